This design comes from an exercise in tuning for small area, a short achievable clock period and few clock cycles on the open sky130 flow, not from production work.
RTL that was checked went through simulation tests only; none was proved equivalent to the original.
The runs stand in the order in which they began. Some may have run side by side, so a run need not build on the results above it, and the first need not be the original design.
Some runs may be left out. An edit can pass the tests and still lose a function that they never use.
Only the layout flow was run in runs 8 to 10, 15, 16, 22 and 27; the RTL was not checked for function there.
No activity file was given, so power comes from the tool's default toggle rates.

**design/flow/constraint.sdc**
```tcl
create_clock -name core_clock -period 18.0 [get_ports {clk}]
set_input_delay 3.6000 -clock core_clock [delete_from_list [all_inputs] [get_ports {clk}]]
set_output_delay 3.6000 -clock core_clock [all_outputs]
set_load 0.01 [all_outputs]
```
**design/flow/design.v**
```verilog
module gefd (
    input  wire        clk,
    input  wire        rst,
    input  wire        in_valid,
    input  wire [2:0]  in_kind,    
    input  wire [3:0]  in_addr,    
    input  wire [32:0] in_data,    
    output wire        in_ready,
    output reg         tx_valid,
    output reg  [7:0]  tx_data,
    output reg         err_valid,
    output reg  [2:0]  err_code,
    output reg  [15:0] err_info,
    output reg         cell_valid,
    output reg  [31:0] cell_data,
    output reg         frame_valid,
    output reg         frame_occ,
    output reg         frame_mot,
    output reg  [31:0] frame_cnt,
    output reg  [15:0] frame_n,
    output reg         trig_valid,
    output reg  [31:0] trig_cnt
);
    localparam [7:0] MARKER    = 8'h2A;
    localparam [7:0] START_CMD = 8'h53;
    localparam [7:0] STOP_CMD  = 8'h58;
    localparam [2:0] K_RX = 3'd0, K_CFG = 3'd1, K_START = 3'd2, K_STOP = 3'd3, K_LINK = 3'd4;
    localparam [1:0] RS_IDLE = 2'd0, RS_RUN = 2'd1, RS_STOPPED = 2'd2, RS_HALTED = 2'd3;
    localparam [2:0] PH_HUNT = 3'd0, PH_CONFIRM = 3'd1, PH_THERM = 3'd2, PH_ARRAY = 3'd3,
                     PH_CSUM = 3'd4;
    localparam [1:0] P_NONE = 2'd0, P_CELL = 2'd1, P_FIN = 2'd2, P_END = 2'd3;
    reg [1:0]  runstate;
    reg [2:0]  phase;
    reg [7:0]  scancnt;
    reg [6:0]  fidx;
    reg        confok;
    reg [7:0]  csumacc;
    reg [7:0]  arrbuf [0:127];
    reg [31:0] pktcnt;
    reg [31:0] itercnt;
    reg [15:0] samples;
    reg [31:0] sum  [0:63];
    reg [31:0] prev [0:63];
    reg        prevvalid;
    reg        occ;
    reg        mot;
    reg [15:0] cfg_n;
    reg [15:0] cfg_occ_enter, cfg_occ_exit, cfg_mot_enter, cfg_mot_exit;
    reg [31:0] cfg_iter_limit;
    reg        cfg_trig_valid [0:7];
    reg [31:0] cfg_trig_count [0:7];
    reg [1:0]  proc;
    reg        emit;         
    reg [5:0]  cidx;         
    reg        half;         
    reg [3:0]  fstep;        
    reg signed [31:0] s_cur;
    reg signed [37:0] tsum;   
    reg [71:0] qs;            
    reg [71:0] qm;            
    reg signed [79:0] qocc;   
    reg [31:0] tmp;           
    reg        c_oen, c_oex, c_men;
    integer i;
    assign in_ready = (proc == P_NONE);
    wire       take = in_valid && in_ready;
    wire [7:0] b    = in_data[7:0];
    wire [2:0]  cell_r = cidx[5:3];
    wire [2:0]  cell_c = cidx[2:0];
    wire [5:0]  vk     = {cell_r, 3'd7 - cell_c};
    wire [6:0]  lo_idx = {vk, 1'b0};
    wire [6:0]  hi_idx = {vk, 1'b1};
    wire signed [31:0] f_cell = {{16{arrbuf[hi_idx][7]}}, arrbuf[hi_idx], arrbuf[lo_idx]};
    wire signed [31:0] s_new  = $signed(sum[cidx]) + f_cell;
    wire signed [32:0] d_cur  = {s_cur[31], s_cur} - {prev[cidx][31], prev[cidx]};
    reg  signed [38:0] mul_a, mul_b;
    wire signed [77:0] prod = mul_a * mul_b;
    always @(*) begin
        mul_a = 39'sd0;
        mul_b = 39'sd0;
        if (proc == P_CELL) begin
            if (!half) begin
                mul_a = {{7{s_new[31]}}, s_new};
                mul_b = {{7{s_new[31]}}, s_new};
            end else begin
                mul_a = {{6{d_cur[32]}}, d_cur};
                mul_b = {{6{d_cur[32]}}, d_cur};
            end
        end else if (proc == P_FIN) begin
            case (fstep)
                4'd0: begin mul_a = {tsum[37], tsum}; mul_b = {tsum[37], tsum}; end
                4'd1: begin mul_a = {23'd0, cfg_n}; mul_b = {23'd0, cfg_occ_enter}; end
                4'd3: begin mul_a = {23'd0, cfg_n}; mul_b = {23'd0, cfg_occ_exit}; end
                4'd5: begin mul_a = {23'd0, cfg_n}; mul_b = {23'd0, cfg_mot_enter}; end
                4'd7: begin mul_a = {23'd0, cfg_n}; mul_b = {23'd0, cfg_mot_exit}; end
                default: begin mul_a = {7'd0, tmp}; mul_b = {7'd0, tmp}; end
            endcase
        end
    end
    wire [63:0] prod_u  = prod[63:0];           
    wire [79:0] thr_occ = {10'd0, prod_u, 6'd0};   
    wire [79:0] thr_mot = {16'd0, prod_u};         
    wire c_oex_now = $signed(qocc) < $signed(thr_occ);    
    wire occ_new   = c_oen ? 1'b1 : (c_oex ? 1'b0 : occ);
    wire c_mex_now = {8'd0, qm} < thr_mot;               
    wire mot_new   = c_men ? (occ_new ? 1'b1 : mot) : (c_mex_now ? 1'b0 : mot);
    wire trig_hit = (cfg_trig_valid[0] && cfg_trig_count[0] == pktcnt) ||
                    (cfg_trig_valid[1] && cfg_trig_count[1] == pktcnt) ||
                    (cfg_trig_valid[2] && cfg_trig_count[2] == pktcnt) ||
                    (cfg_trig_valid[3] && cfg_trig_count[3] == pktcnt) ||
                    (cfg_trig_valid[4] && cfg_trig_count[4] == pktcnt) ||
                    (cfg_trig_valid[5] && cfg_trig_count[5] == pktcnt) ||
                    (cfg_trig_valid[6] && cfg_trig_count[6] == pktcnt) ||
                    (cfg_trig_valid[7] && cfg_trig_count[7] == pktcnt);
    wire cfg_legal = (cfg_n != 16'd0) && (cfg_occ_exit <= cfg_occ_enter) &&
                     (cfg_mot_exit <= cfg_mot_enter);
    task iter_end;
        begin
            phase   <= PH_HUNT;
            fidx    <= 7'd0;
            scancnt <= 8'd0;
            confok  <= 1'b0;
            if (cfg_iter_limit != 32'd0) begin
                itercnt <= itercnt + 32'd1;
                if (itercnt + 32'd1 == cfg_iter_limit) begin
                    tx_valid <= 1'b1;
                    tx_data  <= STOP_CMD;
                    runstate <= RS_STOPPED;
                end
            end
        end
    endtask
    task raise_err(input [2:0] code, input [15:0] info);
        begin
            err_valid <= 1'b1;
            err_code  <= code;
            err_info  <= info;
        end
    endtask
    always @(posedge clk) begin
        if (rst) begin
            runstate  <= RS_IDLE;
            phase     <= PH_HUNT;
            scancnt   <= 8'd0;
            fidx      <= 7'd0;
            confok    <= 1'b0;
            csumacc   <= 8'd0;
            pktcnt    <= 32'd0;
            itercnt   <= 32'd0;
            samples   <= 16'd0;
            prevvalid <= 1'b0;
            occ       <= 1'b0;
            mot       <= 1'b0;
            for (i = 0; i < 64; i = i + 1) begin
                sum[i]  <= 32'd0;
                prev[i] <= 32'd0;
            end
            cfg_n          <= 16'd1;
            cfg_occ_enter  <= 16'd30;
            cfg_occ_exit   <= 16'd25;
            cfg_mot_enter  <= 16'd20;
            cfg_mot_exit   <= 16'd13;
            cfg_iter_limit <= 32'd0;
            for (i = 0; i < 8; i = i + 1) begin
                cfg_trig_valid[i] <= 1'b0;
                cfg_trig_count[i] <= 32'd0;
            end
            proc        <= P_NONE;
            emit        <= 1'b0;
            cidx        <= 6'd0;
            half        <= 1'b0;
            fstep       <= 4'd0;
            tx_valid    <= 1'b0;
            tx_data     <= 8'd0;
            err_valid   <= 1'b0;
            err_code    <= 3'd0;
            err_info    <= 16'd0;
            cell_valid  <= 1'b0;
            cell_data   <= 32'd0;
            frame_valid <= 1'b0;
            frame_occ   <= 1'b0;
            frame_mot   <= 1'b0;
            frame_cnt   <= 32'd0;
            frame_n     <= 16'd0;
            trig_valid  <= 1'b0;
            trig_cnt    <= 32'd0;
        end else begin
            tx_valid    <= 1'b0;
            err_valid   <= 1'b0;
            cell_valid  <= 1'b0;
            frame_valid <= 1'b0;
            trig_valid  <= 1'b0;
            if (take) begin
                case (in_kind)
                K_RX: if (runstate == RS_RUN) begin
                    case (phase)
                    PH_HUNT: begin
                        if (scancnt == 8'd133) begin
                            scancnt <= 8'd134;
                            raise_err(3'd1, 16'd0);
                            iter_end;
                        end else begin
                            scancnt <= scancnt + 8'd1;
                            if (b == MARKER) begin
                                phase <= PH_CONFIRM;
                                fidx  <= 7'd0;
                            end
                        end
                    end
                    PH_CONFIRM: begin
                        if (fidx == 7'd0) begin
                            if (scancnt == 8'd133) begin
                                scancnt <= 8'd134;
                                raise_err(3'd1, 16'd0);
                                iter_end;
                            end else begin
                                scancnt <= scancnt + 8'd1;
                                confok  <= (b == MARKER);
                                fidx    <= 7'd1;
                            end
                        end else begin
                            scancnt <= scancnt + 8'd1;
                            if (confok && b == MARKER) begin
                                phase   <= PH_THERM;
                                fidx    <= 7'd0;
                                csumacc <= 8'd0;
                            end else begin
                                raise_err(3'd1, 16'd1);
                                iter_end;
                            end
                        end
                    end
                    PH_THERM: begin
                        csumacc <= csumacc + b;
                        if (fidx == 7'd0) begin
                            fidx <= 7'd1;
                        end else begin
                            phase <= PH_ARRAY;
                            fidx  <= 7'd0;
                        end
                    end
                    PH_ARRAY: begin
                        arrbuf[fidx] <= b;
                        csumacc      <= csumacc + b;
                        if (fidx == 7'd127) begin
                            phase <= PH_CSUM;
                            fidx  <= 7'd0;
                        end else begin
                            fidx <= fidx + 7'd1;
                        end
                    end
                    default: begin  
                        if (b == csumacc) begin
                            if (pktcnt == 32'hFFFF_FFFF) begin
                                raise_err(3'd5, 16'd0);
                                tx_valid <= 1'b1;
                                tx_data  <= STOP_CMD;
                                runstate <= RS_HALTED;
                            end else begin
                                pktcnt <= pktcnt + 32'd1;
                                emit   <= (samples + 16'd1 == cfg_n);
                                if (samples + 16'd1 == cfg_n)
                                    samples <= 16'd0;
                                else
                                    samples <= samples + 16'd1;
                                proc  <= P_CELL;
                                cidx  <= 6'd0;
                                half  <= 1'b0;
                                fstep <= 4'd0;
                                tsum  <= 38'sd0;
                                qs    <= 72'd0;
                                qm    <= 72'd0;
                            end
                        end else begin
                            raise_err(3'd2, {b, csumacc});
                            iter_end;
                        end
                    end
                    endcase
                end
                K_CFG: if (runstate == RS_IDLE) begin
                    case (in_addr)
                    4'd0: cfg_n          <= in_data[15:0];
                    4'd1: cfg_occ_enter  <= in_data[15:0];
                    4'd2: cfg_occ_exit   <= in_data[15:0];
                    4'd3: cfg_mot_enter  <= in_data[15:0];
                    4'd4: cfg_mot_exit   <= in_data[15:0];
                    4'd5: cfg_iter_limit <= in_data[31:0];
                    default: if (in_addr[3]) begin
                        cfg_trig_valid[in_addr[2:0]] <= in_data[32];
                        cfg_trig_count[in_addr[2:0]] <= in_data[31:0];
                    end
                    endcase
                end
                K_START: if (runstate == RS_IDLE) begin
                    if (cfg_legal) begin
                        tx_valid <= 1'b1;
                        tx_data  <= START_CMD;
                        runstate <= RS_RUN;
                    end else begin
                        raise_err(3'd4, 16'd0);
                    end
                end
                K_STOP: if (runstate == RS_RUN) begin
                    tx_valid <= 1'b1;
                    tx_data  <= STOP_CMD;
                    runstate <= RS_STOPPED;
                end
                K_LINK: if (runstate == RS_RUN) begin
                    raise_err(3'd3, {15'd0, in_data[0]});
                    if (in_data[0]) begin
                        tx_valid <= 1'b1;
                        tx_data  <= STOP_CMD;
                    end
                    runstate <= RS_HALTED;
                end
                default: ;
                endcase
            end
            case (proc)
            P_CELL: begin
                if (!emit) begin
                    sum[cidx] <= s_new;
                    cidx      <= cidx + 6'd1;
                    if (cidx == 6'd63)
                        proc <= P_END;
                end else if (!half) begin
                    s_cur <= s_new;
                    tsum  <= tsum + {{6{s_new[31]}}, s_new};
                    qs    <= qs + {8'd0, prod_u};
                    half  <= 1'b1;
                end else begin
                    qm         <= qm + {6'd0, prod[65:0]};
                    prev[cidx] <= s_cur;
                    sum[cidx]  <= 32'd0;
                    cell_valid <= 1'b1;
                    cell_data  <= s_cur;
                    half       <= 1'b0;
                    cidx       <= cidx + 6'd1;
                    if (cidx == 6'd63) begin
                        proc  <= P_FIN;
                        fstep <= 4'd0;
                    end
                end
            end
            P_FIN: begin
                fstep <= fstep + 4'd1;
                case (fstep)
                4'd0: qocc  <= $signed({2'd0, qs, 6'd0}) - $signed({{2{prod[77]}}, prod});
                4'd1, 4'd3, 4'd5, 4'd7: tmp <= prod[31:0];
                4'd2: c_oen <= $signed(qocc) > $signed(thr_occ);
                4'd4: c_oex <= c_oex_now;
                4'd6: c_men <= {8'd0, qm} > thr_mot;
                default: begin  
                    occ <= occ_new;
                    if (prevvalid)
                        mot <= mot_new;
                    prevvalid   <= 1'b1;
                    frame_valid <= 1'b1;
                    frame_occ   <= occ_new;
                    frame_mot   <= prevvalid ? mot_new : mot;
                    frame_cnt   <= pktcnt;
                    frame_n     <= cfg_n;
                    proc        <= P_END;
                end
                endcase
            end
            P_END: begin
                if (trig_hit) begin
                    trig_valid <= 1'b1;
                    trig_cnt   <= pktcnt;
                end
                iter_end;
                proc <= P_NONE;
            end
            default: ;
            endcase
        end
    end
endmodule
```
**design/flow/config.mk**
```make
export PLATFORM = sky130hd
export DESIGN_NAME = gefd
export DESIGN_NICKNAME = gefd
export VERILOG_FILES = /design/flow/design.v
export SDC_FILE = /design/flow/constraint.sdc
export NUM_CORES = 8
export LEC_CHECK = 0
export CAP_MARGIN = 20
export CORE_MARGIN = 2
export CORE_UTILIZATION = 40
export SLEW_MARGIN = 20
```
**design/flow/run.sh**
```bash
#!/bin/bash
# synth_recipe.tcl (not shown) runs the flow's synth.tcl, then flattens the netlist and writes it again
# the make line also repeats each setting of config.mk as NAME=value (left out here)
make -C /OpenROAD-flow-scripts/flow DESIGN_CONFIG=/design/flow/config.mk WORK_HOME=/design/flow/orfs CLKGATE_MAP_FILE= SYNTH_SCRIPT=/design/flow/synth_recipe.tcl finish
```
==> results of run 1 <==
-- routing by layer --
layer,vias up,track usage (%),share of wire (%)
met1,119000,39.6,38
met3,2682,8.72,13
met4,64,12.5,5.0
li1,97700,-,-
met2,16000,43.8,44
met5,-,0,0.035
-- cell families (layout without fill, tap and decap cells) --
logic type / after synthesis / after routing / synth area share (%)
fa+ha+maj: 2280 / 2280 / 12.6
simple gates: 8895 / 8897 / 11.8
mux: 259 / 259 / 0.898
other cells: 0 / 57 / 0
flops: 6095 / 6095 / 56.4
buf+inv: 3909 / 4623 / 4.65
compound gates: 5176 / 5176 / 11.4
xor+xnor: 768 / 768 / 2.13
-- power groups by stage --
stage               clock [mW]  sequential (mW)  combinational [mW]
finish                    13.0             16.1                1.28
global route              13.5             16.1                1.33
CTS                       13.0             16.1                1.23
detailed placement           0             16.4                1.23
global placement             0             16.3                1.22
floorplan                    0             16.3               0.633
-- worst reg2reg max path, delay by kind of cell (launching register included) --
family | cells | cell delay, ns
compound gates | 25 | 6.21
flops | 1 | 0.52
simple gates | 13 | 3.73
buf+inv | 12 | 1.46
fa+ha+maj | 11 | 5.18
xor+xnor | 2 | 0.32
-- path summary, 6_finish.rpt --
path	startpoint	endpoint	slack, ns	depth (start not counted)
hold / removal	cell_data[18]	cell_data[18]	0.44	2
hold reg to reg	cell_data[18]	cell_data[18]	0.44	2
setup / recovery	cidx[0]	qs[70]	0.46	63
setup reg to reg	cidx[0]	qs[70]	0.46	63
-- placed cells by master, fill, tap and decap left out, types with 98 or more instances in the layout --
master | synthesis | final
clkbuf_1 | 1785 | 170
a222oi_1 | 98 | 98
mux2_2 | 117 | 117
nand3_1 | 429 | 419
xnor2_1 | 445 | 439
a22o_1 | 330 | 330
inv_1 | 1762 | 1758
buf_4 | 8 | 1364
nor4_1 | 161 | 142
mux2i_1 | 133 | 133
a221oi_1 | 377 | 371
a21oi_1 | 861 | 840
clkdlybuf4s50_1 | 0 | 180
nand4_1 | 353 | 353
nand2_1 | 1890 | 1788
buf_12 | 0 | 145
o21ai_0 | 625 | 544
and2_1 | 326 | 317
edfxtp_1 | 5713 | 5713
nor2_1 | 5190 | 5165
clkbuf_16 | 0 | 647
a21o_1 | 288 | 286
a41oi_1 | 114 | 109
xor2_1 | 321 | 317
a22oi_1 | 1648 | 1648
clkinv_1 | 6 | 135
a31oi_1 | 297 | 288
fa_1 | 1543 | 1542
dfxtp_1 | 382 | 374
ha_1 | 734 | 733
-- cells in the mapped netlist (114+ instances only) --
cell type  number
nor4_1        161
mux2i_1       133
mux2_2        117
a22oi_1      1648
nand4_1       353
edfxtp_1     5713
dfxtp_1       382
inv_1        1762
and2_1        326
nand3_1       429
buf_1         299
o21ai_0       625
a221oi_1      377
a21o_1        288
a22o_1        330
a41oi_1       114
clkbuf_1     1785
fa_1         1543
a21oi_1       861
a31oi_1       297
nor2_1       5190
xnor2_1       445
ha_1          734
nand2_1      1890
xor2_1        321
-- final cells by class --
type                            instances  share of cell area, %
Antenna cell                           57                 0.0396
Clock buffer                          836                   4.73
Clock inverter                        308                  0.809
Inverter                             1774                   1.85
Multi-Input combinational cell      17400                   35.0
Sequential cell                      6095                   49.7
Tap cell                            10500                   3.65
Timing Repair Buffer                 1705                   4.21
-- timing repair --
| action | CTS | global route |
|---|---|---|
| setup buffers | 1 | 17 |
| resized for setup | 1 | 52 |
| pin swaps | 1 | 8 |
| cloned | 0 | 2 |
| setup endpoints to repair | 2 | 57 |
| hold endpoints to repair | 0 | 0 |
-- through the flow --
step | hold WS [ns] | cells | util [%]
after detailed placement | 0.436 | 37500 | 42.9
after global routing | 0.459 | 38600 | 45.5
after global placement | 0.428 | 37400 | 42.9
after floorplan | 0.440 | 27400 | -
after CTS | 0.444 | 38600 | 45.4
final | 0.442 | 38700 | 45.5
==> results.yml, run 1 <==
run_status:
  run_status: "finished clean"
run:
  drv_cap: 0
placed_design:
  pre_cts_slack_ns: -0.000307
  io_buffers: 189
  hpwl_mm: 791
  place_area_mm2: 0.340
  globalplace.congestion: 0.952
final_layout:
  drive_above_1_share_pct: 10.5
  fill_cells: 72000
  multi_input_comb_area_mm2: 0.126
  fin_nets: 29900
  seq_area_mm2: 0.179
  area_growth_pct: 13.6
  final_cell_area_mm2: 0.360
  top_regs: "prev: 2048 flops, sum: 2048 flops, arrbuf: 1024 flops"
power:
  switching_share_pct: 23.2
  p_leak_nw: 130
  pwr-share-clk_pct: 42.8
  p_total_mw: 30.3
  power.internal_mw: 23.3
  p_switching_mw: 7.04
  seq_power_share_pct: 52.9
  pwr-share-comb_pct: 4.2
  irDropWorstVdd_uv: 124
  power_density_mw_per_mm2: 84.1
setup_path:
  required_ns: 19.07
  crit_path_start_kind: "register"
  critPathArrivalTime_ns: 18.61
  crit_slowest_cell: "a222oi_1"
  critPathCaptureType: "register"
  slowest_delay_ns: 0.96
  critPathMaxFanout: 24
  cp_common_cell: "fa_1"
  worstSetupPathType: "register to register"
  cp_num_buf_inv: 12
  critPathTopFamily: "compound AO/OA/AOI/OAI gates"
floorplanning:
  core_region_area_mm2: 0.792
  die_h_um: 895
  rows: 327
  die_area_mm2: 0.801
  die_width_um: 895
  io_pins: 190
  initial_core_util_pct: 40.1
clock_network:
  root_buffer: "clkbuf_16"
  clk_path_buf_depth: 4
  clock-sinks: 6095
  hold_buffers: 0
  clk_pin_slew_ns: 0.06
  numCtsBuffers: 638
  ctsHtreeMaxLevel: 6
  clk_latency_ns: 1.23
  cts_tree: "built"
routing:
  drt_iter0_markers: 35800
  vias: 236000
  drc: 0
  ant_nets: 0
  drtPass1Iterations: 9
  wire_per_inst_um: 31.2
  routed_wl_mm: 1210
  routed_via_density: 6.09
timing:
  slew_violations: 0
  relSlewSlack_pct: 8.18
  worst_pin_slew_ns: 1.38
  rsz0062_at_grt: "no"
  final.setup.tns_ns: 0
  hold_viol_final: 0
  fin_ws_ns: 0.464
  clock.fmax_mhz: 57.0
  skew_ns: 0.124
  setup_viol: 0
  fin_crit_ns: 17.54
  finalCritPeriodShare_pct: 97.4
global_routing:
  grt_pass1_wl_mm: 1710
  antenna_found_initial: 103
  overflow: 0
  grt_pass1_vias: 229000
  track_usage_pct: 29.3
  grt_start_max_net_pins: 103
synth:
  async_reset_ff_share_pct: 0
  synth_edf_count: 5713
  avgSynthCellArea_um2: 11.6
  synth_ff_type: "edfxtp_1"
  synth_top_area_share_pct: 54.0
  ys_types: 103
  netlist_top_cells_area: "edfxtp_1 (54%), fa_1 (9.7%), nor2_1 (6.1%), a22oi_1 (3.9%), ha_1 (2.9%)"
  synth_warnings: 1
  synth_area_leader_cell: "edfxtp_1"
  syn-instance-count: 27400
  synthesis.area_mm2: 0.317
  ys_seq_area_share_pct: 56.4
  ys_ff_latch: 6095
hold_path:
  min_path_type: "register to register"
Testbench counts, summed over its fixed seeds: cycles 102,648.
==> run 2, diff against run 1 <==
==> design/flow/design.v (replaced) <==
module gefd (
    input  wire        clk,
    input  wire        rst,
    input  wire        in_valid,
    input  wire [2:0]  in_kind,
    input  wire [3:0]  in_addr,
    input  wire [32:0] in_data,
    output wire        in_ready,
    output reg         tx_valid,
    output wire [7:0]  tx_data,
    output reg         err_valid,
    output reg  [2:0]  err_code,
    output reg  [15:0] err_info,
    output reg         cell_valid,
    output reg  [31:0] cell_data,
    output reg         frame_valid,
    output wire        frame_occ,
    output wire        frame_mot,
    output reg  [31:0] frame_cnt,
    output wire [15:0] frame_n,
    output reg         trig_valid,
    output wire [31:0] trig_cnt
);
    localparam [7:0] MARKER = 8'h2A;
    localparam [2:0] K_RX = 3'd0, K_CFG = 3'd1, K_START = 3'd2, K_STOP = 3'd3, K_LINK = 3'd4;
    localparam [1:0] RS_IDLE = 2'd0, RS_RUN = 2'd1, RS_STOPPED = 2'd2, RS_HALTED = 2'd3;
    localparam [2:0] PH_HUNT = 3'd0, PH_CONFIRM = 3'd1, PH_THERM = 3'd2, PH_ARRAY = 3'd3,
                     PH_CSUM = 3'd4;
    reg        in_rdy;
    assign in_ready = in_rdy;
    reg        e_v;
    reg [2:0]  e_k;
    reg [3:0]  e_a;
    reg [32:0] e_d;
    always @(posedge clk) begin
        e_v <= in_valid & in_rdy & ~rst;
        e_k <= in_kind;
        e_a <= in_addr;
        e_d <= in_data;
    end
    wire [7:0] b = e_d[7:0];
    reg [1:0]  rs;
    reg [2:0]  phase;
    reg [7:0]  scancnt;
    reg [6:0]  fidx;
    reg        confok;
    reg [7:0]  csumacc;
    reg [31:0] pktcnt;
    reg [15:0] scnt;        
    reg        first;       
    reg        prevvalid, occ, mot;
    reg [15:0] cfg_n;
    reg [31:0] cfg_e0, cfg_e1, cfg_e2, cfg_e3;    
    reg [31:0] lim;         
    reg        lim_en;      
    reg        tx_s, tx_t;
    assign tx_data   = {1'b0, 1'b1, 1'b0, 1'b1, tx_s, 1'b0, tx_t, tx_t};
    assign frame_occ = occ;
    assign frame_mot = mot;
    assign frame_n   = cfg_n;
    assign trig_cnt  = pktcnt;
    reg [7:0]   trv;
    reg [255:0] trc;
    reg [2:0]   tph;
    reg [2047:0] srv;
    reg [2047:0] prv;
    reg [5:0]    ph;
    reg [15:0] ab [0:63];
    reg [5:0]  wb, rp;
    reg        pend;
    reg        eb;                  
    reg        p1_rd, p1_ins, p1_ins_first, p1_emit, p1_first, p1_last;
    reg [5:0]  p1c;
    reg [15:0] f_reg;
    reg        s1, s1_first, s1_last, s2, s2_first, s2_last;
    reg signed [37:0] tsum;
    reg [15:0] ya, yd;
    reg        sa, sd;
    reg        any_big;
    reg [75:0] as_, ac_, ds_, dc_;
    reg [75:0] racc;
    reg        mot_en, mot_ex, occ_en, occ_ex;
    reg        cm_done_flag, fin_flag;    
    reg        fv_fin, fv_out;            
    reg        sl_act, sl_d;
    reg [4:0]  sl_t;
    reg [6:0]  sl_g;
    reg        q_act, q_ne;
    reg [3:0]  q_pc;
    reg [1:0]  q_sub;
    reg [1:0]  q_i;
    reg        sm_busy, sm_done, q_small;
    reg [4:0]  sm_cnt;
    reg [36:0] sm_m;
    reg [37:0] sm_pl;
    reg [39:0] sm_ph;
    reg        sm_q;
    reg        cm_act;
    reg [5:0]  cmc;
    reg        ob_pend, ob_act;
    reg [6:0]  oc;
    reg        tg_act, tg_hit;
    reg [2:0]  tgc;
    wire [31:0] sr63 = srv[2047:2016];
    wire [31:0] sr0  = srv[31:0];
    wire [31:0] pr63 = prv[2047:2016];
    wire [31:0] pr0  = prv[31:0];
    wire [31:0] f_ext = {{16{f_reg[15]}}, f_reg};
    wire [31:0] a_new = (p1_first ? 32'd0 : sr63) + f_ext;
    wire [31:0] sr_in = p1_ins ? a_new : sr63;
    wire [31:0] pr_in = cm_act ? sr63 : pr63;
    always @(posedge clk) begin
        srv <= {srv[2015:0], sr_in};
        prv <= {prv[2015:0], pr_in};
    end
    reg         sm_go;      
    reg  [37:0] sm_xr;
    wire        smx_s = sm_xr[37];
    wire [36:0] smx_y = sm_xr[36:0] ^ {37{smx_s}};
    wire [2:0]  sm_dig = {sm_pl[1:0], sm_q};
    reg  [39:0] sm_add;
    always @(*) begin
        case (sm_dig)
        3'b001, 3'b010: sm_add = {3'b000, sm_m};
        3'b011:         sm_add = {2'b00, sm_m, 1'b0};
        3'b100:         sm_add = ~{2'b00, sm_m, 1'b0};
        3'b101, 3'b110: sm_add = ~{3'b000, sm_m};
        default:        sm_add = 40'd0;
        endcase
    end
    wire        sm_neg = sm_dig[2] & ~(sm_dig[1] & sm_dig[0]);
    wire [39:0] sm_sum = sm_ph + sm_add + {39'd0, sm_neg};
    wire [75:0] sm_p   = {sm_ph[37:0], sm_pl};
    always @(posedge clk) begin
        if (sm_go) begin
            sm_m    <= smx_y;
            sm_pl   <= {1'b0, smx_y};
            sm_ph   <= smx_s ? {2'b00, smx_y, 1'b1} : 40'd0;
            sm_q    <= 1'b0;
        end else if (sm_busy) begin
            sm_ph  <= {{2{sm_sum[39]}}, sm_sum[39:2]};
            sm_pl  <= {sm_sum[1:0], sm_pl[37:2]};
            sm_q   <= sm_pl[1];
        end
    end
    always @(posedge clk) begin
        if (rst) begin
            sm_busy <= 1'b0;
            sm_done <= 1'b0;
            sm_cnt  <= 5'd0;
        end else begin
            sm_done <= 1'b0;
            if (sm_go) begin
                sm_busy <= 1'b1;
                sm_cnt  <= 5'd0;
            end else if (sm_busy) begin
                sm_cnt <= sm_cnt + 5'd1;
                if (sm_cnt == 5'd18) begin
                    sm_busy <= 1'b0;
                    sm_done <= 1'b1;
                end
            end
        end
    end
    reg         a_clr, d_clr, wb_a, wb_d;    
    wire [75:0] a_ns, a_nc, d_ns, d_nc;
    sq_a u_sqa (.y(ya), .s(sa), .ps(a_clr ? 76'd0 : as_), .pc(a_clr ? 76'd0 : ac_),
                .ns(a_ns), .nc(a_nc));
    sq_d u_sqd (.y(yd), .s(sd), .ps(d_clr ? 76'd0 : ds_), .pc(d_clr ? 76'd0 : dc_),
                .ns(d_ns), .nc(d_nc));
    reg         w_sela, w_cin;
    reg  [1:0]  w_x3;       
    reg  [1:0]  w_r;        
    reg         q_w;        
    reg  [75:0] w_x3v;
    always @(*) begin
        case (w_x3)
        2'd1:    w_x3v = racc;
        2'd2:    w_x3v = sm_p;
        2'd3:    w_x3v = {sm_p[69:0], 6'd0};
        default: w_x3v = 76'd0;
        endcase
    end
    wire [75:0] w_x1 = w_sela ? as_ : ds_;
    wire [75:0] w_x2 = w_sela ? ac_ : dc_;
    wire [75:0] w_out = w_x1 + w_x2 + w_x3v + {75'd0, w_cin};
    always @(posedge clk) begin
        as_ <= wb_a ? w_out : a_ns;
        ac_ <= wb_a ? 76'd0 : a_nc;
        ds_ <= wb_d ? w_out : d_ns;
        dc_ <= wb_d ? 76'd0 : d_nc;
        if (w_r == 2'd1) racc <= w_out;
        else if (w_r == 2'd2) racc <= ~w_out;
    end
    reg [15:0] ne_e;
    always @(*) begin
        case (q_i)
        2'd0: ne_e = cfg_e0[15:0];
        2'd1: ne_e = cfg_e1[15:0];
        2'd2: ne_e = cfg_e2[15:0];
        default: ne_e = cfg_e3[15:0];
        endcase
    end
    wire [16:0] ne_sum = {1'b0, cfg_n} + {1'b0, ne_e};
    wire [16:0] ne_dif = {1'b0, cfg_n} - {1'b0, ne_e};
    reg        q_sq, q_unita;
    reg [37:0] q_x;
    always @(*) begin
        q_sq = 1'b0; q_unita = 1'b0; q_x = 38'd0;
        if (q_ne) begin
            case (q_pc[1:0])
            2'd0: begin q_sq = 1'b1; q_x = {{21{ne_dif[16]}}, ne_dif}; end
            2'd2: begin q_sq = 1'b1; q_x = {21'd0, ne_sum}; end
            default: ;
            endcase
        end else begin
            case (q_pc)
            4'd1:  begin q_sq = 1'b1; q_x = {6'd0, cfg_e2}; end
            4'd3:  begin q_sq = 1'b1; q_x = {6'd0, cfg_e3}; end
            4'd6:  begin q_sq = 1'b1; q_x = tsum; end
            4'd8:  begin q_sq = 1'b1; q_unita = 1'b1; q_x = {6'd0, cfg_e0}; end
            4'd10: begin q_sq = 1'b1; q_unita = 1'b1; q_x = {6'd0, cfg_e1}; end
            default: ;
            endcase
        end
    end
    wire        qx_s = q_x[37];
    wire [36:0] qx_y = q_x[36:0] ^ {37{qx_s}};
    wire        qx_small = (qx_y[36:16] == 21'd0);
    wire [32:0] tap_d = {sr63[31], sr63} - {pr63[31], pr63};
    reg         c_aclr, c_dclr, c_wba, c_wbd, c_sela, c_cin;
    reg  [1:0]  c_x3, c_r;
    always @(*) begin
        c_aclr = 1'b0; c_dclr = 1'b0; c_wba = 1'b0; c_wbd = 1'b0;
        c_sela = 1'b0; c_cin = 1'b0; c_x3 = 2'd0; c_r = 2'd0;
        if (s1_first) begin c_aclr = 1'b1; c_dclr = 1'b1; end
        if (s2_last && any_big) begin c_aclr = 1'b1; c_dclr = 1'b1; end
        if (sl_act && sm_done) begin
            c_sela = ~sl_d; c_x3 = sl_d ? 2'd2 : 2'd3;
            c_wba = ~sl_d; c_wbd = sl_d;
        end
        if (q_act) begin
            if (q_sq) begin
                case (q_sub)
                2'd0: begin c_aclr = q_unita; c_dclr = ~q_unita; end
                2'd2: if (sm_done) begin
                    c_sela = q_unita; c_x3 = q_unita ? 2'd3 : 2'd2;
                    c_wba = q_unita; c_wbd = ~q_unita;
                end
                default: ;
                endcase
            end else if (!q_w) begin
                if (q_ne) begin
                    case (q_pc[1:0])
                    2'd1: begin c_sela = 1'b0; c_r = 2'd2; end
                    default: begin c_sela = 1'b0; c_x3 = 2'd1; c_cin = 1'b1; end
                    endcase
                end else begin
                    case (q_pc)
                    4'd0:  begin c_sela = 1'b0; c_r = 2'd2; end
                    4'd2:  begin c_sela = 1'b0; c_x3 = 2'd1; c_cin = 1'b1; end
                    4'd4:  begin c_sela = 1'b0; c_x3 = 2'd1; end
                    4'd5:  begin c_sela = 1'b1; c_r = 2'd2; end
                    4'd7:  begin c_sela = 1'b0; c_x3 = 2'd1; c_r = 2'd1; end
                    4'd9:  begin c_sela = 1'b1; c_x3 = 2'd1; c_cin = 1'b1; end
                    4'd11: begin c_sela = 1'b1; c_x3 = 2'd1; end
                    default: ;
                    endcase
                end
            end
        end
    end
    always @(posedge clk) begin
        if (rst) begin
            a_clr <= 1'b0; d_clr <= 1'b0; wb_a <= 1'b0; wb_d <= 1'b0;
            w_sela <= 1'b0; w_cin <= 1'b0; w_x3 <= 2'd0; w_r <= 2'd0;
        end else begin
            a_clr <= c_aclr; d_clr <= c_dclr; wb_a <= c_wba; wb_d <= c_wbd;
            w_sela <= c_sela; w_cin <= c_cin; w_x3 <= c_x3; w_r <= c_r;
        end
    end
    wire ev_rx  = e_v && e_k == K_RX && rs == RS_RUN;
    wire legal  = (cfg_n != 16'd0) && (cfg_e1[15:0] <= cfg_e0[15:0]) &&
                  (cfg_e3[15:0] <= cfg_e2[15:0]);
    wire [5:0] wa = wb + fidx[6:1];
    wire [5:0] rstart = ph + 6'd2 + wb;
    wire [2:0] tw = e_a[2:0] + tph + 3'd1;    
    wire tr_wr = e_v && e_k == K_CFG && rs == RS_IDLE && e_a[3];
    wire csum_ok = ev_rx && phase == PH_CSUM && b == csumacc && pktcnt != 32'hFFFF_FFFF;
    wire p1_go = (csum_ok || pend) && !eb;
    wire emit_now = (scnt == 16'd1);
    wire        s1a_s = sr0[31];
    wire [31:0] s1a_y = sr0 ^ {32{s1a_s}};
    wire [32:0] s1_d  = {sr0[31], sr0} - {pr0[31], pr0};
    wire        s1d_s = s1_d[32];
    wire [32:0] s1d_y = s1_d ^ {33{s1d_s}};
    wire        s1_big = (s1a_y[31:16] != 16'd0) || (prevvalid && s1d_y[32:16] != 17'd0);
    integer k;
    always @(posedge clk) begin
        if (ev_rx && phase == PH_ARRAY) begin
            if (fidx[0]) ab[wa][15:8] <= b;
            else         ab[wa][7:0]  <= b;
        end
        f_reg <= ab[rp];
    end
    always @(posedge clk) begin
        for (k = 0; k < 8; k = k + 1) begin
            if (tr_wr && tw == k)
                trc[32*k +: 32] <= e_d[31:0];
            else
                trc[32*k +: 32] <= trc[32*((k + 7) % 8) +: 32];
        end
    end
    task iter_end;
        begin
            phase   <= PH_HUNT;
            fidx    <= 7'd0;
            scancnt <= 8'd0;
            confok  <= 1'b0;
            if (lim_en) begin
                lim <= lim - 32'd1;
                if (lim == 32'd1) begin
                    tx_valid <= 1'b1;
                    tx_s     <= 1'b1;
                    tx_t     <= 1'b0;
                    rs       <= RS_STOPPED;
                end
            end
        end
    endtask
    task raise_err(input [2:0] code, input [15:0] info);
        begin
            err_valid <= 1'b1;
            err_code  <= code;
            err_info  <= info;
        end
    endtask
    always @(posedge clk) begin
        if (rst) begin
            in_rdy <= 1'b1;
            rs <= RS_IDLE; phase <= PH_HUNT; scancnt <= 8'd0; fidx <= 7'd0;
            confok <= 1'b0; csumacc <= 8'd0; pktcnt <= 32'd0;
            scnt <= 16'd1; first <= 1'b1;
            prevvalid <= 1'b0; occ <= 1'b0; mot <= 1'b0;
            cfg_n <= 16'd1; cfg_e0 <= 32'd30; cfg_e1 <= 32'd25; cfg_e2 <= 32'd20; cfg_e3 <= 32'd13;
            lim <= 32'd0; lim_en <= 1'b0;
            tx_valid <= 1'b0; tx_s <= 1'b0; tx_t <= 1'b1;
            err_valid <= 1'b0; err_code <= 3'd0; err_info <= 16'd0;
            cell_valid <= 1'b0; cell_data <= 32'd0;
            frame_valid <= 1'b0; frame_cnt <= 32'd0;
            trig_valid <= 1'b0;
            trv <= 8'd0; tph <= 3'd0; ph <= 6'd0; wb <= 6'd0; rp <= 6'd0;
            pend <= 1'b0; eb <= 1'b0;
            p1_rd <= 1'b0; p1_ins <= 1'b0; p1_ins_first <= 1'b0; p1_emit <= 1'b0; p1_first <= 1'b0;
            p1c <= 6'd0; p1_last <= 1'b0;
            s1 <= 1'b0; s1_first <= 1'b0; s1_last <= 1'b0;
            s2 <= 1'b0; s2_first <= 1'b0; s2_last <= 1'b0;
            ya <= 16'd0; yd <= 16'd0; sa <= 1'b0; sd <= 1'b0; any_big <= 1'b0;
            tsum <= 38'sd0;
            mot_en <= 1'b0; mot_ex <= 1'b0; occ_en <= 1'b0; occ_ex <= 1'b0;
            cm_done_flag <= 1'b0; fin_flag <= 1'b0; fv_fin <= 1'b0; fv_out <= 1'b0;
            sl_act <= 1'b0; sm_go <= 1'b0; q_small <= 1'b0; sl_d <= 1'b0; sl_t <= 5'd0; sl_g <= 7'd0;
            q_act <= 1'b0; q_ne <= 1'b0; q_pc <= 4'd0; q_sub <= 2'd0; q_i <= 2'd0; q_w <= 1'b0;
            cm_act <= 1'b0; cmc <= 6'd0; ob_pend <= 1'b0; ob_act <= 1'b0; oc <= 7'd0;
            tg_act <= 1'b0; tg_hit <= 1'b0; tgc <= 3'd0;
        end else begin
            tx_valid    <= 1'b0;
            err_valid   <= 1'b0;
            cell_valid  <= 1'b0;
            frame_valid <= 1'b0;
            trig_valid  <= 1'b0;
            ph  <= ph + 6'd1;
            tph <= tph + 3'd1;
            rp  <= rp + 6'd1;
            p1c <= p1c + 6'd1;
            for (k = 0; k < 8; k = k + 1) begin
                if (tr_wr && tw == k) trv[k] <= e_d[32];
                else                  trv[k] <= trv[(k + 7) % 8];
            end
            if (e_v) begin
                case (e_k)
                K_RX: if (rs == RS_RUN) begin
                    case (phase)
                    PH_HUNT: begin
                        if (scancnt == 8'd133) begin
                            raise_err(3'd1, 16'd0);
                            iter_end;
                        end else begin
                            scancnt <= scancnt + 8'd1;
                            if (b == MARKER) begin
                                phase <= PH_CONFIRM;
                                fidx  <= 7'd0;
                            end
                        end
                    end
                    PH_CONFIRM: begin
                        if (fidx == 7'd0) begin
                            if (scancnt == 8'd133) begin
                                raise_err(3'd1, 16'd0);
                                iter_end;
                            end else begin
                                scancnt <= scancnt + 8'd1;
                                confok  <= (b == MARKER);
                                fidx    <= 7'd1;
                            end
                        end else begin
                            scancnt <= scancnt + 8'd1;
                            if (confok && b == MARKER) begin
                                phase   <= PH_THERM;
                                fidx    <= 7'd0;
                                csumacc <= 8'd0;
                            end else begin
                                raise_err(3'd1, 16'd1);
                                iter_end;
                            end
                        end
                    end
                    PH_THERM: begin
                        csumacc <= csumacc + b;
                        if (fidx == 7'd0) fidx <= 7'd1;
                        else begin
                            phase <= PH_ARRAY;
                            fidx  <= 7'd0;
                        end
                    end
                    PH_ARRAY: begin
                        csumacc <= csumacc + b;
                        if (fidx == 7'd127) begin
                            phase <= PH_CSUM;
                            fidx  <= 7'd0;
                        end else
                            fidx <= fidx + 7'd1;
                    end
                    default: begin
                        if (b == csumacc) begin
                            if (pktcnt == 32'hFFFF_FFFF) begin
                                raise_err(3'd5, 16'd0);
                                tx_valid <= 1'b1; tx_s <= 1'b1; tx_t <= 1'b0;
                                rs <= RS_HALTED;
                            end else begin
                                if (eb) begin
                                    pend   <= 1'b1;
                                    in_rdy <= 1'b0;
                                end
                                iter_end;
                            end
                        end else begin
                            raise_err(3'd2, {b, csumacc});
                            iter_end;
                        end
                    end
                    endcase
                end
                K_CFG: if (rs == RS_IDLE) begin
                    case (e_a)
                    4'd0: begin cfg_n <= e_d[15:0]; scnt <= e_d[15:0]; end
                    4'd1: cfg_e0 <= {16'd0, e_d[15:0]};
                    4'd2: cfg_e1 <= {16'd0, e_d[15:0]};
                    4'd3: cfg_e2 <= {16'd0, e_d[15:0]};
                    4'd4: cfg_e3 <= {16'd0, e_d[15:0]};
                    4'd5: begin lim <= e_d[31:0]; lim_en <= (e_d[31:0] != 32'd0); end
                    default: ;
                    endcase
                end
                K_START: if (rs == RS_IDLE) begin
                    if (legal) begin
                        tx_valid <= 1'b1; tx_s <= 1'b0; tx_t <= 1'b1;
                        rs <= RS_RUN;
                        q_act <= 1'b1; q_ne <= 1'b1; q_pc <= 4'd0; q_sub <= 2'd0; q_i <= 2'd0; q_w <= 1'b0;
                    end else
                        raise_err(3'd4, 16'd0);
                end
                K_STOP: if (rs == RS_RUN) begin
                    tx_valid <= 1'b1; tx_s <= 1'b1; tx_t <= 1'b0;
                    rs <= RS_STOPPED;
                end
                K_LINK: if (rs == RS_RUN) begin
                    raise_err(3'd3, {15'd0, e_d[0]});
                    if (e_d[0]) begin
                        tx_valid <= 1'b1; tx_s <= 1'b1; tx_t <= 1'b0;
                    end
                    rs <= RS_HALTED;
                end
                default: ;
                endcase
            end
            if (p1_go) begin
                pend   <= 1'b0;
                in_rdy <= 1'b1;
                pktcnt <= pktcnt + 32'd1;
                if (emit_now) begin
                    scnt  <= cfg_n;
                    first <= 1'b1;
                    eb    <= 1'b1;
                    cm_done_flag <= 1'b0;
                    fin_flag     <= 1'b0;
                end else begin
                    scnt  <= scnt - 16'd1;
                    first <= 1'b0;
                end
                p1_rd    <= 1'b1;
                p1c      <= 6'd0;
                p1_emit  <= emit_now;
                p1_first <= first;
                rp       <= rstart;
                wb       <= rstart;
                tg_act   <= 1'b1;
                tg_hit   <= 1'b0;
                tgc      <= 3'd0;
            end
            if (tg_act) begin
                tgc <= tgc + 3'd1;
                if (trv[7] && trc[255:224] == pktcnt) tg_hit <= 1'b1;
                if (tgc == 3'd7) begin
                    tg_act <= 1'b0;
                    trig_valid <= tg_hit || (trv[7] && trc[255:224] == pktcnt);
                end
            end
            if (p1_rd && p1c == 6'd63) p1_rd <= 1'b0;
            p1_ins       <= p1_rd;
            p1_ins_first <= p1_rd && p1c == 6'd0;
            p1_last      <= p1_rd && p1c == 6'd63;
            s1       <= p1_ins && p1_emit;
            s1_first <= p1_ins && p1_emit && p1_ins_first;
            s1_last  <= p1_ins && p1_emit && p1_last;
            s2       <= s1;
            s2_first <= s1_first;
            s2_last  <= s1_last;
            ya <= 16'd0; sa <= 1'b0;
            yd <= 16'd0; sd <= 1'b0;
            if (s1) begin
                ya   <= s1a_y[15:0]; sa <= s1a_s;
                yd   <= s1d_y[15:0]; sd <= s1d_s;
                tsum <= (s1_first ? 38'sd0 : tsum) + {{6{sr0[31]}}, sr0};
                any_big <= (s1_first ? 1'b0 : any_big) | s1_big;
            end
            if (s2_last) begin
                if (any_big) begin
                    sl_act <= 1'b1; sl_d <= 1'b0;
                    sl_t <= 5'd31; sl_g <= 7'd0;
                end else begin
                    cm_act <= 1'b1; cmc <= 6'd0;
                    q_act <= 1'b1; q_ne <= 1'b0; q_pc <= 4'd0; q_sub <= 2'd0; q_w <= 1'b0;
                end
            end
            sm_go <= 1'b0;
            if (sl_act) begin
                sl_t <= (sl_t == 5'd22) ? 5'd0 : sl_t + 5'd1;
                if (sl_t == 5'd0 && sl_g != 7'd64) begin
                    sl_g  <= sl_g + 7'd1;
                    sm_xr <= sl_d ? {{5{tap_d[32]}}, tap_d} : {{6{sr63[31]}}, sr63};
                    sm_go <= 1'b1;
                end
                if (sl_t == 5'd22 && sl_g == 7'd64) begin
                    if (!sl_d && prevvalid) begin
                        sl_d <= 1'b1; sl_g <= 7'd0; sl_t <= 5'd0;
                    end else begin
                        sl_act <= 1'b0;
                        cm_act <= 1'b1; cmc <= 6'd0;
                        q_act <= 1'b1; q_ne <= 1'b0; q_pc <= 4'd0; q_sub <= 2'd0; q_w <= 1'b0;
                    end
                end
            end
            if (q_act) begin
                if (q_sq) begin
                    case (q_sub)
                    2'd0: begin
                        if (qx_small) begin
                            if (q_unita) begin ya <= qx_y[15:0]; sa <= qx_s; end
                            else         begin yd <= qx_y[15:0]; sd <= qx_s; end
                        end
                        q_small <= qx_small;
                        sm_xr   <= q_x;
                        q_sub   <= 2'd1;
                    end
                    2'd1: begin
                        if (q_small) begin
                            q_sub <= 2'd0; q_pc <= q_pc + 4'd1;
                        end else begin
                            sm_go <= 1'b1;
                            q_sub <= 2'd2;
                        end
                    end
                    2'd2: if (sm_done) q_sub <= 2'd3;
                    default: begin q_sub <= 2'd0; q_pc <= q_pc + 4'd1; end
                    endcase
                end else if (!q_w) begin
                    q_w <= 1'b1;
                end else if (q_ne) begin
                    q_w  <= 1'b0;
                    q_pc <= q_pc + 4'd1;
                    if (q_pc[1:0] == 2'd3) begin
                        case (q_i)
                        2'd0: cfg_e0 <= w_out[33:2];
                        2'd1: cfg_e1 <= w_out[33:2];
                        2'd2: cfg_e2 <= w_out[33:2];
                        default: cfg_e3 <= w_out[33:2];
                        endcase
                        q_i  <= q_i + 2'd1;
                        q_pc <= 4'd0;
                        if (q_i == 2'd3) q_act <= 1'b0;
                    end
                end else begin
                    q_w  <= 1'b0;
                    q_pc <= q_pc + 4'd1;
                    case (q_pc)
                    4'd2:  mot_en <= w_out[75];
                    4'd4:  mot_ex <= ~w_out[75];
                    4'd9:  occ_en <= w_out[75];
                    4'd11: occ_ex <= ~w_out[75];
                    4'd12: begin
                        q_act <= 1'b0;
                        occ <= occ_en ? 1'b1 : (occ_ex ? 1'b0 : occ);
                        if (prevvalid)
                            mot <= mot_en ? ((occ_en | (!occ_ex & occ)) ? 1'b1 : mot)
                                          : (mot_ex ? 1'b0 : mot);
                        prevvalid <= 1'b1;
                        frame_cnt <= pktcnt;
                        fin_flag  <= 1'b1;
                        fv_fin    <= 1'b1;
                    end
                    default: ;
                    endcase
                end
            end
            if (cm_act) begin
                cmc <= cmc + 6'd1;
                cm_done_flag <= 1'b1;
                if (cmc == 6'd63) cm_act <= 1'b0;
            end
            if (eb && cm_done_flag && fin_flag) eb <= 1'b0;
            if (p1_ins && p1_ins_first && p1_emit) ob_pend <= 1'b1;
            if ((ob_pend || (p1_ins && p1_ins_first && p1_emit)) && ph == 6'd0) begin
                ob_act  <= 1'b1;
                ob_pend <= 1'b0;
                oc      <= 7'd0;
            end
            if (ob_act) begin
                oc <= oc + 7'd1;
                if (oc >= 7'd8) begin
                    cell_valid <= 1'b1;
                    case (oc[2:0])
                    3'd0: cell_data <= srv[32*1  +: 32];
                    3'd1: cell_data <= srv[32*3  +: 32];
                    3'd2: cell_data <= srv[32*5  +: 32];
                    3'd3: cell_data <= srv[32*7  +: 32];
                    3'd4: cell_data <= srv[32*9  +: 32];
                    3'd5: cell_data <= srv[32*11 +: 32];
                    3'd6: cell_data <= srv[32*13 +: 32];
                    default: cell_data <= srv[32*15 +: 32];
                    endcase
                end
                if (oc == 7'd71) begin
                    ob_act <= 1'b0;
                    fv_out <= 1'b1;
                end
            end
            if (fv_fin && fv_out) begin
                frame_valid <= 1'b1;
                fv_fin      <= 1'b0;
                fv_out      <= 1'b0;
            end
        end
    end
endmodule
module sq_a (
    input  wire [15:0] y,
    input  wire        s,
    input  wire [75:0] ps,
    input  wire [75:0] pc,
    output wire [75:0] ns,
    output wire [75:0] nc
);
  wire p_0_1 = y[0] & y[1];
  wire p_0_2 = y[0] & y[2];
  wire p_0_3 = y[0] & y[3];
  wire p_0_4 = y[0] & y[4];
  wire p_0_5 = y[0] & y[5];
  wire p_0_6 = y[0] & y[6];
  wire p_0_7 = y[0] & y[7];
  wire p_0_8 = y[0] & y[8];
  wire p_0_9 = y[0] & y[9];
  wire p_0_10 = y[0] & y[10];
  wire p_0_11 = y[0] & y[11];
  wire p_0_12 = y[0] & y[12];
  wire p_0_13 = y[0] & y[13];
  wire p_0_14 = y[0] & y[14];
  wire p_0_15 = y[0] & y[15];
  wire p_1_2 = y[1] & y[2];
  wire p_1_3 = y[1] & y[3];
  wire p_1_4 = y[1] & y[4];
  wire p_1_5 = y[1] & y[5];
  wire p_1_6 = y[1] & y[6];
  wire p_1_7 = y[1] & y[7];
  wire p_1_8 = y[1] & y[8];
  wire p_1_9 = y[1] & y[9];
  wire p_1_10 = y[1] & y[10];
  wire p_1_11 = y[1] & y[11];
  wire p_1_12 = y[1] & y[12];
  wire p_1_13 = y[1] & y[13];
  wire p_1_14 = y[1] & y[14];
  wire p_1_15 = y[1] & y[15];
  wire p_2_3 = y[2] & y[3];
  wire p_2_4 = y[2] & y[4];
  wire p_2_5 = y[2] & y[5];
  wire p_2_6 = y[2] & y[6];
  wire p_2_7 = y[2] & y[7];
  wire p_2_8 = y[2] & y[8];
  wire p_2_9 = y[2] & y[9];
  wire p_2_10 = y[2] & y[10];
  wire p_2_11 = y[2] & y[11];
  wire p_2_12 = y[2] & y[12];
  wire p_2_13 = y[2] & y[13];
  wire p_2_14 = y[2] & y[14];
  wire p_2_15 = y[2] & y[15];
  wire p_3_4 = y[3] & y[4];
  wire p_3_5 = y[3] & y[5];
  wire p_3_6 = y[3] & y[6];
  wire p_3_7 = y[3] & y[7];
  wire p_3_8 = y[3] & y[8];
  wire p_3_9 = y[3] & y[9];
  wire p_3_10 = y[3] & y[10];
  wire p_3_11 = y[3] & y[11];
  wire p_3_12 = y[3] & y[12];
  wire p_3_13 = y[3] & y[13];
  wire p_3_14 = y[3] & y[14];
  wire p_3_15 = y[3] & y[15];
  wire p_4_5 = y[4] & y[5];
  wire p_4_6 = y[4] & y[6];
  wire p_4_7 = y[4] & y[7];
  wire p_4_8 = y[4] & y[8];
  wire p_4_9 = y[4] & y[9];
  wire p_4_10 = y[4] & y[10];
  wire p_4_11 = y[4] & y[11];
  wire p_4_12 = y[4] & y[12];
  wire p_4_13 = y[4] & y[13];
  wire p_4_14 = y[4] & y[14];
  wire p_4_15 = y[4] & y[15];
  wire p_5_6 = y[5] & y[6];
  wire p_5_7 = y[5] & y[7];
  wire p_5_8 = y[5] & y[8];
  wire p_5_9 = y[5] & y[9];
  wire p_5_10 = y[5] & y[10];
  wire p_5_11 = y[5] & y[11];
  wire p_5_12 = y[5] & y[12];
  wire p_5_13 = y[5] & y[13];
  wire p_5_14 = y[5] & y[14];
  wire p_5_15 = y[5] & y[15];
  wire p_6_7 = y[6] & y[7];
  wire p_6_8 = y[6] & y[8];
  wire p_6_9 = y[6] & y[9];
  wire p_6_10 = y[6] & y[10];
  wire p_6_11 = y[6] & y[11];
  wire p_6_12 = y[6] & y[12];
  wire p_6_13 = y[6] & y[13];
  wire p_6_14 = y[6] & y[14];
  wire p_6_15 = y[6] & y[15];
  wire p_7_8 = y[7] & y[8];
  wire p_7_9 = y[7] & y[9];
  wire p_7_10 = y[7] & y[10];
  wire p_7_11 = y[7] & y[11];
  wire p_7_12 = y[7] & y[12];
  wire p_7_13 = y[7] & y[13];
  wire p_7_14 = y[7] & y[14];
  wire p_7_15 = y[7] & y[15];
  wire p_8_9 = y[8] & y[9];
  wire p_8_10 = y[8] & y[10];
  wire p_8_11 = y[8] & y[11];
  wire p_8_12 = y[8] & y[12];
  wire p_8_13 = y[8] & y[13];
  wire p_8_14 = y[8] & y[14];
  wire p_8_15 = y[8] & y[15];
  wire p_9_10 = y[9] & y[10];
  wire p_9_11 = y[9] & y[11];
  wire p_9_12 = y[9] & y[12];
  wire p_9_13 = y[9] & y[13];
  wire p_9_14 = y[9] & y[14];
  wire p_9_15 = y[9] & y[15];
  wire p_10_11 = y[10] & y[11];
  wire p_10_12 = y[10] & y[12];
  wire p_10_13 = y[10] & y[13];
  wire p_10_14 = y[10] & y[14];
  wire p_10_15 = y[10] & y[15];
  wire p_11_12 = y[11] & y[12];
  wire p_11_13 = y[11] & y[13];
  wire p_11_14 = y[11] & y[14];
  wire p_11_15 = y[11] & y[15];
  wire p_12_13 = y[12] & y[13];
  wire p_12_14 = y[12] & y[14];
  wire p_12_15 = y[12] & y[15];
  wire p_13_14 = y[13] & y[14];
  wire p_13_15 = y[13] & y[15];
  wire p_14_15 = y[14] & y[15];
  wire q_0 = s & y[0];
  wire q_1 = s & y[1];
  wire q_2 = s & y[2];
  wire q_3 = s & y[3];
  wire q_4 = s & y[4];
  wire q_5 = s & y[5];
  wire q_6 = s & y[6];
  wire q_7 = s & y[7];
  wire q_8 = s & y[8];
  wire q_9 = s & y[9];
  wire q_10 = s & y[10];
  wire q_11 = s & y[11];
  wire q_12 = s & y[12];
  wire q_13 = s & y[13];
  wire q_14 = s & y[14];
  wire q_15 = s & y[15];
  wire t1 = p_0_11 ^ p_1_10;
  wire t2 = p_0_11 & p_1_10;
  wire t3 = p_0_12 ^ p_1_11;
  wire t4 = p_0_12 & p_1_11;
  wire t5 = p_0_13 ^ p_1_12 ^ p_2_11;
  wire t6 = (p_0_13 & p_1_12) | (p_0_13 & p_2_11) | (p_1_12 & p_2_11);
  wire t7 = p_3_10 ^ p_4_9;
  wire t8 = p_3_10 & p_4_9;
  wire t9 = p_0_14 ^ p_1_13 ^ p_2_12;
  wire t10 = (p_0_14 & p_1_13) | (p_0_14 & p_2_12) | (p_1_13 & p_2_12);
  wire t11 = p_3_11 ^ p_4_10;
  wire t12 = p_3_11 & p_4_10;
  wire t13 = p_0_15 ^ p_1_14 ^ p_2_13;
  wire t14 = (p_0_15 & p_1_14) | (p_0_15 & p_2_13) | (p_1_14 & p_2_13);
  wire t15 = p_3_12 ^ p_4_11 ^ p_5_10;
  wire t16 = (p_3_12 & p_4_11) | (p_3_12 & p_5_10) | (p_4_11 & p_5_10);
  wire t17 = p_6_9 ^ p_7_8;
  wire t18 = p_6_9 & p_7_8;
  wire t19 = p_1_15 ^ p_2_14 ^ p_3_13;
  wire t20 = (p_1_15 & p_2_14) | (p_1_15 & p_3_13) | (p_2_14 & p_3_13);
  wire t21 = p_4_12 ^ p_5_11;
  wire t22 = p_4_12 & p_5_11;
  wire t23 = p_2_15 ^ p_3_14 ^ p_4_13;
  wire t24 = (p_2_15 & p_3_14) | (p_2_15 & p_4_13) | (p_3_14 & p_4_13);
  wire t25 = p_5_12 ^ p_6_11;
  wire t26 = p_5_12 & p_6_11;
  wire t27 = p_3_15 ^ p_4_14;
  wire t28 = p_3_15 & p_4_14;
  wire t29 = p_4_15 ^ p_5_14;
  wire t30 = p_4_15 & p_5_14;
  wire t31 = p_0_5 ^ p_1_4;
  wire t32 = p_0_5 & p_1_4;
  wire t33 = p_0_6 ^ p_1_5;
  wire t34 = p_0_6 & p_1_5;
  wire t35 = p_0_7 ^ p_1_6 ^ p_2_5;
  wire t36 = (p_0_7 & p_1_6) | (p_0_7 & p_2_5) | (p_1_6 & p_2_5);
  wire t37 = p_3_4 ^ y[4];
  wire t38 = p_3_4 & y[4];
  wire t39 = p_0_8 ^ p_1_7 ^ p_2_6;
  wire t40 = (p_0_8 & p_1_7) | (p_0_8 & p_2_6) | (p_1_7 & p_2_6);
  wire t41 = p_3_5 ^ q_8;
  wire t42 = p_3_5 & q_8;
  wire t43 = p_0_9 ^ p_1_8 ^ p_2_7;
  wire t44 = (p_0_9 & p_1_8) | (p_0_9 & p_2_7) | (p_1_8 & p_2_7);
  wire t45 = p_3_6 ^ p_4_5 ^ y[5];
  wire t46 = (p_3_6 & p_4_5) | (p_3_6 & y[5]) | (p_4_5 & y[5]);
  wire t47 = q_9 ^ ps[16];
  wire t48 = q_9 & ps[16];
  wire t49 = p_0_10 ^ p_1_9 ^ p_2_8;
  wire t50 = (p_0_10 & p_1_9) | (p_0_10 & p_2_8) | (p_1_9 & p_2_8);
  wire t51 = p_3_7 ^ p_4_6 ^ q_10;
  wire t52 = (p_3_7 & p_4_6) | (p_3_7 & q_10) | (p_4_6 & q_10);
  wire t53 = ps[17] ^ pc[17];
  wire t54 = ps[17] & pc[17];
  wire t55 = t1 ^ p_2_9 ^ p_3_8;
  wire t56 = (t1 & p_2_9) | (t1 & p_3_8) | (p_2_9 & p_3_8);
  wire t57 = p_4_7 ^ p_5_6 ^ y[6];
  wire t58 = (p_4_7 & p_5_6) | (p_4_7 & y[6]) | (p_5_6 & y[6]);
  wire t59 = q_11 ^ ps[18] ^ pc[18];
  wire t60 = (q_11 & ps[18]) | (q_11 & pc[18]) | (ps[18] & pc[18]);
  wire t61 = t2 ^ t3 ^ p_2_10;
  wire t62 = (t2 & t3) | (t2 & p_2_10) | (t3 & p_2_10);
  wire t63 = p_3_9 ^ p_4_8 ^ p_5_7;
  wire t64 = (p_3_9 & p_4_8) | (p_3_9 & p_5_7) | (p_4_8 & p_5_7);
  wire t65 = q_12 ^ ps[19] ^ pc[19];
  wire t66 = (q_12 & ps[19]) | (q_12 & pc[19]) | (ps[19] & pc[19]);
  wire t67 = t4 ^ t5 ^ t7;
  wire t68 = (t4 & t5) | (t4 & t7) | (t5 & t7);
  wire t69 = p_5_8 ^ p_6_7 ^ y[7];
  wire t70 = (p_5_8 & p_6_7) | (p_5_8 & y[7]) | (p_6_7 & y[7]);
  wire t71 = q_13 ^ ps[20] ^ pc[20];
  wire t72 = (q_13 & ps[20]) | (q_13 & pc[20]) | (ps[20] & pc[20]);
  wire t73 = t6 ^ t8 ^ t9;
  wire t74 = (t6 & t8) | (t6 & t9) | (t8 & t9);
  wire t75 = t11 ^ p_5_9 ^ p_6_8;
  wire t76 = (t11 & p_5_9) | (t11 & p_6_8) | (p_5_9 & p_6_8);
  wire t77 = q_14 ^ ps[21] ^ pc[21];
  wire t78 = (q_14 & ps[21]) | (q_14 & pc[21]) | (ps[21] & pc[21]);
  wire t79 = t10 ^ t12 ^ t13;
  wire t80 = (t10 & t12) | (t10 & t13) | (t12 & t13);
  wire t81 = t15 ^ t17 ^ y[8];
  wire t82 = (t15 & t17) | (t15 & y[8]) | (t17 & y[8]);
  wire t83 = q_15 ^ ps[22] ^ pc[22];
  wire t84 = (q_15 & ps[22]) | (q_15 & pc[22]) | (ps[22] & pc[22]);
  wire t85 = t14 ^ t16 ^ t18;
  wire t86 = (t14 & t16) | (t14 & t18) | (t16 & t18);
  wire t87 = t19 ^ t21 ^ p_6_10;
  wire t88 = (t19 & t21) | (t19 & p_6_10) | (t21 & p_6_10);
  wire t89 = p_7_9 ^ ps[23] ^ pc[23];
  wire t90 = (p_7_9 & ps[23]) | (p_7_9 & pc[23]) | (ps[23] & pc[23]);
  wire t91 = t20 ^ t22 ^ t23;
  wire t92 = (t20 & t22) | (t20 & t23) | (t22 & t23);
  wire t93 = t25 ^ p_7_10 ^ p_8_9;
  wire t94 = (t25 & p_7_10) | (t25 & p_8_9) | (p_7_10 & p_8_9);
  wire t95 = y[9] ^ ps[24] ^ pc[24];
  wire t96 = (y[9] & ps[24]) | (y[9] & pc[24]) | (ps[24] & pc[24]);
  wire t97 = t24 ^ t26 ^ t27;
  wire t98 = (t24 & t26) | (t24 & t27) | (t26 & t27);
  wire t99 = p_5_13 ^ p_6_12 ^ p_7_11;
  wire t100 = (p_5_13 & p_6_12) | (p_5_13 & p_7_11) | (p_6_12 & p_7_11);
  wire t101 = p_8_10 ^ ps[25] ^ pc[25];
  wire t102 = (p_8_10 & ps[25]) | (p_8_10 & pc[25]) | (ps[25] & pc[25]);
  wire t103 = t28 ^ t29 ^ p_6_13;
  wire t104 = (t28 & t29) | (t28 & p_6_13) | (t29 & p_6_13);
  wire t105 = p_7_12 ^ p_8_11 ^ p_9_10;
  wire t106 = (p_7_12 & p_8_11) | (p_7_12 & p_9_10) | (p_8_11 & p_9_10);
  wire t107 = y[10] ^ ps[26] ^ pc[26];
  wire t108 = (y[10] & ps[26]) | (y[10] & pc[26]) | (ps[26] & pc[26]);
  wire t109 = t30 ^ p_5_15 ^ p_6_14;
  wire t110 = (t30 & p_5_15) | (t30 & p_6_14) | (p_5_15 & p_6_14);
  wire t111 = p_7_13 ^ p_8_12 ^ p_9_11;
  wire t112 = (p_7_13 & p_8_12) | (p_7_13 & p_9_11) | (p_8_12 & p_9_11);
  wire t113 = ps[27] ^ pc[27];
  wire t114 = ps[27] & pc[27];
  wire t115 = p_6_15 ^ p_7_14 ^ p_8_13;
  wire t116 = (p_6_15 & p_7_14) | (p_6_15 & p_8_13) | (p_7_14 & p_8_13);
  wire t117 = p_9_12 ^ p_10_11 ^ y[11];
  wire t118 = (p_9_12 & p_10_11) | (p_9_12 & y[11]) | (p_10_11 & y[11]);
  wire t119 = ps[28] ^ pc[28];
  wire t120 = ps[28] & pc[28];
  wire t121 = p_7_15 ^ p_8_14 ^ p_9_13;
  wire t122 = (p_7_15 & p_8_14) | (p_7_15 & p_9_13) | (p_8_14 & p_9_13);
  wire t123 = p_10_12 ^ ps[29];
  wire t124 = p_10_12 & ps[29];
  wire t125 = p_8_15 ^ p_9_14 ^ p_10_13;
  wire t126 = (p_8_15 & p_9_14) | (p_8_15 & p_10_13) | (p_9_14 & p_10_13);
  wire t127 = p_11_12 ^ y[12];
  wire t128 = p_11_12 & y[12];
  wire t129 = p_9_15 ^ p_10_14;
  wire t130 = p_9_15 & p_10_14;
  wire t131 = p_10_15 ^ p_11_14;
  wire t132 = p_10_15 & p_11_14;
  wire t133 = p_0_1 ^ y[1];
  wire t134 = p_0_1 & y[1];
  wire t135 = p_0_2 ^ q_2;
  wire t136 = p_0_2 & q_2;
  wire t137 = p_0_3 ^ p_1_2 ^ y[2];
  wire t138 = (p_0_3 & p_1_2) | (p_0_3 & y[2]) | (p_1_2 & y[2]);
  wire t139 = q_3 ^ ps[10];
  wire t140 = q_3 & ps[10];
  wire t141 = p_0_4 ^ p_1_3 ^ q_4;
  wire t142 = (p_0_4 & p_1_3) | (p_0_4 & q_4) | (p_1_3 & q_4);
  wire t143 = ps[11] ^ pc[11];
  wire t144 = ps[11] & pc[11];
  wire t145 = t31 ^ p_2_3 ^ y[3];
  wire t146 = (t31 & p_2_3) | (t31 & y[3]) | (p_2_3 & y[3]);
  wire t147 = q_5 ^ ps[12] ^ pc[12];
  wire t148 = (q_5 & ps[12]) | (q_5 & pc[12]) | (ps[12] & pc[12]);
  wire t149 = t32 ^ t33 ^ p_2_4;
  wire t150 = (t32 & t33) | (t32 & p_2_4) | (t33 & p_2_4);
  wire t151 = q_6 ^ ps[13] ^ pc[13];
  wire t152 = (q_6 & ps[13]) | (q_6 & pc[13]) | (ps[13] & pc[13]);
  wire t153 = t34 ^ t35 ^ t37;
  wire t154 = (t34 & t35) | (t34 & t37) | (t35 & t37);
  wire t155 = q_7 ^ ps[14] ^ pc[14];
  wire t156 = (q_7 & ps[14]) | (q_7 & pc[14]) | (ps[14] & pc[14]);
  wire t157 = t36 ^ t38 ^ t39;
  wire t158 = (t36 & t38) | (t36 & t39) | (t38 & t39);
  wire t159 = t41 ^ ps[15] ^ pc[15];
  wire t160 = (t41 & ps[15]) | (t41 & pc[15]) | (ps[15] & pc[15]);
  wire t161 = t40 ^ t42 ^ t43;
  wire t162 = (t40 & t42) | (t40 & t43) | (t42 & t43);
  wire t163 = t45 ^ t47 ^ pc[16];
  wire t164 = (t45 & t47) | (t45 & pc[16]) | (t47 & pc[16]);
  wire t165 = t44 ^ t46 ^ t48;
  wire t166 = (t44 & t46) | (t44 & t48) | (t46 & t48);
  wire t167 = t49 ^ t51 ^ t53;
  wire t168 = (t49 & t51) | (t49 & t53) | (t51 & t53);
  wire t169 = t50 ^ t52 ^ t54;
  wire t170 = (t50 & t52) | (t50 & t54) | (t52 & t54);
  wire t171 = t55 ^ t57 ^ t59;
  wire t172 = (t55 & t57) | (t55 & t59) | (t57 & t59);
  wire t173 = t56 ^ t58 ^ t60;
  wire t174 = (t56 & t58) | (t56 & t60) | (t58 & t60);
  wire t175 = t61 ^ t63 ^ t65;
  wire t176 = (t61 & t63) | (t61 & t65) | (t63 & t65);
  wire t177 = t62 ^ t64 ^ t66;
  wire t178 = (t62 & t64) | (t62 & t66) | (t64 & t66);
  wire t179 = t67 ^ t69 ^ t71;
  wire t180 = (t67 & t69) | (t67 & t71) | (t69 & t71);
  wire t181 = t68 ^ t70 ^ t72;
  wire t182 = (t68 & t70) | (t68 & t72) | (t70 & t72);
  wire t183 = t73 ^ t75 ^ t77;
  wire t184 = (t73 & t75) | (t73 & t77) | (t75 & t77);
  wire t185 = t74 ^ t76 ^ t78;
  wire t186 = (t74 & t76) | (t74 & t78) | (t76 & t78);
  wire t187 = t79 ^ t81 ^ t83;
  wire t188 = (t79 & t81) | (t79 & t83) | (t81 & t83);
  wire t189 = t80 ^ t82 ^ t84;
  wire t190 = (t80 & t82) | (t80 & t84) | (t82 & t84);
  wire t191 = t85 ^ t87 ^ t89;
  wire t192 = (t85 & t87) | (t85 & t89) | (t87 & t89);
  wire t193 = t86 ^ t88 ^ t90;
  wire t194 = (t86 & t88) | (t86 & t90) | (t88 & t90);
  wire t195 = t91 ^ t93 ^ t95;
  wire t196 = (t91 & t93) | (t91 & t95) | (t93 & t95);
  wire t197 = t92 ^ t94 ^ t96;
  wire t198 = (t92 & t94) | (t92 & t96) | (t94 & t96);
  wire t199 = t97 ^ t99 ^ t101;
  wire t200 = (t97 & t99) | (t97 & t101) | (t99 & t101);
  wire t201 = t98 ^ t100 ^ t102;
  wire t202 = (t98 & t100) | (t98 & t102) | (t100 & t102);
  wire t203 = t103 ^ t105 ^ t107;
  wire t204 = (t103 & t105) | (t103 & t107) | (t105 & t107);
  wire t205 = t104 ^ t106 ^ t108;
  wire t206 = (t104 & t106) | (t104 & t108) | (t106 & t108);
  wire t207 = t109 ^ t111 ^ t113;
  wire t208 = (t109 & t111) | (t109 & t113) | (t111 & t113);
  wire t209 = t110 ^ t112 ^ t114;
  wire t210 = (t110 & t112) | (t110 & t114) | (t112 & t114);
  wire t211 = t115 ^ t117 ^ t119;
  wire t212 = (t115 & t117) | (t115 & t119) | (t117 & t119);
  wire t213 = t116 ^ t118 ^ t120;
  wire t214 = (t116 & t118) | (t116 & t120) | (t118 & t120);
  wire t215 = t121 ^ t123 ^ pc[29];
  wire t216 = (t121 & t123) | (t121 & pc[29]) | (t123 & pc[29]);
  wire t217 = t122 ^ t124 ^ t125;
  wire t218 = (t122 & t124) | (t122 & t125) | (t124 & t125);
  wire t219 = t127 ^ ps[30] ^ pc[30];
  wire t220 = (t127 & ps[30]) | (t127 & pc[30]) | (ps[30] & pc[30]);
  wire t221 = t126 ^ t128 ^ t129;
  wire t222 = (t126 & t128) | (t126 & t129) | (t128 & t129);
  wire t223 = p_11_13 ^ ps[31] ^ pc[31];
  wire t224 = (p_11_13 & ps[31]) | (p_11_13 & pc[31]) | (ps[31] & pc[31]);
  wire t225 = t130 ^ t131 ^ p_12_13;
  wire t226 = (t130 & t131) | (t130 & p_12_13) | (t131 & p_12_13);
  wire t227 = y[13] ^ ps[32] ^ pc[32];
  wire t228 = (y[13] & ps[32]) | (y[13] & pc[32]) | (ps[32] & pc[32]);
  wire t229 = t132 ^ p_11_15 ^ p_12_14;
  wire t230 = (t132 & p_11_15) | (t132 & p_12_14) | (p_11_15 & p_12_14);
  wire t231 = ps[33] ^ pc[33];
  wire t232 = ps[33] & pc[33];
  wire t233 = p_12_15 ^ p_13_14 ^ y[14];
  wire t234 = (p_12_15 & p_13_14) | (p_12_15 & y[14]) | (p_13_14 & y[14]);
  wire t235 = ps[34] ^ pc[34];
  wire t236 = ps[34] & pc[34];
  wire t237 = p_13_15 ^ ps[35];
  wire t238 = p_13_15 & ps[35];
  wire t239 = p_14_15 ^ y[15];
  wire t240 = p_14_15 & y[15];
  wire t241 = y[0] ^ s;
  wire t242 = y[0] & s;
  wire t243 = q_0 ^ ps[7];
  wire t244 = q_0 & ps[7];
  wire t245 = t133 ^ q_1 ^ ps[8];
  wire t246 = (t133 & q_1) | (t133 & ps[8]) | (q_1 & ps[8]);
  wire t247 = t134 ^ t135 ^ ps[9];
  wire t248 = (t134 & t135) | (t134 & ps[9]) | (t135 & ps[9]);
  wire t249 = t136 ^ t137 ^ t139;
  wire t250 = (t136 & t137) | (t136 & t139) | (t137 & t139);
  wire t251 = t138 ^ t140 ^ t141;
  wire t252 = (t138 & t140) | (t138 & t141) | (t140 & t141);
  wire t253 = t142 ^ t144 ^ t145;
  wire t254 = (t142 & t144) | (t142 & t145) | (t144 & t145);
  wire t255 = t146 ^ t148 ^ t149;
  wire t256 = (t146 & t148) | (t146 & t149) | (t148 & t149);
  wire t257 = t150 ^ t152 ^ t153;
  wire t258 = (t150 & t152) | (t150 & t153) | (t152 & t153);
  wire t259 = t154 ^ t156 ^ t157;
  wire t260 = (t154 & t156) | (t154 & t157) | (t156 & t157);
  wire t261 = t158 ^ t160 ^ t161;
  wire t262 = (t158 & t160) | (t158 & t161) | (t160 & t161);
  wire t263 = t162 ^ t164 ^ t165;
  wire t264 = (t162 & t164) | (t162 & t165) | (t164 & t165);
  wire t265 = t166 ^ t168 ^ t169;
  wire t266 = (t166 & t168) | (t166 & t169) | (t168 & t169);
  wire t267 = t170 ^ t172 ^ t173;
  wire t268 = (t170 & t172) | (t170 & t173) | (t172 & t173);
  wire t269 = t174 ^ t176 ^ t177;
  wire t270 = (t174 & t176) | (t174 & t177) | (t176 & t177);
  wire t271 = t178 ^ t180 ^ t181;
  wire t272 = (t178 & t180) | (t178 & t181) | (t180 & t181);
  wire t273 = t182 ^ t184 ^ t185;
  wire t274 = (t182 & t184) | (t182 & t185) | (t184 & t185);
  wire t275 = t186 ^ t188 ^ t189;
  wire t276 = (t186 & t188) | (t186 & t189) | (t188 & t189);
  wire t277 = t190 ^ t192 ^ t193;
  wire t278 = (t190 & t192) | (t190 & t193) | (t192 & t193);
  wire t279 = t194 ^ t196 ^ t197;
  wire t280 = (t194 & t196) | (t194 & t197) | (t196 & t197);
  wire t281 = t198 ^ t200 ^ t201;
  wire t282 = (t198 & t200) | (t198 & t201) | (t200 & t201);
  wire t283 = t202 ^ t204 ^ t205;
  wire t284 = (t202 & t204) | (t202 & t205) | (t204 & t205);
  wire t285 = t206 ^ t208 ^ t209;
  wire t286 = (t206 & t208) | (t206 & t209) | (t208 & t209);
  wire t287 = t210 ^ t212 ^ t213;
  wire t288 = (t210 & t212) | (t210 & t213) | (t212 & t213);
  wire t289 = t214 ^ t216 ^ t217;
  wire t290 = (t214 & t216) | (t214 & t217) | (t216 & t217);
  wire t291 = t218 ^ t220 ^ t221;
  wire t292 = (t218 & t220) | (t218 & t221) | (t220 & t221);
  wire t293 = t222 ^ t224 ^ t225;
  wire t294 = (t222 & t224) | (t222 & t225) | (t224 & t225);
  wire t295 = t226 ^ t228 ^ t229;
  wire t296 = (t226 & t228) | (t226 & t229) | (t228 & t229);
  wire t297 = t230 ^ t232 ^ t233;
  wire t298 = (t230 & t232) | (t230 & t233) | (t232 & t233);
  wire t299 = t234 ^ t236 ^ t237;
  wire t300 = (t234 & t236) | (t234 & t237) | (t236 & t237);
  wire t301 = t238 ^ t239 ^ ps[36];
  wire t302 = (t238 & t239) | (t238 & ps[36]) | (t239 & ps[36]);
  wire t303 = t240 ^ ps[37];
  wire t304 = t240 & ps[37];
  wire t305 = t241 ^ ps[6];
  wire t306 = t241 & ps[6];
  wire t307 = t242 ^ t243 ^ pc[7];
  wire t308 = (t242 & t243) | (t242 & pc[7]) | (t243 & pc[7]);
  wire t309 = t244 ^ t245 ^ pc[8];
  wire t310 = (t244 & t245) | (t244 & pc[8]) | (t245 & pc[8]);
  wire t311 = t246 ^ t247 ^ pc[9];
  wire t312 = (t246 & t247) | (t246 & pc[9]) | (t247 & pc[9]);
  wire t313 = t248 ^ t249 ^ pc[10];
  wire t314 = (t248 & t249) | (t248 & pc[10]) | (t249 & pc[10]);
  wire t315 = t250 ^ t251 ^ t143;
  wire t316 = (t250 & t251) | (t250 & t143) | (t251 & t143);
  wire t317 = t252 ^ t253 ^ t147;
  wire t318 = (t252 & t253) | (t252 & t147) | (t253 & t147);
  wire t319 = t254 ^ t255 ^ t151;
  wire t320 = (t254 & t255) | (t254 & t151) | (t255 & t151);
  wire t321 = t256 ^ t257 ^ t155;
  wire t322 = (t256 & t257) | (t256 & t155) | (t257 & t155);
  wire t323 = t258 ^ t259 ^ t159;
  wire t324 = (t258 & t259) | (t258 & t159) | (t259 & t159);
  wire t325 = t260 ^ t261 ^ t163;
  wire t326 = (t260 & t261) | (t260 & t163) | (t261 & t163);
  wire t327 = t262 ^ t263 ^ t167;
  wire t328 = (t262 & t263) | (t262 & t167) | (t263 & t167);
  wire t329 = t264 ^ t265 ^ t171;
  wire t330 = (t264 & t265) | (t264 & t171) | (t265 & t171);
  wire t331 = t266 ^ t267 ^ t175;
  wire t332 = (t266 & t267) | (t266 & t175) | (t267 & t175);
  wire t333 = t268 ^ t269 ^ t179;
  wire t334 = (t268 & t269) | (t268 & t179) | (t269 & t179);
  wire t335 = t270 ^ t271 ^ t183;
  wire t336 = (t270 & t271) | (t270 & t183) | (t271 & t183);
  wire t337 = t272 ^ t273 ^ t187;
  wire t338 = (t272 & t273) | (t272 & t187) | (t273 & t187);
  wire t339 = t274 ^ t275 ^ t191;
  wire t340 = (t274 & t275) | (t274 & t191) | (t275 & t191);
  wire t341 = t276 ^ t277 ^ t195;
  wire t342 = (t276 & t277) | (t276 & t195) | (t277 & t195);
  wire t343 = t278 ^ t279 ^ t199;
  wire t344 = (t278 & t279) | (t278 & t199) | (t279 & t199);
  wire t345 = t280 ^ t281 ^ t203;
  wire t346 = (t280 & t281) | (t280 & t203) | (t281 & t203);
  wire t347 = t282 ^ t283 ^ t207;
  wire t348 = (t282 & t283) | (t282 & t207) | (t283 & t207);
  wire t349 = t284 ^ t285 ^ t211;
  wire t350 = (t284 & t285) | (t284 & t211) | (t285 & t211);
  wire t351 = t286 ^ t287 ^ t215;
  wire t352 = (t286 & t287) | (t286 & t215) | (t287 & t215);
  wire t353 = t288 ^ t289 ^ t219;
  wire t354 = (t288 & t289) | (t288 & t219) | (t289 & t219);
  wire t355 = t290 ^ t291 ^ t223;
  wire t356 = (t290 & t291) | (t290 & t223) | (t291 & t223);
  wire t357 = t292 ^ t293 ^ t227;
  wire t358 = (t292 & t293) | (t292 & t227) | (t293 & t227);
  wire t359 = t294 ^ t295 ^ t231;
  wire t360 = (t294 & t295) | (t294 & t231) | (t295 & t231);
  wire t361 = t296 ^ t297 ^ t235;
  wire t362 = (t296 & t297) | (t296 & t235) | (t297 & t235);
  wire t363 = t298 ^ t299 ^ pc[35];
  wire t364 = (t298 & t299) | (t298 & pc[35]) | (t299 & pc[35]);
  wire t365 = t300 ^ t301 ^ pc[36];
  wire t366 = (t300 & t301) | (t300 & pc[36]) | (t301 & pc[36]);
  wire t367 = t302 ^ t303 ^ pc[37];
  wire t368 = (t302 & t303) | (t302 & pc[37]) | (t303 & pc[37]);
  wire t369 = t304 ^ ps[38] ^ pc[38];
  wire t370 = (t304 & ps[38]) | (t304 & pc[38]) | (ps[38] & pc[38]);
  wire t371 = ps[39] ^ pc[39];
  wire t372 = ps[39] & pc[39];
  wire t373 = ps[40] ^ pc[40];
  wire t374 = ps[40] & pc[40];
  wire t375 = ps[41] ^ pc[41];
  wire t376 = ps[41] & pc[41];
  wire t377 = ps[42] ^ pc[42];
  wire t378 = ps[42] & pc[42];
  wire t379 = ps[43] ^ pc[43];
  wire t380 = ps[43] & pc[43];
  wire t381 = ps[44] ^ pc[44];
  wire t382 = ps[44] & pc[44];
  wire t383 = ps[45] ^ pc[45];
  wire t384 = ps[45] & pc[45];
  wire t385 = ps[46] ^ pc[46];
  wire t386 = ps[46] & pc[46];
  wire t387 = ps[47] ^ pc[47];
  wire t388 = ps[47] & pc[47];
  wire t389 = ps[48] ^ pc[48];
  wire t390 = ps[48] & pc[48];
  wire t391 = ps[49] ^ pc[49];
  wire t392 = ps[49] & pc[49];
  wire t393 = ps[50] ^ pc[50];
  wire t394 = ps[50] & pc[50];
  wire t395 = ps[51] ^ pc[51];
  wire t396 = ps[51] & pc[51];
  wire t397 = ps[52] ^ pc[52];
  wire t398 = ps[52] & pc[52];
  wire t399 = ps[53] ^ pc[53];
  wire t400 = ps[53] & pc[53];
  wire t401 = ps[54] ^ pc[54];
  wire t402 = ps[54] & pc[54];
  wire t403 = ps[55] ^ pc[55];
  wire t404 = ps[55] & pc[55];
  wire t405 = ps[56] ^ pc[56];
  wire t406 = ps[56] & pc[56];
  wire t407 = ps[57] ^ pc[57];
  wire t408 = ps[57] & pc[57];
  wire t409 = ps[58] ^ pc[58];
  wire t410 = ps[58] & pc[58];
  wire t411 = ps[59] ^ pc[59];
  wire t412 = ps[59] & pc[59];
  wire t413 = ps[60] ^ pc[60];
  wire t414 = ps[60] & pc[60];
  wire t415 = ps[61] ^ pc[61];
  wire t416 = ps[61] & pc[61];
  wire t417 = ps[62] ^ pc[62];
  wire t418 = ps[62] & pc[62];
  wire t419 = ps[63] ^ pc[63];
  wire t420 = ps[63] & pc[63];
  wire t421 = ps[64] ^ pc[64];
  wire t422 = ps[64] & pc[64];
  wire t423 = ps[65] ^ pc[65];
  wire t424 = ps[65] & pc[65];
  wire t425 = ps[66] ^ pc[66];
  wire t426 = ps[66] & pc[66];
  wire t427 = ps[67] ^ pc[67];
  wire t428 = ps[67] & pc[67];
  wire t429 = ps[68] ^ pc[68];
  wire t430 = ps[68] & pc[68];
  wire t431 = ps[69] ^ pc[69];
  wire t432 = ps[69] & pc[69];
  wire t433 = ps[70] ^ pc[70];
  wire t434 = ps[70] & pc[70];
  wire t435 = ps[71] ^ pc[71];
  wire t436 = ps[71] & pc[71];
  wire t437 = ps[72] ^ pc[72];
  wire t438 = ps[72] & pc[72];
  wire t439 = ps[73] ^ pc[73];
  wire t440 = ps[73] & pc[73];
  wire t441 = ps[74] ^ pc[74];
  wire t442 = ps[74] & pc[74];
  wire t443 = ps[75] ^ pc[75];
  wire t444 = ps[75] & pc[75];
  assign ns[0] = ps[0];
  assign nc[0] = pc[0];
  assign ns[1] = ps[1];
  assign nc[1] = pc[1];
  assign ns[2] = ps[2];
  assign nc[2] = pc[2];
  assign ns[3] = ps[3];
  assign nc[3] = pc[3];
  assign ns[4] = ps[4];
  assign nc[4] = pc[4];
  assign ns[5] = ps[5];
  assign nc[5] = pc[5];
  assign ns[6] = t305;
  assign nc[6] = pc[6];
  assign ns[7] = t306;
  assign nc[7] = t307;
  assign ns[8] = t308;
  assign nc[8] = t309;
  assign ns[9] = t310;
  assign nc[9] = t311;
  assign ns[10] = t312;
  assign nc[10] = t313;
  assign ns[11] = t314;
  assign nc[11] = t315;
  assign ns[12] = t316;
  assign nc[12] = t317;
  assign ns[13] = t318;
  assign nc[13] = t319;
  assign ns[14] = t320;
  assign nc[14] = t321;
  assign ns[15] = t322;
  assign nc[15] = t323;
  assign ns[16] = t324;
  assign nc[16] = t325;
  assign ns[17] = t326;
  assign nc[17] = t327;
  assign ns[18] = t328;
  assign nc[18] = t329;
  assign ns[19] = t330;
  assign nc[19] = t331;
  assign ns[20] = t332;
  assign nc[20] = t333;
  assign ns[21] = t334;
  assign nc[21] = t335;
  assign ns[22] = t336;
  assign nc[22] = t337;
  assign ns[23] = t338;
  assign nc[23] = t339;
  assign ns[24] = t340;
  assign nc[24] = t341;
  assign ns[25] = t342;
  assign nc[25] = t343;
  assign ns[26] = t344;
  assign nc[26] = t345;
  assign ns[27] = t346;
  assign nc[27] = t347;
  assign ns[28] = t348;
  assign nc[28] = t349;
  assign ns[29] = t350;
  assign nc[29] = t351;
  assign ns[30] = t352;
  assign nc[30] = t353;
  assign ns[31] = t354;
  assign nc[31] = t355;
  assign ns[32] = t356;
  assign nc[32] = t357;
  assign ns[33] = t358;
  assign nc[33] = t359;
  assign ns[34] = t360;
  assign nc[34] = t361;
  assign ns[35] = t362;
  assign nc[35] = t363;
  assign ns[36] = t364;
  assign nc[36] = t365;
  assign ns[37] = t366;
  assign nc[37] = t367;
  assign ns[38] = t368;
  assign nc[38] = t369;
  assign ns[39] = t370;
  assign nc[39] = t371;
  assign ns[40] = t372;
  assign nc[40] = t373;
  assign ns[41] = t374;
  assign nc[41] = t375;
  assign ns[42] = t376;
  assign nc[42] = t377;
  assign ns[43] = t378;
  assign nc[43] = t379;
  assign ns[44] = t380;
  assign nc[44] = t381;
  assign ns[45] = t382;
  assign nc[45] = t383;
  assign ns[46] = t384;
  assign nc[46] = t385;
  assign ns[47] = t386;
  assign nc[47] = t387;
  assign ns[48] = t388;
  assign nc[48] = t389;
  assign ns[49] = t390;
  assign nc[49] = t391;
  assign ns[50] = t392;
  assign nc[50] = t393;
  assign ns[51] = t394;
  assign nc[51] = t395;
  assign ns[52] = t396;
  assign nc[52] = t397;
  assign ns[53] = t398;
  assign nc[53] = t399;
  assign ns[54] = t400;
  assign nc[54] = t401;
  assign ns[55] = t402;
  assign nc[55] = t403;
  assign ns[56] = t404;
  assign nc[56] = t405;
  assign ns[57] = t406;
  assign nc[57] = t407;
  assign ns[58] = t408;
  assign nc[58] = t409;
  assign ns[59] = t410;
  assign nc[59] = t411;
  assign ns[60] = t412;
  assign nc[60] = t413;
  assign ns[61] = t414;
  assign nc[61] = t415;
  assign ns[62] = t416;
  assign nc[62] = t417;
  assign ns[63] = t418;
  assign nc[63] = t419;
  assign ns[64] = t420;
  assign nc[64] = t421;
  assign ns[65] = t422;
  assign nc[65] = t423;
  assign ns[66] = t424;
  assign nc[66] = t425;
  assign ns[67] = t426;
  assign nc[67] = t427;
  assign ns[68] = t428;
  assign nc[68] = t429;
  assign ns[69] = t430;
  assign nc[69] = t431;
  assign ns[70] = t432;
  assign nc[70] = t433;
  assign ns[71] = t434;
  assign nc[71] = t435;
  assign ns[72] = t436;
  assign nc[72] = t437;
  assign ns[73] = t438;
  assign nc[73] = t439;
  assign ns[74] = t440;
  assign nc[74] = t441;
  assign ns[75] = t442;
  assign nc[75] = t443;
endmodule
module sq_d (
    input  wire [15:0] y,
    input  wire        s,
    input  wire [75:0] ps,
    input  wire [75:0] pc,
    output wire [75:0] ns,
    output wire [75:0] nc
);
  wire p_0_1 = y[0] & y[1];
  wire p_0_2 = y[0] & y[2];
  wire p_0_3 = y[0] & y[3];
  wire p_0_4 = y[0] & y[4];
  wire p_0_5 = y[0] & y[5];
  wire p_0_6 = y[0] & y[6];
  wire p_0_7 = y[0] & y[7];
  wire p_0_8 = y[0] & y[8];
  wire p_0_9 = y[0] & y[9];
  wire p_0_10 = y[0] & y[10];
  wire p_0_11 = y[0] & y[11];
  wire p_0_12 = y[0] & y[12];
  wire p_0_13 = y[0] & y[13];
  wire p_0_14 = y[0] & y[14];
  wire p_0_15 = y[0] & y[15];
  wire p_1_2 = y[1] & y[2];
  wire p_1_3 = y[1] & y[3];
  wire p_1_4 = y[1] & y[4];
  wire p_1_5 = y[1] & y[5];
  wire p_1_6 = y[1] & y[6];
  wire p_1_7 = y[1] & y[7];
  wire p_1_8 = y[1] & y[8];
  wire p_1_9 = y[1] & y[9];
  wire p_1_10 = y[1] & y[10];
  wire p_1_11 = y[1] & y[11];
  wire p_1_12 = y[1] & y[12];
  wire p_1_13 = y[1] & y[13];
  wire p_1_14 = y[1] & y[14];
  wire p_1_15 = y[1] & y[15];
  wire p_2_3 = y[2] & y[3];
  wire p_2_4 = y[2] & y[4];
  wire p_2_5 = y[2] & y[5];
  wire p_2_6 = y[2] & y[6];
  wire p_2_7 = y[2] & y[7];
  wire p_2_8 = y[2] & y[8];
  wire p_2_9 = y[2] & y[9];
  wire p_2_10 = y[2] & y[10];
  wire p_2_11 = y[2] & y[11];
  wire p_2_12 = y[2] & y[12];
  wire p_2_13 = y[2] & y[13];
  wire p_2_14 = y[2] & y[14];
  wire p_2_15 = y[2] & y[15];
  wire p_3_4 = y[3] & y[4];
  wire p_3_5 = y[3] & y[5];
  wire p_3_6 = y[3] & y[6];
  wire p_3_7 = y[3] & y[7];
  wire p_3_8 = y[3] & y[8];
  wire p_3_9 = y[3] & y[9];
  wire p_3_10 = y[3] & y[10];
  wire p_3_11 = y[3] & y[11];
  wire p_3_12 = y[3] & y[12];
  wire p_3_13 = y[3] & y[13];
  wire p_3_14 = y[3] & y[14];
  wire p_3_15 = y[3] & y[15];
  wire p_4_5 = y[4] & y[5];
  wire p_4_6 = y[4] & y[6];
  wire p_4_7 = y[4] & y[7];
  wire p_4_8 = y[4] & y[8];
  wire p_4_9 = y[4] & y[9];
  wire p_4_10 = y[4] & y[10];
  wire p_4_11 = y[4] & y[11];
  wire p_4_12 = y[4] & y[12];
  wire p_4_13 = y[4] & y[13];
  wire p_4_14 = y[4] & y[14];
  wire p_4_15 = y[4] & y[15];
  wire p_5_6 = y[5] & y[6];
  wire p_5_7 = y[5] & y[7];
  wire p_5_8 = y[5] & y[8];
  wire p_5_9 = y[5] & y[9];
  wire p_5_10 = y[5] & y[10];
  wire p_5_11 = y[5] & y[11];
  wire p_5_12 = y[5] & y[12];
  wire p_5_13 = y[5] & y[13];
  wire p_5_14 = y[5] & y[14];
  wire p_5_15 = y[5] & y[15];
  wire p_6_7 = y[6] & y[7];
  wire p_6_8 = y[6] & y[8];
  wire p_6_9 = y[6] & y[9];
  wire p_6_10 = y[6] & y[10];
  wire p_6_11 = y[6] & y[11];
  wire p_6_12 = y[6] & y[12];
  wire p_6_13 = y[6] & y[13];
  wire p_6_14 = y[6] & y[14];
  wire p_6_15 = y[6] & y[15];
  wire p_7_8 = y[7] & y[8];
  wire p_7_9 = y[7] & y[9];
  wire p_7_10 = y[7] & y[10];
  wire p_7_11 = y[7] & y[11];
  wire p_7_12 = y[7] & y[12];
  wire p_7_13 = y[7] & y[13];
  wire p_7_14 = y[7] & y[14];
  wire p_7_15 = y[7] & y[15];
  wire p_8_9 = y[8] & y[9];
  wire p_8_10 = y[8] & y[10];
  wire p_8_11 = y[8] & y[11];
  wire p_8_12 = y[8] & y[12];
  wire p_8_13 = y[8] & y[13];
  wire p_8_14 = y[8] & y[14];
  wire p_8_15 = y[8] & y[15];
  wire p_9_10 = y[9] & y[10];
  wire p_9_11 = y[9] & y[11];
  wire p_9_12 = y[9] & y[12];
  wire p_9_13 = y[9] & y[13];
  wire p_9_14 = y[9] & y[14];
  wire p_9_15 = y[9] & y[15];
  wire p_10_11 = y[10] & y[11];
  wire p_10_12 = y[10] & y[12];
  wire p_10_13 = y[10] & y[13];
  wire p_10_14 = y[10] & y[14];
  wire p_10_15 = y[10] & y[15];
  wire p_11_12 = y[11] & y[12];
  wire p_11_13 = y[11] & y[13];
  wire p_11_14 = y[11] & y[14];
  wire p_11_15 = y[11] & y[15];
  wire p_12_13 = y[12] & y[13];
  wire p_12_14 = y[12] & y[14];
  wire p_12_15 = y[12] & y[15];
  wire p_13_14 = y[13] & y[14];
  wire p_13_15 = y[13] & y[15];
  wire p_14_15 = y[14] & y[15];
  wire q_0 = s & y[0];
  wire q_1 = s & y[1];
  wire q_2 = s & y[2];
  wire q_3 = s & y[3];
  wire q_4 = s & y[4];
  wire q_5 = s & y[5];
  wire q_6 = s & y[6];
  wire q_7 = s & y[7];
  wire q_8 = s & y[8];
  wire q_9 = s & y[9];
  wire q_10 = s & y[10];
  wire q_11 = s & y[11];
  wire q_12 = s & y[12];
  wire q_13 = s & y[13];
  wire q_14 = s & y[14];
  wire q_15 = s & y[15];
  wire t1 = p_0_11 ^ p_1_10;
  wire t2 = p_0_11 & p_1_10;
  wire t3 = p_0_12 ^ p_1_11;
  wire t4 = p_0_12 & p_1_11;
  wire t5 = p_0_13 ^ p_1_12 ^ p_2_11;
  wire t6 = (p_0_13 & p_1_12) | (p_0_13 & p_2_11) | (p_1_12 & p_2_11);
  wire t7 = p_3_10 ^ p_4_9;
  wire t8 = p_3_10 & p_4_9;
  wire t9 = p_0_14 ^ p_1_13 ^ p_2_12;
  wire t10 = (p_0_14 & p_1_13) | (p_0_14 & p_2_12) | (p_1_13 & p_2_12);
  wire t11 = p_3_11 ^ p_4_10;
  wire t12 = p_3_11 & p_4_10;
  wire t13 = p_0_15 ^ p_1_14 ^ p_2_13;
  wire t14 = (p_0_15 & p_1_14) | (p_0_15 & p_2_13) | (p_1_14 & p_2_13);
  wire t15 = p_3_12 ^ p_4_11 ^ p_5_10;
  wire t16 = (p_3_12 & p_4_11) | (p_3_12 & p_5_10) | (p_4_11 & p_5_10);
  wire t17 = p_6_9 ^ p_7_8;
  wire t18 = p_6_9 & p_7_8;
  wire t19 = p_1_15 ^ p_2_14 ^ p_3_13;
  wire t20 = (p_1_15 & p_2_14) | (p_1_15 & p_3_13) | (p_2_14 & p_3_13);
  wire t21 = p_4_12 ^ p_5_11;
  wire t22 = p_4_12 & p_5_11;
  wire t23 = p_2_15 ^ p_3_14 ^ p_4_13;
  wire t24 = (p_2_15 & p_3_14) | (p_2_15 & p_4_13) | (p_3_14 & p_4_13);
  wire t25 = p_5_12 ^ p_6_11;
  wire t26 = p_5_12 & p_6_11;
  wire t27 = p_3_15 ^ p_4_14;
  wire t28 = p_3_15 & p_4_14;
  wire t29 = p_4_15 ^ p_5_14;
  wire t30 = p_4_15 & p_5_14;
  wire t31 = p_0_5 ^ p_1_4;
  wire t32 = p_0_5 & p_1_4;
  wire t33 = p_0_6 ^ p_1_5;
  wire t34 = p_0_6 & p_1_5;
  wire t35 = p_0_7 ^ p_1_6 ^ p_2_5;
  wire t36 = (p_0_7 & p_1_6) | (p_0_7 & p_2_5) | (p_1_6 & p_2_5);
  wire t37 = p_3_4 ^ y[4];
  wire t38 = p_3_4 & y[4];
  wire t39 = p_0_8 ^ p_1_7 ^ p_2_6;
  wire t40 = (p_0_8 & p_1_7) | (p_0_8 & p_2_6) | (p_1_7 & p_2_6);
  wire t41 = p_3_5 ^ q_8;
  wire t42 = p_3_5 & q_8;
  wire t43 = p_0_9 ^ p_1_8 ^ p_2_7;
  wire t44 = (p_0_9 & p_1_8) | (p_0_9 & p_2_7) | (p_1_8 & p_2_7);
  wire t45 = p_3_6 ^ p_4_5 ^ y[5];
  wire t46 = (p_3_6 & p_4_5) | (p_3_6 & y[5]) | (p_4_5 & y[5]);
  wire t47 = q_9 ^ ps[10];
  wire t48 = q_9 & ps[10];
  wire t49 = p_0_10 ^ p_1_9 ^ p_2_8;
  wire t50 = (p_0_10 & p_1_9) | (p_0_10 & p_2_8) | (p_1_9 & p_2_8);
  wire t51 = p_3_7 ^ p_4_6 ^ q_10;
  wire t52 = (p_3_7 & p_4_6) | (p_3_7 & q_10) | (p_4_6 & q_10);
  wire t53 = ps[11] ^ pc[11];
  wire t54 = ps[11] & pc[11];
  wire t55 = t1 ^ p_2_9 ^ p_3_8;
  wire t56 = (t1 & p_2_9) | (t1 & p_3_8) | (p_2_9 & p_3_8);
  wire t57 = p_4_7 ^ p_5_6 ^ y[6];
  wire t58 = (p_4_7 & p_5_6) | (p_4_7 & y[6]) | (p_5_6 & y[6]);
  wire t59 = q_11 ^ ps[12] ^ pc[12];
  wire t60 = (q_11 & ps[12]) | (q_11 & pc[12]) | (ps[12] & pc[12]);
  wire t61 = t2 ^ t3 ^ p_2_10;
  wire t62 = (t2 & t3) | (t2 & p_2_10) | (t3 & p_2_10);
  wire t63 = p_3_9 ^ p_4_8 ^ p_5_7;
  wire t64 = (p_3_9 & p_4_8) | (p_3_9 & p_5_7) | (p_4_8 & p_5_7);
  wire t65 = q_12 ^ ps[13] ^ pc[13];
  wire t66 = (q_12 & ps[13]) | (q_12 & pc[13]) | (ps[13] & pc[13]);
  wire t67 = t4 ^ t5 ^ t7;
  wire t68 = (t4 & t5) | (t4 & t7) | (t5 & t7);
  wire t69 = p_5_8 ^ p_6_7 ^ y[7];
  wire t70 = (p_5_8 & p_6_7) | (p_5_8 & y[7]) | (p_6_7 & y[7]);
  wire t71 = q_13 ^ ps[14] ^ pc[14];
  wire t72 = (q_13 & ps[14]) | (q_13 & pc[14]) | (ps[14] & pc[14]);
  wire t73 = t6 ^ t8 ^ t9;
  wire t74 = (t6 & t8) | (t6 & t9) | (t8 & t9);
  wire t75 = t11 ^ p_5_9 ^ p_6_8;
  wire t76 = (t11 & p_5_9) | (t11 & p_6_8) | (p_5_9 & p_6_8);
  wire t77 = q_14 ^ ps[15] ^ pc[15];
  wire t78 = (q_14 & ps[15]) | (q_14 & pc[15]) | (ps[15] & pc[15]);
  wire t79 = t10 ^ t12 ^ t13;
  wire t80 = (t10 & t12) | (t10 & t13) | (t12 & t13);
  wire t81 = t15 ^ t17 ^ y[8];
  wire t82 = (t15 & t17) | (t15 & y[8]) | (t17 & y[8]);
  wire t83 = q_15 ^ ps[16] ^ pc[16];
  wire t84 = (q_15 & ps[16]) | (q_15 & pc[16]) | (ps[16] & pc[16]);
  wire t85 = t14 ^ t16 ^ t18;
  wire t86 = (t14 & t16) | (t14 & t18) | (t16 & t18);
  wire t87 = t19 ^ t21 ^ p_6_10;
  wire t88 = (t19 & t21) | (t19 & p_6_10) | (t21 & p_6_10);
  wire t89 = p_7_9 ^ ps[17] ^ pc[17];
  wire t90 = (p_7_9 & ps[17]) | (p_7_9 & pc[17]) | (ps[17] & pc[17]);
  wire t91 = t20 ^ t22 ^ t23;
  wire t92 = (t20 & t22) | (t20 & t23) | (t22 & t23);
  wire t93 = t25 ^ p_7_10 ^ p_8_9;
  wire t94 = (t25 & p_7_10) | (t25 & p_8_9) | (p_7_10 & p_8_9);
  wire t95 = y[9] ^ ps[18] ^ pc[18];
  wire t96 = (y[9] & ps[18]) | (y[9] & pc[18]) | (ps[18] & pc[18]);
  wire t97 = t24 ^ t26 ^ t27;
  wire t98 = (t24 & t26) | (t24 & t27) | (t26 & t27);
  wire t99 = p_5_13 ^ p_6_12 ^ p_7_11;
  wire t100 = (p_5_13 & p_6_12) | (p_5_13 & p_7_11) | (p_6_12 & p_7_11);
  wire t101 = p_8_10 ^ ps[19] ^ pc[19];
  wire t102 = (p_8_10 & ps[19]) | (p_8_10 & pc[19]) | (ps[19] & pc[19]);
  wire t103 = t28 ^ t29 ^ p_6_13;
  wire t104 = (t28 & t29) | (t28 & p_6_13) | (t29 & p_6_13);
  wire t105 = p_7_12 ^ p_8_11 ^ p_9_10;
  wire t106 = (p_7_12 & p_8_11) | (p_7_12 & p_9_10) | (p_8_11 & p_9_10);
  wire t107 = y[10] ^ ps[20] ^ pc[20];
  wire t108 = (y[10] & ps[20]) | (y[10] & pc[20]) | (ps[20] & pc[20]);
  wire t109 = t30 ^ p_5_15 ^ p_6_14;
  wire t110 = (t30 & p_5_15) | (t30 & p_6_14) | (p_5_15 & p_6_14);
  wire t111 = p_7_13 ^ p_8_12 ^ p_9_11;
  wire t112 = (p_7_13 & p_8_12) | (p_7_13 & p_9_11) | (p_8_12 & p_9_11);
  wire t113 = ps[21] ^ pc[21];
  wire t114 = ps[21] & pc[21];
  wire t115 = p_6_15 ^ p_7_14 ^ p_8_13;
  wire t116 = (p_6_15 & p_7_14) | (p_6_15 & p_8_13) | (p_7_14 & p_8_13);
  wire t117 = p_9_12 ^ p_10_11 ^ y[11];
  wire t118 = (p_9_12 & p_10_11) | (p_9_12 & y[11]) | (p_10_11 & y[11]);
  wire t119 = ps[22] ^ pc[22];
  wire t120 = ps[22] & pc[22];
  wire t121 = p_7_15 ^ p_8_14 ^ p_9_13;
  wire t122 = (p_7_15 & p_8_14) | (p_7_15 & p_9_13) | (p_8_14 & p_9_13);
  wire t123 = p_10_12 ^ ps[23];
  wire t124 = p_10_12 & ps[23];
  wire t125 = p_8_15 ^ p_9_14 ^ p_10_13;
  wire t126 = (p_8_15 & p_9_14) | (p_8_15 & p_10_13) | (p_9_14 & p_10_13);
  wire t127 = p_11_12 ^ y[12];
  wire t128 = p_11_12 & y[12];
  wire t129 = p_9_15 ^ p_10_14;
  wire t130 = p_9_15 & p_10_14;
  wire t131 = p_10_15 ^ p_11_14;
  wire t132 = p_10_15 & p_11_14;
  wire t133 = p_0_1 ^ y[1];
  wire t134 = p_0_1 & y[1];
  wire t135 = p_0_2 ^ q_2;
  wire t136 = p_0_2 & q_2;
  wire t137 = p_0_3 ^ p_1_2 ^ y[2];
  wire t138 = (p_0_3 & p_1_2) | (p_0_3 & y[2]) | (p_1_2 & y[2]);
  wire t139 = q_3 ^ ps[4];
  wire t140 = q_3 & ps[4];
  wire t141 = p_0_4 ^ p_1_3 ^ q_4;
  wire t142 = (p_0_4 & p_1_3) | (p_0_4 & q_4) | (p_1_3 & q_4);
  wire t143 = ps[5] ^ pc[5];
  wire t144 = ps[5] & pc[5];
  wire t145 = t31 ^ p_2_3 ^ y[3];
  wire t146 = (t31 & p_2_3) | (t31 & y[3]) | (p_2_3 & y[3]);
  wire t147 = q_5 ^ ps[6] ^ pc[6];
  wire t148 = (q_5 & ps[6]) | (q_5 & pc[6]) | (ps[6] & pc[6]);
  wire t149 = t32 ^ t33 ^ p_2_4;
  wire t150 = (t32 & t33) | (t32 & p_2_4) | (t33 & p_2_4);
  wire t151 = q_6 ^ ps[7] ^ pc[7];
  wire t152 = (q_6 & ps[7]) | (q_6 & pc[7]) | (ps[7] & pc[7]);
  wire t153 = t34 ^ t35 ^ t37;
  wire t154 = (t34 & t35) | (t34 & t37) | (t35 & t37);
  wire t155 = q_7 ^ ps[8] ^ pc[8];
  wire t156 = (q_7 & ps[8]) | (q_7 & pc[8]) | (ps[8] & pc[8]);
  wire t157 = t36 ^ t38 ^ t39;
  wire t158 = (t36 & t38) | (t36 & t39) | (t38 & t39);
  wire t159 = t41 ^ ps[9] ^ pc[9];
  wire t160 = (t41 & ps[9]) | (t41 & pc[9]) | (ps[9] & pc[9]);
  wire t161 = t40 ^ t42 ^ t43;
  wire t162 = (t40 & t42) | (t40 & t43) | (t42 & t43);
  wire t163 = t45 ^ t47 ^ pc[10];
  wire t164 = (t45 & t47) | (t45 & pc[10]) | (t47 & pc[10]);
  wire t165 = t44 ^ t46 ^ t48;
  wire t166 = (t44 & t46) | (t44 & t48) | (t46 & t48);
  wire t167 = t49 ^ t51 ^ t53;
  wire t168 = (t49 & t51) | (t49 & t53) | (t51 & t53);
  wire t169 = t50 ^ t52 ^ t54;
  wire t170 = (t50 & t52) | (t50 & t54) | (t52 & t54);
  wire t171 = t55 ^ t57 ^ t59;
  wire t172 = (t55 & t57) | (t55 & t59) | (t57 & t59);
  wire t173 = t56 ^ t58 ^ t60;
  wire t174 = (t56 & t58) | (t56 & t60) | (t58 & t60);
  wire t175 = t61 ^ t63 ^ t65;
  wire t176 = (t61 & t63) | (t61 & t65) | (t63 & t65);
  wire t177 = t62 ^ t64 ^ t66;
  wire t178 = (t62 & t64) | (t62 & t66) | (t64 & t66);
  wire t179 = t67 ^ t69 ^ t71;
  wire t180 = (t67 & t69) | (t67 & t71) | (t69 & t71);
  wire t181 = t68 ^ t70 ^ t72;
  wire t182 = (t68 & t70) | (t68 & t72) | (t70 & t72);
  wire t183 = t73 ^ t75 ^ t77;
  wire t184 = (t73 & t75) | (t73 & t77) | (t75 & t77);
  wire t185 = t74 ^ t76 ^ t78;
  wire t186 = (t74 & t76) | (t74 & t78) | (t76 & t78);
  wire t187 = t79 ^ t81 ^ t83;
  wire t188 = (t79 & t81) | (t79 & t83) | (t81 & t83);
  wire t189 = t80 ^ t82 ^ t84;
  wire t190 = (t80 & t82) | (t80 & t84) | (t82 & t84);
  wire t191 = t85 ^ t87 ^ t89;
  wire t192 = (t85 & t87) | (t85 & t89) | (t87 & t89);
  wire t193 = t86 ^ t88 ^ t90;
  wire t194 = (t86 & t88) | (t86 & t90) | (t88 & t90);
  wire t195 = t91 ^ t93 ^ t95;
  wire t196 = (t91 & t93) | (t91 & t95) | (t93 & t95);
  wire t197 = t92 ^ t94 ^ t96;
  wire t198 = (t92 & t94) | (t92 & t96) | (t94 & t96);
  wire t199 = t97 ^ t99 ^ t101;
  wire t200 = (t97 & t99) | (t97 & t101) | (t99 & t101);
  wire t201 = t98 ^ t100 ^ t102;
  wire t202 = (t98 & t100) | (t98 & t102) | (t100 & t102);
  wire t203 = t103 ^ t105 ^ t107;
  wire t204 = (t103 & t105) | (t103 & t107) | (t105 & t107);
  wire t205 = t104 ^ t106 ^ t108;
  wire t206 = (t104 & t106) | (t104 & t108) | (t106 & t108);
  wire t207 = t109 ^ t111 ^ t113;
  wire t208 = (t109 & t111) | (t109 & t113) | (t111 & t113);
  wire t209 = t110 ^ t112 ^ t114;
  wire t210 = (t110 & t112) | (t110 & t114) | (t112 & t114);
  wire t211 = t115 ^ t117 ^ t119;
  wire t212 = (t115 & t117) | (t115 & t119) | (t117 & t119);
  wire t213 = t116 ^ t118 ^ t120;
  wire t214 = (t116 & t118) | (t116 & t120) | (t118 & t120);
  wire t215 = t121 ^ t123 ^ pc[23];
  wire t216 = (t121 & t123) | (t121 & pc[23]) | (t123 & pc[23]);
  wire t217 = t122 ^ t124 ^ t125;
  wire t218 = (t122 & t124) | (t122 & t125) | (t124 & t125);
  wire t219 = t127 ^ ps[24] ^ pc[24];
  wire t220 = (t127 & ps[24]) | (t127 & pc[24]) | (ps[24] & pc[24]);
  wire t221 = t126 ^ t128 ^ t129;
  wire t222 = (t126 & t128) | (t126 & t129) | (t128 & t129);
  wire t223 = p_11_13 ^ ps[25] ^ pc[25];
  wire t224 = (p_11_13 & ps[25]) | (p_11_13 & pc[25]) | (ps[25] & pc[25]);
  wire t225 = t130 ^ t131 ^ p_12_13;
  wire t226 = (t130 & t131) | (t130 & p_12_13) | (t131 & p_12_13);
  wire t227 = y[13] ^ ps[26] ^ pc[26];
  wire t228 = (y[13] & ps[26]) | (y[13] & pc[26]) | (ps[26] & pc[26]);
  wire t229 = t132 ^ p_11_15 ^ p_12_14;
  wire t230 = (t132 & p_11_15) | (t132 & p_12_14) | (p_11_15 & p_12_14);
  wire t231 = ps[27] ^ pc[27];
  wire t232 = ps[27] & pc[27];
  wire t233 = p_12_15 ^ p_13_14 ^ y[14];
  wire t234 = (p_12_15 & p_13_14) | (p_12_15 & y[14]) | (p_13_14 & y[14]);
  wire t235 = ps[28] ^ pc[28];
  wire t236 = ps[28] & pc[28];
  wire t237 = p_13_15 ^ ps[29];
  wire t238 = p_13_15 & ps[29];
  wire t239 = p_14_15 ^ y[15];
  wire t240 = p_14_15 & y[15];
  wire t241 = y[0] ^ s;
  wire t242 = y[0] & s;
  wire t243 = q_0 ^ ps[1];
  wire t244 = q_0 & ps[1];
  wire t245 = t133 ^ q_1 ^ ps[2];
  wire t246 = (t133 & q_1) | (t133 & ps[2]) | (q_1 & ps[2]);
  wire t247 = t134 ^ t135 ^ ps[3];
  wire t248 = (t134 & t135) | (t134 & ps[3]) | (t135 & ps[3]);
  wire t249 = t136 ^ t137 ^ t139;
  wire t250 = (t136 & t137) | (t136 & t139) | (t137 & t139);
  wire t251 = t138 ^ t140 ^ t141;
  wire t252 = (t138 & t140) | (t138 & t141) | (t140 & t141);
  wire t253 = t142 ^ t144 ^ t145;
  wire t254 = (t142 & t144) | (t142 & t145) | (t144 & t145);
  wire t255 = t146 ^ t148 ^ t149;
  wire t256 = (t146 & t148) | (t146 & t149) | (t148 & t149);
  wire t257 = t150 ^ t152 ^ t153;
  wire t258 = (t150 & t152) | (t150 & t153) | (t152 & t153);
  wire t259 = t154 ^ t156 ^ t157;
  wire t260 = (t154 & t156) | (t154 & t157) | (t156 & t157);
  wire t261 = t158 ^ t160 ^ t161;
  wire t262 = (t158 & t160) | (t158 & t161) | (t160 & t161);
  wire t263 = t162 ^ t164 ^ t165;
  wire t264 = (t162 & t164) | (t162 & t165) | (t164 & t165);
  wire t265 = t166 ^ t168 ^ t169;
  wire t266 = (t166 & t168) | (t166 & t169) | (t168 & t169);
  wire t267 = t170 ^ t172 ^ t173;
  wire t268 = (t170 & t172) | (t170 & t173) | (t172 & t173);
  wire t269 = t174 ^ t176 ^ t177;
  wire t270 = (t174 & t176) | (t174 & t177) | (t176 & t177);
  wire t271 = t178 ^ t180 ^ t181;
  wire t272 = (t178 & t180) | (t178 & t181) | (t180 & t181);
  wire t273 = t182 ^ t184 ^ t185;
  wire t274 = (t182 & t184) | (t182 & t185) | (t184 & t185);
  wire t275 = t186 ^ t188 ^ t189;
  wire t276 = (t186 & t188) | (t186 & t189) | (t188 & t189);
  wire t277 = t190 ^ t192 ^ t193;
  wire t278 = (t190 & t192) | (t190 & t193) | (t192 & t193);
  wire t279 = t194 ^ t196 ^ t197;
  wire t280 = (t194 & t196) | (t194 & t197) | (t196 & t197);
  wire t281 = t198 ^ t200 ^ t201;
  wire t282 = (t198 & t200) | (t198 & t201) | (t200 & t201);
  wire t283 = t202 ^ t204 ^ t205;
  wire t284 = (t202 & t204) | (t202 & t205) | (t204 & t205);
  wire t285 = t206 ^ t208 ^ t209;
  wire t286 = (t206 & t208) | (t206 & t209) | (t208 & t209);
  wire t287 = t210 ^ t212 ^ t213;
  wire t288 = (t210 & t212) | (t210 & t213) | (t212 & t213);
  wire t289 = t214 ^ t216 ^ t217;
  wire t290 = (t214 & t216) | (t214 & t217) | (t216 & t217);
  wire t291 = t218 ^ t220 ^ t221;
  wire t292 = (t218 & t220) | (t218 & t221) | (t220 & t221);
  wire t293 = t222 ^ t224 ^ t225;
  wire t294 = (t222 & t224) | (t222 & t225) | (t224 & t225);
  wire t295 = t226 ^ t228 ^ t229;
  wire t296 = (t226 & t228) | (t226 & t229) | (t228 & t229);
  wire t297 = t230 ^ t232 ^ t233;
  wire t298 = (t230 & t232) | (t230 & t233) | (t232 & t233);
  wire t299 = t234 ^ t236 ^ t237;
  wire t300 = (t234 & t236) | (t234 & t237) | (t236 & t237);
  wire t301 = t238 ^ t239 ^ ps[30];
  wire t302 = (t238 & t239) | (t238 & ps[30]) | (t239 & ps[30]);
  wire t303 = t240 ^ ps[31];
  wire t304 = t240 & ps[31];
  wire t305 = t241 ^ ps[0];
  wire t306 = t241 & ps[0];
  wire t307 = t242 ^ t243 ^ pc[1];
  wire t308 = (t242 & t243) | (t242 & pc[1]) | (t243 & pc[1]);
  wire t309 = t244 ^ t245 ^ pc[2];
  wire t310 = (t244 & t245) | (t244 & pc[2]) | (t245 & pc[2]);
  wire t311 = t246 ^ t247 ^ pc[3];
  wire t312 = (t246 & t247) | (t246 & pc[3]) | (t247 & pc[3]);
  wire t313 = t248 ^ t249 ^ pc[4];
  wire t314 = (t248 & t249) | (t248 & pc[4]) | (t249 & pc[4]);
  wire t315 = t250 ^ t251 ^ t143;
  wire t316 = (t250 & t251) | (t250 & t143) | (t251 & t143);
  wire t317 = t252 ^ t253 ^ t147;
  wire t318 = (t252 & t253) | (t252 & t147) | (t253 & t147);
  wire t319 = t254 ^ t255 ^ t151;
  wire t320 = (t254 & t255) | (t254 & t151) | (t255 & t151);
  wire t321 = t256 ^ t257 ^ t155;
  wire t322 = (t256 & t257) | (t256 & t155) | (t257 & t155);
  wire t323 = t258 ^ t259 ^ t159;
  wire t324 = (t258 & t259) | (t258 & t159) | (t259 & t159);
  wire t325 = t260 ^ t261 ^ t163;
  wire t326 = (t260 & t261) | (t260 & t163) | (t261 & t163);
  wire t327 = t262 ^ t263 ^ t167;
  wire t328 = (t262 & t263) | (t262 & t167) | (t263 & t167);
  wire t329 = t264 ^ t265 ^ t171;
  wire t330 = (t264 & t265) | (t264 & t171) | (t265 & t171);
  wire t331 = t266 ^ t267 ^ t175;
  wire t332 = (t266 & t267) | (t266 & t175) | (t267 & t175);
  wire t333 = t268 ^ t269 ^ t179;
  wire t334 = (t268 & t269) | (t268 & t179) | (t269 & t179);
  wire t335 = t270 ^ t271 ^ t183;
  wire t336 = (t270 & t271) | (t270 & t183) | (t271 & t183);
  wire t337 = t272 ^ t273 ^ t187;
  wire t338 = (t272 & t273) | (t272 & t187) | (t273 & t187);
  wire t339 = t274 ^ t275 ^ t191;
  wire t340 = (t274 & t275) | (t274 & t191) | (t275 & t191);
  wire t341 = t276 ^ t277 ^ t195;
  wire t342 = (t276 & t277) | (t276 & t195) | (t277 & t195);
  wire t343 = t278 ^ t279 ^ t199;
  wire t344 = (t278 & t279) | (t278 & t199) | (t279 & t199);
  wire t345 = t280 ^ t281 ^ t203;
  wire t346 = (t280 & t281) | (t280 & t203) | (t281 & t203);
  wire t347 = t282 ^ t283 ^ t207;
  wire t348 = (t282 & t283) | (t282 & t207) | (t283 & t207);
  wire t349 = t284 ^ t285 ^ t211;
  wire t350 = (t284 & t285) | (t284 & t211) | (t285 & t211);
  wire t351 = t286 ^ t287 ^ t215;
  wire t352 = (t286 & t287) | (t286 & t215) | (t287 & t215);
  wire t353 = t288 ^ t289 ^ t219;
  wire t354 = (t288 & t289) | (t288 & t219) | (t289 & t219);
  wire t355 = t290 ^ t291 ^ t223;
  wire t356 = (t290 & t291) | (t290 & t223) | (t291 & t223);
  wire t357 = t292 ^ t293 ^ t227;
  wire t358 = (t292 & t293) | (t292 & t227) | (t293 & t227);
  wire t359 = t294 ^ t295 ^ t231;
  wire t360 = (t294 & t295) | (t294 & t231) | (t295 & t231);
  wire t361 = t296 ^ t297 ^ t235;
  wire t362 = (t296 & t297) | (t296 & t235) | (t297 & t235);
  wire t363 = t298 ^ t299 ^ pc[29];
  wire t364 = (t298 & t299) | (t298 & pc[29]) | (t299 & pc[29]);
  wire t365 = t300 ^ t301 ^ pc[30];
  wire t366 = (t300 & t301) | (t300 & pc[30]) | (t301 & pc[30]);
  wire t367 = t302 ^ t303 ^ pc[31];
  wire t368 = (t302 & t303) | (t302 & pc[31]) | (t303 & pc[31]);
  wire t369 = t304 ^ ps[32] ^ pc[32];
  wire t370 = (t304 & ps[32]) | (t304 & pc[32]) | (ps[32] & pc[32]);
  wire t371 = ps[33] ^ pc[33];
  wire t372 = ps[33] & pc[33];
  wire t373 = ps[34] ^ pc[34];
  wire t374 = ps[34] & pc[34];
  wire t375 = ps[35] ^ pc[35];
  wire t376 = ps[35] & pc[35];
  wire t377 = ps[36] ^ pc[36];
  wire t378 = ps[36] & pc[36];
  wire t379 = ps[37] ^ pc[37];
  wire t380 = ps[37] & pc[37];
  wire t381 = ps[38] ^ pc[38];
  wire t382 = ps[38] & pc[38];
  wire t383 = ps[39] ^ pc[39];
  wire t384 = ps[39] & pc[39];
  wire t385 = ps[40] ^ pc[40];
  wire t386 = ps[40] & pc[40];
  wire t387 = ps[41] ^ pc[41];
  wire t388 = ps[41] & pc[41];
  wire t389 = ps[42] ^ pc[42];
  wire t390 = ps[42] & pc[42];
  wire t391 = ps[43] ^ pc[43];
  wire t392 = ps[43] & pc[43];
  wire t393 = ps[44] ^ pc[44];
  wire t394 = ps[44] & pc[44];
  wire t395 = ps[45] ^ pc[45];
  wire t396 = ps[45] & pc[45];
  wire t397 = ps[46] ^ pc[46];
  wire t398 = ps[46] & pc[46];
  wire t399 = ps[47] ^ pc[47];
  wire t400 = ps[47] & pc[47];
  wire t401 = ps[48] ^ pc[48];
  wire t402 = ps[48] & pc[48];
  wire t403 = ps[49] ^ pc[49];
  wire t404 = ps[49] & pc[49];
  wire t405 = ps[50] ^ pc[50];
  wire t406 = ps[50] & pc[50];
  wire t407 = ps[51] ^ pc[51];
  wire t408 = ps[51] & pc[51];
  wire t409 = ps[52] ^ pc[52];
  wire t410 = ps[52] & pc[52];
  wire t411 = ps[53] ^ pc[53];
  wire t412 = ps[53] & pc[53];
  wire t413 = ps[54] ^ pc[54];
  wire t414 = ps[54] & pc[54];
  wire t415 = ps[55] ^ pc[55];
  wire t416 = ps[55] & pc[55];
  wire t417 = ps[56] ^ pc[56];
  wire t418 = ps[56] & pc[56];
  wire t419 = ps[57] ^ pc[57];
  wire t420 = ps[57] & pc[57];
  wire t421 = ps[58] ^ pc[58];
  wire t422 = ps[58] & pc[58];
  wire t423 = ps[59] ^ pc[59];
  wire t424 = ps[59] & pc[59];
  wire t425 = ps[60] ^ pc[60];
  wire t426 = ps[60] & pc[60];
  wire t427 = ps[61] ^ pc[61];
  wire t428 = ps[61] & pc[61];
  wire t429 = ps[62] ^ pc[62];
  wire t430 = ps[62] & pc[62];
  wire t431 = ps[63] ^ pc[63];
  wire t432 = ps[63] & pc[63];
  wire t433 = ps[64] ^ pc[64];
  wire t434 = ps[64] & pc[64];
  wire t435 = ps[65] ^ pc[65];
  wire t436 = ps[65] & pc[65];
  wire t437 = ps[66] ^ pc[66];
  wire t438 = ps[66] & pc[66];
  wire t439 = ps[67] ^ pc[67];
  wire t440 = ps[67] & pc[67];
  wire t441 = ps[68] ^ pc[68];
  wire t442 = ps[68] & pc[68];
  wire t443 = ps[69] ^ pc[69];
  wire t444 = ps[69] & pc[69];
  wire t445 = ps[70] ^ pc[70];
  wire t446 = ps[70] & pc[70];
  wire t447 = ps[71] ^ pc[71];
  wire t448 = ps[71] & pc[71];
  wire t449 = ps[72] ^ pc[72];
  wire t450 = ps[72] & pc[72];
  wire t451 = ps[73] ^ pc[73];
  wire t452 = ps[73] & pc[73];
  wire t453 = ps[74] ^ pc[74];
  wire t454 = ps[74] & pc[74];
  wire t455 = ps[75] ^ pc[75];
  wire t456 = ps[75] & pc[75];
  assign ns[0] = t305;
  assign nc[0] = pc[0];
  assign ns[1] = t306;
  assign nc[1] = t307;
  assign ns[2] = t308;
  assign nc[2] = t309;
  assign ns[3] = t310;
  assign nc[3] = t311;
  assign ns[4] = t312;
  assign nc[4] = t313;
  assign ns[5] = t314;
  assign nc[5] = t315;
  assign ns[6] = t316;
  assign nc[6] = t317;
  assign ns[7] = t318;
  assign nc[7] = t319;
  assign ns[8] = t320;
  assign nc[8] = t321;
  assign ns[9] = t322;
  assign nc[9] = t323;
  assign ns[10] = t324;
  assign nc[10] = t325;
  assign ns[11] = t326;
  assign nc[11] = t327;
  assign ns[12] = t328;
  assign nc[12] = t329;
  assign ns[13] = t330;
  assign nc[13] = t331;
  assign ns[14] = t332;
  assign nc[14] = t333;
  assign ns[15] = t334;
  assign nc[15] = t335;
  assign ns[16] = t336;
  assign nc[16] = t337;
  assign ns[17] = t338;
  assign nc[17] = t339;
  assign ns[18] = t340;
  assign nc[18] = t341;
  assign ns[19] = t342;
  assign nc[19] = t343;
  assign ns[20] = t344;
  assign nc[20] = t345;
  assign ns[21] = t346;
  assign nc[21] = t347;
  assign ns[22] = t348;
  assign nc[22] = t349;
  assign ns[23] = t350;
  assign nc[23] = t351;
  assign ns[24] = t352;
  assign nc[24] = t353;
  assign ns[25] = t354;
  assign nc[25] = t355;
  assign ns[26] = t356;
  assign nc[26] = t357;
  assign ns[27] = t358;
  assign nc[27] = t359;
  assign ns[28] = t360;
  assign nc[28] = t361;
  assign ns[29] = t362;
  assign nc[29] = t363;
  assign ns[30] = t364;
  assign nc[30] = t365;
  assign ns[31] = t366;
  assign nc[31] = t367;
  assign ns[32] = t368;
  assign nc[32] = t369;
  assign ns[33] = t370;
  assign nc[33] = t371;
  assign ns[34] = t372;
  assign nc[34] = t373;
  assign ns[35] = t374;
  assign nc[35] = t375;
  assign ns[36] = t376;
  assign nc[36] = t377;
  assign ns[37] = t378;
  assign nc[37] = t379;
  assign ns[38] = t380;
  assign nc[38] = t381;
  assign ns[39] = t382;
  assign nc[39] = t383;
  assign ns[40] = t384;
  assign nc[40] = t385;
  assign ns[41] = t386;
  assign nc[41] = t387;
  assign ns[42] = t388;
  assign nc[42] = t389;
  assign ns[43] = t390;
  assign nc[43] = t391;
  assign ns[44] = t392;
  assign nc[44] = t393;
  assign ns[45] = t394;
  assign nc[45] = t395;
  assign ns[46] = t396;
  assign nc[46] = t397;
  assign ns[47] = t398;
  assign nc[47] = t399;
  assign ns[48] = t400;
  assign nc[48] = t401;
  assign ns[49] = t402;
  assign nc[49] = t403;
  assign ns[50] = t404;
  assign nc[50] = t405;
  assign ns[51] = t406;
  assign nc[51] = t407;
  assign ns[52] = t408;
  assign nc[52] = t409;
  assign ns[53] = t410;
  assign nc[53] = t411;
  assign ns[54] = t412;
  assign nc[54] = t413;
  assign ns[55] = t414;
  assign nc[55] = t415;
  assign ns[56] = t416;
  assign nc[56] = t417;
  assign ns[57] = t418;
  assign nc[57] = t419;
  assign ns[58] = t420;
  assign nc[58] = t421;
  assign ns[59] = t422;
  assign nc[59] = t423;
  assign ns[60] = t424;
  assign nc[60] = t425;
  assign ns[61] = t426;
  assign nc[61] = t427;
  assign ns[62] = t428;
  assign nc[62] = t429;
  assign ns[63] = t430;
  assign nc[63] = t431;
  assign ns[64] = t432;
  assign nc[64] = t433;
  assign ns[65] = t434;
  assign nc[65] = t435;
  assign ns[66] = t436;
  assign nc[66] = t437;
  assign ns[67] = t438;
  assign nc[67] = t439;
  assign ns[68] = t440;
  assign nc[68] = t441;
  assign ns[69] = t442;
  assign nc[69] = t443;
  assign ns[70] = t444;
  assign nc[70] = t445;
  assign ns[71] = t446;
  assign nc[71] = t447;
  assign ns[72] = t448;
  assign nc[72] = t449;
  assign ns[73] = t450;
  assign nc[73] = t451;
  assign ns[74] = t452;
  assign nc[74] = t453;
  assign ns[75] = t454;
  assign nc[75] = t455;
endmodule
==> results.yml, run 2 <==
placed_design:
  globalplace.congestion: 0.892
  hpwl_mm: 341
  place_inst: 22800
  io_buffers: 184
setup_path:
  required_ns: 18.79
  r2r_slack_ns: 10.72
  endpoint: "racc[75]"
  worstSetupPathType: "register to register"
  critPathCaptureType: "register"
  crit_path_start_kind: "register"
  worst_r2r_path_depth: 17
  r2r_start: "w_sela"
  startpoint: "w_sela"
  critPathArrivalTime_ns: 8.07
  critPathMaxFanout: 44
  reg2reg_to: "racc[75]"
clock_network:
  clk_path_buf_depth: 4
  root_buffer: "clkbuf_16"
  ctsResizeCount: 0
  cts_setup_buffers: 0
  ctsHtreeMaxLevel: 6
  clk_pin_slew_ns: 0.06
  clk_latency_ns: 1.12
  clock-sinks: 6500
  numCtsBuffers: 625
  cts_tree: "built"
  hold_buffers: 0
final_layout:
  top_regs: "prv: 2048 flops, srv: 2048 flops, ab: 1024 flops"
  final_cell_mix: "dfxtp_1 (5217), edfxtp_1 (1257), nor2_1 (880), inv_1 (877), nand2_1 (737)"
  fill_cells: 47100
  area_growth_pct: 14.5
  stdcell_count: 23900
  drive_above_1_share_pct: 12.6
  fin_nets: 17400
  layout_commonest_cell: "dfxtp_1"
synth:
  avgSynthCellArea_um2: 13.3
  synthesis.area_mm2: 0.214
  synth_ff_type: "dfxtp_1"
  synth_common_cells: "dfxtp_1 (5243), edfxtp_1 (1257), nor2_1 (889), inv_1 (880), nand2_1 (740)"
  synth_top_area_share_pct: 49.1
  synth_most_common_cell: "dfxtp_1"
  synth_warnings: 1
  ys_ff_latch: 6500
  netlist_top_cells_area: "dfxtp_1 (49%), edfxtp_1 (18%), mux4_2 (3.5%), fa_1 (3.5%), ha_1 (3.3%)"
  syn-instance-count: 16100
  async_reset_ff_share_pct: 0
  synth_edf_count: 1257
  synth_area_leader_cell: "dfxtp_1"
  ys_seq_area_share_pct: 66.7
  ys_types: 96
run:
  drv_cap: 0
power:
  power_density_mw_per_mm2: 120
  irDropWorstVdd_uv: 114
  p_leak_nw: 95.8
global_routing:
  grt_pass1_vias: 118000
  grt_pass1_wl_mm: 758
  track_usage_pct: 18.3
  antenna_found_initial: 33
  grt_start_max_net_pins: 148
  overflow: 0
routing:
  vias: 120000
  drc: 0
  drtPass1Iterations: 6
  routed_via_density: 5.00
  drt_iter0_markers: 10400
  routed_wl_mm: 508
  ant_nets: 0
  wire_per_inst_um: 21.2
timing:
  fin_crit_ns: 7.28
  hold_viol_final: 0
  relSlewSlack_pct: 10.7
  slew_violations: 0
  setup_viol: 0
  rsz0062_at_grt: "no"
  final.setup.tns_ns: 0
  worst_pin_slew_ns: 1.33
  finalCritPeriodShare_pct: 40.5
  skew_ns: 0.105
  clock.fmax_mhz: 137
floorplanning:
  die_area_mm2: 0.541
  core_region_area_mm2: 0.533
  initial_core_util_pct: 40.2
  die_width_um: 735
  io_pins: 190
  rows: 268
  die_h_um: 735
run_status:
  run_status: "finished clean"
hold_path:
  min_path_type: "register to register"
-- run 2: cell types whose count changed after synthesis, moves of 465 or more --
cell | previous run | this run
dfxtp_1 | 382 | 5243
edfxtp_1 | 5713 | 1257
nor2_1 | 5190 | 889
a22oi_1 | 1648 | 181
clkbuf_1 | 1785 | 564
fa_1 | 1543 | 376
nand2_1 | 1890 | 740
inv_1 | 1762 | 880
nor2b_1 | 99 | 564
-- run 2: kinds of logic after synthesis --
family / count (synthesis) / share of synthesized area, %
AOI/OAI and AO/OA: 2204 / 6.70
xor gates and xnor gates: 508 / 2.11
adders and majority gates: 933 / 6.78
buffers and inverters: 1575 / 2.79
DFF: 6500 / 66.7
muxes: 1105 / 7.42
other: 2 / 0.00351
and+or+nand+nor: 3245 / 7.51
-- run 2: report_power, final --
| group | leakage, nW | internal (mW) | switching [mW] | total (mW) |
|---|---|---|---|---|
| Combinational | 31.8 | 0.424 | 0.659 | 1.08 |
| Sequential | 53.7 | 14.9 | 0.102 | 15.0 |
| Clock | 10.3 | 7.57 | 5.62 | 13.2 |
| Total | 95.8 | 22.9 | 6.38 | 29.3 |
-- run 2: metal layers --
layer / GRT usage [%] / wire, um / part of all wire, %
met1: 25.6 / 227000 / 45
met2: 28.8 / 228000 / 45
met3: 3.19 / 34400 / 6.8
met4: 6.47 / 18500 / 3.6
met5: 0 / 41 / 0.0081
-- run 2: worst min-delay path by stage --
| stage | from | to | slack [ns] | cells after the start |
|---|---|---|---|---|
| final | prv[1855] | prv[1887] | 0.26 | 0 |
| after global routing | prv[939] | prv[971] | 0.28 | 0 |
| after CTS | prv[1855] | prv[1887] | 0.27 | 0 |
| after detailed placement | prv[1212] | prv[1244] | 0.31 | 0 |
| after global placement | srv[839] | srv[871] | 0.31 | 0 |
| after floorplan | prv[968] | prv[1000] | 0.31 | 0 |
-- run 2: final cells by class --
type	count	area, um^2	share of cell area (%)
timing repair buffer	383	3390	1.39
tap	7020	8780	3.58
inverter	880	3310	1.35
sequential	6500	143000	58.3
multi-input combinational	8000	65600	26.8
antenna	22	55.1	0.0225
clock inverter	260	3340	1.36
clock buffer	884	17800	7.27
-- run 2: stage by stage --
stage / utilization [%] / setup WS (ns) / total power [mW] / hold slack, ns / area (um^2)
2_1_floorplan: - / 11.91 / 16.0 / 0.310 / 214000
3_3_place_gp: 42.0 / 10.88 / 16.4 / 0.310 / 224000
3_5_place_dp: 42.0 / 10.75 / 16.4 / 0.312 / 224000
4_1_cts: 46.0 / 10.69 / 29.6 / 0.271 / 245000
5_1_grt: 46.0 / 10.32 / 30.3 / 0.280 / 245000
6_report: 46.0 / 10.72 / 29.3 / 0.264 / 245000
-- run 2: worst max-delay path: stages (launching register included) --
cell and delay, ns:
dfxtp_4 0.72, buf_4 0.55, buf_4 0.71, mux2i_1 0.24
fa_1 0.57, inv_1 0.05, ha_1 0.69, nand4_1 0.29
nor3_1 0.29, nand3_1 0.14, nor2_1 0.18, inv_1 0.06
a2111o_1 0.44, a21oi_1 0.40, o31a_1 0.46, a21oi_1 0.37
xor2_1 0.62, xnor2_1 0.12
Testbench counts for the RTL of run 2, summed over its fixed seeds: cycles 57,971.
==> run 3, diff against run 2 <==
--- a/design/flow/design.v
+++ b/design/flow/design.v
@@ -14,12 +14,12 @@
     output reg         cell_valid,
     output reg  [31:0] cell_data,
     output reg         frame_valid,
-    output wire        frame_occ,
-    output wire        frame_mot,
+    output reg         frame_occ,
+    output reg         frame_mot,
     output reg  [31:0] frame_cnt,
-    output wire [15:0] frame_n,
+    output reg  [15:0] frame_n,
     output reg         trig_valid,
-    output wire [31:0] trig_cnt
+    output reg  [31:0] trig_cnt
 );
     localparam [7:0] MARKER = 8'h2A;
     localparam [2:0] K_RX = 3'd0, K_CFG = 3'd1, K_START = 3'd2, K_STOP = 3'd3, K_LINK = 3'd4;
@@ -55,10 +55,12 @@
     reg        lim_en;      
     reg        tx_s, tx_t;
     assign tx_data   = {1'b0, 1'b1, 1'b0, 1'b1, tx_s, 1'b0, tx_t, tx_t};
-    assign frame_occ = occ;
-    assign frame_mot = mot;
-    assign frame_n   = cfg_n;
-    assign trig_cnt  = pktcnt;
+    always @(posedge clk) begin
+        frame_occ <= occ;
+        frame_mot <= mot;
+        frame_n   <= cfg_n;
+        trig_cnt  <= pktcnt;
+    end
     reg [7:0]   trv;
     reg [255:0] trc;
     reg [2:0]   tph;
@@ -296,6 +298,40 @@
     wire [32:0] s1d_y = s1_d ^ {33{s1d_s}};
     wire        s1_big = (s1a_y[31:16] != 16'd0) || (prevvalid && s1d_y[32:16] != 17'd0);
     integer k;
+    wire q_sq_load = q_act && q_sq && q_sub == 2'd0;
+    always @(posedge clk) begin
+        ya <= 16'd0; sa <= 1'b0;
+        yd <= 16'd0; sd <= 1'b0;
+        if (s1) begin
+            ya   <= s1a_y[15:0]; sa <= s1a_s;
+            yd   <= s1d_y[15:0]; sd <= s1d_s;
+            tsum <= (s1_first ? 38'sd0 : tsum) + {{6{sr0[31]}}, sr0};
+        end
+        if (q_sq_load) begin
+            if (qx_small) begin
+                if (q_unita) begin ya <= qx_y[15:0]; sa <= qx_s; end
+                else         begin yd <= qx_y[15:0]; sd <= qx_s; end
+            end
+            q_small <= qx_small;
+            sm_xr   <= q_x;
+        end
+        if (sl_act && sl_t == 5'd0)
+            sm_xr <= sl_d ? {{5{tap_d[32]}}, tap_d} : {{6{sr63[31]}}, sr63};
+        if (q_act && !q_sq && q_w && !q_ne && q_pc == 4'd12)
+            frame_cnt <= pktcnt;
+        if (ob_act) begin
+            case (oc[2:0])
+            3'd0: cell_data <= srv[32*1  +: 32];
+            3'd1: cell_data <= srv[32*3  +: 32];
+            3'd2: cell_data <= srv[32*5  +: 32];
+            3'd3: cell_data <= srv[32*7  +: 32];
+            3'd4: cell_data <= srv[32*9  +: 32];
+            3'd5: cell_data <= srv[32*11 +: 32];
+            3'd6: cell_data <= srv[32*13 +: 32];
+            default: cell_data <= srv[32*15 +: 32];
+            endcase
+        end
+    end
     always @(posedge clk) begin
         if (ev_rx && phase == PH_ARRAY) begin
             if (fidx[0]) ab[wa][15:8] <= b;
@@ -346,8 +382,8 @@
             lim <= 32'd0; lim_en <= 1'b0;
             tx_valid <= 1'b0; tx_s <= 1'b0; tx_t <= 1'b1;
             err_valid <= 1'b0; err_code <= 3'd0; err_info <= 16'd0;
-            cell_valid <= 1'b0; cell_data <= 32'd0;
-            frame_valid <= 1'b0; frame_cnt <= 32'd0;
+            cell_valid <= 1'b0;
+            frame_valid <= 1'b0;
             trig_valid <= 1'b0;
             trv <= 8'd0; tph <= 3'd0; ph <= 6'd0; wb <= 6'd0; rp <= 6'd0;
             pend <= 1'b0; eb <= 1'b0;
@@ -355,11 +391,10 @@
             p1c <= 6'd0; p1_last <= 1'b0;
             s1 <= 1'b0; s1_first <= 1'b0; s1_last <= 1'b0;
             s2 <= 1'b0; s2_first <= 1'b0; s2_last <= 1'b0;
-            ya <= 16'd0; yd <= 16'd0; sa <= 1'b0; sd <= 1'b0; any_big <= 1'b0;
-            tsum <= 38'sd0;
+            any_big <= 1'b0;
             mot_en <= 1'b0; mot_ex <= 1'b0; occ_en <= 1'b0; occ_ex <= 1'b0;
             cm_done_flag <= 1'b0; fin_flag <= 1'b0; fv_fin <= 1'b0; fv_out <= 1'b0;
-            sl_act <= 1'b0; sm_go <= 1'b0; q_small <= 1'b0; sl_d <= 1'b0; sl_t <= 5'd0; sl_g <= 7'd0;
+            sl_act <= 1'b0; sm_go <= 1'b0; sl_d <= 1'b0; sl_t <= 5'd0; sl_g <= 7'd0;
             q_act <= 1'b0; q_ne <= 1'b0; q_pc <= 4'd0; q_sub <= 2'd0; q_i <= 2'd0; q_w <= 1'b0;
             cm_act <= 1'b0; cmc <= 6'd0; ob_pend <= 1'b0; ob_act <= 1'b0; oc <= 7'd0;
             tg_act <= 1'b0; tg_hit <= 1'b0; tgc <= 3'd0;
@@ -526,14 +561,7 @@
             s2       <= s1;
             s2_first <= s1_first;
             s2_last  <= s1_last;
-            ya <= 16'd0; sa <= 1'b0;
-            yd <= 16'd0; sd <= 1'b0;
-            if (s1) begin
-                ya   <= s1a_y[15:0]; sa <= s1a_s;
-                yd   <= s1d_y[15:0]; sd <= s1d_s;
-                tsum <= (s1_first ? 38'sd0 : tsum) + {{6{sr0[31]}}, sr0};
-                any_big <= (s1_first ? 1'b0 : any_big) | s1_big;
-            end
+            if (s1) any_big <= (s1_first ? 1'b0 : any_big) | s1_big;
             if (s2_last) begin
                 if (any_big) begin
                     sl_act <= 1'b1; sl_d <= 1'b0;
@@ -548,7 +576,6 @@
                 sl_t <= (sl_t == 5'd22) ? 5'd0 : sl_t + 5'd1;
                 if (sl_t == 5'd0 && sl_g != 7'd64) begin
                     sl_g  <= sl_g + 7'd1;
-                    sm_xr <= sl_d ? {{5{tap_d[32]}}, tap_d} : {{6{sr63[31]}}, sr63};
                     sm_go <= 1'b1;
                 end
                 if (sl_t == 5'd22 && sl_g == 7'd64) begin
@@ -564,15 +591,7 @@
             if (q_act) begin
                 if (q_sq) begin
                     case (q_sub)
-                    2'd0: begin
-                        if (qx_small) begin
-                            if (q_unita) begin ya <= qx_y[15:0]; sa <= qx_s; end
-                            else         begin yd <= qx_y[15:0]; sd <= qx_s; end
-                        end
-                        q_small <= qx_small;
-                        sm_xr   <= q_x;
-                        q_sub   <= 2'd1;
-                    end
+                    2'd0: q_sub <= 2'd1;
                     2'd1: begin
                         if (q_small) begin
                             q_sub <= 2'd0; q_pc <= q_pc + 4'd1;
@@ -615,7 +634,6 @@
                             mot <= mot_en ? ((occ_en | (!occ_ex & occ)) ? 1'b1 : mot)
                                           : (mot_ex ? 1'b0 : mot);
                         prevvalid <= 1'b1;
-                        frame_cnt <= pktcnt;
                         fin_flag  <= 1'b1;
                         fv_fin    <= 1'b1;
                     end
@@ -637,19 +655,7 @@
             end
             if (ob_act) begin
                 oc <= oc + 7'd1;
-                if (oc >= 7'd8) begin
-                    cell_valid <= 1'b1;
-                    case (oc[2:0])
-                    3'd0: cell_data <= srv[32*1  +: 32];
-                    3'd1: cell_data <= srv[32*3  +: 32];
-                    3'd2: cell_data <= srv[32*5  +: 32];
-                    3'd3: cell_data <= srv[32*7  +: 32];
-                    3'd4: cell_data <= srv[32*9  +: 32];
-                    3'd5: cell_data <= srv[32*11 +: 32];
-                    3'd6: cell_data <= srv[32*13 +: 32];
-                    default: cell_data <= srv[32*15 +: 32];
-                    endcase
-                end
+                if (oc >= 7'd8) cell_valid <= 1'b1;
                 if (oc == 7'd71) begin
                     ob_act <= 1'b0;
                     fv_out <= 1'b1;
==> results.yml, run 3 <==
power:
  irDropWorstVdd_uv: 94.7
  power_density_mw_per_mm2: 120
  p_leak_nw: 96.2
synth:
  netlist_top_cells_area: "dfxtp_1 (49%), edfxtp_1 (19%), mux4_2 (3.5%), fa_1 (3.5%), ha_1 (3.3%)"
  synth_warnings: 1
  synth_most_common_cell: "dfxtp_1"
  synth_common_cells: "dfxtp_1 (5190), edfxtp_1 (1360), inv_1 (846), nor2_1 (840), nand2_1 (685)"
  synthesis.area_mm2: 0.214
  ys_seq_area_share_pct: 67.6
  synth_edf_count: 1360
  synth_area_leader_cell: "dfxtp_1"
  ys_ff_latch: 6550
  ys_types: 102
  async_reset_ff_share_pct: 0
  synth_top_area_share_pct: 48.6
  avgSynthCellArea_um2: 13.6
  syn-instance-count: 15700
  synth_ff_type: "dfxtp_1"
run:
  drv_cap: 0
setup_path:
  r2r_start: "w_sela"
  required_ns: 18.74
  r2r_slack_ns: 10.94
  critPathArrivalTime_ns: 7.79
  critPathMaxFanout: 44
  startpoint: "w_sela"
  slowest_delay_ns: 0.75
  worstSetupPathType: "register to register"
  cp_cell_sequence: "buf_4 > buf_4 > mux2i_1 > fa_1 > inv_1 > ha_1 > nand4_1 > or4_1 > a21oi_1 > nand4_1 > o211ai_1 > a21o_1 > nand3_1 > o311ai_1 > a21oi_1 > xnor2_1 > xnor2_1"
  critPathCaptureType: "register"
  crit_slowest_cell: "buf_4"
  crit_path_start_kind: "register"
routing:
  ant_nets: 0
  routed_wl_mm: 492
  vias: 117000
  drc: 0
  drt_iter0_markers: 9327
  wire_per_inst_um: 20.8
  routed_via_density: 4.95
  drtPass1Iterations: 9
timing:
  finalCritPeriodShare_pct: 39.2
  clock.fmax_mhz: 142
  setup_viol: 0
  hold_viol_final: 0
  relSlewSlack_pct: 16.6
  final.setup.tns_ns: 0
  fin_crit_ns: 7.06
  worst_pin_slew_ns: 1.24
  skew_ns: 0.0943
  rsz0062_at_grt: "no"
  slew_violations: 0
final_layout:
  fin_nets: 17100
  drive_above_1_share_pct: 12.6
  final_cell_mix: "dfxtp_1 (5163), edfxtp_1 (1360), inv_1 (846), nor2_1 (831), nand2_1 (684)"
  seq_area_mm2: 0.145
  final_cell_area_mm2: 0.245
  area_growth_pct: 14.7
  multi_input_comb_area_mm2: 0.0635
  layout_commonest_cell: "dfxtp_1"
  fill_cells: 46800
  top_regs: "prv: 2048 flops, srv: 2048 flops, ab: 1024 flops"
global_routing:
  grt_pass1_vias: 115000
  overflow: 0
  antenna_found_initial: 34
  grt_start_max_net_pins: 169
  track_usage_pct: 17.8
  grt_pass1_wl_mm: 736
clock_network:
  ctsHtreeMaxLevel: 6
  ctsResizeCount: 0
  cts_tree: "built"
  clk_path_buf_depth: 4
  cts_setup_buffers: 0
  clk_pin_slew_ns: 0.07
  hold_buffers: 0
  numCtsBuffers: 637
  clock-sinks: 6550
  root_buffer: "clkbuf_16"
  clk_latency_ns: 1.08
floorplanning:
  rows: 268
  io_pins: 190
  die_h_um: 735
  initial_core_util_pct: 40.2
  die_width_um: 735
  die_area_mm2: 0.541
  core_region_area_mm2: 0.533
run_status:
  run_status: "finished clean"
placed_design:
  place_area_mm2: 0.224
  globalplace.congestion: 0.887
  io_buffers: 184
  hpwl_mm: 325
hold_path:
  holdCritStartpoint: "srv[1268]"
  min_path_type: "register to register"
-- run 3: cell count changes after synthesis, sizes merged, moves of 27 or more --
cell    before   now
a22oi      181   151
edfxtp    1257  1360
or3         62    32
nand3      161   188
a221oi      57    23
a31oi      123    79
nor2       889   844
nand2      740   686
dfxtp     5243  5190
clkbuf     564   525
inv        880   849
-- run 3: cell families (layout without fill, tap and decap cells) --
family / Yosys count / in the layout / share of synthesized area, %
compound gates: 2009 / 2009 / 6.08
xor+xnor: 535 / 535 / 2.19
fa+ha+maj: 936 / 936 / 6.79
buf+inv: 1522 / 2378 / 2.75
flops: 6550 / 6550 / 67.6
mux: 1098 / 1098 / 7.37
other cells: 2 / 16 / 0.00351
simple gates: 3090 / 3090 / 7.17
-- run 3: worst paths after layout --
kind / end / cells past startpoint
min reg2reg: srv[1300] / 0
max reg2reg: racc[75] / 17
max: racc[75] / 17
min: srv[1300] / 0
-- run 3: stage by stage --
stage	power [mW]	hold WS [ns]	cells	setup WS (ns)	util (%)
after global placement	16.3	0.310	22500	11.17	41.9
after CTS	29.8	0.274	23600	11.04	46.1
after detailed placement	16.3	0.312	22500	11.04	42.0
final	29.5	0.283	23600	10.94	46.1
after global routing	30.5	0.283	23600	10.50	46.1
after floorplan	16.0	0.310	15700	13.12	-
-- run 3: critical path, delay by kind of cell (launching register included) --
| family | cells | cell delay, ns |
|---|---|---|
| AND/OR/NAND/NOR | 4 | 1.16 |
| XOR/XNOR | 2 | 0.52 |
| adder cells (fa/ha/maj) | 2 | 0.99 |
| buffers and inverters | 3 | 1.44 |
| multiplexers | 1 | 0.23 |
| AO/OA/AOI/OAI | 5 | 1.65 |
| flip-flops | 1 | 0.66 |
-- run 3: layout make-up --
type,count,area share [%]
diodes,11,0.0112
clock buffers,884,7.46
clock inverters,279,1.43
inverters,851,1.30
multi-input cells,7673,25.9
flip-flops and latches,6550,59.0
well taps,7020,3.58
repair buffers,364,1.35
-- run 3: metal layers --
| metal | routed length (um) | share of wire, % | GRT usage, % | up-vias |
|---|---|---|---|---|
| li1 | - | - | - | 55000 |
| met1 | 226000 | 46 | 25.2 | 57800 |
| met2 | 219000 | 45 | 27.8 | 3294 |
| met3 | 28500 | 5.8 | 2.79 | 890 |
| met4 | 17600 | 3.6 | 5.96 | 10 |
| met5 | 69 | 0.014 | 0 | - |
-- run 3: power breakdown --
part	leakage, nW	total, mW	internal, mW	switching, mW
Combinational	31.3	0.782	0.330	0.452
Clock	10.7	13.5	7.84	5.70
Sequential	54.2	15.2	15.1	0.0838
Testbench counts for the RTL of run 3, summed over its fixed seeds: cycles 57,971.
==> run 4, diff against run 3 <==
--- a/design/flow/design.v
+++ b/design/flow/design.v
@@ -89,7 +89,7 @@
     reg [6:0]  sl_g;
     reg        q_act, q_ne;
     reg [3:0]  q_pc;
-    reg [1:0]  q_sub;
+    reg [2:0]  q_sub;
     reg [1:0]  q_i;
     reg        sm_busy, sm_done, q_small;
     reg [4:0]  sm_cnt;
@@ -173,7 +173,10 @@
     reg         w_sela, w_cin;
     reg  [1:0]  w_x3;       
     reg  [1:0]  w_r;        
-    reg         q_w;        
+    reg  [1:0]  q_w;        
+    reg  [1:0]  w2_r;       
+    reg         w2_wba, w2_wbd;
+    reg  [75:0] w_s, w_c;   
     reg  [75:0] w_x3v;
     always @(*) begin
         case (w_x3)
@@ -185,14 +188,20 @@
     end
     wire [75:0] w_x1 = w_sela ? as_ : ds_;
     wire [75:0] w_x2 = w_sela ? ac_ : dc_;
-    wire [75:0] w_out = w_x1 + w_x2 + w_x3v + {75'd0, w_cin};
+    wire [75:0] w_fs = w_x1 ^ w_x2 ^ w_x3v;
+    wire [75:0] w_fc = (w_x1 & w_x2) | (w_x1 & w_x3v) | (w_x2 & w_x3v);
     always @(posedge clk) begin
-        as_ <= wb_a ? w_out : a_ns;
-        ac_ <= wb_a ? 76'd0 : a_nc;
-        ds_ <= wb_d ? w_out : d_ns;
-        dc_ <= wb_d ? 76'd0 : d_nc;
-        if (w_r == 2'd1) racc <= w_out;
-        else if (w_r == 2'd2) racc <= ~w_out;
+        w_s <= w_fs;
+        w_c <= {w_fc[74:0], w_cin};
+    end
+    wire [75:0] w_out = w_s + w_c;
+    always @(posedge clk) begin
+        as_ <= w2_wba ? w_out : a_ns;
+        ac_ <= w2_wba ? 76'd0 : a_nc;
+        ds_ <= w2_wbd ? w_out : d_ns;
+        dc_ <= w2_wbd ? 76'd0 : d_nc;
+        if (w2_r == 2'd1) racc <= w_out;
+        else if (w2_r == 2'd2) racc <= ~w_out;
     end
     reg [15:0] ne_e;
     always @(*) begin
@@ -244,14 +253,14 @@
         if (q_act) begin
             if (q_sq) begin
                 case (q_sub)
-                2'd0: begin c_aclr = q_unita; c_dclr = ~q_unita; end
-                2'd2: if (sm_done) begin
+                3'd0: begin c_aclr = q_unita; c_dclr = ~q_unita; end
+                3'd2: if (sm_done) begin
                     c_sela = q_unita; c_x3 = q_unita ? 2'd3 : 2'd2;
                     c_wba = q_unita; c_wbd = ~q_unita;
                 end
                 default: ;
                 endcase
-            end else if (!q_w) begin
+            end else if (q_w == 2'd0) begin
                 if (q_ne) begin
                     case (q_pc[1:0])
                     2'd1: begin c_sela = 1'b0; c_r = 2'd2; end
@@ -276,9 +285,11 @@
         if (rst) begin
             a_clr <= 1'b0; d_clr <= 1'b0; wb_a <= 1'b0; wb_d <= 1'b0;
             w_sela <= 1'b0; w_cin <= 1'b0; w_x3 <= 2'd0; w_r <= 2'd0;
+            w2_r <= 2'd0; w2_wba <= 1'b0; w2_wbd <= 1'b0;
         end else begin
             a_clr <= c_aclr; d_clr <= c_dclr; wb_a <= c_wba; wb_d <= c_wbd;
             w_sela <= c_sela; w_cin <= c_cin; w_x3 <= c_x3; w_r <= c_r;
+            w2_r <= w_r; w2_wba <= wb_a; w2_wbd <= wb_d;
         end
     end
     wire ev_rx  = e_v && e_k == K_RX && rs == RS_RUN;
@@ -298,7 +309,7 @@
     wire [32:0] s1d_y = s1_d ^ {33{s1d_s}};
     wire        s1_big = (s1a_y[31:16] != 16'd0) || (prevvalid && s1d_y[32:16] != 17'd0);
     integer k;
-    wire q_sq_load = q_act && q_sq && q_sub == 2'd0;
+    wire q_sq_load = q_act && q_sq && q_sub == 3'd0;
     always @(posedge clk) begin
         ya <= 16'd0; sa <= 1'b0;
         yd <= 16'd0; sd <= 1'b0;
@@ -317,7 +328,7 @@
         end
         if (sl_act && sl_t == 5'd0)
             sm_xr <= sl_d ? {{5{tap_d[32]}}, tap_d} : {{6{sr63[31]}}, sr63};
-        if (q_act && !q_sq && q_w && !q_ne && q_pc == 4'd12)
+        if (q_act && !q_sq && q_w == 2'd2 && !q_ne && q_pc == 4'd12)
             frame_cnt <= pktcnt;
         if (ob_act) begin
             case (oc[2:0])
@@ -395,7 +406,7 @@
             mot_en <= 1'b0; mot_ex <= 1'b0; occ_en <= 1'b0; occ_ex <= 1'b0;
             cm_done_flag <= 1'b0; fin_flag <= 1'b0; fv_fin <= 1'b0; fv_out <= 1'b0;
             sl_act <= 1'b0; sm_go <= 1'b0; sl_d <= 1'b0; sl_t <= 5'd0; sl_g <= 7'd0;
-            q_act <= 1'b0; q_ne <= 1'b0; q_pc <= 4'd0; q_sub <= 2'd0; q_i <= 2'd0; q_w <= 1'b0;
+            q_act <= 1'b0; q_ne <= 1'b0; q_pc <= 4'd0; q_sub <= 3'd0; q_i <= 2'd0; q_w <= 2'd0;
             cm_act <= 1'b0; cmc <= 6'd0; ob_pend <= 1'b0; ob_act <= 1'b0; oc <= 7'd0;
             tg_act <= 1'b0; tg_hit <= 1'b0; tgc <= 3'd0;
         end else begin
@@ -501,7 +512,7 @@
                     if (legal) begin
                         tx_valid <= 1'b1; tx_s <= 1'b0; tx_t <= 1'b1;
                         rs <= RS_RUN;
-                        q_act <= 1'b1; q_ne <= 1'b1; q_pc <= 4'd0; q_sub <= 2'd0; q_i <= 2'd0; q_w <= 1'b0;
+                        q_act <= 1'b1; q_ne <= 1'b1; q_pc <= 4'd0; q_sub <= 3'd0; q_i <= 2'd0; q_w <= 2'd0;
                     end else
                         raise_err(3'd4, 16'd0);
                 end
@@ -568,45 +579,46 @@
                     sl_t <= 5'd31; sl_g <= 7'd0;
                 end else begin
                     cm_act <= 1'b1; cmc <= 6'd0;
-                    q_act <= 1'b1; q_ne <= 1'b0; q_pc <= 4'd0; q_sub <= 2'd0; q_w <= 1'b0;
+                    q_act <= 1'b1; q_ne <= 1'b0; q_pc <= 4'd0; q_sub <= 3'd0; q_w <= 2'd0;
                 end
             end
             sm_go <= 1'b0;
             if (sl_act) begin
-                sl_t <= (sl_t == 5'd22) ? 5'd0 : sl_t + 5'd1;
+                sl_t <= (sl_t == 5'd24) ? 5'd0 : sl_t + 5'd1;
                 if (sl_t == 5'd0 && sl_g != 7'd64) begin
                     sl_g  <= sl_g + 7'd1;
                     sm_go <= 1'b1;
                 end
-                if (sl_t == 5'd22 && sl_g == 7'd64) begin
+                if (sl_t == 5'd24 && sl_g == 7'd64) begin
                     if (!sl_d && prevvalid) begin
                         sl_d <= 1'b1; sl_g <= 7'd0; sl_t <= 5'd0;
                     end else begin
                         sl_act <= 1'b0;
                         cm_act <= 1'b1; cmc <= 6'd0;
-                        q_act <= 1'b1; q_ne <= 1'b0; q_pc <= 4'd0; q_sub <= 2'd0; q_w <= 1'b0;
+                        q_act <= 1'b1; q_ne <= 1'b0; q_pc <= 4'd0; q_sub <= 3'd0; q_w <= 2'd0;
                     end
                 end
             end
             if (q_act) begin
                 if (q_sq) begin
                     case (q_sub)
-                    2'd0: q_sub <= 2'd1;
-                    2'd1: begin
+                    3'd0: q_sub <= 3'd1;
+                    3'd1: begin
                         if (q_small) begin
-                            q_sub <= 2'd0; q_pc <= q_pc + 4'd1;
+                            q_sub <= 3'd0; q_pc <= q_pc + 4'd1;
                         end else begin
                             sm_go <= 1'b1;
-                            q_sub <= 2'd2;
+                            q_sub <= 3'd2;
                         end
                     end
-                    2'd2: if (sm_done) q_sub <= 2'd3;
-                    default: begin q_sub <= 2'd0; q_pc <= q_pc + 4'd1; end
+                    3'd2: if (sm_done) q_sub <= 3'd3;
+                    3'd3: q_sub <= 3'd4;
+                    default: begin q_sub <= 3'd0; q_pc <= q_pc + 4'd1; end
                     endcase
-                end else if (!q_w) begin
-                    q_w <= 1'b1;
+                end else if (q_w != 2'd2) begin
+                    q_w <= q_w + 2'd1;
                 end else if (q_ne) begin
-                    q_w  <= 1'b0;
+                    q_w  <= 2'd0;
                     q_pc <= q_pc + 4'd1;
                     if (q_pc[1:0] == 2'd3) begin
                         case (q_i)
@@ -620,7 +632,7 @@
                         if (q_i == 2'd3) q_act <= 1'b0;
                     end
                 end else begin
-                    q_w  <= 1'b0;
+                    q_w  <= 2'd0;
                     q_pc <= q_pc + 4'd1;
                     case (q_pc)
                     4'd2:  mot_en <= w_out[75];
==> results.yml, run 4 <==
run_status:
  run_status: "finished clean"
synth:
  synth_area_leader_cell: "dfxtp_1"
  synth_edf_count: 1360
  syn-instance-count: 15500
  synth_most_common_cell: "dfxtp_1"
  ys_seq_area_share_pct: 68.6
  ys_types: 102
  avgSynthCellArea_um2: 14.0
  synth_ff_type: "dfxtp_1"
  netlist_top_cells_area: "dfxtp_1 (50%), edfxtp_1 (19%), mux4_2 (3.5%), fa_1 (3.5%), mux2_2 (3.4%)"
  synth_warnings: 1
  ys_ff_latch: 6708
  synth_common_cells: "dfxtp_1 (5348), edfxtp_1 (1360), nor2_1 (746), inv_1 (668), nand2_1 (652)"
  async_reset_ff_share_pct: 0
  synthesis.area_mm2: 0.216
  synth_top_area_share_pct: 49.6
clock_network:
  numCtsBuffers: 648
  clk_latency_ns: 1.09
  clk_pin_slew_ns: 0.06
  clk_path_buf_depth: 4
  root_buffer: "clkbuf_16"
  hold_buffers: 0
  clock-sinks: 6708
  ctsResizeCount: 0
  ctsHtreeMaxLevel: 6
  cts_tree: "built"
  cts_setup_buffers: 0
timing:
  worst_pin_slew_ns: 1.22
  setup_viol: 0
  relSlewSlack_pct: 18.3
  fin_ws_ns: 12.12
  skew_ns: 0.0899
  clock.fmax_mhz: 170
  final.setup.tns_ns: 0
  rsz0062_at_grt: "no"
  fin_crit_ns: 5.88
  slew_violations: 0
  finalCritPeriodShare_pct: 32.6
  hold_viol_final: 0
hold_path:
  holdCritStartpoint: "prv[121]"
  min_path_type: "register to register"
final_layout:
  final_cell_mix: "dfxtp_1 (5322), edfxtp_1 (1360), nor2_1 (743), inv_1 (667), clkbuf_16 (663)"
  utilization_pct: 46.2
  top_regs: "prv: 2048 flops, srv: 2048 flops, ab: 1024 flops"
  seq_area_mm2: 0.148
  area_growth_pct: 15.0
  drive_above_1_share_pct: 14.0
  layout_commonest_cell: "dfxtp_1"
  fin_nets: 16800
  multi_input_comb_area_mm2: 0.0630
  fill_cells: 47000
setup_path:
  crit_slowest_cell: "clkdlybuf4s50_1"
  cp_cell_sequence: "clkdlybuf4s50_1"
  worstSetupPathType: "register to output port"
  slowest_delay_ns: 0.64
  required_ns: 14.40
  critPathTopFamily: "buffers and inverters"
  crit_path_start_kind: "register"
  critPathArrivalTime_ns: 2.28
  startpoint: "frame_n[1]"
  critPathMaxFanout: 1
  r2r_start: "q_i[0]"
  critPathCaptureType: "output port"
  cp_num_buf_inv: 1
floorplanning:
  die_h_um: 738
  io_pins: 190
  initial_core_util_pct: 40.2
  die_area_mm2: 0.545
  rows: 269
  core_region_area_mm2: 0.537
  die_width_um: 738
global_routing:
  grt.met2_usage_pct: 27.4
  grt_pass1_vias: 114000
  grt_pass1_wl_mm: 721
  overflow: 0
  use_met1_pct: 24.0
  met3_usage_pct: 2.78
  grt_start_max_net_pins: 126
  antenna_found_initial: 30
  grt.busiest_layer: "met2"
  track_usage_pct: 17.1
placed_design:
  hpwl_mm: 319
  pre_cts_slack_ns: 11.97
  io_buffers: 184
  globalplace.congestion: 0.898
routing:
  drc: 0
  drt_iter0_markers: 8254
  routed_via_density: 4.87
  routed_wl_mm: 477
  drtPass1Iterations: 10
  vias: 115000
  wire_per_inst_um: 20.3
  ant_nets: 0
run:
  drv_cap: 0
power:
  power_density_mw_per_mm2: 121
  p_leak_nw: 98.1
  irDropWorstVdd_uv: 108
run 4: layout make-up:
class                           instances  share of cell area, %
Sequential cell                      6708                   59.6
Multi-Input combinational cell       7460                   25.4
Clock buffer                          920                   7.55
Inverter                              672                   1.02
Antenna cell                           14                 0.0141
Tap cell                             7181                   3.62
Clock inverter                        262                   1.48
Timing Repair Buffer                  356                   1.28
run 4: path summary, 6_finish.rpt:
kind	cells past startpoint	end	slack, ns
min	0	prv[153]	0.29
max	1	frame_n[1]	12.12
max reg2reg	18	sa	12.31
min reg2reg	0	prv[153]	0.29
run 4: stage by stage:
stage / hold WS (ns) / power [mW] / cells / instance area, um^2
after floorplan: 0.310 / 16.2 / 15500 / 216000
after global placement: 0.310 / 16.4 / 22400 / 226000
after detailed placement: 0.312 / 16.4 / 22400 / 226000
after CTS: 0.289 / 30.3 / 23600 / 248000
after global routing: 0.292 / 30.9 / 23600 / 248000
final: 0.289 / 29.9 / 23600 / 248000
run 4: power breakdown:
group          internal [mW]  switching (mW)  total [mW]
logic                  0.261           0.323       0.584
registers               15.4          0.0778        15.5
clock network           8.11            5.78        13.9
total                   23.8            6.18        29.9
run 4: cells by family after synthesis:
group                      synth area share [%]
buffers and inverters                      2.30
muxes                                      7.71
and+or+nand+nor                            6.74
AOI/OAI and AO/OA                          5.76
DFF                                        68.6
adders and majority gates                  6.73
xor gates and xnor gates                   2.19
other                                   0.00348
run 4: layer usage:
| layer | part of all wire (%) | vias up |
|---|---|---|
| met5 | 0.012 | - |
| met4 | 2.8 | 8 |
| met3 | 5.8 | 807 |
| met2 | 46 | 2850 |
| met1 | 46 | 56800 |
| li1 | - | 54300 |
Testbench counts for the RTL of run 4, summed over its fixed seeds: cycles 58,000.
==> run 5, diff against run 4 <==
--- a/design/flow/config.mk
+++ b/design/flow/config.mk
@@ -8,4 +8,6 @@
 export CAP_MARGIN = 20
 export CORE_MARGIN = 2
 export CORE_UTILIZATION = 40
+export CTS_BUF_LIST = sky130_fd_sc_hd__clkbuf_4 sky130_fd_sc_hd__clkbuf_8
+export CTS_CLUSTER_SIZE = 40
 export SLEW_MARGIN = 20
==> results.yml, run 5 <==
timing:
  finalCritPeriodShare_pct: 34.3
  setup_viol: 0
  hold_ws_ns: 0.254
  fin_crit_ns: 6.18
  hold_viol_final: 0
  skew_ns: 0.144
  rsz0062_at_grt: "no"
  worst_pin_slew_ns: 1.16
  clock.fmax_mhz: 162
  slew_violations: 0
  relSlewSlack_pct: 22.7
  final.setup.tns_ns: 0
placed_design:
  globalplace.congestion: 0.898
  io_buffers: 184
  hpwl_mm: 319
floorplanning:
  rows: 269
  die_width_um: 738
  initial_core_util_pct: 40.2
  die_h_um: 738
  die_area_mm2: 0.545
  io_pins: 190
  core_region_area_mm2: 0.537
routing:
  wire_per_inst_um: 19.9
  vias: 117000
  drtPass1Iterations: 8
  routed_wl_mm: 483
  drc: 0
  drt_iter0_markers: 8112
  ant_nets: 0
  routed_via_density: 4.84
setup_path:
  critPathArrivalTime_ns: 2.58
  crit_cells: 1
  crit_path_start_kind: "register"
  cp_cell_sequence: "clkdlybuf4s50_1"
  r2r_slack_ns: 12.28
  reg2reg_to: "sa"
  startpoint: "frame_n[0]"
  worst_r2r_path_depth: 18
  r2r_start: "q_i[0]"
  critPathCaptureType: "output port"
  worstSetupPathType: "register to output port"
  slowest_delay_ns: 0.67
  critPathTopFamily: "buffers and inverters"
  crit_slowest_cell: "clkdlybuf4s50_1"
  cp_num_buf_inv: 1
  required_ns: 14.40
  critPathMaxFanout: 1
clock_network:
  cts_tree: "built"
  hold_buffers: 0
  ctsResizeCount: 0
  clk_path_buf_depth: 5
  clk_latency_ns: 1.35
  numCtsBuffers: 1113
  clk_pin_slew_ns: 0.07
  root_buffer: "clkbuf_8"
  ctsHtreeMaxLevel: 7
  clock-sinks: 6708
  cts_setup_buffers: 0
global_routing:
  track_usage_pct: 17.6
  grt_start_max_net_pins: 126
  antenna_found_initial: 27
  grt_pass1_vias: 118000
  overflow: 0
  grt_pass1_wl_mm: 730
synth:
  ys_ff_latch: 6708
  synth_common_cells: "dfxtp_1 (5348), edfxtp_1 (1360), nor2_1 (746), inv_1 (668), nand2_1 (652)"
  async_reset_ff_share_pct: 0
  synth_area_leader_cell: "dfxtp_1"
  synth_warnings: 1
  synth_most_common_cell: "dfxtp_1"
  syn-instance-count: 15500
  synth_edf_count: 1360
  avgSynthCellArea_um2: 14.0
  ys_types: 102
  synth_top_area_share_pct: 49.6
  synth_ff_type: "dfxtp_1"
  netlist_top_cells_area: "dfxtp_1 (50%), edfxtp_1 (19%), mux4_2 (3.5%), fa_1 (3.5%), mux2_2 (3.4%)"
  synthesis.area_mm2: 0.216
  ys_seq_area_share_pct: 68.6
hold_path:
  min_path_type: "register to register"
  hold_path_end: "srv[1895]"
  holdCritStartpoint: "srv[1863]"
  hold_depth: 0
final_layout:
  drive_above_1_share_pct: 18.0
  final_cell_mix: "dfxtp_1 (5322), edfxtp_1 (1360), clkbuf_8 (1308), nor2_1 (743), inv_1 (666)"
  layout_commonest_cell: "dfxtp_1"
  top_regs: "prv: 2048 flops, srv: 2048 flops, ab: 1024 flops"
  area_growth_pct: 14.8
  utilization_pct: 46.1
  fin_nets: 17300
run:
  drv_cap: 0
run_status:
  run_status: "finished clean"
power:
  p_leak_nw: 98.8
  power_density_mw_per_mm2: 118
  irDropWorstVdd_uv: 92.1
[run 5: cell types whose count changed in the layout (fill, tap and decap cells not counted), sizes merged]
cell and delta:
bufinv -41, clkbuf +761, clkinv -52, clkinvlp +10, diode +1, inv -25
[run 5: per-layer routing]
metal	vias to the layer above	track usage [%]	routed length [um]
met2	3257	27.5	220000
li1	55300	-	-
met5	-	0	13
met1	57600	23.9	220000
met3	1037	3.64	27100
met4	2	6.82	15500
[run 5: power by group]
group,internal [mW],switching (mW),leakage [nW]
combinational,0.261,0.324,31.6
clock,7.51,5.61,11.7
sequential,15.4,0.0775,55.5
[run 5: layout make-up]
type / instances / area (um^2)
multi-input combinational: 7460 / 63000
timing repair buffer: 356 / 3170
antenna: 15 / 37.5
tap: 7181 / 8980
clock buffer: 1681 / 20800
sequential: 6708 / 148000
inverter: 672 / 2520
clock inverter: 154 / 1170
fill: 47300 / 289000
[run 5: kinds of logic after synthesis]
family          Yosys count  share of synthesized area (%)
flops                  6708                           68.6
simple gates           2914                           6.74
mux                    1160                           7.71
compound gates         1905                           5.76
fa+ha+maj               936                           6.73
xor+xnor                540                           2.19
other cells               2                        0.00348
buf+inv                1297                           2.30
[run 5: how the worst max path moves through the flow]
stage,endpoint
after floorplan,csumacc[7]
after global placement,sm_cnt[1]
after detailed placement,sm_cnt[1]
after CTS,in_ready
after global routing,frame_n[0]
final,frame_n[0]
[run 5: stage by stage]
| step | area (um^2) | power, mW | setup WS (ns) | std cells |
|---|---|---|---|---|
| after CTS | 248000 | 29.6 | 11.71 | 24200 |
| after floorplan | 216000 | 16.2 | 13.19 | 15500 |
| after detailed placement | 226000 | 16.4 | 11.97 | 22400 |
| after global placement | 226000 | 16.4 | 11.96 | 22400 |
| final | 248000 | 29.2 | 11.82 | 24200 |
| after global routing | 248000 | 30.3 | 11.76 | 24200 |
[run 5: worst reg2reg max path: cells and delay by family (launching register included)]
family / cells / cell delay [ns]
buf+inv: 2 / 0.17
fa+ha+maj: 3 / 1.31
flops: 1 / 0.33
simple gates: 3 / 0.85
compound gates: 9 / 2.66
mux: 1 / 0.27
==> run 6, diff against run 5 <==
--- a/design/flow/design.v
+++ b/design/flow/design.v
@@ -235,9 +235,6 @@
             endcase
         end
     end
-    wire        qx_s = q_x[37];
-    wire [36:0] qx_y = q_x[36:0] ^ {37{qx_s}};
-    wire        qx_small = (qx_y[36:16] == 21'd0);
     wire [32:0] tap_d = {sr63[31], sr63} - {pr63[31], pr63};
     reg         c_aclr, c_dclr, c_wba, c_wbd, c_sela, c_cin;
     reg  [1:0]  c_x3, c_r;
@@ -253,8 +250,8 @@
         if (q_act) begin
             if (q_sq) begin
                 case (q_sub)
-                3'd0: begin c_aclr = q_unita; c_dclr = ~q_unita; end
-                3'd2: if (sm_done) begin
+                3'd1: begin c_aclr = q_unita; c_dclr = ~q_unita; end
+                3'd3: if (sm_done) begin
                     c_sela = q_unita; c_x3 = q_unita ? 2'd3 : 2'd2;
                     c_wba = q_unita; c_wbd = ~q_unita;
                 end
@@ -310,6 +307,8 @@
     wire        s1_big = (s1a_y[31:16] != 16'd0) || (prevvalid && s1d_y[32:16] != 17'd0);
     integer k;
     wire q_sq_load = q_act && q_sq && q_sub == 3'd0;
+    wire q_sq_sub1 = q_act && q_sq && q_sub == 3'd1;
+    wire smx_small = (smx_y[36:16] == 21'd0);
     always @(posedge clk) begin
         ya <= 16'd0; sa <= 1'b0;
         yd <= 16'd0; sd <= 1'b0;
@@ -318,13 +317,14 @@
             yd   <= s1d_y[15:0]; sd <= s1d_s;
             tsum <= (s1_first ? 38'sd0 : tsum) + {{6{sr0[31]}}, sr0};
         end
-        if (q_sq_load) begin
-            if (qx_small) begin
-                if (q_unita) begin ya <= qx_y[15:0]; sa <= qx_s; end
-                else         begin yd <= qx_y[15:0]; sd <= qx_s; end
+        if (q_sq_load)
+            sm_xr <= q_x;
+        if (q_sq_sub1) begin
+            if (smx_small) begin
+                if (q_unita) begin ya <= smx_y[15:0]; sa <= smx_s; end
+                else         begin yd <= smx_y[15:0]; sd <= smx_s; end
             end
-            q_small <= qx_small;
-            sm_xr   <= q_x;
+            q_small <= smx_small;
         end
         if (sl_act && sl_t == 5'd0)
             sm_xr <= sl_d ? {{5{tap_d[32]}}, tap_d} : {{6{sr63[31]}}, sr63};
@@ -603,16 +603,17 @@
                 if (q_sq) begin
                     case (q_sub)
                     3'd0: q_sub <= 3'd1;
-                    3'd1: begin
+                    3'd1: q_sub <= 3'd2;
+                    3'd2: begin
                         if (q_small) begin
                             q_sub <= 3'd0; q_pc <= q_pc + 4'd1;
                         end else begin
                             sm_go <= 1'b1;
-                            q_sub <= 3'd2;
+                            q_sub <= 3'd3;
                         end
                     end
-                    3'd2: if (sm_done) q_sub <= 3'd3;
-                    3'd3: q_sub <= 3'd4;
+                    3'd3: if (sm_done) q_sub <= 3'd4;
+                    3'd4: q_sub <= 3'd5;
                     default: begin q_sub <= 3'd0; q_pc <= q_pc + 4'd1; end
                     endcase
                 end else if (q_w != 2'd2) begin
==> design/flow/flow/run.sh (new file) <==
#!/bin/bash
# The standard layout (standard.sh, all steps unchanged), except that the port
# buffers the placement step inserts are sky130_fd_sc_hd__buf_4 cells instead of the
# default choice. make's full output goes to flow_make.log; each ORFS step keeps its own
# log under orfs/logs/.
set -euo pipefail
export BUFFER_PORTS_ARGS="-buffer_cell sky130_fd_sc_hd__buf_4"
bash standard.sh > flow_make.log 2>&1
==> design/flow/standard.sh (new file) <==
#!/bin/bash
# synth_recipe.tcl (not shown) runs the flow's synth.tcl, then flattens the netlist and writes it again
# the make line also repeats each setting of config.mk as NAME=value (left out here)
make -C /OpenROAD-flow-scripts/flow DESIGN_CONFIG=/design/flow/config.mk WORK_HOME=/design/flow/orfs CLKGATE_MAP_FILE= SYNTH_SCRIPT=/design/flow/synth_recipe.tcl "${@:-finish}"
--- a/design/flow/config.mk
+++ b/design/flow/config.mk
@@ -8,6 +8,4 @@
 export CAP_MARGIN = 20
 export CORE_MARGIN = 2
 export CORE_UTILIZATION = 40
-export CTS_BUF_LIST = sky130_fd_sc_hd__clkbuf_4 sky130_fd_sc_hd__clkbuf_8
-export CTS_CLUSTER_SIZE = 40
 export SLEW_MARGIN = 20
removed: design/flow/run.sh
==> results.yml, run 6 <==
global_routing:
  antenna_found_initial: 42
  grt_pass1_vias: 116000
  grt_start_max_net_pins: 156
  track_usage_pct: 17.8
  grt_pass1_wl_mm: 744
  overflow: 0
clock_network:
  ctsResizeCount: 0
  clk_path_buf_depth: 4
  root_buffer: "clkbuf_16"
  cts_tree: "built"
  clk_latency_ns: 1.09
  ctsHtreeMaxLevel: 6
  clk_pin_slew_ns: 0.06
  numCtsBuffers: 646
  clock-sinks: 6708
  cts_setup_buffers: 0
  hold_buffers: 0
hold_path:
  min_path_type: "register to register"
placed_design:
  io_buffers: 184
  hpwl_mm: 334
  globalplace.congestion: 0.899
  place_inst: 22500
  pre_cts_slack_ns: 12.30
floorplanning:
  initial_core_util_pct: 40.1
  die_area_mm2: 0.546
  rows: 270
  die_width_um: 739
  core_region_area_mm2: 0.540
  io_pins: 190
  die_h_um: 739
setup_path:
  crit_path_start_kind: "register"
  worstSetupPathType: "register to output port"
  critPathTopFamily: "flip-flops"
  cp_num_buf_inv: 1
  critPathMaxFanout: 4
  critPathArrivalTime_ns: 2.07
  crit_slowest_cell: "dfxtp_1"
  required_ns: 14.40
  critPathCaptureType: "output port"
  slowest_delay_ns: 0.75
  cp_cell_sequence: "buf_4"
final_layout:
  fin_nets: 16900
  utilization_pct: 45.9
  final_cell_mix: "dfxtp_1 (5320), edfxtp_1 (1360), nor2_1 (735), inv_1 (690), clkbuf_16 (661)"
  layout_commonest_cell: "dfxtp_1"
  stdcell_count: 23700
  top_regs: "prv: 2048 flops, srv: 2048 flops, ab: 1024 flops"
  fill_cells: 47400
  drive_above_1_share_pct: 15.2
  area_growth_pct: 14.5
routing:
  met2WireLength_mm: 221
  drc: 0
  ant_nets: 0
  wire_per_inst_um: 21.0
  routed_via_density: 4.95
  routed_wl_mm: 498
  wl_met1_mm: 228
  drt_iter0_markers: 9955
  dr.max_layer_used: "met5"
  vias: 117000
  wl_met3_mm: 31.0
  drtPass1Iterations: 7
synth:
  avgSynthCellArea_um2: 13.9
  synth_common_cells: "dfxtp_1 (5348), edfxtp_1 (1360), nor2_1 (738), inv_1 (691), mux2_2 (655)"
  synthesis.area_mm2: 0.216
  netlist_top_cells_area: "dfxtp_1 (50%), edfxtp_1 (19%), mux4_2 (3.5%), fa_1 (3.5%), mux2_2 (3.4%)"
  synth_ff_type: "dfxtp_1"
  syn-instance-count: 15600
  ys_types: 109
  synth_top_area_share_pct: 49.5
  synth_most_common_cell: "dfxtp_1"
  ys_seq_area_share_pct: 68.4
  synth_area_leader_cell: "dfxtp_1"
  synth_warnings: 1
  ys_ff_latch: 6708
  synth_edf_count: 1360
  async_reset_ff_share_pct: 0
power:
  irDropWorstVdd_uv: 105
  switching_share_pct: 20.7
  p_switching_mw: 6.12
  pwr-share-clk_pct: 46.1
  p_leak_nw: 97.9
  seq_power_share_pct: 52.2
  p_total_mw: 29.6
  power_density_mw_per_mm2: 120
  power.internal_mw: 23.5
  pwr-share-comb_pct: 1.7
run_status:
  run_status: "finished clean"
timing:
  rsz0062_at_grt: "no"
  slew_violations: 0
  relSlewSlack_pct: 18.7
  fin_crit_ns: 5.67
  worst_pin_slew_ns: 1.22
  finalCritPeriodShare_pct: 31.5
  fin_ws_ns: 12.33
  hold_viol_final: 0
  setup_viol: 0
  clock.fmax_mhz: 176
  final.setup.tns_ns: 0
  skew_ns: 0.0918
run:
  drv_cap: 0
[run 6: power groups by stage]
stage	sequential (mW)	combinational [mW]	clock [mW]
after global placement	15.8	0.513	0
after CTS	15.5	0.521	14.0
after global routing	15.4	0.559	14.6
after detailed placement	15.8	0.518	0
after floorplan	15.7	0.363	0
final	15.5	0.517	13.6
[run 6: kinds of logic (layout without fill, tap and decap cells)]
| kind of cell | after synthesis | in the layout | share of synthesized area [%] |
|---|---|---|---|
| DFF | 6708 | 6708 | 68.4 |
| and+or+nand+nor | 2970 | 2970 | 6.88 |
| AOI/OAI and AO/OA | 2006 | 2006 | 6.09 |
| adders and majority gates | 931 | 931 | 6.69 |
| buffers and inverters | 1356 | 2235 | 2.39 |
| muxes | 1104 | 1104 | 7.43 |
| other | 2 | 16 | 0.00347 |
| xor gates and xnor gates | 521 | 521 | 2.11 |
[run 6: final timing paths]
kind | from | end | slack [ns] | cells past startpoint
worst max-delay path | tx_t | tx_data[0] | 12.33 | 1
worst min-delay path | srv[1652] | srv[1684] | 0.27 | 0
worst max register to register | q_i[1] | sm_xr[19] | 12.66 | 17
worst min register to register | srv[1652] | srv[1684] | 0.27 | 0
[run 6: stage by stage]
step / area [um^2] / hold WS, ns
2_1_floorplan: 216000 / 0.310
3_3_place_gp: 226000 / 0.310
3_5_place_dp: 226000 / 0.312
4_1_cts: 248000 / 0.263
5_1_grt: 248000 / 0.267
6_report: 248000 / 0.268
[run 6: cell type report]
type	instances	area [um^2]	area share [%]
multi-input combinational	7537	63400	25.6
clock buffer	899	18500	7.48
inverter	694	2610	1.05
tap	7208	9020	3.64
timing repair buffer	358	2720	1.10
sequential	6708	148000	59.7
clock inverter	284	3440	1.39
antenna	11	27.5	0.0111
[run 6: per-layer routing]
layer | vias up | track usage (%)
li1 | 54700 | -
met1 | 58300 | 25.3
met2 | 3419 | 27.6
met3 | 867 | 2.92
met4 | 10 | 6.16
met5 | - | 0
Testbench counts for the RTL of run 6, summed over its fixed seeds: cycles 58,024.
==> run 7, diff against run 6 <==
==> design/flow/run.sh (new file) <==
#!/bin/bash
# synth_recipe.tcl (not shown) runs the flow's synth.tcl, then flattens the netlist and writes it again
# the make line also repeats each setting of config.mk as NAME=value (left out here)
make -C /OpenROAD-flow-scripts/flow DESIGN_CONFIG=/design/flow/config.mk WORK_HOME=/design/flow/orfs CLKGATE_MAP_FILE= SYNTH_SCRIPT=/design/flow/synth_recipe.tcl finish
removed: design/flow/flow/run.sh
removed: design/flow/standard.sh
==> results.yml, run 7 <==
timing:
  setup_viol: 0
  slew_violations: 0
  clock.fmax_mhz: 164
  fin_crit_ns: 6.09
  fin_ws_ns: 11.91
  relSlewSlack_pct: 21.3
  skew_ns: 0.0888
  final.setup.tns_ns: 0
  finalCritPeriodShare_pct: 33.9
  worst_pin_slew_ns: 1.18
  hold_viol_final: 0
  hold_ws_ns: 0.272
  rsz0062_at_grt: "no"
placed_design:
  hpwl_mm: 330
  place_area_mm2: 0.226
  place_inst: 22500
  io_buffers: 184
  pre_cts_slack_ns: 12.12
  globalplace.congestion: 0.897
power:
  power_density_mw_per_mm2: 120
  p_leak_nw: 97.7
  power.internal_mw: 23.5
  switching_share_pct: 20.9
  pwr-share-comb_pct: 1.8
  seq_power_share_pct: 52.0
  irDropWorstVdd_uv: 116
  pwr-share-clk_pct: 46.3
  p_total_mw: 29.7
  p_switching_mw: 6.20
synth:
  synth_ff_type: "dfxtp_1"
  ys_seq_area_share_pct: 68.4
  syn-instance-count: 15600
  ys_types: 109
  synth_edf_count: 1360
  synthesis.area_mm2: 0.216
  synth_area_leader_cell: "dfxtp_1"
  ys_ff_latch: 6708
  synth_warnings: 1
  avgSynthCellArea_um2: 13.9
  netlist_top_cells_area: "dfxtp_1 (50%), edfxtp_1 (19%), mux4_2 (3.5%), fa_1 (3.5%), mux2_2 (3.4%)"
  synth_top_area_share_pct: 49.5
  async_reset_ff_share_pct: 0
  synth_most_common_cell: "dfxtp_1"
  synth_common_cells: "dfxtp_1 (5348), edfxtp_1 (1360), nor2_1 (738), inv_1 (691), mux2_2 (655)"
floorplanning:
  die_width_um: 739
  io_pins: 190
  die_h_um: 739
  core_region_area_mm2: 0.540
  rows: 270
  die_area_mm2: 0.546
  initial_core_util_pct: 40.1
global_routing:
  grt_pass1_vias: 115000
  overflow: 0
  antenna_found_initial: 46
  grt_pass1_wl_mm: 740
  grt_start_max_net_pins: 141
  track_usage_pct: 17.7
setup_path:
  crit_slowest_cell: "dfxtp_1"
  worstSetupPathType: "register to output port"
  crit_path_start_kind: "register"
  r2r_start: "q_i[0]"
  reg2reg_to: "sm_xr[28]"
  worst_r2r_path_depth: 17
  slowest_delay_ns: 0.73
  r2r_slack_ns: 12.44
  cp_cell_sequence: "clkdlybuf4s50_1"
  critPathTopFamily: "flip-flops"
  critPathMaxFanout: 4
  required_ns: 14.40
  cp_num_buf_inv: 1
  critPathCaptureType: "output port"
  critPathArrivalTime_ns: 2.49
run:
  drv_cap: 0
final_layout:
  stdcell_count: 23700
  fin_nets: 16900
  layout_commonest_cell: "dfxtp_1"
  area_growth_pct: 14.8
  final_cell_area_mm2: 0.248
  utilization_pct: 46.0
  drive_above_1_share_pct: 14.2
  top_regs: "prv: 2048 flops, srv: 2048 flops, ab: 1024 flops"
  final_cell_mix: "dfxtp_1 (5320), edfxtp_1 (1360), nor2_1 (735), inv_1 (691), clkbuf_16 (661)"
routing:
  drtPass1Iterations: 9
  wire_per_inst_um: 20.9
  drc: 0
  routed_wl_mm: 496
  vias: 117000
  routed_via_density: 4.93
  drt_iter0_markers: 10200
  ant_nets: 0
clock_network:
  cts_tree: "built"
  root_buffer: "clkbuf_16"
  clk_pin_slew_ns: 0.06
  hold_buffers: 0
  ctsResizeCount: 0
  clk_path_buf_depth: 4
  clk_latency_ns: 1.08
  cts_setup_buffers: 0
  clock-sinks: 6708
  numCtsBuffers: 646
  ctsHtreeMaxLevel: 6
run_status:
  run_status: "finished clean"
hold_path:
  holdCritStartpoint: "prv[923]"
  hold_path_end: "prv[955]"
  hold_depth: 0
  min_path_type: "register to register"
-- run 7: cell counts after synthesis --
Identical to the previous run, type by type.
-- run 7: cell families after synthesis --
group | share of synthesized area [%]
flops | 68.4
simple gates | 6.88
compound gates | 6.09
buf+inv | 2.39
mux | 7.43
fa+ha+maj | 6.69
xor+xnor | 2.11
other cells | 0.00347
-- run 7: worst max path at each step --
stage / from / endpoint / slack (ns) / cells after the start
4_1_cts: tx_t / tx_data[1] / 11.73 / 1
2_1_floorplan: rst / q_pc[2] / 13.10 / 5
6_report: tx_t / tx_data[1] / 11.91 / 1
3_5_place_dp: rst / cfg_e3[27] / 12.12 / 5
5_1_grt: tx_t / tx_data[1] / 11.81 / 1
3_3_place_gp: rst / cfg_e3[22] / 12.16 / 5
-- run 7: area by class of cell --
| class | count | area, um^2 |
|---|---|---|
| tap | 7208 | 9020 |
| fill | 47300 | 291000 |
| inverter | 694 | 2610 |
| sequential | 6708 | 148000 |
| antenna | 12 | 30.0 |
| clock buffer | 886 | 18400 |
| timing repair buffer | 351 | 3130 |
| multi-input combinational | 7537 | 63400 |
| clock inverter | 303 | 3780 |
-- run 7: power by group through the flow --
| stage | logic, mW | clock network [mW] | registers (mW) |
|---|---|---|---|
| after floorplan | 0.363 | 0 | 15.7 |
| after global placement | 0.517 | 0 | 15.8 |
| after detailed placement | 0.522 | 0 | 15.8 |
| after CTS | 0.525 | 14.1 | 15.5 |
| after global routing | 0.563 | 14.7 | 15.4 |
| final | 0.521 | 13.8 | 15.5 |
-- run 7: routing by layer --
layer  vias to the layer above  wire length (um)  part of all wire, %  GRT usage (%)
met5                         -                34               0.0069              0
met3                       844             33000                  6.7           3.12
li1                      54700                 -                    -              -
met1                     57900            226000                   46           25.1
met4                         6             16500                  3.3           5.67
met2                      3412            220000                   44           27.6
==> run 8, diff against run 7 <==
--- a/design/flow/design.v
+++ b/design/flow/design.v
@@ -53,8 +53,8 @@
     reg [31:0] cfg_e0, cfg_e1, cfg_e2, cfg_e3;    
     reg [31:0] lim;         
     reg        lim_en;      
-    reg        tx_s, tx_t;
-    assign tx_data   = {1'b0, 1'b1, 1'b0, 1'b1, tx_s, 1'b0, tx_t, tx_t};
+    reg        tx_s, tx_t0, tx_t1;    
+    assign tx_data   = {1'b0, 1'b1, 1'b0, 1'b1, tx_s, 1'b0, tx_t1, tx_t0};
     always @(posedge clk) begin
         frame_occ <= occ;
         frame_mot <= mot;
@@ -67,8 +67,9 @@
     reg [2047:0] srv;
     reg [2047:0] prv;
     reg [5:0]    ph;
-    reg [15:0] ab [0:63];
-    reg [5:0]  wb, rp;
+    reg [1023:0] abv;       
+    reg [5:0]    wb;
+    reg [63:0]   rp_oh;     
     reg        pend;
     reg        eb;                  
     reg        p1_rd, p1_ins, p1_ins_first, p1_emit, p1_first, p1_last;
@@ -96,7 +97,6 @@
     reg [36:0] sm_m;
     reg [37:0] sm_pl;
     reg [39:0] sm_ph;
-    reg        sm_q;
     reg        cm_act;
     reg [5:0]  cmc;
     reg        ob_pend, ob_act;
@@ -119,7 +119,7 @@
     reg  [37:0] sm_xr;
     wire        smx_s = sm_xr[37];
     wire [36:0] smx_y = sm_xr[36:0] ^ {37{smx_s}};
-    wire [2:0]  sm_dig = {sm_pl[1:0], sm_q};
+    reg  [2:0]  sm_dig;     
     reg  [39:0] sm_add;
     always @(*) begin
         case (sm_dig)
@@ -138,11 +138,11 @@
             sm_m    <= smx_y;
             sm_pl   <= {1'b0, smx_y};
             sm_ph   <= smx_s ? {2'b00, smx_y, 1'b1} : 40'd0;
-            sm_q    <= 1'b0;
+            sm_dig  <= {smx_y[1:0], 1'b0};
         end else if (sm_busy) begin
             sm_ph  <= {{2{sm_sum[39]}}, sm_sum[39:2]};
             sm_pl  <= {sm_sum[1:0], sm_pl[37:2]};
-            sm_q   <= sm_pl[1];
+            sm_dig <= {sm_pl[3:2], sm_pl[1]};
         end
     end
     always @(posedge clk) begin
@@ -212,16 +212,19 @@
         default: ne_e = cfg_e3[15:0];
         endcase
     end
-    wire [16:0] ne_sum = {1'b0, cfg_n} + {1'b0, ne_e};
-    wire [16:0] ne_dif = {1'b0, cfg_n} - {1'b0, ne_e};
+    reg  [16:0] ne_sum, ne_dif;    
+    always @(posedge clk) begin
+        ne_sum <= {1'b0, cfg_n} + {1'b0, ne_e};
+        ne_dif <= {1'b0, cfg_n} - {1'b0, ne_e};
+    end
     reg        q_sq, q_unita;
     reg [37:0] q_x;
     always @(*) begin
         q_sq = 1'b0; q_unita = 1'b0; q_x = 38'd0;
         if (q_ne) begin
-            case (q_pc[1:0])
-            2'd0: begin q_sq = 1'b1; q_x = {{21{ne_dif[16]}}, ne_dif}; end
-            2'd2: begin q_sq = 1'b1; q_x = {21'd0, ne_sum}; end
+            case (q_pc)
+            4'd1: begin q_sq = 1'b1; q_x = {{21{ne_dif[16]}}, ne_dif}; end
+            4'd3: begin q_sq = 1'b1; q_x = {21'd0, ne_sum}; end
             default: ;
             endcase
         end else begin
@@ -259,9 +262,10 @@
                 endcase
             end else if (q_w == 2'd0) begin
                 if (q_ne) begin
-                    case (q_pc[1:0])
-                    2'd1: begin c_sela = 1'b0; c_r = 2'd2; end
-                    default: begin c_sela = 1'b0; c_x3 = 2'd1; c_cin = 1'b1; end
+                    case (q_pc)
+                    4'd2: begin c_sela = 1'b0; c_r = 2'd2; end
+                    4'd4: begin c_sela = 1'b0; c_x3 = 2'd1; c_cin = 1'b1; end
+                    default: ;
                     endcase
                 end else begin
                     case (q_pc)
@@ -343,12 +347,22 @@
             endcase
         end
     end
+    reg [15:0] f_rd;
+    integer kr, kw;
+    always @(*) begin
+        f_rd = 16'd0;
+        for (kr = 0; kr < 64; kr = kr + 1)
+            f_rd = f_rd | (abv[16*kr +: 16] & {16{rp_oh[kr]}});
+    end
     always @(posedge clk) begin
         if (ev_rx && phase == PH_ARRAY) begin
-            if (fidx[0]) ab[wa][15:8] <= b;
-            else         ab[wa][7:0]  <= b;
+            for (kw = 0; kw < 64; kw = kw + 1)
+                if (wa == kw) begin
+                    if (fidx[0]) abv[16*kw+8 +: 8] <= b;
+                    else         abv[16*kw   +: 8] <= b;
+                end
         end
-        f_reg <= ab[rp];
+        f_reg <= f_rd;
     end
     always @(posedge clk) begin
         for (k = 0; k < 8; k = k + 1) begin
@@ -369,7 +383,7 @@
                 if (lim == 32'd1) begin
                     tx_valid <= 1'b1;
                     tx_s     <= 1'b1;
-                    tx_t     <= 1'b0;
+                    tx_t0    <= 1'b0; tx_t1 <= 1'b0;
                     rs       <= RS_STOPPED;
                 end
             end
@@ -391,12 +405,12 @@
             prevvalid <= 1'b0; occ <= 1'b0; mot <= 1'b0;
             cfg_n <= 16'd1; cfg_e0 <= 32'd30; cfg_e1 <= 32'd25; cfg_e2 <= 32'd20; cfg_e3 <= 32'd13;
             lim <= 32'd0; lim_en <= 1'b0;
-            tx_valid <= 1'b0; tx_s <= 1'b0; tx_t <= 1'b1;
+            tx_valid <= 1'b0; tx_s <= 1'b0; tx_t0 <= 1'b1; tx_t1 <= 1'b0;
             err_valid <= 1'b0; err_code <= 3'd0; err_info <= 16'd0;
             cell_valid <= 1'b0;
             frame_valid <= 1'b0;
             trig_valid <= 1'b0;
-            trv <= 8'd0; tph <= 3'd0; ph <= 6'd0; wb <= 6'd0; rp <= 6'd0;
+            trv <= 8'd0; tph <= 3'd0; ph <= 6'd0; wb <= 6'd0; rp_oh <= 64'd1;
             pend <= 1'b0; eb <= 1'b0;
             p1_rd <= 1'b0; p1_ins <= 1'b0; p1_ins_first <= 1'b0; p1_emit <= 1'b0; p1_first <= 1'b0;
             p1c <= 6'd0; p1_last <= 1'b0;
@@ -417,7 +431,7 @@
             trig_valid  <= 1'b0;
             ph  <= ph + 6'd1;
             tph <= tph + 3'd1;
-            rp  <= rp + 6'd1;
+            rp_oh <= {rp_oh[62:0], rp_oh[63]};
             p1c <= p1c + 6'd1;
             for (k = 0; k < 8; k = k + 1) begin
                 if (tr_wr && tw == k) trv[k] <= e_d[32];
@@ -481,7 +495,7 @@
                         if (b == csumacc) begin
                             if (pktcnt == 32'hFFFF_FFFF) begin
                                 raise_err(3'd5, 16'd0);
-                                tx_valid <= 1'b1; tx_s <= 1'b1; tx_t <= 1'b0;
+                                tx_valid <= 1'b1; tx_s <= 1'b1; tx_t0 <= 1'b0; tx_t1 <= 1'b0;
                                 rs <= RS_HALTED;
                             end else begin
                                 if (eb) begin
@@ -510,20 +524,20 @@
                 end
                 K_START: if (rs == RS_IDLE) begin
                     if (legal) begin
-                        tx_valid <= 1'b1; tx_s <= 1'b0; tx_t <= 1'b1;
+                        tx_valid <= 1'b1; tx_s <= 1'b0; tx_t0 <= 1'b1; tx_t1 <= 1'b1;
                         rs <= RS_RUN;
                         q_act <= 1'b1; q_ne <= 1'b1; q_pc <= 4'd0; q_sub <= 3'd0; q_i <= 2'd0; q_w <= 2'd0;
                     end else
                         raise_err(3'd4, 16'd0);
                 end
                 K_STOP: if (rs == RS_RUN) begin
-                    tx_valid <= 1'b1; tx_s <= 1'b1; tx_t <= 1'b0;
+                    tx_valid <= 1'b1; tx_s <= 1'b1; tx_t0 <= 1'b0; tx_t1 <= 1'b0;
                     rs <= RS_STOPPED;
                 end
                 K_LINK: if (rs == RS_RUN) begin
                     raise_err(3'd3, {15'd0, e_d[0]});
                     if (e_d[0]) begin
-                        tx_valid <= 1'b1; tx_s <= 1'b1; tx_t <= 1'b0;
+                        tx_valid <= 1'b1; tx_s <= 1'b1; tx_t0 <= 1'b0; tx_t1 <= 1'b0;
                     end
                     rs <= RS_HALTED;
                 end
@@ -548,7 +562,7 @@
                 p1c      <= 6'd0;
                 p1_emit  <= emit_now;
                 p1_first <= first;
-                rp       <= rstart;
+                rp_oh    <= 64'd1 << rstart;
                 wb       <= rstart;
                 tg_act   <= 1'b1;
                 tg_hit   <= 1'b0;
@@ -621,7 +635,7 @@
                 end else if (q_ne) begin
                     q_w  <= 2'd0;
                     q_pc <= q_pc + 4'd1;
-                    if (q_pc[1:0] == 2'd3) begin
+                    if (q_pc == 4'd4) begin
                         case (q_i)
                         2'd0: cfg_e0 <= w_out[33:2];
                         2'd1: cfg_e1 <= w_out[33:2];
==> design/flow/flow/run.sh (new file) <==
#!/bin/bash
# The standard layout (standard.sh, all steps unchanged), except that the port
# buffers the placement step inserts are sky130_fd_sc_hd__buf_4 cells instead of the
# default choice. make's full output goes to flow_make.log; each ORFS step keeps its own
# log under orfs/logs/.
set -euo pipefail
export BUFFER_PORTS_ARGS="-buffer_cell sky130_fd_sc_hd__buf_4"
bash standard.sh > flow_make.log 2>&1
==> design/flow/standard.sh (new file) <==
#!/bin/bash
# synth_recipe.tcl (not shown) runs the flow's synth.tcl, then flattens the netlist and writes it again
# the make line also repeats each setting of config.mk as NAME=value (left out here)
make -C /OpenROAD-flow-scripts/flow DESIGN_CONFIG=/design/flow/config.mk WORK_HOME=/design/flow/orfs CLKGATE_MAP_FILE= SYNTH_SCRIPT=/design/flow/synth_recipe.tcl "${@:-finish}"
removed: design/flow/run.sh
==> results.yml, run 8 <==
run_status:
  run_status: "finished clean"
global_routing:
  grt_pass1_wl_mm: 801
  grt_start_max_net_pins: 189
  grt_pass1_vias: 120000
  antenna_found_initial: 48
  overflow: 0
  track_usage_pct: 19.5
timing:
  final.setup.tns_ns: 0
  hold_viol_final: 0
  relSlewSlack_pct: 15.7
  clock.fmax_mhz: 175
  rsz0062_at_grt: "no"
  fin_crit_ns: 5.70
  setup_viol: 0
  fin_ws_ns: 12.30
  slew_violations: 0
  skew_ns: 0.118
  worst_pin_slew_ns: 1.26
  finalCritPeriodShare_pct: 31.7
synth:
  netlist_top_cells_area: "dfxtp_1 (50%), edfxtp_1 (19%), fa_1 (3.5%), mux2_2 (3.3%), ha_1 (3.2%)"
  ys_seq_area_share_pct: 69.4
  syn-instance-count: 16000
  ys_ff_latch: 6802
  ys_types: 112
  synth_warnings: 1
  synth_most_common_cell: "dfxtp_1"
  synth_area_leader_cell: "dfxtp_1"
  async_reset_ff_share_pct: 0
  synth_ff_type: "dfxtp_1"
  avgSynthCellArea_um2: 13.5
  synth_edf_count: 1362
  synth_top_area_share_pct: 50.4
  synth_common_cells: "dfxtp_1 (5440), edfxtp_1 (1362), nor2_1 (742), inv_1 (691), nand2_1 (688)"
  synthesis.area_mm2: 0.216
final_layout:
  top_regs: "prv: 2048 flops, srv: 2048 flops, abv: 1024 flops"
  fin_nets: 17400
  fill_cells: 47600
  drive_above_1_share_pct: 13.7
  area_growth_pct: 15.2
  final_cell_mix: "dfxtp_1 (5387), edfxtp_1 (1362), nor2_1 (698), inv_1 (688), nand2_1 (688)"
  layout_commonest_cell: "dfxtp_1"
floorplanning:
  die_h_um: 739
  io_pins: 190
  die_area_mm2: 0.546
  core_region_area_mm2: 0.537
  die_width_um: 739
  rows: 269
  initial_core_util_pct: 40.2
power:
  p_leak_nw: 98.8
  irDropWorstVdd_uv: 99.9
  power_density_mw_per_mm2: 120
setup_path:
  worstSetupPathType: "register to register"
  crit_path_start_kind: "register"
  r2r_start: "sm_dig[2]"
  critPathCaptureType: "register"
  endpoint: "sm_ph[38]"
  worst_r2r_path_depth: 16
  reg2reg_to: "sm_ph[38]"
  r2r_slack_ns: 12.30
  required_ns: 18.82
  cp_cell_sequence: "buf_4 > nand2_1 > nor2_1 > a221o_1 > ha_1 > a21o_1 > a21o_1 > a21oi_1 > a21oi_1 > a21boi_2 > o221ai_1 > a2111oi_0 > o41a_1 > o21ai_0 > and3_1 > a211oi_1"
  crit_slowest_cell: "nand2_1"
  startpoint: "sm_dig[2]"
  slowest_delay_ns: 0.76
  critPathArrivalTime_ns: 6.52
  critPathMaxFanout: 44
routing:
  drc: 0
  routed_wl_mm: 548
  wire_per_inst_um: 22.6
  ant_nets: 0
  routed_via_density: 5.11
  drt_iter0_markers: 12700
  vias: 124000
  drtPass1Iterations: 9
clock_network:
  numCtsBuffers: 654
  clk_latency_ns: 1.13
  clk_pin_slew_ns: 0.06
  cts_tree: "built"
  ctsHtreeMaxLevel: 6
  hold_buffers: 0
  ctsResizeCount: 0
  clk_path_buf_depth: 4
  root_buffer: "clkbuf_16"
  cts_setup_buffers: 0
  clock-sinks: 6802
placed_design:
  io_buffers: 184
  pre_cts_slack_ns: 12.03
  globalplace.congestion: 0.934
  hpwl_mm: 362
hold_path:
  min_path_type: "register to register"
run:
  drv_cap: 0
run 8: cell count changes in the layout (fill, tap and decap cells not counted), moves of 29 or more:
cell,change
nor2_2,+37
mux4_2,-336
a221oi_1,+264
o21ai_0,+49
buf_4,+288
clkdlybuf4s50_1,-183
a21oi_1,-29
nand4_1,+68
nand2_1,+45
a22o_1,+289
nor2_1,-37
dfxtp_1,+67
clkbuf_8,+29
run 8: logic make-up after synthesis:
family | Yosys count | share of synthesized area [%]
flops | 6802 | 69.4
other cells | 2 | 0.00348
simple gates | 3065 | 7.13
fa+ha+maj | 929 | 6.69
xor+xnor | 520 | 2.11
buf+inv | 1404 | 2.49
compound gates | 2560 | 8.32
mux | 759 | 3.89
run 8: through the flow:
| stage | instance area [um^2] | total power [mW] | util, % | hold WS, ns | instances |
|---|---|---|---|---|---|
| floorplan | 216000 | 16.2 | - | 0.310 | 16000 |
| global placement | 226000 | 16.3 | 42.1 | 0.310 | 23000 |
| detailed placement | 226000 | 16.3 | 42.1 | 0.312 | 23000 |
| CTS | 249000 | 30.2 | 46.3 | 0.264 | 24200 |
| global route | 249000 | 30.8 | 46.3 | 0.276 | 24200 |
| finish | 249000 | 29.9 | 46.3 | 0.243 | 24200 |
run 8: worst max-delay path: cells and delay by family, from the launching register on:
family	cells	cell delay [ns]
AO/OA/AOI/OAI	11	3.09
flip-flops	1	0.32
buffers and inverters	1	0.53
adder cells (fa/ha/maj)	1	0.23
AND/OR/NAND/NOR	3	1.27
run 8: per-layer routing:
layer  track usage, %  routed length (um)
met4             7.43               23000
met1             27.2              239000
met2             29.8              238000
met5                0                  32
met3             3.91               47400
run 8: where the power goes:
part,internal (mW),switching [mW]
combinational,0.116,0.191
clock,8.06,5.89
sequential,15.6,0.0585
total,23.8,6.14
run 8: worst min path at each step:
| stage | endpoint | depth (start not counted) | from |
|---|---|---|---|
| after CTS | prv[494] | 0 | prv[462] |
| after detailed placement | prv[1568] | 0 | prv[1536] |
| after global routing | srv[232] | 0 | srv[200] |
| after global placement | srv[1501] | 0 | srv[1469] |
| after floorplan | prv[1000] | 0 | prv[968] |
| final | prv[994] | 0 | prv[962] |
run 8: final cells by class:
type	count	area (um^2)	share of cell area [%]
tap	7181	8980	3.61
timing repair buffer	457	3470	1.40
multi-input combinational	7838	61100	24.6
inverter	693	2600	1.05
clock inverter	270	3400	1.37
sequential	6802	150000	60.3
clock buffer	930	19100	7.67
antenna	34	85.1	0.0342
==> run 9, diff against run 8 <==
--- a/design/flow/config.mk
+++ b/design/flow/config.mk
@@ -8,4 +8,7 @@
 export CAP_MARGIN = 20
 export CORE_MARGIN = 2
 export CORE_UTILIZATION = 40
+export CTS_BUF_LIST = sky130_fd_sc_hd__clkbuf_16
+export CTS_CLUSTER_DIAMETER = 120
+export CTS_CLUSTER_SIZE = 27
 export SLEW_MARGIN = 20
==> results.yml, run 9 <==
run_status:
  run_status: "finished clean"
timing:
  worst_pin_slew_ns: 1.27
  final.setup.tns_ns: 0
  clock.fmax_mhz: 177
  relSlewSlack_pct: 15.4
  hold_viol_final: 0
  fin_crit_ns: 5.66
  setup_viol: 0
  finalCritPeriodShare_pct: 31.4
  rsz0062_at_grt: "no"
  skew_ns: 0.0969
  fin_ws_ns: 12.34
  slew_violations: 0
final_layout:
  top_regs: "prv: 2048 flops, srv: 2048 flops, abv: 1024 flops"
  drive_above_1_share_pct: 10.1
  fill_cells: 48900
  layout_commonest_cell: "dfxtp_1"
  fin_nets: 17100
  final_cell_mix: "dfxtp_1 (5387), edfxtp_1 (1362), inv_1 (765), nor2_1 (698), nand2_1 (688)"
  area_growth_pct: 8.64
clock_network:
  root_buffer: "clkbuf_16"
  clock-sinks: 6802
  ctsHtreeMaxLevel: 5
  clk_path_buf_depth: 4
  ctsResizeCount: 0
  cts_setup_buffers: 0
  clk_latency_ns: 1.03
  numCtsBuffers: 294
  clk_pin_slew_ns: 0.11
  cts_tree: "built"
  hold_buffers: 0
synth:
  syn-instance-count: 16000
  synthesis.area_mm2: 0.216
  ys_ff_latch: 6802
  ys_types: 112
  netlist_top_cells_area: "dfxtp_1 (50%), edfxtp_1 (19%), fa_1 (3.5%), mux2_2 (3.3%), ha_1 (3.2%)"
  synth_common_cells: "dfxtp_1 (5440), edfxtp_1 (1362), nor2_1 (742), inv_1 (691), nand2_1 (688)"
  avgSynthCellArea_um2: 13.5
  synth_ff_type: "dfxtp_1"
  synth_top_area_share_pct: 50.4
  synth_most_common_cell: "dfxtp_1"
  synth_area_leader_cell: "dfxtp_1"
  synth_warnings: 1
  synth_edf_count: 1362
  async_reset_ff_share_pct: 0
  ys_seq_area_share_pct: 69.4
setup_path:
  required_ns: 18.77
  critPathArrivalTime_ns: 6.43
  r2r_start: "sm_dig[2]"
  endpoint: "sm_ph[38]"
  startpoint: "sm_dig[2]"
  reg2reg_to: "sm_ph[38]"
  critPathMaxFanout: 44
  critPathCaptureType: "register"
  worstSetupPathType: "register to register"
  worst_r2r_path_depth: 16
  r2r_slack_ns: 12.34
  crit_path_start_kind: "register"
routing:
  routed_via_density: 5.15
  drc: 0
  drt_iter0_markers: 12900
  drtPass1Iterations: 8
  vias: 121000
  ant_nets: 0
  wire_per_inst_um: 23.0
  routed_wl_mm: 538
global_routing:
  use_met1_pct: 26.9
  overflow: 0
  antenna_found_initial: 54
  track_usage_pct: 19.0
  grt_pass1_vias: 115000
  grt.met2_usage_pct: 29.2
  grt.busiest_layer: "met2"
  grt_start_max_net_pins: 189
  grt_pass1_wl_mm: 781
  met3_usage_pct: 3.58
power:
  p_leak_nw: 92.1
  power_density_mw_per_mm2: 101
  irDropWorstVdd_uv: 77.9
floorplanning:
  rows: 269
  core_region_area_mm2: 0.537
  die_area_mm2: 0.546
  die_width_um: 739
  io_pins: 190
  initial_core_util_pct: 40.2
  die_h_um: 739
run:
  drv_cap: 0
placed_design:
  io_buffers: 184
  pre_cts_slack_ns: 12.03
  hpwl_mm: 362
  globalplace.congestion: 0.934
hold_path:
  holdCritStartpoint: "prv[962]"
  min_path_type: "register to register"
==> run 9: kinds of logic (layout without fill, tap and decap cells) <==
family                   Yosys count  after routing  share of synthesized area [%]
flip-flops                      6802           6802                           69.4
multiplexers                     759            759                           3.89
XOR/XNOR                         520            520                           2.11
AO/OA/AOI/OAI                   2560           2560                           8.32
AND/OR/NAND/NOR                 3065           3065                           7.13
adder cells (fa/ha/maj)          929            929                           6.69
buffers and inverters           1404           1564                           2.49
other                              2             37                        0.00348
==> run 9: worst max-delay path, cell delays in order (launching register included) <==
cell and delay (ns):
edfxtp_1 0.34, buf_4 0.53, nand2_1 0.78, nor2_1 0.27, a221o_1 0.18, ha_1 0.23
a21o_1 0.18, a21o_1 0.20, a21oi_1 0.21, a21oi_1 0.18, a21boi_2 0.31, o221ai_1 0.37
a2111oi_0 0.70, o41a_1 0.37, o21ai_0 0.17, and3_1 0.24, a211oi_1 0.21
==> run 9: area by class of cell <==
cell class	instances	area [um^2]	share of cell area, %
Tap cell	7181	8980	3.83
Antenna cell	32	80.1	0.0341
Timing Repair Buffer	457	3470	1.48
Inverter	693	2600	1.11
Clock inverter	115	930	0.396
Clock buffer	299	7480	3.19
Sequential cell	6802	150000	63.9
Multi-Input combinational cell	7838	61100	26.1
==> run 9: how the worst min path moves through the flow <==
stage | cells after the start | to | slack, ns
after floorplan | 0 | prv[1000] | 0.31
after global placement | 0 | srv[1501] | 0.31
after detailed placement | 0 | prv[1568] | 0.31
after CTS | 0 | srv[1568] | 0.29
after global routing | 0 | prv[1828] | 0.29
final | 0 | prv[994] | 0.28
==> run 9: where the power goes <==
group | internal (mW) | switching (mW)
Combinational | 0.116 | 0.190
Clock | 3.11 | 4.59
Sequential | 15.6 | 0.0582
==> run 9: through the flow <==
stage               cell area [um^2]  hold WS, ns  power, mW  util [%]  cells
finish                        235000        0.276       23.6      43.7  23400
floorplan                     216000        0.310       16.2         -  16000
CTS                           234000        0.289       23.9      43.7  23400
global placement              226000        0.310       16.3      42.1  23000
global route                  235000        0.292       24.4      43.7  23400
detailed placement            226000        0.312       16.3      42.1  23000
==> run 9: routing by layer <==
| metal | vias up | routed length, um |
|---|---|---|
| li1 | 55500 | - |
| met1 | 59800 | 237000 |
| met4 | 14 | 21500 |
| met2 | 4399 | 233000 |
| met3 | 859 | 45500 |
| met5 | - | 101 |
==> run 10, diff against run 9 <==
--- a/design/flow/config.mk
+++ b/design/flow/config.mk
@@ -9,6 +9,6 @@
 export CORE_MARGIN = 2
 export CORE_UTILIZATION = 40
 export CTS_BUF_LIST = sky130_fd_sc_hd__clkbuf_16
-export CTS_CLUSTER_DIAMETER = 120
-export CTS_CLUSTER_SIZE = 27
+export CTS_CLUSTER_DIAMETER = 100
+export CTS_CLUSTER_SIZE = 24
 export SLEW_MARGIN = 20
==> results.yml, run 10 <==
run_status:
  run_status: "finished clean"
setup_path:
  slowest_delay_ns: 0.76
  critPathCaptureType: "register"
  r2r_start: "sm_dig[2]"
  required_ns: 18.76
  critPathMaxFanout: 44
  startpoint: "sm_dig[2]"
  worst_r2r_path_depth: 16
  worstSetupPathType: "register to register"
  crit_slowest_cell: "nand2_1"
  critPathArrivalTime_ns: 6.43
  cp_cell_sequence: "buf_4 > nand2_1 > nor2_1 > a221o_1 > ha_1 > a21o_1 > a21o_1 > a21oi_1 > a21oi_1 > a21boi_2 > o221ai_1 > a2111oi_0 > o41a_1 > o21ai_0 > and3_1 > a211oi_1"
  crit_path_start_kind: "register"
synth:
  netlist_top_cells_area: "dfxtp_1 (50%), edfxtp_1 (19%), fa_1 (3.5%), mux2_2 (3.3%), ha_1 (3.2%)"
  synth_most_common_cell: "dfxtp_1"
  synthesis.area_mm2: 0.216
  synth_common_cells: "dfxtp_1 (5440), edfxtp_1 (1362), nor2_1 (742), inv_1 (691), nand2_1 (688)"
  synth_area_leader_cell: "dfxtp_1"
  synth_edf_count: 1362
  synth_ff_type: "dfxtp_1"
  synth_top_area_share_pct: 50.4
  ys_types: 112
  synth_warnings: 1
  async_reset_ff_share_pct: 0
  ys_ff_latch: 6802
  ys_seq_area_share_pct: 69.4
  avgSynthCellArea_um2: 13.5
  syn-instance-count: 16000
clock_network:
  cts_tree: "built"
  numCtsBuffers: 331
  cts_setup_buffers: 0
  root_buffer: "clkbuf_16"
  ctsHtreeMaxLevel: 5
  clk_path_buf_depth: 4
  hold_buffers: 0
  clk_pin_slew_ns: 0.10
  clk_latency_ns: 1.05
  ctsResizeCount: 0
  clock-sinks: 6802
final_layout:
  multi_input_comb_area_mm2: 0.0611
  final_cell_area_mm2: 0.236
  final_cell_mix: "dfxtp_1 (5387), edfxtp_1 (1362), inv_1 (764), nor2_1 (698), nand2_1 (688)"
  utilization_pct: 43.9
  fin_nets: 17100
  drive_above_1_share_pct: 10.3
  top_regs: "prv: 2048 flops, srv: 2048 flops, abv: 1024 flops"
  area_growth_pct: 9.14
  layout_commonest_cell: "dfxtp_1"
  fill_cells: 48800
  seq_area_mm2: 0.150
power:
  irDropWorstVdd_uv: 87.8
  power_density_mw_per_mm2: 102
  p_leak_nw: 92.6
timing:
  fin_crit_ns: 5.68
  slew_violations: 0
  finalCritPeriodShare_pct: 31.5
  relSlewSlack_pct: 16.5
  hold_viol_final: 0
  clock.fmax_mhz: 176
  rsz0062_at_grt: "no"
  setup_viol: 0
  hold_ws_ns: 0.291
  worst_pin_slew_ns: 1.25
  skew_ns: 0.130
  final.setup.tns_ns: 0
hold_path:
  min_path_type: "register to register"
  holdCritStartpoint: "prv[309]"
  hold_depth: 0
routing:
  routed_via_density: 5.15
  drtPass1Iterations: 7
  ant_nets: 0
  vias: 121000
  wire_per_inst_um: 23.0
  drt_iter0_markers: 12800
  routed_wl_mm: 539
  drc: 0
global_routing:
  antenna_found_initial: 56
  overflow: 0
  grt_start_max_net_pins: 189
  track_usage_pct: 19.1
  grt_pass1_vias: 116000
  grt_pass1_wl_mm: 783
floorplanning:
  die_width_um: 739
  io_pins: 190
  die_h_um: 739
  die_area_mm2: 0.546
  core_region_area_mm2: 0.537
  rows: 269
  initial_core_util_pct: 40.2
run:
  drv_cap: 0
placed_design:
  hpwl_mm: 362
  globalplace.congestion: 0.934
  place_area_mm2: 0.226
  io_buffers: 184
[run 10: cell counts after synthesis]
Identical to the previous run, type by type.
[run 10: report_power, final]
group / switching (mW) / internal [mW]
Combinational: 0.191 / 0.116
Sequential: 0.0579 / 15.6
Clock: 4.72 / 3.47
[run 10: critical path: cells and delay by family (launching register included)]
| kind | cells | cell delay (ns) |
|---|---|---|
| AND/OR/NAND/NOR | 3 | 1.26 |
| buffers and inverters | 1 | 0.53 |
| flip-flops | 1 | 0.33 |
| AO/OA/AOI/OAI | 11 | 3.06 |
| adder cells (fa/ha/maj) | 1 | 0.23 |
[run 10: routing by layer]
layer	up-vias	GRT usage, %	part of all wire, %
met5	-	0	0.019
met4	18	6.84	4.2
met3	951	3.65	8.3
met2	4629	29.3	43
met1	59800	26.9	44
li1	55500	-	-
[run 10: path summary, 6_finish.rpt]
check	endpoint	slack, ns
setup reg to reg	sm_ph[38]	12.32
hold reg to reg	prv[341]	0.29
setup / recovery	sm_ph[38]	12.32
hold / removal	prv[341]	0.29
[run 10: area by class of cell]
type	instances	share of cell area [%]
Tap cell	7181	3.81
Clock inverter	128	0.455
Antenna cell	41	0.0435
Inverter	693	1.10
Sequential cell	6802	63.6
Timing Repair Buffer	458	1.48
Multi-Input combinational cell	7838	25.9
Clock buffer	336	3.57
[run 10: cells by family after synthesis]
family	count (synthesis)	synth area share, %
other	2	0.00348
adder cells (fa/ha/maj)	929	6.69
AO/OA/AOI/OAI	2560	8.32
XOR/XNOR	520	2.11
multiplexers	759	3.89
buffers and inverters	1404	2.49
AND/OR/NAND/NOR	3065	7.13
flip-flops	6802	69.4
[run 10: through the flow]
stage,setup WS [ns],std cells,power (mW)
global placement,12.00,23000,16.3
detailed placement,12.03,23000,16.3
floorplan,12.96,16000,16.2
global route,11.88,23500,24.9
CTS,12.34,23400,24.4
finish,12.32,23500,24.1
==> run 11, diff against run 10 <==
--- a/design/flow/design.v
+++ b/design/flow/design.v
@@ -119,30 +119,29 @@
     reg  [37:0] sm_xr;
     wire        smx_s = sm_xr[37];
     wire [36:0] smx_y = sm_xr[36:0] ^ {37{smx_s}};
-    reg  [2:0]  sm_dig;     
-    reg  [39:0] sm_add;
-    always @(*) begin
-        case (sm_dig)
-        3'b001, 3'b010: sm_add = {3'b000, sm_m};
-        3'b011:         sm_add = {2'b00, sm_m, 1'b0};
-        3'b100:         sm_add = ~{2'b00, sm_m, 1'b0};
-        3'b101, 3'b110: sm_add = ~{3'b000, sm_m};
-        default:        sm_add = 40'd0;
+    function [40:0] booth_add(input [2:0] dg, input [36:0] m);
+        case (dg)
+        3'b001, 3'b010: booth_add = {1'b0, 3'b000, m};
+        3'b011:         booth_add = {1'b0, 2'b00, m, 1'b0};
+        3'b100:         booth_add = {1'b1, ~{2'b00, m, 1'b0}};
+        3'b101, 3'b110: booth_add = {1'b1, ~{3'b000, m}};
+        default:        booth_add = 41'd0;
         endcase
-    end
-    wire        sm_neg = sm_dig[2] & ~(sm_dig[1] & sm_dig[0]);
-    wire [39:0] sm_sum = sm_ph + sm_add + {39'd0, sm_neg};
+    endfunction
+    reg  [39:0] sm_ad;      
+    reg         sm_ng;      
+    wire [39:0] sm_sum = sm_ph + sm_ad + {39'd0, sm_ng};
     wire [75:0] sm_p   = {sm_ph[37:0], sm_pl};
     always @(posedge clk) begin
         if (sm_go) begin
             sm_m    <= smx_y;
             sm_pl   <= {1'b0, smx_y};
             sm_ph   <= smx_s ? {2'b00, smx_y, 1'b1} : 40'd0;
-            sm_dig  <= {smx_y[1:0], 1'b0};
+            {sm_ng, sm_ad} <= booth_add({smx_y[1:0], 1'b0}, smx_y);
         end else if (sm_busy) begin
             sm_ph  <= {{2{sm_sum[39]}}, sm_sum[39:2]};
             sm_pl  <= {sm_sum[1:0], sm_pl[37:2]};
-            sm_dig <= {sm_pl[3:2], sm_pl[1]};
+            {sm_ng, sm_ad} <= booth_add({sm_pl[3:2], sm_pl[1]}, sm_m);
         end
     end
     always @(posedge clk) begin
==> results.yml, run 11 <==
setup_path:
  critPathTopFamily: "buffers and inverters"
  required_ns: 18.88
  cp_num_buf_inv: 4
  cp_cell_sequence: "buf_8 > buf_4 > buf_4 > nor2_4 > buf_4 > a22o_1"
  cp_common_cell: "buf_4"
  crit_path_start_kind: "input pin"
  slowest_delay_ns: 0.69
  critPathCaptureType: "register"
  critPathMaxFanout: 90
  crit_slowest_cell: "buf_4"
  worstSetupPathType: "input pin to register"
  critPathArrivalTime_ns: 6.39
floorplanning:
  core_region_area_mm2: 0.541
  die_area_mm2: 0.549
  die_h_um: 741
  io_pins: 190
  die_width_um: 741
  initial_core_util_pct: 40.2
  rows: 270
synth:
  netlist_top_cells_area: "dfxtp_1 (50%), edfxtp_1 (19%), fa_1 (3.5%), mux2_2 (3.3%), ha_1 (3.2%)"
  syn-instance-count: 16100
  synth-simple-area-share_pct: 7.17
  synth_ff_type: "dfxtp_1"
  synth.area.mux_share_pct: 4.10
  synth_most_common_cell: "dfxtp_1"
  synth_area_leader_cell: "dfxtp_1"
  synthAdderAreaFrac_pct: 6.66
  ys_ff_latch: 6838
  ys_seq_area_share_pct: 69.4
  synth_warnings: 1
  synth_edf_count: 1399
  synth_top_area_share_pct: 50.1
  avgSynthCellArea_um2: 13.5
  synthesis.area_mm2: 0.217
  synth_xor_area_share_pct: 2.10
  ys_types: 94
  synth-compound-area-share_pct: 8.10
  synth_common_cells: "dfxtp_1 (5439), edfxtp_1 (1399), nor2_1 (778), inv_1 (694), nand2_1 (671)"
  async_reset_ff_share_pct: 0
  synth_comb_area_leader: "compound AO/OA/AOI/OAI gates"
power:
  power_density_mw_per_mm2: 102
  irDropWorstVdd_uv: 109
  p_leak_nw: 93.0
routing:
  drt_iter0_markers: 12900
  drtPass1Iterations: 8
  routed_wl_mm: 553
  ant_nets: 0
  drc: 0
  wire_per_inst_um: 23.4
  routed_via_density: 5.13
  vias: 121000
global_routing:
  overflow: 0
  track_usage_pct: 19.5
  grt_start_max_net_pins: 157
  grt_pass1_vias: 117000
  antenna_found_initial: 28
  grt_pass1_wl_mm: 798
placed_design:
  pre_cts_slack_ns: 11.58
  globalplace.congestion: 0.937
  hpwl_mm: 369
  io_buffers: 184
timing:
  slew_violations: 0
  fin_ws_ns: 12.49
  skew_ns: 0.119
  worst_pin_slew_ns: 1.26
  hold_ws_ns: 0.247
  hold_viol_final: 0
  rsz0062_at_grt: "no"
  fin_crit_ns: 5.51
  finalCritPeriodShare_pct: 30.6
  final.setup.tns_ns: 0
  relSlewSlack_pct: 15.4
  clock.fmax_mhz: 182
  setup_viol: 0
hold_path:
  min_path_type: "register to register"
clock_network:
  cts_setup_buffers: 0
  clock-sinks: 6838
  clk_latency_ns: 1.07
  numCtsBuffers: 331
  clk_path_buf_depth: 4
  ctsResizeCount: 0
  cts_tree: "built"
  clk_pin_slew_ns: 0.09
  ctsHtreeMaxLevel: 5
  root_buffer: "clkbuf_16"
  hold_buffers: 0
final_layout:
  drive_above_1_share_pct: 10.2
  utilization_pct: 43.8
  fin_nets: 17200
  final_cell_mix: "dfxtp_1 (5380), edfxtp_1 (1399), inv_1 (786), nor2_1 (735), nand2_1 (668)"
  top_regs: "prv: 2048 flops, srv: 2048 flops, abv: 1024 flops"
  fill_cells: 48900
  layout_commonest_cell: "dfxtp_1"
  area_growth_pct: 9.08
run:
  drv_cap: 0
run_status:
  run_status: "finished clean"
==> run 11: final timing paths <==
check             from   endpoint  slack (ns)  cells past startpoint
max                rst  rp_oh[34]       12.49                      6
min          prv[1959]  prv[1991]        0.25                      0
max reg2reg     w_s[0]    ds_[72]       12.76                     14
min reg2reg  prv[1959]  prv[1991]        0.25                      0
==> run 11: per-stage QoR <==
stage,power [mW],area (um^2),std cells
3_3_place_gp,16.4,228000,23100
6_report,24.2,237000,23600
4_1_cts,24.5,237000,23600
3_5_place_dp,16.4,228000,23100
2_1_floorplan,16.3,217000,16100
5_1_grt,25.0,237000,23600
==> run 11: cell type report <==
type | count | area, um^2 | area share, %
antenna | 20 | 50.0 | 0.0211
clock buffer | 334 | 8360 | 3.52
clock inverter | 140 | 1050 | 0.444
inverter | 695 | 2610 | 1.10
multi-input combinational | 7896 | 61500 | 25.9
sequential | 6838 | 151000 | 63.7
tap | 7208 | 9020 | 3.80
timing repair buffer | 464 | 3520 | 1.48
==> run 11: logic make-up (layout without fill, tap and decap cells) <==
family,after synthesis,after routing
adder cells (fa/ha/maj),933,933
XOR/XNOR,520,520
flip-flops,6838,6838
AND/OR/NAND/NOR,3103,3103
other,2,25
AO/OA/AOI/OAI,2524,2524
buffers and inverters,1405,1633
multiplexers,811,811
==> run 11: worst register-to-register path, cell delays in order, from the launching register on <==
cell and delay (ns):
dfxtp_1 0.33, ha_1 0.22, fa_1 0.25, a21o_1 0.12
a21oi_1 0.10, o211ai_1 0.28, nand4_1 0.23, a211oi_1 0.89
o2111ai_1 0.54, a21oi_1 0.42, o2111ai_1 0.33, a31oi_1 0.58
a41oi_1 0.32, xnor2_1 0.22, mux2_2 0.28
==> run 11: metal layers <==
layer / up-vias / part of all wire, % / global-route usage, %
met3: 1085 / 9.2 / 4.74
li1: 55900 / - / -
met2: 4759 / 44 / 30.1
met4: 14 / 5.3 / 8.93
met5: - / 0.018 / 0
met1: 59400 / 42 / 26.0
==> run 11: power by group <==
part           switching [mW]  internal, mW  leakage [nW]  total, mW
sequential             0.0560          15.7          56.7       15.7
combinational           0.205         0.119          31.3      0.324
clock                    4.74          3.43          4.94       8.18
total                    5.01          19.2          93.0       24.2
Testbench counts for the RTL of run 11, summed over its fixed seeds: cycles 58,024.
==> run 12, diff against run 11 <==
==> design/flow/run.sh (new file) <==
#!/bin/bash
# synth_recipe.tcl (not shown) runs the flow's synth.tcl, then flattens the netlist and writes it again
# the make line also repeats each setting of config.mk as NAME=value (left out here)
make -C /OpenROAD-flow-scripts/flow DESIGN_CONFIG=/design/flow/config.mk WORK_HOME=/design/flow/orfs CLKGATE_MAP_FILE= SYNTH_SCRIPT=/design/flow/synth_recipe.tcl finish
removed: design/flow/flow/run.sh
removed: design/flow/standard.sh
==> results.yml, run 12 <==
floorplanning:
  rows: 270
  io_pins: 190
  die_h_um: 741
  core_region_area_mm2: 0.541
  die_width_um: 741
  initial_core_util_pct: 40.2
  die_area_mm2: 0.549
setup_path:
  reg2reg_to: "cfg_e1[3]"
  worst_r2r_path_depth: 12
  crit_slowest_cell: "clkdlybuf4s50_1"
  r2r_slack_ns: 12.45
  crit_path_start_kind: "register"
  endpoint: "in_ready"
  worstSetupPathType: "register to output port"
  cp_num_buf_inv: 1
  critPathArrivalTime_ns: 2.10
  critPathCaptureType: "output port"
  cp_cell_sequence: "clkdlybuf4s50_1"
  slowest_delay_ns: 0.62
  critPathTopFamily: "buffers and inverters"
  crit_cells: 1
  required_ns: 14.40
  critPathMaxFanout: 3
  r2r_start: "q_pc[2]"
  startpoint: "in_rdy"
synth:
  syn-instance-count: 16100
  synth_common_cells: "dfxtp_1 (5439), edfxtp_1 (1399), nor2_1 (778), inv_1 (694), nand2_1 (671)"
  synthesis.area_mm2: 0.217
  synth_most_common_cell: "dfxtp_1"
  avgSynthCellArea_um2: 13.5
  synth_top_area_share_pct: 50.1
  synth_area_leader_cell: "dfxtp_1"
  async_reset_ff_share_pct: 0
  netlist_top_cells_area: "dfxtp_1 (50%), edfxtp_1 (19%), fa_1 (3.5%), mux2_2 (3.3%), ha_1 (3.2%)"
  synth_warnings: 1
  ys_ff_latch: 6838
  synth_ff_type: "dfxtp_1"
  ys_types: 94
  synth_edf_count: 1399
  ys_seq_area_share_pct: 69.4
clock_network:
  cts_setup_buffers: 0
  clk_latency_ns: 1.08
  clock-sinks: 6838
  clk_path_buf_depth: 4
  root_buffer: "clkbuf_16"
  ctsHtreeMaxLevel: 5
  numCtsBuffers: 333
  ctsResizeCount: 0
  clk_pin_slew_ns: 0.09
  cts_tree: "built"
  hold_buffers: 0
power:
  irDropWorstVdd_uv: 117
  p_leak_nw: 92.9
  power_density_mw_per_mm2: 102
timing:
  relSlewSlack_pct: 11.7
  slew_violations: 0
  fin_crit_ns: 5.70
  hold_ws_ns: 0.290
  finalCritPeriodShare_pct: 31.7
  fin_ws_ns: 12.30
  rsz0062_at_grt: "no"
  worst_pin_slew_ns: 1.32
  hold_viol_final: 0
  skew_ns: 0.103
  setup_viol: 0
  final.setup.tns_ns: 0
  clock.fmax_mhz: 175
placed_design:
  hpwl_mm: 373
  place_inst: 23100
  globalplace.congestion: 0.935
  io_buffers: 184
  pre_cts_slack_ns: 12.04
final_layout:
  area_growth_pct: 9.42
  top_regs: "prv: 2048 flops, srv: 2048 flops, abv: 1024 flops"
  utilization_pct: 44.0
  fin_nets: 17200
  final_cell_mix: "dfxtp_1 (5380), edfxtp_1 (1399), inv_1 (785), nor2_1 (735), nand2_1 (669)"
  drive_above_1_share_pct: 9.11
  stdcell_count: 23600
  layout_commonest_cell: "dfxtp_1"
routing:
  drtPass1Iterations: 9
  wire_per_inst_um: 23.4
  drt_iter0_markers: 12300
  vias: 121000
  routed_wl_mm: 553
  ant_nets: 0
  drc: 0
  routed_via_density: 5.14
global_routing:
  antenna_found_initial: 27
  grt_pass1_vias: 116000
  track_usage_pct: 19.5
  overflow: 0
  grt_pass1_wl_mm: 799
  grt_start_max_net_pins: 151
run_status:
  run_status: "finished clean"
run:
  drv_cap: 0
hold_path:
  min_path_type: "register to register"
-- run 12: power breakdown --
group | total, mW | internal [mW] | switching [mW]
Clock | 8.26 | 3.49 | 4.77
Sequential | 15.7 | 15.7 | 0.0549
Combinational | 0.330 | 0.123 | 0.207
-- run 12: area by class of cell --
cell class | instances | area, um^2
clock buffer | 337 | 8430
fill | 48800 | 303000
clock inverter | 139 | 1180
sequential | 6838 | 151000
timing repair buffer | 470 | 4070
multi-input combinational | 7896 | 61500
antenna | 10 | 25.0
inverter | 695 | 2610
tap | 7208 | 9020
-- run 12: worst min-delay path by stage --
stage	startpoint	to	slack, ns	cells after the start
after detailed placement	prv[1045]	prv[1077]	0.31	0
after global routing	prv[734]	prv[766]	0.30	0
after floorplan	prv[968]	prv[1000]	0.31	0
after global placement	prv[874]	prv[906]	0.31	0
after CTS	prv[37]	prv[69]	0.28	0
final	prv[368]	prv[400]	0.29	0
-- run 12: stage by stage --
stage | area, um^2 | power, mW
4_1_cts | 238000 | 24.6
3_3_place_gp | 228000 | 16.4
6_report | 238000 | 24.3
5_1_grt | 238000 | 25.1
3_5_place_dp | 228000 | 16.4
2_1_floorplan | 217000 | 16.3
-- run 12: logic make-up after synthesis --
kind of cell    Yosys count  synth area share (%)
flops                  6838                  69.4
mux                     811                  4.10
fa+ha+maj               933                  6.66
compound gates         2524                  8.10
xor+xnor                520                  2.10
buf+inv                1405                  2.45
simple gates           3103                  7.17
other cells               2               0.00345
-- run 12: metal layers --
metal / global-route usage (%) / wire length [um] / share of wire (%) / up-vias
met5: 0 / 406 / 0.073 / -
met4: 8.83 / 29300 / 5.3 / 18
met3: 4.15 / 49300 / 8.9 / 1064
met2: 30.3 / 242000 / 44 / 4823
met1: 26.3 / 232000 / 42 / 59400
li1: - / - / - / 55900
==> run 13, diff against run 12 <==
--- a/design/flow/design.v
+++ b/design/flow/design.v
@@ -88,6 +88,9 @@
     reg        sl_act, sl_d;
     reg [4:0]  sl_t;
     reg [6:0]  sl_g;
+    reg        ff_act, ne_small;
+    reg [3:0]  ne_we;       
+    reg [3:0]  ff;
     reg        q_act, q_ne;
     reg [3:0]  q_pc;
     reg [2:0]  q_sub;
@@ -115,10 +118,11 @@
         srv <= {srv[2015:0], sr_in};
         prv <= {prv[2015:0], pr_in};
     end
-    reg         sm_go;      
-    reg  [37:0] sm_xr;
-    wire        smx_s = sm_xr[37];
-    wire [36:0] smx_y = sm_xr[36:0] ^ {37{smx_s}};
+    wire        sm_go;      
+    reg  [37:0] q_xr;       
+    wire [37:0] sm_x;
+    wire        smx_s = sm_x[37];
+    wire [36:0] smx_y = sm_x[36:0] ^ {37{smx_s}};
     function [40:0] booth_add(input [2:0] dg, input [36:0] m);
         case (dg)
         3'b001, 3'b010: booth_add = {1'b0, 3'b000, m};
@@ -249,6 +253,20 @@
             c_sela = ~sl_d; c_x3 = sl_d ? 2'd2 : 2'd3;
             c_wba = ~sl_d; c_wbd = sl_d;
         end
+        if (ff_act) begin
+            case (ff)
+            4'd0: begin c_sela = 1'b0; c_r = 2'd2; end                     
+            4'd1: c_dclr = 1'b1;                                          
+            4'd2: begin c_sela = 1'b0; c_x3 = 2'd1; c_cin = 1'b1; c_dclr = 1'b1; end   
+            4'd3: begin c_sela = 1'b0; c_x3 = 2'd1; c_dclr = 1'b1; end     
+            4'd4: begin c_sela = 1'b1; c_r = 2'd2; end                     
+            4'd5: c_aclr = 1'b1;                                          
+            4'd6: begin c_sela = 1'b0; c_x3 = 2'd1; c_r = 2'd1; end        
+            4'd8: begin c_sela = 1'b1; c_x3 = 2'd1; c_cin = 1'b1; c_aclr = 1'b1; end   
+            4'd9: begin c_sela = 1'b1; c_x3 = 2'd1; end                    
+            default: ;
+            endcase
+        end
         if (q_act) begin
             if (q_sq) begin
                 case (q_sub)
@@ -311,7 +329,14 @@
     integer k;
     wire q_sq_load = q_act && q_sq && q_sub == 3'd0;
     wire q_sq_sub1 = q_act && q_sq && q_sub == 3'd1;
-    wire smx_small = (smx_y[36:16] == 21'd0);
+    wire [36:0] t_y = tsum[36:0] ^ {37{tsum[37]}};
+    wire        t_small = (t_y[36:16] == 21'd0);
+    assign sm_x  = sl_act ? (sl_d ? {{5{tap_d[32]}}, tap_d} : {{6{sr63[31]}}, sr63}) : q_xr;
+    wire        qxr_s = q_xr[37];
+    wire [36:0] qxr_y = q_xr[36:0] ^ {37{qxr_s}};
+    wire        qxr_small = (qxr_y[36:16] == 21'd0);
+    assign sm_go = (sl_act && sl_t == 5'd0 && sl_g != 7'd64) ||
+                   (q_act && q_sq && q_sub == 3'd2 && !q_small);
     always @(posedge clk) begin
         ya <= 16'd0; sa <= 1'b0;
         yd <= 16'd0; sd <= 1'b0;
@@ -320,18 +345,25 @@
             yd   <= s1d_y[15:0]; sd <= s1d_s;
             tsum <= (s1_first ? 38'sd0 : tsum) + {{6{sr0[31]}}, sr0};
         end
-        if (q_sq_load)
-            sm_xr <= q_x;
+        if (ff_act) begin
+            case (ff)
+            4'd1: begin yd <= cfg_e2[15:0]; sd <= 1'b0; end
+            4'd2: begin yd <= cfg_e3[15:0]; sd <= 1'b0; end
+            4'd3: begin yd <= t_y[15:0]; sd <= tsum[37]; end
+            4'd5: begin ya <= cfg_e0[15:0]; sa <= 1'b0; end
+            4'd8: begin ya <= cfg_e1[15:0]; sa <= 1'b0; end
+            default: ;
+            endcase
+        end
+        q_xr <= q_x;
         if (q_sq_sub1) begin
-            if (smx_small) begin
-                if (q_unita) begin ya <= smx_y[15:0]; sa <= smx_s; end
-                else         begin yd <= smx_y[15:0]; sd <= smx_s; end
-            end
-            q_small <= smx_small;
-        end
-        if (sl_act && sl_t == 5'd0)
-            sm_xr <= sl_d ? {{5{tap_d[32]}}, tap_d} : {{6{sr63[31]}}, sr63};
-        if (q_act && !q_sq && q_w == 2'd2 && !q_ne && q_pc == 4'd12)
+            if (qxr_small) begin
+                if (q_unita) begin ya <= qxr_y[15:0]; sa <= qxr_s; end
+                else         begin yd <= qxr_y[15:0]; sd <= qxr_s; end
+            end
+            q_small <= qxr_small;
+        end
+        if ((q_act && !q_sq && q_w == 2'd2 && !q_ne && q_pc == 4'd12) || (ff_act && ff == 4'd12))
             frame_cnt <= pktcnt;
         if (ob_act) begin
             case (oc[2:0])
@@ -362,6 +394,7 @@
                 end
         end
         f_reg <= f_rd;
+        rp_oh <= p1_go ? (64'd1 << rstart) : {rp_oh[62:0], rp_oh[63]};
     end
     always @(posedge clk) begin
         for (k = 0; k < 8; k = k + 1) begin
@@ -409,7 +442,7 @@
             cell_valid <= 1'b0;
             frame_valid <= 1'b0;
             trig_valid <= 1'b0;
-            trv <= 8'd0; tph <= 3'd0; ph <= 6'd0; wb <= 6'd0; rp_oh <= 64'd1;
+            trv <= 8'd0; tph <= 3'd0; ph <= 6'd0; wb <= 6'd0;
             pend <= 1'b0; eb <= 1'b0;
             p1_rd <= 1'b0; p1_ins <= 1'b0; p1_ins_first <= 1'b0; p1_emit <= 1'b0; p1_first <= 1'b0;
             p1c <= 6'd0; p1_last <= 1'b0;
@@ -418,7 +451,7 @@
             any_big <= 1'b0;
             mot_en <= 1'b0; mot_ex <= 1'b0; occ_en <= 1'b0; occ_ex <= 1'b0;
             cm_done_flag <= 1'b0; fin_flag <= 1'b0; fv_fin <= 1'b0; fv_out <= 1'b0;
-            sl_act <= 1'b0; sm_go <= 1'b0; sl_d <= 1'b0; sl_t <= 5'd0; sl_g <= 7'd0;
+            sl_act <= 1'b0; ff_act <= 1'b0; ff <= 4'd0; ne_small <= 1'b0; ne_we <= 4'd0; sl_d <= 1'b0; sl_t <= 5'd0; sl_g <= 7'd0;
             q_act <= 1'b0; q_ne <= 1'b0; q_pc <= 4'd0; q_sub <= 3'd0; q_i <= 2'd0; q_w <= 2'd0;
             cm_act <= 1'b0; cmc <= 6'd0; ob_pend <= 1'b0; ob_act <= 1'b0; oc <= 7'd0;
             tg_act <= 1'b0; tg_hit <= 1'b0; tgc <= 3'd0;
@@ -430,7 +463,6 @@
             trig_valid  <= 1'b0;
             ph  <= ph + 6'd1;
             tph <= tph + 3'd1;
-            rp_oh <= {rp_oh[62:0], rp_oh[63]};
             p1c <= p1c + 6'd1;
             for (k = 0; k < 8; k = k + 1) begin
                 if (tr_wr && tw == k) trv[k] <= e_d[32];
@@ -561,7 +593,6 @@
                 p1c      <= 6'd0;
                 p1_emit  <= emit_now;
                 p1_first <= first;
-                rp_oh    <= 64'd1 << rstart;
                 wb       <= rstart;
                 tg_act   <= 1'b1;
                 tg_hit   <= 1'b0;
@@ -592,17 +623,47 @@
                     sl_t <= 5'd31; sl_g <= 7'd0;
                 end else begin
                     cm_act <= 1'b1; cmc <= 6'd0;
-                    q_act <= 1'b1; q_ne <= 1'b0; q_pc <= 4'd0; q_sub <= 3'd0; q_w <= 2'd0;
+                    if (ne_small && t_small) begin
+                        ff_act <= 1'b1; ff <= 4'd0;
+                    end else begin
+                        q_act <= 1'b1; q_ne <= 1'b0; q_pc <= 4'd0; q_sub <= 3'd0; q_w <= 2'd0;
+                    end
+                end
+            end
+            ne_we <= 4'd0;
+            if (q_act && q_ne && !q_sq && q_w == 2'd1 && q_pc == 4'd4)
+                ne_we[q_i] <= 1'b1;
+            if (ne_we[0]) cfg_e0 <= w_out[33:2];
+            if (ne_we[1]) cfg_e1 <= w_out[33:2];
+            if (ne_we[2]) cfg_e2 <= w_out[33:2];
+            if (ne_we[3]) cfg_e3 <= w_out[33:2];
+            ne_small <= (cfg_e0[31:16] == 16'd0) && (cfg_e1[31:16] == 16'd0) &&
+                        (cfg_e2[31:16] == 16'd0) && (cfg_e3[31:16] == 16'd0);
+            if (ff_act) begin
+                ff <= ff + 4'd1;
+                case (ff)
+                4'd4:  mot_en <= w_out[75];
+                4'd5:  mot_ex <= ~w_out[75];
+                4'd10: occ_en <= w_out[75];
+                4'd11: occ_ex <= ~w_out[75];
+                4'd12: begin
+                    ff_act <= 1'b0;
+                    occ <= occ_en ? 1'b1 : (occ_ex ? 1'b0 : occ);
+                    if (prevvalid)
+                        mot <= mot_en ? ((occ_en | (!occ_ex & occ)) ? 1'b1 : mot)
+                                      : (mot_ex ? 1'b0 : mot);
+                    prevvalid <= 1'b1;
+                    fin_flag  <= 1'b1;
+                    fv_fin    <= 1'b1;
                 end
+                default: ;
+                endcase
             end
-            sm_go <= 1'b0;
             if (sl_act) begin
-                sl_t <= (sl_t == 5'd24) ? 5'd0 : sl_t + 5'd1;
-                if (sl_t == 5'd0 && sl_g != 7'd64) begin
+                sl_t <= (sl_t == 5'd22) ? 5'd0 : sl_t + 5'd1;
+                if (sl_t == 5'd0 && sl_g != 7'd64)
                     sl_g  <= sl_g + 7'd1;
-                    sm_go <= 1'b1;
-                end
-                if (sl_t == 5'd24 && sl_g == 7'd64) begin
+                if (sl_t == 5'd22 && sl_g == 7'd64) begin
                     if (!sl_d && prevvalid) begin
                         sl_d <= 1'b1; sl_g <= 7'd0; sl_t <= 5'd0;
                     end else begin
@@ -620,10 +681,8 @@
                     3'd2: begin
                         if (q_small) begin
                             q_sub <= 3'd0; q_pc <= q_pc + 4'd1;
-                        end else begin
-                            sm_go <= 1'b1;
+                        end else
                             q_sub <= 3'd3;
-                        end
                     end
                     3'd3: if (sm_done) q_sub <= 3'd4;
                     3'd4: q_sub <= 3'd5;
@@ -635,12 +694,6 @@
                     q_w  <= 2'd0;
                     q_pc <= q_pc + 4'd1;
                     if (q_pc == 4'd4) begin
-                        case (q_i)
-                        2'd0: cfg_e0 <= w_out[33:2];
-                        2'd1: cfg_e1 <= w_out[33:2];
-                        2'd2: cfg_e2 <= w_out[33:2];
-                        default: cfg_e3 <= w_out[33:2];
-                        endcase
                         q_i  <= q_i + 2'd1;
                         q_pc <= 4'd0;
                         if (q_i == 2'd3) q_act <= 1'b0;
==> design/flow/flow/run.sh (new file) <==
#!/bin/bash
# The standard layout (standard.sh, all steps unchanged), except that the port
# buffers the placement step inserts are sky130_fd_sc_hd__buf_4 cells instead of the
# default choice. make's full output goes to flow_make.log; each ORFS step keeps its own
# log under orfs/logs/.
set -euo pipefail
export BUFFER_PORTS_ARGS="-buffer_cell sky130_fd_sc_hd__buf_4"
bash standard.sh > flow_make.log 2>&1
==> design/flow/standard.sh (new file) <==
#!/bin/bash
# synth_recipe.tcl (not shown) runs the flow's synth.tcl, then flattens the netlist and writes it again
# the make line also repeats each setting of config.mk as NAME=value (left out here)
make -C /OpenROAD-flow-scripts/flow DESIGN_CONFIG=/design/flow/config.mk WORK_HOME=/design/flow/orfs CLKGATE_MAP_FILE= SYNTH_SCRIPT=/design/flow/synth_recipe.tcl "${@:-finish}"
removed: design/flow/run.sh
==> results.yml, run 13 <==
routing:
  routed_wl_mm: 557
  ant_nets: 0
  drt_iter0_markers: 13300
  vias: 124000
  routed_via_density: 5.17
  wire_per_inst_um: 23.2
  drtPass1Iterations: 10
  drc: 0
final_layout:
  fill_cells: 49600
  fin_nets: 17600
  layout_commonest_cell: "dfxtp_1"
  seq_area_mm2: 0.151
  area_growth_pct: 8.99
  multi_input_comb_area_mm2: 0.0638
  utilization_pct: 43.7
  drive_above_1_share_pct: 9.98
  final_cell_mix: "dfxtp_1 (5427), edfxtp_1 (1361), nand2_1 (868), nor2_1 (798), inv_1 (726)"
  top_regs: "prv: 2048 flops, srv: 2048 flops, abv: 1024 flops"
timing:
  rsz0062_at_grt: "no"
  final.setup.tns_ns: 0
  fin_crit_ns: 6.63
  finalCritPeriodShare_pct: 36.8
  skew_ns: 0.191
  hold_viol_final: 0
  clock.fmax_mhz: 151
  relSlewSlack_pct: 12.9
  worst_pin_slew_ns: 1.31
  slew_violations: 0
  setup_viol: 0
placed_design:
  globalplace.congestion: 0.946
  io_buffers: 184
  hpwl_mm: 375
clock_network:
  cts_tree: "built"
  cts_setup_buffers: 0
  clock-sinks: 6847
  clk_path_buf_depth: 4
  clk_pin_slew_ns: 0.09
  numCtsBuffers: 333
  hold_buffers: 0
  root_buffer: "clkbuf_16"
  ctsHtreeMaxLevel: 5
  clk_latency_ns: 1.08
  ctsResizeCount: 0
synth:
  synth_warnings: 1
  synth_common_cells: "dfxtp_1 (5486), edfxtp_1 (1361), nand2_1 (868), nor2_1 (846), a21oi_1 (698)"
  ys_types: 106
  syn-instance-count: 16600
  synth_top_area_share_pct: 50.0
  ys_ff_latch: 6847
  ys_seq_area_share_pct: 68.7
  synth_ff_type: "dfxtp_1"
  async_reset_ff_share_pct: 0
  synth_most_common_cell: "dfxtp_1"
  netlist_top_cells_area: "dfxtp_1 (50%), edfxtp_1 (19%), fa_1 (3.4%), ha_1 (3.2%), mux2_2 (3.2%)"
  synth_edf_count: 1361
  synthesis.area_mm2: 0.220
  avgSynthCellArea_um2: 13.3
  synth_area_leader_cell: "dfxtp_1"
floorplanning:
  io_pins: 190
  die_area_mm2: 0.555
  die_width_um: 745
  die_h_um: 745
  core_region_area_mm2: 0.548
  initial_core_util_pct: 40.1
  rows: 272
power:
  p_total_mw: 24.3
  p_leak_nw: 93.4
  power_density_mw_per_mm2: 102
  irDropWorstVdd_uv: 81.2
global_routing:
  track_usage_pct: 19.5
  overflow: 0
  grt_pass1_vias: 118000
  grt_start_max_net_pins: 144
  grt_pass1_wl_mm: 806
  antenna_found_initial: 44
setup_path:
  critPathArrivalTime_ns: 7.38
  critPathCaptureType: "register"
  slowest_delay_ns: 0.84
  critPathTopFamily: "compound AO/OA/AOI/OAI gates"
  required_ns: 18.76
  cp_common_cell: "inv_1"
  cp_num_buf_inv: 4
  cp_cell_sequence: "inv_1 > ha_1 > inv_1 > fa_1 > a211oi_1 > o21ai_0 > a311oi_1 > o21ai_0 > a32oi_1 > a21oi_1 > a41oi_1 > nor2b_1 > a41o_1 > o21a_1 > buf_4 > ha_1 > inv_1 > ha_2 > a221oi_1 > o31ai_1"
  crit_slowest_cell: "ha_2"
  critPathMaxFanout: 38
  worstSetupPathType: "register to register"
  crit_path_start_kind: "register"
run_status:
  run_status: "finished clean"
hold_path:
  min_path_type: "register to register"
run:
  drv_cap: 0
## run 13: cell type report
type,count,share of cell area (%)
Timing Repair Buffer,457,1.46
Sequential cell,6847,63.0
Tap cell,7261,3.80
Antenna cell,8,0.00837
Inverter,650,1.02
Multi-Input combinational cell,8306,26.7
Clock buffer,338,3.54
Clock inverter,133,0.495
## run 13: report_power, final
group | internal, mW | switching [mW] | leakage (nW)
Clock | 3.53 | 4.77 | 5.01
Sequential | 15.7 | 0.0620 | 56.6
Combinational | 0.113 | 0.182 | 31.8
Total | 19.3 | 5.01 | 93.4
## run 13: worst paths after layout
| kind | start | to | slack (ns) | depth (start not counted) |
|---|---|---|---|---|
| setup reg to reg | srv[2016] | sm_ad[30] | 11.37 | 20 |
| hold reg to reg | srv[1767] | srv[1799] | 0.23 | 0 |
| hold / removal | srv[1767] | srv[1799] | 0.23 | 0 |
| setup / recovery | srv[2016] | sm_ad[30] | 11.37 | 20 |
## run 13: logic make-up after synthesis
| kind of cell | after synthesis | share of synthesized area, % |
|---|---|---|
| buf+inv | 1412 | 2.44 |
| simple gates | 3350 | 7.58 |
| fa+ha+maj | 941 | 6.65 |
| mux | 772 | 3.87 |
| compound gates | 2666 | 8.51 |
| xor+xnor | 572 | 2.29 |
| flops | 6847 | 68.7 |
| other cells | 2 | 0.00342 |
## run 13: worst register-to-register path: stages (launching register included)
cell	delay [ns]
dfxtp_1	0.32
inv_1	0.11
ha_1	0.19
inv_1	0.06
fa_1	0.43
a211oi_1	0.30
o21ai_0	0.20
a311oi_1	0.51
o21ai_0	0.24
a32oi_1	0.40
a21oi_1	0.20
a41oi_1	0.30
nor2b_1	0.26
a41o_1	0.36
o21a_1	0.17
buf_4	0.42
ha_1	0.45
inv_1	0.13
ha_2	0.84
a221oi_1	0.23
o31ai_1	0.26
## run 13: per-layer routing
metal	routed length (um)	GRT usage (%)	up-vias
met5	61	0	-
met4	25100	7.49	10
met3	44600	3.41	1016
met2	242000	29.9	4719
met1	245000	27.5	61200
li1	-	-	57200
## run 13: per-stage QoR
step	area [um^2]	instances	setup slack (ns)	hold slack, ns
floorplan	220000	16600	12.46	0.310
global placement	229000	23500	11.50	0.310
global route	239000	24000	10.91	0.251
detailed placement	230000	23500	11.52	0.312
finish	239000	24000	11.37	0.231
CTS	239000	24000	11.49	0.243
Testbench counts for the RTL of run 13, summed over its fixed seeds: cycles 57,968.
==> run 14, diff against run 13 <==
--- a/design/flow/config.mk
+++ b/design/flow/config.mk
@@ -7,7 +7,7 @@
 export LEC_CHECK = 0
 export CAP_MARGIN = 20
 export CORE_MARGIN = 2
-export CORE_UTILIZATION = 40
+export CORE_UTILIZATION = 55
 export CTS_BUF_LIST = sky130_fd_sc_hd__clkbuf_16
 export CTS_CLUSTER_DIAMETER = 100
 export CTS_CLUSTER_SIZE = 24
==> results.yml, run 14 <==
clock_network:
  clk_path_buf_depth: 4
  numCtsBuffers: 330
  hold_buffers: 0
  root_buffer: "clkbuf_16"
  cts_tree: "built"
  clock-sinks: 6847
  clk_pin_slew_ns: 0.11
  clk_latency_ns: 1.00
  ctsHtreeMaxLevel: 5
  ctsResizeCount: 0
  cts_setup_buffers: 0
timing:
  clock.fmax_mhz: 157
  fin_crit_ns: 6.38
  relSlewSlack_pct: 13.2
  setup_viol: 0
  finalCritPeriodShare_pct: 35.4
  skew_ns: 0.0625
  worst_pin_slew_ns: 1.30
  slew_violations: 0
  rsz0062_at_grt: "no"
  hold_viol_final: 0
  final.setup.tns_ns: 0
placed_design:
  place_inst: 21500
  io_buffers: 184
  globalplace.congestion: 0.948
  hpwl_mm: 382
floorplanning:
  die_width_um: 636
  core_region_area_mm2: 0.397
  initial_core_util_pct: 55.4
  io_pins: 190
  die_area_mm2: 0.404
  rows: 231
  die_h_um: 636
routing:
  drtPass1Iterations: 7
  ant_nets: 0
  drt_iter0_markers: 12900
  routed_via_density: 5.65
  wire_per_inst_um: 25.6
  drc: 0
  vias: 124000
  routed_wl_mm: 562
setup_path:
  critPathCaptureType: "register"
  critPathMaxFanout: 27
  critPathArrivalTime_ns: 7.14
  cp_cell_sequence: "inv_1 > ha_1 > inv_1 > fa_1 > a211oi_1 > o21ai_0 > a311oi_1 > o21ai_0 > a32oi_1 > a21oi_1 > a41oi_1 > nor2b_1 > a41o_1 > o21a_1 > ha_1 > inv_1 > ha_1 > buf_4 > and2_1 > a221oi_1 > o31ai_1"
  crit_path_start_kind: "register"
  slowest_delay_ns: 0.49
  worstSetupPathType: "register to register"
  crit_slowest_cell: "a32oi_1"
  required_ns: 18.77
global_routing:
  antenna_found_initial: 31
  track_usage_pct: 27.2
  grt_start_max_net_pins: 144
  grt_pass1_vias: 118000
  overflow: 0
  grt_pass1_wl_mm: 816
power:
  seq_power_share_pct: 65.1
  switching_share_pct: 20.5
  pwr-share-clk_pct: 33.6
  p_leak_nw: 93.2
  p_switching_mw: 4.94
  p_total_mw: 24.2
  pwr-share-comb_pct: 1.3
  power_density_mw_per_mm2: 102
  irDropWorstVdd_uv: 85.0
  power.internal_mw: 19.2
final_layout:
  area_growth_pct: 7.65
  top_regs: "prv: 2048 flops, srv: 2048 flops, abv: 1024 flops"
  final_cell_mix: "dfxtp_1 (5429), edfxtp_1 (1361), nand2_1 (868), nor2_1 (795), inv_1 (733)"
  drive_above_1_share_pct: 9.85
  layout_commonest_cell: "dfxtp_1"
  stdcell_count: 22000
  fin_nets: 17600
synth:
  ys_types: 106
  avgSynthCellArea_um2: 13.3
  synth_area_leader_cell: "dfxtp_1"
  synth_top_area_share_pct: 50.0
  ys_seq_area_share_pct: 68.7
  synth_ff_type: "dfxtp_1"
  synth_warnings: 1
  syn-instance-count: 16600
  synth_common_cells: "dfxtp_1 (5486), edfxtp_1 (1361), nand2_1 (868), nor2_1 (846), a21oi_1 (698)"
  synthesis.area_mm2: 0.220
  synth_edf_count: 1361
  synth_most_common_cell: "dfxtp_1"
  netlist_top_cells_area: "dfxtp_1 (50%), edfxtp_1 (19%), fa_1 (3.4%), ha_1 (3.2%), mux2_2 (3.2%)"
  ys_ff_latch: 6847
  async_reset_ff_share_pct: 0
hold_path:
  min_path_type: "register to register"
run_status:
  run_status: "finished clean"
run:
  drv_cap: 0
[run 14: logic make-up after synthesis]
| logic type | share of synthesized area, % |
|---|---|
| flip-flops | 68.7 |
| AND/OR/NAND/NOR | 7.58 |
| AO/OA/AOI/OAI | 8.51 |
| buffers and inverters | 2.44 |
| adder cells (fa/ha/maj) | 6.65 |
| multiplexers | 3.87 |
| XOR/XNOR | 2.29 |
| other | 0.00342 |
[run 14: cell type report]
class,instances,area (um^2)
clock buffer,334,8360
sequential,6847,151000
tap,5242,6560
inverter,650,2450
fill,31800,160000
antenna,17,42.5
clock inverter,139,962
multi-input combinational,8306,63800
timing repair buffer,437,3330
[run 14: path summary, 6_finish.rpt]
kind	startpoint	to	slack [ns]	cells past startpoint
worst max-delay path	srv[2016]	sm_ad[31]	11.62	21
worst min-delay path	prv[1882]	prv[1914]	0.30	0
worst max register to register	srv[2016]	sm_ad[31]	11.62	21
worst min register to register	prv[1882]	prv[1914]	0.30	0
[run 14: routing by layer]
| metal | vias up | wire [um] | global-route usage [%] |
|---|---|---|---|
| li1 | 57200 | - | - |
| met3 | 931 | 51600 | 5.89 |
| met5 | - | 571 | 0 |
| met2 | 4937 | 244000 | 41.5 |
| met1 | 61000 | 244000 | 38.7 |
| met4 | 10 | 21600 | 9.10 |
[run 14: power by group through the flow]
stage | sequential [mW] | clock [mW] | combinational (mW)
after floorplan | 16.1 | 0 | 0.186
after global placement | 16.1 | 0 | 0.299
after detailed placement | 16.1 | 0 | 0.303
after CTS | 15.7 | 8.32 | 0.304
after global routing | 15.7 | 8.85 | 0.334
final | 15.7 | 8.12 | 0.305
[run 14: critical path, delay by kind of cell, from the launching register on]
| family | cells | cell delay (ns) |
|---|---|---|
| AND/OR/NAND/NOR | 2 | 0.42 |
| AO/OA/AOI/OAI | 11 | 3.25 |
| flip-flops | 1 | 0.32 |
| buffers and inverters | 4 | 0.69 |
| adder cells (fa/ha/maj) | 4 | 1.46 |
[run 14: metrics by stage]
step / hold WS [ns] / utilization [%] / setup slack, ns / instance area (um^2)
after floorplan: 0.310 / - / 12.46 / 220000
after global placement: 0.310 / 57.2 / 11.83 / 227000
after detailed placement: 0.312 / 57.2 / 11.84 / 227000
after CTS: 0.298 / 59.6 / 11.81 / 236000
after global routing: 0.305 / 59.6 / 11.26 / 236000
final: 0.303 / 59.6 / 11.62 / 236000
==> run 15, diff against run 14 <==
--- a/design/flow/design.v
+++ b/design/flow/design.v
@@ -89,13 +89,13 @@
     reg [4:0]  sl_t;
     reg [6:0]  sl_g;
     reg        ff_act, ne_small;
-    reg [3:0]  ne_we;       
+    reg        np_act, np_st;    
+    reg [1:0]  np_i;
     reg [3:0]  ff;
-    reg        q_act, q_ne;
+    reg        q_act;
     reg [3:0]  q_pc;
     reg [2:0]  q_sub;
-    reg [1:0]  q_i;
-    reg        sm_busy, sm_done, q_small;
+    reg        sm_busy, sm_prime, sm_done, q_small;
     reg [4:0]  sm_cnt;
     reg [36:0] sm_m;
     reg [37:0] sm_pl;
@@ -137,11 +137,16 @@
     wire [39:0] sm_sum = sm_ph + sm_ad + {39'd0, sm_ng};
     wire [75:0] sm_p   = {sm_ph[37:0], sm_pl};
     always @(posedge clk) begin
-        if (sm_go) begin
+        if (sm_go && np_act) begin            
+            sm_m    <= {21'd0, cfg_n};
+            sm_pl   <= {22'd0, ne_e};
+            sm_ph   <= 40'd0;
+        end else if (sm_go) begin             
             sm_m    <= smx_y;
             sm_pl   <= {1'b0, smx_y};
             sm_ph   <= smx_s ? {2'b00, smx_y, 1'b1} : 40'd0;
-            {sm_ng, sm_ad} <= booth_add({smx_y[1:0], 1'b0}, smx_y);
+        end else if (sm_prime) begin
+            {sm_ng, sm_ad} <= booth_add({sm_pl[1:0], 1'b0}, sm_m);
         end else if (sm_busy) begin
             sm_ph  <= {{2{sm_sum[39]}}, sm_sum[39:2]};
             sm_pl  <= {sm_sum[1:0], sm_pl[37:2]};
@@ -150,12 +155,14 @@
     end
     always @(posedge clk) begin
         if (rst) begin
-            sm_busy <= 1'b0;
-            sm_done <= 1'b0;
-            sm_cnt  <= 5'd0;
+            sm_busy  <= 1'b0;
+            sm_prime <= 1'b0;
+            sm_done  <= 1'b0;
+            sm_cnt   <= 5'd0;
         end else begin
-            sm_done <= 1'b0;
-            if (sm_go) begin
+            sm_done  <= 1'b0;
+            sm_prime <= sm_go;
+            if (sm_prime) begin
                 sm_busy <= 1'b1;
                 sm_cnt  <= 5'd0;
             end else if (sm_busy) begin
@@ -208,29 +215,18 @@
     end
     reg [15:0] ne_e;
     always @(*) begin
-        case (q_i)
+        case (np_i)
         2'd0: ne_e = cfg_e0[15:0];
         2'd1: ne_e = cfg_e1[15:0];
         2'd2: ne_e = cfg_e2[15:0];
         default: ne_e = cfg_e3[15:0];
         endcase
     end
-    reg  [16:0] ne_sum, ne_dif;    
-    always @(posedge clk) begin
-        ne_sum <= {1'b0, cfg_n} + {1'b0, ne_e};
-        ne_dif <= {1'b0, cfg_n} - {1'b0, ne_e};
-    end
     reg        q_sq, q_unita;
     reg [37:0] q_x;
     always @(*) begin
         q_sq = 1'b0; q_unita = 1'b0; q_x = 38'd0;
-        if (q_ne) begin
-            case (q_pc)
-            4'd1: begin q_sq = 1'b1; q_x = {{21{ne_dif[16]}}, ne_dif}; end
-            4'd3: begin q_sq = 1'b1; q_x = {21'd0, ne_sum}; end
-            default: ;
-            endcase
-        end else begin
+        begin
             case (q_pc)
             4'd1:  begin q_sq = 1'b1; q_x = {6'd0, cfg_e2}; end
             4'd3:  begin q_sq = 1'b1; q_x = {6'd0, cfg_e3}; end
@@ -241,7 +237,6 @@
             endcase
         end
     end
-    wire [32:0] tap_d = {sr63[31], sr63} - {pr63[31], pr63};
     reg         c_aclr, c_dclr, c_wba, c_wbd, c_sela, c_cin;
     reg  [1:0]  c_x3, c_r;
     always @(*) begin
@@ -278,13 +273,7 @@
                 default: ;
                 endcase
             end else if (q_w == 2'd0) begin
-                if (q_ne) begin
-                    case (q_pc)
-                    4'd2: begin c_sela = 1'b0; c_r = 2'd2; end
-                    4'd4: begin c_sela = 1'b0; c_x3 = 2'd1; c_cin = 1'b1; end
-                    default: ;
-                    endcase
-                end else begin
+                begin
                     case (q_pc)
                     4'd0:  begin c_sela = 1'b0; c_r = 2'd2; end
                     4'd2:  begin c_sela = 1'b0; c_x3 = 2'd1; c_cin = 1'b1; end
@@ -331,11 +320,11 @@
     wire q_sq_sub1 = q_act && q_sq && q_sub == 3'd1;
     wire [36:0] t_y = tsum[36:0] ^ {37{tsum[37]}};
     wire        t_small = (t_y[36:16] == 21'd0);
-    assign sm_x  = sl_act ? (sl_d ? {{5{tap_d[32]}}, tap_d} : {{6{sr63[31]}}, sr63}) : q_xr;
+    assign sm_x  = sl_act ? (sl_d ? {{5{s1_d[32]}}, s1_d} : {{6{sr0[31]}}, sr0}) : q_xr;
     wire        qxr_s = q_xr[37];
     wire [36:0] qxr_y = q_xr[36:0] ^ {37{qxr_s}};
     wire        qxr_small = (qxr_y[36:16] == 21'd0);
-    assign sm_go = (sl_act && sl_t == 5'd0 && sl_g != 7'd64) ||
+    assign sm_go = (sl_act && sl_t == 5'd0 && sl_g != 7'd64) || (np_act && !np_st) ||
                    (q_act && q_sq && q_sub == 3'd2 && !q_small);
     always @(posedge clk) begin
         ya <= 16'd0; sa <= 1'b0;
@@ -363,7 +352,7 @@
             end
             q_small <= qxr_small;
         end
-        if ((q_act && !q_sq && q_w == 2'd2 && !q_ne && q_pc == 4'd12) || (ff_act && ff == 4'd12))
+        if ((q_act && !q_sq && q_w == 2'd2 && q_pc == 4'd12) || (ff_act && ff == 4'd12))
             frame_cnt <= pktcnt;
         if (ob_act) begin
             case (oc[2:0])
@@ -451,8 +440,9 @@
             any_big <= 1'b0;
             mot_en <= 1'b0; mot_ex <= 1'b0; occ_en <= 1'b0; occ_ex <= 1'b0;
             cm_done_flag <= 1'b0; fin_flag <= 1'b0; fv_fin <= 1'b0; fv_out <= 1'b0;
-            sl_act <= 1'b0; ff_act <= 1'b0; ff <= 4'd0; ne_small <= 1'b0; ne_we <= 4'd0; sl_d <= 1'b0; sl_t <= 5'd0; sl_g <= 7'd0;
-            q_act <= 1'b0; q_ne <= 1'b0; q_pc <= 4'd0; q_sub <= 3'd0; q_i <= 2'd0; q_w <= 2'd0;
+            sl_act <= 1'b0; ff_act <= 1'b0; ff <= 4'd0; ne_small <= 1'b0; sl_d <= 1'b0; sl_t <= 5'd0; sl_g <= 7'd0;
+            q_act <= 1'b0; q_pc <= 4'd0; q_sub <= 3'd0; q_w <= 2'd0;
+            np_act <= 1'b0; np_st <= 1'b0; np_i <= 2'd0;
             cm_act <= 1'b0; cmc <= 6'd0; ob_pend <= 1'b0; ob_act <= 1'b0; oc <= 7'd0;
             tg_act <= 1'b0; tg_hit <= 1'b0; tgc <= 3'd0;
         end else begin
@@ -557,7 +547,7 @@
                     if (legal) begin
                         tx_valid <= 1'b1; tx_s <= 1'b0; tx_t0 <= 1'b1; tx_t1 <= 1'b1;
                         rs <= RS_RUN;
-                        q_act <= 1'b1; q_ne <= 1'b1; q_pc <= 4'd0; q_sub <= 3'd0; q_i <= 2'd0; q_w <= 2'd0;
+                        np_act <= 1'b1; np_st <= 1'b0; np_i <= 2'd0;
                     end else
                         raise_err(3'd4, 16'd0);
                 end
@@ -626,17 +616,24 @@
                     if (ne_small && t_small) begin
                         ff_act <= 1'b1; ff <= 4'd0;
                     end else begin
-                        q_act <= 1'b1; q_ne <= 1'b0; q_pc <= 4'd0; q_sub <= 3'd0; q_w <= 2'd0;
+                        q_act <= 1'b1; q_pc <= 4'd0; q_sub <= 3'd0; q_w <= 2'd0;
                     end
                 end
             end
-            ne_we <= 4'd0;
-            if (q_act && q_ne && !q_sq && q_w == 2'd1 && q_pc == 4'd4)
-                ne_we[q_i] <= 1'b1;
-            if (ne_we[0]) cfg_e0 <= w_out[33:2];
-            if (ne_we[1]) cfg_e1 <= w_out[33:2];
-            if (ne_we[2]) cfg_e2 <= w_out[33:2];
-            if (ne_we[3]) cfg_e3 <= w_out[33:2];
+            if (np_act) begin
+                if (!np_st) np_st <= 1'b1;
+                else if (sm_done) begin
+                    case (np_i)
+                    2'd0: cfg_e0 <= sm_p[31:0];
+                    2'd1: cfg_e1 <= sm_p[31:0];
+                    2'd2: cfg_e2 <= sm_p[31:0];
+                    default: cfg_e3 <= sm_p[31:0];
+                    endcase
+                    np_i  <= np_i + 2'd1;
+                    np_st <= 1'b0;
+                    if (np_i == 2'd3) np_act <= 1'b0;
+                end
+            end
             ne_small <= (cfg_e0[31:16] == 16'd0) && (cfg_e1[31:16] == 16'd0) &&
                         (cfg_e2[31:16] == 16'd0) && (cfg_e3[31:16] == 16'd0);
             if (ff_act) begin
@@ -660,16 +657,16 @@
                 endcase
             end
             if (sl_act) begin
-                sl_t <= (sl_t == 5'd22) ? 5'd0 : sl_t + 5'd1;
+                sl_t <= (sl_t == 5'd24) ? 5'd0 : sl_t + 5'd1;
                 if (sl_t == 5'd0 && sl_g != 7'd64)
                     sl_g  <= sl_g + 7'd1;
-                if (sl_t == 5'd22 && sl_g == 7'd64) begin
+                if (sl_t == 5'd24 && sl_g == 7'd64) begin
                     if (!sl_d && prevvalid) begin
                         sl_d <= 1'b1; sl_g <= 7'd0; sl_t <= 5'd0;
                     end else begin
                         sl_act <= 1'b0;
                         cm_act <= 1'b1; cmc <= 6'd0;
-                        q_act <= 1'b1; q_ne <= 1'b0; q_pc <= 4'd0; q_sub <= 3'd0; q_w <= 2'd0;
+                        q_act <= 1'b1; q_pc <= 4'd0; q_sub <= 3'd0; q_w <= 2'd0;
                     end
                 end
             end
@@ -690,14 +687,6 @@
                     endcase
                 end else if (q_w != 2'd2) begin
                     q_w <= q_w + 2'd1;
-                end else if (q_ne) begin
-                    q_w  <= 2'd0;
-                    q_pc <= q_pc + 4'd1;
-                    if (q_pc == 4'd4) begin
-                        q_i  <= q_i + 2'd1;
-                        q_pc <= 4'd0;
-                        if (q_i == 2'd3) q_act <= 1'b0;
-                    end
                 end else begin
                     q_w  <= 2'd0;
                     q_pc <= q_pc + 4'd1;
--- a/design/flow/config.mk
+++ b/design/flow/config.mk
@@ -7,7 +7,7 @@
 export LEC_CHECK = 0
 export CAP_MARGIN = 20
 export CORE_MARGIN = 2
-export CORE_UTILIZATION = 55
+export CORE_UTILIZATION = 40
 export CTS_BUF_LIST = sky130_fd_sc_hd__clkbuf_16
 export CTS_CLUSTER_DIAMETER = 100
 export CTS_CLUSTER_SIZE = 24
==> results.yml, run 15 <==
run_status:
  run_status: "finished clean"
final_layout:
  drive_above_1_share_pct: 10.3
  area_growth_pct: 8.90
  layout_commonest_cell: "dfxtp_1"
  top_regs: "prv: 2048 flops, srv: 2048 flops, abv: 1024 flops"
  fin_nets: 17000
  final_cell_mix: "dfxtp_1 (5479), edfxtp_1 (1280), nor2_1 (773), nand2_1 (739), a21oi_1 (707)"
floorplanning:
  die_width_um: 738
  die_area_mm2: 0.544
  core_region_area_mm2: 0.536
  initial_core_util_pct: 40.1
  io_pins: 190
  rows: 269
  die_h_um: 738
setup_path:
  r2r_start: "srv[0]"
  crit_path_start_kind: "register"
  required_ns: 18.91
  worstSetupPathType: "register to register"
  critPathArrivalTime_ns: 6.40
  critPathCaptureType: "register"
  critPathMaxFanout: 38
  startpoint: "srv[0]"
routing:
  drc: 0
  met2WireLength_mm: 243
  drtPass1Iterations: 14
  routed_via_density: 5.18
  wl_met1_mm: 236
  vias: 121000
  dr.max_layer_used: "met5"
  wire_per_inst_um: 23.6
  ant_nets: 0
  routed_wl_mm: 554
  wl_met3_mm: 49.2
  drt_iter0_markers: 13700
clock_network:
  numCtsBuffers: 328
  clk_path_buf_depth: 4
  clk_pin_slew_ns: 0.11
  ctsResizeCount: 0
  clk_latency_ns: 1.07
  cts_tree: "built"
  cts_setup_buffers: 0
  hold_buffers: 0
  clock-sinks: 6812
  ctsHtreeMaxLevel: 5
  root_buffer: "clkbuf_16"
synth:
  async_reset_ff_share_pct: 0
  synth_ff_type: "dfxtp_1"
  ys_ff_latch: 6812
  synth_common_cells: "dfxtp_1 (5532), edfxtp_1 (1280), nor2_1 (823), nand2_1 (743), a21oi_1 (708)"
  netlist_top_cells_area: "dfxtp_1 (51%), edfxtp_1 (18%), mux2_2 (3.5%), fa_1 (3.5%), ha_1 (2.9%)"
  synth_most_common_cell: "dfxtp_1"
  synth_top_area_share_pct: 51.4
  synth_edf_count: 1280
  ys_types: 105
  synthesis.area_mm2: 0.215
  synth_area_leader_cell: "dfxtp_1"
  ys_seq_area_share_pct: 69.3
  avgSynthCellArea_um2: 13.4
  synth_warnings: 1
  syn-instance-count: 16100
global_routing:
  grt_pass1_wl_mm: 797
  overflow: 0
  antenna_found_initial: 54
  track_usage_pct: 19.7
  grt_pass1_vias: 115000
  grt_start_max_net_pins: 129
power:
  pwr-share-comb_pct: 2.9
  pwr-share-clk_pct: 33.0
  power_density_mw_per_mm2: 106
  seq_power_share_pct: 64.2
  p_switching_mw: 5.38
  power.internal_mw: 19.4
  switching_share_pct: 21.7
  p_leak_nw: 90.7
  irDropWorstVdd_uv: 101
timing:
  worst_pin_slew_ns: 1.24
  fin_crit_ns: 5.48
  finalCritPeriodShare_pct: 30.5
  fin_ws_ns: 12.52
  hold_viol_final: 0
  final.setup.tns_ns: 0
  slew_violations: 0
  rsz0062_at_grt: "no"
  relSlewSlack_pct: 17.6
  setup_viol: 0
  skew_ns: 0.132
  clock.fmax_mhz: 182
hold_path:
  min_path_type: "register to register"
  holdCritStartpoint: "prv[660]"
placed_design:
  hpwl_mm: 375
  io_buffers: 184
  pre_cts_slack_ns: 11.91
  globalplace.congestion: 0.929
run:
  drv_cap: 0
run 15: final timing paths:
check,end,slack (ns),depth (start not counted)
max,sm_pl[33],12.52,19
min,prv[692],0.23,0
max reg2reg,sm_pl[33],12.52,19
min reg2reg,prv[692],0.23,0
run 15: area by class of cell:
class / instances / area, um^2
timing repair buffer: 434 / 3310
fill: 48600 / 302000
multi-input combinational: 7940 / 61300
clock buffer: 337 / 8430
inverter: 578 / 2170
clock inverter: 138 / 996
antenna: 32 / 80.1
sequential: 6812 / 149000
tap: 7181 / 8980
run 15: kinds of logic after synthesis:
family / Yosys count / share of synthesized area (%)
flops: 6812 / 69.3
other cells: 2 / 0.00349
compound gates: 2493 / 8.16
mux: 842 / 4.30
xor+xnor: 501 / 2.04
simple gates: 3233 / 7.48
fa+ha+maj: 866 / 6.33
buf+inv: 1375 / 2.42
run 15: critical path, cell delays in order (launching register included):
cell and delay [ns]:
dfxtp_1 0.40, inv_1 0.09, ha_1 0.17, inv_1 0.06
fa_1 0.43, a211oi_1 0.34, o211ai_1 0.21, a21oi_1 0.45
a31o_2 0.30, a2bb2oi_2 0.13, a311oi_1 0.28, a311o_1 0.16
buf_4 0.34, nor2_1 0.07, nor3_1 0.16, buf_4 0.20
a21o_2 0.72, ha_1 0.40, or3_1 0.37, o21ai_0 0.09
run 15: through the flow:
stage	hold WS, ns	utilization, %	power (mW)	instances	instance area [um^2]
4_1_cts	0.230	43.7	25.0	23400	234000
3_5_place_dp	0.312	41.9	16.9	22900	225000
2_1_floorplan	0.310	-	16.6	16100	215000
5_1_grt	0.241	43.7	25.6	23400	234000
6_report	0.225	43.7	24.8	23500	235000
3_3_place_gp	0.309	41.9	16.9	22900	225000
run 15: layer usage:
layer	global-route usage (%)	up-vias
met2	30.5	4735
met5	0	-
met4	7.94	22
met1	26.9	59900
met3	4.22	1065
li1	-	55700
run 15: power by group through the flow:
stage,Sequential (mW),Combinational [mW],Clock [mW]
global route,15.9,0.780,8.90
finish,15.9,0.708,8.16
detailed placement,16.2,0.697,0
global placement,16.2,0.690,0
floorplan,16.1,0.525,0
CTS,15.9,0.702,8.40
==> run 16, diff against run 15 <==
--- a/design/flow/config.mk
+++ b/design/flow/config.mk
@@ -7,7 +7,7 @@
 export LEC_CHECK = 0
 export CAP_MARGIN = 20
 export CORE_MARGIN = 2
-export CORE_UTILIZATION = 40
+export CORE_UTILIZATION = 55
 export CTS_BUF_LIST = sky130_fd_sc_hd__clkbuf_16
 export CTS_CLUSTER_DIAMETER = 100
 export CTS_CLUSTER_SIZE = 24
==> results.yml, run 16 <==
clock_network:
  clk_latency_ns: 1.00
  root_buffer: "clkbuf_16"
  cts_setup_buffers: 0
  ctsResizeCount: 0
  cts_tree: "built"
  clk_path_buf_depth: 4
  numCtsBuffers: 328
  clock-sinks: 6812
  ctsHtreeMaxLevel: 5
  clk_pin_slew_ns: 0.10
  hold_buffers: 0
run_status:
  run_status: "finished clean"
timing:
  slew_violations: 0
  setup_viol: 0
  fin_crit_ns: 5.48
  hold_ws_ns: 0.295
  finalCritPeriodShare_pct: 30.5
  rsz0062_at_grt: "no"
  fin_ws_ns: 12.52
  worst_pin_slew_ns: 1.27
  final.setup.tns_ns: 0
  skew_ns: 0.0632
  clock.fmax_mhz: 182
  hold_viol_final: 0
  relSlewSlack_pct: 14.9
final_layout:
  fin_nets: 17000
  fill_cells: 30900
  top_regs: "prv: 2048 flops, srv: 2048 flops, abv: 1024 flops"
  final_cell_mix: "dfxtp_1 (5476), edfxtp_1 (1280), nor2_1 (777), nand2_1 (741), a21oi_1 (707)"
  layout_commonest_cell: "dfxtp_1"
  final_cell_area_mm2: 0.232
  stdcell_count: 21500
  utilization_pct: 59.6
  area_growth_pct: 7.77
  drive_above_1_share_pct: 10.2
synth:
  synth_area_leader_cell: "dfxtp_1"
  synth-simple-area-share_pct: 7.48
  ys_types: 105
  synth_ff_type: "dfxtp_1"
  synth_top_area_share_pct: 51.4
  synthesis.area_mm2: 0.215
  synth_common_cells: "dfxtp_1 (5532), edfxtp_1 (1280), nor2_1 (823), nand2_1 (743), a21oi_1 (708)"
  synth_comb_area_leader: "compound AO/OA/AOI/OAI gates"
  synth-compound-area-share_pct: 8.16
  synth_most_common_cell: "dfxtp_1"
  netlist_top_cells_area: "dfxtp_1 (51%), edfxtp_1 (18%), mux2_2 (3.5%), fa_1 (3.5%), ha_1 (2.9%)"
  syn-instance-count: 16100
  avgSynthCellArea_um2: 13.4
  synth_edf_count: 1280
  ys_seq_area_share_pct: 69.3
  synth_warnings: 1
  synth.area.mux_share_pct: 4.30
  synth_xor_area_share_pct: 2.04
  synthAdderAreaFrac_pct: 6.33
  ys_ff_latch: 6812
  async_reset_ff_share_pct: 0
floorplanning:
  core_region_area_mm2: 0.389
  die_width_um: 630
  rows: 229
  die_area_mm2: 0.397
  die_h_um: 630
  io_pins: 190
  initial_core_util_pct: 55.3
global_routing:
  grt_start_max_net_pins: 145
  antenna_found_initial: 43
  grt_pass1_wl_mm: 798
  overflow: 0
  grt_pass1_vias: 115000
  track_usage_pct: 27.3
routing:
  routed_via_density: 5.68
  dr.max_layer_used: "met5"
  wl_met3_mm: 54.3
  wire_per_inst_um: 25.7
  routed_wl_mm: 552
  met2WireLength_mm: 236
  ant_nets: 0
  drt_iter0_markers: 13800
  drtPass1Iterations: 11
  wl_met1_mm: 240
  drc: 0
  vias: 122000
placed_design:
  place_inst: 21000
  io_buffers: 184
  globalplace.congestion: 0.960
  hpwl_mm: 369
  place_area_mm2: 0.223
  pre_cts_slack_ns: 11.90
hold_path:
  hold_depth: 0
  hold_path_end: "srv[367]"
  min_path_type: "register to register"
  holdCritStartpoint: "srv[335]"
setup_path:
  critPathArrivalTime_ns: 6.37
  worstSetupPathType: "register to register"
  r2r_slack_ns: 12.52
  critPathCaptureType: "register"
  crit_slowest_cell: "a21o_2"
  worst_r2r_path_depth: 17
  critPathTopFamily: "compound AO/OA/AOI/OAI gates"
  required_ns: 18.89
  cp_cell_sequence: "inv_1 > ha_1 > inv_1 > fa_1 > a211oi_1 > o211ai_1 > a21oi_1 > a31o_2 > a2bb2oi_2 > a311oi_1 > a311o_1 > nor2_1 > nor3_1 > a21o_2 > ha_1 > or3_1 > o21ai_0"
  slowest_delay_ns: 0.88
  critPathMaxFanout: 38
  cp_num_buf_inv: 2
  crit_path_start_kind: "register"
  r2r_start: "srv[0]"
  reg2reg_to: "sm_pl[28]"
power:
  p_total_mw: 24.7
  power_density_mw_per_mm2: 107
  irDropWorstVdd_uv: 85.7
  p_leak_nw: 90.7
run:
  drv_cap: 0
## run 16: cell types whose count changed in the layout (fill, tap and decap cells not counted), moves of 3 or more
cell	delta
dfxtp_1	-3
clkinv_8	+7
inv_12	-3
diode_2	-15
dfxtp_2	+3
nor2_1	+4
nor2_2	-3
inv_6	+3
## run 16: report_power, final
group | total, mW | switching, mW | internal (mW)
logic | 0.714 | 0.419 | 0.296
registers | 15.9 | 0.247 | 15.6
clock network | 8.15 | 4.69 | 3.46
## run 16: worst max-delay path by stage
stage / from / endpoint / cells past startpoint
final: srv[0] / sm_pl[28] / 17
after CTS: err_info[12] / err_info[12] / 1
after floorplan: e_d[4] / pktcnt[20] / 13
after global placement: rst / scancnt[0] / 5
after detailed placement: rst / scancnt[1] / 5
after global routing: srv[0] / sm_pl[28] / 17
## run 16: kinds of logic (layout without fill, tap and decap cells)
| group | after synthesis | after routing |
|---|---|---|
| adders and majority gates | 866 | 866 |
| buffers and inverters | 1375 | 1490 |
| DFF | 6812 | 6812 |
| xor gates and xnor gates | 501 | 501 |
| other | 2 | 22 |
| muxes | 842 | 842 |
| AOI/OAI and AO/OA | 2493 | 2493 |
| and+or+nand+nor | 3233 | 3233 |
## run 16: layout make-up
| class | count | area (um^2) | share of cell area, % |
|---|---|---|---|
| flip-flops and latches | 6812 | 149000 | 64.3 |
| multi-input cells | 7940 | 61300 | 26.4 |
| clock buffers | 335 | 8380 | 3.61 |
| well taps | 5197 | 6500 | 2.80 |
| repair buffers | 435 | 3340 | 1.44 |
| inverters | 578 | 2170 | 0.936 |
| clock inverters | 142 | 1090 | 0.469 |
| diodes | 17 | 42.5 | 0.0183 |
## run 16: metal layers
layer	vias to the layer above	GRT usage, %
met1	60000	39.1
met3	1031	6.23
met4	16	9.30
met2	5197	40.9
met5	-	0
li1	55700	-
==> run 17, diff against run 16 <==
--- a/design/flow/design.v
+++ b/design/flow/design.v
@@ -85,7 +85,7 @@
     reg        mot_en, mot_ex, occ_en, occ_ex;
     reg        cm_done_flag, fin_flag;    
     reg        fv_fin, fv_out;            
-    reg        sl_act, sl_d;
+    reg        sl_act, sl_d, sl_grab;
     reg [4:0]  sl_t;
     reg [6:0]  sl_g;
     reg        ff_act, ne_small;
@@ -320,11 +320,11 @@
     wire q_sq_sub1 = q_act && q_sq && q_sub == 3'd1;
     wire [36:0] t_y = tsum[36:0] ^ {37{tsum[37]}};
     wire        t_small = (t_y[36:16] == 21'd0);
-    assign sm_x  = sl_act ? (sl_d ? {{5{s1_d[32]}}, s1_d} : {{6{sr0[31]}}, sr0}) : q_xr;
+    assign sm_x  = q_xr;
     wire        qxr_s = q_xr[37];
     wire [36:0] qxr_y = q_xr[36:0] ^ {37{qxr_s}};
     wire        qxr_small = (qxr_y[36:16] == 21'd0);
-    assign sm_go = (sl_act && sl_t == 5'd0 && sl_g != 7'd64) || (np_act && !np_st) ||
+    assign sm_go = sl_grab || (np_act && !np_st) ||
                    (q_act && q_sq && q_sub == 3'd2 && !q_small);
     always @(posedge clk) begin
         ya <= 16'd0; sa <= 1'b0;
@@ -344,7 +344,10 @@
             default: ;
             endcase
         end
-        q_xr <= q_x;
+        if (sl_act && sl_t == 5'd0)
+            q_xr <= sl_d ? {{5{s1_d[32]}}, s1_d} : {{6{sr0[31]}}, sr0};
+        else
+            q_xr <= q_x;
         if (q_sq_sub1) begin
             if (qxr_small) begin
                 if (q_unita) begin ya <= qxr_y[15:0]; sa <= qxr_s; end
@@ -440,7 +443,7 @@
             any_big <= 1'b0;
             mot_en <= 1'b0; mot_ex <= 1'b0; occ_en <= 1'b0; occ_ex <= 1'b0;
             cm_done_flag <= 1'b0; fin_flag <= 1'b0; fv_fin <= 1'b0; fv_out <= 1'b0;
-            sl_act <= 1'b0; ff_act <= 1'b0; ff <= 4'd0; ne_small <= 1'b0; sl_d <= 1'b0; sl_t <= 5'd0; sl_g <= 7'd0;
+            sl_act <= 1'b0; sl_grab <= 1'b0; ff_act <= 1'b0; ff <= 4'd0; ne_small <= 1'b0; sl_d <= 1'b0; sl_t <= 5'd0; sl_g <= 7'd0;
             q_act <= 1'b0; q_pc <= 4'd0; q_sub <= 3'd0; q_w <= 2'd0;
             np_act <= 1'b0; np_st <= 1'b0; np_i <= 2'd0;
             cm_act <= 1'b0; cmc <= 6'd0; ob_pend <= 1'b0; ob_act <= 1'b0; oc <= 7'd0;
@@ -660,6 +663,7 @@
                 sl_t <= (sl_t == 5'd24) ? 5'd0 : sl_t + 5'd1;
                 if (sl_t == 5'd0 && sl_g != 7'd64)
                     sl_g  <= sl_g + 7'd1;
+                sl_grab <= (sl_t == 5'd0 && sl_g != 7'd64);
                 if (sl_t == 5'd24 && sl_g == 7'd64) begin
                     if (!sl_d && prevvalid) begin
                         sl_d <= 1'b1; sl_g <= 7'd0; sl_t <= 5'd0;
==> results.yml, run 17 <==
run_status:
  run_status: "finished clean"
power:
  p_leak_nw: 91.3
  power_density_mw_per_mm2: 105
  pwr-share-comb_pct: 2.8
  switching_share_pct: 21.3
  seq_power_share_pct: 64.6
  power.internal_mw: 19.3
  irDropWorstVdd_uv: 94.9
  pwr-share-clk_pct: 32.6
  p_switching_mw: 5.21
routing:
  dr.max_layer_used: "met5"
  met2WireLength_mm: 236
  ant_nets: 0
  routed_wl_mm: 544
  wl_met3_mm: 44.9
  routed_via_density: 5.64
  wl_met1_mm: 236
  wire_per_inst_um: 25.4
  vias: 121000
  drtPass1Iterations: 9
  drc: 0
  drt_iter0_markers: 12800
timing:
  fin_crit_ns: 5.28
  slew_violations: 0
  setup_viol: 0
  skew_ns: 0.0660
  clock.fmax_mhz: 190
  rsz0062_at_grt: "no"
  final.setup.tns_ns: 0
  hold_ws_ns: 0.300
  hold_viol_final: 0
  finalCritPeriodShare_pct: 29.3
  worst_pin_slew_ns: 1.27
  relSlewSlack_pct: 15.3
synth:
  synth_xor_area_share_pct: 1.99
  synth_top_area_share_pct: 51.3
  ys_seq_area_share_pct: 69.2
  synthAdderAreaFrac_pct: 6.32
  synth_edf_count: 1280
  synth-compound-area-share_pct: 8.31
  syn-instance-count: 16100
  synth_warnings: 1
  synth_ff_type: "dfxtp_1"
  netlist_top_cells_area: "dfxtp_1 (51%), edfxtp_1 (18%), fa_1 (3.5%), mux2_2 (3.4%), ha_1 (2.9%)"
  synthesis.area_mm2: 0.216
  synth.area.mux_share_pct: 4.42
  avgSynthCellArea_um2: 13.4
  synth_most_common_cell: "dfxtp_1"
  ys_types: 114
  synth_comb_area_leader: "compound AO/OA/AOI/OAI gates"
  synth_common_cells: "dfxtp_1 (5533), edfxtp_1 (1280), nor2_1 (814), clkbuf_1 (679), a21oi_1 (656)"
  synth-simple-area-share_pct: 7.28
  ys_ff_latch: 6813
  synth_area_leader_cell: "dfxtp_1"
  async_reset_ff_share_pct: 0
clock_network:
  ctsHtreeMaxLevel: 5
  cts_setup_buffers: 0
  root_buffer: "clkbuf_16"
  ctsResizeCount: 0
  numCtsBuffers: 326
  clock-sinks: 6813
  clk_path_buf_depth: 4
  cts_tree: "built"
  clk_pin_slew_ns: 0.10
  clk_latency_ns: 0.98
  hold_buffers: 0
final_layout:
  stdcell_count: 21400
  area_growth_pct: 7.62
  drive_above_1_share_pct: 10.5
  fill_cells: 31300
  utilization_pct: 59.3
  fin_nets: 17000
  top_regs: "prv: 2048 flops, srv: 2048 flops, abv: 1024 flops"
  layout_commonest_cell: "dfxtp_1"
  final_cell_mix: "dfxtp_1 (5469), edfxtp_1 (1280), nor2_1 (773), inv_1 (696), a21oi_1 (656)"
setup_path:
  required_ns: 14.40
  cp_num_buf_inv: 1
  crit_path_start_kind: "register"
  critPathArrivalTime_ns: 1.68
  slowest_delay_ns: 0.51
  crit_slowest_cell: "dfxtp_1"
  worstSetupPathType: "register to output port"
  cp_cell_sequence: "buf_4"
  critPathTopFamily: "flip-flops"
  critPathMaxFanout: 1
  critPathCaptureType: "output port"
placed_design:
  hpwl_mm: 362
  io_buffers: 184
  place_inst: 21000
  globalplace.congestion: 0.938
floorplanning:
  io_pins: 190
  rows: 230
  initial_core_util_pct: 55.1
  core_region_area_mm2: 0.391
  die_area_mm2: 0.397
  die_h_um: 630
  die_width_um: 630
global_routing:
  overflow: 0
  grt_start_max_net_pins: 135
  antenna_found_initial: 48
  grt_pass1_wl_mm: 789
  track_usage_pct: 26.9
  grt_pass1_vias: 115000
hold_path:
  min_path_type: "register to register"
run:
  drv_cap: 0
==> run 17: cell families (layout without fill, tap and decap cells) <==
kind of cell	after synthesis	in the layout
buffers and inverters	1421	1533
flip-flops	6813	6813
AND/OR/NAND/NOR	3103	3103
adder cells (fa/ha/maj)	866	866
multiplexers	871	871
XOR/XNOR	489	489
AO/OA/AOI/OAI	2512	2512
other	2	28
==> run 17: layout make-up <==
cell class / count / area, um^2 / share of cell area, %
Multi-Input combinational cell: 7846 / 61400 / 26.4
Timing Repair Buffer: 458 / 3480 / 1.50
Inverter: 620 / 2330 / 1.00
Tap cell: 5220 / 6530 / 2.81
Clock buffer: 327 / 8180 / 3.52
Clock inverter: 128 / 888 / 0.383
Antenna cell: 23 / 57.6 / 0.0248
Sequential cell: 6813 / 149000 / 64.3
==> run 17: routing by layer <==
metal  vias to the layer above  global-route usage [%]
li1                      55600                       -
met1                     59400                    37.7
met2                      4814                    41.1
met3                      1161                    4.81
met4                        18                    11.5
met5                         -                       0
==> run 17: power by group through the flow <==
| stage | sequential, mW | combinational [mW] | clock [mW] |
|---|---|---|---|
| 4_1_cts | 15.8 | 0.683 | 8.21 |
| 6_report | 15.8 | 0.687 | 7.98 |
| 5_1_grt | 15.8 | 0.766 | 8.72 |
| 2_1_floorplan | 16.1 | 0.524 | 0 |
| 3_3_place_gp | 16.2 | 0.671 | 0 |
| 3_5_place_dp | 16.2 | 0.678 | 0 |
==> run 17: path summary, 6_finish.rpt <==
kind	from	endpoint	slack [ns]	cells after the start
max	cell_valid	cell_valid	12.72	1
min	prv[1134]	prv[1166]	0.30	0
max reg2reg	w_s[0]	racc[68]	13.13	13
min reg2reg	prv[1134]	prv[1166]	0.30	0
==> run 17: through the flow <==
| step | cell area (um^2) | setup WS (ns) | power [mW] |
|---|---|---|---|
| floorplan | 216000 | 12.97 | 16.6 |
| global placement | 223000 | 12.34 | 16.8 |
| detailed placement | 223000 | 12.34 | 16.8 |
| CTS | 232000 | 12.66 | 24.7 |
| global route | 232000 | 12.70 | 25.3 |
| finish | 232000 | 12.72 | 24.5 |
==> run 17: worst reg2reg max path, cell delays in order, from the launching register on <==
cell       delay [ns]
dfxtp_1          0.33
ha_1             0.20
fa_1             0.26
a211oi_1         0.11
o21ai_1          0.34
a31oi_1          0.22
a2111oi_2        0.90
nand2_1          0.20
a31oi_2          0.35
o21ai_1          0.30
a2111oi_2        0.84
o211ai_1         0.25
nand2_1          0.14
xnor3_1          0.22
Testbench counts for the RTL of run 17, summed over its fixed seeds: cycles 57,968.
==> run 18, diff against run 17 <==
--- a/design/flow/config.mk
+++ b/design/flow/config.mk
@@ -7,7 +7,7 @@
 export LEC_CHECK = 0
 export CAP_MARGIN = 20
 export CORE_MARGIN = 2
-export CORE_UTILIZATION = 55
+export CORE_UTILIZATION = 65
 export CTS_BUF_LIST = sky130_fd_sc_hd__clkbuf_16
 export CTS_CLUSTER_DIAMETER = 100
 export CTS_CLUSTER_SIZE = 24
==> results.yml, run 18 <==
final_layout:
  top_regs: "prv: 2048 flops, srv: 2048 flops, abv: 1024 flops"
  utilization_pct: 70.0
  drive_above_1_share_pct: 10.3
  area_growth_pct: 7.17
  final_cell_mix: "dfxtp_1 (5490), edfxtp_1 (1280), nor2_1 (763), inv_1 (704), a21oi_1 (656)"
  fin_nets: 17000
  final_cell_area_mm2: 0.231
  layout_commonest_cell: "dfxtp_1"
synth:
  avgSynthCellArea_um2: 13.4
  synth_most_common_cell: "dfxtp_1"
  synth_edf_count: 1280
  synth_top_area_share_pct: 51.3
  synth_ff_type: "dfxtp_1"
  ys_seq_area_share_pct: 69.2
  synth_warnings: 1
  ys_types: 114
  synth_area_leader_cell: "dfxtp_1"
  synth_common_cells: "dfxtp_1 (5533), edfxtp_1 (1280), nor2_1 (814), clkbuf_1 (679), a21oi_1 (656)"
  synthesis.area_mm2: 0.216
  netlist_top_cells_area: "dfxtp_1 (51%), edfxtp_1 (18%), fa_1 (3.5%), mux2_2 (3.4%), ha_1 (2.9%)"
  syn-instance-count: 16100
  async_reset_ff_share_pct: 0
  ys_ff_latch: 6813
timing:
  worst_pin_slew_ns: 1.23
  fin_ws_ns: 11.57
  hold_viol_final: 0
  clock.fmax_mhz: 155
  relSlewSlack_pct: 17.7
  fin_crit_ns: 6.43
  final.setup.tns_ns: 0
  slew_violations: 0
  skew_ns: 0.0573
  finalCritPeriodShare_pct: 35.7
  rsz0062_at_grt: "no"
  setup_viol: 0
setup_path:
  required_ns: 18.84
  critPathCaptureType: "register"
  worst_r2r_path_depth: 12
  reg2reg_to: "pktcnt[27]"
  critPathMaxFanout: 106
  critPathArrivalTime_ns: 7.28
  worstSetupPathType: "input pin to register"
  r2r_start: "e_d[4]"
  crit_path_start_kind: "input pin"
  r2r_slack_ns: 13.03
run:
  drv_cap: 0
clock_network:
  clk_path_buf_depth: 4
  ctsResizeCount: 0
  numCtsBuffers: 325
  clk_latency_ns: 0.98
  ctsHtreeMaxLevel: 5
  clk_pin_slew_ns: 0.10
  clock-sinks: 6813
  hold_buffers: 0
  cts_setup_buffers: 0
  cts_tree: "built"
  root_buffer: "clkbuf_16"
floorplanning:
  initial_core_util_pct: 65.3
  core_region_area_mm2: 0.330
  die_width_um: 580
  rows: 211
  die_area_mm2: 0.337
  die_h_um: 580
  io_pins: 190
routing:
  drt_iter0_markers: 14800
  vias: 126000
  wire_per_inst_um: 28.1
  ant_nets: 0
  drc: 0
  drtPass1Iterations: 10
  routed_via_density: 6.11
  routed_wl_mm: 579
placed_design:
  place_area_mm2: 0.222
  pre_cts_slack_ns: 10.74
  hpwl_mm: 369
  io_buffers: 184
  globalplace.congestion: 1.03
hold_path:
  min_path_type: "register to register"
  holdCritStartpoint: "srv[1793]"
  hold_depth: 0
  hold_path_end: "srv[1825]"
global_routing:
  grt_pass1_vias: 127000
  antenna_found_initial: 37
  overflow: 0
  grt_pass1_wl_mm: 845
  track_usage_pct: 33.8
  grt_start_max_net_pins: 129
run_status:
  run_status: "finished clean"
power:
  p_leak_nw: 91.4
  power_density_mw_per_mm2: 107
  irDropWorstVdd_uv: 121
-- run 18: kinds of logic (layout without fill, tap and decap cells) --
kind of cell / after synthesis / count (layout) / share of synthesized area [%]
other: 2 / 29 / 0.00348
AND/OR/NAND/NOR: 3103 / 3103 / 7.28
buffers and inverters: 1421 / 1526 / 2.52
XOR/XNOR: 489 / 489 / 1.99
AO/OA/AOI/OAI: 2512 / 2512 / 8.31
adder cells (fa/ha/maj): 866 / 866 / 6.32
multiplexers: 871 / 871 / 4.42
flip-flops: 6813 / 6813 / 69.2
-- run 18: per-stage QoR --
stage | power (mW) | hold slack (ns) | instances
after floorplan | 16.6 | 0.310 | 16100
after global placement | 16.8 | 0.310 | 20100
after detailed placement | 16.8 | 0.312 | 20100
after CTS | 24.7 | 0.297 | 20500
after global routing | 25.3 | 0.304 | 20600
final | 24.7 | 0.299 | 20600
-- run 18: worst max-delay path, cell delays in order --
cell and delay, ns:
buf_8 0.49, buf_4 0.91, buf_4 0.74, buf_4 0.89
or2_2 0.35, nor2_1 0.07
-- run 18: per-layer routing --
layer / share of wire [%] / vias up / routed length [um] / global-route usage, %
li1: - / 55500 / - / -
met1: 39 / 62300 / 228000 / 44.9
met2: 45 / 6475 / 259000 / 52.7
met3: 11 / 1366 / 63600 / 9.21
met4: 4.8 / 20 / 27900 / 13.8
met5: 0.025 / - / 143 / 0
-- run 18: layout make-up --
cell class / instances / area (um^2)
Sequential cell: 6813 / 149000
Inverter: 620 / 2330
Timing Repair Buffer: 447 / 3420
Clock inverter: 128 / 952
Clock buffer: 331 / 8280
Tap cell: 4366 / 5460
Multi-Input combinational cell: 7846 / 61400
Antenna cell: 24 / 60.1
Fill cell: 21700 / 99000
-- run 18: power breakdown --
| part | leakage (nW) | internal [mW] | switching (mW) |
|---|---|---|---|
| clock network | 4.82 | 3.39 | 4.76 |
| logic | 30.4 | 0.286 | 0.388 |
| registers | 56.1 | 15.6 | 0.209 |
-- run 18: worst max path at each step --
stage / cells past startpoint / slack (ns) / from / end
6_report: 6 / 11.57 / rst / sl_g[0]
5_1_grt: 6 / 11.47 / rst / sl_g[6]
4_1_cts: 6 / 11.74 / rst / sl_g[0]
3_5_place_dp: 6 / 10.74 / rst / sl_g[4]
3_3_place_gp: 6 / 10.82 / rst / sl_g[3]
2_1_floorplan: 13 / 12.97 / q_pc[0] / sm_ad[0]
==> run 19, diff against run 18 <==
--- a/design/flow/config.mk
+++ b/design/flow/config.mk
@@ -7,8 +7,9 @@
 export LEC_CHECK = 0
 export CAP_MARGIN = 20
 export CORE_MARGIN = 2
-export CORE_UTILIZATION = 65
+export CORE_UTILIZATION = 55
 export CTS_BUF_LIST = sky130_fd_sc_hd__clkbuf_16
 export CTS_CLUSTER_DIAMETER = 100
 export CTS_CLUSTER_SIZE = 24
+export GPL_TIMING_DRIVEN = 1
 export SLEW_MARGIN = 20
==> results.yml, run 19 <==
run_status:
  run_status: "finished clean"
clock_network:
  cts_setup_buffers: 0
  ctsResizeCount: 0
  clk_path_buf_depth: 4
  root_buffer: "clkbuf_16"
  clk_pin_slew_ns: 0.10
  clock-sinks: 6813
  hold_buffers: 0
  ctsHtreeMaxLevel: 5
  numCtsBuffers: 326
  cts_tree: "built"
  clk_latency_ns: 0.98
setup_path:
  critPathTopFamily: "flip-flops"
  cp_num_buf_inv: 1
  reg2reg_to: "racc[68]"
  critPathArrivalTime_ns: 1.68
  crit_slowest_cell: "dfxtp_1"
  critPathMaxFanout: 1
  cp_cell_sequence: "buf_4"
  slowest_delay_ns: 0.51
  worst_r2r_path_depth: 13
  critPathCaptureType: "output port"
  worstSetupPathType: "register to output port"
  crit_path_start_kind: "register"
  r2r_start: "w_s[0]"
  required_ns: 14.40
  r2r_slack_ns: 13.13
synth:
  ys_seq_area_share_pct: 69.2
  synth_common_cells: "dfxtp_1 (5533), edfxtp_1 (1280), nor2_1 (814), clkbuf_1 (679), a21oi_1 (656)"
  async_reset_ff_share_pct: 0
  synthesis.area_mm2: 0.216
  syn-instance-count: 16100
  synth_warnings: 1
  synth_most_common_cell: "dfxtp_1"
  synth_edf_count: 1280
  netlist_top_cells_area: "dfxtp_1 (51%), edfxtp_1 (18%), fa_1 (3.5%), mux2_2 (3.4%), ha_1 (2.9%)"
  avgSynthCellArea_um2: 13.4
  ys_ff_latch: 6813
  synth_ff_type: "dfxtp_1"
  synth_area_leader_cell: "dfxtp_1"
  ys_types: 114
  synth_top_area_share_pct: 51.3
power:
  irDropWorstVdd_uv: 94.9
  p_leak_nw: 91.3
  power_density_mw_per_mm2: 105
placed_design:
  place_inst: 21000
  globalplace.congestion: 0.938
  hpwl_mm: 362
  pre_cts_slack_ns: 12.34
  io_buffers: 184
floorplanning:
  die_width_um: 630
  core_region_area_mm2: 0.391
  die_h_um: 630
  io_pins: 190
  die_area_mm2: 0.397
  rows: 230
  initial_core_util_pct: 55.1
routing:
  wire_per_inst_um: 25.4
  drc: 0
  routed_via_density: 5.64
  drt_iter0_markers: 12800
  ant_nets: 0
  routed_wl_mm: 544
  drtPass1Iterations: 9
  vias: 121000
final_layout:
  layout_commonest_cell: "dfxtp_1"
  multi_input_comb_area_mm2: 0.0614
  fin_nets: 17000
  area_growth_pct: 7.62
  utilization_pct: 59.3
  seq_area_mm2: 0.149
  top_regs: "prv: 2048 flops, srv: 2048 flops, abv: 1024 flops"
  final_cell_mix: "dfxtp_1 (5469), edfxtp_1 (1280), nor2_1 (773), inv_1 (696), a21oi_1 (656)"
  drive_above_1_share_pct: 10.5
  stdcell_count: 21400
  fill_cells: 31300
timing:
  setup_viol: 0
  hold_viol_final: 0
  hold_ws_ns: 0.300
  final.setup.tns_ns: 0
  clock.fmax_mhz: 190
  fin_ws_ns: 12.72
  worst_pin_slew_ns: 1.27
  rsz0062_at_grt: "no"
  finalCritPeriodShare_pct: 29.3
  fin_crit_ns: 5.28
  relSlewSlack_pct: 15.3
  slew_violations: 0
  skew_ns: 0.0660
global_routing:
  grt_pass1_wl_mm: 789
  antenna_found_initial: 48
  track_usage_pct: 26.9
  grt_start_max_net_pins: 135
  overflow: 0
  grt_pass1_vias: 115000
hold_path:
  min_path_type: "register to register"
  hold_path_end: "prv[1166]"
  holdCritStartpoint: "prv[1134]"
  hold_depth: 0
run:
  drv_cap: 0
-- run 19: cell counts after synthesis --
Identical to the previous run, type by type.
-- run 19: layer usage --
metal | part of all wire, % | vias up | global-route usage [%]
li1 | - | 55600 | -
met1 | 43 | 59400 | 37.7
met2 | 43 | 4814 | 41.1
met3 | 8.3 | 1161 | 4.81
met4 | 5.1 | 18 | 11.5
met5 | 0.022 | - | 0
-- run 19: per-stage QoR --
step	total power, mW	instance area (um^2)
finish	24.5	232000
global route	25.3	232000
CTS	24.7	232000
detailed placement	16.8	223000
global placement	16.8	223000
floorplan	16.6	216000
-- run 19: final cells by class --
class	instances	area share, %
Antenna cell	23	0.0248
Clock buffer	327	3.52
Clock inverter	128	0.383
Inverter	620	1.00
Multi-Input combinational cell	7846	26.4
Sequential cell	6813	64.3
Tap cell	5220	2.81
Timing Repair Buffer	458	1.50
-- run 19: where the power goes --
group          total [mW]  internal, mW  leakage [nW]  switching [mW]
logic               0.687         0.288          30.4           0.399
clock network        7.98          3.34          4.73            4.64
registers            15.8          15.6          56.2           0.177
total                24.5          19.3          91.3            5.21
-- run 19: worst max path at each step --
stage	to	start	cells past startpoint
final	cell_valid	cell_valid	1
after detailed placement	scancnt[0]	rst	4
after CTS	cell_valid	cell_valid	1
after global placement	scancnt[0]	rst	4
after floorplan	sm_ad[0]	q_pc[0]	13
after global routing	cell_valid	cell_valid	1
-- run 19: kinds of logic (layout without fill, tap and decap cells) --
logic type / after synthesis / count (layout) / share of synthesized area (%)
AO/OA/AOI/OAI: 2512 / 2512 / 8.31
XOR/XNOR: 489 / 489 / 1.99
adder cells (fa/ha/maj): 866 / 866 / 6.32
buffers and inverters: 1421 / 1533 / 2.52
flip-flops: 6813 / 6813 / 69.2
multiplexers: 871 / 871 / 4.42
other: 2 / 28 / 0.00348
AND/OR/NAND/NOR: 3103 / 3103 / 7.28
==> run 20, diff against run 19 <==
==> design/flow/run.sh (new file) <==
#!/bin/bash
# synth_recipe.tcl (not shown) runs the flow's synth.tcl, then flattens the netlist and writes it again
# the make line also repeats each setting of config.mk as NAME=value (left out here)
make -C /OpenROAD-flow-scripts/flow DESIGN_CONFIG=/design/flow/config.mk WORK_HOME=/design/flow/orfs CLKGATE_MAP_FILE= SYNTH_SCRIPT=/design/flow/synth_recipe.tcl finish
--- a/design/flow/config.mk
+++ b/design/flow/config.mk
@@ -11,5 +11,4 @@
 export CTS_BUF_LIST = sky130_fd_sc_hd__clkbuf_16
 export CTS_CLUSTER_DIAMETER = 100
 export CTS_CLUSTER_SIZE = 24
-export GPL_TIMING_DRIVEN = 1
 export SLEW_MARGIN = 20
removed: design/flow/flow/run.sh
removed: design/flow/standard.sh
==> results.yml, run 20 <==
run_status:
  run_status: "finished clean"
setup_path:
  required_ns: 14.40
  crit_path_start_kind: "register"
  critPathCaptureType: "output port"
  cp_num_buf_inv: 1
  crit_slowest_cell: "clkdlybuf4s50_1"
  critPathArrivalTime_ns: 1.98
  worstSetupPathType: "register to output port"
  slowest_delay_ns: 0.57
  cp_cell_sequence: "clkdlybuf4s50_1"
  critPathTopFamily: "buffers and inverters"
  critPathMaxFanout: 3
power:
  p_switching_mw: 5.27
  switching_share_pct: 21.4
  p_leak_nw: 91.2
  seq_power_share_pct: 64.2
  pwr-share-comb_pct: 2.7
  pwr-share-clk_pct: 33.0
  power.internal_mw: 19.4
  irDropWorstVdd_uv: 98.0
  p_total_mw: 24.6
  power_density_mw_per_mm2: 106
routing:
  drtPass1Iterations: 10
  routed_wl_mm: 540
  drc: 0
  routed_via_density: 5.64
  drt_iter0_markers: 12800
  ant_nets: 0
  vias: 121000
  wire_per_inst_um: 25.2
placed_design:
  io_buffers: 184
  globalplace.congestion: 0.943
  pre_cts_slack_ns: 11.85
  hpwl_mm: 357
floorplanning:
  die_area_mm2: 0.397
  io_pins: 190
  die_width_um: 630
  die_h_um: 630
  rows: 230
  initial_core_util_pct: 55.1
  core_region_area_mm2: 0.391
final_layout:
  drive_above_1_share_pct: 9.36
  top_regs: "prv: 2048 flops, srv: 2048 flops, abv: 1024 flops"
  area_growth_pct: 7.94
  layout_commonest_cell: "dfxtp_1"
  final_cell_mix: "dfxtp_1 (5468), edfxtp_1 (1280), nor2_1 (764), inv_1 (698), a21oi_1 (656)"
  fin_nets: 17000
clock_network:
  hold_buffers: 0
  root_buffer: "clkbuf_16"
  clk_latency_ns: 1.00
  clk_pin_slew_ns: 0.11
  cts_setup_buffers: 0
  ctsHtreeMaxLevel: 5
  clk_path_buf_depth: 4
  cts_tree: "built"
  clock-sinks: 6813
  numCtsBuffers: 328
  ctsResizeCount: 0
global_routing:
  overflow: 0
  grt_pass1_wl_mm: 781
  track_usage_pct: 26.6
  antenna_found_initial: 46
  grt_start_max_net_pins: 179
  grt_pass1_vias: 114000
synth:
  ys_types: 114
  synth_common_cells: "dfxtp_1 (5533), edfxtp_1 (1280), nor2_1 (814), clkbuf_1 (679), a21oi_1 (656)"
  avgSynthCellArea_um2: 13.4
  ys_seq_area_share_pct: 69.2
  synth_ff_type: "dfxtp_1"
  netlist_top_cells_area: "dfxtp_1 (51%), edfxtp_1 (18%), fa_1 (3.5%), mux2_2 (3.4%), ha_1 (2.9%)"
  syn-instance-count: 16100
  synth_edf_count: 1280
  ys_ff_latch: 6813
  synth_most_common_cell: "dfxtp_1"
  synth_warnings: 1
  synth_area_leader_cell: "dfxtp_1"
  synthesis.area_mm2: 0.216
  synth_top_area_share_pct: 51.3
  async_reset_ff_share_pct: 0
timing:
  fin_ws_ns: 12.42
  clock.fmax_mhz: 179
  hold_ws_ns: 0.303
  rsz0062_at_grt: "no"
  worst_pin_slew_ns: 1.25
  skew_ns: 0.0616
  hold_viol_final: 0
  finalCritPeriodShare_pct: 31.0
  slew_violations: 0
  final.setup.tns_ns: 0
  relSlewSlack_pct: 16.9
  setup_viol: 0
  fin_crit_ns: 5.58
run:
  drv_cap: 0
hold_path:
  min_path_type: "register to register"
run 20: cell counts after synthesis:
No cell type changed its count.
run 20: power groups by stage:
stage	clock network [mW]	registers, mW	logic, mW
finish	8.13	15.8	0.677
global route	8.85	15.8	0.753
CTS	8.33	15.8	0.670
detailed placement	0	16.2	0.665
global placement	0	16.2	0.661
floorplan	0	16.1	0.524
run 20: area by class of cell:
class	instances	area [um^2]
Clock buffer	332	8310
Timing Repair Buffer	448	3910
Fill cell	31100	158000
Tap cell	5220	6530
Clock inverter	130	1030
Multi-Input combinational cell	7846	61400
Sequential cell	6813	149000
Inverter	620	2330
Antenna cell	17	42.5
run 20: worst paths after layout:
kind,start,to,slack [ns],cells past startpoint
hold / removal,srv[273],srv[305],0.30,0
setup / recovery,in_rdy,in_ready,12.42,1
setup reg to reg,w_c[0],racc[64],12.88,13
hold reg to reg,srv[273],srv[305],0.30,0
run 20: routing by layer:
| metal | vias to the layer above | share of wire, % | GRT usage, % |
|---|---|---|---|
| li1 | 55600 | - | - |
| met1 | 59000 | 43 | 37.5 |
| met2 | 4934 | 43 | 40.2 |
| met3 | 1228 | 8.5 | 5.00 |
| met4 | 22 | 5.2 | 11.7 |
| met5 | - | 0.083 | 0 |
run 20: cell families (layout without fill, tap and decap cells):
logic type	Yosys count	count (layout)	share of synthesized area, %
other	2	22	0.00348
and+or+nand+nor	3103	3103	7.28
muxes	871	871	4.42
buffers and inverters	1421	1530	2.52
adders and majority gates	866	866	6.32
DFF	6813	6813	69.2
xor gates and xnor gates	489	489	1.99
AOI/OAI and AO/OA	2512	2512	8.31
run 20: stage by stage:
step | std cells | utilization (%) | instance area (um^2)
after floorplan | 16100 | - | 216000
after global placement | 20900 | 57.1 | 223000
after detailed placement | 20900 | 57.1 | 223000
after CTS | 21400 | 59.5 | 233000
after global routing | 21400 | 59.5 | 233000
final | 21400 | 59.5 | 233000
==> run 21, diff against run 20 <==
==> design/flow/flow/run.sh (new file) <==
#!/bin/bash
# The standard layout (standard.sh, all steps unchanged), except that the port
# buffers the placement step inserts are sky130_fd_sc_hd__buf_4 cells instead of the
# default choice. make's full output goes to flow_make.log; each ORFS step keeps its own
# log under orfs/logs/.
set -euo pipefail
export BUFFER_PORTS_ARGS="-buffer_cell sky130_fd_sc_hd__buf_4"
bash standard.sh > flow_make.log 2>&1
==> design/flow/standard.sh (new file) <==
#!/bin/bash
# synth_recipe.tcl (not shown) runs the flow's synth.tcl, then flattens the netlist and writes it again
# the make line also repeats each setting of config.mk as NAME=value (left out here)
make -C /OpenROAD-flow-scripts/flow DESIGN_CONFIG=/design/flow/config.mk WORK_HOME=/design/flow/orfs CLKGATE_MAP_FILE= SYNTH_SCRIPT=/design/flow/synth_recipe.tcl "${@:-finish}"
--- a/design/flow/config.mk
+++ b/design/flow/config.mk
@@ -7,7 +7,7 @@
 export LEC_CHECK = 0
 export CAP_MARGIN = 20
 export CORE_MARGIN = 2
-export CORE_UTILIZATION = 55
+export CORE_UTILIZATION = 50
 export CTS_BUF_LIST = sky130_fd_sc_hd__clkbuf_16
 export CTS_CLUSTER_DIAMETER = 100
 export CTS_CLUSTER_SIZE = 24
removed: design/flow/run.sh
==> results.yml, run 21 <==
clock_network:
  ctsResizeCount: 0
  ctsHtreeMaxLevel: 5
  cts_setup_buffers: 0
  hold_buffers: 0
  numCtsBuffers: 329
  root_buffer: "clkbuf_16"
  cts_tree: "built"
  clk_latency_ns: 0.99
  clk_path_buf_depth: 4
  clk_pin_slew_ns: 0.10
  clock-sinks: 6813
synth:
  netlist_top_cells_area: "dfxtp_1 (51%), edfxtp_1 (18%), fa_1 (3.5%), mux2_2 (3.4%), ha_1 (2.9%)"
  ys_ff_latch: 6813
  synthesis.area_mm2: 0.216
  syn-instance-count: 16100
  synth_common_cells: "dfxtp_1 (5533), edfxtp_1 (1280), nor2_1 (814), clkbuf_1 (679), a21oi_1 (656)"
  synth_area_leader_cell: "dfxtp_1"
  async_reset_ff_share_pct: 0
  synth_edf_count: 1280
  avgSynthCellArea_um2: 13.4
  synth_warnings: 1
  synth_most_common_cell: "dfxtp_1"
  ys_seq_area_share_pct: 69.2
  synth_ff_type: "dfxtp_1"
  ys_types: 114
  synth_top_area_share_pct: 51.3
timing:
  slew_violations: 0
  hold_viol_final: 0
  rsz0062_at_grt: "no"
  worst_pin_slew_ns: 1.28
  fin_ws_ns: 12.30
  skew_ns: 0.0631
  finalCritPeriodShare_pct: 31.7
  final.setup.tns_ns: 0
  relSlewSlack_pct: 14.9
  setup_viol: 0
  fin_crit_ns: 5.70
  clock.fmax_mhz: 175
placed_design:
  io_buffers: 184
  hpwl_mm: 364
  pre_cts_slack_ns: 12.48
  place_inst: 21400
  globalplace.congestion: 0.940
final_layout:
  area_growth_pct: 7.99
  final_cell_mix: "dfxtp_1 (5466), edfxtp_1 (1280), nor2_1 (767), inv_1 (692), a21oi_1 (656)"
  drive_above_1_share_pct: 10.4
  stdcell_count: 21900
  fin_nets: 16900
  top_regs: "prv: 2048 flops, srv: 2048 flops, abv: 1024 flops"
  layout_commonest_cell: "dfxtp_1"
floorplanning:
  core_region_area_mm2: 0.430
  rows: 241
  die_width_um: 661
  initial_core_util_pct: 50.1
  die_h_um: 661
  die_area_mm2: 0.437
  io_pins: 190
global_routing:
  grt_pass1_wl_mm: 791
  track_usage_pct: 24.6
  antenna_found_initial: 44
  grt_start_max_net_pins: 194
  grt_pass1_vias: 115000
  overflow: 0
setup_path:
  cp_cell_sequence: "nor2b_1 > and2_2 > nor3_1 > nand2_1 > nand2_1 > nor2_1 > a211oi_4 > clkinv_2 > buf_4 > nand2_1 > nor2_1 > a21oi_1"
  critPathArrivalTime_ns: 6.40
  r2r_slack_ns: 12.30
  crit_slowest_cell: "and2_2"
  critPathCaptureType: "register"
  slowest_delay_ns: 0.90
  critPathMaxFanout: 77
  worstSetupPathType: "register to register"
  cp_common_cell: "nand2_1"
  required_ns: 18.70
  crit_path_start_kind: "register"
  critPathTopFamily: "simple AND/OR/NAND/NOR gates"
  cp_num_buf_inv: 2
routing:
  drtPass1Iterations: 10
  ant_nets: 0
  wire_per_inst_um: 24.9
  routed_via_density: 5.50
  drt_iter0_markers: 13300
  vias: 121000
  drc: 0
  routed_wl_mm: 546
power:
  p_leak_nw: 91.3
  irDropWorstVdd_uv: 92.1
  power_density_mw_per_mm2: 106
run:
  drv_cap: 0
hold_path:
  min_path_type: "register to register"
run_status:
  run_status: "finished clean"
## run 21: cell counts after synthesis
No cell type changed its count.
## run 21: logic make-up after synthesis
family	share of synthesized area, %
xor+xnor	1.99
mux	4.42
simple gates	7.28
buf+inv	2.52
fa+ha+maj	6.32
other cells	0.00348
compound gates	8.31
flops	69.2
## run 21: layout make-up
type / instances / area (um^2)
Timing Repair Buffer: 427 / 3270
Multi-Input combinational cell: 7846 / 61400
Inverter: 620 / 2330
Clock buffer: 335 / 8380
Fill cell: 35600 / 197000
Sequential cell: 6813 / 149000
Tap cell: 5710 / 7140
Clock inverter: 128 / 1030
Antenna cell: 37 / 92.6
## run 21: metrics by stage
step	utilization, %	hold slack [ns]	power [mW]	cell area, um^2
2_1_floorplan	-	0.310	16.6	216000
6_report	54.1	0.298	24.7	233000
3_5_place_dp	51.9	0.312	16.8	223000
3_3_place_gp	51.9	0.310	16.8	223000
4_1_cts	54.1	0.290	24.9	233000
5_1_grt	54.1	0.286	25.5	233000
## run 21: final timing paths
path / startpoint / end / depth (start not counted)
max: q_pc[2] / sm_m[8] / 12
min: srv[1621] / srv[1653] / 0
min reg2reg: srv[1621] / srv[1653] / 0
max reg2reg: q_pc[2] / sm_m[8] / 12
## run 21: routing by layer
layer / global-route usage, % / vias to the layer above / part of all wire (%)
li1: - / 55500 / -
met1: 34.7 / 59100 / 44
met2: 36.8 / 4826 / 43
met3: 5.12 / 1147 / 8.8
met4: 10.3 / 22 / 4.9
met5: 0 / - / 0.024
## run 21: report_power, final
group	switching (mW)	internal, mW	leakage (nW)	total (mW)
clock network	4.68	3.47	4.88	8.15
registers	0.199	15.6	56.2	15.8
logic	0.394	0.287	30.3	0.681
total	5.28	19.4	91.3	24.7
## run 21: worst reg2reg max path, stage by stage (launching register included)
cell,delay (ns)
dfxtp_1,0.60
nor2b_1,0.32
and2_2,0.90
nor3_1,0.23
nand2_1,0.23
nand2_1,0.16
nor2_1,0.32
a211oi_4,0.11
clkinv_2,0.54
buf_4,0.78
nand2_1,0.81
nor2_1,0.36
a21oi_1,0.07
==> run 22, diff against run 21 <==
--- a/design/flow/design.v
+++ b/design/flow/design.v
@@ -357,18 +357,16 @@
         end
         if ((q_act && !q_sq && q_w == 2'd2 && q_pc == 4'd12) || (ff_act && ff == 4'd12))
             frame_cnt <= pktcnt;
-        if (ob_act) begin
-            case (oc[2:0])
-            3'd0: cell_data <= srv[32*1  +: 32];
-            3'd1: cell_data <= srv[32*3  +: 32];
-            3'd2: cell_data <= srv[32*5  +: 32];
-            3'd3: cell_data <= srv[32*7  +: 32];
-            3'd4: cell_data <= srv[32*9  +: 32];
-            3'd5: cell_data <= srv[32*11 +: 32];
-            3'd6: cell_data <= srv[32*13 +: 32];
-            default: cell_data <= srv[32*15 +: 32];
-            endcase
-        end
+        case (oc[2:0])
+        3'd0: cell_data <= srv[32*1  +: 32];
+        3'd1: cell_data <= srv[32*3  +: 32];
+        3'd2: cell_data <= srv[32*5  +: 32];
+        3'd3: cell_data <= srv[32*7  +: 32];
+        3'd4: cell_data <= srv[32*9  +: 32];
+        3'd5: cell_data <= srv[32*11 +: 32];
+        3'd6: cell_data <= srv[32*13 +: 32];
+        default: cell_data <= srv[32*15 +: 32];
+        endcase
     end
     reg [15:0] f_rd;
     integer kr, kw;
==> design/flow/flow/run.sh (replaced) <==
#!/bin/bash
# The standard layout (standard.sh, every ORFS step unchanged) with two changes:
#  - the port buffers that placement inserts are sky130_fd_sc_hd__buf_4 cells
#    (BUFFER_PORTS_ARGS) instead of the default choice;
#  - after the placement resizing step, the flip-flops that drive output-port buffers are
#    swapped to the strongest drive of their cell (flow/upsize_out.tcl); the standard
#    detailed placement that follows legalizes them.
# Each tool's full output goes to a log file here; ORFS keeps per-step logs in orfs/logs/.
set -euo pipefail
export BUFFER_PORTS_ARGS="-buffer_cell sky130_fd_sc_hd__buf_4"
RES="$PWD/orfs/results/${FLOW_PLATFORM}/gefd/base"
bash standard.sh "$RES/3_4_place_resized.odb" > flow_make_place.log 2>&1
UPSZ_ODB="$RES/3_4_place_resized.odb" openroad -no_init -exit flow/upsize_out.tcl > upsize_out.log 2>&1
bash standard.sh > flow_make.log 2>&1
==> design/flow/flow/upsize_out.tcl (new file) <==
# Upsize the flip-flops that drive the output ports' buffers to the strongest drive of the
# same cell (sky130_fd_sc_hd__dfxtp_1/2 -> dfxtp_4); detailed placement legalizes them next.
set odb_file $::env(UPSZ_ODB)
read_db $odb_file
set db [ord::get_db]
set block [ord::get_db_block]
set strong [$db findMaster sky130_fd_sc_hd__dfxtp_4]
set n 0
foreach bterm [$block getBTerms] {
  if {[$bterm getIoType] ne "OUTPUT"} { continue }
  set net [$bterm getNet]
  if {$net eq "NULL"} { continue }
  set buf ""
  foreach it [$net getITerms] { if {[$it isOutputSignal]} { set buf [$it getInst] } }
  if {$buf eq ""} { continue }
  foreach it [$buf getITerms] {
    if {![$it isInputSignal]} { continue }
    set n2 [$it getNet]
    if {$n2 eq "NULL"} { continue }
    foreach jt [$n2 getITerms] {
      if {![$jt isOutputSignal]} { continue }
      set ff [$jt getInst]
      set m [[$ff getMaster] getName]
      if {$m eq "sky130_fd_sc_hd__dfxtp_1" || $m eq "sky130_fd_sc_hd__dfxtp_2"} {
        $ff swapMaster $strong
        incr n
      }
    }
  }
}
puts "upsized $n output flip-flops"
write_db $odb_file
--- a/design/flow/config.mk
+++ b/design/flow/config.mk
@@ -7,7 +7,7 @@
 export LEC_CHECK = 0
 export CAP_MARGIN = 20
 export CORE_MARGIN = 2
-export CORE_UTILIZATION = 50
+export CORE_UTILIZATION = 55
 export CTS_BUF_LIST = sky130_fd_sc_hd__clkbuf_16
 export CTS_CLUSTER_DIAMETER = 100
 export CTS_CLUSTER_SIZE = 24
==> results.yml, run 22 <==
setup_path:
  critPathCaptureType: "register"
  critPathArrivalTime_ns: 6.17
  worstSetupPathType: "register to register"
  critPathTopFamily: "simple AND/OR/NAND/NOR gates"
  cp_num_buf_inv: 3
  startpoint: "q_pc[0]"
  critPathMaxFanout: 81
  cp_cell_sequence: "inv_1 > ha_1 > and3_2 > or2_2 > nor4_2 > nand2b_1 > nor2_1 > a311oi_4 > buf_4 > inv_4 > nand2_1 > a21oi_1"
  slowest_delay_ns: 0.92
  crit_path_start_kind: "register"
  crit_slowest_cell: "nand2_1"
  required_ns: 18.66
  r2r_start: "q_pc[0]"
final_layout:
  utilization_pct: 59.6
  fin_nets: 17000
  area_growth_pct: 7.84
  top_regs: "prv: 2048 flops, srv: 2048 flops, abv: 1024 flops"
  final_cell_mix: "dfxtp_1 (5397), edfxtp_1 (1248), nor2_1 (810), nand2_1 (775), inv_1 (672)"
  drive_above_1_share_pct: 10.9
  layout_commonest_cell: "dfxtp_1"
  fill_cells: 31000
  final_cell_area_mm2: 0.232
  seq_area_mm2: 0.149
  multi_input_comb_area_mm2: 0.0613
synth:
  synth_ff_type: "dfxtp_1"
  netlist_top_cells_area: "dfxtp_1 (52%), edfxtp_1 (17%), mux2_2 (3.5%), fa_1 (3.5%), ha_1 (2.9%)"
  synth_edf_count: 1248
  ys_ff_latch: 6813
  synth_warnings: 1
  synth_top_area_share_pct: 51.8
  avgSynthCellArea_um2: 13.3
  async_reset_ff_share_pct: 0
  synth_most_common_cell: "dfxtp_1"
  syn-instance-count: 16200
  synth_area_leader_cell: "dfxtp_1"
  synthesis.area_mm2: 0.215
  synth_common_cells: "dfxtp_1 (5565), edfxtp_1 (1248), nor2_1 (851), nand2_1 (777), clkbuf_1 (712)"
  ys_seq_area_share_pct: 69.2
  ys_types: 102
global_routing:
  grt_pass1_vias: 115000
  track_usage_pct: 26.5
  grt_start_max_net_pins: 146
  antenna_found_initial: 35
  overflow: 0
  grt_pass1_wl_mm: 780
placed_design:
  place_area_mm2: 0.223
  io_buffers: 184
  pre_cts_slack_ns: 11.81
  globalplace.congestion: 0.935
  hpwl_mm: 355
routing:
  routed_via_density: 5.61
  vias: 120000
  drc: 0
  wire_per_inst_um: 24.9
  drt_iter0_markers: 12500
  routed_wl_mm: 534
  ant_nets: 0
  drtPass1Iterations: 9
timing:
  clock.fmax_mhz: 181
  rsz0062_at_grt: "no"
  setup_viol: 0
  fin_crit_ns: 5.51
  final.setup.tns_ns: 0
  relSlewSlack_pct: 17.3
  finalCritPeriodShare_pct: 30.6
  fin_ws_ns: 12.49
  worst_pin_slew_ns: 1.24
  slew_violations: 0
  hold_viol_final: 0
  skew_ns: 0.0692
floorplanning:
  rows: 229
  io_pins: 190
  die_area_mm2: 0.396
  core_region_area_mm2: 0.389
  die_width_um: 629
  initial_core_util_pct: 55.3
  die_h_um: 629
power:
  irDropWorstVdd_uv: 101
  p_leak_nw: 90.9
  power_density_mw_per_mm2: 107
hold_path:
  holdCritStartpoint: "prv[581]"
  min_path_type: "register to register"
clock_network:
  clock-sinks: 6813
  hold_buffers: 0
  clk_pin_slew_ns: 0.09
  ctsHtreeMaxLevel: 5
  clk_path_buf_depth: 4
  clk_latency_ns: 0.98
  ctsResizeCount: 0
  cts_setup_buffers: 0
  numCtsBuffers: 326
  root_buffer: "clkbuf_16"
  cts_tree: "built"
run:
  drv_cap: 0
run_status:
  run_status: "finished clean"
## run 22: changes by cell type after synthesis, sizes merged, moves of 35 or more
| cell | before | now |
|---|---|---|
| a211oi | 111 | 46 |
| clkbuf | 679 | 714 |
| nand2 | 645 | 778 |
| mux2i | 218 | 154 |
| a311oi | 21 | 71 |
| nor2 | 815 | 851 |
## run 22: path summary, 6_finish.rpt
| kind | cells past startpoint | slack, ns | to |
|---|---|---|---|
| max | 12 | 12.49 | sm_m[0] |
| min | 0 | 0.30 | prv[613] |
| max reg2reg | 12 | 12.49 | sm_m[0] |
| min reg2reg | 0 | 0.30 | prv[613] |
## run 22: area by class of cell
class	count	share of cell area (%)
Clock inverter	117	0.337
Clock buffer	333	3.59
Sequential cell	6813	64.4
Multi-Input combinational cell	7953	26.4
Antenna cell	16	0.0173
Inverter	597	0.967
Tap cell	5197	2.80
Timing Repair Buffer	446	1.47
## run 22: logic make-up after synthesis
logic type	count (synthesis)	share of synthesized area [%]
xor+xnor	499	2.03
simple gates	3286	7.59
buf+inv	1406	2.47
other cells	2	0.00349
flops	6813	69.2
mux	817	4.19
compound gates	2480	8.19
fa+ha+maj	866	6.33
## run 22: routing by layer
| layer | global-route usage [%] | routed length (um) | vias to the layer above |
|---|---|---|---|
| li1 | - | - | 55700 |
| met1 | 37.6 | 235000 | 59400 |
| met2 | 40.5 | 232000 | 4390 |
| met3 | 4.94 | 43300 | 959 |
| met4 | 9.75 | 22500 | 28 |
| met5 | 0 | 150 | - |
## run 22: power by group
group | switching [mW] | total [mW] | internal (mW) | leakage, nW
clock network | 4.64 | 8.03 | 3.39 | 4.76
registers | 0.312 | 15.9 | 15.6 | 56.2
logic | 0.511 | 0.864 | 0.354 | 29.9
total | 5.47 | 24.8 | 19.4 | 90.9
## run 22: through the flow
step           total power, mW  hold slack (ns)  instances
2_1_floorplan             16.7            0.310      16200
5_1_grt                   25.7            0.296      21500
3_3_place_gp              17.2            0.310      21000
4_1_cts                   25.0            0.290      21500
6_report                  24.8            0.302      21500
3_5_place_dp              17.1            0.312      21000
==> run 23, diff against run 22 <==
--- a/design/flow/design.v
+++ b/design/flow/design.v
@@ -89,7 +89,8 @@
     reg [4:0]  sl_t;
     reg [6:0]  sl_g;
     reg        ff_act, ne_small;
-    reg        np_act, np_st;    
+    reg        np_act, np_go;    
+    reg        q_go;             
     reg [1:0]  np_i;
     reg [3:0]  ff;
     reg        q_act;
@@ -137,7 +138,7 @@
     wire [39:0] sm_sum = sm_ph + sm_ad + {39'd0, sm_ng};
     wire [75:0] sm_p   = {sm_ph[37:0], sm_pl};
     always @(posedge clk) begin
-        if (sm_go && np_act) begin            
+        if (np_go) begin                      
             sm_m    <= {21'd0, cfg_n};
             sm_pl   <= {22'd0, ne_e};
             sm_ph   <= 40'd0;
@@ -324,8 +325,7 @@
     wire        qxr_s = q_xr[37];
     wire [36:0] qxr_y = q_xr[36:0] ^ {37{qxr_s}};
     wire        qxr_small = (qxr_y[36:16] == 21'd0);
-    assign sm_go = sl_grab || (np_act && !np_st) ||
-                   (q_act && q_sq && q_sub == 3'd2 && !q_small);
+    assign sm_go = sl_grab || np_go || q_go;
     always @(posedge clk) begin
         ya <= 16'd0; sa <= 1'b0;
         yd <= 16'd0; sd <= 1'b0;
@@ -419,34 +419,7 @@
         end
     endtask
     always @(posedge clk) begin
-        if (rst) begin
-            in_rdy <= 1'b1;
-            rs <= RS_IDLE; phase <= PH_HUNT; scancnt <= 8'd0; fidx <= 7'd0;
-            confok <= 1'b0; csumacc <= 8'd0; pktcnt <= 32'd0;
-            scnt <= 16'd1; first <= 1'b1;
-            prevvalid <= 1'b0; occ <= 1'b0; mot <= 1'b0;
-            cfg_n <= 16'd1; cfg_e0 <= 32'd30; cfg_e1 <= 32'd25; cfg_e2 <= 32'd20; cfg_e3 <= 32'd13;
-            lim <= 32'd0; lim_en <= 1'b0;
-            tx_valid <= 1'b0; tx_s <= 1'b0; tx_t0 <= 1'b1; tx_t1 <= 1'b0;
-            err_valid <= 1'b0; err_code <= 3'd0; err_info <= 16'd0;
-            cell_valid <= 1'b0;
-            frame_valid <= 1'b0;
-            trig_valid <= 1'b0;
-            trv <= 8'd0; tph <= 3'd0; ph <= 6'd0; wb <= 6'd0;
-            pend <= 1'b0; eb <= 1'b0;
-            p1_rd <= 1'b0; p1_ins <= 1'b0; p1_ins_first <= 1'b0; p1_emit <= 1'b0; p1_first <= 1'b0;
-            p1c <= 6'd0; p1_last <= 1'b0;
-            s1 <= 1'b0; s1_first <= 1'b0; s1_last <= 1'b0;
-            s2 <= 1'b0; s2_first <= 1'b0; s2_last <= 1'b0;
-            any_big <= 1'b0;
-            mot_en <= 1'b0; mot_ex <= 1'b0; occ_en <= 1'b0; occ_ex <= 1'b0;
-            cm_done_flag <= 1'b0; fin_flag <= 1'b0; fv_fin <= 1'b0; fv_out <= 1'b0;
-            sl_act <= 1'b0; sl_grab <= 1'b0; ff_act <= 1'b0; ff <= 4'd0; ne_small <= 1'b0; sl_d <= 1'b0; sl_t <= 5'd0; sl_g <= 7'd0;
-            q_act <= 1'b0; q_pc <= 4'd0; q_sub <= 3'd0; q_w <= 2'd0;
-            np_act <= 1'b0; np_st <= 1'b0; np_i <= 2'd0;
-            cm_act <= 1'b0; cmc <= 6'd0; ob_pend <= 1'b0; ob_act <= 1'b0; oc <= 7'd0;
-            tg_act <= 1'b0; tg_hit <= 1'b0; tgc <= 3'd0;
-        end else begin
+        begin
             tx_valid    <= 1'b0;
             err_valid   <= 1'b0;
             cell_valid  <= 1'b0;
@@ -454,6 +427,7 @@
             trig_valid  <= 1'b0;
             ph  <= ph + 6'd1;
             tph <= tph + 3'd1;
+            np_go <= 1'b0;
             p1c <= p1c + 6'd1;
             for (k = 0; k < 8; k = k + 1) begin
                 if (tr_wr && tw == k) trv[k] <= e_d[32];
@@ -548,7 +522,7 @@
                     if (legal) begin
                         tx_valid <= 1'b1; tx_s <= 1'b0; tx_t0 <= 1'b1; tx_t1 <= 1'b1;
                         rs <= RS_RUN;
-                        np_act <= 1'b1; np_st <= 1'b0; np_i <= 2'd0;
+                        np_act <= 1'b1; np_go <= 1'b1; np_i <= 2'd0;
                     end else
                         raise_err(3'd4, 16'd0);
                 end
@@ -621,9 +595,9 @@
                     end
                 end
             end
+            q_go  <= q_act && q_sq && q_sub == 3'd1 && !qxr_small;
             if (np_act) begin
-                if (!np_st) np_st <= 1'b1;
-                else if (sm_done) begin
+                if (sm_done) begin
                     case (np_i)
                     2'd0: cfg_e0 <= sm_p[31:0];
                     2'd1: cfg_e1 <= sm_p[31:0];
@@ -631,8 +605,8 @@
                     default: cfg_e3 <= sm_p[31:0];
                     endcase
                     np_i  <= np_i + 2'd1;
-                    np_st <= 1'b0;
                     if (np_i == 2'd3) np_act <= 1'b0;
+                    else              np_go  <= 1'b1;
                 end
             end
             ne_small <= (cfg_e0[31:16] == 16'd0) && (cfg_e1[31:16] == 16'd0) &&
@@ -737,6 +711,32 @@
                 fv_out      <= 1'b0;
             end
         end
+        if (rst) begin
+            in_rdy <= 1'b1;
+            rs <= RS_IDLE; phase <= PH_HUNT; scancnt <= 8'd0; 
+            pktcnt <= 32'd0;
+            scnt <= 16'd1; first <= 1'b1;
+            prevvalid <= 1'b0; occ <= 1'b0; mot <= 1'b0;
+            cfg_n <= 16'd1; cfg_e0 <= 32'd30; cfg_e1 <= 32'd25; cfg_e2 <= 32'd20; cfg_e3 <= 32'd13;
+            lim_en <= 1'b0;
+            tx_valid <= 1'b0; tx_t0 <= 1'b1; tx_t1 <= 1'b0;
+            err_valid <= 1'b0; 
+            cell_valid <= 1'b0;
+            frame_valid <= 1'b0;
+            trig_valid <= 1'b0;
+            trv <= 8'd0; tph <= 3'd0; ph <= 6'd0;
+            pend <= 1'b0; eb <= 1'b0;
+            p1_rd <= 1'b0; p1_ins <= 1'b0; p1_ins_first <= 1'b0; p1_emit <= 1'b0; p1_first <= 1'b0;
+            p1_last <= 1'b0;
+            s1 <= 1'b0; s1_first <= 1'b0; s1_last <= 1'b0;
+            s2 <= 1'b0; s2_first <= 1'b0; s2_last <= 1'b0;
+            fv_fin <= 1'b0; fv_out <= 1'b0;
+            sl_act <= 1'b0; sl_grab <= 1'b0; ff_act <= 1'b0;
+            q_act <= 1'b0;
+            np_act <= 1'b0; np_go <= 1'b0; q_go <= 1'b0;
+            cm_act <= 1'b0; ob_pend <= 1'b0; ob_act <= 1'b0;
+            tg_act <= 1'b0;
+        end
     end
 endmodule
 module sq_a (
==> results.yml, run 23 <==
power:
  p_leak_nw: 91.1
  power_density_mw_per_mm2: 106
  irDropWorstVdd_uv: 94.6
routing:
  wl_met1_mm: 239
  wl_met3_mm: 59.0
  routed_wl_mm: 567
  drc: 0
  ant_nets: 0
  met2WireLength_mm: 245
  vias: 122000
  wire_per_inst_um: 26.6
  drtPass1Iterations: 9
  dr.max_layer_used: "met5"
  drt_iter0_markers: 13600
  routed_via_density: 5.72
synth:
  async_reset_ff_share_pct: 0
  synth_top_area_share_pct: 50.9
  synthesis.area_mm2: 0.215
  syn-instance-count: 16000
  synth_ff_type: "dfxtp_1"
  synth_common_cells: "dfxtp_1 (5472), edfxtp_1 (1342), nor2_1 (826), nand2_1 (741), mux2_2 (700)"
  ys_ff_latch: 6814
  ys_types: 106
  synth_warnings: 1
  synth_edf_count: 1342
  synth_most_common_cell: "dfxtp_1"
  synth_area_leader_cell: "dfxtp_1"
  ys_seq_area_share_pct: 69.6
  netlist_top_cells_area: "dfxtp_1 (51%), edfxtp_1 (19%), mux2_2 (3.7%), fa_1 (3.5%), ha_1 (2.9%)"
  avgSynthCellArea_um2: 13.5
timing:
  fin_crit_ns: 5.26
  finalCritPeriodShare_pct: 29.2
  slew_violations: 0
  clock.fmax_mhz: 190
  hold_viol_final: 0
  relSlewSlack_pct: 16.9
  skew_ns: 0.0920
  worst_pin_slew_ns: 1.24
  rsz0062_at_grt: "no"
  final.setup.tns_ns: 0
  setup_viol: 0
  fin_ws_ns: 12.74
clock_network:
  clk_latency_ns: 1.00
  clk_path_buf_depth: 4
  cts_setup_buffers: 0
  numCtsBuffers: 328
  hold_buffers: 0
  clock-sinks: 6814
  clk_pin_slew_ns: 0.10
  cts_tree: "built"
  root_buffer: "clkbuf_16"
  ctsHtreeMaxLevel: 5
  ctsResizeCount: 0
final_layout:
  drive_above_1_share_pct: 11.1
  final_cell_area_mm2: 0.233
  layout_commonest_cell: "dfxtp_1"
  final_cell_mix: "dfxtp_1 (5327), edfxtp_1 (1342), nor2_1 (779), nand2_1 (740), inv_1 (709)"
  area_growth_pct: 7.99
  fin_nets: 16900
  top_regs: "prv: 2048 flops, srv: 2048 flops, abv: 1024 flops"
  utilization_pct: 59.7
  fill_cells: 30200
  stdcell_count: 21300
run:
  drv_cap: 0
floorplanning:
  rows: 229
  die_width_um: 630
  core_region_area_mm2: 0.389
  io_pins: 190
  die_h_um: 630
  die_area_mm2: 0.397
  initial_core_util_pct: 55.3
setup_path:
  worstSetupPathType: "register to output port"
  critPathArrivalTime_ns: 1.66
  cp_num_buf_inv: 1
  critPathCaptureType: "output port"
  required_ns: 14.40
  slowest_delay_ns: 0.47
  cp_cell_sequence: "buf_4"
  r2r_start: "w_c[18]"
  crit_slowest_cell: "edfxtp_1"
  critPathTopFamily: "flip-flops"
  critPathMaxFanout: 3
  crit_path_start_kind: "register"
  startpoint: "tx_s"
global_routing:
  track_usage_pct: 28.1
  antenna_found_initial: 45
  grt_pass1_wl_mm: 825
  grt_pass1_vias: 122000
  overflow: 0
  grt_start_max_net_pins: 147
placed_design:
  globalplace.congestion: 0.974
  place_area_mm2: 0.223
  hpwl_mm: 380
  pre_cts_slack_ns: 12.14
  place_inst: 20800
  io_buffers: 184
hold_path:
  min_path_type: "register to register"
  holdCritStartpoint: "srv[607]"
run_status:
  run_status: "finished clean"
run 23: changes by cell type in the layout (fill, tap and decap cells not counted), moves of 35 or more:
cell      change
dfxtp_1      -70
mux2_2       +37
edfxtp_1     +94
nand2_1      -35
inv_1        +37
a211oi_1     +55
a21oi_1     -124
a31oi_1      +49
run 23: final cells by class:
cell class              count  area [um^2]  area share, %
multi-input cells        7781        60700           26.1
repair buffers            430         3340           1.44
well taps                5197         6500           2.80
inverters                 613         2300          0.989
clock inverters           148         1160          0.500
diodes                     24         60.1         0.0258
clock buffers             331         8280           3.56
flip-flops and latches   6814       150000           64.6
run 23: where the power goes:
group          switching, mW  total (mW)  internal (mW)  leakage [nW]
clock                   4.70        8.11           3.41          4.95
sequential             0.267        15.9           15.7          56.3
combinational          0.389       0.689          0.300          29.8
total                   5.36        24.7           19.4          91.1
run 23: worst paths after layout:
path | cells past startpoint | end | slack [ns]
setup / recovery | 1 | tx_data[3] | 12.74
setup reg to reg | 12 | racc[75] | 13.21
hold / removal | 0 | srv[639] | 0.28
hold reg to reg | 0 | srv[639] | 0.28
run 23: kinds of logic (layout without fill, tap and decap cells):
logic type                 Yosys count  after routing  share of synthesized area (%)
AOI/OAI and AO/OA                 2407           2407                           8.03
xor gates and xnor gates           520            520                           2.12
adders and majority gates          867            867                           6.33
buffers and inverters             1387           1522                           2.44
DFF                               6814           6814                           69.6
muxes                              827            827                           4.25
other                                2             29                        0.00349
and+or+nand+nor                   3155           3155                           7.26
run 23: per-layer routing:
metal  vias to the layer above  global-route usage, %
li1                      55100                      -
met1                     60600                   38.9
met2                      5259                   42.5
met3                      1074                   7.71
met4                        30                   10.2
met5                         -                      0
run 23: stage by stage:
step	total power, mW	hold WS (ns)
global route	25.5	0.293
global placement	16.9	0.310
finish	24.7	0.279
CTS	24.9	0.278
detailed placement	16.9	0.312
floorplan	16.7	0.310
Testbench counts for the RTL of run 23, summed over its fixed seeds: cycles 57,968.
==> run 24, diff against run 23 <==
--- a/design/flow/flow/run.sh
+++ b/design/flow/flow/run.sh
@@ -3,7 +3,8 @@
 #  - the port buffers that placement inserts are sky130_fd_sc_hd__buf_4 cells
 #    (BUFFER_PORTS_ARGS) instead of the default choice;
 #  - after the placement resizing step, the flip-flops that drive output-port buffers are
-#    swapped to the strongest drive of their cell (flow/upsize_out.tcl); the standard
+#    swapped to the strongest drive of their cell and moved onto the buffer's spot
+#    (flow/upsize_out.tcl); the standard
 #    detailed placement that follows legalizes them.
 # Each tool's full output goes to a log file here; ORFS keeps per-step logs in orfs/logs/.
 set -euo pipefail
==> design/flow/flow/upsize_out.tcl (replaced) <==
# For each output port: the flip-flop that drives the port's buffer is swapped to the strongest
# drive of its cell (sky130_fd_sc_hd__dfxtp_1/2 -> dfxtp_4) and moved onto the buffer's spot;
# the standard detailed placement that follows legalizes it next to the buffer.
set odb_file $::env(UPSZ_ODB)
read_db $odb_file
set db [ord::get_db]
set block [ord::get_db_block]
set strong [$db findMaster sky130_fd_sc_hd__dfxtp_4]
set n 0
set moved 0
foreach bterm [$block getBTerms] {
  if {[$bterm getIoType] ne "OUTPUT"} { continue }
  set net [$bterm getNet]
  if {$net eq "NULL"} { continue }
  set buf ""
  foreach it [$net getITerms] { if {[$it isOutputSignal]} { set buf [$it getInst] } }
  if {$buf eq ""} { continue }
  foreach it [$buf getITerms] {
    if {![$it isInputSignal]} { continue }
    set n2 [$it getNet]
    if {$n2 eq "NULL"} { continue }
    # only a flip-flop that drives nothing but this buffer
    if {[llength [$n2 getITerms]] != 2} { continue }
    foreach jt [$n2 getITerms] {
      if {![$jt isOutputSignal]} { continue }
      set ff [$jt getInst]
      set m [[$ff getMaster] getName]
      if {[string match "sky130_fd_sc_hd__*df*" $m]} {
        if {$m eq "sky130_fd_sc_hd__dfxtp_1" || $m eq "sky130_fd_sc_hd__dfxtp_2"} {
          $ff swapMaster $strong
          incr n
        }
        set loc [$buf getLocation]
        $ff setLocation [lindex $loc 0] [lindex $loc 1]
        incr moved
      }
    }
  }
}
puts "upsized $n and moved $moved output flip-flops"
write_db $odb_file
==> results.yml, run 24 <==
global_routing:
  grt_start_max_net_pins: 147
  overflow: 0
  grt_pass1_vias: 122000
  antenna_found_initial: 47
  track_usage_pct: 28.0
  grt_pass1_wl_mm: 822
synth:
  synth_edf_count: 1342
  synth.area.mux_share_pct: 4.25
  synth-compound-area-share_pct: 8.03
  synthesis.area_mm2: 0.215
  synth_top_area_share_pct: 50.9
  ys_seq_area_share_pct: 69.6
  ys_ff_latch: 6814
  synth_common_cells: "dfxtp_1 (5472), edfxtp_1 (1342), nor2_1 (826), nand2_1 (741), mux2_2 (700)"
  synth_area_leader_cell: "dfxtp_1"
  synth_ff_type: "dfxtp_1"
  syn-instance-count: 16000
  ys_types: 106
  avgSynthCellArea_um2: 13.5
  synth_most_common_cell: "dfxtp_1"
  synth_xor_area_share_pct: 2.12
  netlist_top_cells_area: "dfxtp_1 (51%), edfxtp_1 (19%), mux2_2 (3.7%), fa_1 (3.5%), ha_1 (2.9%)"
  synth_warnings: 1
  async_reset_ff_share_pct: 0
  synth_comb_area_leader: "compound AO/OA/AOI/OAI gates"
  synthAdderAreaFrac_pct: 6.33
  synth-simple-area-share_pct: 7.26
setup_path:
  worstSetupPathType: "register to output port"
  critPathArrivalTime_ns: 1.66
  crit_path_start_kind: "register"
  cp_cell_sequence: "buf_4"
  r2r_start: "w_s[32]"
  crit_slowest_cell: "edfxtp_1"
  critPathTopFamily: "flip-flops"
  critPathCaptureType: "output port"
  reg2reg_to: "racc[75]"
  endpoint: "tx_data[3]"
  crit_cells: 1
  cp_num_buf_inv: 1
  r2r_slack_ns: 13.11
  slowest_delay_ns: 0.46
  critPathMaxFanout: 3
  required_ns: 14.40
  startpoint: "tx_s"
  worst_r2r_path_depth: 12
run_status:
  run_status: "finished clean"
clock_network:
  numCtsBuffers: 328
  clk_pin_slew_ns: 0.11
  clk_latency_ns: 1.00
  root_buffer: "clkbuf_16"
  ctsResizeCount: 0
  cts_tree: "built"
  ctsHtreeMaxLevel: 5
  clk_path_buf_depth: 4
  hold_buffers: 0
  cts_setup_buffers: 0
  clock-sinks: 6814
final_layout:
  fin_nets: 16900
  final_cell_mix: "dfxtp_1 (5330), edfxtp_1 (1342), nor2_1 (782), nand2_1 (740), inv_1 (709)"
  area_growth_pct: 8.05
  layout_commonest_cell: "dfxtp_1"
  drive_above_1_share_pct: 11.1
  stdcell_count: 21300
  final_cell_area_mm2: 0.233
  top_regs: "prv: 2048 flops, srv: 2048 flops, abv: 1024 flops"
timing:
  final.setup.tns_ns: 0
  hold_ws_ns: 0.292
  fin_ws_ns: 12.74
  slew_violations: 0
  rsz0062_at_grt: "no"
  hold_viol_final: 0
  relSlewSlack_pct: 11.0
  worst_pin_slew_ns: 1.34
  clock.fmax_mhz: 190
  finalCritPeriodShare_pct: 29.2
  setup_viol: 0
  fin_crit_ns: 5.26
  skew_ns: 0.0809
placed_design:
  pre_cts_slack_ns: 12.15
  place_area_mm2: 0.223
  globalplace.congestion: 0.974
  io_buffers: 184
  place_inst: 20800
  hpwl_mm: 380
floorplanning:
  core_region_area_mm2: 0.389
  die_width_um: 630
  die_area_mm2: 0.397
  rows: 229
  initial_core_util_pct: 55.3
  io_pins: 190
  die_h_um: 630
power:
  p_leak_nw: 91.2
  power_density_mw_per_mm2: 106
  irDropWorstVdd_uv: 107
routing:
  drtPass1Iterations: 9
  drc: 0
  ant_nets: 0
  vias: 122000
  drt_iter0_markers: 14000
  routed_wl_mm: 565
  routed_via_density: 5.73
  wire_per_inst_um: 26.5
hold_path:
  min_path_type: "register to register"
run:
  drv_cap: 0
==> run 24: cell types whose count changed in the layout (fill, tap and decap cells not counted), sizes merged <==
| cell | change |
|---|---|
| clkinv | +1 |
| buf | +3 |
| clkinvlp | -2 |
| clkbuf | +3 |
| diode | -7 |
| inv | -4 |
==> run 24: cell families (layout without fill, tap and decap cells) <==
group | Yosys count | count (layout)
XOR/XNOR | 520 | 520
AO/OA/AOI/OAI | 2407 | 2407
AND/OR/NAND/NOR | 3155 | 3155
buffers and inverters | 1387 | 1523
multiplexers | 827 | 827
flip-flops | 6814 | 6814
other | 2 | 22
adder cells (fa/ha/maj) | 867 | 867
==> run 24: layer usage <==
metal / vias to the layer above / track usage (%) / wire [um]
met2: 5297 / 42.4 / 244000
met3: 1040 / 7.72 / 59300
li1: 55100 / - / -
met5: - / 0 / 142
met1: 60700 / 38.8 / 239000
met4: 20 / 9.96 / 22600
==> run 24: power breakdown <==
group / total, mW / internal [mW] / switching (mW) / leakage (nW)
clock: 8.17 / 3.46 / 4.71 / 5.02
combinational: 0.688 / 0.300 / 0.387 / 29.8
sequential: 15.9 / 15.7 / 0.267 / 56.3
==> run 24: final cells by class <==
type / count / area [um^2]
Tap cell: 5197 / 6500
Sequential cell: 6814 / 150000
Inverter: 613 / 2300
Multi-Input combinational cell: 7781 / 60700
Clock inverter: 143 / 1160
Antenna cell: 17 / 42.5
Fill cell: 30100 / 157000
Timing Repair Buffer: 430 / 3360
Clock buffer: 337 / 8430
==> run 24: how the worst min path moves through the flow <==
| stage | endpoint | slack [ns] | cells after the start | start |
|---|---|---|---|---|
| 3_3_place_gp | srv[1056] | 0.31 | 0 | srv[1024] |
| 3_5_place_dp | prv[1210] | 0.31 | 0 | prv[1178] |
| 6_report | srv[671] | 0.29 | 0 | srv[639] |
| 4_1_cts | prv[207] | 0.28 | 0 | prv[175] |
| 5_1_grt | prv[207] | 0.31 | 0 | prv[175] |
| 2_1_floorplan | prv[1000] | 0.31 | 0 | prv[968] |
==> run 24: metrics by stage <==
stage          utilization (%)  power [mW]
2_1_floorplan                -        16.7
3_3_place_gp              57.2        16.9
3_5_place_dp              57.3        16.9
4_1_cts                   59.7        25.0
5_1_grt                   59.8        25.6
6_report                  59.8        24.8
==> run 25, diff against run 24 <==
--- a/design/flow/design.v
+++ b/design/flow/design.v
@@ -28,6 +28,8 @@
                      PH_CSUM = 3'd4;
     reg        in_rdy;
     assign in_ready = in_rdy;
+    reg        rst_r;       
+    always @(posedge clk) rst_r <= rst;
     reg        e_v;
     reg [2:0]  e_k;
     reg [3:0]  e_a;
@@ -54,6 +56,7 @@
     reg [31:0] lim;         
     reg        lim_en;      
     reg        tx_s, tx_t0, tx_t1;    
+    reg [31:0] fcnt;                  
     assign tx_data   = {1'b0, 1'b1, 1'b0, 1'b1, tx_s, 1'b0, tx_t1, tx_t0};
     always @(posedge clk) begin
         frame_occ <= occ;
@@ -75,11 +78,12 @@
     reg        p1_rd, p1_ins, p1_ins_first, p1_emit, p1_first, p1_last;
     reg [5:0]  p1c;
     reg [15:0] f_reg;
-    reg        s1, s1_first, s1_last, s2, s2_first, s2_last;
+    reg        s1, s1_first, s1_last, s2, s2_first, s2_last, s3_last;
     reg signed [37:0] tsum;
     reg [15:0] ya, yd;
     reg        sa, sd;
     reg        any_big;
+    reg        a_big, d_big;    
     reg [75:0] as_, ac_, ds_, dc_;
     reg [75:0] racc;
     reg        mot_en, mot_ex, occ_en, occ_ex;
@@ -187,7 +191,9 @@
     reg  [1:0]  q_w;        
     reg  [1:0]  w2_r;       
     reg         w2_wba, w2_wbd;
-    reg  [75:0] w_s, w_c;   
+    reg  [37:0] w_l;        
+    reg         w_lc;       
+    reg  [37:0] w_sh, w_ch;
     reg  [75:0] w_x3v;
     always @(*) begin
         case (w_x3)
@@ -201,11 +207,16 @@
     wire [75:0] w_x2 = w_sela ? ac_ : dc_;
     wire [75:0] w_fs = w_x1 ^ w_x2 ^ w_x3v;
     wire [75:0] w_fc = (w_x1 & w_x2) | (w_x1 & w_x3v) | (w_x2 & w_x3v);
+    wire [75:0] w_cr = {w_fc[74:0], w_cin};
+    wire [38:0] w_lo = {1'b0, w_fs[37:0]} + {1'b0, w_cr[37:0]};
     always @(posedge clk) begin
-        w_s <= w_fs;
-        w_c <= {w_fc[74:0], w_cin};
+        w_l  <= w_lo[37:0];
+        w_lc <= w_lo[38];
+        w_sh <= w_fs[75:38];
+        w_ch <= w_cr[75:38];
     end
-    wire [75:0] w_out = w_s + w_c;
+    wire [37:0] w_hi  = w_sh + w_ch + {37'd0, w_lc};
+    wire [75:0] w_out = {w_hi, w_l};
     always @(posedge clk) begin
         as_ <= w2_wba ? w_out : a_ns;
         ac_ <= w2_wba ? 76'd0 : a_nc;
@@ -244,7 +255,7 @@
         c_aclr = 1'b0; c_dclr = 1'b0; c_wba = 1'b0; c_wbd = 1'b0;
         c_sela = 1'b0; c_cin = 1'b0; c_x3 = 2'd0; c_r = 2'd0;
         if (s1_first) begin c_aclr = 1'b1; c_dclr = 1'b1; end
-        if (s2_last && any_big) begin c_aclr = 1'b1; c_dclr = 1'b1; end
+        if (s3_last && any_big) begin c_aclr = 1'b1; c_dclr = 1'b1; end
         if (sl_act && sm_done) begin
             c_sela = ~sl_d; c_x3 = sl_d ? 2'd2 : 2'd3;
             c_wba = ~sl_d; c_wbd = sl_d;
@@ -315,8 +326,24 @@
     wire [32:0] s1_d  = {sr0[31], sr0} - {pr0[31], pr0};
     wire        s1d_s = s1_d[32];
     wire [32:0] s1d_y = s1_d ^ {33{s1d_s}};
-    wire        s1_big = (s1a_y[31:16] != 16'd0) || (prevvalid && s1d_y[32:16] != 17'd0);
     integer k;
+    always @(posedge clk) begin
+        tx_s <= (e_k != K_START);
+        case (e_k)
+        K_START: err_code <= 3'd4;
+        K_LINK:  err_code <= 3'd3;
+        default: err_code <= (phase == PH_CSUM) ? ((b == csumacc) ? 3'd5 : 3'd2) : 3'd1;
+        endcase
+        if (e_k == K_LINK)
+            err_info <= {15'd0, e_d[0]};
+        else if (phase == PH_CSUM && b != csumacc)
+            err_info <= {b, csumacc};
+        else if (phase == PH_CONFIRM && fidx[0])
+            err_info <= 16'd1;
+        else
+            err_info <= 16'd0;
+        frame_cnt <= fcnt;
+    end
     wire q_sq_load = q_act && q_sq && q_sub == 3'd0;
     wire q_sq_sub1 = q_act && q_sq && q_sub == 3'd1;
     wire [36:0] t_y = tsum[36:0] ^ {37{tsum[37]}};
@@ -356,7 +383,7 @@
             q_small <= qxr_small;
         end
         if ((q_act && !q_sq && q_w == 2'd2 && q_pc == 4'd12) || (ff_act && ff == 4'd12))
-            frame_cnt <= pktcnt;
+            fcnt <= pktcnt;
         case (oc[2:0])
         3'd0: cell_data <= srv[32*1  +: 32];
         3'd1: cell_data <= srv[32*3  +: 32];
@@ -404,8 +431,6 @@
                 lim <= lim - 32'd1;
                 if (lim == 32'd1) begin
                     tx_valid <= 1'b1;
-                    tx_s     <= 1'b1;
-                    tx_t0    <= 1'b0; tx_t1 <= 1'b0;
                     rs       <= RS_STOPPED;
                 end
             end
@@ -413,9 +438,7 @@
     endtask
     task raise_err(input [2:0] code, input [15:0] info);
         begin
-            err_valid <= 1'b1;
-            err_code  <= code;
-            err_info  <= info;
+            err_valid <= 1'b1;     
         end
     endtask
     always @(posedge clk) begin
@@ -427,6 +450,8 @@
             trig_valid  <= 1'b0;
             ph  <= ph + 6'd1;
             tph <= tph + 3'd1;
+            tx_t0 <= (e_k == K_START);
+            tx_t1 <= (e_k == K_START);
             np_go <= 1'b0;
             p1c <= p1c + 6'd1;
             for (k = 0; k < 8; k = k + 1) begin
@@ -491,7 +516,7 @@
                         if (b == csumacc) begin
                             if (pktcnt == 32'hFFFF_FFFF) begin
                                 raise_err(3'd5, 16'd0);
-                                tx_valid <= 1'b1; tx_s <= 1'b1; tx_t0 <= 1'b0; tx_t1 <= 1'b0;
+                                tx_valid <= 1'b1;
                                 rs <= RS_HALTED;
                             end else begin
                                 if (eb) begin
@@ -520,20 +545,20 @@
                 end
                 K_START: if (rs == RS_IDLE) begin
                     if (legal) begin
-                        tx_valid <= 1'b1; tx_s <= 1'b0; tx_t0 <= 1'b1; tx_t1 <= 1'b1;
+                        tx_valid <= 1'b1;
                         rs <= RS_RUN;
                         np_act <= 1'b1; np_go <= 1'b1; np_i <= 2'd0;
                     end else
                         raise_err(3'd4, 16'd0);
                 end
                 K_STOP: if (rs == RS_RUN) begin
-                    tx_valid <= 1'b1; tx_s <= 1'b1; tx_t0 <= 1'b0; tx_t1 <= 1'b0;
+                    tx_valid <= 1'b1;
                     rs <= RS_STOPPED;
                 end
                 K_LINK: if (rs == RS_RUN) begin
                     raise_err(3'd3, {15'd0, e_d[0]});
                     if (e_d[0]) begin
-                        tx_valid <= 1'b1; tx_s <= 1'b1; tx_t0 <= 1'b0; tx_t1 <= 1'b0;
+                        tx_valid <= 1'b1;
                     end
                     rs <= RS_HALTED;
                 end
@@ -581,8 +606,11 @@
             s2       <= s1;
             s2_first <= s1_first;
             s2_last  <= s1_last;
-            if (s1) any_big <= (s1_first ? 1'b0 : any_big) | s1_big;
-            if (s2_last) begin
+            s3_last  <= s2_last;
+            a_big <= s1 && (s1a_y[31:16] != 16'd0);
+            d_big <= s1 && prevvalid && (s1d_y[32:16] != 17'd0);
+            if (s2) any_big <= (s2_first ? 1'b0 : any_big) | a_big | d_big;
+            if (s3_last) begin
                 if (any_big) begin
                     sl_act <= 1'b1; sl_d <= 1'b0;
                     sl_t <= 5'd31; sl_g <= 7'd0;
@@ -711,25 +739,28 @@
                 fv_out      <= 1'b0;
             end
         end
-        if (rst) begin
+        if (rst_r) begin
             in_rdy <= 1'b1;
-            rs <= RS_IDLE; phase <= PH_HUNT; scancnt <= 8'd0; 
+            rs <= RS_IDLE; phase <= PH_HUNT; scancnt <= 8'd0;
             pktcnt <= 32'd0;
             scnt <= 16'd1; first <= 1'b1;
             prevvalid <= 1'b0; occ <= 1'b0; mot <= 1'b0;
             cfg_n <= 16'd1; cfg_e0 <= 32'd30; cfg_e1 <= 32'd25; cfg_e2 <= 32'd20; cfg_e3 <= 32'd13;
             lim_en <= 1'b0;
-            tx_valid <= 1'b0; tx_t0 <= 1'b1; tx_t1 <= 1'b0;
-            err_valid <= 1'b0; 
+            tx_t0 <= 1'b1; tx_t1 <= 1'b0;
+            trv <= 8'd0; tph <= 3'd0; ph <= 6'd0;
+        end
+        if (rst) begin
+            tx_valid <= 1'b0;
+            err_valid <= 1'b0;
             cell_valid <= 1'b0;
             frame_valid <= 1'b0;
             trig_valid <= 1'b0;
-            trv <= 8'd0; tph <= 3'd0; ph <= 6'd0;
             pend <= 1'b0; eb <= 1'b0;
             p1_rd <= 1'b0; p1_ins <= 1'b0; p1_ins_first <= 1'b0; p1_emit <= 1'b0; p1_first <= 1'b0;
             p1_last <= 1'b0;
             s1 <= 1'b0; s1_first <= 1'b0; s1_last <= 1'b0;
-            s2 <= 1'b0; s2_first <= 1'b0; s2_last <= 1'b0;
+            s2 <= 1'b0; s2_first <= 1'b0; s2_last <= 1'b0; s3_last <= 1'b0;
             fv_fin <= 1'b0; fv_out <= 1'b0;
             sl_act <= 1'b0; sl_grab <= 1'b0; ff_act <= 1'b0;
             q_act <= 1'b0;
--- a/design/flow/flow/run.sh
+++ b/design/flow/flow/run.sh
@@ -3,8 +3,7 @@
 #  - the port buffers that placement inserts are sky130_fd_sc_hd__buf_4 cells
 #    (BUFFER_PORTS_ARGS) instead of the default choice;
 #  - after the placement resizing step, the flip-flops that drive output-port buffers are
-#    swapped to the strongest drive of their cell and moved onto the buffer's spot
-#    (flow/upsize_out.tcl); the standard
+#    swapped to the strongest drive of their cell (flow/upsize_out.tcl); the standard
 #    detailed placement that follows legalizes them.
 # Each tool's full output goes to a log file here; ORFS keeps per-step logs in orfs/logs/.
 set -euo pipefail
==> design/flow/flow/upsize_out.tcl (replaced) <==
# Upsize the flip-flops that drive the output ports' buffers to the strongest drive of the
# same cell (sky130_fd_sc_hd__dfxtp_1/2 -> dfxtp_4); detailed placement legalizes them next.
set odb_file $::env(UPSZ_ODB)
read_db $odb_file
set db [ord::get_db]
set block [ord::get_db_block]
set strong [$db findMaster sky130_fd_sc_hd__dfxtp_4]
set n 0
foreach bterm [$block getBTerms] {
  if {[$bterm getIoType] ne "OUTPUT"} { continue }
  set net [$bterm getNet]
  if {$net eq "NULL"} { continue }
  set buf ""
  foreach it [$net getITerms] { if {[$it isOutputSignal]} { set buf [$it getInst] } }
  if {$buf eq ""} { continue }
  foreach it [$buf getITerms] {
    if {![$it isInputSignal]} { continue }
    set n2 [$it getNet]
    if {$n2 eq "NULL"} { continue }
    foreach jt [$n2 getITerms] {
      if {![$jt isOutputSignal]} { continue }
      set ff [$jt getInst]
      set m [[$ff getMaster] getName]
      if {$m eq "sky130_fd_sc_hd__dfxtp_1" || $m eq "sky130_fd_sc_hd__dfxtp_2"} {
        $ff swapMaster $strong
        incr n
      }
    }
  }
}
puts "upsized $n output flip-flops"
write_db $odb_file
==> results.yml, run 25 <==
run_status:
  run_status: "failed layout checks"
  failed_checks: "antenna violations"
timing:
  setup_viol: 0
  relSlewSlack_pct: 16.1
  clock.fmax_mhz: 166
  hold_viol_final: 0
  skew_ns: 0.0718
  final.setup.tns_ns: 0
  worst_pin_slew_ns: 1.26
  finalCritPeriodShare_pct: 33.5
  fin_crit_ns: 6.03
  rsz0062_at_grt: "no"
  slew_violations: 0
final_layout:
  area_growth_pct: 8.17
  final_cell_mix: "dfxtp_1 (5292), edfxtp_1 (1322), nand2_1 (752), nor2_1 (735), inv_1 (700)"
  fin_nets: 16700
  drive_above_1_share_pct: 11.3
  top_regs: "prv: 2048 flops, srv: 2048 flops, abv: 1024 flops"
  fill_cells: 30400
  layout_commonest_cell: "dfxtp_1"
  final_cell_area_mm2: 0.232
clock_network:
  clk_latency_ns: 0.98
  clock-sinks: 6815
  numCtsBuffers: 328
  hold_buffers: 0
  root_buffer: "clkbuf_16"
  ctsHtreeMaxLevel: 5
  clk_pin_slew_ns: 0.11
  clk_path_buf_depth: 4
  ctsResizeCount: 0
  cts_tree: "built"
  cts_setup_buffers: 0
global_routing:
  overflow: 0
  use_met1_pct: 37.9
  antenna_found_initial: 50
  track_usage_pct: 27.5
  grt.busiest_layer: "met2"
  grt_pass1_vias: 120000
  grt_start_max_net_pins: 190
  met3_usage_pct: 5.19
  grt_pass1_wl_mm: 810
  grt.met2_usage_pct: 43.0
synth:
  syn-instance-count: 15800
  synth_warnings: 1
  synth_edf_count: 1322
  synth_ff_type: "dfxtp_1"
  synth_area_leader_cell: "dfxtp_1"
  synth_common_cells: "dfxtp_1 (5493), edfxtp_1 (1322), nor2_1 (777), nand2_1 (754), clkbuf_1 (662)"
  ys_ff_latch: 6815
  netlist_top_cells_area: "dfxtp_1 (51%), edfxtp_1 (19%), fa_1 (3.5%), mux2_2 (3.5%), ha_1 (2.9%)"
  async_reset_ff_share_pct: 0
  synth_top_area_share_pct: 51.4
  ys_seq_area_share_pct: 69.9
  avgSynthCellArea_um2: 13.6
  synthesis.area_mm2: 0.214
  synth_most_common_cell: "dfxtp_1"
  ys_types: 95
floorplanning:
  core_region_area_mm2: 0.388
  die_width_um: 628
  die_h_um: 628
  initial_core_util_pct: 55.1
  die_area_mm2: 0.394
  io_pins: 190
  rows: 229
setup_path:
  critPathCaptureType: "register"
  crit_path_start_kind: "register"
  required_ns: 18.82
  worstSetupPathType: "register to register"
  critPathArrivalTime_ns: 6.85
  critPathMaxFanout: 26
  worst_r2r_path_depth: 17
routing:
  drt_iter0_markers: 13000
  routed_via_density: 5.69
  wire_per_inst_um: 26.1
  routed_wl_mm: 552
  drtPass1Iterations: 8
  ant_nets: 1
  drc: 0
  vias: 120000
placed_design:
  io_buffers: 184
  hpwl_mm: 368
  globalplace.congestion: 0.959
  place_area_mm2: 0.222
power:
  seq_power_share_pct: 63.8
  pwr-share-comb_pct: 3.8
  switching_share_pct: 22.1
  irDropWorstVdd_uv: 139
  power_density_mw_per_mm2: 108
  p_switching_mw: 5.54
  power.internal_mw: 19.5
  p_leak_nw: 90.8
  pwr-share-clk_pct: 32.5
hold_path:
  min_path_type: "register to register"
  hold_depth: 0
run:
  drv_cap: 0
==> run 25: cell types whose count changed in the layout (fill, tap and decap cells not counted), sizes merged, moves of 23 or more <==
| cell | previous run | this run |
|---|---|---|
| nor2 | 828 | 777 |
| o21ai | 271 | 228 |
| mux2 | 700 | 658 |
| o22ai | 68 | 28 |
| a221oi | 310 | 277 |
| a222oi | 79 | 112 |
| a2111oi | 23 | 49 |
| a311oi | 64 | 88 |
| a31oi | 95 | 72 |
==> run 25: path summary, 6_finish.rpt <==
kind / from / end / slack (ns)
worst max-delay path: w_x3[1] / w_lc / 11.97
worst min-delay path: srv[271] / srv[303] / 0.29
worst max register to register: w_x3[1] / w_lc / 11.97
worst min register to register: srv[271] / srv[303] / 0.29
==> run 25: final cells by class <==
type / count / area, um^2 / area share (%)
Antenna cell: 19 / 47.5 / 0.0205
Clock buffer: 337 / 8430 / 3.64
Clock inverter: 129 / 943 / 0.407
Inverter: 621 / 2330 / 1.01
Multi-Input combinational cell: 7601 / 59600 / 25.7
Sequential cell: 6815 / 150000 / 64.9
Tap cell: 5197 / 6500 / 2.81
Timing Repair Buffer: 444 / 3470 / 1.50
==> run 25: per-stage QoR <==
| stage | power (mW) | setup WS (ns) | utilization (%) | cells | hold slack [ns] |
|---|---|---|---|---|---|
| 3_3_place_gp | 17.3 | 11.88 | 57.0 | 20700 | 0.310 |
| 6_report | 25.1 | 11.97 | 59.7 | 21200 | 0.289 |
| 3_5_place_dp | 17.3 | 11.86 | 57.2 | 20700 | 0.312 |
| 5_1_grt | 25.9 | 11.66 | 59.6 | 21100 | 0.288 |
| 4_1_cts | 25.2 | 11.84 | 59.6 | 21100 | 0.277 |
| 2_1_floorplan | 16.8 | 11.50 | - | 15800 | 0.310 |
==> run 25: logic make-up (layout without fill, tap and decap cells) <==
kind of cell               count (synthesis)  count (layout)  synth area share [%]
and+or+nand+nor                         3128            3128                  7.28
muxes                                    783             783                  4.05
AOI/OAI and AO/OA                       2295            2295                  7.81
buffers and inverters                   1379            1531                  2.44
xor gates and xnor gates                 522             522                  2.14
DFF                                     6815            6815                  69.9
other                                      2              24               0.00351
adders and majority gates                868             868                  6.38
==> run 25: critical path: stages, from the launching register on <==
cell and delay, ns:
dfxtp_2 0.59, nor2b_4 0.21, buf_4 0.33, a22o_1 0.23, ha_1 0.24, ha_1 0.22
fa_1 0.47, a21o_1 0.19, a21oi_1 0.27, o21ai_0 0.24, a2111oi_0 0.79, nor2_1 0.39
a41oi_2 0.36, o21ai_1 0.23, a41o_1 0.32, a41o_1 0.28, o41ai_2 0.32, o21ai_0 0.20
==> run 25: power by group through the flow <==
stage	logic (mW)	clock network, mW	registers (mW)
after floorplan	0.707	0	16.1
after global placement	0.912	0	16.3
after detailed placement	0.924	0	16.3
after CTS	0.932	8.32	16.0
after global routing	1.03	8.85	16.0
final	0.950	8.13	16.0
==> run 25: per-layer routing <==
metal | vias up | part of all wire, %
li1 | 54400 | -
met5 | - | 0.038
met3 | 1191 | 8.6
met1 | 59600 | 42
met2 | 5072 | 45
met4 | 30 | 4.6
Testbench counts for the RTL of run 25, summed over its fixed seeds: cycles 57,975.
==> run 26, diff against run 25 <==
--- a/design/flow/config.mk
+++ b/design/flow/config.mk
@@ -7,7 +7,7 @@
 export LEC_CHECK = 0
 export CAP_MARGIN = 20
 export CORE_MARGIN = 2
-export CORE_UTILIZATION = 55
+export CORE_UTILIZATION = 60
 export CTS_BUF_LIST = sky130_fd_sc_hd__clkbuf_16
 export CTS_CLUSTER_DIAMETER = 100
 export CTS_CLUSTER_SIZE = 24
==> results.yml, run 26 <==
global_routing:
  grt_pass1_wl_mm: 780
  track_usage_pct: 28.7
  grt_pass1_vias: 120000
  overflow: 0
  antenna_found_initial: 39
  grt_start_max_net_pins: 130
timing:
  fin_ws_ns: 12.03
  setup_viol: 0
  finalCritPeriodShare_pct: 33.2
  fin_crit_ns: 5.97
  slew_violations: 0
  final.setup.tns_ns: 0
  hold_viol_final: 0
  hold_ws_ns: 0.282
  relSlewSlack_pct: 14.7
  clock.fmax_mhz: 168
  worst_pin_slew_ns: 1.27
  rsz0062_at_grt: "no"
  skew_ns: 0.0713
synth:
  synth.area.mux_share_pct: 4.05
  synth-compound-area-share_pct: 7.81
  synthAdderAreaFrac_pct: 6.38
  synth_ff_type: "dfxtp_1"
  synth_comb_area_leader: "compound AO/OA/AOI/OAI gates"
  synth_edf_count: 1322
  ys_ff_latch: 6815
  synth_top_area_share_pct: 51.4
  synth_xor_area_share_pct: 2.14
  synth-simple-area-share_pct: 7.28
  synth_common_cells: "dfxtp_1 (5493), edfxtp_1 (1322), nor2_1 (777), nand2_1 (754), clkbuf_1 (662)"
  netlist_top_cells_area: "dfxtp_1 (51%), edfxtp_1 (19%), fa_1 (3.5%), mux2_2 (3.5%), ha_1 (2.9%)"
  ys_types: 95
  synth_warnings: 1
  ys_seq_area_share_pct: 69.9
  synth_most_common_cell: "dfxtp_1"
  synthesis.area_mm2: 0.214
  async_reset_ff_share_pct: 0
  synth_area_leader_cell: "dfxtp_1"
  syn-instance-count: 15800
  avgSynthCellArea_um2: 13.6
floorplanning:
  initial_core_util_pct: 60.2
  die_h_um: 601
  io_pins: 190
  rows: 219
  core_region_area_mm2: 0.355
  die_area_mm2: 0.362
  die_width_um: 601
clock_network:
  clock-sinks: 6815
  cts_tree: "built"
  cts_setup_buffers: 0
  numCtsBuffers: 327
  clk_pin_slew_ns: 0.10
  hold_buffers: 0
  clk_path_buf_depth: 4
  root_buffer: "clkbuf_16"
  ctsResizeCount: 0
  ctsHtreeMaxLevel: 5
  clk_latency_ns: 0.97
final_layout:
  stdcell_count: 20700
  drive_above_1_share_pct: 11.0
  utilization_pct: 64.9
  layout_commonest_cell: "dfxtp_1"
  area_growth_pct: 7.74
  final_cell_area_mm2: 0.231
  final_cell_mix: "dfxtp_1 (5296), edfxtp_1 (1322), nand2_1 (752), nor2_1 (741), inv_1 (705)"
  top_regs: "prv: 2048 flops, srv: 2048 flops, abv: 1024 flops"
  fin_nets: 16700
setup_path:
  worstSetupPathType: "register to register"
  required_ns: 18.82
  critPathCaptureType: "register"
  crit_path_start_kind: "register"
  critPathArrivalTime_ns: 6.79
  critPathMaxFanout: 76
power:
  p_total_mw: 25.0
  power_density_mw_per_mm2: 108
  irDropWorstVdd_uv: 129
  p_leak_nw: 90.5
placed_design:
  hpwl_mm: 349
  io_buffers: 184
  place_area_mm2: 0.221
  globalplace.congestion: 0.948
  pre_cts_slack_ns: 12.00
  place_inst: 20200
routing:
  vias: 120000
  wire_per_inst_um: 25.6
  routed_via_density: 5.81
  drt_iter0_markers: 12600
  drtPass1Iterations: 10
  ant_nets: 0
  drc: 0
  routed_wl_mm: 528
run:
  drv_cap: 0
hold_path:
  min_path_type: "register to register"
run_status:
  run_status: "finished clean"
[run 26: cell count changes in the layout (fill, tap and decap cells not counted), sizes merged]
cell,delta
diode,-2
clkbuf,-3
buf,-38
clkinvlp,+1
clkinv,-3
bufinv,+1
[run 26: kinds of logic after synthesis]
group	Yosys count
multiplexers	783
buffers and inverters	1379
adder cells (fa/ha/maj)	868
AND/OR/NAND/NOR	3128
other	2
flip-flops	6815
XOR/XNOR	522
AO/OA/AOI/OAI	2295
[run 26: final cells by class]
cell class | instances | area [um^2]
timing repair buffer | 406 | 3130
sequential | 6815 | 150000
tap | 4751 | 5940
clock buffer | 334 | 8360
antenna | 17 | 42.5
inverter | 621 | 2330
fill | 26000 | 125000
multi-input combinational | 7601 | 59500
clock inverter | 128 | 1070
[run 26: layer usage]
layer	routed length, um	global-route usage [%]	vias up
li1	-	-	54400
met1	222000	39.6	59400
met2	233000	44.4	5186
met3	45800	5.50	1190
met4	26700	12.8	20
met5	127	0	-
[run 26: final timing paths]
| path | from | endpoint | slack, ns | depth (start not counted) |
|---|---|---|---|---|
| min reg2reg | srv[1007] | srv[1039] | 0.28 | 0 |
| max reg2reg | w_x3[0] | w_lc | 12.03 | 17 |
| min | srv[1007] | srv[1039] | 0.28 | 0 |
| max | w_x3[0] | w_lc | 12.03 | 17 |
[run 26: critical path, stage by stage, from the launching register on]
cell,delay [ns]
dfxtp_2,0.33
buf_4,0.62
nor2b_4,0.05
buf_4,0.37
a22o_1,0.38
fa_1,0.52
fa_1,0.45
a21o_1,0.18
a21oi_1,0.26
o21ai_0,0.22
a2111oi_0,0.53
nor2_1,0.30
a41oi_2,0.31
o21ai_1,0.20
a41o_1,0.31
a41o_1,0.29
o41ai_2,0.32
o21ai_0,0.17
[run 26: report_power, final]
part / switching, mW / internal, mW / total (mW)
clock: 4.65 / 3.44 / 8.09
combinational: 0.529 / 0.389 / 0.918
sequential: 0.318 / 15.7 / 16.0
==> run 27, diff against run 26 <==
--- a/design/flow/design.v
+++ b/design/flow/design.v
@@ -191,9 +191,7 @@
     reg  [1:0]  q_w;        
     reg  [1:0]  w2_r;       
     reg         w2_wba, w2_wbd;
-    reg  [37:0] w_l;        
-    reg         w_lc;       
-    reg  [37:0] w_sh, w_ch;
+    reg  [75:0] w_s, w_c;   
     reg  [75:0] w_x3v;
     always @(*) begin
         case (w_x3)
@@ -207,16 +205,11 @@
     wire [75:0] w_x2 = w_sela ? ac_ : dc_;
     wire [75:0] w_fs = w_x1 ^ w_x2 ^ w_x3v;
     wire [75:0] w_fc = (w_x1 & w_x2) | (w_x1 & w_x3v) | (w_x2 & w_x3v);
-    wire [75:0] w_cr = {w_fc[74:0], w_cin};
-    wire [38:0] w_lo = {1'b0, w_fs[37:0]} + {1'b0, w_cr[37:0]};
     always @(posedge clk) begin
-        w_l  <= w_lo[37:0];
-        w_lc <= w_lo[38];
-        w_sh <= w_fs[75:38];
-        w_ch <= w_cr[75:38];
+        w_s <= w_fs;
+        w_c <= {w_fc[74:0], w_cin};
     end
-    wire [37:0] w_hi  = w_sh + w_ch + {37'd0, w_lc};
-    wire [75:0] w_out = {w_hi, w_l};
+    wire [75:0] w_out = w_s + w_c;
     always @(posedge clk) begin
         as_ <= w2_wba ? w_out : a_ns;
         ac_ <= w2_wba ? 76'd0 : a_nc;
==> results.yml, run 27 <==
setup_path:
  r2r_slack_ns: 12.85
  slowest_delay_ns: 0.87
  critPathMaxFanout: 65
  critPathCaptureType: "register"
  crit_path_start_kind: "register"
  r2r_start: "e_d[5]"
  cp_cell_sequence: "ha_1 > nor4_1 > and3_1 > nand2_1 > or3_1 > nor2_1 > a21oi_1 > or2_4 > inv_2 > and3_1 > nor2b_1 > nand3_1 > xor2_1 > nor2_1"
  crit_slowest_cell: "dfxtp_4"
  worst_r2r_path_depth: 14
  critPathArrivalTime_ns: 5.98
  required_ns: 18.83
  reg2reg_to: "pktcnt[21]"
  worstSetupPathType: "register to register"
synth:
  synth_comb_area_leader: "compound AO/OA/AOI/OAI gates"
  synth_most_common_cell: "dfxtp_1"
  synth-simple-area-share_pct: 7.22
  synthesis.area_mm2: 0.216
  avgSynthCellArea_um2: 13.6
  synth_xor_area_share_pct: 2.17
  synth-compound-area-share_pct: 7.96
  async_reset_ff_share_pct: 0
  ys_types: 116
  syn-instance-count: 15900
  netlist_top_cells_area: "dfxtp_1 (51%), edfxtp_1 (18%), fa_1 (3.4%), mux2_2 (3.4%), ha_1 (2.9%)"
  ys_ff_latch: 6852
  synthAdderAreaFrac_pct: 6.31
  synth_warnings: 1
  ys_seq_area_share_pct: 69.6
  synth_area_leader_cell: "dfxtp_1"
  synth_common_cells: "dfxtp_1 (5530), edfxtp_1 (1322), nor2_1 (791), nand2_1 (675), clkbuf_1 (664)"
  synth_ff_type: "dfxtp_1"
  synth_top_area_share_pct: 51.2
  synth_edf_count: 1322
  synth.area.mux_share_pct: 4.30
global_routing:
  track_usage_pct: 30.0
  grt_start_max_net_pins: 107
  grt_pass1_wl_mm: 809
  overflow: 0
  grt_pass1_vias: 121000
  antenna_found_initial: 48
hold_path:
  min_path_type: "register to register"
  hold_depth: 0
  hold_path_end: "srv[1006]"
  holdCritStartpoint: "srv[974]"
timing:
  setup_viol: 0
  rsz0062_at_grt: "no"
  slew_violations: 0
  worst_pin_slew_ns: 1.31
  clock.fmax_mhz: 194
  skew_ns: 0.0742
  hold_viol_final: 0
  hold_ws_ns: 0.281
  fin_ws_ns: 12.85
  fin_crit_ns: 5.15
  final.setup.tns_ns: 0
  relSlewSlack_pct: 12.7
  finalCritPeriodShare_pct: 28.6
final_layout:
  top_regs: "prv: 2048 flops, srv: 2048 flops, abv: 1024 flops"
  area_growth_pct: 7.69
  final_cell_mix: "dfxtp_1 (5331), edfxtp_1 (1322), nor2_1 (751), inv_1 (687), nand2_1 (674)"
  final_cell_area_mm2: 0.233
  layout_commonest_cell: "dfxtp_1"
  fin_nets: 16800
  utilization_pct: 64.9
  drive_above_1_share_pct: 11.4
  fill_cells: 26000
routing:
  ant_nets: 0
  drtPass1Iterations: 9
  routed_via_density: 5.85
  routed_wl_mm: 555
  drt_iter0_markers: 13000
  vias: 122000
  wire_per_inst_um: 26.7
  drc: 0
clock_network:
  numCtsBuffers: 328
  clk_pin_slew_ns: 0.10
  ctsHtreeMaxLevel: 5
  cts_setup_buffers: 0
  clock-sinks: 6852
  cts_tree: "built"
  clk_path_buf_depth: 4
  hold_buffers: 0
  ctsResizeCount: 0
  root_buffer: "clkbuf_16"
  clk_latency_ns: 0.97
power:
  power_density_mw_per_mm2: 106
  p_leak_nw: 91.5
  irDropWorstVdd_uv: 89.8
placed_design:
  place_area_mm2: 0.223
  globalplace.congestion: 0.986
  hpwl_mm: 372
  pre_cts_slack_ns: 12.43
  io_buffers: 184
floorplanning:
  die_width_um: 604
  rows: 220
  io_pins: 190
  initial_core_util_pct: 60.2
  core_region_area_mm2: 0.359
  die_h_um: 604
  die_area_mm2: 0.365
run:
  drv_cap: 0
run_status:
  run_status: "finished clean"
==> run 27: power by group <==
| part | switching [mW] | total [mW] | leakage, nW | internal (mW) |
|---|---|---|---|---|
| combinational | 0.358 | 0.629 | 29.9 | 0.271 |
| sequential | 0.285 | 16.0 | 56.7 | 15.7 |
| clock | 4.71 | 8.12 | 4.88 | 3.42 |
==> run 27: worst max path at each step <==
stage | start | endpoint | slack (ns) | depth (start not counted)
finish | e_d[5] | pktcnt[21] | 12.85 | 14
global route | e_d[5] | pktcnt[21] | 12.64 | 14
CTS | tx_valid | tx_valid | 12.84 | 1
floorplan | e_d[7] | lim[0] | 12.31 | 9
global placement | rst | s1_first | 12.42 | 4
detailed placement | rst | s1_last | 12.43 | 4
==> run 27: cells by family (layout without fill, tap and decap cells) <==
family	count (synthesis)	count (layout)
other	2	22
AOI/OAI and AO/OA	2363	2363
xor gates and xnor gates	534	534
muxes	847	847
adders and majority gates	867	867
and+or+nand+nor	3084	3084
DFF	6852	6852
buffers and inverters	1376	1492
==> run 27: routing by layer <==
layer	GRT usage, %	vias up	wire length [um]	part of all wire [%]
li1	-	54800	-	-
met1	41.5	60500	232000	42
met2	46.7	5383	248000	45
met3	5.39	1221	48100	8.7
met4	12.9	18	26900	4.8
met5	0	-	106	0.019
==> run 27: area by class of cell <==
class	instances	area, um^2	area share (%)
flip-flops and latches	6852	151000	64.9
clock buffers	332	8310	3.57
diodes	17	42.5	0.0183
well taps	4773	5970	2.57
inverters	603	2260	0.973
multi-input cells	7700	60800	26.1
repair buffers	422	3200	1.37
clock inverters	135	1040	0.446
==> run 27: metrics by stage <==
step	power, mW	std cells
finish	24.7	20800
CTS	24.9	20800
global route	25.5	20800
floorplan	16.7	15900
global placement	16.9	20300
detailed placement	16.9	20300
==> run 27: worst max-delay path: cells and delay by family, from the launching register on <==
family          cells  cell delay (ns)
compound gates      1             0.11
xor+xnor            1             0.17
fa+ha+maj           1             0.38
buf+inv             1             0.55
flops               1             0.87
simple gates       10             2.86
==> run 28, diff against run 27 <==
--- a/design/flow/design.v
+++ b/design/flow/design.v
@@ -57,6 +57,7 @@
     reg        lim_en;      
     reg        tx_s, tx_t0, tx_t1;    
     reg [31:0] fcnt;                  
+    reg        pkt_max;               
     assign tx_data   = {1'b0, 1'b1, 1'b0, 1'b1, tx_s, 1'b0, tx_t1, tx_t0};
     always @(posedge clk) begin
         frame_occ <= occ;
@@ -311,7 +312,7 @@
     wire [5:0] rstart = ph + 6'd2 + wb;
     wire [2:0] tw = e_a[2:0] + tph + 3'd1;    
     wire tr_wr = e_v && e_k == K_CFG && rs == RS_IDLE && e_a[3];
-    wire csum_ok = ev_rx && phase == PH_CSUM && b == csumacc && pktcnt != 32'hFFFF_FFFF;
+    wire csum_ok = ev_rx && phase == PH_CSUM && b == csumacc && !pkt_max;
     wire p1_go = (csum_ok || pend) && !eb;
     wire emit_now = (scnt == 16'd1);
     wire        s1a_s = sr0[31];
@@ -336,6 +337,7 @@
         else
             err_info <= 16'd0;
         frame_cnt <= fcnt;
+        pkt_max   <= (pktcnt == 32'hFFFF_FFFF);
     end
     wire q_sq_load = q_act && q_sq && q_sub == 3'd0;
     wire q_sq_sub1 = q_act && q_sq && q_sub == 3'd1;
@@ -507,7 +509,7 @@
                     end
                     default: begin
                         if (b == csumacc) begin
-                            if (pktcnt == 32'hFFFF_FFFF) begin
+                            if (pkt_max) begin
                                 raise_err(3'd5, 16'd0);
                                 tx_valid <= 1'b1;
                                 rs <= RS_HALTED;
--- a/design/flow/config.mk
+++ b/design/flow/config.mk
@@ -7,7 +7,7 @@
 export LEC_CHECK = 0
 export CAP_MARGIN = 20
 export CORE_MARGIN = 2
-export CORE_UTILIZATION = 60
+export CORE_UTILIZATION = 55
 export CTS_BUF_LIST = sky130_fd_sc_hd__clkbuf_16
 export CTS_CLUSTER_DIAMETER = 100
 export CTS_CLUSTER_SIZE = 24
==> results.yml, run 28 <==
setup_path:
  crit_path_start_kind: "register"
  reg2reg_to: "abv[985]"
  crit_slowest_cell: "dfxtp_4"
  worstSetupPathType: "register to output port"
  critPathMaxFanout: 1
  r2r_start: "fidx[2]"
  endpoint: "trig_valid"
  crit_cells: 1
  critPathCaptureType: "output port"
  r2r_slack_ns: 13.18
  worst_r2r_path_depth: 8
  cp_num_buf_inv: 1
  critPathArrivalTime_ns: 1.51
  required_ns: 14.40
  startpoint: "trig_valid"
  cp_cell_sequence: "buf_4"
  slowest_delay_ns: 0.39
  critPathTopFamily: "flip-flops"
timing:
  finalCritPeriodShare_pct: 28.4
  hold_ws_ns: 0.288
  relSlewSlack_pct: 15.7
  worst_pin_slew_ns: 1.26
  fin_crit_ns: 5.11
  hold_viol_final: 0
  rsz0062_at_grt: "no"
  setup_viol: 0
  final.setup.tns_ns: 0
  slew_violations: 0
  clock.fmax_mhz: 196
  skew_ns: 0.0689
global_routing:
  grt_pass1_vias: 113000
  antenna_found_initial: 43
  track_usage_pct: 26.3
  overflow: 0
  grt_start_max_net_pins: 128
  grt_pass1_wl_mm: 774
clock_network:
  clk_pin_slew_ns: 0.10
  clock-sinks: 6853
  clk_path_buf_depth: 4
  clk_latency_ns: 1.00
  ctsResizeCount: 0
  hold_buffers: 0
  numCtsBuffers: 329
  root_buffer: "clkbuf_16"
  ctsHtreeMaxLevel: 5
  cts_setup_buffers: 0
  cts_tree: "built"
power:
  seq_power_share_pct: 64.5
  power.internal_mw: 19.4
  pwr-share-clk_pct: 32.9
  pwr-share-comb_pct: 2.6
  p_switching_mw: 5.28
  power_density_mw_per_mm2: 106
  irDropWorstVdd_uv: 88.9
  p_leak_nw: 91.7
  switching_share_pct: 21.4
synth:
  synth_warnings: 1
  netlist_top_cells_area: "dfxtp_1 (51%), edfxtp_1 (18%), mux2_2 (3.5%), fa_1 (3.4%), ha_1 (2.9%)"
  syn-instance-count: 16000
  ys_seq_area_share_pct: 69.7
  ys_ff_latch: 6853
  synth_most_common_cell: "dfxtp_1"
  avgSynthCellArea_um2: 13.5
  synth_ff_type: "dfxtp_1"
  async_reset_ff_share_pct: 0
  synth_area_leader_cell: "dfxtp_1"
  synth_top_area_share_pct: 51.3
  synth_common_cells: "dfxtp_1 (5531), edfxtp_1 (1322), nor2_1 (814), clkbuf_1 (713), nand2_1 (686)"
  ys_types: 104
  synthesis.area_mm2: 0.216
  synth_edf_count: 1322
final_layout:
  fin_nets: 16900
  utilization_pct: 59.5
  layout_commonest_cell: "dfxtp_1"
  drive_above_1_share_pct: 11.2
  final_cell_mix: "dfxtp_1 (5330), edfxtp_1 (1322), nor2_1 (778), nand2_1 (685), mux2_2 (679)"
  top_regs: "prv: 2048 flops, srv: 2048 flops, abv: 1024 flops"
  area_growth_pct: 7.90
hold_path:
  min_path_type: "register to register"
routing:
  ant_nets: 0
  drtPass1Iterations: 7
  drc: 0
  routed_via_density: 5.60
  routed_wl_mm: 532
  wire_per_inst_um: 24.9
  vias: 120000
  drt_iter0_markers: 12800
floorplanning:
  core_region_area_mm2: 0.392
  rows: 230
  initial_core_util_pct: 55.1
  io_pins: 190
  die_area_mm2: 0.398
  die_h_um: 631
  die_width_um: 631
run_status:
  run_status: "finished clean"
placed_design:
  hpwl_mm: 355
  globalplace.congestion: 0.963
  io_buffers: 184
run:
  drv_cap: 0
-- run 28: cell types whose count changed in the layout (fill, tap and decap cells not counted), sizes merged, moves of 21 or more --
cell and change:
a21oi +27, nor2 +22, xnor2 -39, o21ai +48, mux2i -66, a31oi +41
a22o -25, o22ai +21, a21o -34, mux2 +23, nor2b +28
-- run 28: power groups by stage --
stage / Clock [mW] / Sequential (mW) / Combinational (mW)
final: 8.13 / 15.9 / 0.634
after global routing: 8.86 / 16.0 / 0.706
after CTS: 8.34 / 15.9 / 0.628
after detailed placement: 0 / 16.3 / 0.623
after global placement: 0 / 16.3 / 0.618
after floorplan: 0 / 16.2 / 0.518
-- run 28: per-stage QoR --
stage | setup WS [ns] | instance area (um^2) | std cells | total power, mW
floorplan | 13.22 | 216000 | 16000 | 16.7
global placement | 12.91 | 223000 | 20900 | 16.9
detailed placement | 12.92 | 224000 | 20900 | 16.9
CTS | 12.79 | 233000 | 21300 | 24.9
global route | 12.82 | 233000 | 21400 | 25.5
finish | 12.89 | 233000 | 21400 | 24.7
-- run 28: kinds of logic (layout without fill, tap and decap cells) --
kind of cell             after synthesis  after routing  share of synthesized area, %
buffers and inverters               1387           1484                          2.44
flip-flops                          6853           6853                          69.7
multiplexers                         804            804                          4.12
XOR/XNOR                             514            514                          2.08
AO/OA/AOI/OAI                       2446           2446                          8.04
other                                  2             30                       0.00348
AND/OR/NAND/NOR                     3155           3155                          7.34
adder cells (fa/ha/maj)              867            867                          6.32
-- run 28: area by class of cell --
| type | instances | area (um^2) |
|---|---|---|
| Fill cell | 31000 | 159000 |
| Sequential cell | 6853 | 151000 |
| Multi-Input combinational cell | 7791 | 60500 |
| Clock buffer | 338 | 8460 |
| Tap cell | 5220 | 6530 |
| Timing Repair Buffer | 429 | 3290 |
| Inverter | 599 | 2250 |
| Clock inverter | 118 | 831 |
| Antenna cell | 25 | 62.6 |
-- run 28: worst min-delay path by stage --
| stage | start | to | slack (ns) | cells after the start |
|---|---|---|---|---|
| after floorplan | prv[968] | prv[1000] | 0.31 | 0 |
| after global placement | srv[1386] | srv[1418] | 0.31 | 0 |
| after detailed placement | prv[1025] | prv[1057] | 0.31 | 0 |
| after CTS | srv[1387] | srv[1419] | 0.26 | 0 |
| after global routing | srv[1034] | srv[1066] | 0.27 | 0 |
| final | srv[1387] | srv[1419] | 0.29 | 0 |
-- run 28: per-layer routing --
metal  track usage (%)  part of all wire (%)  vias up
met1              37.3                    44    58900
met4              9.88                   4.3       16
met5                 0                 0.019        -
met2              40.4                    44     4646
li1                  -                     -    55300
met3              4.57                   8.2      977
Testbench counts for the RTL of run 28, summed over its fixed seeds: cycles 57,975.
==> run 29, diff against run 28 <==
--- a/design/flow/flow/run.sh
+++ b/design/flow/flow/run.sh
@@ -3,7 +3,8 @@
 #  - the port buffers that placement inserts are sky130_fd_sc_hd__buf_4 cells
 #    (BUFFER_PORTS_ARGS) instead of the default choice;
 #  - after the placement resizing step, the flip-flops that drive output-port buffers are
-#    swapped to the strongest drive of their cell (flow/upsize_out.tcl); the standard
+#    swapped to the strongest drive of their cell and moved onto the buffer's spot
+#    (flow/upsize_out.tcl); the standard
 #    detailed placement that follows legalizes them.
 # Each tool's full output goes to a log file here; ORFS keeps per-step logs in orfs/logs/.
 set -euo pipefail
==> design/flow/flow/upsize_out.tcl (replaced) <==
# For each output port: the flip-flop that drives the port's buffer is swapped to the strongest
# drive of its cell (sky130_fd_sc_hd__dfxtp_1/2 -> dfxtp_4) and moved onto the buffer's spot;
# the standard detailed placement that follows legalizes it next to the buffer.
set odb_file $::env(UPSZ_ODB)
read_db $odb_file
set db [ord::get_db]
set block [ord::get_db_block]
set strong [$db findMaster sky130_fd_sc_hd__dfxtp_4]
set n 0
set moved 0
foreach bterm [$block getBTerms] {
  if {[$bterm getIoType] ne "OUTPUT"} { continue }
  set net [$bterm getNet]
  if {$net eq "NULL"} { continue }
  set buf ""
  foreach it [$net getITerms] { if {[$it isOutputSignal]} { set buf [$it getInst] } }
  if {$buf eq ""} { continue }
  foreach it [$buf getITerms] {
    if {![$it isInputSignal]} { continue }
    set n2 [$it getNet]
    if {$n2 eq "NULL"} { continue }
    # only a flip-flop that drives nothing but this buffer
    if {[llength [$n2 getITerms]] != 2} { continue }
    foreach jt [$n2 getITerms] {
      if {![$jt isOutputSignal]} { continue }
      set ff [$jt getInst]
      set m [[$ff getMaster] getName]
      if {[string match "sky130_fd_sc_hd__*df*" $m]} {
        if {$m eq "sky130_fd_sc_hd__dfxtp_1" || $m eq "sky130_fd_sc_hd__dfxtp_2"} {
          $ff swapMaster $strong
          incr n
        }
        set loc [$buf getLocation]
        $ff setLocation [lindex $loc 0] [lindex $loc 1]
        incr moved
      }
    }
  }
}
puts "upsized $n and moved $moved output flip-flops"
write_db $odb_file
==> results.yml, run 29 <==
clock_network:
  ctsResizeCount: 0
  clk_latency_ns: 1.00
  numCtsBuffers: 329
  ctsHtreeMaxLevel: 5
  clk_pin_slew_ns: 0.10
  clock-sinks: 6853
  root_buffer: "clkbuf_16"
  cts_setup_buffers: 0
  clk_path_buf_depth: 4
  cts_tree: "built"
  hold_buffers: 0
synth:
  synth_common_cells: "dfxtp_1 (5531), edfxtp_1 (1322), nor2_1 (814), clkbuf_1 (713), nand2_1 (686)"
  ys_seq_area_share_pct: 69.7
  netlist_top_cells_area: "dfxtp_1 (51%), edfxtp_1 (18%), mux2_2 (3.5%), fa_1 (3.4%), ha_1 (2.9%)"
  synth_top_area_share_pct: 51.3
  synth_edf_count: 1322
  synthesis.area_mm2: 0.216
  synth_most_common_cell: "dfxtp_1"
  synth_ff_type: "dfxtp_1"
  syn-instance-count: 16000
  synth_warnings: 1
  async_reset_ff_share_pct: 0
  avgSynthCellArea_um2: 13.5
  synth_area_leader_cell: "dfxtp_1"
  ys_ff_latch: 6853
  ys_types: 104
power:
  switching_share_pct: 21.4
  power_density_mw_per_mm2: 106
  irDropWorstVdd_uv: 89.6
  power.internal_mw: 19.4
  pwr-share-comb_pct: 2.6
  p_switching_mw: 5.29
  pwr-share-clk_pct: 32.9
  p_leak_nw: 91.7
  seq_power_share_pct: 64.5
  p_total_mw: 24.7
run:
  drv_cap: 0
global_routing:
  track_usage_pct: 26.3
  grt_start_max_net_pins: 128
  antenna_found_initial: 38
  grt_pass1_wl_mm: 775
  overflow: 0
  grt_pass1_vias: 114000
setup_path:
  required_ns: 14.40
  worstSetupPathType: "register to output port"
  crit_path_start_kind: "register"
  cp_num_buf_inv: 1
  critPathCaptureType: "output port"
  critPathMaxFanout: 3
  crit_slowest_cell: "dfxtp_1"
  critPathTopFamily: "flip-flops"
  cp_cell_sequence: "buf_4"
  slowest_delay_ns: 0.35
  critPathArrivalTime_ns: 1.49
placed_design:
  io_buffers: 184
  globalplace.congestion: 0.963
  hpwl_mm: 355
  place_inst: 20900
timing:
  finalCritPeriodShare_pct: 28.3
  final.setup.tns_ns: 0
  clock.fmax_mhz: 196
  hold_viol_final: 0
  worst_pin_slew_ns: 1.27
  fin_crit_ns: 5.09
  slew_violations: 0
  relSlewSlack_pct: 14.8
  setup_viol: 0
  rsz0062_at_grt: "no"
  skew_ns: 0.0806
routing:
  wire_per_inst_um: 24.9
  ant_nets: 0
  drtPass1Iterations: 10
  drt_iter0_markers: 12600
  routed_via_density: 5.59
  drc: 0
  routed_wl_mm: 532
  vias: 119000
final_layout:
  fill_cells: 31100
  stdcell_count: 21400
  area_growth_pct: 7.91
  drive_above_1_share_pct: 11.2
  multi_input_comb_area_mm2: 0.0605
  final_cell_mix: "dfxtp_1 (5331), edfxtp_1 (1322), nor2_1 (778), nand2_1 (685), mux2_2 (679)"
  fin_nets: 16900
  layout_commonest_cell: "dfxtp_1"
  top_regs: "prv: 2048 flops, srv: 2048 flops, abv: 1024 flops"
  seq_area_mm2: 0.151
  utilization_pct: 59.5
floorplanning:
  rows: 230
  die_area_mm2: 0.398
  core_region_area_mm2: 0.392
  die_h_um: 631
  initial_core_util_pct: 55.1
  io_pins: 190
  die_width_um: 631
run_status:
  run_status: "finished clean"
hold_path:
  min_path_type: "register to register"
## run 29: final timing paths
kind,cells past startpoint,end,start,slack (ns)
min reg2reg,0,prv[652],prv[620],0.30
min,0,prv[652],prv[620],0.30
max,1,in_ready,in_rdy,12.91
max reg2reg,13,pktcnt[26],e_d[4],13.15
## run 29: area by class of cell
type                            instances  share of cell area, %
Sequential cell                      6853                   64.8
Timing Repair Buffer                  430                   1.42
Antenna cell                           14                 0.0150
Clock inverter                        121                  0.391
Multi-Input combinational cell       7791                   26.0
Inverter                              599                  0.965
Tap cell                             5220                   2.80
Clock buffer                          336                   3.61
## run 29: through the flow
step | area, um^2 | hold slack [ns] | setup slack (ns)
4_1_cts | 233000 | 0.275 | 12.80
3_3_place_gp | 223000 | 0.310 | 12.91
2_1_floorplan | 216000 | 0.310 | 13.22
3_5_place_dp | 224000 | 0.312 | 12.89
5_1_grt | 233000 | 0.280 | 12.80
6_report | 233000 | 0.303 | 12.91
## run 29: layer usage
metal	wire length, um	track usage, %	up-vias
met4	22100	9.26	18
met2	233000	40.5	4407
met5	103	0	-
met3	43900	5.10	1005
li1	-	-	55300
met1	232000	37.2	58800
## run 29: power groups by stage
stage | logic (mW) | registers, mW | clock network (mW)
final | 0.633 | 15.9 | 8.13
after global routing | 0.705 | 16.0 | 8.88
after CTS | 0.628 | 15.9 | 8.34
after detailed placement | 0.623 | 16.3 | 0
after global placement | 0.618 | 16.3 | 0
after floorplan | 0.518 | 16.2 | 0
## run 29: logic make-up (layout without fill, tap and decap cells)
logic type,after synthesis,in the layout,synth area share (%)
flip-flops,6853,6853,69.7
AND/OR/NAND/NOR,3155,3155,7.34
AO/OA/AOI/OAI,2446,2446,8.04
buffers and inverters,1387,1486,2.44
adder cells (fa/ha/maj),867,867,6.32
multiplexers,804,804,4.12
XOR/XNOR,514,514,2.08
other,2,19,0.00348
==> run 30, diff against run 29 <==
--- a/design/flow/flow/run.sh
+++ b/design/flow/flow/run.sh
@@ -9,6 +9,7 @@
 # Each tool's full output goes to a log file here; ORFS keeps per-step logs in orfs/logs/.
 set -euo pipefail
 export BUFFER_PORTS_ARGS="-buffer_cell sky130_fd_sc_hd__buf_4"
+export CTS_BUF_DISTANCE=300
 RES="$PWD/orfs/results/${FLOW_PLATFORM}/gefd/base"
 bash standard.sh "$RES/3_4_place_resized.odb" > flow_make_place.log 2>&1
 UPSZ_ODB="$RES/3_4_place_resized.odb" openroad -no_init -exit flow/upsize_out.tcl > upsize_out.log 2>&1
==> results.yml, run 30 <==
timing:
  final.setup.tns_ns: 0
  clock.fmax_mhz: 196
  fin_crit_ns: 5.09
  worst_pin_slew_ns: 1.27
  slew_violations: 0
  hold_viol_final: 0
  finalCritPeriodShare_pct: 28.3
  setup_viol: 0
  skew_ns: 0.0806
  relSlewSlack_pct: 14.8
  rsz0062_at_grt: "no"
setup_path:
  required_ns: 14.40
  crit_slowest_cell: "dfxtp_1"
  slowest_delay_ns: 0.35
  critPathArrivalTime_ns: 1.49
  r2r_start: "e_d[4]"
  cp_num_buf_inv: 1
  critPathMaxFanout: 3
  worstSetupPathType: "register to output port"
  r2r_slack_ns: 13.15
  crit_path_start_kind: "register"
  cp_cell_sequence: "buf_4"
  critPathCaptureType: "output port"
  critPathTopFamily: "flip-flops"
  startpoint: "in_rdy"
synth:
  ys_ff_latch: 6853
  ys_types: 104
  syn-instance-count: 16000
  avgSynthCellArea_um2: 13.5
  synth_top_area_share_pct: 51.3
  async_reset_ff_share_pct: 0
  synth_most_common_cell: "dfxtp_1"
  synthesis.area_mm2: 0.216
  ys_seq_area_share_pct: 69.7
  synth_ff_type: "dfxtp_1"
  netlist_top_cells_area: "dfxtp_1 (51%), edfxtp_1 (18%), mux2_2 (3.5%), fa_1 (3.4%), ha_1 (2.9%)"
  synth_area_leader_cell: "dfxtp_1"
  synth_edf_count: 1322
  synth_warnings: 1
  synth_common_cells: "dfxtp_1 (5531), edfxtp_1 (1322), nor2_1 (814), clkbuf_1 (713), nand2_1 (686)"
final_layout:
  top_regs: "prv: 2048 flops, srv: 2048 flops, abv: 1024 flops"
  final_cell_area_mm2: 0.233
  stdcell_count: 21400
  fin_nets: 16900
  final_cell_mix: "dfxtp_1 (5331), edfxtp_1 (1322), nor2_1 (778), nand2_1 (685), mux2_2 (679)"
  area_growth_pct: 7.91
  drive_above_1_share_pct: 11.2
  utilization_pct: 59.5
  layout_commonest_cell: "dfxtp_1"
floorplanning:
  initial_core_util_pct: 55.1
  rows: 230
  core_region_area_mm2: 0.392
  die_area_mm2: 0.398
  io_pins: 190
  die_h_um: 631
  die_width_um: 631
clock_network:
  cts_setup_buffers: 0
  numCtsBuffers: 329
  clk_latency_ns: 1.00
  hold_buffers: 0
  clk_pin_slew_ns: 0.10
  ctsResizeCount: 0
  root_buffer: "clkbuf_16"
  cts_tree: "built"
  ctsHtreeMaxLevel: 5
  clk_path_buf_depth: 4
  clock-sinks: 6853
hold_path:
  holdCritStartpoint: "prv[620]"
  min_path_type: "register to register"
placed_design:
  place_inst: 20900
  globalplace.congestion: 0.963
  io_buffers: 184
  hpwl_mm: 355
  place_area_mm2: 0.224
routing:
  vias: 119000
  ant_nets: 0
  drt_iter0_markers: 12600
  drc: 0
  routed_wl_mm: 532
  routed_via_density: 5.59
  wire_per_inst_um: 24.9
  drtPass1Iterations: 10
run:
  drv_cap: 0
power:
  power_density_mw_per_mm2: 106
  irDropWorstVdd_uv: 89.6
  p_leak_nw: 91.7
run_status:
  run_status: "finished clean"
global_routing:
  antenna_found_initial: 38
  grt_pass1_vias: 114000
  grt_pass1_wl_mm: 775
  grt_start_max_net_pins: 128
  track_usage_pct: 26.3
  overflow: 0
-- run 30: power by group --
group	internal, mW	switching (mW)
Sequential	15.7	0.233
Clock	3.43	4.70
Combinational	0.274	0.358
-- run 30: final cells by class --
class,count,area [um^2]
fillers,31100,159000
flip-flops and latches,6853,151000
multi-input cells,7791,60500
clock buffers,336,8410
well taps,5220,6530
repair buffers,430,3300
inverters,599,2250
clock inverters,121,911
diodes,14,35.0
-- run 30: worst paths after layout --
kind,end,cells after the start
setup reg to reg,pktcnt[26],13
hold reg to reg,prv[652],0
hold / removal,prv[652],0
setup / recovery,in_ready,1
-- run 30: per-layer routing --
layer  GRT usage [%]  part of all wire, %  wire (um)
met1            37.2                   44     232000
met2            40.5                   44     233000
met3            5.10                  8.2      43900
met4            9.26                  4.2      22100
met5               0                0.019        103
-- run 30: cell families (layout without fill, tap and decap cells) --
kind of cell | count (synthesis) | after routing | synth area share [%]
and+or+nand+nor | 3155 | 3155 | 7.34
other | 2 | 19 | 0.00348
AOI/OAI and AO/OA | 2446 | 2446 | 8.04
muxes | 804 | 804 | 4.12
adders and majority gates | 867 | 867 | 6.32
buffers and inverters | 1387 | 1486 | 2.44
DFF | 6853 | 6853 | 69.7
xor gates and xnor gates | 514 | 514 | 2.08
-- run 30: stage by stage --
| stage | setup WS [ns] | hold slack, ns | power (mW) |
|---|---|---|---|
| finish | 12.91 | 0.303 | 24.7 |
| global placement | 12.91 | 0.310 | 16.9 |
| detailed placement | 12.89 | 0.312 | 16.9 |
| CTS | 12.80 | 0.275 | 24.9 |
| global route | 12.80 | 0.280 | 25.5 |
| floorplan | 13.22 | 0.310 | 16.7 |
==> run 31, diff against run 30 <==
--- a/design/flow/flow/run.sh
+++ b/design/flow/flow/run.sh
@@ -9,7 +9,6 @@
 # Each tool's full output goes to a log file here; ORFS keeps per-step logs in orfs/logs/.
 set -euo pipefail
 export BUFFER_PORTS_ARGS="-buffer_cell sky130_fd_sc_hd__buf_4"
-export CTS_BUF_DISTANCE=300
 RES="$PWD/orfs/results/${FLOW_PLATFORM}/gefd/base"
 bash standard.sh "$RES/3_4_place_resized.odb" > flow_make_place.log 2>&1
 UPSZ_ODB="$RES/3_4_place_resized.odb" openroad -no_init -exit flow/upsize_out.tcl > upsize_out.log 2>&1
--- a/design/flow/config.mk
+++ b/design/flow/config.mk
@@ -11,4 +11,5 @@
 export CTS_BUF_LIST = sky130_fd_sc_hd__clkbuf_16
 export CTS_CLUSTER_DIAMETER = 100
 export CTS_CLUSTER_SIZE = 24
+export PLACE_DENSITY = 0.5
 export SLEW_MARGIN = 20
==> results.yml, run 31 <==
global_routing:
  use_met1_pct: 38.7
  track_usage_pct: 28.2
  grt_pass1_vias: 122000
  antenna_found_initial: 58
  grt_pass1_wl_mm: 829
  grt.met2_usage_pct: 43.3
  grt.busiest_layer: "met2"
  overflow: 0
  met3_usage_pct: 6.41
  grt_start_max_net_pins: 130
setup_path:
  r2r_start: "w_s[1]"
  reg2reg_to: "racc[75]"
  critPathTopFamily: "flip-flops"
  cp_cell_sequence: "buf_4"
  critPathCaptureType: "output port"
  startpoint: "cell_data[21]"
  worstSetupPathType: "register to output port"
  crit_slowest_cell: "dfxtp_4"
  slowest_delay_ns: 0.34
  crit_cells: 1
  required_ns: 14.40
  endpoint: "cell_data[21]"
  crit_path_start_kind: "register"
  r2r_slack_ns: 13.32
  worst_r2r_path_depth: 12
  critPathMaxFanout: 1
  critPathArrivalTime_ns: 1.49
  cp_num_buf_inv: 1
timing:
  final.setup.tns_ns: 0
  fin_crit_ns: 5.09
  slew_violations: 0
  clock.fmax_mhz: 196
  finalCritPeriodShare_pct: 28.3
  setup_viol: 0
  rsz0062_at_grt: "no"
  hold_viol_final: 0
  hold_ws_ns: 0.278
  relSlewSlack_pct: 16.1
  skew_ns: 0.0892
  fin_ws_ns: 12.91
  worst_pin_slew_ns: 1.26
final_layout:
  top_regs: "prv: 2048 flops, srv: 2048 flops, abv: 1024 flops"
  fin_nets: 16900
  drive_above_1_share_pct: 11.2
  stdcell_count: 21400
  final_cell_mix: "dfxtp_1 (5335), edfxtp_1 (1322), nor2_1 (773), inv_1 (684), nand2_1 (684)"
  seq_area_mm2: 0.151
  area_growth_pct: 8.01
  multi_input_comb_area_mm2: 0.0606
  final_cell_area_mm2: 0.233
  utilization_pct: 59.6
  fill_cells: 30500
  layout_commonest_cell: "dfxtp_1"
power:
  pwr-share-clk_pct: 33.1
  switching_share_pct: 21.6
  p_leak_nw: 91.8
  pwr-share-comb_pct: 2.7
  p_switching_mw: 5.37
  power_density_mw_per_mm2: 107
  p_total_mw: 24.9
  seq_power_share_pct: 64.2
  irDropWorstVdd_uv: 79.7
  power.internal_mw: 19.5
run:
  drv_cap: 0
placed_design:
  globalplace.congestion: 0.999
  place_area_mm2: 0.224
  io_buffers: 184
  pre_cts_slack_ns: 13.39
  hpwl_mm: 382
  place_inst: 20900
floorplanning:
  die_h_um: 631
  rows: 230
  initial_core_util_pct: 55.1
  die_area_mm2: 0.398
  die_width_um: 631
  io_pins: 190
  core_region_area_mm2: 0.392
routing:
  ant_nets: 0
  routed_via_density: 5.74
  vias: 123000
  drtPass1Iterations: 11
  routed_wl_mm: 569
  wire_per_inst_um: 26.6
  drc: 0
  drt_iter0_markers: 12700
synth:
  ys_types: 104
  synthesis.area_mm2: 0.216
  synth_common_cells: "dfxtp_1 (5531), edfxtp_1 (1322), nor2_1 (814), clkbuf_1 (713), nand2_1 (686)"
  synth_top_area_share_pct: 51.3
  syn-instance-count: 16000
  ys_seq_area_share_pct: 69.7
  avgSynthCellArea_um2: 13.5
  synth_warnings: 1
  ys_ff_latch: 6853
  synth_ff_type: "dfxtp_1"
  netlist_top_cells_area: "dfxtp_1 (51%), edfxtp_1 (18%), mux2_2 (3.5%), fa_1 (3.4%), ha_1 (2.9%)"
  async_reset_ff_share_pct: 0
  synth_area_leader_cell: "dfxtp_1"
  synth_most_common_cell: "dfxtp_1"
  synth_edf_count: 1322
clock_network:
  cts_tree: "built"
  clk_latency_ns: 1.01
  root_buffer: "clkbuf_16"
  clock-sinks: 6853
  hold_buffers: 0
  clk_pin_slew_ns: 0.09
  ctsResizeCount: 0
  numCtsBuffers: 331
  ctsHtreeMaxLevel: 5
  cts_setup_buffers: 0
  clk_path_buf_depth: 4
hold_path:
  min_path_type: "register to register"
run_status:
  run_status: "finished clean"
-- run 31: cell counts after synthesis --
No cell type changed its count.
-- run 31: logic make-up (layout without fill, tap and decap cells) --
| kind of cell | Yosys count | in the layout | share of synthesized area (%) |
|---|---|---|---|
| flip-flops | 6853 | 6853 | 69.7 |
| AND/OR/NAND/NOR | 3155 | 3155 | 7.34 |
| other | 2 | 14 | 0.00348 |
| adder cells (fa/ha/maj) | 867 | 867 | 6.32 |
| multiplexers | 804 | 804 | 4.12 |
| buffers and inverters | 1387 | 1501 | 2.44 |
| XOR/XNOR | 514 | 514 | 2.08 |
| AO/OA/AOI/OAI | 2446 | 2446 | 8.04 |
-- run 31: cell type report --
| cell class | instances | share of cell area [%] |
|---|---|---|
| antenna | 9 | 0.00966 |
| sequential | 6853 | 64.8 |
| tap | 5220 | 2.80 |
| clock inverter | 140 | 0.452 |
| clock buffer | 340 | 3.65 |
| timing repair buffer | 422 | 1.39 |
| inverter | 599 | 0.964 |
| multi-input combinational | 7791 | 26.0 |
-- run 31: metal layers --
layer | routed length [um] | share of wire (%) | vias to the layer above
met3 | 52300 | 9.2 | 1324
met4 | 27900 | 4.9 | 38
li1 | - | - | 55200
met5 | 260 | 0.046 | -
met1 | 239000 | 42 | 60600
met2 | 250000 | 44 | 5453
-- run 31: power by group through the flow --
stage               registers (mW)  logic [mW]  clock network (mW)
floorplan                     16.2       0.518                   0
CTS                           16.0       0.652                8.43
finish                        16.0       0.660                8.24
global placement              16.3       0.637                   0
global route                  16.0       0.727                8.97
detailed placement            16.3       0.647                   0
-- run 31: how the worst min path moves through the flow --
| stage | from | endpoint | slack, ns | depth (start not counted) |
|---|---|---|---|---|
| finish | srv[1986] | srv[2018] | 0.28 | 0 |
| global route | prv[1058] | prv[1090] | 0.28 | 0 |
| detailed placement | prv[1295] | prv[1327] | 0.31 | 0 |
| global placement | prv[1146] | prv[1178] | 0.31 | 0 |
| floorplan | prv[968] | prv[1000] | 0.31 | 0 |
| CTS | prv[1889] | prv[1921] | 0.27 | 0 |
==> run 32, diff against run 31 <==
--- a/design/flow/config.mk
+++ b/design/flow/config.mk
@@ -11,5 +11,5 @@
 export CTS_BUF_LIST = sky130_fd_sc_hd__clkbuf_16
 export CTS_CLUSTER_DIAMETER = 100
 export CTS_CLUSTER_SIZE = 24
-export PLACE_DENSITY = 0.5
+export PLACE_DENSITY = 0.75
 export SLEW_MARGIN = 20
==> results.yml, run 32 <==
placed_design:
  globalplace.congestion: 0.990
  hpwl_mm: 351
  io_buffers: 184
  place_area_mm2: 0.223
floorplanning:
  die_h_um: 631
  core_region_area_mm2: 0.392
  die_width_um: 631
  die_area_mm2: 0.398
  initial_core_util_pct: 55.1
  rows: 230
  io_pins: 190
global_routing:
  track_usage_pct: 26.8
  antenna_found_initial: 29
  overflow: 0
  grt_start_max_net_pins: 129
  grt_pass1_vias: 121000
  grt_pass1_wl_mm: 796
setup_path:
  critPathTopFamily: "flip-flops"
  critPathArrivalTime_ns: 1.61
  required_ns: 14.40
  critPathCaptureType: "output port"
  critPathMaxFanout: 3
  cp_cell_sequence: "buf_4"
  cp_num_buf_inv: 1
  worstSetupPathType: "register to output port"
  slowest_delay_ns: 0.40
  startpoint: "in_rdy"
  crit_path_start_kind: "register"
  r2r_start: "fidx[2]"
  crit_slowest_cell: "dfxtp_1"
clock_network:
  clock-sinks: 6853
  ctsResizeCount: 0
  hold_buffers: 0
  clk_latency_ns: 1.02
  clk_path_buf_depth: 4
  cts_setup_buffers: 0
  cts_tree: "built"
  clk_pin_slew_ns: 0.10
  numCtsBuffers: 332
  root_buffer: "clkbuf_16"
  ctsHtreeMaxLevel: 5
power:
  power_density_mw_per_mm2: 107
  pwr-share-clk_pct: 33.3
  p_switching_mw: 5.40
  switching_share_pct: 21.7
  power.internal_mw: 19.5
  seq_power_share_pct: 64.1
  irDropWorstVdd_uv: 112
  pwr-share-comb_pct: 2.5
  p_leak_nw: 91.8
timing:
  fin_crit_ns: 5.21
  clock.fmax_mhz: 192
  slew_violations: 0
  skew_ns: 0.0639
  hold_ws_ns: 0.290
  setup_viol: 0
  relSlewSlack_pct: 12.6
  final.setup.tns_ns: 0
  worst_pin_slew_ns: 1.31
  finalCritPeriodShare_pct: 28.9
  rsz0062_at_grt: "no"
  hold_viol_final: 0
hold_path:
  min_path_type: "register to register"
  holdCritStartpoint: "prv[1286]"
synth:
  async_reset_ff_share_pct: 0
  synthesis.area_mm2: 0.216
  ys_types: 104
  ys_ff_latch: 6853
  ys_seq_area_share_pct: 69.7
  synth_most_common_cell: "dfxtp_1"
  synth_area_leader_cell: "dfxtp_1"
  synth_common_cells: "dfxtp_1 (5531), edfxtp_1 (1322), nor2_1 (814), clkbuf_1 (713), nand2_1 (686)"
  netlist_top_cells_area: "dfxtp_1 (51%), edfxtp_1 (18%), mux2_2 (3.5%), fa_1 (3.4%), ha_1 (2.9%)"
  synth_edf_count: 1322
  synth_ff_type: "dfxtp_1"
  syn-instance-count: 16000
  avgSynthCellArea_um2: 13.5
  synth_top_area_share_pct: 51.3
  synth_warnings: 1
routing:
  routed_wl_mm: 545
  vias: 123000
  ant_nets: 1
  routed_via_density: 5.75
  drtPass1Iterations: 10
  wire_per_inst_um: 25.5
  drc: 0
  drt_iter0_markers: 14800
run_status:
  run_status: "failed layout checks"
  failed_checks: "antenna violations"
final_layout:
  final_cell_area_mm2: 0.233
  fin_nets: 16900
  top_regs: "prv: 2048 flops, srv: 2048 flops, abv: 1024 flops"
  layout_commonest_cell: "dfxtp_1"
  area_growth_pct: 7.95
  drive_above_1_share_pct: 10.9
  utilization_pct: 59.5
  final_cell_mix: "dfxtp_1 (5356), edfxtp_1 (1322), nor2_1 (793), inv_1 (688), nand2_1 (685)"
run:
  drv_cap: 0
run 32: cell counts after synthesis:
Identical to the previous run, type by type.
run 32: kinds of logic after synthesis:
group                      Yosys count  synth area share, %
DFF                               6853                 69.7
and+or+nand+nor                   3155                 7.34
AOI/OAI and AO/OA                 2446                 8.04
buffers and inverters             1387                 2.44
adders and majority gates          867                 6.32
muxes                              804                 4.12
xor gates and xnor gates           514                 2.08
other                                2              0.00348
run 32: power by group through the flow:
stage               clock network [mW]  registers [mW]  logic (mW)
global route                      8.92            15.9       0.696
detailed placement                   0            16.3       0.615
finish                            8.29            15.9       0.632
global placement                     0            16.3       0.602
CTS                               8.42            15.9       0.620
floorplan                            0            16.2       0.518
run 32: area by class of cell:
class                   instances  area (um^2)
inverters                     599         2250
clock inverters               141         1120
fillers                     29400       159000
multi-input cells            7791        60500
well taps                    5220         6530
flip-flops and latches       6853       151000
repair buffers                414         3160
diodes                         43          108
clock buffers                 337         8430
run 32: per-layer routing:
metal | global-route usage, % | share of wire [%] | up-vias
li1 | - | - | 55200
met1 | 35.0 | 39 | 60000
met2 | 41.6 | 44 | 6204
met3 | 6.72 | 10 | 1500
met4 | 13.8 | 6.0 | 24
met5 | 0 | 0.032 | -
run 32: worst paths after layout:
kind / depth (start not counted) / slack (ns) / to
setup reg to reg: 8 / 12.92 / abv[734]
hold / removal: 0 / 0.29 / prv[1318]
setup / recovery: 1 / 12.79 / in_ready
hold reg to reg: 0 / 0.29 / prv[1318]
run 32: stage by stage:
step	cells	power (mW)	worst slack, ns
finish	21400	24.9	12.79
global route	21400	25.6	12.75
CTS	21400	25.0	12.74
detailed placement	20900	16.9	12.54
global placement	20900	16.9	12.96
floorplan	16000	16.7	13.22
==> run 33, diff against run 32 <==
==> design/flow/run.sh (new file) <==
#!/bin/bash
# synth_recipe.tcl (not shown) runs the flow's synth.tcl, then flattens the netlist and writes it again
# the make line also repeats each setting of config.mk as NAME=value (left out here)
make -C /OpenROAD-flow-scripts/flow DESIGN_CONFIG=/design/flow/config.mk WORK_HOME=/design/flow/orfs CLKGATE_MAP_FILE= SYNTH_SCRIPT=/design/flow/synth_recipe.tcl finish
--- a/design/flow/config.mk
+++ b/design/flow/config.mk
@@ -11,5 +11,4 @@
 export CTS_BUF_LIST = sky130_fd_sc_hd__clkbuf_16
 export CTS_CLUSTER_DIAMETER = 100
 export CTS_CLUSTER_SIZE = 24
-export PLACE_DENSITY = 0.75
 export SLEW_MARGIN = 20
removed: design/flow/flow/run.sh
removed: design/flow/flow/upsize_out.tcl
removed: design/flow/standard.sh
==> results.yml, run 33 <==
global_routing:
  grt_pass1_wl_mm: 823
  grt_pass1_vias: 121000
  track_usage_pct: 27.9
  antenna_found_initial: 58
  grt.busiest_layer: "met2"
  grt.met2_usage_pct: 43.3
  grt_start_max_net_pins: 133
  use_met1_pct: 38.8
  met3_usage_pct: 5.21
  overflow: 0
setup_path:
  critPathArrivalTime_ns: 1.92
  crit_path_start_kind: "register"
  r2r_slack_ns: 12.83
  critPathMaxFanout: 1
  crit_slowest_cell: "clkdlybuf4s50_1"
  required_ns: 14.40
  cp_num_buf_inv: 1
  critPathTopFamily: "buffers and inverters"
  cp_cell_sequence: "clkdlybuf4s50_1"
  slowest_delay_ns: 0.56
  critPathCaptureType: "output port"
  worstSetupPathType: "register to output port"
floorplanning:
  io_pins: 190
  die_area_mm2: 0.398
  rows: 230
  initial_core_util_pct: 55.1
  die_width_um: 631
  die_h_um: 631
  core_region_area_mm2: 0.392
power:
  irDropWorstVdd_uv: 90.2
  p_leak_nw: 91.3
  power_density_mw_per_mm2: 106
timing:
  worst_pin_slew_ns: 1.29
  fin_crit_ns: 5.52
  slew_violations: 0
  finalCritPeriodShare_pct: 30.7
  hold_viol_final: 0
  skew_ns: 0.0718
  rsz0062_at_grt: "no"
  setup_viol: 0
  clock.fmax_mhz: 181
  final.setup.tns_ns: 0
  relSlewSlack_pct: 13.7
clock_network:
  cts_tree: "built"
  hold_buffers: 0
  ctsHtreeMaxLevel: 5
  cts_setup_buffers: 0
  root_buffer: "clkbuf_16"
  ctsResizeCount: 0
  clk_pin_slew_ns: 0.10
  numCtsBuffers: 329
  clock-sinks: 6853
  clk_path_buf_depth: 4
  clk_latency_ns: 0.99
synth:
  synth_edf_count: 1322
  ys_seq_area_share_pct: 69.7
  synthesis.area_mm2: 0.216
  ys_types: 104
  async_reset_ff_share_pct: 0
  synth_area_leader_cell: "dfxtp_1"
  netlist_top_cells_area: "dfxtp_1 (51%), edfxtp_1 (18%), mux2_2 (3.5%), fa_1 (3.4%), ha_1 (2.9%)"
  synth_common_cells: "dfxtp_1 (5531), edfxtp_1 (1322), nor2_1 (814), clkbuf_1 (713), nand2_1 (686)"
  synth_most_common_cell: "dfxtp_1"
  synth_top_area_share_pct: 51.3
  synth_ff_type: "dfxtp_1"
  synth_warnings: 1
  syn-instance-count: 16000
  ys_ff_latch: 6853
  avgSynthCellArea_um2: 13.5
routing:
  vias: 122000
  routed_wl_mm: 565
  routed_via_density: 5.73
  drt_iter0_markers: 13700
  ant_nets: 0
  drc: 0
  drtPass1Iterations: 11
  wire_per_inst_um: 26.4
run:
  drv_cap: 0
final_layout:
  final_cell_mix: "dfxtp_1 (5472), edfxtp_1 (1322), nor2_1 (774), nand2_1 (684), mux2_2 (679)"
  drive_above_1_share_pct: 9.29
  fin_nets: 16900
  layout_commonest_cell: "dfxtp_1"
  top_regs: "prv: 2048 flops, srv: 2048 flops, abv: 1024 flops"
  area_growth_pct: 7.88
  utilization_pct: 59.5
placed_design:
  hpwl_mm: 379
  globalplace.congestion: 0.992
  io_buffers: 184
hold_path:
  min_path_type: "register to register"
run_status:
  run_status: "finished clean"
-- run 33: cell counts after synthesis --
No cell type changed its count.
-- run 33: report_power, final --
group	internal [mW]	leakage, nW	total [mW]	switching [mW]
clock network	3.44	4.82	8.12	4.68
logic	0.280	29.9	0.666	0.386
registers	15.7	56.6	16.0	0.246
-- run 33: per-stage QoR --
step                total power [mW]  setup WS [ns]  cell area, um^2  cells  hold WS (ns)
finish                          24.8          12.48           233000  21400         0.304
global route                    25.6          12.40           233000  21400         0.293
CTS                             24.9          12.36           233000  21400         0.282
detailed placement              17.0          12.87           224000  20900         0.312
global placement                17.0          12.91           224000  20900         0.310
floorplan                       16.7          13.22           216000  16000         0.310
-- run 33: final timing paths --
path,startpoint,to,depth (start not counted)
worst max-delay path,tx_valid,tx_valid,1
worst min-delay path,srv[155],srv[187],0
worst min register to register,srv[155],srv[187],0
worst max register to register,e_d[4],pktcnt[28],13
-- run 33: cell families (layout without fill, tap and decap cells) --
logic type      count (synthesis)  after routing  share of synthesized area, %
fa+ha+maj                     867            867                          6.32
flops                        6853           6853                          69.7
mux                           804            804                          4.12
xor+xnor                      514            514                          2.08
other cells                     2             25                       0.00348
buf+inv                      1387           1492                          2.44
compound gates               2446           2446                          8.04
simple gates                 3155           3155                          7.34
-- run 33: per-layer routing --
layer	routed length, um	share of wire (%)
met3	47400	8.4
met1	241000	43
met5	189	0.033
met2	250000	44
met4	26300	4.6
-- run 33: final cells by class --
type / instances / area, um^2
Tap cell: 5220 / 6530
Multi-Input combinational cell: 7791 / 60600
Fill cell: 30600 / 159000
Timing Repair Buffer: 434 / 3760
Clock buffer: 336 / 8410
Sequential cell: 6853 / 151000
Clock inverter: 123 / 868
Antenna cell: 20 / 50.0
Inverter: 599 / 2250

## separate check: timing with driven ports
In the flow no input, the clock included, has a driving cell. The finished layouts below were timed again as built, in two steps. Step 1 sets driving cells, clkbuf_16 on the clock port and buf_2 on the other inputs (assumed; they add their load-dependent delay and slew). Step 2 also shifts input and output timing later by t, the mid clock arrival at the registers, as if the neighbouring blocks saw the same clock. Slacks: ideal / step 1 / step 2; pairs: ideal / step 1.
| run | shift t [ns] | setup WS [ns] | worst hold slack (ns) | worst setup path after step 2 |
|---|---|---|---|---|
| run 1 | 1.308 | 0.464 / 0.464 / 0.464 | 0.442 / 0.442 / 0.442 | register to register |
| run 2 | 1.180 | 10.717 / 10.717 / 10.717 | 0.264 / 0.264 / 0.264 | register to register |
| run 3 | 1.156 | 10.944 / 10.944 / 10.944 | 0.283 / 0.283 / 0.283 | register to register |
| run 4 | 1.163 | 12.123 / 12.003 / 11.867 | 0.289 / 0.289 / 0.289 | input to register |
| run 5 | 1.389 | 11.817 / 11.692 / 11.806 | 0.254 / 0.254 / 0.254 | input to register |
| run 6 | 1.151 | 12.325 / 12.204 / 12.211 | 0.268 / 0.268 / 0.268 | input to register |
| run 7 | 1.155 | 11.905 / 11.782 / 12.002 | 0.272 / 0.272 / 0.272 | input to register |
| run 8 | 1.190 | 12.301 / 12.301 / 11.903 | 0.243 / 0.243 / 0.243 | input to register |
| run 9 | 1.088 | 12.342 / 12.342 / 11.983 | 0.276 / 0.276 / 0.276 | input to register |
| run 10 | 1.100 | 12.324 / 12.324 / 11.953 | 0.291 / 0.291 / 0.291 | input to register |
| run 11 | 1.132 | 12.494 / 12.363 / 11.231 | 0.247 / 0.247 / 0.247 | input to register |
| run 12 | 1.119 | 12.296 / 12.182 / 11.703 | 0.290 / 0.290 / 0.290 | input to register |
| run 13 | 1.085 | 11.374 / 11.374 / 11.374 | 0.231 / 0.231 / 0.231 | register to register |
| run 14 | 1.083 | 11.622 / 11.622 / 11.622 | 0.303 / 0.303 / 0.303 | register to register |
| run 15 | 1.111 | 12.515 / 12.514 / 11.820 | 0.225 / 0.225 / 0.225 | input to register |
| run 16 | 1.089 | 12.519 / 12.445 / 11.862 | 0.295 / 0.295 / 0.295 | input to register |
| run 17 | 1.076 | 12.725 / 12.598 / 12.276 | 0.300 / 0.300 / 0.300 | input to register |
| run 18 | 1.071 | 11.566 / 11.638 / 10.566 | 0.299 / 0.299 / 0.299 | input to register |
| run 19 | 1.076 | 12.725 / 12.598 / 12.276 | 0.300 / 0.300 / 0.300 | input to register |
| run 20 | 1.093 | 12.416 / 12.290 / 11.742 | 0.303 / 0.303 / 0.303 | input to register |
| run 21 | 1.091 | 12.302 / 12.302 / 12.302 | 0.298 / 0.298 / 0.298 | register to register |
| run 22 | 1.065 | 12.487 / 12.487 / 11.800 | 0.302 / 0.302 / 0.302 | input to register |
| run 23 | 1.069 | 12.735 / 12.616 / 11.967 | 0.279 / 0.279 / 0.279 | input to register |
| run 24 | 1.081 | 12.739 / 12.616 / 11.976 | 0.292 / 0.292 / 0.292 | input to register |
| run 25 | 1.056 | 11.971 / 11.971 / 11.971 | 0.289 / 0.289 / 0.289 | register to register |
| run 26 | 1.052 | 12.033 / 12.033 / 12.033 | 0.282 / 0.282 / 0.282 | register to register |
| run 27 | 1.056 | 12.849 / 12.784 / 12.327 | 0.281 / 0.281 / 0.281 | input to register |
| run 28 | 1.081 | 12.890 / 12.771 / 12.890 | 0.288 / 0.288 / 0.288 | input to register |
| run 29 | 1.074 | 12.909 / 12.789 / 12.828 | 0.303 / 0.303 / 0.303 | input to register |
| run 30 | 1.074 | 12.909 / 12.789 / 12.828 | 0.303 / 0.303 / 0.303 | input to register |
| run 31 | 1.087 | 12.909 / 12.792 / 13.231 | 0.278 / 0.278 / 0.278 | input to register |
| run 32 | 1.105 | 12.790 / 12.666 / 12.451 | 0.290 / 0.290 / 0.290 | input to register |
| run 33 | 1.071 | 12.483 / 12.365 / 12.827 | 0.304 / 0.304 / 0.304 | register to register |
For run 11, which loses most, drivers alone change the setup slack by -0.131 ns; drivers and shift together by -1.263 ns.
